Source: an optimization exercise on an open RTL-to-GDS flow (aim: small area, a short achievable clock period and few clock cycles). Production flows keep margins and buffers that such runs may drop. Where RTL was checked, it was by simulation tests only, not by an equivalence proof against the original. Runs are listed by start time; runs that overlapped did not see each other's results, and the first one shown may already differ from the original design. The series may have gaps, and a smaller design here may also do less where the tests do not look. Function not checked in runs 2, 4, 5 and 7: the RTL went through the layout flow alone. No activity file was given, so power comes from the tool's default toggle rates.

`flow/run.sh`:
```
#!/bin/bash
# synth_recipe.tcl (not shown) runs the flow's synth.tcl, then flattens the netlist and writes it again
# the make line also repeats each setting of config.mk as NAME=value (left out here)
make -C /OpenROAD-flow-scripts/flow DESIGN_CONFIG=/design/flow/config.mk WORK_HOME=/design/flow/orfs CLKGATE_MAP_FILE= SYNTH_SCRIPT=/design/flow/synth_recipe.tcl finish
```
`flow/config.mk`:
```
export PLATFORM = sky130hd
export DESIGN_NAME = tsc_sponge
export DESIGN_NICKNAME = tsc_sponge
export VERILOG_FILES = /design/flow/design.v
export SDC_FILE = /design/flow/constraint.sdc
export NUM_CORES = 8
export LEC_CHECK = 0
export CAP_MARGIN = 35
export CORE_MARGIN = 2
export CORE_UTILIZATION = 25
export PLACE_DENSITY = 0.35
export SLEW_MARGIN = 35
```
`flow/constraint.sdc`:
```
create_clock -name core_clock -period 6.5 [get_ports {clk}]
set_input_delay 1.3000 -clock core_clock [delete_from_list [all_inputs] [get_ports {clk}]]
set_output_delay 1.3000 -clock core_clock [all_outputs]
set_load 0.01 [all_outputs]
```
`flow/design.v`:
```
module tsc_sponge (
    input  wire         clk,
    input  wire         rst,         
    input  wire         cmd_valid,
    output wire         cmd_ready,
    input  wire [1:0]   cmd_op,      
    input  wire [7:0]   din_len,     
    input  wire [485:0] din,         
    output wire [485:0] dout,        
    output wire         absorbed     
);
    localparam N    = 729;
    localparam RATE = 243;
    localparam OP_RESET  = 2'd0;
    localparam OP_ABSORB = 2'd1;
    localparam OP_FINAL  = 2'd2;
    localparam OP_NEXT   = 2'd3;
    function [1:0] code2u(input [1:0] c);
        case (c)
            2'b11:   code2u = 2'd0;
            2'b00:   code2u = 2'd1;
            2'b01:   code2u = 2'd2;
            default: code2u = 2'd1;
        endcase
    endfunction
    function [1:0] u2code(input [1:0] u);
        case (u)
            2'd0:    u2code = 2'b11;
            2'd1:    u2code = 2'b00;
            default: u2code = 2'b01;
        endcase
    endfunction
    function [1:0] addu(input [1:0] a, input [1:0] b);
        reg [2:0] sum;
        begin
            sum  = a + b;
            if (sum >= 3'd3)
                sum = sum - 3'd3;
            addu = sum[1:0];
        end
    endfunction
    function [1:0] trit_add(input [1:0] a, input [1:0] b);
        trit_add = u2code(addu(code2u(a), code2u(b)));
    endfunction
    reg  [2*N-1:0] state;
    reg            abs_flag;
    reg            busy;
    reg  [4:0]     round_idx;
    wire [2*N-1:0] round_out;
    wire [4:0]     round_mod3 = round_idx % 5'd3;
    tsc_round u_round (
        .s_in  (state),
        .rmod3 (round_mod3[1:0]),
        .s_out (round_out)
    );
    wire accept = cmd_valid && !busy;
    wire final_has_data = (din_len != 8'd0);
    reg  [2*RATE-1:0] absorb_sum;
    integer j;
    always @* begin
        for (j = 0; j < RATE; j = j + 1) begin
            if (cmd_op == OP_ABSORB)
                absorb_sum[2*j +: 2] = trit_add(state[2*j +: 2], din[2*j +: 2]);
            else if (j < din_len)
                absorb_sum[2*j +: 2] = trit_add(state[2*j +: 2], din[2*j +: 2]);
            else if (j == din_len)
                absorb_sum[2*j +: 2] = trit_add(state[2*j +: 2], 2'b01);   
            else
                absorb_sum[2*j +: 2] = state[2*j +: 2];
        end
    end
    always @(posedge clk) begin
        if (rst) begin
            state     <= {2*N{1'b0}};
            abs_flag  <= 1'b0;
            busy      <= 1'b0;
            round_idx <= 5'd0;
        end else if (busy) begin
            state <= round_out;
            if (round_idx == 5'd26) begin
                busy      <= 1'b0;
                round_idx <= 5'd0;
            end else begin
                round_idx <= round_idx + 5'd1;
            end
        end else if (accept) begin
            case (cmd_op)
                OP_RESET: begin
                    state    <= {2*N{1'b0}};
                    abs_flag <= 1'b0;
                end
                OP_ABSORB: begin
                    state[2*RATE-1:0] <= absorb_sum;
                    abs_flag          <= 1'b1;
                    busy              <= 1'b1;
                end
                OP_FINAL: begin
                    if (final_has_data) begin
                        state[2*RATE-1:0] <= absorb_sum;
                        abs_flag          <= 1'b1;
                        busy              <= 1'b1;
                    end else if (!abs_flag) begin
                        busy <= 1'b1;
                    end
                end
                OP_NEXT: begin
                    busy <= 1'b1;
                end
            endcase
        end
    end
    assign cmd_ready = !busy;
    assign dout      = state[2*RATE-1:0];
    assign absorbed  = abs_flag;
endmodule
module tsc_round (
    input  wire [1457:0] s_in,
    input  wire [1:0]    rmod3,      
    output wire [1457:0] s_out
);
    localparam N    = 729;
    localparam KMUL = 376;
    function [1:0] code2u(input [1:0] c);
        case (c)
            2'b11:   code2u = 2'd0;
            2'b00:   code2u = 2'd1;
            2'b01:   code2u = 2'd2;
            default: code2u = 2'd1;
        endcase
    endfunction
    function [1:0] u2code(input [1:0] u);
        case (u)
            2'd0:    u2code = 2'b11;
            2'd1:    u2code = 2'b00;
            default: u2code = 2'b01;
        endcase
    endfunction
    function [1:0] addu(input [1:0] a, input [1:0] b);
        reg [2:0] sum;
        begin
            sum  = a + b;
            if (sum >= 3'd3)
                sum = sum - 3'd3;
            addu = sum[1:0];
        end
    endfunction
    function [1:0] sbox(input [1:0] a, input [1:0] b, input [1:0] c);
        sbox = u2code(addu(addu(code2u(a), addu(code2u(b), 2'd1)), code2u(c)));
    endfunction
    wire [1457:0] sub;
    wire [1457:0] scr;
    genvar i;
    generate
        for (i = 0; i < N; i = i + 1) begin : g_sub
            assign sub[2*i +: 2] = sbox(s_in[2*i +: 2],
                                        s_in[2*((i + N - 1) % N) +: 2],
                                        s_in[2*((i + 1) % N) +: 2]);
        end
        for (i = 0; i < N; i = i + 1) begin : g_scr
            assign scr[2*((i * KMUL + 1) % N) +: 2] = sub[2*i +: 2];
        end
        for (i = 0; i < N; i = i + 1) begin : g_inj
            if (i % 27 == 0) begin : g_c
                localparam [1:0] K3 = (i / 27) % 3;
                wire [1:0] rc_u = addu(rmod3, K3);
                assign s_out[2*i +: 2] = u2code(addu(code2u(scr[2*i +: 2]), rc_u));
            end else begin : g_p
                assign s_out[2*i +: 2] = scr[2*i +: 2];
            end
        end
    endgenerate
endmodule
```
==> impl_metrics.yaml, run 1 <==
global_route:
  grt_pass1_vias: 202200
  antenna_found_initial: 243
  gr-total-overflow: 0
  grt_max_degree: 155
  grt_pass1_wl_um: 1780000
  grt_usage_pct: 28.70
place:
  numPortBuffers: 986
  pre_cts_ws_ns: 0.7729
  dp.cells: 40090
  gp_congestion: 0.9913
  dpl.hpwl_um: 1175000
drt:
  first_iter_violations: 20110
  vias: 219300
  routedWlPerCell_um: 33.47
  dr.pass1.iters: 7
  ant_nets: 0
  via_per_inst: 5.394
  drt-total-wl_um: 1361000
  drc_errors: 0
final_layout:
  fin_util_pct: 29.10
  n_fill_cell: 95590
  nNetsFinal: 34130
  multiInputGateArea_sq_um: 179700
  regArea_sq_um: 29340
  syn2layout_area_growth_pct: 16.04
  final_cells: 40660
  drive_above_1_share_pct: 6.219
clocking:
  post_cts_resized: 0
  cts_root_buf: "clkbuf_16"
  post_cts_buffers: 0
  tritoncts: "done"
  postCtsHoldBufs: 0
  cts.reportedPaths.clkPinSlew_ns: 0.06
  clockBufferDepth: 4
  cts_buffers: 242
  h-tree-depth: 4
  clkLatencyLatePin_ns: 1.11
  clock-sinks: 1465
synthesis:
  yosys_most_used_dff: "dfxtp_1"
  synth-seq-cells: 1465
  yosysTopAreaCell: "ha_1"
  yosys_warnings: 2
  seq_area_frac_synth_pct: 13.03
  syn_avg_cell_area_sq_um: 8.062
  async_flop_share_pct: 0
  synth_top_area_share_pct: 19.27
  synth_cell_type_count: 96
  synth_edf_count: 0
  syn_inst: 27930
  yosys-top-cells-area: "ha_1 (19%), fa_1 (15%), dfxtp_1 (13%)"
  netlist_area_sq_um: 225100
timing:
  fin_crit_sh_pct: 88.99
  slew_viol_final: 0
  setup_viol: 0
  grt_setup_unrepaired: "false"
  worstMarginPinSlew_ns: 1.144
  fmax_ghz: 0.1729
  fin_tns_setup_ns: 0
  fin_crit_ns: 5.784
  hold_violations: 0
  fin_skew_ns: 0.1024
  max_slew_margin_pct: 22.79
  setup_ws_ns: 0.7157
setup_path:
  required_ns: 7.47
  critPathCaptureType: "flip-flop"
  arrival_ns: 6.76
  critPathMaxFanout: 9
  start_kind: "flip-flop"
  critPathKind: "flip-flop to flip-flop"
floorplanning:
  die_w_um: 953.0
  placementRows: 348
  die_area_sq_um: 908200
  ios: 987
  die_h_um: 953.0
  core_sq_um: 897800
  start_util_pct: 25.08
flow_run:
  max_cap_viol_count: 0
worst_hold_path:
  min_path_type: "flip-flop to flip-flop"
outcome:
  status: "complete, no violations"
## worst max-delay path, cell delays in order (launching register included)
cell and delay, ns:
dfxtp_1 0.58, inv_1 0.19, ha_1 0.25, maj3_1 0.35, a211o_1 0.30, and2_1 0.15
ha_1 0.21, a211o_1 0.27, o211ai_1 0.14, a21boi_0 0.22, buf_4 0.19, a21boi_0 0.09
ha_1 0.33, buf_4 0.40, ha_1 0.23, inv_1 0.05, fa_1 0.53, inv_1 0.06
ha_1 0.18, nor2b_1 0.21, nor3_1 0.07, a311oi_1 0.31, a311oi_1 0.08, a211oi_1 0.24
## sequential cells by signal, summed over array words and instances, names as in the netlist
signal / cells
abs_flag: 1
round_idx: 5
state: 1458
busy: 1
## path summary, 6_finish.rpt
| kind | cells past startpoint | slack [ns] | from | end |
|---|---|---|---|---|
| min reg2reg | 2 | 0.46 | state[1079] | state[1079] |
| max reg2reg | 23 | 0.72 | round_idx[0] | state[54] |
| min | 2 | 0.46 | state[1079] | state[1079] |
| max | 23 | 0.72 | round_idx[0] | state[54] |
## area by class of cell
class / count / area share, %
Antenna cell: 121 / 0.1159
Timing Repair Buffer: 1772 / 6.353
Sequential cell: 1465 / 11.23
Tap cell: 11900 / 5.699
Multi-Input combinational cell: 21730 / 68.79
Clock buffer: 348 / 2.710
Inverter: 3225 / 4.638
Clock inverter: 93 / 0.4612
## through the flow
stage	area (sq um)	hold WS (ns)
after global placement	250800	0.4478
after detailed placement	252400	0.4511
after CTS	260700	0.4586
final	261200	0.4574
after floorplan	225100	0.4352
after global routing	261000	0.4782
## cells in the mapped netlist (all sizes together) (33+ instances only)
| master | n |
|---|---|
| a211oi | 103 |
| a21oi | 1987 |
| a22oi | 73 |
| a311oi | 234 |
| a31oi | 333 |
| a32oi | 38 |
| and2 | 766 |
| buf | 694 |
| clkbuf | 809 |
| dfxtp | 1465 |
| fa | 1728 |
| ha | 3468 |
| inv | 3224 |
| mux2 | 50 |
| mux2i | 277 |
| nand2 | 1715 |
| nand2b | 959 |
| nand3 | 212 |
| nand3b | 1022 |
| nand4b | 42 |
| nor2 | 1702 |
| nor2b | 340 |
| nor3 | 1362 |
| nor3b | 794 |
| nor4 | 634 |
| o211ai | 175 |
| o21a | 298 |
| o21ai | 1615 |
| o2bb2ai | 46 |
| o311a | 33 |
| o311ai | 665 |
| o31ai | 142 |
| o32a | 335 |
| or3 | 148 |
## kinds of logic after synthesis
kind of cell,synth area share [%]
AOI/OAI and AO/OA,18.12
xor gates and xnor gates,0.01556
adders and majority gates,34.64
buffers and inverters,8.790
DFF,13.03
muxes,1.482
and+or+nand+nor,23.93
## per-layer routing
| metal | vias to the layer above | track usage (%) | wire length, um |
|---|---|---|---|
| met4 | 76 | 18.55 | 106300 |
| met2 | 7725 | 44.09 | 582900 |
| met5 | - | 0 | 488 |
| met3 | 1844 | 6.223 | 95880 |
| li1 | 100800 | - | - |
| met1 | 108900 | 36.36 | 575300 |
## cells in the final DEF, fill, tap and decap left out, types with 321 or more instances in the layout
master and count:
o32a_1 334, o311ai_0 411, and2_1 763, o21ai_0 1406, nand2_1 1715, clkdlybuf4s50_1 976, inv_1 3220, a21oi_1 1956
nand2b_1 957, a31oi_1 321, nor4_1 630, fa_1 1728, ha_1 3466, buf_4 720, dfxtp_1 1461, nor3_1 1350
nor2b_1 339, nand3b_1 1022, nor3b_1 793, nor2_1 1685
Testbench counts, summed over its fixed seeds: cycles 32,184.
Power of run 1 is not shown: the default activity estimate is doubtful for this run.
==> run 2, diff against run 1 <==
==> flow/design.v (replaced) <==
module tsc_sponge (
    input  wire         clk,
    input  wire         rst,
    input  wire         cmd_valid,
    output wire         cmd_ready,
    input  wire [1:0]   cmd_op,
    input  wire [7:0]   din_len,
    input  wire [485:0] din,
    output wire [485:0] dout,
    output wire         absorbed
);
    localparam N = 729;
    localparam RATE = 243;
    localparam K = 1;
    localparam NCYC = 27;
    function [1:0] addss(input [1:0] a, input [1:0] b);
        begin
            addss[1] = (~a[1] & ~b[0]) | (a[1] & b[0]) | (~a[0] & ~b[1]) | (a[0] & b[1]);
            addss[0] = (~a[1] & ~b[1]) | (a[1] & ~a[0] & b[0]) | (a[0] & b[1] & ~b[0]);
        end
    endfunction
    function [1:0] addsq(input [1:0] a, input [1:0] b);
        begin
            addsq[1] = (~a[1] & ~b[1]) | (~a[1] & b[0]) | (a[1] & ~a[0] & ~b[0]) | (a[0] & b[1]);
            addsq[0] = (~a[1] & b[0]) | (a[1] & ~a[0] & ~b[1]) | (a[0] & b[1] & ~b[0]);
        end
    endfunction
    function [1:0] addsp(input [1:0] a, input [1:0] b);
        begin
            addsp[1] = (~a[1] & ~b[1]) | (a[1] & ~a[0] & b[0]) | (a[1] & b[1]) | (a[0] & ~b[0]);
            addsp[0] = (~a[1] & ~b[0]) | (a[1] & ~a[0] & ~b[1] & b[0]) | (a[0] & b[1]);
        end
    endfunction
    function [1:0] inj(input [1:0] a, input [1:0] b);
        begin
            inj[1] = (~a[1] & b[1]) | (~a[1] & b[0]) | (a[1] & ~a[0] & ~b[0]) | (a[0] & ~b[1]);
            inj[0] = (~a[1] & b[0]) | (a[1] & ~a[0] & b[1]) | (a[0] & ~b[1] & ~b[0]);
        end
    endfunction
    function [1:0] s2p(input [1:0] a);
        begin
            s2p[1] = (~a[1]);
            s2p[0] = (~a[0]);
        end
    endfunction
    reg  [2*N-1:0] st;
    reg            abs_flag;
    reg            busy;
    reg  [4:0]     cnt;
    reg  [1:0]     rm;       
    wire [2*N*(K+1)-1:0] stage;
    assign stage[2*N-1:0] = st;
    genvar g, i;
    generate
        for (g = 0; g < K; g = g + 1) begin : g_rnd
            wire [1:0] rr = (rm + g) % 3;
            wire [2*N-1:0] si = stage[2*N*g +: 2*N];
            wire [2*N-1:0] sub;
            wire [2*N-1:0] so;
            for (i = 0; i < N - 1; i = i + 2) begin : g_pair
                wire [1:0] q = addss(si[2*i +: 2], si[2*(i+1) +: 2]);
                assign sub[2*i +: 2]     = addsq(si[2*((i + N - 1) % N) +: 2], q);
                assign sub[2*(i+1) +: 2] = addsq(si[2*((i + 2) % N) +: 2], q);
            end
            if (1) begin : g_last
                wire [1:0] q = addss(si[2*(N-1) +: 2], si[0 +: 2]);
                assign sub[2*(N-1) +: 2] = addsq(si[2*(N-2) +: 2], q);
            end
            for (i = 0; i < N; i = i + 1) begin : g_scr
                if (((i * 376 + 1) % N) % 27 == 0) begin : g_c
                    wire [1:0] c = (rr + ((i * 376 + 1) % N) / 27) % 3;
                    assign so[2*((i * 376 + 1) % N) +: 2] = inj(sub[2*i +: 2], c);
                end else begin : g_p
                    assign so[2*((i * 376 + 1) % N) +: 2] = sub[2*i +: 2];
                end
            end
            assign stage[2*N*(g+1) +: 2*N] = so;
        end
    endgenerate
    wire accept = cmd_valid && !busy;
    reg [2*RATE-1:0] absorb_sum;
    integer j;
    always @* begin
        for (j = 0; j < RATE; j = j + 1) begin
            if (cmd_op == 2'd1 || j < din_len)
                absorb_sum[2*j +: 2] = addsp(st[2*j +: 2], din[2*j +: 2]);
            else if (j == din_len)
                absorb_sum[2*j +: 2] = addsp(st[2*j +: 2], 2'b01);
            else
                absorb_sum[2*j +: 2] = st[2*j +: 2];
        end
    end
    always @(posedge clk) begin
        if (rst) begin
            st       <= {N{2'd3}};
            abs_flag <= 1'b0;
            busy     <= 1'b0;
            cnt      <= 5'd0;
            rm       <= 2'd0;
        end else if (busy) begin
            st <= stage[2*N*K +: 2*N];
            rm <= (rm + K) % 3;
            if (cnt == NCYC - 1) begin
                busy <= 1'b0;
                cnt  <= 5'd0;
                rm   <= 2'd0;
            end else begin
                cnt <= cnt + 5'd1;
            end
        end else if (accept) begin
            case (cmd_op)
                2'd0: begin
                    st       <= {N{2'd3}};
                    abs_flag <= 1'b0;
                end
                2'd1: begin
                    st[2*RATE-1:0] <= absorb_sum;
                    abs_flag       <= 1'b1;
                    busy           <= 1'b1;
                end
                2'd2: begin
                    if (din_len != 8'd0) begin
                        st[2*RATE-1:0] <= absorb_sum;
                        abs_flag       <= 1'b1;
                        busy           <= 1'b1;
                    end else if (!abs_flag) begin
                        busy <= 1'b1;
                    end
                end
                2'd3: busy <= 1'b1;
            endcase
        end
    end
    assign cmd_ready = !busy;
    assign absorbed  = abs_flag;
    generate
        for (i = 0; i < RATE; i = i + 1) begin : g_out
            assign dout[2*i +: 2] = s2p(st[2*i +: 2]);
        end
    endgenerate
endmodule
==> run 2 against run 1 <==
Net effect: critical endpoint is now dout[457]; clock-buffer cell count is 16 lower; routed wire length is 13% lower; global-route usage is 14 points higher; clock skew is 0.037 ns lower; sequential share of layout area is 7.5 points higher; synthesized cell count is 32% lower; largest cell class unchanged; hold slack better by 0.016 ns; via count is 24% lower; still clean.
==> impl_metrics.yaml, run 2 <==
outcome:
  status: "complete, no violations"
timing:
  setup_viol: 0
  fin_skew_ns: 0.06588
  fmax_ghz: 0.2184
  fin_tns_setup_ns: 0
  slew_viol_final: 0
  hold_violations: 0
  worstMarginPinSlew_ns: 1.295
  fin_crit_sh_pct: 70.46
  max_slew_margin_pct: 13.65
  fin_crit_ns: 4.580
  grt_setup_unrepaired: "false"
place:
  dp.cells: 25400
  numPortBuffers: 986
  dpl.hpwl_um: 986300
  gp_congestion: 1.058
synthesis:
  yosys_warnings: 1
  synth_edf_count: 0
  yosysTopAreaCell: "dfxtp_1"
  syn_avg_cell_area_sq_um: 6.903
  async_flop_share_pct: 0
  synthTopCellsByCount: "nand2_1 (1984), a21oi_1 (1960), clkbuf_1 (1859), nor2_1 (1605), o21ai_0 (1483)"
  synth-seq-cells: 1467
  synth_cell_type_count: 115
  synth_top_area_share_pct: 22.56
  seq_area_frac_synth_pct: 22.56
  yosys_most_used_dff: "dfxtp_1"
  synth_most_common_cell: "nand2_1"
  yosys-top-cells-area: "dfxtp_1 (23%), a21oi_1 (7.5%), nand2_1 (5.7%)"
  syn_inst: 18860
  netlist_area_sq_um: 130200
global_route:
  grt_usage_pct: 42.54
  grt_max_degree: 175
  gr-total-overflow: 0
  antenna_found_initial: 290
  grt_pass1_wl_um: 1490000
  grt_pass1_vias: 141100
floorplanning:
  die_h_um: 725.5
  die_w_um: 725.5
  ios: 987
  die_area_sq_um: 526400
  placementRows: 265
  core_sq_um: 519600
  start_util_pct: 25.05
setup_path:
  critPathMaxFanout: 10
  reg2reg_depth: 7
  critPathKind: "flip-flop to output port"
  start_kind: "flip-flop"
  rrSetupSlack_ns: 2.61
  endpoint: "dout[457]"
  critPathCaptureType: "output port"
  arrival_ns: 3.28
  required_ns: 5.20
  r2r_start: "busy"
  r2r-end: "st[217]"
  cp-startpoint: "st[457]"
drt:
  drc_errors: 0
  drt-total-wl_um: 1185000
  dr.pass1.iters: 8
  first_iter_violations: 26410
  via_per_inst: 6.372
  routedWlPerCell_um: 45.30
  vias: 166700
  ant_nets: 0
final_layout:
  drive_above_1_share_pct: 10.15
  regMostFlops: "st"
  final_cells: 26160
  biggestRegsByFlops: "st x1458, cnt x5, rm x2"
  largest_reg_flops: 1458
  nNetsFinal: 19190
  syn2layout_area_growth_pct: 20.80
  final_common_cell: "nand2_1"
  final_cell_mix: "nand2_1 (1978), a21oi_1 (1852), nor2_1 (1594), o21ai_0 (1470), dfxtp_1 (1427)"
  fin_util_pct: 30.26
clocking:
  postCtsHoldBufs: 0
  cts.reportedPaths.clkPinSlew_ns: 0.06
  h-tree-depth: 4
  post_cts_buffers: 0
  cts_root_buf: "clkbuf_16"
  tritoncts: "done"
  clockBufferDepth: 4
  clock-sinks: 1467
  post_cts_resized: 0
  clkLatencyLatePin_ns: 1.01
  cts_buffers: 219
power_and_ir_drop:
  p_leak_nw: 56.73
  power_density_nw_per_um2: 250.1
  irDropWorstVdd_v: 0.0002338
flow_run:
  max_cap_viol_count: 0
worst_hold_path:
  min_path_type: "flip-flop to flip-flop"
  hold_path.startpoint: "st[479]"
-- run 2: cell families after synthesis --
logic type	share of synthesized area, %
buf+inv	8.708
compound gates	39.60
fa+ha+maj	0.07691
simple gates	20.98
mux	3.016
xor+xnor	5.054
flops	22.56
-- run 2: layer usage --
layer	global-route usage, %	vias to the layer above	wire length [um]
met3	10.68	2241	118000
met4	38.55	76	126800
li1	-	70020	-
met2	59.12	10590	468700
met5	0	-	484
met1	53.69	83740	470900
-- run 2: how the worst min path moves through the flow --
stage | endpoint | slack, ns | depth (start not counted)
final | st[479] | 0.47 | 2
after global routing | st[479] | 0.52 | 2
after CTS | st[479] | 0.48 | 2
after detailed placement | st[479] | 0.46 | 2
after global placement | st[479] | 0.45 | 2
after floorplan | cnt[4] | 0.48 | 2
-- run 2: area by class of cell --
class | instances | area, sq um
multi-input cells | 14450 | 91600
well taps | 6942 | 8686
fillers | 56870 | 362300
repair buffers | 1737 | 16110
clock buffers | 332 | 6655
flip-flops and latches | 1467 | 29420
clock inverters | 65 | 820.8
inverters | 809 | 3052
diodes | 354 | 885.9
-- run 2: stage by stage --
stage	total power, W	area, sq um	setup slack (ns)	hold WS [ns]
after floorplan	0.01764	130200	3.009	0.4789
after global placement	0.02540	147200	0.4098	0.4516
after detailed placement	0.02550	148700	1.213	0.4615
after CTS	0.03868	156100	1.935	0.4761
after global routing	0.03991	156900	1.993	0.5219
final	0.03932	157200	1.920	0.4731
-- run 2: where the power goes --
part / switching (W) / total [W] / internal, W
Sequential: 0.00208 / 0.0117 / 0.00957
Clock: 0.00556 / 0.0132 / 0.00767
Combinational: 0.0100 / 0.0144 / 0.00443
-- run 2: critical path: stages (launching register included) --
cell	delay [ns]
dfxtp_1	0.92
inv_1	0.71
clkdlybuf4s50_1	0.67
==> run 3, diff against run 2 <==
==> flow/design.v (replaced) <==
module tsc_sponge (
    input  wire         clk,
    input  wire         rst,
    input  wire         cmd_valid,
    output wire         cmd_ready,
    input  wire [1:0]   cmd_op,
    input  wire [7:0]   din_len,
    input  wire [485:0] din,
    output wire [485:0] dout,
    output wire         absorbed
);
    localparam N = 729;
    localparam RATE = 243;
    localparam K = 3;
    localparam F = 3;
    localparam B = 8;
    function [1:0] addss(input [1:0] a, input [1:0] b);
        begin
            addss[1] = (~a[1] & b[0]) | (a[1] & ~a[0] & b[1] & ~b[0]) | (a[0] & ~b[1]);
            addss[0] = (~a[1] & ~b[1]) | (a[1] & ~a[0] & b[0]) | (a[0] & b[1] & ~b[0]);
        end
    endfunction
    function [1:0] addsq(input [1:0] a, input [1:0] b);
        begin
            addsq[1] = (~a[1] & b[1]) | (~a[1] & b[0]) | (a[1] & ~a[0] & ~b[0]) | (a[0] & ~b[1]);
            addsq[0] = (~a[1] & b[0]) | (a[1] & ~a[0] & b[1]) | (a[0] & ~b[1] & ~b[0]);
        end
    endfunction
    function [1:0] addsp(input [1:0] a, input [1:0] b);
        begin
            addsp[1] = (~a[1] & ~b[1]) | (a[1] & b[1]) | (~a[0] & ~b[0]) | (a[0] & b[0]);
            addsp[0] = (~a[1] & ~b[1] & b[0]) | (a[1] & ~a[0] & ~b[0]) | (a[0] & b[1]);
        end
    endfunction
    function [1:0] inj(input [1:0] a, input [1:0] b);
        begin
            inj[1] = (~a[1] & b[1]) | (~a[1] & b[0]) | (a[1] & ~a[0] & ~b[1]) | (a[0] & ~b[0]);
            inj[0] = (~a[1] & b[1]) | (a[1] & ~a[0] & b[0]) | (a[0] & ~b[1] & ~b[0]);
        end
    endfunction
    function [1:0] s2p(input [1:0] a);
        begin
            s2p[1] = (a[1] & ~a[0]);
            s2p[0] = (~a[0]);
        end
    endfunction
    reg  [2*N-1:0] st;
    reg            abs_flag;
    reg            busy;
    reg            rdy;      
    reg  [4:0]     cnt;
    reg  [1:0]     rm;       
    wire accept   = cmd_valid && !busy;
    wire has_data = (din_len != 8'd0);
    wire add_en   = !busy && (cmd_op == 2'd1 || (cmd_op == 2'd2 && has_data));
    reg  [RATE-1:0] lane_din, lane_pad;
    integer j;
    always @* begin
        for (j = 0; j < RATE; j = j + 1) begin
            lane_din[j] = (cmd_op == 2'd1) || (j < din_len);
            lane_pad[j] = (cmd_op != 2'd1) && (j == din_len);
        end
    end
    wire [2*N*(K+1)-1:0] stage;
    genvar g, i;
    generate
        for (i = 0; i < RATE; i = i + 1) begin : g_abs
            wire [1:0] sd = addsp(st[2*i +: 2], din[2*i +: 2]);
            wire [1:0] sp = addsp(st[2*i +: 2], 2'b01);
            assign stage[2*i +: 2] = !add_en ? st[2*i +: 2] :
                                     lane_din[i] ? sd : lane_pad[i] ? sp : st[2*i +: 2];
        end
        assign stage[2*N-1:2*RATE] = st[2*N-1:2*RATE];
        for (g = 0; g < K; g = g + 1) begin : g_rnd
            wire [1:0] rr = (rm + g) % 3;
            wire [2*N-1:0] si = stage[2*N*g +: 2*N];
            wire [2*N-1:0] sub;
            wire [2*N-1:0] so;
            for (i = 0; i < N - 1; i = i + 2) begin : g_pair
                wire [1:0] q = addss(si[2*i +: 2], si[2*(i+1) +: 2]);
                assign sub[2*i +: 2]     = addsq(si[2*((i + N - 1) % N) +: 2], q);
                assign sub[2*(i+1) +: 2] = addsq(si[2*((i + 2) % N) +: 2], q);
            end
            if (1) begin : g_last
                wire [1:0] q = addss(si[2*(N-1) +: 2], si[0 +: 2]);
                assign sub[2*(N-1) +: 2] = addsq(si[2*(N-2) +: 2], q);
            end
            for (i = 0; i < N; i = i + 1) begin : g_scr
                if (((i * 376 + 1) % N) % 27 == 0) begin : g_c
                    wire [1:0] c = (rr + ((i * 376 + 1) % N) / 27) % 3;
                    assign so[2*((i * 376 + 1) % N) +: 2] = inj(sub[2*i +: 2], c);
                end else begin : g_p
                    assign so[2*((i * 376 + 1) % N) +: 2] = sub[2*i +: 2];
                end
            end
            assign stage[2*N*(g+1) +: 2*N] = so;
        end
    endgenerate
    always @(posedge clk) begin
        if (rst) begin
            st       <= {N{2'd3}};
            abs_flag <= 1'b0;
            busy     <= 1'b0;
            rdy      <= 1'b1;
            cnt      <= 5'd0;
            rm       <= 2'd0;
        end else if (busy) begin
            st <= stage[2*N*K +: 2*N];
            rm <= (rm + K) % 3;
            if (cnt == B - 1) begin
                busy <= 1'b0;
                rdy  <= 1'b1;
                cnt  <= 5'd0;
                rm   <= 2'd0;
            end else begin
                cnt <= cnt + 5'd1;
            end
        end else if (accept) begin
            if (cmd_op == 2'd0) begin
                st       <= {N{2'd3}};
                abs_flag <= 1'b0;
            end else if (cmd_op != 2'd2 || has_data || !abs_flag) begin
                st <= stage[2*N*F +: 2*N];
                if (add_en)
                    abs_flag <= 1'b1;
                busy <= 1'b1;
                rdy  <= 1'b0;
                rm   <= F % 3;
            end
        end
    end
    assign cmd_ready = rdy;
    assign absorbed  = abs_flag;
    generate
        for (i = 0; i < RATE; i = i + 1) begin : g_out
            assign dout[2*i +: 2] = s2p(st[2*i +: 2]);
        end
    endgenerate
endmodule
--- a/flow/config.mk
+++ b/flow/config.mk
@@ -6,7 +6,9 @@
 export NUM_CORES = 8
 export LEC_CHECK = 0
-export CAP_MARGIN = 35
+export ABC_AREA = 1
+export CAP_MARGIN = 20
 export CORE_MARGIN = 2
-export CORE_UTILIZATION = 25
-export PLACE_DENSITY = 0.35
-export SLEW_MARGIN = 35
+export CORE_UTILIZATION = 35
+export PLACE_DENSITY = 0.5
+export SETUP_SLACK_MARGIN = 3.0
+export SLEW_MARGIN = 20
==> run 3 against run 2 <==
Net effect: synthesized cell count grew to 2.8 times the previous value; synthesized area is 93% higher; the flow now stops in 5_1_grt.
==> impl_metrics.yaml, run 3 <==
global_route:
  grt_usage_pct: 94.21
  grt_pass1_vias: 495500
  grt_pass1_wl_um: 4945000
  grt_max_degree: 133
  gr-total-overflow: 27330
synthesis:
  synth_comb_area_leader: "simple AND/OR/NAND/NOR gates"
  yosys_most_used_dff: "dfxtp_1"
  yosys.area_share.simple_pct: 55.94
  synth-xor-area-share_pct: 0.04887
  yosys_warnings: 1
  synth_edf_count: 0
  seq_area_frac_synth_pct: 11.71
  synth_mux_area_share_pct: 0.003989
  syn_inst: 52010
  synth-compound-area-share_pct: 17.35
  synth_top_area_share_pct: 28.07
  synth_fa_ha_area_share_pct: 1.232
  syn_avg_cell_area_sq_um: 4.825
  async_flop_share_pct: 0
  netlist_area_sq_um: 250900
  synthTopCellsByCount: "nand2_1 (18.76k), inv_1 (7672), nor2_1 (7372), nand3_1 (5187), o21ai_0 (2942)"
  synth_most_common_cell: "nand2_1"
  yosysTopAreaCell: "nand2_1"
  yosys-top-cells-area: "nand2_1 (28%), dfxtp_1 (12%), inv_1 (11%)"
  synth_cell_type_count: 86
  synth-seq-cells: 1468
floorplanning:
  start_util_pct: 35.05
  placementRows: 311
  die_h_um: 850.7
  ios: 987
  die_w_um: 850.7
clocking:
  clock-sinks: 1468
  cts_buffers: 237
  cts_root_buf: "clkbuf_16"
  clockBufferDepth: 4
  postCtsHoldBufs: 0
  h-tree-depth: 4
place:
  numPortBuffers: 986
  gp_congestion: 1.519
  dpl.hpwl_um: 2748000
  pre_cts_ws_ns: -2.228
outcome:
  status: "stopped before the end"
  error: "[ERROR GRT-0116] Global routing finished with congestion. Check the congestion regions in the DRC Viewer."
  stop_stage: "5_1_grt"
run 3: through the flow:
stage          cell area, sq um  hold WS, ns  utilization, %  cells
2_1_floorplan            265500       0.4378               -  52010
3_3_place_gp             388500       0.4577           54.26  73070
3_5_place_dp             388700       0.4757           54.29  73080
4_1_cts                  402300       0.4961           56.19  73660
run 3: cells by family after synthesis:
logic type      count (synthesis)
buf+inv                      8908
simple gates                33770
compound gates               7593
flops                        1468
xor+xnor                       14
fa+ha+maj                     247
mux                             1
run 3: how the worst max path moves through the flow:
stage / start / endpoint / slack (ns) / cells after the start
after floorplan: cmd_op[0] / st[379] / 1.88 / 37
after global placement: cmd_op[1] / st[733] / -2.24 / 37
after detailed placement: din_len[0] / st[532] / -2.23 / 36
after CTS: din_len[0] / st[366] / 0.85 / 37
run 3: layer usage:
layer,GRT overflow,track usage [%]
met1,889,91.76
met2,19970,108.5
met3,750,84.74
met4,5629,90.70
met5,87,71.02
run 3: what timing repair did:
action / 4_1_cts
pin swaps: 165
setup buffers: 122
cloned: 10
endpoints found under the setup margin: 1921
resized for setup: 926
Testbench counts for the RTL of run 3, summed over its fixed seeds: cycles 10,562.
==> run 4, diff against run 3 <==
==> flow/design.v (replaced) <==
module tsc_sponge (
    input  wire         clk,
    input  wire         rst,         
    input  wire         cmd_valid,
    output wire         cmd_ready,
    input  wire [1:0]   cmd_op,      
    input  wire [7:0]   din_len,     
    input  wire [485:0] din,         
    output wire [485:0] dout,        
    output wire         absorbed     
);
    localparam N    = 729;
    localparam RATE = 243;
    localparam K    = 3;           
    localparam F    = 3;           
    localparam B    = 8;           
    function [1:0] trot(input [1:0] a, input [1:0] c);
        begin
            case (c)
                2'd1:    trot = {a[0], ~(a[0] | a[1])};    
                2'd2:    trot = {~(a[0] | a[1]), a[1]};    
                default: trot = a;
            endcase
        end
    endfunction
    function [1:0] tadd_port(input [1:0] a, input [1:0] b);
        tadd_port = trot(a, b[1] ? 2'd0 : b[0] ? 2'd2 : 2'd1);
    endfunction
    reg  [2*N-1:0] st;
    reg            abs_flag;
    reg            busy;
    reg            rdy;           
    reg  [4:0]     cnt;
    reg  [1:0]     rm;            
    wire has_data = (din_len != 8'd0);
    wire perm_cmd = (cmd_op == 2'd1) || (cmd_op == 2'd3) ||
                    (cmd_op == 2'd2 && (has_data || !abs_flag));
    wire add_en   = !busy && (cmd_op == 2'd1 || (cmd_op == 2'd2 && has_data));
    wire [2*N*(K+1)-1:0] stage;
    genvar g, i;
    generate
        for (i = 0; i < RATE; i = i + 1) begin : g_abs
            wire take = (cmd_op == 2'd1) || (i < din_len);
            wire pad  = (cmd_op != 2'd1) && (i == din_len);
            assign stage[2*i +: 2] = !add_en ? st[2*i +: 2] :
                                     take    ? tadd_port(st[2*i +: 2], din[2*i +: 2]) :
                                     pad     ? trot(st[2*i +: 2], 2'd2) : st[2*i +: 2];
        end
        assign stage[2*N-1:2*RATE] = st[2*N-1:2*RATE];
        for (g = 0; g < K; g = g + 1) begin : g_rnd
            wire [1:0]     rr = (rm + g) % 3;
            wire [2*N-1:0] sub;
            wire [2*N-1:0] so;
            tsc_sub u_sub (.s(stage[2*N*g +: 2*N]), .t(sub));
            for (i = 0; i < N; i = i + 1) begin : g_scr
                localparam integer J = (i * 376 + 1) % N;
                if (J % 27 == 0) begin : g_c
                    wire [1:0] c = (rr + (J / 27) % 3) % 3;
                    assign so[2*J +: 2] = trot(sub[2*i +: 2], c);
                end else begin : g_p
                    assign so[2*J +: 2] = sub[2*i +: 2];
                end
            end
            assign stage[2*N*(g+1) +: 2*N] = so;
        end
    endgenerate
    wire accept = cmd_valid && !busy;
    always @(posedge clk) begin
        if (rst) begin
            st       <= {2*N{1'b0}};
            abs_flag <= 1'b0;
            busy     <= 1'b0;
            rdy      <= 1'b1;
            cnt      <= 5'd0;
            rm       <= 2'd0;
        end else if (busy) begin
            st <= stage[2*N*K +: 2*N];
            rm <= (rm + K) % 3;
            if (cnt == B - 1) begin
                busy <= 1'b0;
                rdy  <= 1'b1;
                cnt  <= 5'd0;
                rm   <= 2'd0;
            end else begin
                cnt <= cnt + 5'd1;
            end
        end else if (accept) begin
            if (cmd_op == 2'd0) begin
                st       <= {2*N{1'b0}};
                abs_flag <= 1'b0;
            end else if (perm_cmd) begin
                st <= stage[2*N*F +: 2*N];
                if (add_en)
                    abs_flag <= 1'b1;
                busy <= 1'b1;
                rdy  <= 1'b0;
                rm   <= F % 3;
            end
        end
    end
    assign cmd_ready = rdy;
    assign absorbed  = abs_flag;
    generate
        for (i = 0; i < RATE; i = i + 1) begin : g_out
            assign dout[2*i +: 2] = {st[2*i+1], st[2*i] | st[2*i+1]};
        end
    endgenerate
endmodule
module tsc_sub (
    input  wire [1457:0] s,
    output wire [1457:0] t
);
    localparam N = 729;
    function [1:0] tadd(input [1:0] a, input [1:0] b);
        reg za, zb;
        begin
            za = ~(a[0] | a[1]);
            zb = ~(b[0] | b[1]);
            tadd[0] = (za & b[0]) | (a[0] & zb) | (a[1] & b[1]);
            tadd[1] = (za & b[1]) | (a[1] & zb) | (a[0] & b[0]);
        end
    endfunction
    genvar i;
    generate
        for (i = 0; i < N - 1; i = i + 2) begin : g_pair
            wire [1:0] q = tadd(s[2*i +: 2], s[2*(i+1) +: 2]);
            assign t[2*i +: 2]     = tadd(s[2*((i + N - 1) % N) +: 2], q);
            assign t[2*(i+1) +: 2] = tadd(s[2*((i + 2) % N) +: 2], q);
        end
        if (1) begin : g_last
            wire [1:0] q = tadd(s[2*(N-1) +: 2], s[0 +: 2]);
            assign t[2*(N-1) +: 2] = tadd(s[2*(N-2) +: 2], q);
        end
    endgenerate
endmodule
==> flow/flow/run.sh (new file) <==
#!/bin/bash
# Own layout flow: the standard flow (standard.sh, same synthesis script and
# config.mk settings), except that
#  - the substitution layer (module tsc_sub) comes from flow/tsc_sub_map.v, a
#    hand-mapped netlist of the same function in sky130_fd_sc_hd cells;
#  - the ABC buffers are removed at floorplan instead of an early timing repair;
#  - the port buffers are buf_4 cells and the resizer may change a cell's footprint;
#  - timing repair after CTS and global routing aims SETUP_MARGIN ns below the period.
set -euo pipefail
W=$(pwd)
SETUP_MARGIN=${SETUP_MARGIN:-2.5}
awk 'BEGIN{skip=0} /^[ \t]*module[ \t]+tsc_sub[ \t]*[(#]/{skip=1} {if(!skip)print} skip&&/^[ \t]*endmodule/{skip=0}' \
    design.v > layout_design.v
grep -q "module tsc_sub" layout_design.v && { echo "tsc_sub not removed" >&2; exit 1; }
cat flow/tsc_sub_map.v >> layout_design.v
sed "s#^export VERILOG_FILES *=.*#export VERILOG_FILES = $W/layout_design.v#" config.mk > config_own.mk
grep -q "layout_design.v" config_own.mk || { echo "VERILOG_FILES not set" >&2; exit 1; }
sed "s#$W/config.mk#$W/config_own.mk#g" standard.sh > own.sh
grep -q "config_own.mk" own.sh || { echo "config path not replaced" >&2; exit 1; }
bash own.sh REMOVE_ABC_BUFFERS=1 MATCH_CELL_FOOTPRINT=0 \
    "BUFFER_PORTS_ARGS=-buffer_cell sky130_fd_sc_hd__buf_4" \
    SETUP_SLACK_MARGIN=$SETUP_MARGIN finish > own_flow.log 2>&1
test -s out/final.def
==> flow/flow/tsc_sub_map.v (new file) <==
// Gate-level substitution layer for the layout: the same function as tsc_sub in
// rtl/tsc_sponge.v, written in sky130_fd_sc_hd cells (NAND-NAND sums of products).
module tsc_sub (
    input  wire [1457:0] s,
    output wire [1457:0] t
);
    localparam N = 729;
    wire [N-1:0] z;                       // trit is 0
    genvar i;
    generate
        for (i = 0; i < N; i = i + 1) begin : g_z
            sky130_fd_sc_hd__nor2_1 u_z (.A(s[2*i]), .B(s[2*i+1]), .Y(z[i]));
        end
        for (i = 0; i < N; i = i + 2) begin : g_pair
            localparam integer I0 = i;                        // pair sum q = s[I0] + s[I1]
            localparam integer I1 = (i + 1) % N;
            localparam integer IM = (i + N - 1) % N;          // t[I0] = s[IM] + q
            localparam integer IP = (i + 2) % N;              // t[I1] = s[IP] + q
            wire qp, qm, zq, p1, p2, p3, m1, m2, m3;
            sky130_fd_sc_hd__nand2_1 u_p1 (.A(z[I0]),      .B(s[2*I1]),   .Y(p1));
            sky130_fd_sc_hd__nand2_1 u_p2 (.A(s[2*I0]),    .B(z[I1]),     .Y(p2));
            sky130_fd_sc_hd__nand2_1 u_p3 (.A(s[2*I0+1]),  .B(s[2*I1+1]), .Y(p3));
            sky130_fd_sc_hd__nand3_1 u_qp (.A(p1), .B(p2), .C(p3), .Y(qp));
            sky130_fd_sc_hd__nand2_1 u_m1 (.A(z[I0]),      .B(s[2*I1+1]), .Y(m1));
            sky130_fd_sc_hd__nand2_1 u_m2 (.A(s[2*I0+1]),  .B(z[I1]),     .Y(m2));
            sky130_fd_sc_hd__nand2_1 u_m3 (.A(s[2*I0]),    .B(s[2*I1]),   .Y(m3));
            sky130_fd_sc_hd__nand3_1 u_qm (.A(m1), .B(m2), .C(m3), .Y(qm));
            sky130_fd_sc_hd__nor2_1  u_zq (.A(qp), .B(qm), .Y(zq));
            tsc_add_q u_t0 (.a(s[2*IM +: 2]), .za(z[IM]), .qp(qp), .qm(qm), .zq(zq), .y(t[2*I0 +: 2]));
            if (i < N - 1) begin : g_t1
                tsc_add_q u_t1 (.a(s[2*IP +: 2]), .za(z[IP]), .qp(qp), .qm(qm), .zq(zq), .y(t[2*I1 +: 2]));
            end
        end
    endgenerate
endmodule

// y = a + q, with the zero flags of both operands given
module tsc_add_q (
    input  wire [1:0] a,
    input  wire       za,
    input  wire       qp,
    input  wire       qm,
    input  wire       zq,
    output wire [1:0] y
);
    wire p1, p2, p3, m1, m2, m3;
    sky130_fd_sc_hd__nand2_1 u_p1 (.A(za),   .B(qp), .Y(p1));
    sky130_fd_sc_hd__nand2_1 u_p2 (.A(a[0]), .B(zq), .Y(p2));
    sky130_fd_sc_hd__nand2_1 u_p3 (.A(a[1]), .B(qm), .Y(p3));
    sky130_fd_sc_hd__nand3_1 u_yp (.A(p1), .B(p2), .C(p3), .Y(y[0]));
    sky130_fd_sc_hd__nand2_1 u_m1 (.A(za),   .B(qm), .Y(m1));
    sky130_fd_sc_hd__nand2_1 u_m2 (.A(a[1]), .B(zq), .Y(m2));
    sky130_fd_sc_hd__nand2_1 u_m3 (.A(a[0]), .B(qp), .Y(m3));
    sky130_fd_sc_hd__nand3_1 u_ym (.A(m1), .B(m2), .C(m3), .Y(y[1]));
endmodule
==> flow/standard.sh (new file) <==
#!/bin/bash
# synth_recipe.tcl (not shown) runs the flow's synth.tcl, then flattens the netlist and writes it again
# the make line also repeats each setting of config.mk as NAME=value (left out here)
make -C /OpenROAD-flow-scripts/flow DESIGN_CONFIG=/design/flow/config.mk WORK_HOME=/design/flow/orfs CLKGATE_MAP_FILE= SYNTH_SCRIPT=/design/flow/synth_recipe.tcl "${@:-finish}"
==> flow/config.mk (replaced) <==
export PLATFORM = sky130hd
export DESIGN_NAME = tsc_sponge
export DESIGN_NICKNAME = tsc_sponge
export VERILOG_FILES = /design/flow/design.v
export SDC_FILE = /design/flow/constraint.sdc
export NUM_CORES = 8
export LEC_CHECK = 0
export CAP_MARGIN = 15
export CORE_MARGIN = 2
export CORE_UTILIZATION = 35
export CTS_CLUSTER_DIAMETER = 150
export CTS_CLUSTER_SIZE = 30
export PLACE_DENSITY = 0.55
export SLEW_MARGIN = 15
removed: flow/run.sh
==> run 4 against run 3 <==
Net effect: the run again fails in 5_1_grt; synthesized area is 19% lower; synthesized cell count is 20% lower.
==> impl_metrics.yaml, run 4 <==
outcome:
  stop_stage: "5_1_grt"
  status: "stopped before the end"
  error: "[ERROR GRT-0116] Global routing finished with congestion. Check the congestion regions in the DRC Viewer."
synthesis:
  syn_avg_cell_area_sq_um: 4.878
  seq_area_frac_synth_pct: 14.51
  synth_edf_count: 0
  yosys_warnings: 1
  yosysTopAreaCell: "nand2_1"
  yosys_most_used_dff: "dfxtp_1"
  yosys-top-cells-area: "nand2_1 (40%), nand3_1 (20%), dfxtp_1 (15%)"
  synth_cell_type_count: 106
  synth_top_area_share_pct: 40.16
  async_flop_share_pct: 0
  netlist_area_sq_um: 202500
  syn_inst: 41520
  synth-seq-cells: 1468
  synthTopCellsByCount: "nand2_1 (21.67k), nand3_1 (8085), nor2_1 (4072), a21oi_1 (2124), dfxtp_1 (1468)"
  synth_most_common_cell: "nand2_1"
clocking:
  cts_root_buf: "clkbuf_16"
  h-tree-depth: 3
  postCtsHoldBufs: 0
  clock-sinks: 1468
  cts_buffers: 100
  clockBufferDepth: 4
place:
  pre_cts_ws_ns: -1.961
  dp.cells: 58610
  gp_congestion: 1.487
  dpl.hpwl_um: 2161000
  numPortBuffers: 986
global_route:
  grt_max_degree: 147
  grt_pass1_vias: 398800
  grt_pass1_wl_um: 3941000
  gr-total-overflow: 17640
  grt_usage_pct: 93.01
floorplanning:
  start_util_pct: 35.10
  die_w_um: 764.7
  placementRows: 279
  die_h_um: 764.7
  ios: 987
==> run 4: worst max path at each step <==
stage                   end  startpoint  slack (ns)  depth (start not counted)
floorplan           st[270]  din_len[7]      -49.50                          5
detailed placement  st[713]  din_len[4]       -1.96                         36
CTS                 st[999]   cmd_op[0]        0.49                         38
global placement    st[713]  din_len[4]       -1.83                         36
==> run 4: metrics by stage <==
step                utilization [%]  area, sq um
CTS                           53.12       306500
detailed placement            51.66       298100
global placement              51.65       298000
floorplan                         -       196700
==> run 4: cell families after synthesis <==
group,Yosys count,share of synthesized area (%)
AOI/OAI and AO/OA,3752,11.01
xor gates and xnor gates,4,0.01730
adders and majority gates,5,0.03089
buffers and inverters,1563,3.591
DFF,1468,14.51
muxes,150,0.7506
and+or+nand+nor,34570,70.09
==> run 4: what timing repair did <==
| item | CTS |
|---|---|
| hold endpoints to repair | 0 |
| endpoints found under the setup margin | 1460 |
| resized for setup | 1027 |
| setup buffers | 52 |
| gates cloned | 4 |
| pin swaps | 97 |
==> run 4: routing by layer <==
metal  GRT overflow  track usage, %
met2          12330           105.0
met1            568           91.26
met3            512           84.87
met4           4186           90.12
met5             47           70.94
==> run 5, diff against run 4 <==
--- a/flow/design.v
+++ b/flow/design.v
@@ -12,7 +12,7 @@
     localparam N    = 729;
     localparam RATE = 243;
-    localparam K    = 3;           
-    localparam F    = 3;           
-    localparam B    = 8;           
+    localparam K    = 2;           
+    localparam F    = 1;           
+    localparam B    = 13;           
     function [1:0] trot(input [1:0] a, input [1:0] c);
         begin
--- a/flow/flow/run.sh
+++ b/flow/flow/run.sh
@@ -9,5 +9,5 @@
 set -euo pipefail
 W=$(pwd)
-SETUP_MARGIN=${SETUP_MARGIN:-2.5}
+SETUP_MARGIN=${SETUP_MARGIN:-3.5}
 awk 'BEGIN{skip=0} /^[ \t]*module[ \t]+tsc_sub[ \t]*[(#]/{skip=1} {if(!skip)print} skip&&/^[ \t]*endmodule/{skip=0}' \
     design.v > layout_design.v
--- a/flow/config.mk
+++ b/flow/config.mk
@@ -8,7 +8,7 @@
 export CAP_MARGIN = 15
 export CORE_MARGIN = 2
-export CORE_UTILIZATION = 35
+export CORE_UTILIZATION = 40
 export CTS_CLUSTER_DIAMETER = 150
 export CTS_CLUSTER_SIZE = 30
-export PLACE_DENSITY = 0.55
+export PLACE_DENSITY = 0.6
 export SLEW_MARGIN = 15
==> run 5 against run 4 <==
Net effect: the flow again stops in 5_1_grt; synthesized area is 20% lower; synthesized cell count is 28% lower.
==> impl_metrics.yaml, run 5 <==
clocking:
  postCtsHoldBufs: 0
  cts_buffers: 61
  h-tree-depth: 2
  clockBufferDepth: 3
  clock-sinks: 1468
  cts_root_buf: "clkbuf_16"
outcome:
  error: "[ERROR GRT-0116] Global routing finished with congestion. Check the congestion regions in the DRC Viewer."
  status: "stopped before the end"
  stop_stage: "5_1_grt"
synthesis:
  yosys_warnings: 1
  synth_edf_count: 0
  netlist_area_sq_um: 161900
  seq_area_frac_synth_pct: 18.15
  syn_inst: 29980
  synth-seq-cells: 1468
  synth_top_area_share_pct: 31.66
  syn_avg_cell_area_sq_um: 5.400
  synthTopCellsByCount: "nand2_1 (13.65k), nand3_1 (4458), nor2_1 (4355), dfxtp_1 (1468), a222oi_1 (1404)"
  synth_most_common_cell: "nand2_1"
  yosys_most_used_dff: "dfxtp_1"
  yosys-top-cells-area: "nand2_1 (32%), dfxtp_1 (18%), nand3_1 (14%)"
  async_flop_share_pct: 0
  yosysTopAreaCell: "nand2_1"
  synth_cell_type_count: 99
place:
  dp.cells: 39850
  gp_congestion: 1.443
  dpl.hpwl_um: 1473000
  pre_cts_ws_ns: -1.165
  dpl-instance-area_sq_um: 210600
  numPortBuffers: 986
global_route:
  grt_max_degree: 192
  gr-total-overflow: 8323
  grt_pass1_vias: 281300
  grt_pass1_wl_um: 2679000
  grt_usage_pct: 90.42
floorplanning:
  die_h_um: 640.2
  ios: 987
  start_util_pct: 40.18
  die_w_um: 640.2
  placementRows: 233
## run 5: cell types whose count changed after synthesis, moves of 37 or more
cell | previous run | this run
buf_1 | 181 | 52
clkbuf_1 | 475 | 564
nand3_1 | 8085 | 4458
buf_2 | 238 | 180
a222oi_1 | 0 | 1404
a21oi_1 | 2124 | 607
mux2i_1 | 135 | 184
nor2_1 | 4072 | 4355
nand2_1 | 21669 | 13654
a22oi_1 | 218 | 181
inv_1 | 380 | 330
buf_4 | 281 | 351
## run 5: logic make-up after synthesis
logic type               Yosys count  synth area share (%)
adder cells (fa/ha/maj)            6               0.04637
buffers and inverters           1490                 4.460
multiplexers                     197                 1.228
AO/OA/AOI/OAI                   3612                 17.50
XOR/XNOR                           3               0.01623
flip-flops                      1468                 18.15
AND/OR/NAND/NOR                23200                 58.59
## run 5: timing repair
action	4_1_cts
cloned	5
pin swaps	152
setup buffers	107
endpoints found under the setup margin	1875
gates resized for setup	885
## run 5: stage by stage
| stage | util [%] | hold WS, ns | TNS [ns] |
|---|---|---|---|
| floorplan | - | 0.4672 | - |
| detailed placement | 52.28 | 0.4627 | -162.13 |
| CTS | 53.91 | 0.4805 | 0 |
| global placement | 52.21 | 0.4568 | -156.02 |
## run 5: per-layer routing
metal  overflow  track usage (%)
met5         36            66.91
met4       2275            86.96
met3        247            83.49
met2       5558            100.7
met1        207            89.59
## run 5: worst max path at each step
stage	from	to	slack [ns]	cells after the start
4_1_cts	din_len[0]	st[486]	1.25	31
3_3_place_gp	din_len[3]	st[660]	-1.35	32
2_1_floorplan	busy	st[481]	-416.56	3
3_5_place_dp	din_len[3]	st[1445]	-1.16	25
==> run 6, diff against run 5 <==
==> flow/design.v (replaced) <==
module tsc_sponge (
    input  wire         clk,
    input  wire         rst,         
    input  wire         cmd_valid,
    output wire         cmd_ready,
    input  wire [1:0]   cmd_op,      
    input  wire [7:0]   din_len,     
    input  wire [485:0] din,         
    output wire [485:0] dout,        
    output wire         absorbed     
);
    localparam N    = 729;
    localparam RATE = 243;
    localparam K    = 1;           
    localparam B    = 27;           
    function [1:0] trot(input [1:0] a, input [1:0] c);
        begin
            case (c)
                2'd1:    trot = {a[0], ~(a[0] | a[1])};    
                2'd2:    trot = {~(a[0] | a[1]), a[1]};    
                default: trot = a;
            endcase
        end
    endfunction
    function [1:0] tadd_port(input [1:0] a, input [1:0] b);
        tadd_port = trot(a, b[1] ? 2'd0 : b[0] ? 2'd2 : 2'd1);
    endfunction
    reg  [2*N-1:0] st;
    reg            abs_flag;
    reg            busy;
    reg            rdy;           
    reg  [4:0]     cnt;
    reg  [1:0]     rm;            
    wire has_data = (din_len != 8'd0);
    wire perm_cmd = (cmd_op == 2'd1) || (cmd_op == 2'd3) ||
                    (cmd_op == 2'd2 && (has_data || !abs_flag));
    wire add_en   = !busy && (cmd_op == 2'd1 || (cmd_op == 2'd2 && has_data));
    wire [2*N-1:0] w0 = st;
    genvar i;
    wire [2*N-1:0] t0, w1;
    tsc_sub #(.D(1)) u_sub0 (.s(w0), .t(t0));
    generate
        for (i = 0; i < N; i = i + 1) begin : g_c0
            case (i)
                14: assign w1[2*i +: 2] = trot(t0[2*i +: 2], (rm + 2'd0) % 3);
                41: assign w1[2*i +: 2] = trot(t0[2*i +: 2], (rm + 2'd1) % 3);
                68: assign w1[2*i +: 2] = trot(t0[2*i +: 2], (rm + 2'd2) % 3);
                95: assign w1[2*i +: 2] = trot(t0[2*i +: 2], (rm + 2'd0) % 3);
                122: assign w1[2*i +: 2] = trot(t0[2*i +: 2], (rm + 2'd1) % 3);
                149: assign w1[2*i +: 2] = trot(t0[2*i +: 2], (rm + 2'd2) % 3);
                176: assign w1[2*i +: 2] = trot(t0[2*i +: 2], (rm + 2'd0) % 3);
                203: assign w1[2*i +: 2] = trot(t0[2*i +: 2], (rm + 2'd1) % 3);
                230: assign w1[2*i +: 2] = trot(t0[2*i +: 2], (rm + 2'd2) % 3);
                257: assign w1[2*i +: 2] = trot(t0[2*i +: 2], (rm + 2'd0) % 3);
                284: assign w1[2*i +: 2] = trot(t0[2*i +: 2], (rm + 2'd1) % 3);
                311: assign w1[2*i +: 2] = trot(t0[2*i +: 2], (rm + 2'd2) % 3);
                338: assign w1[2*i +: 2] = trot(t0[2*i +: 2], (rm + 2'd0) % 3);
                365: assign w1[2*i +: 2] = trot(t0[2*i +: 2], (rm + 2'd1) % 3);
                392: assign w1[2*i +: 2] = trot(t0[2*i +: 2], (rm + 2'd2) % 3);
                419: assign w1[2*i +: 2] = trot(t0[2*i +: 2], (rm + 2'd0) % 3);
                446: assign w1[2*i +: 2] = trot(t0[2*i +: 2], (rm + 2'd1) % 3);
                473: assign w1[2*i +: 2] = trot(t0[2*i +: 2], (rm + 2'd2) % 3);
                500: assign w1[2*i +: 2] = trot(t0[2*i +: 2], (rm + 2'd0) % 3);
                527: assign w1[2*i +: 2] = trot(t0[2*i +: 2], (rm + 2'd1) % 3);
                554: assign w1[2*i +: 2] = trot(t0[2*i +: 2], (rm + 2'd2) % 3);
                581: assign w1[2*i +: 2] = trot(t0[2*i +: 2], (rm + 2'd0) % 3);
                608: assign w1[2*i +: 2] = trot(t0[2*i +: 2], (rm + 2'd1) % 3);
                635: assign w1[2*i +: 2] = trot(t0[2*i +: 2], (rm + 2'd2) % 3);
                662: assign w1[2*i +: 2] = trot(t0[2*i +: 2], (rm + 2'd0) % 3);
                689: assign w1[2*i +: 2] = trot(t0[2*i +: 2], (rm + 2'd1) % 3);
                716: assign w1[2*i +: 2] = trot(t0[2*i +: 2], (rm + 2'd2) % 3);
                default: assign w1[2*i +: 2] = t0[2*i +: 2];
            endcase
        end
    endgenerate
    wire [2*N-1:0] chain;
    generate
        for (i = 0; i < N; i = i + 1) begin : g_scr
            localparam integer J = (i * 376 + 1) % N;
            assign chain[2*J +: 2] = w1[2*i +: 2];
        end
    endgenerate
    wire accept = cmd_valid && !busy;
    wire           go      = cmd_valid && !busy && !rst;
    wire           st_take = !rst && busy;                                      
    wire           st_ea   = go && (cmd_op == 2'd1);                            
    wire           st_ef   = go && (cmd_op == 2'd2) && has_data;                
    wire           st_keep = !rst && !busy && !(cmd_valid && cmd_op != 2'd3 &&
                             (cmd_op != 2'd2 || has_data));                     
    wire           cap_keep = !rst && !busy && !(cmd_valid && cmd_op == 2'd0);
    wire [2*N-1:0] st_next;
    tsc_upd #(.W(2*N-2*RATE)) u_upd (.x(chain[2*N-1:2*RATE]), .s(st[2*N-1:2*RATE]), .take(st_take),
                                     .keep(cap_keep), .d(st_next[2*N-1:2*RATE]));
    tsc_absupd u_absupd (.x(chain[2*RATE-1:0]), .s(st[2*RATE-1:0]), .din(din), .len(din_len),
                         .take(st_take), .keep(st_keep), .ea(st_ea), .ef(st_ef),
                         .d(st_next[2*RATE-1:0]));
    always @(posedge clk)
        st <= st_next;
    always @(posedge clk) begin
        if (rst) begin
            abs_flag <= 1'b0;
            busy     <= 1'b0;
            rdy      <= 1'b1;
            cnt      <= 5'd0;
            rm       <= 2'd0;
        end else if (busy) begin
            rm <= (rm + K) % 3;
            if (cnt == B - 1) begin
                busy <= 1'b0;
                rdy  <= 1'b1;
                cnt  <= 5'd0;
                rm   <= 2'd0;
            end else begin
                cnt <= cnt + 5'd1;
            end
        end else if (accept) begin
            if (cmd_op == 2'd0) begin
                abs_flag <= 1'b0;
            end else if (perm_cmd) begin
                if (add_en)
                    abs_flag <= 1'b1;
                busy <= 1'b1;
                rdy  <= 1'b0;
                rm   <= 0;
            end
        end
    end
    assign cmd_ready = rdy;
    assign absorbed  = abs_flag;
    generate
        for (i = 0; i < RATE; i = i + 1) begin : g_out
            assign dout[2*i +: 2] = {st[2*i+1], st[2*i] | st[2*i+1]};
        end
    endgenerate
endmodule
module tsc_sub #(
    parameter integer D = 1
) (
    input  wire [1457:0] s,
    output wire [1457:0] t
);
    localparam N = 729;
    function [1:0] tadd(input [1:0] a, input [1:0] b);
        reg za, zb;
        begin
            za = ~(a[0] | a[1]);
            zb = ~(b[0] | b[1]);
            tadd[0] = (za & b[0]) | (a[0] & zb) | (a[1] & b[1]);
            tadd[1] = (za & b[1]) | (a[1] & zb) | (a[0] & b[0]);
        end
    endfunction
    genvar m;
    generate
        for (m = 0; m < N; m = m + 2) begin : g_pair
            localparam integer I0 = (m * D) % N;             
            localparam integer I1 = ((m + 1) * D) % N;
            localparam integer IM = ((m + N - 1) * D) % N;   
            localparam integer IP = ((m + 2) * D) % N;       
            wire [1:0] q = tadd(s[2*I0 +: 2], s[2*I1 +: 2]);
            assign t[2*I0 +: 2] = tadd(s[2*IM +: 2], q);
            if (m < N - 1) begin : g_t1
                assign t[2*I1 +: 2] = tadd(s[2*IP +: 2], q);
            end
        end
    endgenerate
endmodule
module tsc_upd (
    input  wire [W-1:0] x,
    input  wire [W-1:0] s,
    input  wire         take,
    input  wire         keep,
    output wire [W-1:0] d
);
    parameter integer W = 1458;
    assign d = ({W{take}} & x) | ({W{keep}} & s);
endmodule
module tsc_absupd (
    input  wire [485:0] x,
    input  wire [485:0] s,
    input  wire [485:0] din,
    input  wire [7:0]   len,
    input  wire         take,
    input  wire         keep,
    input  wire         ea,
    input  wire         ef,
    output wire [485:0] d
);
    genvar i;
    generate
        for (i = 0; i < 243; i = i + 1) begin : g_lane
            wire c1 = ~din[2*i] & ~din[2*i+1];           
            wire c2 = din[2*i] & ~din[2*i+1];            
            wire c0 = din[2*i+1];                        
            wire lt = (i < len);
            wire eq = (i == len);
            wire r1 = lt & c1;                           
            wire r2 = lt & c2 | eq;                      
            wire r0 = ~(r1 | r2);                        
            wire g0 = keep | ea & c0 | ef & r0;          
            wire g1 = ea & c1 | ef & r1;                 
            wire g2 = ea & c2 | ef & r2;                 
            wire z  = ~(s[2*i] | s[2*i+1]);
            assign d[2*i]   = take & x[2*i]   | g0 & s[2*i]   | g1 & z      | g2 & s[2*i+1];
            assign d[2*i+1] = take & x[2*i+1] | g0 & s[2*i+1] | g1 & s[2*i] | g2 & z;
        end
    endgenerate
endmodule
==> flow/flow/run.sh (replaced) <==
#!/bin/bash
# Own layout flow: the standard flow (standard.sh, same synthesis script and
# config.mk settings), except that
#  - modules tsc_sub (substitution layer), tsc_upd and tsc_absupd (state update,
#    absorb) come from flow/tsc_map.v, hand-mapped netlists of the same functions
#    in sky130_fd_sc_hd cells;
#  - the ABC buffers are removed at floorplan instead of an early timing repair;
#  - the port buffers are buf_2 cells and the resizer may change a cell's footprint;
#  - after global placement, high-fanout nets get placement-based buffer trees
#    (flow/pre_resize.tcl, flow/trees.tcl) before the standard repair_design;
#  - timing repair after CTS and global routing aims SETUP_MARGIN ns below the period.
set -euo pipefail
W=$(pwd)
SETUP_MARGIN=${SETUP_MARGIN:-3.6}
awk 'BEGIN{skip=0} /^[ \t]*module[ \t]+(tsc_sub|tsc_upd|tsc_absupd)[ \t]*[(#]/{skip=1} {if(!skip)print} skip&&/^[ \t]*endmodule/{skip=0}' \
    design.v > layout_design.v
grep -qE "module (tsc_sub|tsc_upd|tsc_absupd)\b" layout_design.v && { echo "module not removed" >&2; exit 1; }
cat flow/tsc_map.v >> layout_design.v
sed "s#^export VERILOG_FILES *=.*#export VERILOG_FILES = $W/layout_design.v#" config.mk > config_own.mk
grep -q "layout_design.v" config_own.mk || { echo "VERILOG_FILES not set" >&2; exit 1; }
sed "s#$W/config.mk#$W/config_own.mk#g" standard.sh > own.sh
grep -q "config_own.mk" own.sh || { echo "config path not replaced" >&2; exit 1; }
bash own.sh REMOVE_ABC_BUFFERS=1 MATCH_CELL_FOOTPRINT=0 \
    "BUFFER_PORTS_ARGS=-buffer_cell sky130_fd_sc_hd__buf_2" \
    PRE_RESIZE_TCL=$W/flow/pre_resize.tcl \
    SETUP_SLACK_MARGIN=$SETUP_MARGIN finish > own_flow.log 2>&1
test -s out/final.def
==> flow/flow/pre_resize.tcl (new file) <==
# Before the first repair_design: buffer trees for the high-fanout signal nets (the
# state-update selects reach every lane), built from the global placement.
source [file join [file dirname [info script]] trees.tcl]
tsc_fanout_trees 24 12 sky130_fd_sc_hd__buf_4
==> flow/flow/trees.tcl (new file) <==
# Buffer trees for high-fanout signal nets, built from the placement: the loads of a
# net are split by recursive bisection on their locations into groups of at most
# LEAF loads, each group gets a buffer at its centre, and the net is treated again
# until its fanout is small.
proc tsc_split {items axis leaf} {
  if {[llength $items] <= $leaf} { return [list $items] }
  set idx [expr {$axis == 0 ? 1 : 2}]
  set sorted [lsort -integer -index $idx $items]
  set half [expr {[llength $sorted] / 2}]
  set a [lrange $sorted 0 [expr {$half - 1}]]
  set b [lrange $sorted $half end]
  return [concat [tsc_split $a [expr {1 - $axis}] $leaf] [tsc_split $b [expr {1 - $axis}] $leaf]]
}
proc tsc_loads {net} {
  set items {}
  foreach it [$net getITerms] {
    if {![$it isInputSignal]} continue
    set inst [$it getInst]
    set loc [$inst getLocation]
    lappend items [list $it [lindex $loc 0] [lindex $loc 1]]
  }
  return $items
}
proc tsc_tree {net leaf cell} {
  set block [ord::get_db_block]
  set dbu [$block getDefUnits]
  set n 0
  while {1} {
    set items [tsc_loads $net]
    if {[llength $items] <= $leaf} break
    set groups [tsc_split $items 0 $leaf]
    foreach g $groups {
      if {[llength $g] < 2} continue
      set pins {}
      set sx 0; set sy 0
      foreach e $g {
        set it [lindex $e 0]
        lappend pins [get_pins "[[$it getInst] getName]/[[$it getMTerm] getName]"]
        set sx [expr {$sx + [lindex $e 1]}]
        set sy [expr {$sy + [lindex $e 2]}]
      }
      set cx [expr {double($sx) / [llength $g] / $dbu}]
      set cy [expr {double($sy) / [llength $g] / $dbu}]
      insert_buffer -buffer_cell $cell -net [get_nets [$net getName]] -load_pins $pins -location [list $cx $cy]
      incr n
    }
  }
  return $n
}
proc tsc_fanout_trees {min_fanout leaf cell} {
  set block [ord::get_db_block]
  set todo {}
  foreach net [$block getNets] {
    if {[$net getSigType] != "SIGNAL"} continue
    set cnt 0
    foreach it [$net getITerms] { if {[$it isInputSignal]} { incr cnt } }
    if {$cnt >= $min_fanout} { lappend todo $net }
  }
  set total 0
  foreach net $todo {
    set nm [$net getName]
    set k [tsc_tree $net $leaf $cell]
    puts "tsc_fanout_trees: $nm: $k buffers"
    incr total $k
  }
  puts "tsc_fanout_trees: [llength $todo] nets, $total buffers"
}
==> flow/flow/tsc_map.v (new file) <==
// Gate-level versions of modules tsc_sub, tsc_upd and tsc_absupd of rtl/tsc_sponge.v
// (the same functions, in sky130_fd_sc_hd cells), used for the layout in their place.

// t[i] = s[i-D] + s[i] + s[i+D]; NAND-NAND sums of products on the code
// (bit 0: trit is +1, bit 1: trit is -1) and the zero flags z.
module tsc_sub #(
    parameter integer D = 1
) (
    input  wire [1457:0] s,
    output wire [1457:0] t
);
    localparam N = 729;
    wire [N-1:0] z;
    genvar i, m;
    generate
        for (i = 0; i < N; i = i + 1) begin : g_z
            sky130_fd_sc_hd__nor2_1 u_z (.A(s[2*i]), .B(s[2*i+1]), .Y(z[i]));
        end
        for (m = 0; m < N; m = m + 2) begin : g_pair
            localparam integer I0 = (m * D) % N;
            localparam integer I1 = ((m + 1) * D) % N;
            localparam integer IM = ((m + N - 1) * D) % N;
            localparam integer IP = ((m + 2) * D) % N;
            wire qp, qm, zq, p1, p2, p3, m1, m2, m3;
            sky130_fd_sc_hd__nand2_1 u_p1 (.A(z[I0]),      .B(s[2*I1]),   .Y(p1));
            sky130_fd_sc_hd__nand2_1 u_p2 (.A(s[2*I0]),    .B(z[I1]),     .Y(p2));
            sky130_fd_sc_hd__nand2_1 u_p3 (.A(s[2*I0+1]),  .B(s[2*I1+1]), .Y(p3));
            sky130_fd_sc_hd__nand3_1 u_qp (.A(p1), .B(p2), .C(p3), .Y(qp));
            sky130_fd_sc_hd__nand2_1 u_m1 (.A(z[I0]),      .B(s[2*I1+1]), .Y(m1));
            sky130_fd_sc_hd__nand2_1 u_m2 (.A(s[2*I0+1]),  .B(z[I1]),     .Y(m2));
            sky130_fd_sc_hd__nand2_1 u_m3 (.A(s[2*I0]),    .B(s[2*I1]),   .Y(m3));
            sky130_fd_sc_hd__nand3_1 u_qm (.A(m1), .B(m2), .C(m3), .Y(qm));
            sky130_fd_sc_hd__nor2_1  u_zq (.A(qp), .B(qm), .Y(zq));
            tsc_add_q u_t0 (.a(s[2*IM +: 2]), .za(z[IM]), .qp(qp), .qm(qm), .zq(zq), .y(t[2*I0 +: 2]));
            if (m < N - 1) begin : g_t1
                tsc_add_q u_t1 (.a(s[2*IP +: 2]), .za(z[IP]), .qp(qp), .qm(qm), .zq(zq), .y(t[2*I1 +: 2]));
            end
        end
    endgenerate
endmodule

// y = a + q, with the zero flags of both operands given
module tsc_add_q (
    input  wire [1:0] a,
    input  wire       za,
    input  wire       qp,
    input  wire       qm,
    input  wire       zq,
    output wire [1:0] y
);
    wire p1, p2, p3, m1, m2, m3;
    sky130_fd_sc_hd__nand2_1 u_p1 (.A(za),   .B(qp), .Y(p1));
    sky130_fd_sc_hd__nand2_1 u_p2 (.A(a[0]), .B(zq), .Y(p2));
    sky130_fd_sc_hd__nand2_1 u_p3 (.A(a[1]), .B(qm), .Y(p3));
    sky130_fd_sc_hd__nand3_1 u_yp (.A(p1), .B(p2), .C(p3), .Y(y[0]));
    sky130_fd_sc_hd__nand2_1 u_m1 (.A(za),   .B(qm), .Y(m1));
    sky130_fd_sc_hd__nand2_1 u_m2 (.A(a[1]), .B(zq), .Y(m2));
    sky130_fd_sc_hd__nand2_1 u_m3 (.A(a[0]), .B(qp), .Y(m3));
    sky130_fd_sc_hd__nand3_1 u_ym (.A(m1), .B(m2), .C(m3), .Y(y[1]));
endmodule

// d = take & x | keep & s
module tsc_upd (
    input  wire [W-1:0] x,
    input  wire [W-1:0] s,
    input  wire         take,
    input  wire         keep,
    output wire [W-1:0] d
);
    parameter integer W = 1458;
    genvar i;
    generate
        for (i = 0; i < W; i = i + 1) begin : g_d
            sky130_fd_sc_hd__a22o_1 u_d (.A1(take), .A2(x[i]), .B1(keep), .B2(s[i]), .X(d[i]));
        end
    endgenerate
endmodule

// Rate lanes of the state update with the absorb (see tsc_absupd in rtl/tsc_sponge.v).
// The lane decode of len is split in two 4-bit halves: i < len is
// (i/16 < len/16) | (i/16 == len/16) & (i%16 < len%16).
module tsc_absupd (
    input  wire [485:0] x,
    input  wire [485:0] s,
    input  wire [485:0] din,
    input  wire [7:0]   len,
    input  wire         take,
    input  wire         keep,
    input  wire         ea,
    input  wire         ef,
    output wire [485:0] d
);
    wire [15:0] ah_lt, ah_eq, bl_lt, bl_eq;
    genvar i;
    generate
        for (i = 0; i < 16; i = i + 1) begin : g_pre
            assign ah_lt[i] = (i < len[7:4]);
            assign ah_eq[i] = (i == len[7:4]);
            assign bl_lt[i] = (i < len[3:0]);
            assign bl_eq[i] = (i == len[3:0]);
        end
        for (i = 0; i < 243; i = i + 1) begin : g_lane
            wire c1, c2, lt, eq, r1, r2, r0, g0, g1, g2, z, pa, pb, ma, mb;
            sky130_fd_sc_hd__nor2_1   u_c1 (.A(din[2*i]), .B(din[2*i+1]), .Y(c1));
            sky130_fd_sc_hd__nor2b_1  u_c2 (.A(din[2*i+1]), .B_N(din[2*i]), .Y(c2));
            sky130_fd_sc_hd__a21o_1   u_lt (.A1(ah_eq[i/16]), .A2(bl_lt[i%16]), .B1(ah_lt[i/16]), .X(lt));
            sky130_fd_sc_hd__and2_1   u_eq (.A(ah_eq[i/16]), .B(bl_eq[i%16]), .X(eq));
            sky130_fd_sc_hd__and2_1   u_r1 (.A(lt), .B(c1), .X(r1));
            sky130_fd_sc_hd__a21o_1   u_r2 (.A1(lt), .A2(c2), .B1(eq), .X(r2));
            sky130_fd_sc_hd__nor2_1   u_r0 (.A(r1), .B(r2), .Y(r0));
            sky130_fd_sc_hd__a221o_1  u_g0 (.A1(ea), .A2(din[2*i+1]), .B1(ef), .B2(r0), .C1(keep), .X(g0));
            sky130_fd_sc_hd__a22o_1   u_g1 (.A1(ea), .A2(c1), .B1(ef), .B2(r1), .X(g1));
            sky130_fd_sc_hd__a22o_1   u_g2 (.A1(ea), .A2(c2), .B1(ef), .B2(r2), .X(g2));
            sky130_fd_sc_hd__nor2_1   u_z  (.A(s[2*i]), .B(s[2*i+1]), .Y(z));
            sky130_fd_sc_hd__a22oi_1  u_pa (.A1(take), .A2(x[2*i]), .B1(g0), .B2(s[2*i]), .Y(pa));
            sky130_fd_sc_hd__a22oi_1  u_pb (.A1(g1), .A2(z), .B1(g2), .B2(s[2*i+1]), .Y(pb));
            sky130_fd_sc_hd__nand2_1  u_p  (.A(pa), .B(pb), .Y(d[2*i]));
            sky130_fd_sc_hd__a22oi_1  u_ma (.A1(take), .A2(x[2*i+1]), .B1(g0), .B2(s[2*i+1]), .Y(ma));
            sky130_fd_sc_hd__a22oi_1  u_mb (.A1(g1), .A2(s[2*i]), .B1(g2), .B2(z), .Y(mb));
            sky130_fd_sc_hd__nand2_1  u_m  (.A(ma), .B(mb), .Y(d[2*i+1]));
        end
    endgenerate
endmodule
--- a/flow/config.mk
+++ b/flow/config.mk
@@ -8,7 +8,8 @@
 export CAP_MARGIN = 15
 export CORE_MARGIN = 2
-export CORE_UTILIZATION = 40
-export CTS_CLUSTER_DIAMETER = 150
-export CTS_CLUSTER_SIZE = 30
-export PLACE_DENSITY = 0.6
+export CORE_UTILIZATION = 30
+export CTS_CLUSTER_DIAMETER = 100
+export CTS_CLUSTER_SIZE = 16
+export GPL_TIMING_DRIVEN = 0
+export PLACE_DENSITY = 0.5
 export SLEW_MARGIN = 15
removed: flow/flow/tsc_sub_map.v
==> run 6 against run 5 <==
Net effect: now clean on timing, DRC and antenna; synthesized area shrank 32%; synthesized cell count shrank 42%.
==> impl_metrics.yaml, run 6 <==
outcome:
  status: "complete, no violations"
clocking:
  clockBufferDepth: 3
  cts_buffers: 116
  h-tree-depth: 3
  clock-sinks: 1468
  clkLatencyLatePin_ns: 0.89
  tritoncts: "done"
  cts_root_buf: "clkbuf_16"
  cts.reportedPaths.clkPinSlew_ns: 0.08
place:
  gp_congestion: 1.053
  numPortBuffers: 986
  dpl.hpwl_um: 655000
  pre_cts_ws_ns: 0.3714
global_route:
  grt_pass1_vias: 126800
  gr-total-overflow: 0
  grt_usage_pct: 42.23
  grt_max_degree: 19
  grt_pass1_wl_um: 1081000
  antenna_found_initial: 198
floorplanning:
  start_util_pct: 30.06
  ios: 987
  die_w_um: 608.7
  core_sq_um: 365000
  placementRows: 222
  die_area_sq_um: 370600
  die_h_um: 608.7
synthesis:
  syn_avg_cell_area_sq_um: 6.354
  syn_inst: 17270
  yosysTopAreaCell: "dfxtp_1"
  yosys_most_used_dff: "dfxtp_1"
  seq_area_frac_synth_pct: 26.79
  synthTopCellsByCount: "nand2_1 (7066), nand3_1 (2189), nor2_1 (1875), dfxtp_1 (1468), a22o_1 (1458)"
  synth_top_area_share_pct: 26.79
  synth_cell_type_count: 47
  synth_edf_count: 0
  synth_most_common_cell: "nand2_1"
  synth-seq-cells: 1468
  async_flop_share_pct: 0
  yosys_warnings: 1
  yosys-top-cells-area: "dfxtp_1 (27%), nand2_1 (24%), a22o_1 (12%)"
  netlist_area_sq_um: 109700
final_layout:
  multiInputGateArea_sq_um: 80560
  biggestRegsByFlops: "st x1458, cnt x5, rm x2"
  regMostFlops: "st"
  nNetsFinal: 20090
  final_cell_mix: "nand2_1 (7063), nand3_1 (2185), nor2_1 (1836), a22o_1 (1451), buf_4 (1229)"
  regArea_sq_um: 31220
  n_fill_cell: 38540
  syn2layout_area_growth_pct: 29.71
  largest_reg_flops: 1458
  final_common_cell: "nand2_1"
  drive_above_1_share_pct: 18.92
timing:
  grt_setup_unrepaired: "true"
  fin_crit_ns: 3.423
  max_slew_margin_pct: 10.07
  worstMarginPinSlew_ns: 1.344
  fin_tns_setup_ns: 0
  slew_viol_final: 0
  hold_violations: 0
  fin_crit_sh_pct: 52.66
  fin_skew_ns: 0.06257
  setup_viol: 0
  setup_ws_ns: 3.077
  fmax_ghz: 0.2921
setup_path:
  critPathKind: "input pin to flip-flop"
  path_cells: "buf_12, nor4_4, buf_4, buf_12, buf_12, buf_12, clkinv_16, o21ai_4, nor3_2, buf_6, buf_12, buf_12, clkbuf_16, buf_8, a221o_1, a22oi_2, nand2_1"
  cp_slowest_cell: "a221o_1"
  arrival_ns: 4.17
  crit_path_max_incr_delay_ns: 0.34
  required_ns: 7.24
  start_kind: "input pin"
  critPathMaxFanout: 11
  critPathCaptureType: "flip-flop"
  cp_common_cell: "buf_12"
drt:
  drt-total-wl_um: 834000
  drc_errors: 0
  vias: 153100
  ant_nets: 0
  first_iter_violations: 28950
  via_per_inst: 6.223
  routedWlPerCell_um: 33.89
  dr.pass1.iters: 13
power_and_ir_drop:
  power_density_nw_per_um2: 193.5
  irDropWorstVdd_v: 0.0002427
  p_leak_nw: 63.71
worst_hold_path:
  min_path_type: "flip-flop to flip-flop"
flow_run:
  max_cap_viol_count: 0
-- run 6: routing by layer --
metal / up-vias / global-route usage (%) / wire length [um]
li1: 65620 / - / -
met1: 71890 / 48.98 / 287400
met2: 12490 / 57.53 / 318600
met3: 3035 / 14.49 / 116800
met4: 84 / 46.12 / 110600
met5: - / 0.1550 / 644
-- run 6: layout make-up --
class | count | area share, %
multi-input combinational | 15470 | 56.61
sequential | 1468 | 21.94
timing repair buffer | 2465 | 14.23
clock buffer | 128 | 2.129
clock inverter | 45 | 0.3763
tap | 4816 | 4.234
antenna | 150 | 0.2638
inverter | 69 | 0.2180
-- run 6: logic make-up after synthesis --
kind of cell             count (synthesis)  synth area share [%]
adder cells (fa/ha/maj)                  5               0.05702
flip-flops                            1468                 26.79
buffers and inverters                  349                 2.037
multiplexers                             1               0.01026
XOR/XNOR                                 3               0.02395
AO/OA/AOI/OAI                         3289                 24.65
other                                    1              0.003418
AND/OR/NAND/NOR                      12150                 46.43
-- run 6: final timing paths --
check	from	end	slack [ns]	cells past startpoint
setup reg to reg	st[1182]	st[450]	3.11	8
setup / recovery	din_len[0]	st[418]	3.08	17
hold / removal	rdy	rdy	0.49	1
hold reg to reg	rdy	rdy	0.49	1
-- run 6: critical path: cells and delay by family --
kind	cells	cell delay (ns)
compound gates	3	0.64
buf+inv	11	1.71
simple gates	3	0.41
-- run 6: repair_timing --
item,4_1_cts,5_1_grt
endpoints found under the setup margin,993,657
setup buffers,746,40
pin swaps,184,89
gates resized for setup,1793,343
gates cloned,14,11
hold endpoints to repair,0,0
hold buffers,0,0
-- run 6: power breakdown --
| group | switching, W | internal, W |
|---|---|---|
| sequential | 0.000825 | 0.00926 |
| clock | 0.00431 | 0.00357 |
| combinational | 0.00668 | 0.00290 |
-- run 6: through the flow --
stage                     utilization [%]  std cells  hold WS (ns)  area, sq um  total power (W)
after floorplan                         -      17000        0.4520       107800          0.01428
after CTS                           38.27      24410        0.4846       139700          0.02663
after global placement              32.54      22810        0.4701       118800          0.01750
after detailed placement            34.18      23470        0.4672       124700          0.01817
final                               38.99      24610        0.4857       142300          0.02754
after global routing                38.92      24500        0.5070       142000          0.02786
Testbench counts for the RTL of run 6, summed over its fixed seeds: cycles 32,184.
==> run 7, diff against run 6 <==
--- a/flow/design.v
+++ b/flow/design.v
@@ -12,6 +12,6 @@
     localparam N    = 729;
     localparam RATE = 243;
-    localparam K    = 1;           
-    localparam B    = 27;           
+    localparam K    = 3;           
+    localparam B    = 9;           
     function [1:0] trot(input [1:0] a, input [1:0] c);
         begin
@@ -31,5 +31,4 @@
     reg            rdy;           
     reg  [4:0]     cnt;
-    reg  [1:0]     rm;            
     wire has_data = (din_len != 8'd0);
     wire perm_cmd = (cmd_op == 2'd1) || (cmd_op == 2'd3) ||
@@ -38,37 +37,84 @@
     wire [2*N-1:0] w0 = st;
     genvar i;
-    wire [2*N-1:0] t0, w1;
-    tsc_sub #(.D(1)) u_sub0 (.s(w0), .t(t0));
+    wire [3*N-1:0] h0;
+    tsc_hot u_hot (.s(w0), .h(h0));
+    wire [3*N-1:0] t0, h1;
+    tsc_sub3 #(.D(1)) u_sub0 (.h(h0), .t(t0));
     generate
         for (i = 0; i < N; i = i + 1) begin : g_c0
             case (i)
-                14: assign w1[2*i +: 2] = trot(t0[2*i +: 2], (rm + 2'd0) % 3);
-                41: assign w1[2*i +: 2] = trot(t0[2*i +: 2], (rm + 2'd1) % 3);
-                68: assign w1[2*i +: 2] = trot(t0[2*i +: 2], (rm + 2'd2) % 3);
-                95: assign w1[2*i +: 2] = trot(t0[2*i +: 2], (rm + 2'd0) % 3);
-                122: assign w1[2*i +: 2] = trot(t0[2*i +: 2], (rm + 2'd1) % 3);
-                149: assign w1[2*i +: 2] = trot(t0[2*i +: 2], (rm + 2'd2) % 3);
-                176: assign w1[2*i +: 2] = trot(t0[2*i +: 2], (rm + 2'd0) % 3);
-                203: assign w1[2*i +: 2] = trot(t0[2*i +: 2], (rm + 2'd1) % 3);
-                230: assign w1[2*i +: 2] = trot(t0[2*i +: 2], (rm + 2'd2) % 3);
-                257: assign w1[2*i +: 2] = trot(t0[2*i +: 2], (rm + 2'd0) % 3);
-                284: assign w1[2*i +: 2] = trot(t0[2*i +: 2], (rm + 2'd1) % 3);
-                311: assign w1[2*i +: 2] = trot(t0[2*i +: 2], (rm + 2'd2) % 3);
-                338: assign w1[2*i +: 2] = trot(t0[2*i +: 2], (rm + 2'd0) % 3);
-                365: assign w1[2*i +: 2] = trot(t0[2*i +: 2], (rm + 2'd1) % 3);
-                392: assign w1[2*i +: 2] = trot(t0[2*i +: 2], (rm + 2'd2) % 3);
-                419: assign w1[2*i +: 2] = trot(t0[2*i +: 2], (rm + 2'd0) % 3);
-                446: assign w1[2*i +: 2] = trot(t0[2*i +: 2], (rm + 2'd1) % 3);
-                473: assign w1[2*i +: 2] = trot(t0[2*i +: 2], (rm + 2'd2) % 3);
-                500: assign w1[2*i +: 2] = trot(t0[2*i +: 2], (rm + 2'd0) % 3);
-                527: assign w1[2*i +: 2] = trot(t0[2*i +: 2], (rm + 2'd1) % 3);
-                554: assign w1[2*i +: 2] = trot(t0[2*i +: 2], (rm + 2'd2) % 3);
-                581: assign w1[2*i +: 2] = trot(t0[2*i +: 2], (rm + 2'd0) % 3);
-                608: assign w1[2*i +: 2] = trot(t0[2*i +: 2], (rm + 2'd1) % 3);
-                635: assign w1[2*i +: 2] = trot(t0[2*i +: 2], (rm + 2'd2) % 3);
-                662: assign w1[2*i +: 2] = trot(t0[2*i +: 2], (rm + 2'd0) % 3);
-                689: assign w1[2*i +: 2] = trot(t0[2*i +: 2], (rm + 2'd1) % 3);
-                716: assign w1[2*i +: 2] = trot(t0[2*i +: 2], (rm + 2'd2) % 3);
-                default: assign w1[2*i +: 2] = t0[2*i +: 2];
+                41: assign h1[3*i +: 3] = {t0[3*i+1], t0[3*i], t0[3*i+2]};    
+                68: assign h1[3*i +: 3] = {t0[3*i], t0[3*i+2], t0[3*i+1]};    
+                122: assign h1[3*i +: 3] = {t0[3*i+1], t0[3*i], t0[3*i+2]};    
+                149: assign h1[3*i +: 3] = {t0[3*i], t0[3*i+2], t0[3*i+1]};    
+                203: assign h1[3*i +: 3] = {t0[3*i+1], t0[3*i], t0[3*i+2]};    
+                230: assign h1[3*i +: 3] = {t0[3*i], t0[3*i+2], t0[3*i+1]};    
+                284: assign h1[3*i +: 3] = {t0[3*i+1], t0[3*i], t0[3*i+2]};    
+                311: assign h1[3*i +: 3] = {t0[3*i], t0[3*i+2], t0[3*i+1]};    
+                365: assign h1[3*i +: 3] = {t0[3*i+1], t0[3*i], t0[3*i+2]};    
+                392: assign h1[3*i +: 3] = {t0[3*i], t0[3*i+2], t0[3*i+1]};    
+                446: assign h1[3*i +: 3] = {t0[3*i+1], t0[3*i], t0[3*i+2]};    
+                473: assign h1[3*i +: 3] = {t0[3*i], t0[3*i+2], t0[3*i+1]};    
+                527: assign h1[3*i +: 3] = {t0[3*i+1], t0[3*i], t0[3*i+2]};    
+                554: assign h1[3*i +: 3] = {t0[3*i], t0[3*i+2], t0[3*i+1]};    
+                608: assign h1[3*i +: 3] = {t0[3*i+1], t0[3*i], t0[3*i+2]};    
+                635: assign h1[3*i +: 3] = {t0[3*i], t0[3*i+2], t0[3*i+1]};    
+                689: assign h1[3*i +: 3] = {t0[3*i+1], t0[3*i], t0[3*i+2]};    
+                716: assign h1[3*i +: 3] = {t0[3*i], t0[3*i+2], t0[3*i+1]};    
+                default: assign h1[3*i +: 3] = t0[3*i +: 3];
+            endcase
+        end
+    endgenerate
+    wire [3*N-1:0] t1, h2;
+    tsc_sub3 #(.D(634)) u_sub1 (.h(h1), .t(t1));
+    generate
+        for (i = 0; i < N; i = i + 1) begin : g_c1
+            case (i)
+                7: assign h2[3*i +: 3] = {t1[3*i], t1[3*i+2], t1[3*i+1]};    
+                61: assign h2[3*i +: 3] = {t1[3*i+1], t1[3*i], t1[3*i+2]};    
+                88: assign h2[3*i +: 3] = {t1[3*i], t1[3*i+2], t1[3*i+1]};    
+                142: assign h2[3*i +: 3] = {t1[3*i+1], t1[3*i], t1[3*i+2]};    
+                169: assign h2[3*i +: 3] = {t1[3*i], t1[3*i+2], t1[3*i+1]};    
+                223: assign h2[3*i +: 3] = {t1[3*i+1], t1[3*i], t1[3*i+2]};    
+                250: assign h2[3*i +: 3] = {t1[3*i], t1[3*i+2], t1[3*i+1]};    
+                304: assign h2[3*i +: 3] = {t1[3*i+1], t1[3*i], t1[3*i+2]};    
+                331: assign h2[3*i +: 3] = {t1[3*i], t1[3*i+2], t1[3*i+1]};    
+                385: assign h2[3*i +: 3] = {t1[3*i+1], t1[3*i], t1[3*i+2]};    
+                412: assign h2[3*i +: 3] = {t1[3*i], t1[3*i+2], t1[3*i+1]};    
+                466: assign h2[3*i +: 3] = {t1[3*i+1], t1[3*i], t1[3*i+2]};    
+                493: assign h2[3*i +: 3] = {t1[3*i], t1[3*i+2], t1[3*i+1]};    
+                547: assign h2[3*i +: 3] = {t1[3*i+1], t1[3*i], t1[3*i+2]};    
+                574: assign h2[3*i +: 3] = {t1[3*i], t1[3*i+2], t1[3*i+1]};    
+                628: assign h2[3*i +: 3] = {t1[3*i+1], t1[3*i], t1[3*i+2]};    
+                655: assign h2[3*i +: 3] = {t1[3*i], t1[3*i+2], t1[3*i+1]};    
+                709: assign h2[3*i +: 3] = {t1[3*i+1], t1[3*i], t1[3*i+2]};    
+                default: assign h2[3*i +: 3] = t1[3*i +: 3];
+            endcase
+        end
+    endgenerate
+    wire [2*N-1:0] t2, w3;
+    tsc_sub2 #(.D(277)) u_sub2 (.h(h2), .t(t2));
+    generate
+        for (i = 0; i < N; i = i + 1) begin : g_c2
+            case (i)
+                24: assign w3[2*i +: 2] = trot(t2[2*i +: 2], 2'd1);
+                51: assign w3[2*i +: 2] = trot(t2[2*i +: 2], 2'd2);
+                105: assign w3[2*i +: 2] = trot(t2[2*i +: 2], 2'd1);
+                132: assign w3[2*i +: 2] = trot(t2[2*i +: 2], 2'd2);
+                186: assign w3[2*i +: 2] = trot(t2[2*i +: 2], 2'd1);
+                213: assign w3[2*i +: 2] = trot(t2[2*i +: 2], 2'd2);
+                267: assign w3[2*i +: 2] = trot(t2[2*i +: 2], 2'd1);
+                294: assign w3[2*i +: 2] = trot(t2[2*i +: 2], 2'd2);
+                348: assign w3[2*i +: 2] = trot(t2[2*i +: 2], 2'd1);
+                375: assign w3[2*i +: 2] = trot(t2[2*i +: 2], 2'd2);
+                429: assign w3[2*i +: 2] = trot(t2[2*i +: 2], 2'd1);
+                456: assign w3[2*i +: 2] = trot(t2[2*i +: 2], 2'd2);
+                510: assign w3[2*i +: 2] = trot(t2[2*i +: 2], 2'd1);
+                537: assign w3[2*i +: 2] = trot(t2[2*i +: 2], 2'd2);
+                591: assign w3[2*i +: 2] = trot(t2[2*i +: 2], 2'd1);
+                618: assign w3[2*i +: 2] = trot(t2[2*i +: 2], 2'd2);
+                672: assign w3[2*i +: 2] = trot(t2[2*i +: 2], 2'd1);
+                699: assign w3[2*i +: 2] = trot(t2[2*i +: 2], 2'd2);
+                default: assign w3[2*i +: 2] = t2[2*i +: 2];
             endcase
         end
@@ -77,6 +123,6 @@
     generate
         for (i = 0; i < N; i = i + 1) begin : g_scr
-            localparam integer J = (i * 376 + 1) % N;
-            assign chain[2*J +: 2] = w1[2*i +: 2];
+            localparam integer J = (i * 154 + 327) % N;
+            assign chain[2*J +: 2] = w3[2*i +: 2];
         end
     endgenerate
@@ -103,12 +149,9 @@
             rdy      <= 1'b1;
             cnt      <= 5'd0;
-            rm       <= 2'd0;
         end else if (busy) begin
-            rm <= (rm + K) % 3;
             if (cnt == B - 1) begin
                 busy <= 1'b0;
                 rdy  <= 1'b1;
                 cnt  <= 5'd0;
-                rm   <= 2'd0;
             end else begin
                 cnt <= cnt + 5'd1;
@@ -122,5 +165,4 @@
                 busy <= 1'b1;
                 rdy  <= 1'b0;
-                rm   <= 0;
             end
         end
@@ -134,18 +176,27 @@
     endgenerate
 endmodule
-module tsc_sub #(
+module tsc_hot (
+    input  wire [1457:0] s,
+    output wire [2186:0] h
+);
+    genvar i;
+    generate
+        for (i = 0; i < 729; i = i + 1) begin : g_h
+            assign h[3*i +: 3] = {~(s[2*i] | s[2*i+1]), s[2*i+1], s[2*i]};
+        end
+    endgenerate
+endmodule
+module tsc_sub3 #(
     parameter integer D = 1
 ) (
-    input  wire [1457:0] s,
-    output wire [1457:0] t
+    input  wire [2186:0] h,
+    output wire [2186:0] t
 );
     localparam N = 729;
-    function [1:0] tadd(input [1:0] a, input [1:0] b);
-        reg za, zb;
+    function [2:0] hadd(input [2:0] a, input [2:0] b);
         begin
-            za = ~(a[0] | a[1]);
-            zb = ~(b[0] | b[1]);
-            tadd[0] = (za & b[0]) | (a[0] & zb) | (a[1] & b[1]);
-            tadd[1] = (za & b[1]) | (a[1] & zb) | (a[0] & b[0]);
+            hadd[0] = (a[2] & b[0]) | (a[0] & b[2]) | (a[1] & b[1]);    
+            hadd[1] = (a[2] & b[1]) | (a[1] & b[2]) | (a[0] & b[0]);    
+            hadd[2] = (a[2] & b[2]) | (a[0] & b[1]) | (a[1] & b[0]);    
         end
     endfunction
@@ -157,8 +208,39 @@
             localparam integer IM = ((m + N - 1) * D) % N;   
             localparam integer IP = ((m + 2) * D) % N;       
-            wire [1:0] q = tadd(s[2*I0 +: 2], s[2*I1 +: 2]);
-            assign t[2*I0 +: 2] = tadd(s[2*IM +: 2], q);
+            wire [2:0] q = hadd(h[3*I0 +: 3], h[3*I1 +: 3]);
+            assign t[3*I0 +: 3] = hadd(h[3*IM +: 3], q);
             if (m < N - 1) begin : g_t1
-                assign t[2*I1 +: 2] = tadd(s[2*IP +: 2], q);
+                assign t[3*I1 +: 3] = hadd(h[3*IP +: 3], q);
+            end
+        end
+    endgenerate
+endmodule
+module tsc_sub2 #(
+    parameter integer D = 1
+) (
+    input  wire [2186:0] h,
+    output wire [1457:0] t
+);
+    localparam N = 729;
+    function [2:0] hadd(input [2:0] a, input [2:0] b);
+        begin
+            hadd[0] = (a[2] & b[0]) | (a[0] & b[2]) | (a[1] & b[1]);
+            hadd[1] = (a[2] & b[1]) | (a[1] & b[2]) | (a[0] & b[0]);
+            hadd[2] = (a[2] & b[2]) | (a[0] & b[1]) | (a[1] & b[0]);
+        end
+    endfunction
+    genvar m;
+    generate
+        for (m = 0; m < N; m = m + 2) begin : g_pair
+            localparam integer I0 = (m * D) % N;
+            localparam integer I1 = ((m + 1) * D) % N;
+            localparam integer IM = ((m + N - 1) * D) % N;
+            localparam integer IP = ((m + 2) * D) % N;
+            wire [2:0] q  = hadd(h[3*I0 +: 3], h[3*I1 +: 3]);
+            wire [2:0] y0 = hadd(h[3*IM +: 3], q);
+            assign t[2*I0 +: 2] = y0[1:0];
+            if (m < N - 1) begin : g_t1
+                wire [2:0] y1 = hadd(h[3*IP +: 3], q);
+                assign t[2*I1 +: 2] = y1[1:0];
             end
         end
--- a/flow/flow/run.sh
+++ b/flow/flow/run.sh
@@ -2,5 +2,5 @@
 # Own layout flow: the standard flow (standard.sh, same synthesis script and
 # config.mk settings), except that
-#  - modules tsc_sub (substitution layer), tsc_upd and tsc_absupd (state update,
+#  - modules tsc_hot, tsc_sub3, tsc_sub2 (substitution layers), tsc_upd and tsc_absupd (state update,
 #    absorb) come from flow/tsc_map.v, hand-mapped netlists of the same functions
 #    in sky130_fd_sc_hd cells;
@@ -12,8 +12,8 @@
 set -euo pipefail
 W=$(pwd)
-SETUP_MARGIN=${SETUP_MARGIN:-3.6}
-awk 'BEGIN{skip=0} /^[ \t]*module[ \t]+(tsc_sub|tsc_upd|tsc_absupd)[ \t]*[(#]/{skip=1} {if(!skip)print} skip&&/^[ \t]*endmodule/{skip=0}' \
+SETUP_MARGIN=${SETUP_MARGIN:-3.3}
+awk 'BEGIN{skip=0} /^[ \t]*module[ \t]+(tsc_hot|tsc_sub3|tsc_sub2|tsc_upd|tsc_absupd)[ \t]*[(#]/{skip=1} {if(!skip)print} skip&&/^[ \t]*endmodule/{skip=0}' \
     design.v > layout_design.v
-grep -qE "module (tsc_sub|tsc_upd|tsc_absupd)\b" layout_design.v && { echo "module not removed" >&2; exit 1; }
+grep -qE "module (tsc_hot|tsc_sub3|tsc_sub2|tsc_upd|tsc_absupd)\b" layout_design.v && { echo "module not removed" >&2; exit 1; }
 cat flow/tsc_map.v >> layout_design.v
 sed "s#^export VERILOG_FILES *=.*#export VERILOG_FILES = $W/layout_design.v#" config.mk > config_own.mk
--- a/flow/flow/tsc_map.v
+++ b/flow/flow/tsc_map.v
@@ -1,20 +1,73 @@
-// Gate-level versions of modules tsc_sub, tsc_upd and tsc_absupd of rtl/tsc_sponge.v
-// (the same functions, in sky130_fd_sc_hd cells), used for the layout in their place.
+// Gate-level versions of modules tsc_hot, tsc_sub3, tsc_sub2, tsc_upd and tsc_absupd of
+// rtl/tsc_sponge.v (the same functions, in sky130_fd_sc_hd cells), used for the
+// layout in their place.
 
-// t[i] = s[i-D] + s[i] + s[i+D]; NAND-NAND sums of products on the code
-// (bit 0: trit is +1, bit 1: trit is -1) and the zero flags z.
-module tsc_sub #(
+// y = a1 & a2 | b1 & b2 | c1 & c2, as NAND-NAND
+module tsc_sop3 (
+    input  wire a1, a2, b1, b2, c1, c2,
+    output wire y
+);
+    wire na, nb, nc;
+    sky130_fd_sc_hd__nand2_1 u_a (.A(a1), .B(a2), .Y(na));
+    sky130_fd_sc_hd__nand2_1 u_b (.A(b1), .B(b2), .Y(nb));
+    sky130_fd_sc_hd__nand2_1 u_c (.A(c1), .B(c2), .Y(nc));
+    sky130_fd_sc_hd__nand3_1 u_y (.A(na), .B(nb), .C(nc), .Y(y));
+endmodule
+
+// y = a1 & a2 | b1 & b2 | c1 & c2, with a stronger output stage
+module tsc_sop3_x2 (
+    input  wire a1, a2, b1, b2, c1, c2,
+    output wire y
+);
+    wire na, nb, nc;
+    sky130_fd_sc_hd__nand2_1 u_a (.A(a1), .B(a2), .Y(na));
+    sky130_fd_sc_hd__nand2_1 u_b (.A(b1), .B(b2), .Y(nb));
+    sky130_fd_sc_hd__nand2_1 u_c (.A(c1), .B(c2), .Y(nc));
+    sky130_fd_sc_hd__nand3_2 u_y (.A(na), .B(nb), .C(nc), .Y(y));
+endmodule
+
+// one-hot trit sum y = a + b, trits as {is 0, is -1, is +1}; W = 3 or 2 outputs
+module tsc_hadd (
+    input  wire [2:0]   a,
+    input  wire [2:0]   b,
+    output wire [W-1:0] y
+);
+    parameter integer W = 3;
+    generate
+        if (W == 2) begin : g_x2
+            tsc_sop3_x2 u_p (.a1(a[2]), .a2(b[0]), .b1(a[0]), .b2(b[2]), .c1(a[1]), .c2(b[1]), .y(y[0]));
+            tsc_sop3_x2 u_m (.a1(a[2]), .a2(b[1]), .b1(a[1]), .b2(b[2]), .c1(a[0]), .c2(b[0]), .y(y[1]));
+        end else begin : g_x1
+            tsc_sop3 u_p (.a1(a[2]), .a2(b[0]), .b1(a[0]), .b2(b[2]), .c1(a[1]), .c2(b[1]), .y(y[0]));
+            tsc_sop3 u_m (.a1(a[2]), .a2(b[1]), .b1(a[1]), .b2(b[2]), .c1(a[0]), .c2(b[0]), .y(y[1]));
+        end
+        if (W == 3) begin : g_z
+            tsc_sop3 u_z (.a1(a[2]), .a2(b[2]), .b1(a[0]), .b2(b[1]), .c1(a[1]), .c2(b[0]), .y(y[2]));
+        end
+    endgenerate
+endmodule
+
+module tsc_hot (
+    input  wire [1457:0] s,
+    output wire [2186:0] h
+);
+    genvar i;
+    generate
+        for (i = 0; i < 729; i = i + 1) begin : g_h
+            sky130_fd_sc_hd__nor2_1 u_z (.A(s[2*i]), .B(s[2*i+1]), .Y(h[3*i+2]));
+            assign h[3*i +: 2] = s[2*i +: 2];
+        end
+    endgenerate
+endmodule
+
+module tsc_sub3 #(
     parameter integer D = 1
 ) (
-    input  wire [1457:0] s,
-    output wire [1457:0] t
+    input  wire [2186:0] h,
+    output wire [2186:0] t
 );
     localparam N = 729;
-    wire [N-1:0] z;
-    genvar i, m;
+    genvar m;
     generate
-        for (i = 0; i < N; i = i + 1) begin : g_z
-            sky130_fd_sc_hd__nor2_1 u_z (.A(s[2*i]), .B(s[2*i+1]), .Y(z[i]));
-        end
         for (m = 0; m < N; m = m + 2) begin : g_pair
             localparam integer I0 = (m * D) % N;
@@ -22,17 +75,9 @@
             localparam integer IM = ((m + N - 1) * D) % N;
             localparam integer IP = ((m + 2) * D) % N;
-            wire qp, qm, zq, p1, p2, p3, m1, m2, m3;
-            sky130_fd_sc_hd__nand2_1 u_p1 (.A(z[I0]),      .B(s[2*I1]),   .Y(p1));
-            sky130_fd_sc_hd__nand2_1 u_p2 (.A(s[2*I0]),    .B(z[I1]),     .Y(p2));
-            sky130_fd_sc_hd__nand2_1 u_p3 (.A(s[2*I0+1]),  .B(s[2*I1+1]), .Y(p3));
-            sky130_fd_sc_hd__nand3_1 u_qp (.A(p1), .B(p2), .C(p3), .Y(qp));
-            sky130_fd_sc_hd__nand2_1 u_m1 (.A(z[I0]),      .B(s[2*I1+1]), .Y(m1));
-            sky130_fd_sc_hd__nand2_1 u_m2 (.A(s[2*I0+1]),  .B(z[I1]),     .Y(m2));
-            sky130_fd_sc_hd__nand2_1 u_m3 (.A(s[2*I0]),    .B(s[2*I1]),   .Y(m3));
-            sky130_fd_sc_hd__nand3_1 u_qm (.A(m1), .B(m2), .C(m3), .Y(qm));
-            sky130_fd_sc_hd__nor2_1  u_zq (.A(qp), .B(qm), .Y(zq));
-            tsc_add_q u_t0 (.a(s[2*IM +: 2]), .za(z[IM]), .qp(qp), .qm(qm), .zq(zq), .y(t[2*I0 +: 2]));
+            wire [2:0] q;
+            tsc_hadd #(.W(3)) u_q  (.a(h[3*I0 +: 3]), .b(h[3*I1 +: 3]), .y(q));
+            tsc_hadd #(.W(3)) u_t0 (.a(h[3*IM +: 3]), .b(q), .y(t[3*I0 +: 3]));
             if (m < N - 1) begin : g_t1
-                tsc_add_q u_t1 (.a(s[2*IP +: 2]), .za(z[IP]), .qp(qp), .qm(qm), .zq(zq), .y(t[2*I1 +: 2]));
+                tsc_hadd #(.W(3)) u_t1 (.a(h[3*IP +: 3]), .b(q), .y(t[3*I1 +: 3]));
             end
         end
@@ -40,22 +85,26 @@
 endmodule
 
-// y = a + q, with the zero flags of both operands given
-module tsc_add_q (
-    input  wire [1:0] a,
-    input  wire       za,
-    input  wire       qp,
-    input  wire       qm,
-    input  wire       zq,
-    output wire [1:0] y
+module tsc_sub2 #(
+    parameter integer D = 1
+) (
+    input  wire [2186:0] h,
+    output wire [1457:0] t
 );
-    wire p1, p2, p3, m1, m2, m3;
-    sky130_fd_sc_hd__nand2_1 u_p1 (.A(za),   .B(qp), .Y(p1));
-    sky130_fd_sc_hd__nand2_1 u_p2 (.A(a[0]), .B(zq), .Y(p2));
-    sky130_fd_sc_hd__nand2_1 u_p3 (.A(a[1]), .B(qm), .Y(p3));
-    sky130_fd_sc_hd__nand3_1 u_yp (.A(p1), .B(p2), .C(p3), .Y(y[0]));
-    sky130_fd_sc_hd__nand2_1 u_m1 (.A(za),   .B(qm), .Y(m1));
-    sky130_fd_sc_hd__nand2_1 u_m2 (.A(a[1]), .B(zq), .Y(m2));
-    sky130_fd_sc_hd__nand2_1 u_m3 (.A(a[0]), .B(qp), .Y(m3));
-    sky130_fd_sc_hd__nand3_1 u_ym (.A(m1), .B(m2), .C(m3), .Y(y[1]));
+    localparam N = 729;
+    genvar m;
+    generate
+        for (m = 0; m < N; m = m + 2) begin : g_pair
+            localparam integer I0 = (m * D) % N;
+            localparam integer I1 = ((m + 1) * D) % N;
+            localparam integer IM = ((m + N - 1) * D) % N;
+            localparam integer IP = ((m + 2) * D) % N;
+            wire [2:0] q;
+            tsc_hadd #(.W(3)) u_q  (.a(h[3*I0 +: 3]), .b(h[3*I1 +: 3]), .y(q));
+            tsc_hadd #(.W(2)) u_t0 (.a(h[3*IM +: 3]), .b(q), .y(t[2*I0 +: 2]));
+            if (m < N - 1) begin : g_t1
+                tsc_hadd #(.W(2)) u_t1 (.a(h[3*IP +: 3]), .b(q), .y(t[2*I1 +: 2]));
+            end
+        end
+    endgenerate
 endmodule
 
==> run 7 against run 6 <==
Net effect: the flow now stops in 5_1_grt; synthesized area grew 110%; synthesized cell count rose to 2.6 times the previous value.
==> impl_metrics.yaml, run 7 <==
outcome:
  status: "stopped before the end"
  stop_stage: "5_1_grt"
  error: "[ERROR GRT-0116] Global routing finished with congestion. Check the congestion regions in the DRC Viewer."
clocking:
  postCtsHoldBufs: 0
  cts_buffers: 186
  clockBufferDepth: 4
  clock-sinks: 1466
  cts_root_buf: "clkbuf_16"
  h-tree-depth: 4
synthesis:
  yosys.area_share.simple_pct: 74.63
  synth_fa_ha_area_share_pct: 0.01102
  yosys_warnings: 1
  synth_mux_area_share_pct: 0.004407
  syn_avg_cell_area_sq_um: 5.115
  synth_top_area_share_pct: 46.03
  syn_inst: 44410
  synth_edf_count: 0
  yosys_most_used_dff: "dfxtp_1"
  netlist_area_sq_um: 227100
  synth_comb_area_leader: "simple AND/OR/NAND/NOR gates"
  yosysTopAreaCell: "nand2_1"
  synthTopCellsByCount: "nand2_1 (27.85k), nand3_1 (7661), nor2_1 (1510), dfxtp_1 (1466)"
  synth-seq-cells: 1466
  synth-xor-area-share_pct: 0.01157
  yosys-top-cells-area: "nand2_1 (46%), nand3_1 (17%), dfxtp_1 (13%)"
  synth_cell_type_count: 45
  synth-compound-area-share_pct: 11.58
  async_flop_share_pct: 0
  synth_most_common_cell: "nand2_1"
  seq_area_frac_synth_pct: 12.92
global_route:
  gr-total-overflow: 15
  grt_max_degree: 19
  grt_pass1_wl_um: 3804000
  grt_usage_pct: 74.13
  grt_pass1_vias: 355700
place:
  dpl-instance-area_sq_um: 250200
  numPortBuffers: 986
  gp_congestion: 1.218
  dpl.hpwl_um: 2333000
floorplanning:
  ios: 987
  die_h_um: 874.1
  placementRows: 319
  die_w_um: 874.1
  start_util_pct: 30.11
-- run 7: cell count changes after synthesis, sizes merged, moves of 3 or more --
cell,previous run,this run
a21oi,58,4
inv,69,10
buf,250,244
nor3b,7,3
nand2,7066,27851
nand3,2189,9119
nor3,14,8
clkbuf,30,10
ha,5,2
nor2,1875,1510
a221oi,52,1
-- run 7: routing by layer --
metal | GRT overflow | GRT usage (%)
met1 | 0 | 74.23
met2 | 1 | 87.59
met3 | 1 | 62.27
met4 | 13 | 73.14
met5 | 0 | 34.20
-- run 7: logic make-up after synthesis --
kind of cell | count (synthesis)
xor+xnor | 3
fa+ha+maj | 2
mux | 1
compound gates | 3177
other cells | 1
flops | 1466
simple gates | 39490
buf+inv | 264
-- run 7: repair_timing --
action	CTS
pin swaps	967
setup endpoints to repair	1933
gates resized for setup	12180
setup buffers	2120
cloned	29
-- run 7: worst min path at each step --
stage                       from  cells past startpoint     end  slack [ns]
after global placement       rdy                      1     rdy        0.48
after floorplan           cnt[0]                      2  cnt[0]        0.46
after CTS                    rst                      2  cnt[0]        0.48
after detailed placement     rdy                      1     rdy        0.48
-- run 7: metrics by stage --
step                worst slack, ns  util [%]  hold WS (ns)  std cells
floorplan                    -41.88         -        0.4561      44170
global placement             -96.15     32.18        0.4819      55110
detailed placement          0.03225     33.17        0.4777      55820
CTS                           2.835     44.44        0.4791      58310
==> run 8, diff against run 7 <==
==> flow/design.v (replaced) <==
module tsc_sponge (
    input  wire         clk,
    input  wire         rst,         
    input  wire         cmd_valid,
    output wire         cmd_ready,
    input  wire [1:0]   cmd_op,      
    input  wire [7:0]   din_len,     
    input  wire [485:0] din,         
    output wire [485:0] dout,        
    output wire         absorbed     
);
    localparam N    = 729;
    localparam RATE = 243;
    localparam K    = 1;           
    localparam B    = 27;           
    function [1:0] trot(input [1:0] a, input [1:0] c);
        begin
            case (c)
                2'd1:    trot = {a[0] & ~a[1], ~a[1]};      
                2'd2:    trot = {~a[0], ~(a[0] & ~a[1])};   
                default: trot = a;
            endcase
        end
    endfunction
    function [1:0] tadd_port(input [1:0] a, input [1:0] b);
        tadd_port = trot(a, b[1] ? 2'd0 : b[0] ? 2'd2 : 2'd1);
    endfunction
    reg  [2*N-1:0] st;
    reg            abs_flag;
    reg            busy;
    reg            rdy;           
    reg  [4:0]     cnt;
    reg  [1:0]     rm;            
    wire has_data = (din_len != 8'd0);
    wire perm_cmd = (cmd_op == 2'd1) || (cmd_op == 2'd3) ||
                    (cmd_op == 2'd2 && (has_data || !abs_flag));
    wire add_en   = !busy && (cmd_op == 2'd1 || (cmd_op == 2'd2 && has_data));
    wire [2*N-1:0] w0 = st;
    genvar i;
    wire [2*N-1:0] t0, w1;
    tsc_sub #(.D(1)) u_sub0 (.s(w0), .t(t0));
    generate
        for (i = 0; i < N; i = i + 1) begin : g_c0
            case (i)
                14: assign w1[2*i +: 2] = trot(t0[2*i +: 2], (rm + 2'd0) % 3);
                41: assign w1[2*i +: 2] = trot(t0[2*i +: 2], (rm + 2'd1) % 3);
                68: assign w1[2*i +: 2] = trot(t0[2*i +: 2], (rm + 2'd2) % 3);
                95: assign w1[2*i +: 2] = trot(t0[2*i +: 2], (rm + 2'd0) % 3);
                122: assign w1[2*i +: 2] = trot(t0[2*i +: 2], (rm + 2'd1) % 3);
                149: assign w1[2*i +: 2] = trot(t0[2*i +: 2], (rm + 2'd2) % 3);
                176: assign w1[2*i +: 2] = trot(t0[2*i +: 2], (rm + 2'd0) % 3);
                203: assign w1[2*i +: 2] = trot(t0[2*i +: 2], (rm + 2'd1) % 3);
                230: assign w1[2*i +: 2] = trot(t0[2*i +: 2], (rm + 2'd2) % 3);
                257: assign w1[2*i +: 2] = trot(t0[2*i +: 2], (rm + 2'd0) % 3);
                284: assign w1[2*i +: 2] = trot(t0[2*i +: 2], (rm + 2'd1) % 3);
                311: assign w1[2*i +: 2] = trot(t0[2*i +: 2], (rm + 2'd2) % 3);
                338: assign w1[2*i +: 2] = trot(t0[2*i +: 2], (rm + 2'd0) % 3);
                365: assign w1[2*i +: 2] = trot(t0[2*i +: 2], (rm + 2'd1) % 3);
                392: assign w1[2*i +: 2] = trot(t0[2*i +: 2], (rm + 2'd2) % 3);
                419: assign w1[2*i +: 2] = trot(t0[2*i +: 2], (rm + 2'd0) % 3);
                446: assign w1[2*i +: 2] = trot(t0[2*i +: 2], (rm + 2'd1) % 3);
                473: assign w1[2*i +: 2] = trot(t0[2*i +: 2], (rm + 2'd2) % 3);
                500: assign w1[2*i +: 2] = trot(t0[2*i +: 2], (rm + 2'd0) % 3);
                527: assign w1[2*i +: 2] = trot(t0[2*i +: 2], (rm + 2'd1) % 3);
                554: assign w1[2*i +: 2] = trot(t0[2*i +: 2], (rm + 2'd2) % 3);
                581: assign w1[2*i +: 2] = trot(t0[2*i +: 2], (rm + 2'd0) % 3);
                608: assign w1[2*i +: 2] = trot(t0[2*i +: 2], (rm + 2'd1) % 3);
                635: assign w1[2*i +: 2] = trot(t0[2*i +: 2], (rm + 2'd2) % 3);
                662: assign w1[2*i +: 2] = trot(t0[2*i +: 2], (rm + 2'd0) % 3);
                689: assign w1[2*i +: 2] = trot(t0[2*i +: 2], (rm + 2'd1) % 3);
                716: assign w1[2*i +: 2] = trot(t0[2*i +: 2], (rm + 2'd2) % 3);
                default: assign w1[2*i +: 2] = t0[2*i +: 2];
            endcase
        end
    endgenerate
    wire [2*N-1:0] chain;
    generate
        for (i = 0; i < N; i = i + 1) begin : g_scr
            localparam integer J = (i * 376 + 1) % N;
            assign chain[2*J +: 2] = w1[2*i +: 2];
        end
    endgenerate
    wire accept = cmd_valid && !busy;
    wire           go      = cmd_valid && !busy && !rst;
    wire           st_take = !rst && busy;                                      
    wire           st_ea   = go && (cmd_op == 2'd1);                            
    wire           st_ef   = go && (cmd_op == 2'd2) && has_data;                
    wire           st_keep = !rst && !busy && !(cmd_valid && cmd_op != 2'd3 &&
                             (cmd_op != 2'd2 || has_data));                     
    wire           cap_keep = !rst && !busy && !(cmd_valid && cmd_op == 2'd0);
    wire [2*N-1:0] st_next;
    tsc_upd #(.W(2*N-2*RATE)) u_upd (.x(chain[2*N-1:2*RATE]), .s(st[2*N-1:2*RATE]), .take(st_take),
                                     .keep(cap_keep), .d(st_next[2*N-1:2*RATE]));
    tsc_absupd u_absupd (.x(chain[2*RATE-1:0]), .s(st[2*RATE-1:0]), .din(din), .len(din_len),
                         .take(st_take), .keep(st_keep), .ea(st_ea), .ef(st_ef),
                         .d(st_next[2*RATE-1:0]));
    always @(posedge clk)
        st <= st_next;
    always @(posedge clk) begin
        if (rst) begin
            abs_flag <= 1'b0;
            busy     <= 1'b0;
            rdy      <= 1'b1;
            cnt      <= 5'd0;
            rm       <= 2'd0;
        end else if (busy) begin
            rm <= (rm + K) % 3;
            if (cnt == B - 1) begin
                busy <= 1'b0;
                rdy  <= 1'b1;
                cnt  <= 5'd0;
                rm   <= 2'd0;
            end else begin
                cnt <= cnt + 5'd1;
            end
        end else if (accept) begin
            if (cmd_op == 2'd0) begin
                abs_flag <= 1'b0;
            end else if (perm_cmd) begin
                if (add_en)
                    abs_flag <= 1'b1;
                busy <= 1'b1;
                rdy  <= 1'b0;
                rm   <= 0;
            end
        end
    end
    assign cmd_ready = rdy;
    assign absorbed  = abs_flag;
    generate
        for (i = 0; i < RATE; i = i + 1) begin : g_out
            assign dout[2*i +: 2] = st[2*i +: 2];
        end
    endgenerate
endmodule
module tsc_sub #(
    parameter integer D = 1
) (
    input  wire [1457:0] s,
    output wire [1457:0] t
);
    localparam N = 729;
    function [2:0] hot(input [1:0] c);
        hot = {~c[0], c[1], c[0] & ~c[1]};
    endfunction
    function [2:0] qsum(input [2:0] a, input [2:0] b);
        reg p, m;
        begin
            p = (a[2] & b[0]) | (a[0] & b[2]) | (a[1] & b[1]);
            m = (a[2] & b[1]) | (a[1] & b[2]) | (a[0] & b[0]);
            qsum = {~(p | m), m, p};
        end
    endfunction
    function [1:0] tsum(input [2:0] a, input [2:0] q);
        tsum = {(a[2] & q[1]) | (a[1] & q[2]) | (a[0] & q[0]),
                ~((a[2] & q[2]) | (a[0] & q[1]) | (a[1] & q[0]))};
    endfunction
    genvar m;
    generate
        for (m = 0; m < N; m = m + 2) begin : g_pair
            localparam integer I0 = (m * D) % N;             
            localparam integer I1 = ((m + 1) * D) % N;
            localparam integer IM = ((m + N - 1) * D) % N;   
            localparam integer IP = ((m + 2) * D) % N;       
            wire [2:0] q = qsum(hot(s[2*I0 +: 2]), hot(s[2*I1 +: 2]));
            assign t[2*I0 +: 2] = tsum(hot(s[2*IM +: 2]), q);
            if (m < N - 1) begin : g_t1
                assign t[2*I1 +: 2] = tsum(hot(s[2*IP +: 2]), q);
            end
        end
    endgenerate
endmodule
module tsc_upd (
    input  wire [W-1:0] x,
    input  wire [W-1:0] s,
    input  wire         take,
    input  wire         keep,
    output wire [W-1:0] d
);
    parameter integer W = 1458;
    assign d = ({W{take}} & x) | ({W{keep}} & s);
endmodule
module tsc_absupd (
    input  wire [485:0] x,
    input  wire [485:0] s,
    input  wire [485:0] din,
    input  wire [7:0]   len,
    input  wire         take,
    input  wire         keep,
    input  wire         ea,
    input  wire         ef,
    output wire [485:0] d
);
    genvar i;
    generate
        for (i = 0; i < 243; i = i + 1) begin : g_lane
            wire c1 = ~din[2*i] & ~din[2*i+1];           
            wire c2 = din[2*i] & ~din[2*i+1];            
            wire c0 = din[2*i+1];                        
            wire lt = (i < len);
            wire eq = (i == len);
            wire r1 = lt & c1;                           
            wire r2 = lt & c2 | eq;                      
            wire r0 = ~(r1 | r2);                        
            wire g0 = keep | ea & c0 | ef & r0;          
            wire g1 = ea & c1 | ef & r1;                 
            wire g2 = ea & c2 | ef & r2;                 
            wire z  = ~s[2*i];                           
            wire p  = s[2*i] & ~s[2*i+1];                
            assign d[2*i]   = take & x[2*i]   | g0 & s[2*i]   | g1 & ~s[2*i+1] | g2 & ~p;
            assign d[2*i+1] = take & x[2*i+1] | g0 & s[2*i+1] | g1 & p         | g2 & z;
        end
    endgenerate
endmodule
--- a/flow/flow/run.sh
+++ b/flow/flow/run.sh
@@ -2,5 +2,5 @@
 # Own layout flow: the standard flow (standard.sh, same synthesis script and
 # config.mk settings), except that
-#  - modules tsc_hot, tsc_sub3, tsc_sub2 (substitution layers), tsc_upd and tsc_absupd (state update,
+#  - modules tsc_sub (substitution layer), tsc_upd and tsc_absupd (state update,
 #    absorb) come from flow/tsc_map.v, hand-mapped netlists of the same functions
 #    in sky130_fd_sc_hd cells;
@@ -12,8 +12,8 @@
 set -euo pipefail
 W=$(pwd)
-SETUP_MARGIN=${SETUP_MARGIN:-3.3}
-awk 'BEGIN{skip=0} /^[ \t]*module[ \t]+(tsc_hot|tsc_sub3|tsc_sub2|tsc_upd|tsc_absupd)[ \t]*[(#]/{skip=1} {if(!skip)print} skip&&/^[ \t]*endmodule/{skip=0}' \
+SETUP_MARGIN=${SETUP_MARGIN:-3.6}
+awk 'BEGIN{skip=0} /^[ \t]*module[ \t]+(tsc_sub|tsc_upd|tsc_absupd)[ \t]*[(#]/{skip=1} {if(!skip)print} skip&&/^[ \t]*endmodule/{skip=0}' \
     design.v > layout_design.v
-grep -qE "module (tsc_hot|tsc_sub3|tsc_sub2|tsc_upd|tsc_absupd)\b" layout_design.v && { echo "module not removed" >&2; exit 1; }
+grep -qE "module (tsc_sub|tsc_upd|tsc_absupd)\b" layout_design.v && { echo "module not removed" >&2; exit 1; }
 cat flow/tsc_map.v >> layout_design.v
 sed "s#^export VERILOG_FILES *=.*#export VERILOG_FILES = $W/layout_design.v#" config.mk > config_own.mk
==> flow/flow/tsc_map.v (replaced) <==
// Gate-level versions of modules tsc_sub, tsc_upd and tsc_absupd of rtl/tsc_sponge.v
// (the same functions, in sky130_fd_sc_hd cells), used for the layout in their place.
// Trits are in the port code (bit 0: not 0, bit 1: -1).

// y = a1 & a2 | b1 & b2 | c1 & c2, as NAND-NAND
module tsc_sop3 (
    input  wire a1, a2, b1, b2, c1, c2,
    output wire y
);
    wire na, nb, nc;
    sky130_fd_sc_hd__nand2_1 u_a (.A(a1), .B(a2), .Y(na));
    sky130_fd_sc_hd__nand2_1 u_b (.A(b1), .B(b2), .Y(nb));
    sky130_fd_sc_hd__nand2_1 u_c (.A(c1), .B(c2), .Y(nc));
    sky130_fd_sc_hd__nand3_1 u_y (.A(na), .B(nb), .C(nc), .Y(y));
endmodule

// t = a + q, a one-hot (z: 0, m: -1, p: +1), q one-hot; t in the port code
module tsc_tsum (
    input  wire       az, am, ap,
    input  wire       qz, qm, qp,
    output wire [1:0] t
);
    sky130_fd_sc_hd__a222oi_1 u_nz (.A1(az), .A2(qz), .B1(ap), .B2(qm), .C1(am), .C2(qp), .Y(t[0]));
    tsc_sop3 u_m (.a1(az), .a2(qm), .b1(am), .b2(qz), .c1(ap), .c2(qp), .y(t[1]));
endmodule

// t[i] = s[i-D] + s[i] + s[i+D]
module tsc_sub #(
    parameter integer D = 1
) (
    input  wire [1457:0] s,
    output wire [1457:0] t
);
    localparam N = 729;
    wire [N-1:0] z, p;
    genvar i, m;
    generate
        for (i = 0; i < N; i = i + 1) begin : g_h
            sky130_fd_sc_hd__inv_1  u_z (.A(s[2*i]), .Y(z[i]));
            sky130_fd_sc_hd__nor2_1 u_p (.A(z[i]), .B(s[2*i+1]), .Y(p[i]));
        end
        for (m = 0; m < N; m = m + 2) begin : g_pair
            localparam integer I0 = (m * D) % N;
            localparam integer I1 = ((m + 1) * D) % N;
            localparam integer IM = ((m + N - 1) * D) % N;
            localparam integer IP = ((m + 2) * D) % N;
            wire qp, qm, qz;
            tsc_sop3 u_qp (.a1(z[I0]), .a2(p[I1]), .b1(p[I0]), .b2(z[I1]), .c1(s[2*I0+1]), .c2(s[2*I1+1]), .y(qp));
            tsc_sop3 u_qm (.a1(z[I0]), .a2(s[2*I1+1]), .b1(s[2*I0+1]), .b2(z[I1]), .c1(p[I0]), .c2(p[I1]), .y(qm));
            sky130_fd_sc_hd__nor2_1 u_qz (.A(qp), .B(qm), .Y(qz));
            tsc_tsum u_t0 (.az(z[IM]), .am(s[2*IM+1]), .ap(p[IM]), .qz(qz), .qm(qm), .qp(qp), .t(t[2*I0 +: 2]));
            if (m < N - 1) begin : g_t1
                tsc_tsum u_t1 (.az(z[IP]), .am(s[2*IP+1]), .ap(p[IP]), .qz(qz), .qm(qm), .qp(qp), .t(t[2*I1 +: 2]));
            end
        end
    endgenerate
endmodule

// d = take & x | keep & s
module tsc_upd (
    input  wire [W-1:0] x,
    input  wire [W-1:0] s,
    input  wire         take,
    input  wire         keep,
    output wire [W-1:0] d
);
    parameter integer W = 1458;
    genvar i;
    generate
        for (i = 0; i < W; i = i + 1) begin : g_d
            sky130_fd_sc_hd__a22o_1 u_d (.A1(take), .A2(x[i]), .B1(keep), .B2(s[i]), .X(d[i]));
        end
    endgenerate
endmodule

// Rate lanes of the state update with the absorb (see tsc_absupd in rtl/tsc_sponge.v).
// The lane decode of len is split in two 4-bit halves: i < len is
// (i/16 < len/16) | (i/16 == len/16) & (i%16 < len%16).
module tsc_absupd (
    input  wire [485:0] x,
    input  wire [485:0] s,
    input  wire [485:0] din,
    input  wire [7:0]   len,
    input  wire         take,
    input  wire         keep,
    input  wire         ea,
    input  wire         ef,
    output wire [485:0] d
);
    wire [15:0] ah_lt, ah_eq, bl_lt, bl_eq;
    genvar i;
    generate
        for (i = 0; i < 16; i = i + 1) begin : g_pre
            assign ah_lt[i] = (i < len[7:4]);
            assign ah_eq[i] = (i == len[7:4]);
            assign bl_lt[i] = (i < len[3:0]);
            assign bl_eq[i] = (i == len[3:0]);
        end
        for (i = 0; i < 243; i = i + 1) begin : g_lane
            wire c1, c2, lt, eq, r1, r2, r0, g0, g1, g2, z, p, nm, np, pa, pb, ma, mb;
            sky130_fd_sc_hd__nor2_1   u_c1 (.A(din[2*i]), .B(din[2*i+1]), .Y(c1));
            sky130_fd_sc_hd__nor2b_1  u_c2 (.A(din[2*i+1]), .B_N(din[2*i]), .Y(c2));
            sky130_fd_sc_hd__a21o_1   u_lt (.A1(ah_eq[i/16]), .A2(bl_lt[i%16]), .B1(ah_lt[i/16]), .X(lt));
            sky130_fd_sc_hd__and2_1   u_eq (.A(ah_eq[i/16]), .B(bl_eq[i%16]), .X(eq));
            sky130_fd_sc_hd__and2_1   u_r1 (.A(lt), .B(c1), .X(r1));
            sky130_fd_sc_hd__a21o_1   u_r2 (.A1(lt), .A2(c2), .B1(eq), .X(r2));
            sky130_fd_sc_hd__nor2_1   u_r0 (.A(r1), .B(r2), .Y(r0));
            sky130_fd_sc_hd__a221o_1  u_g0 (.A1(ea), .A2(din[2*i+1]), .B1(ef), .B2(r0), .C1(keep), .X(g0));
            sky130_fd_sc_hd__a22o_1   u_g1 (.A1(ea), .A2(c1), .B1(ef), .B2(r1), .X(g1));
            sky130_fd_sc_hd__a22o_1   u_g2 (.A1(ea), .A2(c2), .B1(ef), .B2(r2), .X(g2));
            sky130_fd_sc_hd__inv_1    u_z  (.A(s[2*i]), .Y(z));
            sky130_fd_sc_hd__nor2_1   u_pp (.A(z), .B(s[2*i+1]), .Y(p));
            sky130_fd_sc_hd__inv_1    u_nm (.A(s[2*i+1]), .Y(nm));
            sky130_fd_sc_hd__inv_1    u_np (.A(p), .Y(np));
            sky130_fd_sc_hd__a22oi_1  u_pa (.A1(take), .A2(x[2*i]), .B1(g0), .B2(s[2*i]), .Y(pa));
            sky130_fd_sc_hd__a22oi_1  u_pb (.A1(g1), .A2(nm), .B1(g2), .B2(np), .Y(pb));
            sky130_fd_sc_hd__nand2_1  u_p  (.A(pa), .B(pb), .Y(d[2*i]));
            sky130_fd_sc_hd__a22oi_1  u_ma (.A1(take), .A2(x[2*i+1]), .B1(g0), .B2(s[2*i+1]), .Y(ma));
            sky130_fd_sc_hd__a22oi_1  u_mb (.A1(g1), .A2(p), .B1(g2), .B2(z), .Y(mb));
            sky130_fd_sc_hd__nand2_1  u_m  (.A(ma), .B(mb), .Y(d[2*i+1]));
        end
    endgenerate
endmodule
==> run 8 against run 7 <==
Net effect: the layout now fails its checks (max-slew violations); synthesized area down 51%; synthesized cell count down 63%.
==> impl_metrics.yaml, run 8 <==
timing:
  slew_viol_final: 4
  fin_crit_sh_pct: 50.78
  max_slew_margin_pct: -5.364
  worstMarginPinSlew_ns: 1.580
  setup_viol: 0
  grt_setup_unrepaired: "true"
  hold_violations: 0
  fin_crit_ns: 3.301
  whs_ns: 0.4778
  fin_tns_setup_ns: 0
  fmax_ghz: 0.3030
  fin_skew_ns: 0.07710
global_route:
  grt_pass1_wl_um: 1031000
  antenna_found_initial: 151
  gr-total-overflow: 0
  grt_max_degree: 20
  grt_usage_pct: 40.03
  grt_pass1_vias: 119800
floorplanning:
  core_sq_um: 368900
  die_h_um: 612.5
  die_w_um: 612.5
  die_area_sq_um: 375100
  start_util_pct: 30.11
  placementRows: 223
  ios: 987
setup_path:
  start_kind: "flip-flop"
  critPathKind: "flip-flop to flip-flop"
  arrival_ns: 4.18
  critPathCaptureType: "flip-flop"
  critPathMaxFanout: 5
  required_ns: 7.38
final_layout:
  final_cell_mix: "nand2_1 (4898), nor2_1 (1818), inv_1 (1490), a22o_1 (1451), nand3_1 (1443)"
  nNetsFinal: 18720
  biggestRegsByFlops: "st x1458, cnt x5, rm x2"
  final_common_cell: "nand2_1"
  regMostFlops: "st"
  final_cells: 23320
  drive_above_1_share_pct: 16.28
  syn2layout_area_growth_pct: 23.11
  largest_reg_flops: 1458
  n_fill_cell: 39460
  stdcell_area_sq_um: 136700
drt:
  routedWlPerCell_um: 34.48
  first_iter_violations: 31540
  via_per_inst: 6.243
  dr.pass1.iters: 14
  drt-total-wl_um: 804100
  vias: 145600
  drc_errors: 0
  ant_nets: 0
synthesis:
  syn_inst: 16550
  yosys_warnings: 1
  synth_cell_type_count: 42
  syn_avg_cell_area_sq_um: 6.709
  synth_most_common_cell: "nand2_1"
  yosys_most_used_dff: "dfxtp_1"
  synth_edf_count: 0
  synthTopCellsByCount: "nand2_1 (4904), nor2_1 (1879), inv_1 (1497), dfxtp_1 (1468), nand3_1 (1460)"
  yosysTopAreaCell: "dfxtp_1"
  netlist_area_sq_um: 111100
  synth_top_area_share_pct: 26.46
  synth-seq-cells: 1468
  seq_area_frac_synth_pct: 26.46
  async_flop_share_pct: 0
  yosys-top-cells-area: "dfxtp_1 (26%), nand2_1 (17%), a22o_1 (11%)"
clocking:
  cts_buffers: 118
  cts.reportedPaths.clkPinSlew_ns: 0.08
  clock-sinks: 1468
  clockBufferDepth: 4
  tritoncts: "done"
  postCtsHoldBufs: 0
  h-tree-depth: 3
  clkLatencyLatePin_ns: 1.00
  cts_root_buf: "clkbuf_16"
place:
  dpl-instance-area_sq_um: 125500
  gp_congestion: 1.083
  numPortBuffers: 986
  dp.cells: 22770
  dpl.hpwl_um: 655700
outcome:
  status: "finished with violations"
  violations: "max-slew violations"
power_and_ir_drop:
  p_leak_nw: 59.24
  power_density_nw_per_um2: 245.5
  irDropWorstVdd_v: 0.0002323
flow_run:
  max_cap_viol_count: 0
worst_hold_path:
  min_path_type: "flip-flop to flip-flop"
## run 8: cell count changes after synthesis, moves of 26 or more
| cell | change |
|---|---|
| or2_2 | -243 |
| o21ai_0 | +44 |
| inv_1 | +1489 |
| nand2_1 | -22950 |
| buf_4 | +243 |
| a222oi_1 | +729 |
| nor2b_1 | +29 |
| nor2_1 | +369 |
| nand3_2 | -1458 |
| a22oi_1 | +26 |
| nand3_1 | -6201 |
## run 8: where the power goes
part / switching, W / internal (W)
sequential: 0.00150 / 0.00966
clock: 0.00425 / 0.00376
combinational: 0.0101 / 0.00428
total: 0.0159 / 0.0177
## run 8: worst max-delay path: stages, from the launching register on
cell,delay [ns]
dfxtp_1,0.55
inv_1,0.22
nor2_1,0.37
nand2_1,0.09
nand3_1,0.29
nor2_1,0.22
a222oi_1,1.11
a22oi_1,0.22
nand2_1,0.10
## run 8: cell families after synthesis
kind of cell               count (synthesis)  synth area share [%]
adders and majority gates                  5               0.05633
other                                      1              0.003376
DFF                                     1468                 26.46
muxes                                     26                0.2343
and+or+nand+nor                         9047                 34.08
buffers and inverters                   2014                 8.472
xor gates and xnor gates                   3               0.02366
AOI/OAI and AO/OA                       3990                 30.67
## run 8: area by class of cell
class                   instances  area, sq um  share of cell area [%]
multi-input cells           13090        74340                   54.37
flip-flops and latches       1468        30530                   22.33
repair buffers               2039        16100                   11.78
well taps                    4950         6193                   4.530
inverters                    1497         5657                   4.137
clock buffers                 137         3187                   2.331
clock inverters                31        445.4                  0.3258
diodes                        113        282.8                  0.2068
## run 8: per-layer routing
layer / wire (um) / vias up / track usage, %
met5: 459 / - / 0
met4: 97260 / 60 / 39.79
met3: 108900 / 2487 / 12.46
met2: 314300 / 11670 / 55.80
met1: 283200 / 68850 / 47.59
li1: - / 62550 / -
## run 8: repair_timing
action | CTS | global route
setup buffers | 186 | 45
gates cloned | 16 | 18
resized for setup | 1013 | 481
endpoints found under the setup margin | 869 | 519
pin swaps | 61 | 134
## run 8: per-stage QoR
stage	power (W)	util (%)	worst slack, ns
after detailed placement	0.02413	34.02	0.7870
after global routing	0.03389	37.02	3.296
final	0.03356	37.07	3.199
after CTS	0.03225	36.17	3.385
after global placement	0.02385	32.12	-91.88
after floorplan	0.01767	-	-49.74
## run 8: final timing paths
path                                end  slack (ns)  depth (start not counted)  startpoint
worst max register to register  st[250]        3.20                          8    st[1224]
worst min register to register  st[852]        0.48                          1     st[852]
worst max-delay path            st[250]        3.20                          8    st[1224]
worst min-delay path            st[852]        0.48                          1     st[852]
Testbench counts for the RTL of run 8, summed over its fixed seeds: cycles 32,184.
==> run 9, diff against run 8 <==
--- a/flow/flow/run.sh
+++ b/flow/flow/run.sh
@@ -12,5 +12,5 @@
 set -euo pipefail
 W=$(pwd)
-SETUP_MARGIN=${SETUP_MARGIN:-3.6}
+SETUP_MARGIN=${SETUP_MARGIN:-3.2}
 awk 'BEGIN{skip=0} /^[ \t]*module[ \t]+(tsc_sub|tsc_upd|tsc_absupd)[ \t]*[(#]/{skip=1} {if(!skip)print} skip&&/^[ \t]*endmodule/{skip=0}' \
     design.v > layout_design.v
--- a/flow/flow/tsc_map.v
+++ b/flow/flow/tsc_map.v
@@ -15,5 +15,6 @@
 endmodule
 
-// t = a + q, a one-hot (z: 0, m: -1, p: +1), q one-hot; t in the port code
+// t = a + q, a one-hot (z: 0, m: -1, p: +1), q one-hot; t in the port code. Its
+// outputs drive the index scramble, a long wire, so they come from larger cells.
 module tsc_tsum (
     input  wire       az, am, ap,
@@ -21,6 +22,13 @@
     output wire [1:0] t
 );
-    sky130_fd_sc_hd__a222oi_1 u_nz (.A1(az), .A2(qz), .B1(ap), .B2(qm), .C1(am), .C2(qp), .Y(t[0]));
-    tsc_sop3 u_m (.a1(az), .a2(qm), .b1(am), .b2(qz), .c1(ap), .c2(qp), .y(t[1]));
+    wire z1, z2, z3, m1, m2, m3;
+    sky130_fd_sc_hd__nand2_1 u_z1 (.A(az), .B(qz), .Y(z1));
+    sky130_fd_sc_hd__nand2_1 u_z2 (.A(ap), .B(qm), .Y(z2));
+    sky130_fd_sc_hd__nand2_1 u_z3 (.A(am), .B(qp), .Y(z3));
+    sky130_fd_sc_hd__and3_2  u_nz (.A(z1), .B(z2), .C(z3), .X(t[0]));
+    sky130_fd_sc_hd__nand2_1 u_m1 (.A(az), .B(qm), .Y(m1));
+    sky130_fd_sc_hd__nand2_1 u_m2 (.A(am), .B(qz), .Y(m2));
+    sky130_fd_sc_hd__nand2_1 u_m3 (.A(ap), .B(qp), .Y(m3));
+    sky130_fd_sc_hd__nand3_2 u_m  (.A(m1), .B(m2), .C(m3), .Y(t[1]));
 endmodule
 
--- a/flow/config.mk
+++ b/flow/config.mk
@@ -8,8 +8,8 @@
 export CAP_MARGIN = 15
 export CORE_MARGIN = 2
-export CORE_UTILIZATION = 30
+export CORE_UTILIZATION = 38
 export CTS_CLUSTER_DIAMETER = 100
 export CTS_CLUSTER_SIZE = 16
 export GPL_TIMING_DRIVEN = 0
-export PLACE_DENSITY = 0.5
+export PLACE_DENSITY = 0.55
 export SLEW_MARGIN = 15
==> run 9 against run 8 <==
Net effect: non-clock buffer count fell by 348; now clean on timing, DRC and antenna; clock-buffer cell count rose by 2; critical endpoint is now st[307]; global-route usage rose by 6.8 points; first-iteration DRC count fell by 12%; critical path depth rose by 1; highest routed layer unchanged; final cell count rose by 4.9%; synthesized cell count rose by 13%; maximum frequency fell by 7.6%; combinational power fell by 12%; via count rose by 5.2%.
==> impl_metrics.yaml, run 9 <==
outcome:
  status: "complete, no violations"
global_route:
  antenna_found_initial: 163
  grt_max_degree: 19
  grt_pass1_vias: 126000
  gr-total-overflow: 0
  grt_pass1_wl_um: 1048000
  grt_usage_pct: 46.84
clocking:
  clockBufferDepth: 4
  tritoncts: "done"
  cts_buffers: 122
  cts_root_buf: "clkbuf_16"
  clkLatencyLatePin_ns: 0.95
  h-tree-depth: 3
  cts.reportedPaths.clkPinSlew_ns: 0.08
  clock-sinks: 1468
synthesis:
  syn_avg_cell_area_sq_um: 6.460
  async_flop_share_pct: 0
  synth_edf_count: 0
  synth_cell_type_count: 42
  syn_inst: 18740
  synth_most_common_cell: "nand2_1"
  yosys_most_used_dff: "dfxtp_1"
  netlist_area_sq_um: 121100
  synth-seq-cells: 1468
  seq_area_frac_synth_pct: 24.27
  synthTopCellsByCount: "nand2_1 (7091), nor2_1 (1882), inv_1 (1495), dfxtp_1 (1468), a22o_1 (1459)"
  yosysTopAreaCell: "dfxtp_1"
  yosys-top-cells-area: "dfxtp_1 (24%), nand2_1 (22%), a22o_1 (11%)"
  synth_top_area_share_pct: 24.27
  yosys_warnings: 1
timing:
  fin_tns_setup_ns: 0
  grt_setup_unrepaired: "false"
  hold_violations: 0
  fin_crit_sh_pct: 54.97
  max_slew_margin_pct: 10.83
  worstMarginPinSlew_ns: 1.337
  fin_crit_ns: 3.573
  fmax_ghz: 0.2799
  fin_skew_ns: 0.05307
  whs_ns: 0.4785
  setup_viol: 0
  slew_viol_final: 0
drt:
  drc_errors: 0
  first_iter_violations: 27610
  ant_nets: 0
  via_per_inst: 6.256
  dr.pass1.iters: 16
  routedWlPerCell_um: 32.85
  vias: 153100
  drt-total-wl_um: 804100
final_layout:
  regMostFlops: "st"
  stdcell_area_sq_um: 138800
  largest_reg_flops: 1458
  nNetsFinal: 20560
  drive_above_1_share_pct: 17.31
  final_common_cell: "nand2_1"
  syn2layout_area_growth_pct: 14.63
  final_cell_mix: "nand2_1 (7087), nor2_1 (1848), inv_1 (1490), a22o_1 (1459), dfxtp_1 (1400)"
  biggestRegsByFlops: "st x1458, cnt x5, rm x2"
power_and_ir_drop:
  swShare_pct: 46.30
  irDropWorstVdd_v: 0.0002506
  p_leak_nw: 68.60
  power_density_nw_per_um2: 228.8
  clkPwrFrac_pct: 25.6
  comb_power_share_pct: 39.7
  p_int_w: 0.01705
  p_sw_w: 0.01470
  seq_power_share_pct: 34.7
flow_run:
  max_cap_viol_count: 0
floorplanning:
  core_sq_um: 317500
  die_area_sq_um: 323200
  start_util_pct: 38.13
  die_w_um: 568.5
  placementRows: 207
  die_h_um: 568.5
  ios: 987
place:
  dpl.hpwl_um: 673400
  numPortBuffers: 986
  gp_congestion: 1.098
  dpl-instance-area_sq_um: 133900
setup_path:
  cp_common_cell: "nand2_1"
  rrSetupSlack_ns: 2.93
  cp.buffers_inverters: 1
  path_cells: "inv_1, nor2_1, nand2_1, nand3_1, nor2_4, nand2_1, nand3_2, a22oi_1, nand2_1"
  critPathTopFamily: "simple AND/OR/NAND/NOR gates"
  critPathCaptureType: "flip-flop"
  arrival_ns: 4.39
  cp_slowest_cell: "nor2_1"
  critPathKind: "flip-flop to flip-flop"
  required_ns: 7.32
  start_kind: "flip-flop"
  critPathMaxFanout: 5
  crit_path_max_incr_delay_ns: 1.09
worst_hold_path:
  min_path_type: "flip-flop to flip-flop"
==> run 9: cell count changes after synthesis, moves of 3 or more <==
cell,previous run,this run
and3_2,0,729
clkbuf_1,11,16
nand2_1,4904,7091
buf_2,20,8
buf_1,0,7
nand3_1,1460,731
a222oi_1,729,0
nand3_2,0,729
nor2_1,1879,1882
nor3_1,6,13
==> run 9: repair_timing <==
item / 4_1_cts / 5_1_grt
setup endpoints to repair: 563 / 342
setup buffers: 15 / 6
pin swaps: 10 / 8
hold buffers: 0 / 0
resized for setup: 123 / 34
==> run 9: final cells by class <==
cell class / count / area [sq um]
clock inverters: 42 / 503.0
well taps: 4180 / 5230
inverters: 1495 / 5622
multi-input cells: 15280 / 82840
flip-flops and latches: 1468 / 29480
clock buffers: 139 / 3239
fillers: 33350 / 178700
repair buffers: 1691 / 11420
diodes: 182 / 455.4
==> run 9: power by group through the flow <==
stage | registers, W | clock network, W | logic [W]
floorplan | 0.0104 | 0 | 0.00678
global placement | 0.0111 | 0 | 0.0121
detailed placement | 0.0111 | 0 | 0.0117
CTS | 0.0109 | 0.00807 | 0.0118
global route | 0.0110 | 0.00832 | 0.0129
finish | 0.0110 | 0.00812 | 0.0126
==> run 9: logic make-up (layout without fill, tap and decap cells) <==
kind of cell,after synthesis,after routing,share of synthesized area [%]
buffers and inverters,2013,3367,7.761
xor gates and xnor gates,3,3,0.02170
other,1,200,0.003097
AOI/OAI and AO/OA,3259,3259,22.09
DFF,1468,1468,24.27
and+or+nand+nor,11970,11970,45.57
muxes,28,28,0.2315
adders and majority gates,5,5,0.05167
==> run 9: layer usage <==
layer  part of all wire (%)  global-route usage, %  vias to the layer above
li1                       -                      -                    66270
met1                     37                  57.71                    72260
met2                     38                  62.51                    12140
met3                     14                  16.44                     2412
met4                     11                  44.16                       48
met5                  0.040                 0.2231                        -
==> run 9: worst paths after layout <==
check | from | to | cells after the start
min | st[488] | st[488] | 1
max | st[280] | st[307] | 9
min reg2reg | st[488] | st[488] | 1
max reg2reg | st[280] | st[307] | 9
==> run 9: worst register-to-register path: stages, from the launching register on <==
cell	delay [ns]
dfxtp_1	0.41
inv_1	0.33
nor2_1	1.09
nand2_1	0.12
nand3_1	0.70
nor2_4	0.26
nand2_1	0.16
nand3_2	0.12
a22oi_1	0.21
nand2_1	0.06
==> run 9: through the flow <==
step | worst slack (ns) | cells | power [W] | utilization [%]
after global placement | -78.48 | 23410 | 0.02321 | 40.16
after CTS | 3.206 | 24290 | 0.03077 | 43.49
final | 2.927 | 24480 | 0.03175 | 43.71
after floorplan | -41.88 | 18240 | 0.01717 | -
after global routing | 3.151 | 24320 | 0.03216 | 43.59
after detailed placement | 0.9657 | 24090 | 0.02283 | 42.16
==> run 10, diff against run 9 <==
==> flow/design.v (replaced) <==
module tsc_sponge (
    input  wire         clk,
    input  wire         rst,         
    input  wire         cmd_valid,
    output wire         cmd_ready,
    input  wire [1:0]   cmd_op,      
    input  wire [7:0]   din_len,     
    input  wire [485:0] din,         
    output wire [485:0] dout,        
    output wire         absorbed     
);
    localparam N    = 729;
    localparam RATE = 243;
    localparam B    = 14;           
    function [1:0] trot(input [1:0] a, input [1:0] c);
        begin
            case (c)
                2'd1:    trot = {a[0] & ~a[1], ~a[1]};      
                2'd2:    trot = {~a[0], ~(a[0] & ~a[1])};   
                default: trot = a;
            endcase
        end
    endfunction
    reg  [2*N-1:0] st;
    reg            abs_flag;
    reg            busy;
    reg            rdy;           
    reg  [4:0]     cnt;
    reg  [1:0]     rm;            
    wire has_data = (din_len != 8'd0);
    wire perm_cmd = (cmd_op == 2'd1) || (cmd_op == 2'd3) ||
                    (cmd_op == 2'd2 && (has_data || !abs_flag));
    wire add_en   = !busy && (cmd_op == 2'd1 || (cmd_op == 2'd2 && has_data));
    wire accept   = cmd_valid && !busy;
    genvar i;
    function [2:0] onehot3(input [1:0] c);
        onehot3 = {c == 2'd2, c == 2'd1, c == 2'd0};
    endfunction
    wire [2:0] c0_0 = onehot3(rm);
    wire [2:0] c0_1 = onehot3((rm + 2'd1) % 3);
    wire [2:0] c0_2 = onehot3((rm + 2'd2) % 3);
    wire [2*N-1:0] t0, w1;
    tsc_sub #(.D(1)) u_sub0 (.s(st), .t(t0));
    generate
        for (i = 0; i < N; i = i + 1) begin : g_c0
            case (i)
                95: tsc_inj u_inj (.a(t0[2*i +: 2]), .sel(c0_0), .y(w1[2*i +: 2]));
                446: tsc_inj u_inj (.a(t0[2*i +: 2]), .sel(c0_1), .y(w1[2*i +: 2]));
                68: tsc_inj u_inj (.a(t0[2*i +: 2]), .sel(c0_2), .y(w1[2*i +: 2]));
                419: tsc_inj u_inj (.a(t0[2*i +: 2]), .sel(c0_0), .y(w1[2*i +: 2]));
                41: tsc_inj u_inj (.a(t0[2*i +: 2]), .sel(c0_1), .y(w1[2*i +: 2]));
                392: tsc_inj u_inj (.a(t0[2*i +: 2]), .sel(c0_2), .y(w1[2*i +: 2]));
                14: tsc_inj u_inj (.a(t0[2*i +: 2]), .sel(c0_0), .y(w1[2*i +: 2]));
                365: tsc_inj u_inj (.a(t0[2*i +: 2]), .sel(c0_1), .y(w1[2*i +: 2]));
                716: tsc_inj u_inj (.a(t0[2*i +: 2]), .sel(c0_2), .y(w1[2*i +: 2]));
                338: tsc_inj u_inj (.a(t0[2*i +: 2]), .sel(c0_0), .y(w1[2*i +: 2]));
                689: tsc_inj u_inj (.a(t0[2*i +: 2]), .sel(c0_1), .y(w1[2*i +: 2]));
                311: tsc_inj u_inj (.a(t0[2*i +: 2]), .sel(c0_2), .y(w1[2*i +: 2]));
                662: tsc_inj u_inj (.a(t0[2*i +: 2]), .sel(c0_0), .y(w1[2*i +: 2]));
                284: tsc_inj u_inj (.a(t0[2*i +: 2]), .sel(c0_1), .y(w1[2*i +: 2]));
                635: tsc_inj u_inj (.a(t0[2*i +: 2]), .sel(c0_2), .y(w1[2*i +: 2]));
                257: tsc_inj u_inj (.a(t0[2*i +: 2]), .sel(c0_0), .y(w1[2*i +: 2]));
                608: tsc_inj u_inj (.a(t0[2*i +: 2]), .sel(c0_1), .y(w1[2*i +: 2]));
                230: tsc_inj u_inj (.a(t0[2*i +: 2]), .sel(c0_2), .y(w1[2*i +: 2]));
                581: tsc_inj u_inj (.a(t0[2*i +: 2]), .sel(c0_0), .y(w1[2*i +: 2]));
                203: tsc_inj u_inj (.a(t0[2*i +: 2]), .sel(c0_1), .y(w1[2*i +: 2]));
                554: tsc_inj u_inj (.a(t0[2*i +: 2]), .sel(c0_2), .y(w1[2*i +: 2]));
                176: tsc_inj u_inj (.a(t0[2*i +: 2]), .sel(c0_0), .y(w1[2*i +: 2]));
                527: tsc_inj u_inj (.a(t0[2*i +: 2]), .sel(c0_1), .y(w1[2*i +: 2]));
                149: tsc_inj u_inj (.a(t0[2*i +: 2]), .sel(c0_2), .y(w1[2*i +: 2]));
                500: tsc_inj u_inj (.a(t0[2*i +: 2]), .sel(c0_0), .y(w1[2*i +: 2]));
                122: tsc_inj u_inj (.a(t0[2*i +: 2]), .sel(c0_1), .y(w1[2*i +: 2]));
                473: tsc_inj u_inj (.a(t0[2*i +: 2]), .sel(c0_2), .y(w1[2*i +: 2]));
                default: assign w1[2*i +: 2] = t0[2*i +: 2];
            endcase
        end
    endgenerate
    wire [2*N-1:0] one;
    generate
        for (i = 0; i < N; i = i + 1) begin : g_scr1
            localparam integer J = (i * 376 + 1) % N;
            assign one[2*J +: 2] = w1[2*i +: 2];
        end
    endgenerate
    wire [2*N-1:0] t1, w2;
    tsc_sub #(.D(634)) u_sub1 (.s(w1), .t(t1));
    generate
        for (i = 0; i < N; i = i + 1) begin : g_c1
            case (i)
                547: tsc_inj u_inj (.a(t1[2*i +: 2]), .sel(c0_1), .y(w2[2*i +: 2]));
                7: tsc_inj u_inj (.a(t1[2*i +: 2]), .sel(c0_2), .y(w2[2*i +: 2]));
                196: tsc_inj u_inj (.a(t1[2*i +: 2]), .sel(c0_0), .y(w2[2*i +: 2]));
                385: tsc_inj u_inj (.a(t1[2*i +: 2]), .sel(c0_1), .y(w2[2*i +: 2]));
                574: tsc_inj u_inj (.a(t1[2*i +: 2]), .sel(c0_2), .y(w2[2*i +: 2]));
                34: tsc_inj u_inj (.a(t1[2*i +: 2]), .sel(c0_0), .y(w2[2*i +: 2]));
                223: tsc_inj u_inj (.a(t1[2*i +: 2]), .sel(c0_1), .y(w2[2*i +: 2]));
                412: tsc_inj u_inj (.a(t1[2*i +: 2]), .sel(c0_2), .y(w2[2*i +: 2]));
                601: tsc_inj u_inj (.a(t1[2*i +: 2]), .sel(c0_0), .y(w2[2*i +: 2]));
                61: tsc_inj u_inj (.a(t1[2*i +: 2]), .sel(c0_1), .y(w2[2*i +: 2]));
                250: tsc_inj u_inj (.a(t1[2*i +: 2]), .sel(c0_2), .y(w2[2*i +: 2]));
                439: tsc_inj u_inj (.a(t1[2*i +: 2]), .sel(c0_0), .y(w2[2*i +: 2]));
                628: tsc_inj u_inj (.a(t1[2*i +: 2]), .sel(c0_1), .y(w2[2*i +: 2]));
                88: tsc_inj u_inj (.a(t1[2*i +: 2]), .sel(c0_2), .y(w2[2*i +: 2]));
                277: tsc_inj u_inj (.a(t1[2*i +: 2]), .sel(c0_0), .y(w2[2*i +: 2]));
                466: tsc_inj u_inj (.a(t1[2*i +: 2]), .sel(c0_1), .y(w2[2*i +: 2]));
                655: tsc_inj u_inj (.a(t1[2*i +: 2]), .sel(c0_2), .y(w2[2*i +: 2]));
                115: tsc_inj u_inj (.a(t1[2*i +: 2]), .sel(c0_0), .y(w2[2*i +: 2]));
                304: tsc_inj u_inj (.a(t1[2*i +: 2]), .sel(c0_1), .y(w2[2*i +: 2]));
                493: tsc_inj u_inj (.a(t1[2*i +: 2]), .sel(c0_2), .y(w2[2*i +: 2]));
                682: tsc_inj u_inj (.a(t1[2*i +: 2]), .sel(c0_0), .y(w2[2*i +: 2]));
                142: tsc_inj u_inj (.a(t1[2*i +: 2]), .sel(c0_1), .y(w2[2*i +: 2]));
                331: tsc_inj u_inj (.a(t1[2*i +: 2]), .sel(c0_2), .y(w2[2*i +: 2]));
                520: tsc_inj u_inj (.a(t1[2*i +: 2]), .sel(c0_0), .y(w2[2*i +: 2]));
                709: tsc_inj u_inj (.a(t1[2*i +: 2]), .sel(c0_1), .y(w2[2*i +: 2]));
                169: tsc_inj u_inj (.a(t1[2*i +: 2]), .sel(c0_2), .y(w2[2*i +: 2]));
                358: tsc_inj u_inj (.a(t1[2*i +: 2]), .sel(c0_0), .y(w2[2*i +: 2]));
                default: assign w2[2*i +: 2] = t1[2*i +: 2];
            endcase
        end
    endgenerate
    wire [2*N-1:0] two;
    generate
        for (i = 0; i < N; i = i + 1) begin : g_scr2
            localparam integer J = (i * 679 + 377) % N;
            assign two[2*J +: 2] = w2[2*i +: 2];
        end
    endgenerate
    wire           go      = cmd_valid && !busy && !rst;
    wire           st_one  = !rst && busy && (cnt == 5'd0);                     
    wire           st_two  = !rst && busy && (cnt != 5'd0);                     
    wire           st_ea   = go && (cmd_op == 2'd1);                            
    wire           st_ef   = go && (cmd_op == 2'd2) && has_data;                
    wire           st_keep = !rst && !busy && !(cmd_valid && cmd_op != 2'd3 &&
                             (cmd_op != 2'd2 || has_data));                     
    wire           cap_keep = !rst && !busy && !(cmd_valid && cmd_op == 2'd0);
    wire [2*N-1:0] st_next;
    tsc_upd2 #(.W(2*N-2*RATE)) u_upd (.x1(one[2*N-1:2*RATE]), .x2(two[2*N-1:2*RATE]),
                                      .s(st[2*N-1:2*RATE]), .take1(st_one), .take2(st_two),
                                      .keep(cap_keep), .d(st_next[2*N-1:2*RATE]));
    tsc_absupd2 u_absupd (.x1(one[2*RATE-1:0]), .x2(two[2*RATE-1:0]), .s(st[2*RATE-1:0]),
                          .din(din), .len(din_len), .take1(st_one), .take2(st_two),
                          .keep(st_keep), .ea(st_ea), .ef(st_ef), .d(st_next[2*RATE-1:0]));
    always @(posedge clk)
        st <= st_next;
    always @(posedge clk) begin
        if (rst) begin
            abs_flag <= 1'b0;
            busy     <= 1'b0;
            rdy      <= 1'b1;
            cnt      <= 5'd0;
            rm       <= 2'd0;
        end else if (busy) begin
            rm <= (cnt == 5'd0) ? 2'd1 : (rm + 2'd2) % 3;
            if (cnt == B - 1) begin
                busy <= 1'b0;
                rdy  <= 1'b1;
                cnt  <= 5'd0;
                rm   <= 2'd0;
            end else begin
                cnt <= cnt + 5'd1;
            end
        end else if (accept) begin
            if (cmd_op == 2'd0) begin
                abs_flag <= 1'b0;
            end else if (perm_cmd) begin
                if (add_en)
                    abs_flag <= 1'b1;
                busy <= 1'b1;
                rdy  <= 1'b0;
            end
        end
    end
    assign cmd_ready = rdy;
    assign absorbed  = abs_flag;
    assign dout      = st[2*RATE-1:0];
endmodule
module tsc_sub #(
    parameter integer D = 1
) (
    input  wire [1457:0] s,
    output wire [1457:0] t
);
    localparam N = 729;
    function [2:0] hot(input [1:0] c);
        hot = {~c[0], c[1], c[0] & ~c[1]};
    endfunction
    function [2:0] qsum(input [2:0] a, input [2:0] b);
        reg p, m;
        begin
            p = (a[2] & b[0]) | (a[0] & b[2]) | (a[1] & b[1]);
            m = (a[2] & b[1]) | (a[1] & b[2]) | (a[0] & b[0]);
            qsum = {~(p | m), m, p};
        end
    endfunction
    function [1:0] tsum(input [2:0] a, input [2:0] q);
        tsum = {(a[2] & q[1]) | (a[1] & q[2]) | (a[0] & q[0]),
                ~((a[2] & q[2]) | (a[0] & q[1]) | (a[1] & q[0]))};
    endfunction
    genvar m;
    generate
        for (m = 0; m < N; m = m + 2) begin : g_pair
            localparam integer I0 = (m * D) % N;             
            localparam integer I1 = ((m + 1) * D) % N;
            localparam integer IM = ((m + N - 1) * D) % N;   
            localparam integer IP = ((m + 2) * D) % N;       
            wire [2:0] q = qsum(hot(s[2*I0 +: 2]), hot(s[2*I1 +: 2]));
            assign t[2*I0 +: 2] = tsum(hot(s[2*IM +: 2]), q);
            if (m < N - 1) begin : g_t1
                assign t[2*I1 +: 2] = tsum(hot(s[2*IP +: 2]), q);
            end
        end
    endgenerate
endmodule
module tsc_inj (
    input  wire [1:0] a,
    input  wire [2:0] sel,
    output wire [1:0] y
);
    wire z = ~a[0];                  
    wire p = a[0] & ~a[1];           
    assign y[0] = sel[0] & a[0] | sel[1] & ~a[1] | sel[2] & ~p;
    assign y[1] = sel[0] & a[1] | sel[1] & p     | sel[2] & z;
endmodule
module tsc_upd2 (
    input  wire [W-1:0] x1,
    input  wire [W-1:0] x2,
    input  wire [W-1:0] s,
    input  wire         take1,
    input  wire         take2,
    input  wire         keep,
    output wire [W-1:0] d
);
    parameter integer W = 1458;
    assign d = ({W{take1}} & x1) | ({W{take2}} & x2) | ({W{keep}} & s);
endmodule
module tsc_absupd2 (
    input  wire [485:0] x1,
    input  wire [485:0] x2,
    input  wire [485:0] s,
    input  wire [485:0] din,
    input  wire [7:0]   len,
    input  wire         take1,
    input  wire         take2,
    input  wire         keep,
    input  wire         ea,
    input  wire         ef,
    output wire [485:0] d
);
    genvar i;
    generate
        for (i = 0; i < 243; i = i + 1) begin : g_lane
            wire c1 = ~din[2*i] & ~din[2*i+1];           
            wire c2 = din[2*i] & ~din[2*i+1];            
            wire c0 = din[2*i+1];                        
            wire lt = (i < len);
            wire eq = (i == len);
            wire r1 = lt & c1;                           
            wire r2 = lt & c2 | eq;                      
            wire r0 = ~(r1 | r2);                        
            wire g0 = keep | ea & c0 | ef & r0;          
            wire g1 = ea & c1 | ef & r1;                 
            wire g2 = ea & c2 | ef & r2;                 
            wire z  = ~s[2*i];                           
            wire p  = s[2*i] & ~s[2*i+1];                
            assign d[2*i]   = take1 & x1[2*i]   | take2 & x2[2*i]   | g0 & s[2*i]   |
                              g1 & ~s[2*i+1] | g2 & ~p;
            assign d[2*i+1] = take1 & x1[2*i+1] | take2 & x2[2*i+1] | g0 & s[2*i+1] |
                              g1 & p | g2 & z;
        end
    endgenerate
endmodule
==> flow/flow/run.sh (replaced) <==
#!/bin/bash
# Own layout flow: the standard flow (standard.sh, same synthesis script and
# config.mk settings), except that
#  - modules tsc_sub, tsc_inj (substitution, round constants), tsc_upd2 and tsc_absupd2 (state update,
#    absorb) come from flow/tsc_map.v, hand-mapped netlists of the same functions
#    in sky130_fd_sc_hd cells;
#  - the ABC buffers are removed at floorplan instead of an early timing repair;
#  - the port buffers are buf_2 cells and the resizer may change a cell's footprint;
#  - the cells of each trit are placed around a home on a lattice (flow/structure.tcl)
#    before the pins are placed and again after global placement; high-fanout nets
#    then get placement-based buffer trees
#    (flow/pre_resize.tcl, flow/trees.tcl) before the standard repair_design;
#  - timing repair after CTS and global routing aims SETUP_MARGIN ns below the period.
set -euo pipefail
W=$(pwd)
SETUP_MARGIN=${SETUP_MARGIN:-3.4}
awk 'BEGIN{skip=0} /^[ \t]*module[ \t]+(tsc_sub|tsc_inj|tsc_upd2|tsc_absupd2)[ \t]*[(#]/{skip=1} {if(!skip)print} skip&&/^[ \t]*endmodule/{skip=0}' \
    design.v > layout_design.v
grep -qE "module (tsc_sub|tsc_inj|tsc_upd2|tsc_absupd2)\b" layout_design.v && { echo "module not removed" >&2; exit 1; }
cat flow/tsc_map.v >> layout_design.v
sed "s#^export VERILOG_FILES *=.*#export VERILOG_FILES = $W/layout_design.v#" config.mk > config_own.mk
grep -q "layout_design.v" config_own.mk || { echo "VERILOG_FILES not set" >&2; exit 1; }
sed "s#$W/config.mk#$W/config_own.mk#g" standard.sh > own.sh
grep -q "config_own.mk" own.sh || { echo "config path not replaced" >&2; exit 1; }
bash own.sh REMOVE_ABC_BUFFERS=1 MATCH_CELL_FOOTPRINT=0 \
    "BUFFER_PORTS_ARGS=-buffer_cell sky130_fd_sc_hd__buf_2" \
    POST_GLOBAL_PLACE_SKIP_IO_TCL=$W/flow/post_gp_skip_io.tcl PRE_RESIZE_TCL=$W/flow/pre_resize.tcl \
    SETUP_SLACK_MARGIN=$SETUP_MARGIN finish > own_flow.log 2>&1
test -s out/final.def
==> flow/flow/home.tcl (new file) <==
# Home of each trit i on the die, as fractions (x, y) of the core: the lattice
# i = a + 634 b (mod 729) laid out over its fundamental cell spanned by (31, 8) and
# (2, -23), so that the neighbours i +- 1 (first layer) and i +- 634 (second layer) are
# close. Generated by gen/lattice.py.
set tsc_home {
  0.0000 0.0000  0.0316 0.0110  0.0631 0.0219  0.0947 0.0329  0.1262 0.0439  0.1578 0.0549
  0.1893 0.0658  0.2209 0.0768  0.2524 0.0878  0.2840 0.0988  0.3155 0.1097  0.3471 0.1207
  0.3786 0.1317  0.4102 0.1427  0.4417 0.1536  0.4733 0.1646  0.5048 0.1756  0.5364 0.1866
  0.5679 0.1975  0.5995 0.2085  0.6310 0.2195  0.6626 0.2305  0.6941 0.2414  0.7257 0.2524
  0.7572 0.2634  0.7888 0.2743  0.8203 0.2853  0.8519 0.2963  0.8834 0.3073  0.9150 0.3182
  0.9465 0.3292  0.9781 0.3402  0.0096 0.3512  0.0412 0.3621  0.0727 0.3731  0.1043 0.3841
  0.1358 0.3951  0.1674 0.4060  0.1989 0.4170  0.2305 0.4280  0.2620 0.4390  0.2936 0.4499
  0.3251 0.4609  0.3567 0.4719  0.3882 0.4829  0.4198 0.4938  0.4513 0.5048  0.4829 0.5158
  0.5144 0.5267  0.5460 0.5377  0.5775 0.5487  0.6091 0.5597  0.6406 0.5706  0.6722 0.5816
  0.7037 0.5926  0.7353 0.6036  0.7668 0.6145  0.7984 0.6255  0.8299 0.6365  0.8615 0.6475
  0.8930 0.6584  0.9246 0.6694  0.9561 0.6804  0.9877 0.6914  0.0192 0.7023  0.0508 0.7133
  0.0823 0.7243  0.1139 0.7353  0.1454 0.7462  0.1770 0.7572  0.2085 0.7682  0.2401 0.7791
  0.2716 0.7901  0.3032 0.8011  0.3347 0.8121  0.3663 0.8230  0.3978 0.8340  0.4294 0.8450
  0.4609 0.8560  0.4925 0.8669  0.5240 0.8779  0.5556 0.8889  0.5871 0.8999  0.6187 0.9108
  0.6502 0.9218  0.6818 0.9328  0.7133 0.9438  0.7449 0.9547  0.7764 0.9657  0.8080 0.9767
  0.8395 0.9877  0.8711 0.9986  0.9026 0.0096  0.9342 0.0206  0.9657 0.0316  0.9973 0.0425
  0.0288 0.0535  0.0604 0.0645  0.0919 0.0754  0.1235 0.0864  0.1550 0.0974  0.1866 0.1084
  0.2181 0.1193  0.2497 0.1303  0.2812 0.1413  0.3128 0.1523  0.3443 0.1632  0.3759 0.1742
  0.4074 0.1852  0.4390 0.1962  0.4705 0.2071  0.5021 0.2181  0.5336 0.2291  0.5652 0.2401
  0.5967 0.2510  0.6283 0.2620  0.6598 0.2730  0.6914 0.2840  0.7229 0.2949  0.7545 0.3059
  0.7860 0.3169  0.8176 0.3278  0.8491 0.3388  0.8807 0.3498  0.9122 0.3608  0.9438 0.3717
  0.9753 0.3827  0.0069 0.3937  0.0384 0.4047  0.0700 0.4156  0.1015 0.4266  0.1331 0.4376
  0.1646 0.4486  0.1962 0.4595  0.2277 0.4705  0.2593 0.4815  0.2908 0.4925  0.3224 0.5034
  0.3539 0.5144  0.3855 0.5254  0.4170 0.5364  0.4486 0.5473  0.4801 0.5583  0.5117 0.5693
  0.5432 0.5802  0.5748 0.5912  0.6063 0.6022  0.6379 0.6132  0.6694 0.6241  0.7010 0.6351
  0.7325 0.6461  0.7641 0.6571  0.7956 0.6680  0.8272 0.6790  0.8587 0.6900  0.8903 0.7010
  0.9218 0.7119  0.9534 0.7229  0.9849 0.7339  0.0165 0.7449  0.0480 0.7558  0.0796 0.7668
  0.1111 0.7778  0.1427 0.7888  0.1742 0.7997  0.2058 0.8107  0.2373 0.8217  0.2689 0.8326
  0.3004 0.8436  0.3320 0.8546  0.3635 0.8656  0.3951 0.8765  0.4266 0.8875  0.4582 0.8985
  0.4897 0.9095  0.5213 0.9204  0.5528 0.9314  0.5844 0.9424  0.6159 0.9534  0.6475 0.9643
  0.6790 0.9753  0.7106 0.9863  0.7421 0.9973  0.7737 0.0082  0.8052 0.0192  0.8368 0.0302
  0.8683 0.0412  0.8999 0.0521  0.9314 0.0631  0.9630 0.0741  0.9945 0.0850  0.0261 0.0960
  0.0576 0.1070  0.0892 0.1180  0.1207 0.1289  0.1523 0.1399  0.1838 0.1509  0.2154 0.1619
  0.2469 0.1728  0.2785 0.1838  0.3100 0.1948  0.3416 0.2058  0.3731 0.2167  0.4047 0.2277
  0.4362 0.2387  0.4678 0.2497  0.4993 0.2606  0.5309 0.2716  0.5624 0.2826  0.5940 0.2936
  0.6255 0.3045  0.6571 0.3155  0.6886 0.3265  0.7202 0.3374  0.7517 0.3484  0.7833 0.3594
  0.8148 0.3704  0.8464 0.3813  0.8779 0.3923  0.9095 0.4033  0.9410 0.4143  0.9726 0.4252
  0.0041 0.4362  0.0357 0.4472  0.0672 0.4582  0.0988 0.4691  0.1303 0.4801  0.1619 0.4911
  0.1934 0.5021  0.2250 0.5130  0.2565 0.5240  0.2881 0.5350  0.3196 0.5460  0.3512 0.5569
  0.3827 0.5679  0.4143 0.5789  0.4458 0.5898  0.4774 0.6008  0.5089 0.6118  0.5405 0.6228
  0.5720 0.6337  0.6036 0.6447  0.6351 0.6557  0.6667 0.6667  0.6982 0.6776  0.7298 0.6886
  0.7613 0.6996  0.7929 0.7106  0.8244 0.7215  0.8560 0.7325  0.8875 0.7435  0.9191 0.7545
  0.9506 0.7654  0.9822 0.7764  0.0137 0.7874  0.0453 0.7984  0.0768 0.8093  0.1084 0.8203
  0.1399 0.8313  0.1715 0.8422  0.2030 0.8532  0.2346 0.8642  0.2661 0.8752  0.2977 0.8861
  0.3292 0.8971  0.3608 0.9081  0.3923 0.9191  0.4239 0.9300  0.4554 0.9410  0.4870 0.9520
  0.5185 0.9630  0.5501 0.9739  0.5816 0.9849  0.6132 0.9959  0.6447 0.0069  0.6763 0.0178
  0.7078 0.0288  0.7394 0.0398  0.7709 0.0508  0.8025 0.0617  0.8340 0.0727  0.8656 0.0837
  0.8971 0.0947  0.9287 0.1056  0.9602 0.1166  0.9918 0.1276  0.0233 0.1385  0.0549 0.1495
  0.0864 0.1605  0.1180 0.1715  0.1495 0.1824  0.1811 0.1934  0.2126 0.2044  0.2442 0.2154
  0.2757 0.2263  0.3073 0.2373  0.3388 0.2483  0.3704 0.2593  0.4019 0.2702  0.4335 0.2812
  0.4650 0.2922  0.4966 0.3032  0.5281 0.3141  0.5597 0.3251  0.5912 0.3361  0.6228 0.3471
  0.6543 0.3580  0.6859 0.3690  0.7174 0.3800  0.7490 0.3909  0.7805 0.4019  0.8121 0.4129
  0.8436 0.4239  0.8752 0.4348  0.9067 0.4458  0.9383 0.4568  0.9698 0.4678  0.0014 0.4787
  0.0329 0.4897  0.0645 0.5007  0.0960 0.5117  0.1276 0.5226  0.1591 0.5336  0.1907 0.5446
  0.2222 0.5556  0.2538 0.5665  0.2853 0.5775  0.3169 0.5885  0.3484 0.5995  0.3800 0.6104
  0.4115 0.6214  0.4431 0.6324  0.4746 0.6433  0.5062 0.6543  0.5377 0.6653  0.5693 0.6763
  0.6008 0.6872  0.6324 0.6982  0.6639 0.7092  0.6955 0.7202  0.7270 0.7311  0.7586 0.7421
  0.7901 0.7531  0.8217 0.7641  0.8532 0.7750  0.8848 0.7860  0.9163 0.7970  0.9479 0.8080
  0.9794 0.8189  0.0110 0.8299  0.0425 0.8409  0.0741 0.8519  0.1056 0.8628  0.1372 0.8738
  0.1687 0.8848  0.2003 0.8957  0.2318 0.9067  0.2634 0.9177  0.2949 0.9287  0.3265 0.9396
  0.3580 0.9506  0.3896 0.9616  0.4211 0.9726  0.4527 0.9835  0.4842 0.9945  0.5158 0.0055
  0.5473 0.0165  0.5789 0.0274  0.6104 0.0384  0.6420 0.0494  0.6735 0.0604  0.7051 0.0713
  0.7366 0.0823  0.7682 0.0933  0.7997 0.1043  0.8313 0.1152  0.8628 0.1262  0.8944 0.1372
  0.9259 0.1481  0.9575 0.1591  0.9890 0.1701  0.0206 0.1811  0.0521 0.1920  0.0837 0.2030
  0.1152 0.2140  0.1468 0.2250  0.1783 0.2359  0.2099 0.2469  0.2414 0.2579  0.2730 0.2689
  0.3045 0.2798  0.3361 0.2908  0.3676 0.3018  0.3992 0.3128  0.4307 0.3237  0.4623 0.3347
  0.4938 0.3457  0.5254 0.3567  0.5569 0.3676  0.5885 0.3786  0.6200 0.3896  0.6516 0.4005
  0.6831 0.4115  0.7147 0.4225  0.7462 0.4335  0.7778 0.4444  0.8093 0.4554  0.8409 0.4664
  0.8724 0.4774  0.9040 0.4883  0.9355 0.4993  0.9671 0.5103  0.9986 0.5213  0.0302 0.5322
  0.0617 0.5432  0.0933 0.5542  0.1248 0.5652  0.1564 0.5761  0.1879 0.5871  0.2195 0.5981
  0.2510 0.6091  0.2826 0.6200  0.3141 0.6310  0.3457 0.6420  0.3772 0.6529  0.4088 0.6639
  0.4403 0.6749  0.4719 0.6859  0.5034 0.6968  0.5350 0.7078  0.5665 0.7188  0.5981 0.7298
  0.6296 0.7407  0.6612 0.7517  0.6927 0.7627  0.7243 0.7737  0.7558 0.7846  0.7874 0.7956
  0.8189 0.8066  0.8505 0.8176  0.8820 0.8285  0.9136 0.8395  0.9451 0.8505  0.9767 0.8615
  0.0082 0.8724  0.0398 0.8834  0.0713 0.8944  0.1029 0.9053  0.1344 0.9163  0.1660 0.9273
  0.1975 0.9383  0.2291 0.9492  0.2606 0.9602  0.2922 0.9712  0.3237 0.9822  0.3553 0.9931
  0.3868 0.0041  0.4184 0.0151  0.4499 0.0261  0.4815 0.0370  0.5130 0.0480  0.5446 0.0590
  0.5761 0.0700  0.6077 0.0809  0.6392 0.0919  0.6708 0.1029  0.7023 0.1139  0.7339 0.1248
  0.7654 0.1358  0.7970 0.1468  0.8285 0.1578  0.8601 0.1687  0.8916 0.1797  0.9232 0.1907
  0.9547 0.2016  0.9863 0.2126  0.0178 0.2236  0.0494 0.2346  0.0809 0.2455  0.1125 0.2565
  0.1440 0.2675  0.1756 0.2785  0.2071 0.2894  0.2387 0.3004  0.2702 0.3114  0.3018 0.3224
  0.3333 0.3333  0.3649 0.3443  0.3964 0.3553  0.4280 0.3663  0.4595 0.3772  0.4911 0.3882
  0.5226 0.3992  0.5542 0.4102  0.5857 0.4211  0.6173 0.4321  0.6488 0.4431  0.6804 0.4540
  0.7119 0.4650  0.7435 0.4760  0.7750 0.4870  0.8066 0.4979  0.8381 0.5089  0.8697 0.5199
  0.9012 0.5309  0.9328 0.5418  0.9643 0.5528  0.9959 0.5638  0.0274 0.5748  0.0590 0.5857
  0.0905 0.5967  0.1221 0.6077  0.1536 0.6187  0.1852 0.6296  0.2167 0.6406  0.2483 0.6516
  0.2798 0.6626  0.3114 0.6735  0.3429 0.6845  0.3745 0.6955  0.4060 0.7064  0.4376 0.7174
  0.4691 0.7284  0.5007 0.7394  0.5322 0.7503  0.5638 0.7613  0.5953 0.7723  0.6269 0.7833
  0.6584 0.7942  0.6900 0.8052  0.7215 0.8162  0.7531 0.8272  0.7846 0.8381  0.8162 0.8491
  0.8477 0.8601  0.8793 0.8711  0.9108 0.8820  0.9424 0.8930  0.9739 0.9040  0.0055 0.9150
  0.0370 0.9259  0.0686 0.9369  0.1001 0.9479  0.1317 0.9588  0.1632 0.9698  0.1948 0.9808
  0.2263 0.9918  0.2579 0.0027  0.2894 0.0137  0.3210 0.0247  0.3525 0.0357  0.3841 0.0466
  0.4156 0.0576  0.4472 0.0686  0.4787 0.0796  0.5103 0.0905  0.5418 0.1015  0.5734 0.1125
  0.6049 0.1235  0.6365 0.1344  0.6680 0.1454  0.6996 0.1564  0.7311 0.1674  0.7627 0.1783
  0.7942 0.1893  0.8258 0.2003  0.8573 0.2112  0.8889 0.2222  0.9204 0.2332  0.9520 0.2442
  0.9835 0.2551  0.0151 0.2661  0.0466 0.2771  0.0782 0.2881  0.1097 0.2990  0.1413 0.3100
  0.1728 0.3210  0.2044 0.3320  0.2359 0.3429  0.2675 0.3539  0.2990 0.3649  0.3306 0.3759
  0.3621 0.3868  0.3937 0.3978  0.4252 0.4088  0.4568 0.4198  0.4883 0.4307  0.5199 0.4417
  0.5514 0.4527  0.5830 0.4636  0.6145 0.4746  0.6461 0.4856  0.6776 0.4966  0.7092 0.5075
  0.7407 0.5185  0.7723 0.5295  0.8038 0.5405  0.8354 0.5514  0.8669 0.5624  0.8985 0.5734
  0.9300 0.5844  0.9616 0.5953  0.9931 0.6063  0.0247 0.6173  0.0562 0.6283  0.0878 0.6392
  0.1193 0.6502  0.1509 0.6612  0.1824 0.6722  0.2140 0.6831  0.2455 0.6941  0.2771 0.7051
  0.3086 0.7160  0.3402 0.7270  0.3717 0.7380  0.4033 0.7490  0.4348 0.7599  0.4664 0.7709
  0.4979 0.7819  0.5295 0.7929  0.5610 0.8038  0.5926 0.8148  0.6241 0.8258  0.6557 0.8368
  0.6872 0.8477  0.7188 0.8587  0.7503 0.8697  0.7819 0.8807  0.8134 0.8916  0.8450 0.9026
  0.8765 0.9136  0.9081 0.9246  0.9396 0.9355  0.9712 0.9465  0.0027 0.9575  0.0343 0.9684
  0.0658 0.9794  0.0974 0.9904  0.1289 0.0014  0.1605 0.0123  0.1920 0.0233  0.2236 0.0343
  0.2551 0.0453  0.2867 0.0562  0.3182 0.0672  0.3498 0.0782  0.3813 0.0892  0.4129 0.1001
  0.4444 0.1111  0.4760 0.1221  0.5075 0.1331  0.5391 0.1440  0.5706 0.1550  0.6022 0.1660
  0.6337 0.1770  0.6653 0.1879  0.6968 0.1989  0.7284 0.2099  0.7599 0.2209  0.7915 0.2318
  0.8230 0.2428  0.8546 0.2538  0.8861 0.2647  0.9177 0.2757  0.9492 0.2867  0.9808 0.2977
  0.0123 0.3086  0.0439 0.3196  0.0754 0.3306  0.1070 0.3416  0.1385 0.3525  0.1701 0.3635
  0.2016 0.3745  0.2332 0.3855  0.2647 0.3964  0.2963 0.4074  0.3278 0.4184  0.3594 0.4294
  0.3909 0.4403  0.4225 0.4513  0.4540 0.4623  0.4856 0.4733  0.5171 0.4842  0.5487 0.4952
  0.5802 0.5062  0.6118 0.5171  0.6433 0.5281  0.6749 0.5391  0.7064 0.5501  0.7380 0.5610
  0.7695 0.5720  0.8011 0.5830  0.8326 0.5940  0.8642 0.6049  0.8957 0.6159  0.9273 0.6269
  0.9588 0.6379  0.9904 0.6488  0.0219 0.6598  0.0535 0.6708  0.0850 0.6818  0.1166 0.6927
  0.1481 0.7037  0.1797 0.7147  0.2112 0.7257  0.2428 0.7366  0.2743 0.7476  0.3059 0.7586
  0.3374 0.7695  0.3690 0.7805  0.4005 0.7915  0.4321 0.8025  0.4636 0.8134  0.4952 0.8244
  0.5267 0.8354  0.5583 0.8464  0.5898 0.8573  0.6214 0.8683  0.6529 0.8793  0.6845 0.8903
  0.7160 0.9012  0.7476 0.9122  0.7791 0.9232  0.8107 0.9342  0.8422 0.9451  0.8738 0.9561
  0.9053 0.9671  0.9369 0.9781  0.9684 0.9890
}
==> flow/flow/post_gp_skip_io.tcl (new file) <==
# Before the I/O pins are placed: put the trit cells at their homes, so that the pins
# go next to the cells they connect to.
source [file join [file dirname [info script]] structure.tcl]
tsc_place_structured
==> flow/flow/pre_resize.tcl (replaced) <==
# After global placement, before the first repair_design: put the trit cells back at
# their homes, then buffer trees for the high-fanout nets (the state-update selects
# reach every lane), built from the placement.
source [file join [file dirname [info script]] structure.tcl]
tsc_place_structured
source [file join [file dirname [info script]] trees.tcl]
tsc_fanout_trees 24 12 sky130_fd_sc_hd__buf_4
==> flow/flow/structure.tcl (new file) <==
# Structured placement: the cells of trit i (its flip-flops, the first- and second-layer
# substitution cells that compute output i, its round-constant cells, its state update
# and absorb cells) are put around its home (flow/home.tcl), where the neighbours of
# both layers are close; the index scrambles are then the only long wiring.
source [file join [file dirname [info script]] home.tcl]
proc tsc_trit_of {name} {
  # odb names escape the brackets: st\[12\]$_DFF_P_, u_sub0.g_pair\[4\].u_qz
  if {[regexp {^st\\?\[(\d+)\\?\]} $name -> b]} { return [expr {$b / 2}] }
  if {[regexp {^u_sub[01]\.g_h\\?\[(\d+)\\?\]} $name -> t]} { return $t }
  if {[regexp {^u_sub0\.g_pair\\?\[(\d+)\\?\]} $name -> m]} { return $m }
  if {[regexp {^u_sub1\.g_pair\\?\[(\d+)\\?\]} $name -> m]} { return [expr {($m * 634) % 729}] }
  if {[regexp {^g_c[01]\\?\[(\d+)\\?\]\.u_inj} $name -> t]} { return $t }
  if {[regexp {^u_upd\.g_d\\?\[(\d+)\\?\]} $name -> b]} { return [expr {(486 + $b) / 2}] }
  if {[regexp {^u_absupd\.g_lane\\?\[(\d+)\\?\]} $name -> t]} { return $t }
  return -1
}
proc tsc_place_structured {} {
  global tsc_home
  set block [ord::get_db_block]
  set core [$block getCoreArea]
  set x0 [$core xMin]; set y0 [$core yMin]
  set w [expr {double([$core xMax] - $x0)}]
  set h [expr {double([$core yMax] - $y0)}]
  expr {srand(1)}
  set n 0
  foreach inst [$block getInsts] {
    if {[$inst isFixed]} continue
    set t [tsc_trit_of [$inst getName]]
    if {$t < 0} continue
    set fx [lindex $tsc_home [expr {2 * $t}]]
    set fy [lindex $tsc_home [expr {2 * $t + 1}]]
    set fx [expr {min(0.99, max(0.0, $fx + 0.03 * (rand() - 0.5)))}]
    set fy [expr {min(0.99, max(0.0, $fy + 0.03 * (rand() - 0.5)))}]
    $inst setLocation [expr {int($x0 + $fx * $w)}] [expr {int($y0 + $fy * $h)}]
    $inst setPlacementStatus PLACED
    incr n
  }
  puts "tsc_place_structured: $n cells placed around their trit homes"
}
--- a/flow/flow/tsc_map.v
+++ b/flow/flow/tsc_map.v
@@ -1,3 +1,4 @@
-// Gate-level versions of modules tsc_sub, tsc_upd and tsc_absupd of rtl/tsc_sponge.v
+// Gate-level versions of modules tsc_sub, tsc_inj, tsc_upd2 and tsc_absupd2 of
+// rtl/tsc_sponge.v
 // (the same functions, in sky130_fd_sc_hd cells), used for the layout in their place.
 // Trits are in the port code (bit 0: not 0, bit 1: -1).
@@ -65,9 +66,28 @@
 endmodule
 
-// d = take & x | keep & s
-module tsc_upd (
-    input  wire [W-1:0] x,
+// y = a + c, c one-hot in sel = {c == 2, c == 1, c == 0}
+module tsc_inj (
+    input  wire [1:0] a,
+    input  wire [2:0] sel,
+    output wire [1:0] y
+);
+    wire z, p, nm, np, y0n, y1n;
+    sky130_fd_sc_hd__inv_1    u_z  (.A(a[0]), .Y(z));
+    sky130_fd_sc_hd__nor2_1   u_p  (.A(z), .B(a[1]), .Y(p));
+    sky130_fd_sc_hd__inv_1    u_nm (.A(a[1]), .Y(nm));
+    sky130_fd_sc_hd__inv_1    u_np (.A(p), .Y(np));
+    sky130_fd_sc_hd__a222oi_1 u_y0 (.A1(sel[0]), .A2(a[0]), .B1(sel[1]), .B2(nm), .C1(sel[2]), .C2(np), .Y(y0n));
+    sky130_fd_sc_hd__inv_2    u_o0 (.A(y0n), .Y(y[0]));
+    sky130_fd_sc_hd__a222oi_1 u_y1 (.A1(sel[0]), .A2(a[1]), .B1(sel[1]), .B2(p), .C1(sel[2]), .C2(z), .Y(y1n));
+    sky130_fd_sc_hd__inv_2    u_o1 (.A(y1n), .Y(y[1]));
+endmodule
+
+// d = take1 & x1 | take2 & x2 | keep & s
+module tsc_upd2 (
+    input  wire [W-1:0] x1,
+    input  wire [W-1:0] x2,
     input  wire [W-1:0] s,
-    input  wire         take,
+    input  wire         take1,
+    input  wire         take2,
     input  wire         keep,
     output wire [W-1:0] d
@@ -77,18 +97,22 @@
     generate
         for (i = 0; i < W; i = i + 1) begin : g_d
-            sky130_fd_sc_hd__a22o_1 u_d (.A1(take), .A2(x[i]), .B1(keep), .B2(s[i]), .X(d[i]));
+            wire dn;
+            sky130_fd_sc_hd__a222oi_1 u_n (.A1(take1), .A2(x1[i]), .B1(take2), .B2(x2[i]), .C1(keep), .C2(s[i]), .Y(dn));
+            sky130_fd_sc_hd__inv_1    u_d (.A(dn), .Y(d[i]));
         end
     endgenerate
 endmodule
 
-// Rate lanes of the state update with the absorb (see tsc_absupd in rtl/tsc_sponge.v).
+// Rate lanes of the state update with the absorb (see tsc_absupd2 in rtl/tsc_sponge.v).
 // The lane decode of len is split in two 4-bit halves: i < len is
 // (i/16 < len/16) | (i/16 == len/16) & (i%16 < len%16).
-module tsc_absupd (
-    input  wire [485:0] x,
+module tsc_absupd2 (
+    input  wire [485:0] x1,
+    input  wire [485:0] x2,
     input  wire [485:0] s,
     input  wire [485:0] din,
     input  wire [7:0]   len,
-    input  wire         take,
+    input  wire         take1,
+    input  wire         take2,
     input  wire         keep,
     input  wire         ea,
@@ -106,5 +130,5 @@
         end
         for (i = 0; i < 243; i = i + 1) begin : g_lane
-            wire c1, c2, lt, eq, r1, r2, r0, g0, g1, g2, z, p, nm, np, pa, pb, ma, mb;
+            wire c1, c2, lt, eq, r1, r2, r0, g0, g1, g2, z, p, nm, np, pa, pb, pc, ma, mb, mc;
             sky130_fd_sc_hd__nor2_1   u_c1 (.A(din[2*i]), .B(din[2*i+1]), .Y(c1));
             sky130_fd_sc_hd__nor2b_1  u_c2 (.A(din[2*i+1]), .B_N(din[2*i]), .Y(c2));
@@ -121,10 +145,12 @@
             sky130_fd_sc_hd__inv_1    u_nm (.A(s[2*i+1]), .Y(nm));
             sky130_fd_sc_hd__inv_1    u_np (.A(p), .Y(np));
-            sky130_fd_sc_hd__a22oi_1  u_pa (.A1(take), .A2(x[2*i]), .B1(g0), .B2(s[2*i]), .Y(pa));
-            sky130_fd_sc_hd__a22oi_1  u_pb (.A1(g1), .A2(nm), .B1(g2), .B2(np), .Y(pb));
-            sky130_fd_sc_hd__nand2_1  u_p  (.A(pa), .B(pb), .Y(d[2*i]));
-            sky130_fd_sc_hd__a22oi_1  u_ma (.A1(take), .A2(x[2*i+1]), .B1(g0), .B2(s[2*i+1]), .Y(ma));
-            sky130_fd_sc_hd__a22oi_1  u_mb (.A1(g1), .A2(p), .B1(g2), .B2(z), .Y(mb));
-            sky130_fd_sc_hd__nand2_1  u_m  (.A(ma), .B(mb), .Y(d[2*i+1]));
+            sky130_fd_sc_hd__a22oi_1  u_pa (.A1(take1), .A2(x1[2*i]), .B1(take2), .B2(x2[2*i]), .Y(pa));
+            sky130_fd_sc_hd__a22oi_1  u_pb (.A1(g0), .A2(s[2*i]), .B1(g1), .B2(nm), .Y(pb));
+            sky130_fd_sc_hd__nand2_1  u_pc (.A(g2), .B(np), .Y(pc));
+            sky130_fd_sc_hd__nand3_1  u_p  (.A(pa), .B(pb), .C(pc), .Y(d[2*i]));
+            sky130_fd_sc_hd__a22oi_1  u_ma (.A1(take1), .A2(x1[2*i+1]), .B1(take2), .B2(x2[2*i+1]), .Y(ma));
+            sky130_fd_sc_hd__a22oi_1  u_mb (.A1(g0), .A2(s[2*i+1]), .B1(g1), .B2(p), .Y(mb));
+            sky130_fd_sc_hd__nand2_1  u_mc (.A(g2), .B(z), .Y(mc));
+            sky130_fd_sc_hd__nand3_1  u_m  (.A(ma), .B(mb), .C(mc), .Y(d[2*i+1]));
         end
     endgenerate
--- a/flow/config.mk
+++ b/flow/config.mk
@@ -8,8 +8,8 @@
 export CAP_MARGIN = 15
 export CORE_MARGIN = 2
-export CORE_UTILIZATION = 38
+export CORE_UTILIZATION = 25
 export CTS_CLUSTER_DIAMETER = 100
 export CTS_CLUSTER_SIZE = 16
 export GPL_TIMING_DRIVEN = 0
-export PLACE_DENSITY = 0.55
+export PLACE_DENSITY = 0.45
 export SLEW_MARGIN = 15
==> run 10 against run 9 <==
Net effect: the run now fails in 3_1_place_gp_skip_io; synthesized area grew 46%; synthesized cell count grew 65%.
==> impl_metrics.yaml, run 10 <==
outcome:
  status: "stopped before the end"
  stop_stage: "3_1_place_gp_skip_io"
  error: "Error: global_place_skip_io.tcl, 17 can't read \"tsc_home\": no such variable"
synthesis:
  netlist_area_sq_um: 177300
  yosys_most_used_dff: "dfxtp_1"
  synth_edf_count: 0
  async_flop_share_pct: 0
  syn_inst: 30980
  yosys_warnings: 1
  synthTopCellsByCount: "nand2_1 (13.63k), inv_1 (3335), nor2_1 (3008), nand3_1 (1947), dfxtp_1 (1468)"
  synth_most_common_cell: "nand2_1"
  yosysTopAreaCell: "nand2_1"
  syn_avg_cell_area_sq_um: 5.725
  synth_top_area_share_pct: 28.85
  yosys-top-cells-area: "nand2_1 (29%), dfxtp_1 (17%), nand3_2 (8.2%)"
  synth-seq-cells: 1468
  synth_cell_type_count: 43
  seq_area_frac_synth_pct: 16.57
floorplanning:
  die_w_um: 846.2
  placementRows: 309
  die_h_um: 846.2
  start_util_pct: 25.06
[run 10: cell types whose count changed after synthesis, sizes merged, moves of 731 or more]
cell / change
nand3: +1946
nand2: +6536
a222oi: +1080
a22o: -971
and3: +731
inv: +1948
nor2: +1126
[run 10: cells by family after synthesis]
kind of cell	share of synthesized area [%]
AO/OA/AOI/OAI	16.12
other	0.002115
XOR/XNOR	0.01976
adder cells (fa/ha/maj)	0.04233
AND/OR/NAND/NOR	57.87
buffers and inverters	9.375
flip-flops	16.57
Testbench counts for the RTL of run 10, summed over its fixed seeds: cycles 17,390.
==> run 11, diff against run 10 <==
==> flow/design.v (replaced) <==
module tsc_sponge (
    input  wire         clk,
    input  wire         rst,         
    input  wire         cmd_valid,
    output wire         cmd_ready,
    input  wire [1:0]   cmd_op,      
    input  wire [7:0]   din_len,     
    input  wire [485:0] din,         
    output wire [485:0] dout,        
    output wire         absorbed     
);
    localparam N    = 729;
    localparam RATE = 243;
    localparam K    = 1;           
    localparam B    = 27;           
    function [1:0] trot(input [1:0] a, input [1:0] c);
        begin
            case (c)
                2'd1:    trot = {a[0] & ~a[1], ~a[1]};      
                2'd2:    trot = {~a[0], ~(a[0] & ~a[1])};   
                default: trot = a;
            endcase
        end
    endfunction
    function [1:0] tadd_port(input [1:0] a, input [1:0] b);
        tadd_port = trot(a, b[1] ? 2'd0 : b[0] ? 2'd2 : 2'd1);
    endfunction
    reg  [2*N-1:0] st;
    reg            abs_flag;
    reg            busy;
    reg            rdy;           
    reg  [4:0]     cnt;
    reg  [1:0]     rm;            
    wire has_data = (din_len != 8'd0);
    wire perm_cmd = (cmd_op == 2'd1) || (cmd_op == 2'd3) ||
                    (cmd_op == 2'd2 && (has_data || !abs_flag));
    wire add_en   = !busy && (cmd_op == 2'd1 || (cmd_op == 2'd2 && has_data));
    wire [2*N-1:0] w0 = st;
    genvar i;
    function [2:0] onehot3(input [1:0] c);
        onehot3 = {c == 2'd2, c == 2'd1, c == 2'd0};
    endfunction
    wire [2:0] csel_0 = onehot3(rm);
    wire [2:0] csel_1 = onehot3((rm + 2'd1) % 3);
    wire [2:0] csel_2 = onehot3((rm + 2'd2) % 3);
    wire [2*N-1:0] t0, w1;
    tsc_sub #(.D(1)) u_sub0 (.s(w0), .t(t0));
    generate
        for (i = 0; i < N; i = i + 1) begin : g_c0
            case (i)
                14: tsc_inj u_inj (.a(t0[2*i +: 2]), .sel(csel_0), .y(w1[2*i +: 2]));
                41: tsc_inj u_inj (.a(t0[2*i +: 2]), .sel(csel_1), .y(w1[2*i +: 2]));
                68: tsc_inj u_inj (.a(t0[2*i +: 2]), .sel(csel_2), .y(w1[2*i +: 2]));
                95: tsc_inj u_inj (.a(t0[2*i +: 2]), .sel(csel_0), .y(w1[2*i +: 2]));
                122: tsc_inj u_inj (.a(t0[2*i +: 2]), .sel(csel_1), .y(w1[2*i +: 2]));
                149: tsc_inj u_inj (.a(t0[2*i +: 2]), .sel(csel_2), .y(w1[2*i +: 2]));
                176: tsc_inj u_inj (.a(t0[2*i +: 2]), .sel(csel_0), .y(w1[2*i +: 2]));
                203: tsc_inj u_inj (.a(t0[2*i +: 2]), .sel(csel_1), .y(w1[2*i +: 2]));
                230: tsc_inj u_inj (.a(t0[2*i +: 2]), .sel(csel_2), .y(w1[2*i +: 2]));
                257: tsc_inj u_inj (.a(t0[2*i +: 2]), .sel(csel_0), .y(w1[2*i +: 2]));
                284: tsc_inj u_inj (.a(t0[2*i +: 2]), .sel(csel_1), .y(w1[2*i +: 2]));
                311: tsc_inj u_inj (.a(t0[2*i +: 2]), .sel(csel_2), .y(w1[2*i +: 2]));
                338: tsc_inj u_inj (.a(t0[2*i +: 2]), .sel(csel_0), .y(w1[2*i +: 2]));
                365: tsc_inj u_inj (.a(t0[2*i +: 2]), .sel(csel_1), .y(w1[2*i +: 2]));
                392: tsc_inj u_inj (.a(t0[2*i +: 2]), .sel(csel_2), .y(w1[2*i +: 2]));
                419: tsc_inj u_inj (.a(t0[2*i +: 2]), .sel(csel_0), .y(w1[2*i +: 2]));
                446: tsc_inj u_inj (.a(t0[2*i +: 2]), .sel(csel_1), .y(w1[2*i +: 2]));
                473: tsc_inj u_inj (.a(t0[2*i +: 2]), .sel(csel_2), .y(w1[2*i +: 2]));
                500: tsc_inj u_inj (.a(t0[2*i +: 2]), .sel(csel_0), .y(w1[2*i +: 2]));
                527: tsc_inj u_inj (.a(t0[2*i +: 2]), .sel(csel_1), .y(w1[2*i +: 2]));
                554: tsc_inj u_inj (.a(t0[2*i +: 2]), .sel(csel_2), .y(w1[2*i +: 2]));
                581: tsc_inj u_inj (.a(t0[2*i +: 2]), .sel(csel_0), .y(w1[2*i +: 2]));
                608: tsc_inj u_inj (.a(t0[2*i +: 2]), .sel(csel_1), .y(w1[2*i +: 2]));
                635: tsc_inj u_inj (.a(t0[2*i +: 2]), .sel(csel_2), .y(w1[2*i +: 2]));
                662: tsc_inj u_inj (.a(t0[2*i +: 2]), .sel(csel_0), .y(w1[2*i +: 2]));
                689: tsc_inj u_inj (.a(t0[2*i +: 2]), .sel(csel_1), .y(w1[2*i +: 2]));
                716: tsc_inj u_inj (.a(t0[2*i +: 2]), .sel(csel_2), .y(w1[2*i +: 2]));
                default: assign w1[2*i +: 2] = t0[2*i +: 2];
            endcase
        end
    endgenerate
    wire [2*N-1:0] chain;
    generate
        for (i = 0; i < N; i = i + 1) begin : g_scr
            localparam integer J = (i * 376 + 1) % N;
            assign chain[2*J +: 2] = w1[2*i +: 2];
        end
    endgenerate
    wire accept = cmd_valid && !busy;
    wire           go      = cmd_valid && !busy && !rst;
    wire           st_take = !rst && busy;                                      
    wire           st_ea   = go && (cmd_op == 2'd1);                            
    wire           st_ef   = go && (cmd_op == 2'd2) && has_data;                
    wire           st_keep = !rst && !busy && !(cmd_valid && cmd_op != 2'd3 &&
                             (cmd_op != 2'd2 || has_data));                     
    wire           cap_keep = !rst && !busy && !(cmd_valid && cmd_op == 2'd0);
    wire [2*N-1:0] st_next;
    tsc_upd #(.W(2*N-2*RATE)) u_upd (.x(chain[2*N-1:2*RATE]), .s(st[2*N-1:2*RATE]), .take(st_take),
                                     .keep(cap_keep), .d(st_next[2*N-1:2*RATE]));
    tsc_absupd u_absupd (.x(chain[2*RATE-1:0]), .s(st[2*RATE-1:0]), .din(din), .len(din_len),
                         .take(st_take), .keep(st_keep), .ea(st_ea), .ef(st_ef),
                         .d(st_next[2*RATE-1:0]));
    always @(posedge clk)
        st <= st_next;
    always @(posedge clk) begin
        if (rst) begin
            abs_flag <= 1'b0;
            busy     <= 1'b0;
            rdy      <= 1'b1;
            cnt      <= 5'd0;
            rm       <= 2'd0;
        end else if (busy) begin
            rm <= (rm + K) % 3;
            if (cnt == B - 1) begin
                busy <= 1'b0;
                rdy  <= 1'b1;
                cnt  <= 5'd0;
                rm   <= 2'd0;
            end else begin
                cnt <= cnt + 5'd1;
            end
        end else if (accept) begin
            if (cmd_op == 2'd0) begin
                abs_flag <= 1'b0;
            end else if (perm_cmd) begin
                if (add_en)
                    abs_flag <= 1'b1;
                busy <= 1'b1;
                rdy  <= 1'b0;
                rm   <= 0;
            end
        end
    end
    assign cmd_ready = rdy;
    assign absorbed  = abs_flag;
    generate
        for (i = 0; i < RATE; i = i + 1) begin : g_out
            assign dout[2*i +: 2] = st[2*i +: 2];
        end
    endgenerate
endmodule
module tsc_sub #(
    parameter integer D = 1
) (
    input  wire [1457:0] s,
    output wire [1457:0] t
);
    localparam N = 729;
    function [2:0] hot(input [1:0] c);
        hot = {~c[0], c[1], c[0] & ~c[1]};
    endfunction
    function [2:0] qsum(input [2:0] a, input [2:0] b);
        reg p, m;
        begin
            p = (a[2] & b[0]) | (a[0] & b[2]) | (a[1] & b[1]);
            m = (a[2] & b[1]) | (a[1] & b[2]) | (a[0] & b[0]);
            qsum = {~(p | m), m, p};
        end
    endfunction
    function [1:0] tsum(input [2:0] a, input [2:0] q);
        tsum = {(a[2] & q[1]) | (a[1] & q[2]) | (a[0] & q[0]),
                ~((a[2] & q[2]) | (a[0] & q[1]) | (a[1] & q[0]))};
    endfunction
    genvar m;
    generate
        for (m = 0; m < N; m = m + 2) begin : g_pair
            localparam integer I0 = (m * D) % N;             
            localparam integer I1 = ((m + 1) * D) % N;
            localparam integer IM = ((m + N - 1) * D) % N;   
            localparam integer IP = ((m + 2) * D) % N;       
            wire [2:0] q = qsum(hot(s[2*I0 +: 2]), hot(s[2*I1 +: 2]));
            assign t[2*I0 +: 2] = tsum(hot(s[2*IM +: 2]), q);
            if (m < N - 1) begin : g_t1
                assign t[2*I1 +: 2] = tsum(hot(s[2*IP +: 2]), q);
            end
        end
    endgenerate
endmodule
module tsc_inj (
    input  wire [1:0] a,
    input  wire [2:0] sel,
    output wire [1:0] y
);
    wire z = ~a[0];                  
    wire p = a[0] & ~a[1];           
    assign y[0] = sel[0] & a[0] | sel[1] & ~a[1] | sel[2] & ~p;
    assign y[1] = sel[0] & a[1] | sel[1] & p     | sel[2] & z;
endmodule
module tsc_upd (
    input  wire [W-1:0] x,
    input  wire [W-1:0] s,
    input  wire         take,
    input  wire         keep,
    output wire [W-1:0] d
);
    parameter integer W = 1458;
    assign d = ({W{take}} & x) | ({W{keep}} & s);
endmodule
module tsc_absupd (
    input  wire [485:0] x,
    input  wire [485:0] s,
    input  wire [485:0] din,
    input  wire [7:0]   len,
    input  wire         take,
    input  wire         keep,
    input  wire         ea,
    input  wire         ef,
    output wire [485:0] d
);
    genvar i;
    generate
        for (i = 0; i < 243; i = i + 1) begin : g_lane
            wire c1 = ~din[2*i] & ~din[2*i+1];           
            wire c2 = din[2*i] & ~din[2*i+1];            
            wire c0 = din[2*i+1];                        
            wire lt = (i < len);
            wire eq = (i == len);
            wire r1 = lt & c1;                           
            wire r2 = lt & c2 | eq;                      
            wire r0 = ~(r1 | r2);                        
            wire g0 = keep | ea & c0 | ef & r0;          
            wire g1 = ea & c1 | ef & r1;                 
            wire g2 = ea & c2 | ef & r2;                 
            wire z  = ~s[2*i];                           
            wire p  = s[2*i] & ~s[2*i+1];                
            assign d[2*i]   = take & x[2*i]   | g0 & s[2*i]   | g1 & ~s[2*i+1] | g2 & ~p;
            assign d[2*i+1] = take & x[2*i+1] | g0 & s[2*i+1] | g1 & p         | g2 & z;
        end
    endgenerate
endmodule
--- a/flow/flow/run.sh
+++ b/flow/flow/run.sh
@@ -2,10 +2,10 @@
 # Own layout flow: the standard flow (standard.sh, same synthesis script and
 # config.mk settings), except that
-#  - modules tsc_sub, tsc_inj (substitution, round constants), tsc_upd2 and tsc_absupd2 (state update,
+#  - modules tsc_sub, tsc_inj (substitution, round constants), tsc_upd and tsc_absupd (state update,
 #    absorb) come from flow/tsc_map.v, hand-mapped netlists of the same functions
 #    in sky130_fd_sc_hd cells;
 #  - the ABC buffers are removed at floorplan instead of an early timing repair;
 #  - the port buffers are buf_2 cells and the resizer may change a cell's footprint;
-#  - the cells of each trit are placed around a home on a lattice (flow/structure.tcl)
+#  - the cells of each trit are placed in a home tile (spiral order) (flow/structure.tcl)
 #    before the pins are placed and again after global placement; high-fanout nets
 #    then get placement-based buffer trees
@@ -14,8 +14,8 @@
 set -euo pipefail
 W=$(pwd)
-SETUP_MARGIN=${SETUP_MARGIN:-3.4}
-awk 'BEGIN{skip=0} /^[ \t]*module[ \t]+(tsc_sub|tsc_inj|tsc_upd2|tsc_absupd2)[ \t]*[(#]/{skip=1} {if(!skip)print} skip&&/^[ \t]*endmodule/{skip=0}' \
+SETUP_MARGIN=${SETUP_MARGIN:-3.6}
+awk 'BEGIN{skip=0} /^[ \t]*module[ \t]+(tsc_sub|tsc_inj|tsc_upd|tsc_absupd)[ \t]*[(#]/{skip=1} {if(!skip)print} skip&&/^[ \t]*endmodule/{skip=0}' \
     design.v > layout_design.v
-grep -qE "module (tsc_sub|tsc_inj|tsc_upd2|tsc_absupd2)\b" layout_design.v && { echo "module not removed" >&2; exit 1; }
+grep -qE "module (tsc_sub|tsc_inj|tsc_upd|tsc_absupd)\b" layout_design.v && { echo "module not removed" >&2; exit 1; }
 cat flow/tsc_map.v >> layout_design.v
 sed "s#^export VERILOG_FILES *=.*#export VERILOG_FILES = $W/layout_design.v#" config.mk > config_own.mk
==> flow/flow/structure.tcl (replaced) <==
# Structured placement: each trit i of the state has a home tile on a 27 x 27 grid
# over the core, in spiral order from the outer ring inwards (so trits i and i+1 are
# neighbours and the rate trits 0..242 lie along the die edge, near their ports).
# The flip-flops, substitution, round-constant, state update and absorb cells of trit
# i are put in its tile; the index scramble is then the only long wiring.
proc tsc_spiral {n} {
  set tiles {}
  set lo 0
  set hi [expr {$n - 1}]
  while {$lo <= $hi} {
    for {set x $lo} {$x <= $hi} {incr x} { lappend tiles [list $x $lo] }
    for {set y [expr {$lo + 1}]} {$y <= $hi} {incr y} { lappend tiles [list $hi $y] }
    if {$hi > $lo} {
      for {set x [expr {$hi - 1}]} {$x >= $lo} {incr x -1} { lappend tiles [list $x $hi] }
      for {set y [expr {$hi - 1}]} {$y > $lo} {incr y -1} { lappend tiles [list $lo $y] }
    }
    incr lo
    incr hi -1
  }
  return $tiles
}
proc tsc_trit_of {name} {
  # odb names escape the brackets: st\[12\]$_DFF_P_, u_sub0.g_pair\[4\].u_qz
  if {[regexp {^st\\?\[(\d+)\\?\]} $name -> b]} { return [expr {$b / 2}] }
  if {[regexp {^u_sub0\.g_h\\?\[(\d+)\\?\]} $name -> t]} { return $t }
  if {[regexp {^u_sub0\.g_pair\\?\[(\d+)\\?\]} $name -> t]} { return $t }
  if {[regexp {^g_c0\\?\[(\d+)\\?\]\.u_inj} $name -> t]} { return $t }
  if {[regexp {^u_upd\.g_d\\?\[(\d+)\\?\]} $name -> b]} { return [expr {(486 + $b) / 2}] }
  if {[regexp {^u_absupd\.g_lane\\?\[(\d+)\\?\]} $name -> t]} { return $t }
  return -1
}
proc tsc_place_structured {} {
  set block [ord::get_db_block]
  set core [$block getCoreArea]
  set x0 [$core xMin]; set y0 [$core yMin]
  set w [expr {double([$core xMax] - $x0) / 27}]
  set h [expr {double([$core yMax] - $y0) / 27}]
  set tiles [tsc_spiral 27]
  expr {srand(1)}
  set n 0
  foreach inst [$block getInsts] {
    if {[$inst isFixed]} continue
    set t [tsc_trit_of [$inst getName]]
    if {$t < 0} continue
    lassign [lindex $tiles $t] tx ty
    set x [expr {int($x0 + ($tx + 0.1 + 0.8 * rand()) * $w)}]
    set y [expr {int($y0 + ($ty + 0.1 + 0.8 * rand()) * $h)}]
    $inst setLocation $x $y
    $inst setPlacementStatus PLACED
    incr n
  }
  puts "tsc_place_structured: $n cells placed in their trit tiles"
}
--- a/flow/flow/tsc_map.v
+++ b/flow/flow/tsc_map.v
@@ -1,3 +1,3 @@
-// Gate-level versions of modules tsc_sub, tsc_inj, tsc_upd2 and tsc_absupd2 of
+// Gate-level versions of modules tsc_sub, tsc_inj, tsc_upd and tsc_absupd of
 // rtl/tsc_sponge.v
 // (the same functions, in sky130_fd_sc_hd cells), used for the layout in their place.
@@ -83,11 +83,9 @@
 endmodule
 
-// d = take1 & x1 | take2 & x2 | keep & s
-module tsc_upd2 (
-    input  wire [W-1:0] x1,
-    input  wire [W-1:0] x2,
+// d = take & x | keep & s
+module tsc_upd (
+    input  wire [W-1:0] x,
     input  wire [W-1:0] s,
-    input  wire         take1,
-    input  wire         take2,
+    input  wire         take,
     input  wire         keep,
     output wire [W-1:0] d
@@ -97,22 +95,18 @@
     generate
         for (i = 0; i < W; i = i + 1) begin : g_d
-            wire dn;
-            sky130_fd_sc_hd__a222oi_1 u_n (.A1(take1), .A2(x1[i]), .B1(take2), .B2(x2[i]), .C1(keep), .C2(s[i]), .Y(dn));
-            sky130_fd_sc_hd__inv_1    u_d (.A(dn), .Y(d[i]));
+            sky130_fd_sc_hd__a22o_1 u_d (.A1(take), .A2(x[i]), .B1(keep), .B2(s[i]), .X(d[i]));
         end
     endgenerate
 endmodule
 
-// Rate lanes of the state update with the absorb (see tsc_absupd2 in rtl/tsc_sponge.v).
+// Rate lanes of the state update with the absorb (see tsc_absupd in rtl/tsc_sponge.v).
 // The lane decode of len is split in two 4-bit halves: i < len is
 // (i/16 < len/16) | (i/16 == len/16) & (i%16 < len%16).
-module tsc_absupd2 (
-    input  wire [485:0] x1,
-    input  wire [485:0] x2,
+module tsc_absupd (
+    input  wire [485:0] x,
     input  wire [485:0] s,
     input  wire [485:0] din,
     input  wire [7:0]   len,
-    input  wire         take1,
-    input  wire         take2,
+    input  wire         take,
     input  wire         keep,
     input  wire         ea,
@@ -130,5 +124,5 @@
         end
         for (i = 0; i < 243; i = i + 1) begin : g_lane
-            wire c1, c2, lt, eq, r1, r2, r0, g0, g1, g2, z, p, nm, np, pa, pb, pc, ma, mb, mc;
+            wire c1, c2, lt, eq, r1, r2, r0, g0, g1, g2, z, p, nm, np, pa, pb, ma, mb;
             sky130_fd_sc_hd__nor2_1   u_c1 (.A(din[2*i]), .B(din[2*i+1]), .Y(c1));
             sky130_fd_sc_hd__nor2b_1  u_c2 (.A(din[2*i+1]), .B_N(din[2*i]), .Y(c2));
@@ -145,12 +139,10 @@
             sky130_fd_sc_hd__inv_1    u_nm (.A(s[2*i+1]), .Y(nm));
             sky130_fd_sc_hd__inv_1    u_np (.A(p), .Y(np));
-            sky130_fd_sc_hd__a22oi_1  u_pa (.A1(take1), .A2(x1[2*i]), .B1(take2), .B2(x2[2*i]), .Y(pa));
-            sky130_fd_sc_hd__a22oi_1  u_pb (.A1(g0), .A2(s[2*i]), .B1(g1), .B2(nm), .Y(pb));
-            sky130_fd_sc_hd__nand2_1  u_pc (.A(g2), .B(np), .Y(pc));
-            sky130_fd_sc_hd__nand3_1  u_p  (.A(pa), .B(pb), .C(pc), .Y(d[2*i]));
-            sky130_fd_sc_hd__a22oi_1  u_ma (.A1(take1), .A2(x1[2*i+1]), .B1(take2), .B2(x2[2*i+1]), .Y(ma));
-            sky130_fd_sc_hd__a22oi_1  u_mb (.A1(g0), .A2(s[2*i+1]), .B1(g1), .B2(p), .Y(mb));
-            sky130_fd_sc_hd__nand2_1  u_mc (.A(g2), .B(z), .Y(mc));
-            sky130_fd_sc_hd__nand3_1  u_m  (.A(ma), .B(mb), .C(mc), .Y(d[2*i+1]));
+            sky130_fd_sc_hd__a22oi_1  u_pa (.A1(take), .A2(x[2*i]), .B1(g0), .B2(s[2*i]), .Y(pa));
+            sky130_fd_sc_hd__a22oi_1  u_pb (.A1(g1), .A2(nm), .B1(g2), .B2(np), .Y(pb));
+            sky130_fd_sc_hd__nand2_1  u_p  (.A(pa), .B(pb), .Y(d[2*i]));
+            sky130_fd_sc_hd__a22oi_1  u_ma (.A1(take), .A2(x[2*i+1]), .B1(g0), .B2(s[2*i+1]), .Y(ma));
+            sky130_fd_sc_hd__a22oi_1  u_mb (.A1(g1), .A2(p), .B1(g2), .B2(z), .Y(mb));
+            sky130_fd_sc_hd__nand2_1  u_m  (.A(ma), .B(mb), .Y(d[2*i+1]));
         end
     endgenerate
--- a/flow/config.mk
+++ b/flow/config.mk
@@ -8,8 +8,8 @@
 export CAP_MARGIN = 15
 export CORE_MARGIN = 2
-export CORE_UTILIZATION = 25
+export CORE_UTILIZATION = 30
 export CTS_CLUSTER_DIAMETER = 100
 export CTS_CLUSTER_SIZE = 16
 export GPL_TIMING_DRIVEN = 0
-export PLACE_DENSITY = 0.45
+export PLACE_DENSITY = 0.5
 export SLEW_MARGIN = 15
removed: flow/flow/home.tcl
==> run 11 against run 10 <==
Net effect: the run fails in 5_1_grt; synthesized area is 32% lower; synthesized cell count is 40% lower.
==> impl_metrics.yaml, run 11 <==
clocking:
  clockBufferDepth: 4
  cts_root_buf: "clkbuf_16"
  cts_buffers: 146
  h-tree-depth: 4
  clock-sinks: 1468
  postCtsHoldBufs: 0
synthesis:
  synth_cell_type_count: 42
  synth_top_area_share_pct: 24.30
  seq_area_frac_synth_pct: 24.30
  syn_inst: 18730
  synthTopCellsByCount: "nand2_1 (7059), nor2_1 (1890), inv_1 (1552), dfxtp_1 (1468), a22o_1 (1458)"
  syn_avg_cell_area_sq_um: 6.459
  async_flop_share_pct: 0
  synth_most_common_cell: "nand2_1"
  synth_edf_count: 0
  yosys-top-cells-area: "dfxtp_1 (24%), nand2_1 (22%), a22o_1 (11%)"
  yosys_warnings: 1
  yosys_most_used_dff: "dfxtp_1"
  yosysTopAreaCell: "dfxtp_1"
  synth-seq-cells: 1468
  netlist_area_sq_um: 120900
floorplanning:
  placementRows: 233
  die_w_um: 638.9
  ios: 987
  start_util_pct: 30.08
  die_h_um: 638.9
global_route:
  grt_max_degree: 20
  grt_pass1_wl_um: 1716000
  gr-total-overflow: 45
  grt_pass1_vias: 172600
  grt_usage_pct: 62.53
place:
  dpl.hpwl_um: 1140000
  numPortBuffers: 986
outcome:
  status: "stopped before the end"
  stop_stage: "5_1_grt"
  error: "[ERROR GRT-0116] Global routing finished with congestion. Check the congestion regions in the DRC Viewer."
-- run 11: changes by cell type after synthesis, moves of 729 or more --
cell      change
and3_2      -729
inv_1      -1783
nand3_1    -1216
nand3_2     -730
a22o_1      +970
a222oi_1   -1026
nor2_1     -1118
nand2_1    -6568
-- run 11: worst max-delay path by stage --
stage / cells past startpoint / slack, ns / to / startpoint
after floorplan: 3 / -49.54 / st[1000] / rst
after CTS: 16 / 3.47 / st[473] / din_len[7]
after global placement: 4 / -91.79 / st[727] / cmd_op[1]
after detailed placement: 12 / 0.46 / st[113] / din_len[7]
-- run 11: per-layer routing --
metal  overflow  GRT usage [%]
met1          0          61.66
met2         33          80.13
met3          0          44.48
met4         12          68.66
met5          0          7.610
-- run 11: cell families after synthesis --
kind of cell	Yosys count	synth area share (%)
AO/OA/AOI/OAI	3236	22.20
flip-flops	1468	24.30
buffers and inverters	2102	8.040
XOR/XNOR	3	0.02173
AND/OR/NAND/NOR	11910	45.37
other	1	0.003101
adder cells (fa/ha/maj)	6	0.06207
multiplexers	1	0.009310
-- run 11: metrics by stage --
step	util [%]	cells	cell area [sq um]	setup WS, ns
floorplan	-	18250	117300	-49.54
global placement	32.05	24520	128900	-91.79
detailed placement	33.67	25190	135400	0.4577
CTS	36.01	25630	144800	3.465
-- run 11: what timing repair did --
item,4_1_cts
pin swaps,72
endpoints found under the hold margin,0
setup buffers,166
setup endpoints to repair,842
resized for setup,1016
cloned,9
Testbench counts for the RTL of run 11, summed over its fixed seeds: cycles 32,184.
==> run 12, diff against run 11 <==
==> flow/design.v: back to that of run 10 <==
--- a/flow/flow/run.sh
+++ b/flow/flow/run.sh
@@ -2,10 +2,10 @@
 # Own layout flow: the standard flow (standard.sh, same synthesis script and
 # config.mk settings), except that
-#  - modules tsc_sub, tsc_inj (substitution, round constants), tsc_upd and tsc_absupd (state update,
+#  - modules tsc_sub, tsc_inj (substitution, round constants), tsc_upd2 and tsc_absupd2 (state update,
 #    absorb) come from flow/tsc_map.v, hand-mapped netlists of the same functions
 #    in sky130_fd_sc_hd cells;
 #  - the ABC buffers are removed at floorplan instead of an early timing repair;
 #  - the port buffers are buf_2 cells and the resizer may change a cell's footprint;
-#  - the cells of each trit are placed in a home tile (spiral order) (flow/structure.tcl)
+#  - the cells of each trit are placed around a home on a lattice (flow/structure.tcl)
 #    before the pins are placed and again after global placement; high-fanout nets
 #    then get placement-based buffer trees
@@ -14,8 +14,8 @@
 set -euo pipefail
 W=$(pwd)
-SETUP_MARGIN=${SETUP_MARGIN:-3.6}
-awk 'BEGIN{skip=0} /^[ \t]*module[ \t]+(tsc_sub|tsc_inj|tsc_upd|tsc_absupd)[ \t]*[(#]/{skip=1} {if(!skip)print} skip&&/^[ \t]*endmodule/{skip=0}' \
+SETUP_MARGIN=${SETUP_MARGIN:-3.4}
+awk 'BEGIN{skip=0} /^[ \t]*module[ \t]+(tsc_sub|tsc_inj|tsc_upd2|tsc_absupd2)[ \t]*[(#]/{skip=1} {if(!skip)print} skip&&/^[ \t]*endmodule/{skip=0}' \
     design.v > layout_design.v
-grep -qE "module (tsc_sub|tsc_inj|tsc_upd|tsc_absupd)\b" layout_design.v && { echo "module not removed" >&2; exit 1; }
+grep -qE "module (tsc_sub|tsc_inj|tsc_upd2|tsc_absupd2)\b" layout_design.v && { echo "module not removed" >&2; exit 1; }
 cat flow/tsc_map.v >> layout_design.v
 sed "s#^export VERILOG_FILES *=.*#export VERILOG_FILES = $W/layout_design.v#" config.mk > config_own.mk
==> flow/flow/home.tcl (new file) <==
# Home of each trit i on the die, as fractions (x, y) of the core: the lattice
# i = a + 634 b (mod 729) laid out over its fundamental cell spanned by (31, 8) and
# (2, -23), so that the neighbours i +- 1 (first layer) and i +- 634 (second layer) are
# close. Generated by gen/lattice.py.
set ::tsc_home {
  0.0000 0.0000  0.0316 0.0110  0.0631 0.0219  0.0947 0.0329  0.1262 0.0439  0.1578 0.0549
  0.1893 0.0658  0.2209 0.0768  0.2524 0.0878  0.2840 0.0988  0.3155 0.1097  0.3471 0.1207
  0.3786 0.1317  0.4102 0.1427  0.4417 0.1536  0.4733 0.1646  0.5048 0.1756  0.5364 0.1866
  0.5679 0.1975  0.5995 0.2085  0.6310 0.2195  0.6626 0.2305  0.6941 0.2414  0.7257 0.2524
  0.7572 0.2634  0.7888 0.2743  0.8203 0.2853  0.8519 0.2963  0.8834 0.3073  0.9150 0.3182
  0.9465 0.3292  0.9781 0.3402  0.0096 0.3512  0.0412 0.3621  0.0727 0.3731  0.1043 0.3841
  0.1358 0.3951  0.1674 0.4060  0.1989 0.4170  0.2305 0.4280  0.2620 0.4390  0.2936 0.4499
  0.3251 0.4609  0.3567 0.4719  0.3882 0.4829  0.4198 0.4938  0.4513 0.5048  0.4829 0.5158
  0.5144 0.5267  0.5460 0.5377  0.5775 0.5487  0.6091 0.5597  0.6406 0.5706  0.6722 0.5816
  0.7037 0.5926  0.7353 0.6036  0.7668 0.6145  0.7984 0.6255  0.8299 0.6365  0.8615 0.6475
  0.8930 0.6584  0.9246 0.6694  0.9561 0.6804  0.9877 0.6914  0.0192 0.7023  0.0508 0.7133
  0.0823 0.7243  0.1139 0.7353  0.1454 0.7462  0.1770 0.7572  0.2085 0.7682  0.2401 0.7791
  0.2716 0.7901  0.3032 0.8011  0.3347 0.8121  0.3663 0.8230  0.3978 0.8340  0.4294 0.8450
  0.4609 0.8560  0.4925 0.8669  0.5240 0.8779  0.5556 0.8889  0.5871 0.8999  0.6187 0.9108
  0.6502 0.9218  0.6818 0.9328  0.7133 0.9438  0.7449 0.9547  0.7764 0.9657  0.8080 0.9767
  0.8395 0.9877  0.8711 0.9986  0.9026 0.0096  0.9342 0.0206  0.9657 0.0316  0.9973 0.0425
  0.0288 0.0535  0.0604 0.0645  0.0919 0.0754  0.1235 0.0864  0.1550 0.0974  0.1866 0.1084
  0.2181 0.1193  0.2497 0.1303  0.2812 0.1413  0.3128 0.1523  0.3443 0.1632  0.3759 0.1742
  0.4074 0.1852  0.4390 0.1962  0.4705 0.2071  0.5021 0.2181  0.5336 0.2291  0.5652 0.2401
  0.5967 0.2510  0.6283 0.2620  0.6598 0.2730  0.6914 0.2840  0.7229 0.2949  0.7545 0.3059
  0.7860 0.3169  0.8176 0.3278  0.8491 0.3388  0.8807 0.3498  0.9122 0.3608  0.9438 0.3717
  0.9753 0.3827  0.0069 0.3937  0.0384 0.4047  0.0700 0.4156  0.1015 0.4266  0.1331 0.4376
  0.1646 0.4486  0.1962 0.4595  0.2277 0.4705  0.2593 0.4815  0.2908 0.4925  0.3224 0.5034
  0.3539 0.5144  0.3855 0.5254  0.4170 0.5364  0.4486 0.5473  0.4801 0.5583  0.5117 0.5693
  0.5432 0.5802  0.5748 0.5912  0.6063 0.6022  0.6379 0.6132  0.6694 0.6241  0.7010 0.6351
  0.7325 0.6461  0.7641 0.6571  0.7956 0.6680  0.8272 0.6790  0.8587 0.6900  0.8903 0.7010
  0.9218 0.7119  0.9534 0.7229  0.9849 0.7339  0.0165 0.7449  0.0480 0.7558  0.0796 0.7668
  0.1111 0.7778  0.1427 0.7888  0.1742 0.7997  0.2058 0.8107  0.2373 0.8217  0.2689 0.8326
  0.3004 0.8436  0.3320 0.8546  0.3635 0.8656  0.3951 0.8765  0.4266 0.8875  0.4582 0.8985
  0.4897 0.9095  0.5213 0.9204  0.5528 0.9314  0.5844 0.9424  0.6159 0.9534  0.6475 0.9643
  0.6790 0.9753  0.7106 0.9863  0.7421 0.9973  0.7737 0.0082  0.8052 0.0192  0.8368 0.0302
  0.8683 0.0412  0.8999 0.0521  0.9314 0.0631  0.9630 0.0741  0.9945 0.0850  0.0261 0.0960
  0.0576 0.1070  0.0892 0.1180  0.1207 0.1289  0.1523 0.1399  0.1838 0.1509  0.2154 0.1619
  0.2469 0.1728  0.2785 0.1838  0.3100 0.1948  0.3416 0.2058  0.3731 0.2167  0.4047 0.2277
  0.4362 0.2387  0.4678 0.2497  0.4993 0.2606  0.5309 0.2716  0.5624 0.2826  0.5940 0.2936
  0.6255 0.3045  0.6571 0.3155  0.6886 0.3265  0.7202 0.3374  0.7517 0.3484  0.7833 0.3594
  0.8148 0.3704  0.8464 0.3813  0.8779 0.3923  0.9095 0.4033  0.9410 0.4143  0.9726 0.4252
  0.0041 0.4362  0.0357 0.4472  0.0672 0.4582  0.0988 0.4691  0.1303 0.4801  0.1619 0.4911
  0.1934 0.5021  0.2250 0.5130  0.2565 0.5240  0.2881 0.5350  0.3196 0.5460  0.3512 0.5569
  0.3827 0.5679  0.4143 0.5789  0.4458 0.5898  0.4774 0.6008  0.5089 0.6118  0.5405 0.6228
  0.5720 0.6337  0.6036 0.6447  0.6351 0.6557  0.6667 0.6667  0.6982 0.6776  0.7298 0.6886
  0.7613 0.6996  0.7929 0.7106  0.8244 0.7215  0.8560 0.7325  0.8875 0.7435  0.9191 0.7545
  0.9506 0.7654  0.9822 0.7764  0.0137 0.7874  0.0453 0.7984  0.0768 0.8093  0.1084 0.8203
  0.1399 0.8313  0.1715 0.8422  0.2030 0.8532  0.2346 0.8642  0.2661 0.8752  0.2977 0.8861
  0.3292 0.8971  0.3608 0.9081  0.3923 0.9191  0.4239 0.9300  0.4554 0.9410  0.4870 0.9520
  0.5185 0.9630  0.5501 0.9739  0.5816 0.9849  0.6132 0.9959  0.6447 0.0069  0.6763 0.0178
  0.7078 0.0288  0.7394 0.0398  0.7709 0.0508  0.8025 0.0617  0.8340 0.0727  0.8656 0.0837
  0.8971 0.0947  0.9287 0.1056  0.9602 0.1166  0.9918 0.1276  0.0233 0.1385  0.0549 0.1495
  0.0864 0.1605  0.1180 0.1715  0.1495 0.1824  0.1811 0.1934  0.2126 0.2044  0.2442 0.2154
  0.2757 0.2263  0.3073 0.2373  0.3388 0.2483  0.3704 0.2593  0.4019 0.2702  0.4335 0.2812
  0.4650 0.2922  0.4966 0.3032  0.5281 0.3141  0.5597 0.3251  0.5912 0.3361  0.6228 0.3471
  0.6543 0.3580  0.6859 0.3690  0.7174 0.3800  0.7490 0.3909  0.7805 0.4019  0.8121 0.4129
  0.8436 0.4239  0.8752 0.4348  0.9067 0.4458  0.9383 0.4568  0.9698 0.4678  0.0014 0.4787
  0.0329 0.4897  0.0645 0.5007  0.0960 0.5117  0.1276 0.5226  0.1591 0.5336  0.1907 0.5446
  0.2222 0.5556  0.2538 0.5665  0.2853 0.5775  0.3169 0.5885  0.3484 0.5995  0.3800 0.6104
  0.4115 0.6214  0.4431 0.6324  0.4746 0.6433  0.5062 0.6543  0.5377 0.6653  0.5693 0.6763
  0.6008 0.6872  0.6324 0.6982  0.6639 0.7092  0.6955 0.7202  0.7270 0.7311  0.7586 0.7421
  0.7901 0.7531  0.8217 0.7641  0.8532 0.7750  0.8848 0.7860  0.9163 0.7970  0.9479 0.8080
  0.9794 0.8189  0.0110 0.8299  0.0425 0.8409  0.0741 0.8519  0.1056 0.8628  0.1372 0.8738
  0.1687 0.8848  0.2003 0.8957  0.2318 0.9067  0.2634 0.9177  0.2949 0.9287  0.3265 0.9396
  0.3580 0.9506  0.3896 0.9616  0.4211 0.9726  0.4527 0.9835  0.4842 0.9945  0.5158 0.0055
  0.5473 0.0165  0.5789 0.0274  0.6104 0.0384  0.6420 0.0494  0.6735 0.0604  0.7051 0.0713
  0.7366 0.0823  0.7682 0.0933  0.7997 0.1043  0.8313 0.1152  0.8628 0.1262  0.8944 0.1372
  0.9259 0.1481  0.9575 0.1591  0.9890 0.1701  0.0206 0.1811  0.0521 0.1920  0.0837 0.2030
  0.1152 0.2140  0.1468 0.2250  0.1783 0.2359  0.2099 0.2469  0.2414 0.2579  0.2730 0.2689
  0.3045 0.2798  0.3361 0.2908  0.3676 0.3018  0.3992 0.3128  0.4307 0.3237  0.4623 0.3347
  0.4938 0.3457  0.5254 0.3567  0.5569 0.3676  0.5885 0.3786  0.6200 0.3896  0.6516 0.4005
  0.6831 0.4115  0.7147 0.4225  0.7462 0.4335  0.7778 0.4444  0.8093 0.4554  0.8409 0.4664
  0.8724 0.4774  0.9040 0.4883  0.9355 0.4993  0.9671 0.5103  0.9986 0.5213  0.0302 0.5322
  0.0617 0.5432  0.0933 0.5542  0.1248 0.5652  0.1564 0.5761  0.1879 0.5871  0.2195 0.5981
  0.2510 0.6091  0.2826 0.6200  0.3141 0.6310  0.3457 0.6420  0.3772 0.6529  0.4088 0.6639
  0.4403 0.6749  0.4719 0.6859  0.5034 0.6968  0.5350 0.7078  0.5665 0.7188  0.5981 0.7298
  0.6296 0.7407  0.6612 0.7517  0.6927 0.7627  0.7243 0.7737  0.7558 0.7846  0.7874 0.7956
  0.8189 0.8066  0.8505 0.8176  0.8820 0.8285  0.9136 0.8395  0.9451 0.8505  0.9767 0.8615
  0.0082 0.8724  0.0398 0.8834  0.0713 0.8944  0.1029 0.9053  0.1344 0.9163  0.1660 0.9273
  0.1975 0.9383  0.2291 0.9492  0.2606 0.9602  0.2922 0.9712  0.3237 0.9822  0.3553 0.9931
  0.3868 0.0041  0.4184 0.0151  0.4499 0.0261  0.4815 0.0370  0.5130 0.0480  0.5446 0.0590
  0.5761 0.0700  0.6077 0.0809  0.6392 0.0919  0.6708 0.1029  0.7023 0.1139  0.7339 0.1248
  0.7654 0.1358  0.7970 0.1468  0.8285 0.1578  0.8601 0.1687  0.8916 0.1797  0.9232 0.1907
  0.9547 0.2016  0.9863 0.2126  0.0178 0.2236  0.0494 0.2346  0.0809 0.2455  0.1125 0.2565
  0.1440 0.2675  0.1756 0.2785  0.2071 0.2894  0.2387 0.3004  0.2702 0.3114  0.3018 0.3224
  0.3333 0.3333  0.3649 0.3443  0.3964 0.3553  0.4280 0.3663  0.4595 0.3772  0.4911 0.3882
  0.5226 0.3992  0.5542 0.4102  0.5857 0.4211  0.6173 0.4321  0.6488 0.4431  0.6804 0.4540
  0.7119 0.4650  0.7435 0.4760  0.7750 0.4870  0.8066 0.4979  0.8381 0.5089  0.8697 0.5199
  0.9012 0.5309  0.9328 0.5418  0.9643 0.5528  0.9959 0.5638  0.0274 0.5748  0.0590 0.5857
  0.0905 0.5967  0.1221 0.6077  0.1536 0.6187  0.1852 0.6296  0.2167 0.6406  0.2483 0.6516
  0.2798 0.6626  0.3114 0.6735  0.3429 0.6845  0.3745 0.6955  0.4060 0.7064  0.4376 0.7174
  0.4691 0.7284  0.5007 0.7394  0.5322 0.7503  0.5638 0.7613  0.5953 0.7723  0.6269 0.7833
  0.6584 0.7942  0.6900 0.8052  0.7215 0.8162  0.7531 0.8272  0.7846 0.8381  0.8162 0.8491
  0.8477 0.8601  0.8793 0.8711  0.9108 0.8820  0.9424 0.8930  0.9739 0.9040  0.0055 0.9150
  0.0370 0.9259  0.0686 0.9369  0.1001 0.9479  0.1317 0.9588  0.1632 0.9698  0.1948 0.9808
  0.2263 0.9918  0.2579 0.0027  0.2894 0.0137  0.3210 0.0247  0.3525 0.0357  0.3841 0.0466
  0.4156 0.0576  0.4472 0.0686  0.4787 0.0796  0.5103 0.0905  0.5418 0.1015  0.5734 0.1125
  0.6049 0.1235  0.6365 0.1344  0.6680 0.1454  0.6996 0.1564  0.7311 0.1674  0.7627 0.1783
  0.7942 0.1893  0.8258 0.2003  0.8573 0.2112  0.8889 0.2222  0.9204 0.2332  0.9520 0.2442
  0.9835 0.2551  0.0151 0.2661  0.0466 0.2771  0.0782 0.2881  0.1097 0.2990  0.1413 0.3100
  0.1728 0.3210  0.2044 0.3320  0.2359 0.3429  0.2675 0.3539  0.2990 0.3649  0.3306 0.3759
  0.3621 0.3868  0.3937 0.3978  0.4252 0.4088  0.4568 0.4198  0.4883 0.4307  0.5199 0.4417
  0.5514 0.4527  0.5830 0.4636  0.6145 0.4746  0.6461 0.4856  0.6776 0.4966  0.7092 0.5075
  0.7407 0.5185  0.7723 0.5295  0.8038 0.5405  0.8354 0.5514  0.8669 0.5624  0.8985 0.5734
  0.9300 0.5844  0.9616 0.5953  0.9931 0.6063  0.0247 0.6173  0.0562 0.6283  0.0878 0.6392
  0.1193 0.6502  0.1509 0.6612  0.1824 0.6722  0.2140 0.6831  0.2455 0.6941  0.2771 0.7051
  0.3086 0.7160  0.3402 0.7270  0.3717 0.7380  0.4033 0.7490  0.4348 0.7599  0.4664 0.7709
  0.4979 0.7819  0.5295 0.7929  0.5610 0.8038  0.5926 0.8148  0.6241 0.8258  0.6557 0.8368
  0.6872 0.8477  0.7188 0.8587  0.7503 0.8697  0.7819 0.8807  0.8134 0.8916  0.8450 0.9026
  0.8765 0.9136  0.9081 0.9246  0.9396 0.9355  0.9712 0.9465  0.0027 0.9575  0.0343 0.9684
  0.0658 0.9794  0.0974 0.9904  0.1289 0.0014  0.1605 0.0123  0.1920 0.0233  0.2236 0.0343
  0.2551 0.0453  0.2867 0.0562  0.3182 0.0672  0.3498 0.0782  0.3813 0.0892  0.4129 0.1001
  0.4444 0.1111  0.4760 0.1221  0.5075 0.1331  0.5391 0.1440  0.5706 0.1550  0.6022 0.1660
  0.6337 0.1770  0.6653 0.1879  0.6968 0.1989  0.7284 0.2099  0.7599 0.2209  0.7915 0.2318
  0.8230 0.2428  0.8546 0.2538  0.8861 0.2647  0.9177 0.2757  0.9492 0.2867  0.9808 0.2977
  0.0123 0.3086  0.0439 0.3196  0.0754 0.3306  0.1070 0.3416  0.1385 0.3525  0.1701 0.3635
  0.2016 0.3745  0.2332 0.3855  0.2647 0.3964  0.2963 0.4074  0.3278 0.4184  0.3594 0.4294
  0.3909 0.4403  0.4225 0.4513  0.4540 0.4623  0.4856 0.4733  0.5171 0.4842  0.5487 0.4952
  0.5802 0.5062  0.6118 0.5171  0.6433 0.5281  0.6749 0.5391  0.7064 0.5501  0.7380 0.5610
  0.7695 0.5720  0.8011 0.5830  0.8326 0.5940  0.8642 0.6049  0.8957 0.6159  0.9273 0.6269
  0.9588 0.6379  0.9904 0.6488  0.0219 0.6598  0.0535 0.6708  0.0850 0.6818  0.1166 0.6927
  0.1481 0.7037  0.1797 0.7147  0.2112 0.7257  0.2428 0.7366  0.2743 0.7476  0.3059 0.7586
  0.3374 0.7695  0.3690 0.7805  0.4005 0.7915  0.4321 0.8025  0.4636 0.8134  0.4952 0.8244
  0.5267 0.8354  0.5583 0.8464  0.5898 0.8573  0.6214 0.8683  0.6529 0.8793  0.6845 0.8903
  0.7160 0.9012  0.7476 0.9122  0.7791 0.9232  0.8107 0.9342  0.8422 0.9451  0.8738 0.9561
  0.9053 0.9671  0.9369 0.9781  0.9684 0.9890
}
==> flow/flow/structure.tcl (replaced) <==
# Structured placement: the cells of trit i (its flip-flops, the first- and second-layer
# substitution cells that compute output i, its round-constant cells, its state update
# and absorb cells) are put around its home (flow/home.tcl), where the neighbours of
# both layers are close; the index scrambles are then the only long wiring.
source [file join [file dirname [info script]] home.tcl]
proc tsc_trit_of {name} {
  # odb names escape the brackets: st\[12\]$_DFF_P_, u_sub0.g_pair\[4\].u_qz
  if {[regexp {^st\\?\[(\d+)\\?\]} $name -> b]} { return [expr {$b / 2}] }
  if {[regexp {^u_sub[01]\.g_h\\?\[(\d+)\\?\]} $name -> t]} { return $t }
  if {[regexp {^u_sub0\.g_pair\\?\[(\d+)\\?\]} $name -> m]} { return $m }
  if {[regexp {^u_sub1\.g_pair\\?\[(\d+)\\?\]} $name -> m]} { return [expr {($m * 634) % 729}] }
  if {[regexp {^g_c[01]\\?\[(\d+)\\?\]\.u_inj} $name -> t]} { return $t }
  if {[regexp {^u_upd\.g_d\\?\[(\d+)\\?\]} $name -> b]} { return [expr {(486 + $b) / 2}] }
  if {[regexp {^u_absupd\.g_lane\\?\[(\d+)\\?\]} $name -> t]} { return $t }
  return -1
}
proc tsc_place_structured {} {
  set block [ord::get_db_block]
  set core [$block getCoreArea]
  set x0 [$core xMin]; set y0 [$core yMin]
  set w [expr {double([$core xMax] - $x0)}]
  set h [expr {double([$core yMax] - $y0)}]
  expr {srand(1)}
  set n 0
  foreach inst [$block getInsts] {
    if {[$inst isFixed]} continue
    set t [tsc_trit_of [$inst getName]]
    if {$t < 0} continue
    set fx [lindex $::tsc_home [expr {2 * $t}]]
    set fy [lindex $::tsc_home [expr {2 * $t + 1}]]
    set fx [expr {min(0.99, max(0.0, $fx + 0.03 * (rand() - 0.5)))}]
    set fy [expr {min(0.99, max(0.0, $fy + 0.03 * (rand() - 0.5)))}]
    $inst setLocation [expr {int($x0 + $fx * $w)}] [expr {int($y0 + $fy * $h)}]
    $inst setPlacementStatus PLACED
    incr n
  }
  puts "tsc_place_structured: $n cells placed around their trit homes"
}
==> flow/flow/tsc_map.v: back to that of run 10 <==
--- a/flow/config.mk
+++ b/flow/config.mk
@@ -8,8 +8,8 @@
 export CAP_MARGIN = 15
 export CORE_MARGIN = 2
-export CORE_UTILIZATION = 30
+export CORE_UTILIZATION = 25
 export CTS_CLUSTER_DIAMETER = 100
 export CTS_CLUSTER_SIZE = 16
 export GPL_TIMING_DRIVEN = 0
-export PLACE_DENSITY = 0.5
+export PLACE_DENSITY = 0.45
 export SLEW_MARGIN = 15
==> run 12 against run 11 <==
Net effect: synthesized cell count rose by 65%; the flow again stops in 5_1_grt; synthesized area rose by 47%.
==> impl_metrics.yaml, run 12 <==
synthesis:
  yosys_warnings: 1
  yosysTopAreaCell: "nand2_1"
  synth-seq-cells: 1468
  seq_area_frac_synth_pct: 16.57
  syn_avg_cell_area_sq_um: 5.725
  async_flop_share_pct: 0
  netlist_area_sq_um: 177300
  synth_most_common_cell: "nand2_1"
  synth_top_area_share_pct: 28.85
  yosys-top-cells-area: "nand2_1 (29%), dfxtp_1 (17%), nand3_2 (8.2%)"
  yosys_most_used_dff: "dfxtp_1"
  synthTopCellsByCount: "nand2_1 (13.63k), inv_1 (3335), nor2_1 (3008), nand3_1 (1947), dfxtp_1 (1468)"
  synth_edf_count: 0
  synth_cell_type_count: 43
  syn_inst: 30980
global_route:
  gr-total-overflow: 38410
  grt_max_degree: 18
  grt_usage_pct: 97.94
  grt_pass1_vias: 404100
  grt_pass1_wl_um: 4997000
floorplanning:
  die_w_um: 846.2
  die_h_um: 846.2
  placementRows: 309
  start_util_pct: 25.06
  ios: 987
outcome:
  stop_stage: "5_1_grt"
  status: "stopped before the end"
  error: "[ERROR GRT-0116] Global routing finished with congestion. Check the congestion regions in the DRC Viewer."
clocking:
  cts_buffers: 187
  clock-sinks: 1468
  clockBufferDepth: 4
  h-tree-depth: 4
  cts_root_buf: "clkbuf_16"
place:
  dpl.hpwl_um: 2940000
  numPortBuffers: 986
run 12: cell types whose count changed after synthesis, sizes merged, moves of 731 or more:
cell / change
a222oi: +1026
a22o: -970
and3: +731
inv: +1837
nand2: +6568
nand3: +1946
nor2: +1118
run 12: how the worst min path moves through the flow:
stage,start,end,depth (start not counted)
2_1_floorplan,st[1000],st[1000],2
3_3_place_gp,st[850],st[850],2
3_5_place_dp,st[690],st[690],2
4_1_cts,st[690],st[690],2
run 12: logic make-up after synthesis:
group / synth area share [%]
other: 0.002115
XOR/XNOR: 0.01976
buffers and inverters: 9.375
AO/OA/AOI/OAI: 16.12
adder cells (fa/ha/maj): 0.04233
AND/OR/NAND/NOR: 57.87
flip-flops: 16.57
run 12: per-layer routing:
| layer | GRT usage [%] | overflow |
|---|---|---|
| met5 | 74.23 | 61 |
| met4 | 100.2 | 7444 |
| met3 | 86.81 | 678 |
| met2 | 116.6 | 29100 |
| met1 | 90.90 | 1130 |
run 12: timing repair:
item	CTS
hold buffers	0
pin swaps	96
setup endpoints to repair	1828
gates resized for setup	972
setup buffers	146
run 12: metrics by stage:
step	setup TNS (ns)	cell area, sq um	std cells	utilization [%]	setup WS (ns)
CTS	0	216800	42430	30.64	1.803
detailed placement	-4.888	204900	41950	28.96	-1.266
global placement	-	190300	40810	26.90	-165.81
floorplan	-	173700	30500	-	-46.93
Testbench counts for the RTL of run 12, summed over its fixed seeds: cycles 17,390.
==> run 13, diff against run 12 <==
==> flow/design.v: back to that of run 8 <==
==> flow/flow/run.sh (replaced) <==
#!/bin/bash
# Own layout flow: the standard flow (standard.sh, same synthesis script and
# config.mk settings), except that
#  - modules tsc_sub (substitution layer), tsc_upd and tsc_absupd (state update,
#    absorb) come from flow/tsc_map.v, hand-mapped netlists of the same functions
#    in sky130_fd_sc_hd cells;
#  - the ABC buffers are removed at floorplan instead of an early timing repair;
#  - the port buffers are buf_2 cells and the resizer may change a cell's footprint;
#  - after global placement, high-fanout nets get placement-based buffer trees
#    (flow/pre_resize.tcl, flow/trees.tcl) before the standard repair_design;
#  - timing repair after CTS and global routing aims SETUP_MARGIN ns below the period.
set -euo pipefail
W=$(pwd)
SETUP_MARGIN=${SETUP_MARGIN:-3.6}
awk 'BEGIN{skip=0} /^[ \t]*module[ \t]+(tsc_sub|tsc_upd|tsc_absupd)[ \t]*[(#]/{skip=1} {if(!skip)print} skip&&/^[ \t]*endmodule/{skip=0}' \
    design.v > layout_design.v
grep -qE "module (tsc_sub|tsc_upd|tsc_absupd)\b" layout_design.v && { echo "module not removed" >&2; exit 1; }
cat flow/tsc_map.v >> layout_design.v
sed "s#^export VERILOG_FILES *=.*#export VERILOG_FILES = $W/layout_design.v#" config.mk > config_own.mk
grep -q "layout_design.v" config_own.mk || { echo "VERILOG_FILES not set" >&2; exit 1; }
sed "s#$W/config.mk#$W/config_own.mk#g" standard.sh > own.sh
grep -q "config_own.mk" own.sh || { echo "config path not replaced" >&2; exit 1; }
bash own.sh REMOVE_ABC_BUFFERS=1 MATCH_CELL_FOOTPRINT=0 \
    "BUFFER_PORTS_ARGS=-buffer_cell sky130_fd_sc_hd__buf_2" \
    PRE_RESIZE_TCL=$W/flow/pre_resize.tcl \
    SETUP_SLACK_MARGIN=$SETUP_MARGIN finish > own_flow.log 2>&1
test -s out/final.def
==> flow/flow/pre_resize.tcl (replaced) <==
# Before the first repair_design: buffer trees for the high-fanout signal nets (the
# state-update selects reach every lane), built from the global placement.
source [file join [file dirname [info script]] trees.tcl]
tsc_fanout_trees 24 12 sky130_fd_sc_hd__buf_4
==> flow/flow/tsc_map.v: back to that of run 9 <==
--- a/flow/config.mk
+++ b/flow/config.mk
@@ -8,8 +8,8 @@
 export CAP_MARGIN = 15
 export CORE_MARGIN = 2
-export CORE_UTILIZATION = 25
+export CORE_UTILIZATION = 30
 export CTS_CLUSTER_DIAMETER = 100
 export CTS_CLUSTER_SIZE = 16
 export GPL_TIMING_DRIVEN = 0
-export PLACE_DENSITY = 0.45
+export PLACE_DENSITY = 0.5
 export SLEW_MARGIN = 15
removed: flow/flow/home.tcl
removed: flow/flow/post_gp_skip_io.tcl
removed: flow/flow/structure.tcl
==> run 13 against run 12 <==
Net effect: the run now finishes clean; synthesized area shrank 32%; synthesized cell count shrank 39%.
==> impl_metrics.yaml, run 13 <==
outcome:
  status: "complete, no violations"
worst_hold_path:
  hold_depth: 1
  worstHoldEndpoint: "st[1214]"
  hold_path.startpoint: "st[1214]"
  min_path_type: "flip-flop to flip-flop"
synthesis:
  syn_inst: 18740
  synth_cell_type_count: 42
  yosys_warnings: 1
  seq_area_frac_synth_pct: 24.27
  yosys-top-cells-area: "dfxtp_1 (24%), nand2_1 (22%), a22o_1 (11%)"
  async_flop_share_pct: 0
  synth_edf_count: 0
  synth_most_common_cell: "nand2_1"
  syn_avg_cell_area_sq_um: 6.460
  netlist_area_sq_um: 121100
  yosysTopAreaCell: "dfxtp_1"
  synthTopCellsByCount: "nand2_1 (7091), nor2_1 (1882), inv_1 (1495), dfxtp_1 (1468), a22o_1 (1459)"
  yosys_most_used_dff: "dfxtp_1"
  synth_top_area_share_pct: 24.27
  synth-seq-cells: 1468
floorplanning:
  die_area_sq_um: 408700
  die_h_um: 639.3
  placementRows: 233
  start_util_pct: 30.10
  core_sq_um: 402300
  die_w_um: 639.3
  ios: 987
setup_path:
  arrival_ns: 4.10
  reg2reg_depth: 9
  r2r-end: "st[365]"
  cp_slowest_cell: "nor2_2"
  start_kind: "flip-flop"
  rrSetupSlack_ns: 3.22
  critPathMaxFanout: 5
  cp_common_cell: "nand2_1"
  required_ns: 7.33
  r2r_start: "st[600]"
  crit_path_max_incr_delay_ns: 0.80
  critPathKind: "flip-flop to flip-flop"
  critPathCaptureType: "flip-flop"
  path_cells: "clkinvlp_4, nor2_2, nand2_1, nand3_1, nor2_1, nand2_1, nand3_2, a22oi_1, nand2_1"
  cp-startpoint: "st[600]"
drt:
  drt-total-wl_um: 866800
  dr.pass1.iters: 10
  via_per_inst: 5.968
  drc_errors: 0
  vias: 154200
  ant_nets: 0
  routedWlPerCell_um: 33.55
  first_iter_violations: 26450
power_and_ir_drop:
  power_density_nw_per_um2: 223.0
  irDropWorstVdd_v: 0.0002362
  p_leak_nw: 70.66
clocking:
  tritoncts: "done"
  postCtsHoldBufs: 0
  cts_buffers: 122
  h-tree-depth: 3
  clockBufferDepth: 4
  cts.reportedPaths.clkPinSlew_ns: 0.09
  cts_root_buf: "clkbuf_16"
  clock-sinks: 1468
  clkLatencyLatePin_ns: 1.00
global_route:
  grt_usage_pct: 39.93
  antenna_found_initial: 219
  grt_pass1_vias: 129400
  grt_pass1_wl_um: 1118000
  grt_max_degree: 19
  gr-total-overflow: 0
final_layout:
  syn2layout_area_growth_pct: 20.29
  final_common_cell: "nand2_1"
  drive_above_1_share_pct: 21.00
  largest_reg_flops: 1458
  biggestRegsByFlops: "st x1458, cnt x5, rm x2"
  final_cell_mix: "nand2_1 (7087), nor2_1 (1818), inv_1 (1485), a22o_1 (1457), dfxtp_1 (1055)"
  nNetsFinal: 20810
  regMostFlops: "st"
  final_cells: 25840
  stdcell_area_sq_um: 145700
place:
  numPortBuffers: 986
  pre_cts_ws_ns: 1.248
  dpl.hpwl_um: 712100
  dpl-instance-area_sq_um: 135200
  gp_congestion: 1.063
  dp.cells: 25200
timing:
  fin_crit_ns: 3.276
  hold_violations: 0
  whs_ns: 0.4782
  fin_skew_ns: 0.06875
  worstMarginPinSlew_ns: 1.399
  max_slew_margin_pct: 6.381
  slew_viol_final: 0
  grt_setup_unrepaired: "true"
  setup_viol: 0
  fmax_ghz: 0.3053
  fin_tns_setup_ns: 0
  setup_ws_ns: 3.224
  fin_crit_sh_pct: 50.39
flow_run:
  max_cap_viol_count: 0
run 13: cell count changes after synthesis, sizes merged, moves of 27 or more:
cell    change
nand2    -6536
nor2b      +27
nor2     -1126
o21ai      +54
inv      -1948
a22o      +971
mux2i      +28
and3      -731
nand3    -1946
a222oi   -1080
run 13: cell families (layout without fill, tap and decap cells):
logic type / count (synthesis) / count (layout) / share of synthesized area, %
adders and majority gates: 5 / 5 / 0.05167
buffers and inverters: 2013 / 3620 / 7.761
AOI/OAI and AO/OA: 3259 / 3259 / 22.09
and+or+nand+nor: 11970 / 11970 / 45.57
DFF: 1468 / 1468 / 24.27
xor gates and xnor gates: 3 / 3 / 0.02170
other: 1 / 198 / 0.003097
muxes: 28 / 28 / 0.2315
run 13: critical path: cells and delay by family, from the launching register on:
kind	cells	cell delay, ns
buffers and inverters	1	0.46
and+or+nand+nor	7	2.00
AOI/OAI and AO/OA	1	0.24
DFF	1	0.41
run 13: stage by stage:
step	utilization, %	total power, W
floorplan	-	0.01717
global placement	32.04	0.02347
detailed placement	33.62	0.02311
CTS	35.73	0.03146
global route	36.12	0.03292
finish	36.20	0.03249
run 13: worst max path at each step:
stage	cells after the start	to	slack, ns
finish	9	st[365]	3.22
global route	17	st[340]	3.43
CTS	1	dout[137]	3.43
detailed placement	13	st[43]	1.25
global placement	4	st[371]	-79.67
floorplan	3	st[0]	-41.88
run 13: report_power, final:
group / internal, W / leakage (nW) / total (W) / switching, W
clock: 0.00376 / 1.82 / 0.00821 / 0.00446
combinational: 0.00388 / 56.7 / 0.0135 / 0.00959
sequential: 0.00957 / 12.2 / 0.0108 / 0.00124
total: 0.0172 / 70.7 / 0.0325 / 0.0153
run 13: layer usage:
layer | track usage [%] | vias up | share of wire [%]
met5 | 0 | - | 0.054
met4 | 40.82 | 78 | 12
met3 | 12.84 | 2519 | 13
met2 | 54.69 | 11400 | 39
met1 | 47.59 | 73350 | 36
li1 | - | 66830 | -
run 13: repair_timing:
| item | 4_1_cts | 5_1_grt |
|---|---|---|
| pin swaps | 55 | 72 |
| resized for setup | 1088 | 247 |
| cloned | 7 | 7 |
| setup buffers | 243 | 18 |
| hold endpoints to repair | 0 | 0 |
| setup endpoints to repair | 1631 | 497 |
run 13: layout make-up:
| class | instances | area, sq um |
|---|---|---|
| Antenna cell | 180 | 450.4 |
| Clock inverter | 42 | 483.0 |
| Inverter | 1495 | 5670 |
| Clock buffer | 142 | 3219 |
| Multi-Input combinational cell | 15280 | 83830 |
| Sequential cell | 1468 | 30640 |
| Fill cell | 43370 | 256700 |
| Timing Repair Buffer | 1941 | 14740 |
| Tap cell | 5287 | 6615 |
Testbench counts for the RTL of run 13, summed over its fixed seeds: cycles 32,184.
==> run 14, diff against run 13 <==
--- a/flow/flow/run.sh
+++ b/flow/flow/run.sh
@@ -12,5 +12,5 @@
 set -euo pipefail
 W=$(pwd)
-SETUP_MARGIN=${SETUP_MARGIN:-3.6}
+SETUP_MARGIN=${SETUP_MARGIN:-3.5}
 awk 'BEGIN{skip=0} /^[ \t]*module[ \t]+(tsc_sub|tsc_upd|tsc_absupd)[ \t]*[(#]/{skip=1} {if(!skip)print} skip&&/^[ \t]*endmodule/{skip=0}' \
     design.v > layout_design.v
--- a/flow/flow/tsc_map.v
+++ b/flow/flow/tsc_map.v
@@ -13,4 +13,16 @@
     sky130_fd_sc_hd__nand2_1 u_c (.A(c1), .B(c2), .Y(nc));
     sky130_fd_sc_hd__nand3_1 u_y (.A(na), .B(nb), .C(nc), .Y(y));
+endmodule
+
+// y = a1 & a2 | b1 & b2 | c1 & c2, as NAND-NAND with a larger output stage
+module tsc_sop3_x2 (
+    input  wire a1, a2, b1, b2, c1, c2,
+    output wire y
+);
+    wire na, nb, nc;
+    sky130_fd_sc_hd__nand2_1 u_a (.A(a1), .B(a2), .Y(na));
+    sky130_fd_sc_hd__nand2_1 u_b (.A(b1), .B(b2), .Y(nb));
+    sky130_fd_sc_hd__nand2_1 u_c (.A(c1), .B(c2), .Y(nc));
+    sky130_fd_sc_hd__nand3_2 u_y (.A(na), .B(nb), .C(nc), .Y(y));
 endmodule
 
@@ -45,6 +57,6 @@
     generate
         for (i = 0; i < N; i = i + 1) begin : g_h
-            sky130_fd_sc_hd__inv_1  u_z (.A(s[2*i]), .Y(z[i]));
-            sky130_fd_sc_hd__nor2_1 u_p (.A(z[i]), .B(s[2*i+1]), .Y(p[i]));
+            sky130_fd_sc_hd__inv_2  u_z (.A(s[2*i]), .Y(z[i]));
+            sky130_fd_sc_hd__nor2_2 u_p (.A(z[i]), .B(s[2*i+1]), .Y(p[i]));
         end
         for (m = 0; m < N; m = m + 2) begin : g_pair
@@ -54,7 +66,7 @@
             localparam integer IP = ((m + 2) * D) % N;
             wire qp, qm, qz;
-            tsc_sop3 u_qp (.a1(z[I0]), .a2(p[I1]), .b1(p[I0]), .b2(z[I1]), .c1(s[2*I0+1]), .c2(s[2*I1+1]), .y(qp));
-            tsc_sop3 u_qm (.a1(z[I0]), .a2(s[2*I1+1]), .b1(s[2*I0+1]), .b2(z[I1]), .c1(p[I0]), .c2(p[I1]), .y(qm));
-            sky130_fd_sc_hd__nor2_1 u_qz (.A(qp), .B(qm), .Y(qz));
+            tsc_sop3_x2 u_qp (.a1(z[I0]), .a2(p[I1]), .b1(p[I0]), .b2(z[I1]), .c1(s[2*I0+1]), .c2(s[2*I1+1]), .y(qp));
+            tsc_sop3_x2 u_qm (.a1(z[I0]), .a2(s[2*I1+1]), .b1(s[2*I0+1]), .b2(z[I1]), .c1(p[I0]), .c2(p[I1]), .y(qm));
+            sky130_fd_sc_hd__nor2_2 u_qz (.A(qp), .B(qm), .Y(qz));
             tsc_tsum u_t0 (.az(z[IM]), .am(s[2*IM+1]), .ap(p[IM]), .qz(qz), .qm(qm), .qp(qp), .t(t[2*I0 +: 2]));
             if (m < N - 1) begin : g_t1
--- a/flow/config.mk
+++ b/flow/config.mk
@@ -8,8 +8,8 @@
 export CAP_MARGIN = 15
 export CORE_MARGIN = 2
-export CORE_UTILIZATION = 30
+export CORE_UTILIZATION = 35
 export CTS_CLUSTER_DIAMETER = 100
 export CTS_CLUSTER_SIZE = 16
 export GPL_TIMING_DRIVEN = 0
-export PLACE_DENSITY = 0.5
+export PLACE_DENSITY = 0.55
 export SLEW_MARGIN = 15
==> run 14 against run 13 <==
Net effect: highest routed layer unchanged; clock power decreased by 4.0%; clock-buffer cell count decreased by 13; largest power group unchanged; routed wire length decreased by 5.8%.
==> impl_metrics.yaml, run 14 <==
outcome:
  status: "complete, no violations"
setup_path:
  rrSetupSlack_ns: 3.33
  cp_slowest_cell: "nor4_4"
  r2r-end: "st[109]"
  start_kind: "input pin"
  critPathCaptureType: "flip-flop"
  critPathKind: "input pin to flip-flop"
  reg2reg_depth: 12
  arrival_ns: 4.07
  cp_common_cell: "buf_12"
  path_cells: "buf_16, buf_12, nor4_4, clkbuf_16, buf_12, a211o_4, nor2_4, buf_12, buf_16, buf_12, buf_12, buf_8, a22o_1, a22oi_1, nand2_1"
  required_ns: 7.35
  r2r_start: "st[136]"
  critPathMaxFanout: 8
  crit_path_max_incr_delay_ns: 0.53
timing:
  fin_tns_setup_ns: 0
  fin_crit_ns: 3.228
  slew_viol_final: 0
  setup_viol: 0
  max_slew_margin_pct: 9.565
  fmax_ghz: 0.3098
  fin_skew_ns: 0.04476
  fin_crit_sh_pct: 49.67
  worstMarginPinSlew_ns: 1.357
  hold_violations: 0
  grt_setup_unrepaired: "true"
drt:
  routedWlPerCell_um: 32.48
  vias: 153600
  first_iter_violations: 25890
  ant_nets: 0
  wl_met3_um: 107800
  top_layer_used: "met5"
  drc_errors: 0
  wl_met2_um: 315800
  dr.pass1.iters: 14
  drt-total-wl_um: 816300
  via_per_inst: 6.113
  drt-met1-wl_um: 290100
synthesis:
  synth-compound-area-share_pct: 20.98
  seq_area_frac_synth_pct: 23.05
  yosysTopAreaCell: "dfxtp_1"
  synth_top_area_share_pct: 23.05
  synth_cell_type_count: 44
  synth_edf_count: 0
  synth-xor-area-share_pct: 0.02061
  syn_avg_cell_area_sq_um: 6.801
  yosys-top-cells-area: "dfxtp_1 (23%), nand2_1 (21%), nand3_2 (11%)"
  synthTopCellsByCount: "nand2_1 (7091), dfxtp_1 (1468), a22o_1 (1459), nand3_2 (1459), nor2_2 (1094)"
  synth-seq-cells: 1468
  syn_inst: 18740
  synth_comb_area_leader: "simple AND/OR/NAND/NOR gates"
  synth_most_common_cell: "nand2_1"
  yosys_warnings: 1
  synth_mux_area_share_pct: 0.2199
  synth_fa_ha_area_share_pct: 0.04908
  yosys_most_used_dff: "dfxtp_1"
  yosys.area_share.simple_pct: 48.30
  netlist_area_sq_um: 127500
  async_flop_share_pct: 0
final_layout:
  fin_util_pct: 41.17
  final_cell_mix: "nand2_1 (7086), nand3_2 (1459), a22o_1 (1450), dfxtp_1 (1158), nor2_2 (1095)"
  regMostFlops: "st"
  nNetsFinal: 20650
  syn2layout_area_growth_pct: 17.08
  n_fill_cell: 37650
  largest_reg_flops: 1458
  final_common_cell: "nand2_1"
  biggestRegsByFlops: "st x1458, cnt x5, rm x2"
  drive_above_1_share_pct: 32.38
worst_hold_path:
  hold_path.startpoint: "st[562]"
  hold_depth: 1
  min_path_type: "flip-flop to flip-flop"
  worstHoldEndpoint: "st[562]"
clocking:
  clkLatencyLatePin_ns: 0.97
  cts.reportedPaths.clkPinSlew_ns: 0.08
  clockBufferDepth: 4
  tritoncts: "done"
  clock-sinks: 1468
  h-tree-depth: 3
  cts_root_buf: "clkbuf_16"
  cts_buffers: 116
floorplanning:
  start_util_pct: 35.17
  die_w_um: 607.5
  die_h_um: 607.5
  ios: 987
  placementRows: 221
  core_sq_um: 362500
  die_area_sq_um: 369100
place:
  dpl.hpwl_um: 675500
  numPortBuffers: 986
  gp_congestion: 1.089
power_and_ir_drop:
  power_density_nw_per_um2: 217.3
  irDropWorstVdd_v: 0.0002256
  p_leak_nw: 74.60
flow_run:
  max_cap_viol_count: 0
global_route:
  grt_usage_pct: 41.43
  antenna_found_initial: 180
  gr-total-overflow: 0
  grt_pass1_wl_um: 1063000
  grt_max_degree: 19
  grt_pass1_vias: 127200
run 14: cells by family (layout without fill, tap and decap cells):
logic type	after synthesis	after routing
AO/OA/AOI/OAI	3259	3259
flip-flops	1468	1468
adder cells (fa/ha/maj)	5	5
XOR/XNOR	3	3
AND/OR/NAND/NOR	11970	11970
multiplexers	28	28
other	1	166
buffers and inverters	2013	3438
run 14: per-layer routing:
layer,vias to the layer above,GRT usage [%]
met5,-,0
met4,68,43.28
met3,2557,12.23
met2,11400,56.92
met1,73030,49.60
li1,66560,-
run 14: power breakdown:
group          internal, W  switching [W]  leakage (nW)
Sequential         0.00958        0.00151          12.1
Clock              0.00368        0.00420          1.71
Combinational      0.00408        0.00938          60.8
run 14: what timing repair did:
item	in CTS	in global routing
gates cloned	6	18
setup endpoints to repair	801	553
hold buffers	0	0
setup buffers	92	15
resized for setup	677	305
pin swaps	80	114
run 14: how the worst max path moves through the flow:
stage | startpoint | to | slack, ns | cells after the start
final | din_len[7] | st[371] | 3.27 | 15
after global routing | din_len[7] | st[207] | 3.29 | 15
after CTS | din_len[5] | st[289] | 3.30 | 14
after detailed placement | din_len[7] | st[75] | 0.59 | 12
after global placement | rst | st[432] | -78.97 | 4
after floorplan | rst | st[0] | -41.88 | 3
run 14: final cells by class:
cell class | count | area (sq um) | share of cell area (%)
multi-input cells | 15280 | 90250 | 60.47
flip-flops and latches | 1468 | 30070 | 20.15
repair buffers | 1785 | 13470 | 9.022
well taps | 4794 | 5998 | 4.019
inverters | 1495 | 5624 | 3.768
clock buffers | 129 | 3033 | 2.032
clock inverters | 29 | 440.4 | 0.2951
diodes | 148 | 370.4 | 0.2481
run 14: critical path: cells and delay by family:
kind / cells / cell delay (ns)
simple gates: 3 / 0.64
buf+inv: 9 / 1.52
compound gates: 3 / 0.53
run 14: through the flow:
stage          cells  area (sq um)  total power (W)  setup WS, ns  hold WS, ns
2_1_floorplan  18240        123800          0.01785        -41.88       0.4628
3_3_place_gp   24020        134700          0.02394        -78.97       0.4757
3_5_place_dp   24690        140800          0.02356        0.5852       0.4745
4_1_cts        24950        146800          0.03136         3.304       0.4995
5_1_grt        25010        149000          0.03286         3.287       0.5084
6_report       25130        149200          0.03243         3.272       0.4944
==> run 15, diff against run 14 <==
==> flow/design.v (replaced) <==
module tsc_sponge (
    input  wire         clk,
    input  wire         rst,         
    input  wire         cmd_valid,
    output wire         cmd_ready,
    input  wire [1:0]   cmd_op,      
    input  wire [7:0]   din_len,     
    input  wire [485:0] din,         
    output wire [485:0] dout,        
    output wire         absorbed     
);
    localparam N    = 729;
    localparam RATE = 243;
    localparam K    = 1;           
    localparam B    = 27;           
    function [1:0] trot(input [1:0] a, input [1:0] c);
        begin
            case (c)
                2'd1:    trot = {a[0] & ~a[1], ~a[1]};      
                2'd2:    trot = {~a[0], ~(a[0] & ~a[1])};   
                default: trot = a;
            endcase
        end
    endfunction
    function [1:0] tadd_port(input [1:0] a, input [1:0] b);
        tadd_port = trot(a, b[1] ? 2'd0 : b[0] ? 2'd2 : 2'd1);
    endfunction
    reg  [2*N-1:0] st;
    reg            abs_flag;
    reg            busy;
    reg            rdy;           
    reg  [4:0]     cnt;
    reg  [1:0]     rm;            
    wire has_data = (din_len != 8'd0);
    wire perm_cmd = (cmd_op == 2'd1) || (cmd_op == 2'd3) ||
                    (cmd_op == 2'd2 && (has_data || !abs_flag));
    wire add_en   = !busy && (cmd_op == 2'd1 || (cmd_op == 2'd2 && has_data));
    wire [2*N-1:0] w0 = st;
    genvar i;
    wire [N-1:0] hz, hp;
    tsc_zp u_zp (.s(st), .z(hz), .p(hp));
    function [2:0] onehot3(input [1:0] c);
        onehot3 = {c == 2'd2, c == 2'd1, c == 2'd0};
    endfunction
    wire [2:0] csel_0 = onehot3(rm);
    wire [2:0] csel_1 = onehot3((rm + 2'd1) % 3);
    wire [2:0] csel_2 = onehot3((rm + 2'd2) % 3);
    wire [2*N-1:0] t0, w1;
    tsc_sub #(.D(1)) u_sub0 (.s(w0), .z(hz), .p(hp), .t(t0));
    generate
        for (i = 0; i < N; i = i + 1) begin : g_c0
            case (i)
                14: tsc_inj u_inj (.a(t0[2*i +: 2]), .sel(csel_0), .y(w1[2*i +: 2]));
                41: tsc_inj u_inj (.a(t0[2*i +: 2]), .sel(csel_1), .y(w1[2*i +: 2]));
                68: tsc_inj u_inj (.a(t0[2*i +: 2]), .sel(csel_2), .y(w1[2*i +: 2]));
                95: tsc_inj u_inj (.a(t0[2*i +: 2]), .sel(csel_0), .y(w1[2*i +: 2]));
                122: tsc_inj u_inj (.a(t0[2*i +: 2]), .sel(csel_1), .y(w1[2*i +: 2]));
                149: tsc_inj u_inj (.a(t0[2*i +: 2]), .sel(csel_2), .y(w1[2*i +: 2]));
                176: tsc_inj u_inj (.a(t0[2*i +: 2]), .sel(csel_0), .y(w1[2*i +: 2]));
                203: tsc_inj u_inj (.a(t0[2*i +: 2]), .sel(csel_1), .y(w1[2*i +: 2]));
                230: tsc_inj u_inj (.a(t0[2*i +: 2]), .sel(csel_2), .y(w1[2*i +: 2]));
                257: tsc_inj u_inj (.a(t0[2*i +: 2]), .sel(csel_0), .y(w1[2*i +: 2]));
                284: tsc_inj u_inj (.a(t0[2*i +: 2]), .sel(csel_1), .y(w1[2*i +: 2]));
                311: tsc_inj u_inj (.a(t0[2*i +: 2]), .sel(csel_2), .y(w1[2*i +: 2]));
                338: tsc_inj u_inj (.a(t0[2*i +: 2]), .sel(csel_0), .y(w1[2*i +: 2]));
                365: tsc_inj u_inj (.a(t0[2*i +: 2]), .sel(csel_1), .y(w1[2*i +: 2]));
                392: tsc_inj u_inj (.a(t0[2*i +: 2]), .sel(csel_2), .y(w1[2*i +: 2]));
                419: tsc_inj u_inj (.a(t0[2*i +: 2]), .sel(csel_0), .y(w1[2*i +: 2]));
                446: tsc_inj u_inj (.a(t0[2*i +: 2]), .sel(csel_1), .y(w1[2*i +: 2]));
                473: tsc_inj u_inj (.a(t0[2*i +: 2]), .sel(csel_2), .y(w1[2*i +: 2]));
                500: tsc_inj u_inj (.a(t0[2*i +: 2]), .sel(csel_0), .y(w1[2*i +: 2]));
                527: tsc_inj u_inj (.a(t0[2*i +: 2]), .sel(csel_1), .y(w1[2*i +: 2]));
                554: tsc_inj u_inj (.a(t0[2*i +: 2]), .sel(csel_2), .y(w1[2*i +: 2]));
                581: tsc_inj u_inj (.a(t0[2*i +: 2]), .sel(csel_0), .y(w1[2*i +: 2]));
                608: tsc_inj u_inj (.a(t0[2*i +: 2]), .sel(csel_1), .y(w1[2*i +: 2]));
                635: tsc_inj u_inj (.a(t0[2*i +: 2]), .sel(csel_2), .y(w1[2*i +: 2]));
                662: tsc_inj u_inj (.a(t0[2*i +: 2]), .sel(csel_0), .y(w1[2*i +: 2]));
                689: tsc_inj u_inj (.a(t0[2*i +: 2]), .sel(csel_1), .y(w1[2*i +: 2]));
                716: tsc_inj u_inj (.a(t0[2*i +: 2]), .sel(csel_2), .y(w1[2*i +: 2]));
                default: assign w1[2*i +: 2] = t0[2*i +: 2];
            endcase
        end
    endgenerate
    wire [2*N-1:0] chain;
    generate
        for (i = 0; i < N; i = i + 1) begin : g_scr
            localparam integer J = (i * 376 + 1) % N;
            assign chain[2*J +: 2] = w1[2*i +: 2];
        end
    endgenerate
    wire accept = cmd_valid && !busy;
    wire           go      = cmd_valid && !busy && !rst;
    wire           st_take = !rst && busy;                                      
    wire           st_ea   = go && (cmd_op == 2'd1);                            
    wire           st_ef   = go && (cmd_op == 2'd2);
    wire           st_keep = !rst && !busy && !(cmd_valid && cmd_op != 2'd3);   
    wire           cap_keep = !rst && !busy && !(cmd_valid && cmd_op == 2'd0);
    wire [2*N-1:0] st_next;
    tsc_upd #(.W(2*N-2*RATE)) u_upd (.x(chain[2*N-1:2*RATE]), .s(st[2*N-1:2*RATE]), .take(st_take),
                                     .keep(cap_keep), .d(st_next[2*N-1:2*RATE]));
    tsc_absupd u_absupd (.x(chain[2*RATE-1:0]), .s(st[2*RATE-1:0]), .z(hz[RATE-1:0]), .p(hp[RATE-1:0]),
                         .din(din), .len(din_len),
                         .take(st_take), .keep(st_keep), .ea(st_ea), .ef(st_ef),
                         .d(st_next[2*RATE-1:0]));
    always @(posedge clk)
        st <= st_next;
    always @(posedge clk) begin
        if (rst) begin
            abs_flag <= 1'b0;
            busy     <= 1'b0;
            rdy      <= 1'b1;
            cnt      <= 5'd0;
            rm       <= 2'd0;
        end else if (busy) begin
            rm <= (rm + K) % 3;
            if (cnt == B - 1) begin
                busy <= 1'b0;
                rdy  <= 1'b1;
                cnt  <= 5'd0;
                rm   <= 2'd0;
            end else begin
                cnt <= cnt + 5'd1;
            end
        end else if (accept) begin
            if (cmd_op == 2'd0) begin
                abs_flag <= 1'b0;
            end else if (perm_cmd) begin
                if (add_en)
                    abs_flag <= 1'b1;
                busy <= 1'b1;
                rdy  <= 1'b0;
                rm   <= 0;
            end
        end
    end
    assign cmd_ready = rdy;
    assign absorbed  = abs_flag;
    generate
        for (i = 0; i < RATE; i = i + 1) begin : g_out
            assign dout[2*i +: 2] = st[2*i +: 2];
        end
    endgenerate
endmodule
module tsc_zp (
    input  wire [1457:0] s,
    output wire [728:0]  z,
    output wire [728:0]  p
);
    genvar i;
    generate
        for (i = 0; i < 729; i = i + 1) begin : g_h
            assign z[i] = ~s[2*i];
            assign p[i] = s[2*i] & ~s[2*i+1];
        end
    endgenerate
endmodule
module tsc_sub #(
    parameter integer D = 1
) (
    input  wire [1457:0] s,
    input  wire [728:0]  z,      
    input  wire [728:0]  p,      
    output wire [1457:0] t
);
    localparam N = 729;
    function [2:0] qsum(input [2:0] a, input [2:0] b);
        reg p, m;
        begin
            p = (a[2] & b[0]) | (a[0] & b[2]) | (a[1] & b[1]);
            m = (a[2] & b[1]) | (a[1] & b[2]) | (a[0] & b[0]);
            qsum = {~(p | m), m, p};
        end
    endfunction
    function [1:0] tsum(input [2:0] a, input [2:0] q);
        tsum = {(a[2] & q[1]) | (a[1] & q[2]) | (a[0] & q[0]),
                ~((a[2] & q[2]) | (a[0] & q[1]) | (a[1] & q[0]))};
    endfunction
    genvar m;
    generate
        for (m = 0; m < N; m = m + 2) begin : g_pair
            localparam integer I0 = (m * D) % N;             
            localparam integer I1 = ((m + 1) * D) % N;
            localparam integer IM = ((m + N - 1) * D) % N;   
            localparam integer IP = ((m + 2) * D) % N;       
            wire [2:0] q = qsum({z[I0], s[2*I0+1], p[I0]}, {z[I1], s[2*I1+1], p[I1]});
            assign t[2*I0 +: 2] = tsum({z[IM], s[2*IM+1], p[IM]}, q);
            if (m < N - 1) begin : g_t1
                assign t[2*I1 +: 2] = tsum({z[IP], s[2*IP+1], p[IP]}, q);
            end
        end
    endgenerate
endmodule
module tsc_inj (
    input  wire [1:0] a,
    input  wire [2:0] sel,
    output wire [1:0] y
);
    wire z = ~a[0];                  
    wire p = a[0] & ~a[1];           
    assign y[0] = sel[0] & a[0] | sel[1] & ~a[1] | sel[2] & ~p;
    assign y[1] = sel[0] & a[1] | sel[1] & p     | sel[2] & z;
endmodule
module tsc_upd (
    input  wire [W-1:0] x,
    input  wire [W-1:0] s,
    input  wire         take,
    input  wire         keep,
    output wire [W-1:0] d
);
    parameter integer W = 1458;
    assign d = ({W{take}} & x) | ({W{keep}} & s);
endmodule
module tsc_absupd (
    input  wire [485:0] x,
    input  wire [485:0] s,
    input  wire [242:0] z,       
    input  wire [242:0] p,       
    input  wire [485:0] din,
    input  wire [7:0]   len,
    input  wire         take,
    input  wire         keep,
    input  wire         ea,
    input  wire         ef,
    output wire [485:0] d
);
    wire any = ea | ef;
    genvar i;
    generate
        for (i = 0; i < 243; i = i + 1) begin : g_lane
            wire c1 = ~din[2*i] & ~din[2*i+1];           
            wire c2 = din[2*i] & ~din[2*i+1];            
            wire te = ea | ef & (i < len);               
            wire pe = (i != 0) & ef & (i == len);
            wire g1 = te & c1;                           
            wire g2 = te & c2 | pe;                      
            wire g0 = keep | any & ~(g1 | g2);           
            assign d[2*i]   = take & x[2*i]   | g0 & s[2*i]   | g1 & ~s[2*i+1] | g2 & ~p[i];
            assign d[2*i+1] = take & x[2*i+1] | g0 & s[2*i+1] | g1 & p[i]      | g2 & z[i];
        end
    endgenerate
endmodule
--- a/flow/flow/run.sh
+++ b/flow/flow/run.sh
@@ -2,5 +2,6 @@
 # Own layout flow: the standard flow (standard.sh, same synthesis script and
 # config.mk settings), except that
-#  - modules tsc_sub (substitution layer), tsc_upd and tsc_absupd (state update,
+#  - modules tsc_zp, tsc_sub, tsc_inj (substitution layer, round constants), tsc_upd and
+#    tsc_absupd (state update,
 #    absorb) come from flow/tsc_map.v, hand-mapped netlists of the same functions
 #    in sky130_fd_sc_hd cells;
@@ -13,7 +14,7 @@
 W=$(pwd)
 SETUP_MARGIN=${SETUP_MARGIN:-3.5}
-awk 'BEGIN{skip=0} /^[ \t]*module[ \t]+(tsc_sub|tsc_upd|tsc_absupd)[ \t]*[(#]/{skip=1} {if(!skip)print} skip&&/^[ \t]*endmodule/{skip=0}' \
+awk 'BEGIN{skip=0} /^[ \t]*module[ \t]+(tsc_zp|tsc_sub|tsc_inj|tsc_upd|tsc_absupd)[ \t]*[(#]/{skip=1} {if(!skip)print} skip&&/^[ \t]*endmodule/{skip=0}' \
     design.v > layout_design.v
-grep -qE "module (tsc_sub|tsc_upd|tsc_absupd)\b" layout_design.v && { echo "module not removed" >&2; exit 1; }
+grep -qE "module (tsc_zp|tsc_sub|tsc_inj|tsc_upd|tsc_absupd)\b" layout_design.v && { echo "module not removed" >&2; exit 1; }
 cat flow/tsc_map.v >> layout_design.v
 sed "s#^export VERILOG_FILES *=.*#export VERILOG_FILES = $W/layout_design.v#" config.mk > config_own.mk
--- a/flow/flow/tsc_map.v
+++ b/flow/flow/tsc_map.v
@@ -46,18 +46,30 @@
 
 // t[i] = s[i-D] + s[i] + s[i+D]
+// zero and plus flags of each trit
+module tsc_zp (
+    input  wire [1457:0] s,
+    output wire [728:0]  z,
+    output wire [728:0]  p
+);
+    genvar i;
+    generate
+        for (i = 0; i < 729; i = i + 1) begin : g_h
+            sky130_fd_sc_hd__inv_2  u_z (.A(s[2*i]), .Y(z[i]));
+            sky130_fd_sc_hd__nor2_2 u_p (.A(z[i]), .B(s[2*i+1]), .Y(p[i]));
+        end
+    endgenerate
+endmodule
+
 module tsc_sub #(
     parameter integer D = 1
 ) (
     input  wire [1457:0] s,
+    input  wire [728:0]  z,
+    input  wire [728:0]  p,
     output wire [1457:0] t
 );
     localparam N = 729;
-    wire [N-1:0] z, p;
-    genvar i, m;
+    genvar m;
     generate
-        for (i = 0; i < N; i = i + 1) begin : g_h
-            sky130_fd_sc_hd__inv_2  u_z (.A(s[2*i]), .Y(z[i]));
-            sky130_fd_sc_hd__nor2_2 u_p (.A(z[i]), .B(s[2*i+1]), .Y(p[i]));
-        end
         for (m = 0; m < N; m = m + 2) begin : g_pair
             localparam integer I0 = (m * D) % N;
@@ -75,4 +87,21 @@
         end
     endgenerate
+endmodule
+
+// y = a + c, c one-hot in sel = {c == 2, c == 1, c == 0}
+module tsc_inj (
+    input  wire [1:0] a,
+    input  wire [2:0] sel,
+    output wire [1:0] y
+);
+    wire z, p, nm, np, y0n, y1n;
+    sky130_fd_sc_hd__inv_1    u_z  (.A(a[0]), .Y(z));
+    sky130_fd_sc_hd__nor2_1   u_p  (.A(z), .B(a[1]), .Y(p));
+    sky130_fd_sc_hd__inv_1    u_nm (.A(a[1]), .Y(nm));
+    sky130_fd_sc_hd__inv_1    u_np (.A(p), .Y(np));
+    sky130_fd_sc_hd__a222oi_1 u_y0 (.A1(sel[0]), .A2(a[0]), .B1(sel[1]), .B2(nm), .C1(sel[2]), .C2(np), .Y(y0n));
+    sky130_fd_sc_hd__inv_2    u_o0 (.A(y0n), .Y(y[0]));
+    sky130_fd_sc_hd__a222oi_1 u_y1 (.A1(sel[0]), .A2(a[1]), .B1(sel[1]), .B2(p), .C1(sel[2]), .C2(z), .Y(y1n));
+    sky130_fd_sc_hd__inv_2    u_o1 (.A(y1n), .Y(y[1]));
 endmodule
 
@@ -100,4 +129,6 @@
     input  wire [485:0] x,
     input  wire [485:0] s,
+    input  wire [242:0] z,
+    input  wire [242:0] p,
     input  wire [485:0] din,
     input  wire [7:0]   len,
@@ -109,4 +140,5 @@
 );
     wire [15:0] ah_lt, ah_eq, bl_lt, bl_eq;
+    wire any = ea | ef;
     genvar i;
     generate
@@ -118,25 +150,27 @@
         end
         for (i = 0; i < 243; i = i + 1) begin : g_lane
-            wire c1, c2, lt, eq, r1, r2, r0, g0, g1, g2, z, p, nm, np, pa, pb, ma, mb;
-            sky130_fd_sc_hd__nor2_1   u_c1 (.A(din[2*i]), .B(din[2*i+1]), .Y(c1));
-            sky130_fd_sc_hd__nor2b_1  u_c2 (.A(din[2*i+1]), .B_N(din[2*i]), .Y(c2));
-            sky130_fd_sc_hd__a21o_1   u_lt (.A1(ah_eq[i/16]), .A2(bl_lt[i%16]), .B1(ah_lt[i/16]), .X(lt));
-            sky130_fd_sc_hd__and2_1   u_eq (.A(ah_eq[i/16]), .B(bl_eq[i%16]), .X(eq));
-            sky130_fd_sc_hd__and2_1   u_r1 (.A(lt), .B(c1), .X(r1));
-            sky130_fd_sc_hd__a21o_1   u_r2 (.A1(lt), .A2(c2), .B1(eq), .X(r2));
-            sky130_fd_sc_hd__nor2_1   u_r0 (.A(r1), .B(r2), .Y(r0));
-            sky130_fd_sc_hd__a221o_1  u_g0 (.A1(ea), .A2(din[2*i+1]), .B1(ef), .B2(r0), .C1(keep), .X(g0));
-            sky130_fd_sc_hd__a22o_1   u_g1 (.A1(ea), .A2(c1), .B1(ef), .B2(r1), .X(g1));
-            sky130_fd_sc_hd__a22o_1   u_g2 (.A1(ea), .A2(c2), .B1(ef), .B2(r2), .X(g2));
-            sky130_fd_sc_hd__inv_1    u_z  (.A(s[2*i]), .Y(z));
-            sky130_fd_sc_hd__nor2_1   u_pp (.A(z), .B(s[2*i+1]), .Y(p));
-            sky130_fd_sc_hd__inv_1    u_nm (.A(s[2*i+1]), .Y(nm));
-            sky130_fd_sc_hd__inv_1    u_np (.A(p), .Y(np));
-            sky130_fd_sc_hd__a22oi_1  u_pa (.A1(take), .A2(x[2*i]), .B1(g0), .B2(s[2*i]), .Y(pa));
-            sky130_fd_sc_hd__a22oi_1  u_pb (.A1(g1), .A2(nm), .B1(g2), .B2(np), .Y(pb));
-            sky130_fd_sc_hd__nand2_1  u_p  (.A(pa), .B(pb), .Y(d[2*i]));
-            sky130_fd_sc_hd__a22oi_1  u_ma (.A1(take), .A2(x[2*i+1]), .B1(g0), .B2(s[2*i+1]), .Y(ma));
-            sky130_fd_sc_hd__a22oi_1  u_mb (.A1(g1), .A2(p), .B1(g2), .B2(z), .Y(mb));
-            sky130_fd_sc_hd__nand2_1  u_m  (.A(ma), .B(mb), .Y(d[2*i+1]));
+            wire c1, c2, lt, te, pe, g1, g2, n12, g0, nm, np, pa, pb, ma, mb;
+            sky130_fd_sc_hd__nor2_1   u_c1  (.A(din[2*i]), .B(din[2*i+1]), .Y(c1));
+            sky130_fd_sc_hd__nor2b_1  u_c2  (.A(din[2*i+1]), .B_N(din[2*i]), .Y(c2));
+            sky130_fd_sc_hd__a21o_1   u_lt  (.A1(ah_eq[i/16]), .A2(bl_lt[i%16]), .B1(ah_lt[i/16]), .X(lt));
+            sky130_fd_sc_hd__a21o_1   u_te  (.A1(ef), .A2(lt), .B1(ea), .X(te));
+            sky130_fd_sc_hd__and2_1   u_g1  (.A(te), .B(c1), .X(g1));
+            if (i == 0) begin : g_nopad
+                // lane 0 never takes the pad (it would need L = 0)
+                sky130_fd_sc_hd__and2_1   u_g2  (.A(te), .B(c2), .X(g2));
+            end else begin : g_pad
+                sky130_fd_sc_hd__and3_1   u_pe  (.A(ef), .B(ah_eq[i/16]), .C(bl_eq[i%16]), .X(pe));
+                sky130_fd_sc_hd__a21o_1   u_g2  (.A1(te), .A2(c2), .B1(pe), .X(g2));
+            end
+            sky130_fd_sc_hd__nor2_1   u_n12 (.A(g1), .B(g2), .Y(n12));
+            sky130_fd_sc_hd__a21o_1   u_g0  (.A1(any), .A2(n12), .B1(keep), .X(g0));
+            sky130_fd_sc_hd__inv_1    u_nm  (.A(s[2*i+1]), .Y(nm));
+            sky130_fd_sc_hd__inv_1    u_np  (.A(p[i]), .Y(np));
+            sky130_fd_sc_hd__a22oi_1  u_pa  (.A1(take), .A2(x[2*i]), .B1(g0), .B2(s[2*i]), .Y(pa));
+            sky130_fd_sc_hd__a22oi_1  u_pb  (.A1(g1), .A2(nm), .B1(g2), .B2(np), .Y(pb));
+            sky130_fd_sc_hd__nand2_1  u_p   (.A(pa), .B(pb), .Y(d[2*i]));
+            sky130_fd_sc_hd__a22oi_1  u_ma  (.A1(take), .A2(x[2*i+1]), .B1(g0), .B2(s[2*i+1]), .Y(ma));
+            sky130_fd_sc_hd__a22oi_1  u_mb  (.A1(g1), .A2(p[i]), .B1(g2), .B2(z[i]), .Y(mb));
+            sky130_fd_sc_hd__nand2_1  u_m   (.A(ma), .B(mb), .Y(d[2*i+1]));
         end
     endgenerate
==> run 15 against run 14 <==
Net effect: sequential share of layout area is 0.65 points higher; critical path type unchanged; largest power group unchanged; power is 4.1% higher; still clean on timing, DRC and antenna; highest routed layer unchanged; non-clock buffer count is 44 lower; final cell count is 3.9% lower; sequential power hardly changed; synthesized area is 4.0% lower; largest cell class unchanged; critical path depth is 1 lower; via count is 4.0% lower; routed wire length is 1.7% higher.
==> impl_metrics.yaml, run 15 <==
power_and_ir_drop:
  seq_power_share_pct: 32.5
  p_int_w: 0.01755
  p_leak_nw: 76.63
  power_density_nw_per_um2: 235.8
  p_sw_w: 0.01621
  clkPwrFrac_pct: 23.6
  irDropWorstVdd_v: 0.0002609
  power_w: 0.03377
  swShare_pct: 48.02
  comb_power_share_pct: 43.8
setup_path:
  critPathMaxFanout: 8
  critPathKind: "input pin to flip-flop"
  critPathCaptureType: "flip-flop"
  start_kind: "input pin"
  required_ns: 7.40
  rrSetupSlack_ns: 3.24
  r2r_start: "busy"
  r2r-end: "st[21]"
  arrival_ns: 4.19
  reg2reg_depth: 13
timing:
  setup_viol: 0
  hold_violations: 0
  slew_viol_final: 0
  fin_skew_ns: 0.08264
  max_slew_margin_pct: 14.45
  worstMarginPinSlew_ns: 1.282
  fin_crit_sh_pct: 50.59
  fin_tns_setup_ns: 0
  grt_setup_unrepaired: "true"
  fin_crit_ns: 3.288
  fmax_ghz: 0.3041
final_layout:
  largest_reg_flops: 1458
  fin_util_pct: 41.05
  regMostFlops: "st"
  nNetsFinal: 19880
  final_common_cell: "nand2_1"
  multiInputGateArea_sq_um: 85850
  regArea_sq_um: 29780
  syn2layout_area_growth_pct: 16.97
  n_fill_cell: 36600
  drive_above_1_share_pct: 33.31
  final_cell_mix: "nand2_1 (7056), nand3_2 (1455), dfxtp_1 (1261), nor2_2 (1088), a22o_1 (972)"
  biggestRegsByFlops: "st x1458, cnt x5, rm x2"
drt:
  dr.pass1.iters: 13
  ant_nets: 0
  drc_errors: 0
  first_iter_violations: 24490
  drt-total-wl_um: 830400
  via_per_inst: 6.107
  routedWlPerCell_um: 34.38
  vias: 147500
synthesis:
  netlist_area_sq_um: 122400
  yosys-top-cells-area: "dfxtp_1 (24%), nand2_1 (22%), nand3_2 (12%)"
  synth_mux_area_share_pct: 0
  synth-seq-cells: 1468
  synth_most_common_cell: "nand2_1"
  seq_area_frac_synth_pct: 24.00
  syn_avg_cell_area_sq_um: 6.805
  synth_edf_count: 0
  synth_fa_ha_area_share_pct: 0.06132
  syn_inst: 17990
  synth-xor-area-share_pct: 0.02146
  synth_top_area_share_pct: 24.00
  yosysTopAreaCell: "dfxtp_1"
  yosys.area_share.simple_pct: 49.27
  synth_comb_area_leader: "simple AND/OR/NAND/NOR gates"
  synthTopCellsByCount: "nand2_1 (7060), dfxtp_1 (1468), nand3_2 (1459), nor2_2 (1094), a21o_1 (973)"
  synth-compound-area-share_pct: 19.45
  synth_cell_type_count: 44
  yosys_warnings: 1
  async_flop_share_pct: 0
  yosys_most_used_dff: "dfxtp_1"
floorplanning:
  die_area_sq_um: 354600
  die_h_um: 595.5
  die_w_um: 595.5
  ios: 987
  start_util_pct: 35.09
  placementRows: 217
  core_sq_um: 348900
flow_run:
  max_cap_viol_count: 0
worst_hold_path:
  min_path_type: "flip-flop to flip-flop"
  worstHoldEndpoint: "st[612]"
  hold_depth: 1
  hold_path.startpoint: "st[612]"
place:
  gp_congestion: 1.090
  numPortBuffers: 986
  dpl.hpwl_um: 693000
outcome:
  status: "complete, no violations"
clocking:
  cts_buffers: 120
  clockBufferDepth: 4
  tritoncts: "done"
  h-tree-depth: 3
  clock-sinks: 1468
  clkLatencyLatePin_ns: 0.99
  cts.reportedPaths.clkPinSlew_ns: 0.08
  cts_root_buf: "clkbuf_16"
  postCtsHoldBufs: 0
global_route:
  gr-total-overflow: 0
  grt_pass1_wl_um: 1080000
  grt_usage_pct: 44.39
  antenna_found_initial: 117
  grt_pass1_vias: 124100
  grt_max_degree: 17
-- run 15: logic make-up (layout without fill, tap and decap cells) --
logic type / count (synthesis) / after routing
simple gates: 11660 / 11660
compound gates: 2993 / 2993
buf+inv: 1858 / 3274
flops: 1468 / 1468
fa+ha+maj: 6 / 6
xor+xnor: 3 / 3
other cells: 1 / 148
-- run 15: cell type report --
| cell class | instances | share of cell area, % |
|---|---|---|
| well taps | 4599 | 4.018 |
| clock inverters | 38 | 0.3276 |
| diodes | 130 | 0.2272 |
| flip-flops and latches | 1468 | 20.79 |
| clock buffers | 133 | 2.181 |
| multi-input cells | 14680 | 59.95 |
| inverters | 1362 | 3.591 |
| repair buffers | 1741 | 8.915 |
-- run 15: worst max path at each step --
stage          startpoint       end  slack [ns]  cells after the start
5_1_grt               rst    st[21]        3.33                     14
3_3_place_gp          rst  st[1356]      -95.78                      3
2_1_floorplan   cmd_op[1]  st[1000]      -50.06                      3
6_report              rst    st[21]        3.21                     14
3_5_place_dp          rst   st[123]        0.39                     13
4_1_cts               rst    st[21]        3.39                     14
-- run 15: power groups by stage --
stage                     clock network (W)  logic [W]  registers, W
after floorplan                           0    0.00777        0.0106
after global placement                    0     0.0137        0.0111
after CTS                           0.00795     0.0137        0.0109
after global routing                0.00820     0.0149        0.0110
after detailed placement                  0     0.0135        0.0111
final                               0.00798     0.0148        0.0110
-- run 15: metal layers --
metal / up-vias / wire length (um) / GRT usage [%]
li1: 63390 / - / -
met1: 69890 / 295100 / 52.50
met2: 11480 / 315000 / 59.99
met3: 2709 / 113400 / 15.25
met4: 52 / 106600 / 46.80
met5: - / 327 / 0
-- run 15: timing repair --
action / 4_1_cts / 5_1_grt
pin swaps: 53 / 178
gates resized for setup: 527 / 255
endpoints found under the setup margin: 685 / 508
setup buffers: 73 / 21
endpoints found under the hold margin: 0 / 0
-- run 15: critical path: stages --
cell and delay (ns):
buf_12 0.10, or3b_4 0.41, nor3b_4 0.40, buf_6 0.25
buf_12 0.17, buf_16 0.14, buf_12 0.11, or2_4 0.27
buf_12 0.25, buf_16 0.23, buf_12 0.19, a21o_1 0.18
a22oi_2 0.07, nand2_1 0.08
-- run 15: per-stage QoR --
| step | instance area, sq um | std cells | setup slack [ns] | hold slack (ns) |
|---|---|---|---|---|
| finish | 143200 | 24160 | 3.212 | 0.5003 |
| floorplan | 118800 | 17510 | -50.06 | 0.4628 |
| global placement | 129500 | 23100 | -95.78 | 0.4758 |
| global route | 143000 | 24050 | 3.329 | 0.5063 |
| CTS | 141500 | 24000 | 3.393 | 0.4982 |
| detailed placement | 135800 | 23760 | 0.3902 | 0.4745 |
Testbench counts for the RTL of run 15, summed over its fixed seeds: cycles 32,184.
==> run 16, diff against run 15 <==
--- a/flow/design.v
+++ b/flow/design.v
@@ -224,5 +224,4 @@
     output wire [485:0] d
 );
-    wire any = ea | ef;
     genvar i;
     generate
@@ -230,9 +229,13 @@
             wire c1 = ~din[2*i] & ~din[2*i+1];           
             wire c2 = din[2*i] & ~din[2*i+1];            
-            wire te = ea | ef & (i < len);               
-            wire pe = (i != 0) & ef & (i == len);
-            wire g1 = te & c1;                           
-            wire g2 = te & c2 | pe;                      
-            wire g0 = keep | any & ~(g1 | g2);           
+            wire c0 = din[2*i+1];                        
+            wire lt = (i < len);
+            wire eq = (i != 0) & (i == len);
+            wire r1 = lt & c1;                           
+            wire r2 = lt & c2 | eq;                      
+            wire r0 = ~(r1 | r2);                        
+            wire g0 = keep | ea & c0 | ef & r0;          
+            wire g1 = ea & c1 | ef & r1;                 
+            wire g2 = ea & c2 | ef & r2;                 
             assign d[2*i]   = take & x[2*i]   | g0 & s[2*i]   | g1 & ~s[2*i+1] | g2 & ~p[i];
             assign d[2*i+1] = take & x[2*i+1] | g0 & s[2*i+1] | g1 & p[i]      | g2 & z[i];
--- a/flow/flow/tsc_map.v
+++ b/flow/flow/tsc_map.v
@@ -140,5 +140,4 @@
 );
     wire [15:0] ah_lt, ah_eq, bl_lt, bl_eq;
-    wire any = ea | ef;
     genvar i;
     generate
@@ -150,19 +149,21 @@
         end
         for (i = 0; i < 243; i = i + 1) begin : g_lane
-            wire c1, c2, lt, te, pe, g1, g2, n12, g0, nm, np, pa, pb, ma, mb;
+            wire c1, c2, lt, r1, r2, r0, g0, g1, g2, nm, np, pa, pb, ma, mb;
             sky130_fd_sc_hd__nor2_1   u_c1  (.A(din[2*i]), .B(din[2*i+1]), .Y(c1));
             sky130_fd_sc_hd__nor2b_1  u_c2  (.A(din[2*i+1]), .B_N(din[2*i]), .Y(c2));
             sky130_fd_sc_hd__a21o_1   u_lt  (.A1(ah_eq[i/16]), .A2(bl_lt[i%16]), .B1(ah_lt[i/16]), .X(lt));
-            sky130_fd_sc_hd__a21o_1   u_te  (.A1(ef), .A2(lt), .B1(ea), .X(te));
-            sky130_fd_sc_hd__and2_1   u_g1  (.A(te), .B(c1), .X(g1));
+            sky130_fd_sc_hd__and2_1   u_r1  (.A(lt), .B(c1), .X(r1));
             if (i == 0) begin : g_nopad
                 // lane 0 never takes the pad (it would need L = 0)
-                sky130_fd_sc_hd__and2_1   u_g2  (.A(te), .B(c2), .X(g2));
+                sky130_fd_sc_hd__and2_1 u_r2 (.A(lt), .B(c2), .X(r2));
             end else begin : g_pad
-                sky130_fd_sc_hd__and3_1   u_pe  (.A(ef), .B(ah_eq[i/16]), .C(bl_eq[i%16]), .X(pe));
-                sky130_fd_sc_hd__a21o_1   u_g2  (.A1(te), .A2(c2), .B1(pe), .X(g2));
+                wire eq;
+                sky130_fd_sc_hd__and2_1 u_eq (.A(ah_eq[i/16]), .B(bl_eq[i%16]), .X(eq));
+                sky130_fd_sc_hd__a21o_1 u_r2 (.A1(lt), .A2(c2), .B1(eq), .X(r2));
             end
-            sky130_fd_sc_hd__nor2_1   u_n12 (.A(g1), .B(g2), .Y(n12));
-            sky130_fd_sc_hd__a21o_1   u_g0  (.A1(any), .A2(n12), .B1(keep), .X(g0));
+            sky130_fd_sc_hd__nor2_1   u_r0  (.A(r1), .B(r2), .Y(r0));
+            sky130_fd_sc_hd__a221o_1  u_g0  (.A1(ea), .A2(din[2*i+1]), .B1(ef), .B2(r0), .C1(keep), .X(g0));
+            sky130_fd_sc_hd__a22o_1   u_g1  (.A1(ea), .A2(c1), .B1(ef), .B2(r1), .X(g1));
+            sky130_fd_sc_hd__a22o_1   u_g2  (.A1(ea), .A2(c2), .B1(ef), .B2(r2), .X(g2));
             sky130_fd_sc_hd__inv_1    u_nm  (.A(s[2*i+1]), .Y(nm));
             sky130_fd_sc_hd__inv_1    u_np  (.A(p[i]), .Y(np));
==> run 16 against run 15 <==
Net effect: still clean; hold slack is essentially flat; worst setup slack gained 0.11 ns; core utilization shrank 0.41 points; routed wire length grew 0.71%; non-clock buffer count shrank 23; power shrank 0.52%; clock skew shrank 0.026 ns; global-route usage shrank 1.0 points; final area grew 1.2%; synthesized area grew 2.5%; combinational power is essentially flat; clock-buffer cell count grew 8; critical path type is now flip-flop to flip-flop.
==> impl_metrics.yaml, run 16 <==
outcome:
  status: "complete, no violations"
power_and_ir_drop:
  power_w: 0.03359
  comb_power_share_pct: 43.0
  p_leak_nw: 73.17
  clkPwrFrac_pct: 24.7
  p_sw_w: 0.01602
  irDropWorstVdd_v: 0.0002316
  swShare_pct: 47.68
  p_int_w: 0.01758
  power_density_nw_per_um2: 231.9
  seq_power_share_pct: 32.3
setup_path:
  critPathCaptureType: "flip-flop"
  cp_slowest_cell: "a222oi_1"
  rrSetupSlack_ns: 3.32
  cp.buffers_inverters: 6
  critPathKind: "flip-flop to flip-flop"
  critPathMaxFanout: 6
  crit_path_max_incr_delay_ns: 0.70
  start_kind: "flip-flop"
  required_ns: 7.35
  path_cells: "inv_2, nor2_4, nand2_1, nand3_2, nor2_2, nand2_1, and3_2, inv_1, nor2_1, inv_1, a222oi_1, buf_4, buf_6, inv_2, a22oi_1, nand2_1"
  critPathTopFamily: "simple AND/OR/NAND/NOR gates"
  arrival_ns: 4.03
  r2r_start: "st[188]"
  reg2reg_depth: 16
  cp_common_cell: "nand2_1"
  r2r-end: "st[0]"
final_layout:
  nNetsFinal: 20100
  biggestRegsByFlops: "st x1458, cnt x5, rm x2"
  final_common_cell: "nand2_1"
  largest_reg_flops: 1458
  syn2layout_area_growth_pct: 15.42
  drive_above_1_share_pct: 31.86
  final_cell_mix: "nand2_1 (7056), a22o_1 (1458), nand3_2 (1457), dfxtp_1 (1252), nor2_2 (1085)"
  regMostFlops: "st"
  fin_util_pct: 40.64
worst_hold_path:
  min_path_type: "flip-flop to flip-flop"
  worstHoldEndpoint: "st[1280]"
  hold_path.startpoint: "st[1280]"
  hold_depth: 1
timing:
  max_slew_margin_pct: 6.394
  fin_tns_setup_ns: 0
  setup_viol: 0
  fin_skew_ns: 0.05636
  grt_setup_unrepaired: "true"
  whs_ns: 0.5006
  fmax_ghz: 0.3143
  hold_violations: 0
  slew_viol_final: 0
  fin_crit_sh_pct: 48.94
  fin_crit_ns: 3.181
  worstMarginPinSlew_ns: 1.404
synthesis:
  syn_inst: 18240
  seq_area_frac_synth_pct: 23.42
  synth_edf_count: 0
  synthTopCellsByCount: "nand2_1 (7061), dfxtp_1 (1468), nand3_2 (1459), a22o_1 (1458), nor2_2 (1094)"
  netlist_area_sq_um: 125500
  synth-seq-cells: 1468
  yosysTopAreaCell: "dfxtp_1"
  synth_cell_type_count: 42
  syn_avg_cell_area_sq_um: 6.882
  synth_most_common_cell: "nand2_1"
  async_flop_share_pct: 0
  yosys_warnings: 1
  yosys-top-cells-area: "dfxtp_1 (23%), nand2_1 (21%), nand3_2 (12%)"
  synth_top_area_share_pct: 23.42
  yosys_most_used_dff: "dfxtp_1"
place:
  gp_congestion: 1.071
  dpl.hpwl_um: 696300
  numPortBuffers: 986
clocking:
  h-tree-depth: 3
  cts_buffers: 121
  clockBufferDepth: 4
  clkLatencyLatePin_ns: 0.98
  clock-sinks: 1468
  cts_root_buf: "clkbuf_16"
  postCtsHoldBufs: 0
  tritoncts: "done"
  cts.reportedPaths.clkPinSlew_ns: 0.09
drt:
  first_iter_violations: 26220
  vias: 151800
  routedWlPerCell_um: 33.99
  dr.pass1.iters: 9
  ant_nets: 0
  drc_errors: 0
  via_per_inst: 6.170
  drt-total-wl_um: 836300
global_route:
  gr-total-overflow: 0
  grt_pass1_wl_um: 1086000
  grt_max_degree: 17
  antenna_found_initial: 206
  grt_usage_pct: 43.36
  grt_pass1_vias: 126700
floorplanning:
  die_h_um: 602.8
  die_w_um: 602.8
  core_sq_um: 356500
  die_area_sq_um: 363400
  placementRows: 219
  start_util_pct: 35.21
  ios: 987
flow_run:
  max_cap_viol_count: 0
## run 16: cell count changes after synthesis, sizes merged, moves of 2 or more
cell / delta
and3: -242
clkbuf: -7
a22o: +486
nor2: -4
a21o: -487
o21ai: +2
and2: +244
nor3b: -3
buf: +7
a221o: +243
## run 16: worst max path at each step
stage	startpoint	to	slack (ns)	cells past startpoint
2_1_floorplan	cmd_op[1]	st[1000]	-50.10	3
3_3_place_gp	rst	st[1179]	-95.20	3
3_5_place_dp	din_len[3]	st[2]	1.40	13
4_1_cts	st[354]	st[1135]	3.37	12
5_1_grt	st[188]	st[0]	3.39	16
6_report	st[188]	st[0]	3.32	16
## run 16: layout make-up
| type | instances | area (sq um) |
|---|---|---|
| antenna | 196 | 490.5 |
| clock buffer | 141 | 3276 |
| clock inverter | 43 | 513.0 |
| fill | 37330 | 211600 |
| inverter | 1362 | 5134 |
| multi-input combinational | 14930 | 87920 |
| sequential | 1468 | 29800 |
| tap | 4751 | 5944 |
| timing repair buffer | 1718 | 11780 |
## run 16: worst register-to-register path: cells and delay by family (launching register included)
family	cells	cell delay (ns)
flip-flops	1	0.44
AO/OA/AOI/OAI	2	0.87
buffers and inverters	6	0.80
AND/OR/NAND/NOR	8	0.98
## run 16: metrics by stage
stage               worst slack [ns]  instances  cell area (sq um)
floorplan                     -50.10      17760             121900
detailed placement             1.400      24150             139000
finish                         3.319      24610             144900
global placement              -95.20      23500             132700
CTS                            3.367      24390             144000
global route                   3.389      24480             144500
## run 16: kinds of logic after synthesis
kind of cell	count (synthesis)	share of synthesized area (%)
AOI/OAI and AO/OA	3238	21.40
adders and majority gates	6	0.05981
DFF	1468	23.42
and+or+nand+nor	11660	48.07
other	1	0.002988
xor gates and xnor gates	3	0.02094
buffers and inverters	1858	7.022
## run 16: repair_timing
item | in CTS | in global routing
gates resized for setup | 330 | 54
setup buffers | 58 | 16
pin swaps | 14 | 14
gates cloned | 0 | 1
endpoints found under the setup margin | 697 | 213
## run 16: per-layer routing
layer | vias to the layer above | global-route usage (%) | part of all wire [%]
li1 | 65160 | - | -
met1 | 72160 | 51.41 | 36
met2 | 11670 | 59.72 | 39
met3 | 2757 | 14.14 | 14
met4 | 84 | 44.17 | 12
met5 | - | 0.1189 | 0.069
## run 16: power by group through the flow
stage	clock [W]	sequential, W	combinational (W)
after detailed placement	0	0.0110	0.0134
after global routing	0.00852	0.0108	0.0146
after floorplan	0	0.0105	0.00766
after CTS	0.00824	0.0108	0.0135
final	0.00829	0.0108	0.0145
after global placement	0	0.0110	0.0135
Testbench counts for the RTL of run 16, summed over its fixed seeds: cycles 32,184.
==> run 17, diff against run 16 <==
--- a/flow/flow/run.sh
+++ b/flow/flow/run.sh
@@ -13,5 +13,5 @@
 set -euo pipefail
 W=$(pwd)
-SETUP_MARGIN=${SETUP_MARGIN:-3.5}
+SETUP_MARGIN=${SETUP_MARGIN:-3.7}
 awk 'BEGIN{skip=0} /^[ \t]*module[ \t]+(tsc_zp|tsc_sub|tsc_inj|tsc_upd|tsc_absupd)[ \t]*[(#]/{skip=1} {if(!skip)print} skip&&/^[ \t]*endmodule/{skip=0}' \
     design.v > layout_design.v
==> run 17 against run 16 <==
Net effect: power grew 1.4%; clock skew shrank 0.010 ns; maximum frequency grew 7.6%; still clean on timing, DRC and antenna; core utilization grew 1.4 points; synthesized area is the same; combinational power grew 4%; clock power is essentially flat; final area grew 3.5%.
==> impl_metrics.yaml, run 17 <==
synthesis:
  synth_top_area_share_pct: 23.42
  syn_avg_cell_area_sq_um: 6.882
  yosys-top-cells-area: "dfxtp_1 (23%), nand2_1 (21%), nand3_2 (12%)"
  synth_edf_count: 0
  netlist_area_sq_um: 125500
  synth_most_common_cell: "nand2_1"
  synth_cell_type_count: 42
  async_flop_share_pct: 0
  seq_area_frac_synth_pct: 23.42
  synth-seq-cells: 1468
  yosysTopAreaCell: "dfxtp_1"
  yosys_warnings: 1
  syn_inst: 18240
  yosys_most_used_dff: "dfxtp_1"
  synthTopCellsByCount: "nand2_1 (7061), dfxtp_1 (1468), nand3_2 (1459), a22o_1 (1458), nor2_2 (1094)"
drt:
  routedWlPerCell_um: 34.10
  drc_errors: 0
  dr.pass1.iters: 9
  first_iter_violations: 26520
  via_per_inst: 6.137
  drt-total-wl_um: 849200
  ant_nets: 0
  vias: 152800
timing:
  fin_tns_setup_ns: 0
  max_slew_margin_pct: 14.09
  worstMarginPinSlew_ns: 1.287
  fin_crit_ns: 2.957
  fmax_ghz: 0.3382
  fin_crit_sh_pct: 45.49
  hold_violations: 0
  grt_setup_unrepaired: "true"
  setup_viol: 0
  fin_skew_ns: 0.04634
  slew_viol_final: 0
final_layout:
  multiInputGateArea_sq_um: 88260
  drive_above_1_share_pct: 34.47
  final_cells: 24910
  final_common_cell: "nand2_1"
  n_fill_cell: 36970
  nNetsFinal: 20420
  biggestRegsByFlops: "st x1458, cnt x5, rm x2"
  final_cell_mix: "nand2_1 (7050), a22o_1 (1458), nand3_2 (1451), nor2_2 (1070), buf_4 (1056)"
  syn2layout_area_growth_pct: 19.45
  largest_reg_flops: 1458
  regMostFlops: "st"
  stdcell_area_sq_um: 149900
  regArea_sq_um: 30660
clocking:
  tritoncts: "done"
  h-tree-depth: 3
  clockBufferDepth: 4
  cts_root_buf: "clkbuf_16"
  postCtsHoldBufs: 0
  clkLatencyLatePin_ns: 0.97
  cts.reportedPaths.clkPinSlew_ns: 0.09
  cts_buffers: 121
  clock-sinks: 1468
floorplanning:
  core_sq_um: 356500
  die_w_um: 602.8
  placementRows: 219
  start_util_pct: 35.21
  die_h_um: 602.8
  die_area_sq_um: 363400
  ios: 987
setup_path:
  arrival_ns: 1.66
  required_ns: 5.20
  critPathMaxFanout: 2
  critPathTopFamily: "flip-flops"
  start_kind: "flip-flop"
  cp.buffers_inverters: 1
  path_cells: "buf_6"
  crit_path_max_incr_delay_ns: 0.50
  critPathCaptureType: "output port"
  cp_slowest_cell: "dfxtp_4"
  rrSetupSlack_ns: 3.58
  critPathKind: "flip-flop to output port"
place:
  dpl-instance-area_sq_um: 139000
  gp_congestion: 1.071
  numPortBuffers: 986
  dpl.hpwl_um: 696300
  dp.cells: 24150
global_route:
  grt_max_degree: 17
  grt_usage_pct: 44.05
  grt_pass1_wl_um: 1102000
  antenna_found_initial: 199
  gr-total-overflow: 0
  grt_pass1_vias: 128700
power_and_ir_drop:
  seq_power_share_pct: 31.3
  irDropWorstVdd_v: 0.0002338
  power_density_nw_per_um2: 227.2
  p_leak_nw: 75.35
  p_int_w: 0.01789
  clkPwrFrac_pct: 24.3
  comb_power_share_pct: 44.4
  p_sw_w: 0.01616
  swShare_pct: 47.46
flow_run:
  max_cap_viol_count: 0
worst_hold_path:
  min_path_type: "flip-flop to flip-flop"
outcome:
  status: "complete, no violations"
## run 17: cell counts after synthesis
No cell type changed its count.
## run 17: area by class of cell
| cell class | count | share of cell area [%] |
|---|---|---|
| diodes | 176 | 0.2938 |
| clock buffers | 141 | 2.185 |
| clock inverters | 43 | 0.3422 |
| inverters | 1362 | 3.447 |
| multi-input cells | 14930 | 58.87 |
| flip-flops and latches | 1468 | 20.45 |
| well taps | 4751 | 3.965 |
| repair buffers | 2036 | 10.44 |
## run 17: stage by stage
step | worst slack, ns | total power (W) | util (%) | hold WS (ns)
after floorplan | -50.10 | 0.01816 | - | 0.4628
after global placement | -95.20 | 0.02448 | 37.24 | 0.4756
after detailed placement | 1.400 | 0.02436 | 38.99 | 0.4753
after CTS | 3.531 | 0.03290 | 41.64 | 0.4897
after global routing | 3.480 | 0.03443 | 41.96 | 0.5101
final | 3.543 | 0.03406 | 42.05 | 0.4926
## run 17: worst reg2reg max path, stage by stage, from the launching register on
cell	delay [ns]
dfxtp_4	0.38
buf_4	0.20
nor2_2	0.60
nand2_1	0.16
nand3_2	0.54
nor2_4	0.14
buf_4	0.21
nand2_1	0.09
nand3_2	0.21
a22o_1	0.30
## run 17: cell families (layout without fill, tap and decap cells)
| logic type | after synthesis | after routing | share of synthesized area (%) |
|---|---|---|---|
| adder cells (fa/ha/maj) | 6 | 6 | 0.05981 |
| buffers and inverters | 1858 | 3582 | 7.022 |
| AND/OR/NAND/NOR | 11660 | 11660 | 48.07 |
| other | 1 | 194 | 0.002988 |
| flip-flops | 1468 | 1468 | 23.42 |
| XOR/XNOR | 3 | 3 | 0.02094 |
| AO/OA/AOI/OAI | 3238 | 3238 | 21.40 |
## run 17: what timing repair did
action                                  4_1_cts  5_1_grt
pin swaps                                    27       38
resized for setup                          1313      131
endpoints found under the setup margin      978      365
setup buffers                               349       41
gates cloned                                  1        2
## run 17: worst paths after layout
path,cells after the start,startpoint,to
worst max-delay path,1,st[7],dout[7]
worst min-delay path,2,st[288],st[288]
worst max register to register,9,st[255],st[737]
worst min register to register,2,st[288],st[288]
## run 17: power by group through the flow
stage	registers, W	logic (W)	clock network [W]
3_5_place_dp	0.0110	0.0134	0
2_1_floorplan	0.0105	0.00766	0
5_1_grt	0.0107	0.0152	0.00852
3_3_place_gp	0.0110	0.0135	0
6_report	0.0107	0.0151	0.00828
4_1_cts	0.0106	0.0141	0.00824
## run 17: layer usage
metal  track usage, %  vias up  wire (um)
met1            51.77    72920     301600
met2            60.92    11290     326900
li1                 -    65780          -
met4            43.99       90     104400
met3            15.32     2756     115600
met5          0.01321        -        660
==> run 18, diff against run 17 <==
--- a/flow/config.mk
+++ b/flow/config.mk
@@ -8,8 +8,8 @@
 export CAP_MARGIN = 15
 export CORE_MARGIN = 2
-export CORE_UTILIZATION = 35
+export CORE_UTILIZATION = 42
 export CTS_CLUSTER_DIAMETER = 100
 export CTS_CLUSTER_SIZE = 16
 export GPL_TIMING_DRIVEN = 0
-export PLACE_DENSITY = 0.55
+export PLACE_DENSITY = 0.6
 export SLEW_MARGIN = 15
==> run 18 against run 17 <==
Net effect: combinational power hardly changed; register-to-register slack worse by 0.16 ns; via count is 1.3% higher; sequential power barely moved; critical path type unchanged; still clean; final cell count is 3.2% lower; routed wire length increased by 1.3%; worst setup slack lost 0.14 ns.
==> impl_metrics.yaml, run 18 <==
outcome:
  status: "complete, no violations"
timing:
  hold_violations: 0
  fin_crit_ns: 3.096
  slew_viol_final: 0
  fmax_ghz: 0.3230
  max_slew_margin_pct: 11.19
  grt_setup_unrepaired: "true"
  worstMarginPinSlew_ns: 1.331
  setup_viol: 0
  fin_tns_setup_ns: 0
  setup_ws_ns: 3.404
  fin_crit_sh_pct: 47.63
  fin_skew_ns: 0.07142
synthesis:
  synth-seq-cells: 1468
  synth_edf_count: 0
  yosysTopAreaCell: "dfxtp_1"
  netlist_area_sq_um: 125500
  yosys_most_used_dff: "dfxtp_1"
  synth_top_area_share_pct: 23.42
  synthTopCellsByCount: "nand2_1 (7061), dfxtp_1 (1468), nand3_2 (1459), a22o_1 (1458), nor2_2 (1094)"
  yosys_warnings: 1
  async_flop_share_pct: 0
  synth_cell_type_count: 42
  syn_avg_cell_area_sq_um: 6.882
  syn_inst: 18240
  yosys-top-cells-area: "dfxtp_1 (23%), nand2_1 (21%), nand3_2 (12%)"
  seq_area_frac_synth_pct: 23.42
  synth_most_common_cell: "nand2_1"
power_and_ir_drop:
  clkPwrFrac_pct: 24.6
  irDropWorstVdd_v: 0.0002469
  seq_power_share_pct: 31.1
  comb_power_share_pct: 44.3
  p_leak_nw: 75.32
  power_density_nw_per_um2: 231.6
  power_w: 0.03443
  p_sw_w: 0.01651
  p_int_w: 0.01792
  swShare_pct: 47.94
setup_path:
  critPathMaxFanout: 4
  start_kind: "flip-flop"
  arrival_ns: 1.80
  reg2reg_depth: 8
  critPathKind: "flip-flop to output port"
  required_ns: 5.20
  critPathCaptureType: "output port"
floorplanning:
  start_util_pct: 42.25
  ios: 987
  core_sq_um: 297000
  placementRows: 200
  die_w_um: 550.6
  die_area_sq_um: 303200
  die_h_um: 550.6
global_route:
  grt_usage_pct: 53.61
  grt_max_degree: 19
  antenna_found_initial: 193
  grt_pass1_wl_um: 1109000
  gr-total-overflow: 0
  grt_pass1_vias: 129100
drt:
  via_per_inst: 6.419
  drt-total-wl_um: 859800
  drc_errors: 0
  first_iter_violations: 26600
  routedWlPerCell_um: 35.65
  dr.pass1.iters: 10
  ant_nets: 0
  vias: 154800
final_layout:
  syn2layout_area_growth_pct: 18.46
  n_fill_cell: 29910
  largest_reg_flops: 1458
  nNetsFinal: 20420
  final_common_cell: "nand2_1"
  regMostFlops: "st"
  final_cell_mix: "nand2_1 (7051), a22o_1 (1458), nand3_2 (1448), nor2_2 (1071), dfxtp_1 (1021)"
  biggestRegsByFlops: "st x1458, cnt x5, rm x2"
  final_cells: 24120
  drive_above_1_share_pct: 34.17
worst_hold_path:
  min_path_type: "flip-flop to flip-flop"
  hold_depth: 1
place:
  gp_congestion: 1.095
  pre_cts_ws_ns: 1.320
  dpl.hpwl_um: 703300
  numPortBuffers: 986
  dp.cells: 23340
clocking:
  cts_root_buf: "clkbuf_16"
  h-tree-depth: 3
  cts_buffers: 125
  tritoncts: "done"
  cts.reportedPaths.clkPinSlew_ns: 0.09
  clock-sinks: 1468
  clkLatencyLatePin_ns: 0.99
  postCtsHoldBufs: 0
  clockBufferDepth: 4
flow_run:
  max_cap_viol_count: 0
-- run 18: area by class of cell --
| type | count | area [sq um] | share of cell area [%] |
|---|---|---|---|
| sequential | 1468 | 30650 | 20.62 |
| inverter | 1362 | 5150 | 3.464 |
| timing repair buffer | 2025 | 15340 | 10.32 |
| clock inverter | 54 | 595.6 | 0.4006 |
| tap | 3939 | 4928 | 3.315 |
| clock buffer | 143 | 3328 | 2.239 |
| antenna | 199 | 498.0 | 0.3350 |
| multi-input combinational | 14930 | 88180 | 59.31 |
-- run 18: worst max-delay path: stages (launching register included) --
cell and delay [ns]:
dfxtp_4 0.56, buf_12 0.17, buf_6 0.10
-- run 18: cell families (layout without fill, tap and decap cells) --
| family | after synthesis | in the layout | synth area share, % |
|---|---|---|---|
| AOI/OAI and AO/OA | 3238 | 3238 | 21.40 |
| xor gates and xnor gates | 3 | 3 | 0.02094 |
| adders and majority gates | 6 | 6 | 0.05981 |
| buffers and inverters | 1858 | 3584 | 7.022 |
| DFF | 1468 | 1468 | 23.42 |
| other | 1 | 217 | 0.002988 |
| and+or+nand+nor | 11660 | 11660 | 48.07 |
-- run 18: per-layer routing --
metal  vias up  track usage, %  wire length [um]
met4        66           53.83            103200
met2     12380           70.11            319400
li1      65790               -                 -
met5         -          0.9694               831
met1     73550           62.37            302400
met3      3027           24.76            133900
-- run 18: per-stage QoR --
stage	hold WS (ns)	instance area (sq um)	utilization, %
floorplan	0.4628	121900	-
global placement	0.4756	131700	44.35
detailed placement	0.4747	138000	46.47
CTS	0.4929	147300	49.60
global route	0.5010	148300	49.93
finish	0.4852	148700	50.05
-- run 18: worst paths after layout --
| kind | slack [ns] | startpoint | end |
|---|---|---|---|
| hold reg to reg | 0.49 | st[892] | st[892] |
| setup reg to reg | 3.42 | st[125] | st[1429] |
| setup / recovery | 3.40 | st[355] | dout[355] |
| hold / removal | 0.49 | st[892] | st[892] |
-- run 18: repair_timing --
action	CTS	global route
cloned	0	2
setup buffers	340	40
resized for setup	1132	97
setup endpoints to repair	954	397
pin swaps	34	27
-- run 18: power groups by stage --
stage | logic, W | clock network (W) | registers (W)
5_1_grt | 0.0153 | 0.00861 | 0.0107
6_report | 0.0153 | 0.00846 | 0.0107
3_3_place_gp | 0.0136 | 0 | 0.0110
3_5_place_dp | 0.0134 | 0 | 0.0110
2_1_floorplan | 0.00766 | 0 | 0.0105
4_1_cts | 0.0140 | 0.00833 | 0.0106
==> run 19, diff against run 18 <==
--- a/flow/flow/run.sh
+++ b/flow/flow/run.sh
@@ -9,9 +9,11 @@
 #  - the port buffers are buf_2 cells and the resizer may change a cell's footprint;
 #  - after global placement, high-fanout nets get placement-based buffer trees
-#    (flow/pre_resize.tcl, flow/trees.tcl) before the standard repair_design;
+#    (flow/pre_resize.tcl, flow/trees.tcl) before the standard repair_design, and
+#    the output port buffers are moved next to the flip-flops that drive them
+#    (flow/outbuf.tcl);
 #  - timing repair after CTS and global routing aims SETUP_MARGIN ns below the period.
 set -euo pipefail
 W=$(pwd)
-SETUP_MARGIN=${SETUP_MARGIN:-3.7}
+SETUP_MARGIN=${SETUP_MARGIN:-3.8}
 awk 'BEGIN{skip=0} /^[ \t]*module[ \t]+(tsc_zp|tsc_sub|tsc_inj|tsc_upd|tsc_absupd)[ \t]*[(#]/{skip=1} {if(!skip)print} skip&&/^[ \t]*endmodule/{skip=0}' \
     design.v > layout_design.v
==> flow/flow/outbuf.tcl (new file) <==
# Output port buffers next to the flip-flops that drive them: the flip-flop then sees
# a short wire, and the buffer drives the long wire to the pin.
proc tsc_output_buffers_near_drivers {} {
  set block [ord::get_db_block]
  set n 0
  foreach bterm [$block getBTerms] {
    if {[$bterm getIoType] != "OUTPUT"} continue
    set net [$bterm getNet]
    if {$net == "NULL"} continue
    foreach it [$net getITerms] {
      if {![$it isOutputSignal]} continue
      set buf [$it getInst]
      if {[[$buf getMaster] getName] ni {sky130_fd_sc_hd__buf_2 sky130_fd_sc_hd__buf_4}} continue
      foreach bi [$buf getITerms] {
        if {![$bi isInputSignal]} continue
        set inet [$bi getNet]
        if {$inet == "NULL"} continue
        foreach di [$inet getITerms] {
          if {![$di isOutputSignal]} continue
          set loc [[$di getInst] getLocation]
          $buf setLocation [lindex $loc 0] [lindex $loc 1]
          incr n
        }
      }
    }
  }
  puts "tsc_output_buffers_near_drivers: $n buffers moved"
}
==> flow/flow/pre_resize.tcl (replaced) <==
# After global placement, before the first repair_design: buffer trees for the
# high-fanout nets (the state-update selects reach every lane), built from the
# placement, and the output port buffers moved next to their drivers.
source [file join [file dirname [info script]] trees.tcl]
tsc_fanout_trees 24 12 sky130_fd_sc_hd__buf_4
source [file join [file dirname [info script]] outbuf.tcl]
tsc_output_buffers_near_drivers
--- a/flow/config.mk
+++ b/flow/config.mk
@@ -8,8 +8,8 @@
 export CAP_MARGIN = 15
 export CORE_MARGIN = 2
-export CORE_UTILIZATION = 42
+export CORE_UTILIZATION = 35
 export CTS_CLUSTER_DIAMETER = 100
 export CTS_CLUSTER_SIZE = 16
 export GPL_TIMING_DRIVEN = 0
-export PLACE_DENSITY = 0.6
+export PLACE_DENSITY = 0.55
 export SLEW_MARGIN = 15
==> run 19 against run 18 <==
Net effect: still clean on timing, DRC and antenna; synthesized area unchanged; first-iteration DRC count down 2.9%; final area up 4.5%; highest routed layer unchanged.
==> impl_metrics.yaml, run 19 <==
drt:
  routedWlPerCell_um: 34.04
  via_per_inst: 6.163
  drc_errors: 0
  vias: 155400
  ant_nets: 0
  drt-total-wl_um: 858300
  dr.pass1.iters: 9
  first_iter_violations: 25830
floorplanning:
  die_area_sq_um: 363400
  die_h_um: 602.8
  core_sq_um: 356500
  start_util_pct: 35.21
  ios: 987
  placementRows: 219
  die_w_um: 602.8
clocking:
  tritoncts: "done"
  clock-sinks: 1468
  cts_root_buf: "clkbuf_16"
  cts_buffers: 120
  cts.reportedPaths.clkPinSlew_ns: 0.09
  h-tree-depth: 3
  clockBufferDepth: 4
  clkLatencyLatePin_ns: 1.02
power_and_ir_drop:
  p_sw_w: 0.01640
  swShare_pct: 47.42
  seq_power_share_pct: 30.5
  clkPwrFrac_pct: 23.4
  irDropWorstVdd_v: 0.0002495
  power_density_nw_per_um2: 222.6
  p_leak_nw: 77.42
  p_int_w: 0.01818
  comb_power_share_pct: 46.1
global_route:
  grt_max_degree: 17
  grt_usage_pct: 44.34
  gr-total-overflow: 0
  use_met3_pct: 16.16
  antenna_found_initial: 196
  use_met2_pct: 60.62
  grt_pass1_wl_um: 1111000
  grt_pass1_vias: 130600
  met1_usage_pct: 51.16
  grt-busiest-layer: "met2"
setup_path:
  critPathMaxFanout: 6
  start_kind: "flip-flop"
  path_cells: "buf_6, nor2_4, nand2_2, nand3_4, nor2_4, nand2_1, and3_4, inv_4, nor2_4, inv_1, a222oi_1, buf_4, buf_8, inv_6, a22oi_2, nand2_1"
  cp-startpoint: "st[189]"
  cp_slowest_cell: "a222oi_1"
  required_ns: 7.37
  reg2reg_depth: 16
  endpoint: "st[0]"
  r2r-end: "st[0]"
  rrSetupSlack_ns: 3.50
  critPathCaptureType: "flip-flop"
  cp_common_cell: "nor2_4"
  crit_path_max_incr_delay_ns: 0.78
  r2r_start: "st[189]"
  critPathKind: "flip-flop to flip-flop"
  arrival_ns: 3.88
timing:
  fin_crit_ns: 3.002
  worstMarginPinSlew_ns: 1.122
  setup_viol: 0
  fin_skew_ns: 0.06843
  fin_crit_sh_pct: 46.19
  hold_violations: 0
  max_slew_margin_pct: 25.10
  grt_setup_unrepaired: "true"
  fin_tns_setup_ns: 0
  slew_viol_final: 0
  fmax_ghz: 0.3331
synthesis:
  synth_top_area_share_pct: 23.42
  synth_edf_count: 0
  yosys_most_used_dff: "dfxtp_1"
  seq_area_frac_synth_pct: 23.42
  async_flop_share_pct: 0
  syn_inst: 18240
  synth_cell_type_count: 42
  yosys-top-cells-area: "dfxtp_1 (23%), nand2_1 (21%), nand3_2 (12%)"
  netlist_area_sq_um: 125500
  synth_most_common_cell: "nand2_1"
  yosys_warnings: 1
  syn_avg_cell_area_sq_um: 6.882
  synthTopCellsByCount: "nand2_1 (7061), dfxtp_1 (1468), nand3_2 (1459), a22o_1 (1458), nor2_2 (1094)"
  synth-seq-cells: 1468
  yosysTopAreaCell: "dfxtp_1"
flow_run:
  max_cap_viol_count: 0
worst_hold_path:
  min_path_type: "flip-flop to flip-flop"
final_layout:
  final_cell_mix: "nand2_1 (7047), a22o_1 (1457), nand3_2 (1440), buf_4 (1162), nor2_2 (1067)"
  stdcell_area_sq_um: 155400
  syn2layout_area_growth_pct: 23.81
  largest_reg_flops: 1458
  regMostFlops: "st"
  final_common_cell: "nand2_1"
  drive_above_1_share_pct: 36.31
  fin_util_pct: 43.59
  biggestRegsByFlops: "st x1458, cnt x5, rm x2"
  nNetsFinal: 20710
outcome:
  status: "complete, no violations"
place:
  gp_congestion: 1.071
  numPortBuffers: 986
  dpl-instance-area_sq_um: 139000
  dpl.hpwl_um: 705200
==> run 19: cell counts after synthesis <==
Identical to the previous run, type by type.
==> run 19: through the flow <==
stage	std cells	setup slack [ns]	power, W	hold slack [ns]
2_1_floorplan	17760	-50.10	0.01816	0.4628
3_3_place_gp	23500	-95.20	0.02448	0.4756
3_5_place_dp	24150	1.372	0.02440	0.4746
4_1_cts	24920	3.623	0.03321	0.4990
5_1_grt	25070	3.617	0.03486	0.5104
6_report	25220	3.498	0.03459	0.4991
==> run 19: how the worst min path moves through the flow <==
stage	start	endpoint	slack (ns)	depth (start not counted)
floorplan	st[1000]	st[1000]	0.46	1
global placement	st[992]	st[992]	0.48	1
detailed placement	st[1054]	st[1054]	0.47	1
CTS	st[686]	st[686]	0.50	1
global route	st[988]	st[988]	0.51	1
finish	st[1338]	st[1338]	0.50	1
==> run 19: area by class of cell <==
| type | count | area, sq um |
|---|---|---|
| Clock inverter | 40 | 452.9 |
| Multi-Input combinational cell | 14930 | 89120 |
| Antenna cell | 213 | 533.0 |
| Fill cell | 36280 | 201100 |
| Sequential cell | 1468 | 30660 |
| Timing Repair Buffer | 2321 | 20310 |
| Clock buffer | 133 | 3176 |
| Tap cell | 4751 | 5944 |
| Inverter | 1362 | 5194 |
==> run 19: cells by family (layout without fill, tap and decap cells) <==
logic type               after synthesis  after routing  synth area share, %
flip-flops                          1468           1468                23.42
XOR/XNOR                               3              3              0.02094
adder cells (fa/ha/maj)                6              6              0.05981
other                                  1            231             0.002988
AO/OA/AOI/OAI                       3238           3238                21.40
AND/OR/NAND/NOR                    11660          11660                48.07
buffers and inverters               1858           3856                7.022
==> run 19: power by group through the flow <==
stage / logic (W) / clock network (W) / registers, W
2_1_floorplan: 0.00766 / 0 / 0.0105
3_3_place_gp: 0.0135 / 0 / 0.0110
3_5_place_dp: 0.0135 / 0 / 0.0109
4_1_cts: 0.0147 / 0.00802 / 0.0105
5_1_grt: 0.0160 / 0.00830 / 0.0106
6_report: 0.0159 / 0.00809 / 0.0106
==> run 19: worst max-delay path, delay by kind of cell, from the launching register on <==
kind	cells	cell delay, ns
buffers and inverters	6	0.74
AO/OA/AOI/OAI	2	0.92
flip-flops	1	0.36
AND/OR/NAND/NOR	8	0.81
==> run 19: routing by layer <==
metal / vias to the layer above / wire (um)
met1: 74200 / 299900
met5: - / 519
met3: 2977 / 118900
li1: 66410 / -
met2: 11770 / 328900
met4: 58 / 110100
==> run 19: timing repair <==
item	CTS	global route
resized for setup	2021	323
cloned	3	3
setup buffers	592	80
pin swaps	91	172
setup endpoints to repair	1000	849
hold buffers	0	0
==> run 20, diff against run 19 <==
--- a/flow/flow/run.sh
+++ b/flow/flow/run.sh
@@ -15,5 +15,5 @@
 set -euo pipefail
 W=$(pwd)
-SETUP_MARGIN=${SETUP_MARGIN:-3.8}
+SETUP_MARGIN=${SETUP_MARGIN:-3.7}
 awk 'BEGIN{skip=0} /^[ \t]*module[ \t]+(tsc_zp|tsc_sub|tsc_inj|tsc_upd|tsc_absupd)[ \t]*[(#]/{skip=1} {if(!skip)print} skip&&/^[ \t]*endmodule/{skip=0}' \
     design.v > layout_design.v
==> run 20 against run 19 <==
Net effect: clock power is essentially flat; register-to-register slack got worse by 0.08 ns; sequential share of layout area is 0.65 points higher; first-iteration DRC count decreased by 0.16%; flip-flop and latch count unchanged; critical path depth up 1; clock-buffer cell count unchanged; non-clock buffer count down 285; worst setup slack worse by 0.080 ns; hold slack got worse by 0.010 ns; synthesized area unchanged; critical endpoint unchanged; highest routed layer unchanged.
==> impl_metrics.yaml, run 20 <==
clocking:
  cts_buffers: 120
  clock-sinks: 1468
  cts.reportedPaths.clkPinSlew_ns: 0.09
  tritoncts: "done"
  clkLatencyLatePin_ns: 0.98
  h-tree-depth: 3
  cts_root_buf: "clkbuf_16"
  postCtsHoldBufs: 0
  clockBufferDepth: 4
power_and_ir_drop:
  swShare_pct: 47.64
  p_leak_nw: 75.34
  comb_power_share_pct: 45.0
  p_sw_w: 0.01616
  p_int_w: 0.01776
  irDropWorstVdd_v: 0.0002403
  seq_power_share_pct: 31.2
  clkPwrFrac_pct: 23.8
  power_density_nw_per_um2: 225.8
drt:
  first_iter_violations: 25790
  drt-total-wl_um: 849300
  routedWlPerCell_um: 34.07
  vias: 153100
  ant_nets: 0
  dr.pass1.iters: 10
  drc_errors: 0
  via_per_inst: 6.144
floorplanning:
  core_sq_um: 356500
  die_h_um: 602.8
  placementRows: 219
  die_area_sq_um: 363400
  start_util_pct: 35.21
  ios: 987
  die_w_um: 602.8
timing:
  fin_tns_setup_ns: 0
  max_slew_margin_pct: 20.19
  slew_viol_final: 0
  fin_crit_sh_pct: 47.42
  setup_ws_ns: 3.418
  whs_ns: 0.4887
  worstMarginPinSlew_ns: 1.196
  grt_setup_unrepaired: "true"
  hold_violations: 0
  fmax_ghz: 0.3244
  fin_skew_ns: 0.05813
  setup_viol: 0
  fin_crit_ns: 3.082
final_layout:
  regMostFlops: "st"
  largest_reg_flops: 1458
  syn2layout_area_growth_pct: 19.71
  nNetsFinal: 20420
  final_common_cell: "nand2_1"
  biggestRegsByFlops: "st x1458, cnt x5, rm x2"
  final_cell_mix: "nand2_1 (7050), a22o_1 (1457), nand3_2 (1449), buf_4 (1131), nor2_2 (1074)"
  drive_above_1_share_pct: 34.56
  n_fill_cell: 36710
setup_path:
  start_kind: "flip-flop"
  arrival_ns: 3.93
  required_ns: 7.35
  cp.buffers_inverters: 7
  cp_slowest_cell: "a222oi_1"
  cp-startpoint: "st[188]"
  r2r_start: "st[188]"
  reg2reg_depth: 17
  r2r-end: "st[0]"
  critPathCaptureType: "flip-flop"
  critPathKind: "flip-flop to flip-flop"
  cp_common_cell: "nor2_4"
  rrSetupSlack_ns: 3.42
  critPathTopFamily: "compound AO/OA/AOI/OAI gates"
  path_cells: "buf_4, inv_4, nor2_4, nand2_2, nand3_4, nor2_4, nand2_1, and3_4, inv_2, nor2_4, inv_1, a222oi_1, buf_4, buf_8, inv_4, a22oi_2, nand2_1"
  crit_path_max_incr_delay_ns: 0.83
  critPathMaxFanout: 5
place:
  dpl.hpwl_um: 705200
  numPortBuffers: 986
  pre_cts_ws_ns: 1.372
  gp_congestion: 1.071
synthesis:
  synth_top_area_share_pct: 23.42
  syn_avg_cell_area_sq_um: 6.882
  synth_most_common_cell: "nand2_1"
  yosysTopAreaCell: "dfxtp_1"
  synth-seq-cells: 1468
  yosys-top-cells-area: "dfxtp_1 (23%), nand2_1 (21%), nand3_2 (12%)"
  synthTopCellsByCount: "nand2_1 (7061), dfxtp_1 (1468), nand3_2 (1459), a22o_1 (1458), nor2_2 (1094)"
  synth_cell_type_count: 42
  synth_edf_count: 0
  seq_area_frac_synth_pct: 23.42
  async_flop_share_pct: 0
  syn_inst: 18240
  netlist_area_sq_um: 125500
  yosys_warnings: 1
  yosys_most_used_dff: "dfxtp_1"
global_route:
  grt_usage_pct: 44.02
  grt_pass1_vias: 128600
  grt_max_degree: 17
  gr-total-overflow: 0
  antenna_found_initial: 200
  grt_pass1_wl_um: 1101000
worst_hold_path:
  min_path_type: "flip-flop to flip-flop"
  hold_depth: 2
  hold_path.startpoint: "st[300]"
  worstHoldEndpoint: "st[300]"
flow_run:
  max_cap_viol_count: 0
outcome:
  status: "complete, no violations"
==> run 20: cells by family after synthesis <==
group,count (synthesis),synth area share [%]
compound gates,3238,21.40
xor+xnor,3,0.02094
fa+ha+maj,6,0.05981
buf+inv,1858,7.022
flops,1468,23.42
other cells,1,0.002988
simple gates,11660,48.07
==> run 20: per-stage QoR <==
step	area, sq um	power, W	instances	util [%]
after CTS	148600	0.03273	24670	41.69
final	150200	0.03392	24930	42.14
after detailed placement	139000	0.02440	24150	38.99
after global routing	149900	0.03424	24780	42.04
after floorplan	121900	0.01816	17760	-
after global placement	132700	0.02448	23500	37.24
==> run 20: worst min-delay path, stage by stage (launching register included) <==
cell and delay [ns]:
dfxtp_2 0.35, a22oi_1 0.06, nand2_1 0.05
==> run 20: how the worst max path moves through the flow <==
stage          endpoint  depth (start not counted)
2_1_floorplan  st[1000]                          3
3_3_place_gp   st[1179]                          3
3_5_place_dp      st[2]                         13
4_1_cts           st[5]                         13
5_1_grt           st[0]                         17
6_report          st[0]                         17
==> run 20: per-layer routing <==
| layer | up-vias | track usage (%) | share of wire, % |
|---|---|---|---|
| met5 | - | 0 | 0.046 |
| met2 | 11660 | 60.23 | 38 |
| met1 | 72800 | 51.57 | 35 |
| met4 | 62 | 46.39 | 13 |
| met3 | 2809 | 15.00 | 14 |
| li1 | 65800 | - | - |
==> run 20: layout make-up <==
| cell class | instances | area, sq um | area share [%] |
|---|---|---|---|
| clock inverters | 40 | 452.9 | 0.3015 |
| inverters | 1362 | 5179 | 3.447 |
| diodes | 207 | 518.0 | 0.3448 |
| clock buffers | 133 | 3176 | 2.114 |
| flip-flops and latches | 1468 | 30620 | 20.38 |
| repair buffers | 2036 | 15990 | 10.64 |
| multi-input cells | 14930 | 88360 | 58.81 |
| well taps | 4751 | 5944 | 3.957 |
==> run 20: repair_timing <==
item | 4_1_cts | 5_1_grt
pin swaps | 40 | 98
endpoints found under the setup margin | 980 | 346
cloned | 2 | 1
setup buffers | 340 | 49
gates resized for setup | 1466 | 152
==> run 20: power by group through the flow <==
stage / clock (W) / combinational [W] / sequential (W)
2_1_floorplan: 0 / 0.00766 / 0.0105
3_3_place_gp: 0 / 0.0135 / 0.0110
3_5_place_dp: 0 / 0.0135 / 0.0109
4_1_cts: 0.00802 / 0.0142 / 0.0105
5_1_grt: 0.00830 / 0.0154 / 0.0106
6_report: 0.00807 / 0.0153 / 0.0106
==> run 21, diff against run 20 <==
--- a/flow/flow/run.sh
+++ b/flow/flow/run.sh
@@ -9,7 +9,5 @@
 #  - the port buffers are buf_2 cells and the resizer may change a cell's footprint;
 #  - after global placement, high-fanout nets get placement-based buffer trees
-#    (flow/pre_resize.tcl, flow/trees.tcl) before the standard repair_design, and
-#    the output port buffers are moved next to the flip-flops that drive them
-#    (flow/outbuf.tcl);
+#    (flow/pre_resize.tcl, flow/trees.tcl) before the standard repair_design;
 #  - timing repair after CTS and global routing aims SETUP_MARGIN ns below the period.
 set -euo pipefail
==> flow/flow/pre_resize.tcl (replaced) <==
# Before the first repair_design: buffer trees for the high-fanout signal nets (the
# state-update selects reach every lane), built from the global placement.
source [file join [file dirname [info script]] trees.tcl]
tsc_fanout_trees 24 12 sky130_fd_sc_hd__buf_4
--- a/flow/config.mk
+++ b/flow/config.mk
@@ -6,5 +6,5 @@
 export NUM_CORES = 8
 export LEC_CHECK = 0
-export CAP_MARGIN = 15
+export CAP_MARGIN = 10
 export CORE_MARGIN = 2
 export CORE_UTILIZATION = 35
@@ -13,3 +13,3 @@
 export GPL_TIMING_DRIVEN = 0
 export PLACE_DENSITY = 0.55
-export SLEW_MARGIN = 15
+export SLEW_MARGIN = 10
removed: flow/flow/outbuf.tcl
==> run 21 against run 20 <==
Net effect: die area is the same; critical path type unchanged; combinational power is essentially flat; routed wire length shrank 0.23%; highest routed layer unchanged; worst setup slack gained 0.11 ns; global-route usage shrank 0.19 points; maximum frequency grew 3.9%; via count is essentially flat; synthesized area is the same; sequential power is essentially flat; synthesized cell count is the same; sequential share of layout area grew 0.13 points.
==> impl_metrics.yaml, run 21 <==
synthesis:
  synth_top_area_share_pct: 23.42
  seq_area_frac_synth_pct: 23.42
  synth_edf_count: 0
  syn_inst: 18240
  yosys_most_used_dff: "dfxtp_1"
  async_flop_share_pct: 0
  synth-seq-cells: 1468
  synthTopCellsByCount: "nand2_1 (7061), dfxtp_1 (1468), nand3_2 (1459), a22o_1 (1458), nor2_2 (1094)"
  yosysTopAreaCell: "dfxtp_1"
  yosys_warnings: 1
  synth_most_common_cell: "nand2_1"
  synth_cell_type_count: 42
  netlist_area_sq_um: 125500
  syn_avg_cell_area_sq_um: 6.882
  yosys-top-cells-area: "dfxtp_1 (23%), nand2_1 (21%), nand3_2 (12%)"
timing:
  setup_viol: 0
  grt_setup_unrepaired: "true"
  fin_skew_ns: 0.06285
  fin_crit_ns: 2.968
  hold_violations: 0
  slew_viol_final: 0
  fin_crit_sh_pct: 45.66
  worstMarginPinSlew_ns: 1.136
  fin_tns_setup_ns: 0
  fmax_ghz: 0.3370
  max_slew_margin_pct: 24.18
clocking:
  clock-sinks: 1468
  tritoncts: "done"
  cts_buffers: 118
  clkLatencyLatePin_ns: 0.98
  cts.reportedPaths.clkPinSlew_ns: 0.08
  h-tree-depth: 3
  postCtsHoldBufs: 0
  cts_root_buf: "clkbuf_16"
  clockBufferDepth: 4
setup_path:
  rrSetupSlack_ns: 3.53
  r2r-end: "st[0]"
  endpoint: "st[0]"
  cp.buffers_inverters: 5
  path_depth: 9
  critPathTopFamily: "buffers and inverters"
  start_kind: "flip-flop"
  critPathCaptureType: "flip-flop"
  reg2reg_depth: 9
  cp_slowest_cell: "a222oi_1"
  path_cells: "inv_1, ha_4, buf_4, a222oi_1, buf_4, buf_8, inv_4, a22oi_2, nand2_1"
  cp-startpoint: "rm[1]"
  r2r_start: "rm[1]"
  cp_common_cell: "buf_4"
  required_ns: 7.33
  arrival_ns: 3.80
  crit_path_max_incr_delay_ns: 0.74
  critPathKind: "flip-flop to flip-flop"
  critPathMaxFanout: 13
floorplanning:
  start_util_pct: 35.21
  die_area_sq_um: 363400
  die_w_um: 602.8
  placementRows: 219
  core_sq_um: 356500
  ios: 987
  die_h_um: 602.8
global_route:
  antenna_found_initial: 190
  grt_max_degree: 17
  grt_pass1_wl_um: 1096000
  grt_usage_pct: 43.83
  grt_pass1_vias: 128100
  gr-total-overflow: 0
final_layout:
  final_cells: 24870
  final_cell_mix: "nand2_1 (7051), a22o_1 (1457), nand3_2 (1450), nor2_2 (1074), buf_4 (1022)"
  largest_reg_flops: 1458
  drive_above_1_share_pct: 34.21
  final_common_cell: "nand2_1"
  biggestRegsByFlops: "st x1458, cnt x5, rm x2"
  regMostFlops: "st"
  syn2layout_area_growth_pct: 18.85
  nNetsFinal: 20370
  stdcell_area_sq_um: 149200
  fin_util_pct: 41.84
place:
  gp_congestion: 1.071
  dpl.hpwl_um: 696000
  dp.cells: 24140
  numPortBuffers: 986
  dpl-instance-area_sq_um: 138800
worst_hold_path:
  min_path_type: "flip-flop to flip-flop"
  hold_depth: 2
power_and_ir_drop:
  p_leak_nw: 74.96
  irDropWorstVdd_v: 0.0002336
  power_density_nw_per_um2: 226.5
drt:
  wl_met2_um: 325700
  via_per_inst: 6.152
  routedWlPerCell_um: 34.07
  vias: 153000
  top_layer_used: "met5"
  wl_met3_um: 118500
  ant_nets: 0
  drt-met1-wl_um: 296800
  drt-total-wl_um: 847400
  first_iter_violations: 26480
  dr.pass1.iters: 14
  drc_errors: 0
flow_run:
  max_cap_viol_count: 0
outcome:
  status: "complete, no violations"
-- run 21: cells by family after synthesis --
family | synth area share (%)
AOI/OAI and AO/OA | 21.40
xor gates and xnor gates | 0.02094
adders and majority gates | 0.05981
buffers and inverters | 7.022
DFF | 23.42
other | 0.002988
and+or+nand+nor | 48.07
-- run 21: how the worst min path moves through the flow --
stage,startpoint,to,slack [ns]
2_1_floorplan,st[1000],st[1000],0.46
3_3_place_gp,st[992],st[992],0.48
3_5_place_dp,st[1080],st[1080],0.47
4_1_cts,st[392],st[392],0.49
5_1_grt,st[332],st[332],0.51
6_report,st[392],st[392],0.49
-- run 21: layout make-up --
class / instances / area, sq um
clock inverter: 34 / 493.0
sequential: 1468 / 30610
clock buffer: 134 / 3107
antenna: 203 / 508.0
timing repair buffer: 1991 / 14990
fill: 36990 / 207300
multi-input combinational: 14930 / 88340
inverter: 1362 / 5164
tap: 4751 / 5944
-- run 21: worst reg2reg max path: stages (launching register included) --
cell and delay, ns:
dfxtp_1 0.39, inv_1 0.12, ha_4 0.42, buf_4 0.39, a222oi_1 0.74, buf_4 0.34
buf_8 0.16, inv_4 0.06, a22oi_2 0.14, nand2_1 0.07
-- run 21: metrics by stage --
| step | hold WS, ns | power [W] | setup WS, ns |
|---|---|---|---|
| 2_1_floorplan | 0.4628 | 0.01816 | -50.10 |
| 3_3_place_gp | 0.4756 | 0.02448 | -95.20 |
| 3_5_place_dp | 0.4745 | 0.02435 | 1.213 |
| 4_1_cts | 0.4900 | 0.03260 | 3.555 |
| 5_1_grt | 0.5103 | 0.03411 | 3.587 |
| 6_report | 0.4909 | 0.03379 | 3.532 |
-- run 21: where the power goes --
| group | internal (W) | switching, W | leakage (nW) |
|---|---|---|---|
| combinational | 0.00437 | 0.0107 | 61.0 |
| clock | 0.00377 | 0.00430 | 1.76 |
| sequential | 0.00959 | 0.00108 | 12.2 |
-- run 21: what timing repair did --
action                                  in CTS  in global routing
setup buffers                              318                 36
resized for setup                         1218                142
cloned                                       1                  2
pin swaps                                   84                 47
endpoints found under the setup margin     953                334
-- run 21: per-layer routing --
layer	GRT usage (%)	vias to the layer above
met5	0.3700	-
met4	45.52	70
met3	15.53	2785
met2	60.16	11730
met1	51.04	72710
li1	-	65720

## what the ideal ports hide
How much do the figures lean on ideal ports? The routed layouts below were timed once more, with nothing changed but the port constraints. Step 1, drivers: a clkbuf_16 drives clk and a buf_2 each remaining input, both assumed. Step 2 adds t to the input delays and takes it off the output delays; t is the mean of the earliest and latest rising clock arrival at the registers after step 1. Input paths then give back, and output paths get back, about the clock's delay inside the block. a / b / c = no drivers / after step 1 / after step 2; a / b = the first two.
run	shift t [ns]	slack for setup (ns)	worst setup path after step 2	slew at the worst register clock pin (ns)
run 1	1.228	0.716 / 0.716 / 0.716	register to register	0.07 / 0.07
run 2	1.094	1.920 / 1.802 / 0.942	input to register	0.07 / 0.07
run 6	0.983	3.077 / 3.108 / 2.156	input to register	0.09 / 0.09
run 8	1.060	3.199 / 3.199 / 2.235	input to register	0.09 / 0.09
run 9	1.033	2.927 / 2.927 / 2.100	input to register	0.09 / 0.09
run 13	1.090	3.224 / 3.224 / 2.346	input to register	0.09 / 0.09
run 14	1.067	3.272 / 3.327 / 2.262	input to register	0.10 / 0.10
run 15	1.064	3.212 / 3.242 / 2.209	input to register	0.09 / 0.09
run 16	1.060	3.319 / 3.319 / 2.333	input to register	0.09 / 0.09
run 17	1.058	3.543 / 3.432 / 2.601	input to register	0.09 / 0.09
run 18	1.062	3.404 / 3.297 / 2.585	input to register	0.10 / 0.10
run 19	1.083	3.498 / 3.498 / 2.550	input to register	0.09 / 0.09
run 20	1.070	3.418 / 3.418 / 2.511	input to register	0.09 / 0.09
run 21	1.063	3.532 / 3.435 / 2.508	input to register	0.10 / 0.10
The setup slack of run 21, which loses most, moves by -0.097 ns with the drivers and by -1.024 ns with both steps.
